This design comes from an exercise in tuning for small area, a short achievable clock period and few clock cycles on the open sky130 flow, not from production work. Where RTL was checked, it was by simulation tests only, not by an equivalence proof against the original. Runs are listed by start time; runs that overlapped did not see each other's results, and the first one shown may already differ from the original design. Some runs may be left out. An edit can pass the tests and still lose a function that they never use. The RTL of runs 3 to 9, 17, 28, 29 and 46 was laid out without a check of its function. Power and IR drop assume default switching activity.

==> design.v <==
module evsub_tga (
    input  wire        clk,
    input  wire        rst_n,       
    input  wire        tirq,        
    input  wire        sf_valid,    
    output wire        sf_ready,    
    input  wire [73:0] sf_data,     
    input  wire        sf_err,      
    output wire        ev_valid,    
    input  wire        ev_ready,    
    output wire [39:0] ev_data,     
    output wire        halted       
);
    localparam [2:0] T_WAIT = 3'd0;
    localparam [2:0] T_READ = 3'd1;
    localparam [2:0] T_EMIT = 3'd2;
    localparam [2:0] T_HALT = 3'd4;
    localparam [2:0] K_PPRESS = 3'd0;
    localparam [2:0] K_PMOVE  = 3'd1;
    localparam [2:0] K_PREL   = 3'd2;
    localparam [2:0] K_PEXIT  = 3'd3;
    localparam [2:0] K_KPRESS = 3'd4;
    localparam [2:0] K_KREL   = 3'd5;
    localparam [15:0] Y_SPLIT      = 16'd240;
    localparam [15:0] X_LEFT_END   = 16'd107;
    localparam [15:0] X_CENTER_END = 16'd214;
    localparam [15:0] X_RIGHT_END  = 16'd320;
    function [1:0] keyzone;
        input [15:0] x;
        begin
            if (x < X_LEFT_END)        keyzone = 2'd0;
            else if (x < X_CENTER_END) keyzone = 2'd1;
            else if (x < X_RIGHT_END)  keyzone = 2'd2;
            else                       keyzone = 2'd3;
        end
    endfunction
    function [39:0] mk_ev;
        input [2:0]  kind;
        input [1:0]  key;
        input [15:0] x;
        input [15:0] y;
        begin
            mk_ev = {1'b0, 1'b0, kind, key, 1'b0, x, y};
        end
    endfunction
    reg  [2:0]  phase;
    reg         tirq_q;
    reg         tirq_pend;
    reg  [1:0]  active;
    reg         ptr_valid;      
    reg         ptr_id;
    reg  [15:0] last_x [0:1];
    reg  [15:0] last_y [0:1];
    reg         empty;
    reg  [39:0] outq [0:2];
    reg  [1:0]  outq_cnt;
    wire tirq_fall = tirq_q & ~tirq;
    wire start     = (phase == T_WAIT) && tirq_pend;
    always @(posedge clk) begin
        tirq_q <= tirq;
        if (!rst_n)
            tirq_pend <= 1'b0;
        else
            tirq_pend <= tirq_fall | (tirq_pend & ~start);
    end
    reg  [1:0]  n_cnt;
    reg  [35:0] pt;
    reg         pid;
    reg  [15:0] px, py;
    reg  [1:0]  processed;
    reg  [1:0]  it_active;
    reg         it_ptr_valid;
    reg         it_ptr_id;
    reg  [15:0] it_last_x [0:1];
    reg  [15:0] it_last_y [0:1];
    reg  [39:0] it_ev [0:2];
    reg  [1:0]  it_n;
    reg  [1:0]  kz;
    integer     pass, j, i;
    always @* begin
        n_cnt = (sf_data[73:72] == 2'd3) ? 2'd2 : sf_data[73:72];
        it_active    = active;
        it_ptr_valid = ptr_valid;
        it_ptr_id    = ptr_id;
        for (i = 0; i < 2; i = i + 1) begin
            it_last_x[i] = last_x[i];
            it_last_y[i] = last_y[i];
        end
        for (i = 0; i < 3; i = i + 1)
            it_ev[i] = 40'd0;
        it_n = 2'd0;
        pt = 36'd0; pid = 1'b0; px = 16'd0; py = 16'd0; kz = 2'd0;
        processed = 2'b00;
        for (j = 0; j < 2; j = j + 1) begin
            if (j < n_cnt) begin
                pt  = (j == 0) ? sf_data[71:36] : sf_data[35:0];
                processed[pt[32]] = 1'b1;
            end
        end
        for (pass = 0; pass < 2; pass = pass + 1) begin
            for (j = 0; j < 2; j = j + 1) begin
                pt  = (j == 0) ? sf_data[71:36] : sf_data[35:0];
                pid = pt[32];
                px  = pt[31:16];
                py  = pt[15:0];
                if (j < n_cnt && pass == 0 && py < Y_SPLIT) begin
                    if (!it_ptr_valid && !it_active[pid]) begin
                        it_ptr_valid = 1'b1;
                        it_ptr_id    = pid;
                    end
                    if (it_ptr_valid && it_ptr_id == pid &&
                        !(it_last_x[pid] == px && it_last_y[pid] == py)) begin
                        it_ev[it_n] = mk_ev(it_active[pid] ? K_PMOVE : K_PPRESS,
                                            2'd0, px, py);
                        it_n = it_n + 2'd1;
                        it_last_x[pid] = px;
                        it_last_y[pid] = py;
                        it_active[pid] = 1'b1;
                    end
                end
                if (j < n_cnt && pass == 1 && py >= Y_SPLIT) begin
                    kz = keyzone(px);
                    if (!(it_ptr_valid && it_ptr_id == pid) && !it_active[pid] &&
                        kz != 2'd3) begin
                        it_ev[it_n] = mk_ev(K_KPRESS, kz, 16'd0, 16'd0);
                        it_n = it_n + 2'd1;
                        it_active[pid] = 1'b1;
                        it_last_x[pid] = px;
                        it_last_y[pid] = py;
                    end
                end
            end
        end
        for (i = 0; i < 2; i = i + 1) begin
            if (it_active[i] && !processed[i]) begin
                it_active[i] = 1'b0;
                if (it_ptr_valid && it_ptr_id == i) begin
                    it_ev[it_n] = mk_ev(K_PREL, 2'd0, it_last_x[i], it_last_y[i]);
                    it_n = it_n + 2'd1;
                    it_ev[it_n] = mk_ev(K_PEXIT, 2'd0, 16'd0, 16'd0);
                    it_n = it_n + 2'd1;
                    it_ptr_valid = 1'b0;
                end else begin
                    it_ev[it_n] = mk_ev(K_KREL, keyzone(it_last_x[i]), 16'd0, 16'd0);
                    it_n = it_n + 2'd1;
                end
            end
        end
    end
    wire take_sample = (phase == T_READ) && sf_valid;
    wire pop         = (phase == T_EMIT) && (outq_cnt != 2'd0) && ev_ready;
    assign sf_ready = (phase == T_READ);
    assign ev_valid = (phase == T_EMIT) && (outq_cnt != 2'd0);
    assign ev_data  = outq[0];
    assign halted   = (phase == T_HALT);
    always @(posedge clk) begin
        if (!rst_n) begin
            phase     <= T_WAIT;
            active    <= 2'b00;
            ptr_valid <= 1'b0;
            ptr_id    <= 1'b0;
            last_x[0] <= 16'hFFFF; last_y[0] <= 16'hFFFF;
            last_x[1] <= 16'hFFFF; last_y[1] <= 16'hFFFF;
            empty     <= 1'b0;
            outq_cnt  <= 2'd0;
            outq[0]   <= 40'd0;
            outq[1]   <= 40'd0;
            outq[2]   <= 40'd0;
        end else begin
            case (phase)
                T_WAIT: begin
                    if (tirq_pend) begin
                        active    <= 2'b00;
                        ptr_valid <= 1'b0;
                        ptr_id    <= 1'b0;
                        last_x[0] <= 16'hFFFF; last_y[0] <= 16'hFFFF;
                        last_x[1] <= 16'hFFFF; last_y[1] <= 16'hFFFF;
                        phase     <= T_READ;
                    end
                end
                T_READ: begin
                    if (sf_valid) begin
                        if (sf_err) begin
                            phase <= T_HALT;
                        end else begin
                            active    <= it_active;
                            ptr_valid <= it_ptr_valid;
                            ptr_id    <= it_ptr_id;
                            last_x[0] <= it_last_x[0]; last_y[0] <= it_last_y[0];
                            last_x[1] <= it_last_x[1]; last_y[1] <= it_last_y[1];
                            outq[0]   <= it_ev[0];
                            outq[1]   <= it_ev[1];
                            outq[2]   <= it_ev[2];
                            outq_cnt  <= it_n;
                            empty     <= (n_cnt == 2'd0);
                            phase     <= T_EMIT;
                        end
                    end
                end
                T_EMIT: begin
                    if (outq_cnt == 2'd0) begin
                        phase <= empty ? T_WAIT : T_READ;
                    end else if (pop) begin
                        outq[0]  <= outq[1];
                        outq[1]  <= outq[2];
                        outq[2]  <= 40'd0;
                        outq_cnt <= outq_cnt - 2'd1;
                    end
                end
                default: ;  
            endcase
        end
    end
endmodule
==> run.sh <==
#!/bin/bash
# synth_recipe.tcl (not shown) runs the flow's synth.tcl, then flattens the netlist and writes it again
# the make line also repeats each setting of config.mk as NAME=value (left out here)
make -C /OpenROAD-flow-scripts/flow DESIGN_CONFIG=/design/flow/config.mk WORK_HOME=/design/flow/orfs CLKGATE_MAP_FILE= SYNTH_SCRIPT=/design/flow/synth_recipe.tcl finish
==> config.mk <==
export PLATFORM = sky130hd
export DESIGN_NAME = evsub_tga
export DESIGN_NICKNAME = evsub_tga
export VERILOG_FILES = /design/flow/design.v
export SDC_FILE = /design/flow/constraint.sdc
export NUM_CORES = 4
export LEC_CHECK = 0
export CAP_MARGIN = 20
export CORE_MARGIN = 2
export CORE_UTILIZATION = 40
export SLEW_MARGIN = 20
==> constraint.sdc <==
create_clock -name core_clock -period 11.0 [get_ports {clk}]
set_input_delay 2.2000 -clock core_clock [delete_from_list [all_inputs] [get_ports {clk}]]
set_output_delay 2.2000 -clock core_clock [all_outputs]
set_load 0.01 [all_outputs]
==> results.sh, run 1 <==
export IMPL_multiInputGateArea_um2=9650
export IMPL_grt_overflow=0
export IMPL_dpl_hpwl_um=54000
export IMPL_path_buf_inv=10
export IMPL_ys_top_cells_by_area="dfxtp_1 (26%), nand2_1 (6.1%), nor2_1 (5.5%)"
export IMPL_rsz0062_at_grt="no"
export IMPL_synth_ff_type="dfxtp_1"
export IMPL_start_util_pct=40.4
export IMPL_drv_cap=0
export IMPL_finalHoldViolCount=0
export IMPL_syn_inst=2016
export IMPL_clkLatencyLatePin_ns=0.47
export IMPL_outcome="no timing/DRC/antenna violations"
export IMPL_critPathSlowestCell="a2111oi_0"
export IMPL_antenna_found_initial=0
export IMPL_cts_hold_buf=0
export IMPL_slew_viol_final=0
export IMPL_p_leak_nw=6.45
export IMPL_critPathCapture="outq[1][5]"
export IMPL_r2r_slack_ns=2.57
export IMPL_placed_area_um2=16600
export IMPL_cts_max_level=4
export IMPL_worst_slew_pin_slew_ns=1.08
export IMPL_drc=0
export IMPL_wl_per_cell_um=28.1
export IMPL_cp_arrival_ns=10.63
export IMPL_crit_path_max_incr_delay_ns=0.53
export IMPL_fmax_mhz=97.0
export IMPL_place_congestion=1.00
export IMPL_clkSinkCount=187
export IMPL_layoutNonFillerInstCount=2593
export IMPL_required_ns=11.32
export IMPL_dp_slack_ns=0.469
export IMPL_final_layout_size_suffix_gt1_share_pct=10.3
export IMPL_ys_seq_elements=187
export IMPL_start_kind="input pin"
export IMPL_drt_iter0_drc=2177
export IMPL_synth_distinct_cells=91
export IMPL_p_per_area_nw_per_um2=93.6
export IMPL_ir_worst_vdd_v=0.000118
export IMPL_grt_pass1_vias=16212
export IMPL_avgSynthCellArea_um2=7.09
export IMPL_die_h_um=193
export IMPL_clockBufferDepth=2
export IMPL_dr_pass1_iters=6
export IMPL_endpoint_kind="register"
export IMPL_setup_tns_ns=0
export IMPL_yosysWarnings=7
export IMPL_netlist_area_um2=14300
export IMPL_ys_seq_area_share_pct=26.2
export IMPL_cpMostUsedCell="buf_4"
export IMPL_min_period_over_period_pct=93.7
export IMPL_grt_use_total_pct=38.6
export IMPL_rr_worst_depth=35
export IMPL_hp_class="reg2reg"
export IMPL_core_area_um2=35400
export IMPL_ctsResizeCount=0
export IMPL_slew_headroom_pct=27.7
export IMPL_fin_worst_skew_ns=0.0169
export IMPL_synth_top_area_share_pct=26.2
export IMPL_design_area_um2=17200
export IMPL_regArea_um2=3740
export IMPL_clock_root_buffer="clkbuf_16"
export IMPL_cts_tree="done"
export IMPL_netlist_top_cell_by_area="dfxtp_1"
export IMPL_nets=2215
export IMPL_cts_setup_buffers=0
export IMPL_postRouteAntennaNets=0
export IMPL_diodes=0
export IMPL_area_delta_synth_final_pct=20.1
export IMPL_vias_per_cell=6.66
export IMPL_startpoint="sf_data[68]"
export IMPL_clk_pin_slew_ns=0.08
export IMPL_worst_slack_ns=0.690
export IMPL_pin_count=123
export IMPL_portBuffers=113
export IMPL_fillers=3599
export IMPL_critPathKind="in2reg"
export IMPL_r2r_end="outq[1][5]"
export IMPL_asyncSetResetFlopFracSynth_pct=0
export IMPL_fp_row_count=69
export IMPL_grt_pass1_wl_um=106000
export IMPL_path_delay_family="buffers and inverters"
export IMPL_cp_depth=37
export IMPL_dieArea_um2=37300
export IMPL_synth_edf_count=0
export IMPL_cp_max_fo=21
export IMPL_fp_dieW_um=193
export IMPL_vias=17272
export IMPL_dpl_cell_count=2560
export IMPL_cts_buffers=17
export IMPL_grt_max_degree=109
export IMPL_setup_viol=0
export IMPL_hold_slack_ns=0.454
export IMPL_fin_crit_ns=10.31
export IMPL_rr_startpoint="last_x[0][11]"
export IMPL_finalWirelength_um=72700
stage by stage:
step | util [%] | total power [W]
2_1_floorplan | - | 0.000822
3_3_place_gp | 46.7 | 0.000942
3_5_place_dp | 46.8 | 0.000942
4_1_cts | 48.5 | 0.00161
5_1_grt | 48.5 | 0.00165
6_report | 48.5 | 0.00161
worst min-delay path: cells and delay by family (launching register included):
| family | cells | cell delay, ns |
|---|---|---|
| flip-flops | 1 | 0.31 |
| AND/OR/NAND/NOR | 1 | 0.05 |
| AO/OA/AOI/OAI | 1 | 0.05 |
cell usage after synthesis (29+ instances only):
cell,number
o22ai_1,102
o21ai_0,127
a21oi_1,142
xnor2_1,45
nor3_1,65
nand2_1,233
mux2i_1,55
inv_1,63
a221oi_1,65
nand3_1,56
nor4_1,55
nor2_1,208
clkbuf_1,149
and3_1,29
dfxtp_1,187
a22oi_1,55
cell type report:
| class | instances | area share (%) |
|---|---|---|
| repair buffers | 259 | 13.7 |
| clock inverters | 13 | 1.01 |
| well taps | 461 | 3.36 |
| flip-flops and latches | 187 | 21.8 |
| multi-input cells | 1589 | 56.2 |
| inverters | 65 | 1.42 |
| clock buffers | 19 | 2.52 |
report_power, final:
group / leakage, nW / internal [W] / switching (W)
sequential: 1.51 / 0.000686 / 0.00000606
clock: 0.298 / 0.000348 / 0.000326
combinational: 4.64 / 0.0000874 / 0.000154
cell usage in the layout, fill, tap and decap left out, types with 56 or more instances in the layout:
cell	count
dfxtp_1	187
clkdlybuf4s50_1	111
inv_1	62
buf_4	136
nor2_1	207
a221oi_1	65
a21oi_1	142
nand3_1	56
o21ai_0	127
nor3_1	62
o22ai_1	102
nand2_1	231
worst min-delay path by stage:
stage                            from          end  slack (ns)  depth (start not counted)
after floorplan           outq[2][10]  outq[2][10]        0.43                          2
after global routing           tirq_q    tirq_pend        0.47                          2
after CTS                  outq[2][6]   outq[2][6]        0.45                          2
after detailed placement   outq[2][6]   outq[2][6]        0.44                          2
final                      outq[2][6]   outq[2][6]        0.45                          2
after global placement     outq[2][7]   outq[2][7]        0.44                          2
sequential cells by signal, summed over array words and instances (netlist names), 2 cells and up:
name	count
outq	111
last_x	32
last_y	32
phase	3
active	2
outq_cnt	2
kinds of logic (layout without fill, tap and decap cells):
| kind of cell | Yosys count | count (layout) | share of synthesized area (%) |
|---|---|---|---|
| AOI/OAI and AO/OA | 720 | 720 | 34.2 |
| xor gates and xnor gates | 47 | 47 | 2.88 |
| adders and majority gates | 16 | 16 | 1.40 |
| buffers and inverters | 242 | 356 | 6.80 |
| DFF | 187 | 187 | 26.2 |
| muxes | 62 | 62 | 4.40 |
| other | 1 | 3 | 0.0262 |
| and+or+nand+nor | 741 | 741 | 24.2 |
layer usage:
metal | vias up | global-route usage (%) | part of all wire, %
met2 | 992 | 61.7 | 45
li1 | 7763 | - | -
met4 | 0 | 20.4 | 5.9
met3 | 221 | 7.67 | 8.7
met5 | - | 0 | 0
met1 | 8296 | 49.0 | 40
Testbench counts, summed over its fixed seeds: cycles 21,836.
==> inputs of run 2 (changes only) <==
==> design.v (replaced) <==
module evsub_tga (
    input  wire        clk,
    input  wire        rst_n,       
    input  wire        tirq,        
    input  wire        sf_valid,    
    output wire        sf_ready,    
    input  wire [73:0] sf_data,     
    input  wire        sf_err,      
    output wire        ev_valid,    
    input  wire        ev_ready,    
    output wire [39:0] ev_data,     
    output wire        halted       
);
    localparam [2:0] K_PPRESS = 3'd0;
    localparam [2:0] K_PMOVE  = 3'd1;
    localparam [2:0] K_PREL   = 3'd2;
    localparam [2:0] K_PEXIT  = 3'd3;
    localparam [2:0] K_KPRESS = 3'd4;
    localparam [2:0] K_KREL   = 3'd5;
    function [1:0] keyzone;
        input [15:0] x;
        begin
            if (x < 16'd107)      keyzone = 2'd0;
            else if (x < 16'd214) keyzone = 2'd1;
            else if (x < 16'd320) keyzone = 2'd2;
            else                  keyzone = 2'd3;
        end
    endfunction
    reg tirq_q;
    reg tirq_pend;
    reg in_sess;
    reg halt_r;
    wire tirq_fall = tirq_q & ~tirq;
    wire start     = ~in_sess & ~halt_r & (tirq_pend | tirq_fall);
    reg        hv, tv;
    reg [1:0]  hn, tn;              
    reg [32:0] hp0, hp1, tp0, tp1;  
    assign sf_ready = in_sess & ~tv;
    wire take     = sf_valid & sf_ready;
    wire take_ok  = take & ~sf_err;
    wire [1:0]  in_n  = sf_data[73:72];
    wire [32:0] in_p0 = sf_data[68:36];
    wire [32:0] in_p1 = sf_data[32:0];
    always @(posedge clk) begin
        tirq_q <= tirq;
        if (!rst_n) begin
            tirq_pend <= 1'b0;
            in_sess   <= 1'b0;
            halt_r    <= 1'b0;
        end else begin
            tirq_pend <= start ? (tirq_pend & tirq_fall) : (tirq_pend | tirq_fall);
            if (take) begin
                if (sf_err) begin
                    halt_r  <= 1'b1;
                    in_sess <= 1'b0;
                end else if (in_n == 2'd0) begin
                    in_sess <= 1'b0;
                end
            end else if (start) begin
                in_sess <= 1'b1;
            end
        end
    end
    assign halted = halt_r;
    reg  [1:0]  active;
    reg         ptr_valid;
    reg         ptr_id;
    reg  [31:0] last0, last1;       
    reg  [1:0]  idx;                
    reg         outv;
    reg  [2:0]  o_kind;
    reg  [1:0]  o_key;
    reg  [31:0] o_xy;
    reg         o_show;
    assign ev_valid = outv;
    assign ev_data  = {2'b00, o_kind, o_key, 1'b0, o_xy & {32{o_show}}};
    wire        v0  = hn[1] | hn[0];
    wire        v1  = hn[1];
    wire        id0 = hp0[32];
    wire        id1 = hp1[32];
    wire [31:0] xy0 = hp0[31:0];
    wire [31:0] xy1 = hp1[31:0];
    wire gy0 = (hp0[15:8] == 8'd0) & (hp0[7:4] != 4'hF);    
    wire gy1 = (hp1[15:8] == 8'd0) & (hp1[7:4] != 4'hF);
    wire [1:0] kz0 = keyzone(hp0[31:16]);
    wire [1:0] kz1 = keyzone(hp1[31:16]);
    wire [1:0] kzl0 = keyzone(last0[31:16]);
    wire [1:0] kzl1 = keyzone(last1[31:16]);
    wire eqA0 = (xy0 == last0);
    wire eqA1 = (xy0 == last1);
    wire eqB0 = (xy1 == last0);
    wire eqB1 = (xy1 == last1);
    wire eq01 = (xy0 == xy1);
    wire same = (id0 == id1);
    wire G0 = v0 & gy0;
    wire G1 = v1 & gy1;
    wire B0 = v0 & ~gy0;
    wire B1 = v1 & ~gy1;
    wire act_id0 = id0 ? active[1] : active[0];
    wire act_id1 = id1 ? active[1] : active[0];
    wire set0  = G0 & ~ptr_valid & ~act_id0;
    wire pv1   = ptr_valid | set0;
    wire pid1  = set0 ? id0 : ptr_id;
    wire e_g0  = G0 & pv1 & (pid1 == id0) & ~(id0 ? eqA1 : eqA0);
    wire act1_id1 = act_id1 | (e_g0 & same);
    wire set1  = G1 & ~pv1 & ~act1_id1;
    wire pv2   = pv1 | set1;
    wire pid2  = set1 ? id1 : pid1;
    wire eq1   = (e_g0 & same) ? eq01 : (id1 ? eqB1 : eqB0);
    wire e_g1  = G1 & pv2 & (pid2 == id1) & ~eq1;
    wire [1:0] act2 = active | {e_g0 & id0, e_g0 & ~id0} | {e_g1 & id1, e_g1 & ~id1};
    wire e_b0  = B0 & ~(pv2 & (pid2 == id0)) & ~(id0 ? act2[1] : act2[0]) & (kz0 != 2'd3);
    wire [1:0] act3 = act2 | {e_b0 & id0, e_b0 & ~id0};
    wire e_b1  = B1 & ~(pv2 & (pid2 == id1)) & ~(id1 ? act3[1] : act3[0]) & (kz1 != 2'd3);
    wire [1:0] act4 = act3 | {e_b1 & id1, e_b1 & ~id1};
    wire [1:0] proc = {(v0 & id0) | (v1 & id1), (v0 & ~id0) | (v1 & ~id1)};
    wire r0  = active[0] & ~proc[0];
    wire r1  = active[1] & ~proc[1];
    wire rp0 = r0 & pv2 & ~pid2;
    wire rp1 = r1 & pv2 & pid2;
    wire [7:0] f = {rp1, r1, rp0, r0, e_b1, e_b0, e_g1, e_g0};
    wire [1:0] c1 = {1'b0, f[0]};
    wire [1:0] c2 = c1 + f[1];
    wire [1:0] c3 = c2 + f[2];
    wire [1:0] c4 = c3 + f[3];
    wire [1:0] c5 = c4 + f[4];
    wire [1:0] c6 = c5 + f[5];
    wire [1:0] c7 = c6 + f[6];
    wire [1:0] nE = c7 + f[7];      
    wire [7:0] sel = f & {c7 == idx, c6 == idx, c5 == idx, c4 == idx,
                          c3 == idx, c2 == idx, c1 == idx, idx == 2'd0};
    wire [2:0] n_kind = (sel[0] ? {2'b00, act_id0}  : 3'd0)
                      | (sel[1] ? {2'b00, act1_id1} : 3'd0)
                      | ((sel[2] | sel[3]) ? K_KPRESS : 3'd0)
                      | (sel[4] ? (rp0 ? K_PREL : K_KREL) : 3'd0)
                      | ((sel[5] | sel[7]) ? K_PEXIT : 3'd0)
                      | (sel[6] ? (rp1 ? K_PREL : K_KREL) : 3'd0);
    wire [1:0] n_key  = (sel[2] ? kz0 : 2'd0)
                      | (sel[3] ? kz1 : 2'd0)
                      | ((sel[4] & ~rp0) ? kzl0 : 2'd0)
                      | ((sel[6] & ~rp1) ? kzl1 : 2'd0);
    wire n_show = sel[0] | sel[1] | (sel[4] & rp0) | (sel[6] & rp1);
    wire none   = (nE == 2'd0);
    wire lastev = (nE == idx + 2'd1);
    wire load   = ~outv | ev_ready;
    wire pop    = hv & (none | (load & lastev));
    wire [1:0] act_n = act4 & proc;
    wire       pv_n  = pv2 & ~(rp0 | rp1);
    wire w1_0 = (e_g1 | e_b1) & ~id1;
    wire w1_1 = (e_g1 | e_b1) &  id1;
    wire w0_0 = (e_g0 | e_b0) & ~id0;
    wire w0_1 = (e_g0 | e_b0) &  id0;
    always @(posedge clk) begin
        if (!rst_n) begin
            hv        <= 1'b0;
            tv        <= 1'b0;
            outv      <= 1'b0;
            idx       <= 2'd0;
            active    <= 2'b00;
            ptr_valid <= 1'b0;
            ptr_id    <= 1'b0;
            last0     <= 32'hFFFFFFFF;
            last1     <= 32'hFFFFFFFF;
        end else begin
            if (~hv | pop) begin
                hv <= tv | take_ok;
                if (tv) begin
                    hn <= tn; hp0 <= tp0; hp1 <= tp1;
                end else begin
                    hn <= in_n; hp0 <= in_p0; hp1 <= in_p1;
                end
            end
            if (tv)
                tv <= ~(~hv | pop);
            else
                tv <= take_ok & hv & ~pop;
            if (take) begin
                tn <= in_n; tp0 <= in_p0; tp1 <= in_p1;
            end
            if (hv & ~none & load) begin
                outv   <= 1'b1;
                o_kind <= n_kind;
                o_key  <= n_key;
                o_show <= n_show;
                if (sel[0]) o_xy <= xy0;
                else if (sel[1]) o_xy <= xy1;
            end else if (ev_ready) begin
                outv <= 1'b0;
            end
            if (pop) begin
                idx <= 2'd0;
                if (hn == 2'd0) begin
                    active    <= 2'b00;
                    ptr_valid <= 1'b0;
                    ptr_id    <= 1'b0;
                    last0     <= 32'hFFFFFFFF;
                    last1     <= 32'hFFFFFFFF;
                end else begin
                    active    <= act_n;
                    ptr_valid <= pv_n;
                    ptr_id    <= pid2;
                    if (w1_0) last0 <= xy1; else if (w0_0) last0 <= xy0;
                    if (w1_1) last1 <= xy1; else if (w0_1) last1 <= xy0;
                end
            end else if (hv & load) begin
                idx <= idx + 2'd1;
            end
        end
    end
endmodule
==> results.sh, run 2 <==
export IMPL_avgSynthCellArea_um2=10.7
export IMPL_start_kind="register"
export IMPL_layoutNonFillerInstCount=1828
export IMPL_grt_overflow=0
export IMPL_cp_max_fo=46
export IMPL_synth_simple_gate_area_share_pct=15.0
export IMPL_grt_pass1_vias=10073
export IMPL_dpl_hpwl_um=26700
export IMPL_netlist_area_um2=13600
export IMPL_endpoint_kind="register"
export IMPL_portBuffers=113
export IMPL_synth_mux_area_fraction_pct=10.6
export IMPL_ys_seq_elements=251
export IMPL_grt_use_total_pct=21.3
export IMPL_ctsResizeCount=0
export IMPL_final_common_cell="edfxtp_1"
export IMPL_dpl_cell_count=1775
export IMPL_cts_buffers=28
export IMPL_fp_dieW_um=189
export IMPL_synth_comb_area_leader="simple AND/OR/NAND/NOR gates"
export IMPL_finalWirelength_um=38500
export IMPL_p_per_area_nw_per_um2=142
export IMPL_critPathKind="reg2reg"
export IMPL_slew_viol_final=0
export IMPL_required_ns=11.42
export IMPL_start_util_pct=40.6
export IMPL_core_area_um2=33500
export IMPL_cts_tree="done"
export IMPL_wl_per_cell_um=21.1
export IMPL_diodes=0
export IMPL_min_period_over_period_pct=86.8
export IMPL_synth_ff_type="edfxtp_1"
export IMPL_clkSinkCount=251
export IMPL_ys_top_cells_by_area="edfxtp_1 (38%), dfxtp_1 (11%), mux2_2 (5.9%)"
export IMPL_fmax_mhz=105
export IMPL_place_congestion=0.932
export IMPL_ys_seq_area_share_pct=49.7
export IMPL_netlist_top_cell_by_area="edfxtp_1"
export IMPL_synthXorXnorAreaFrac_pct=5.34
export IMPL_yosysWarnings=1
export IMPL_fin_worst_skew_ns=0.0197
export IMPL_grt_max_degree=63
export IMPL_clockBufferDepth=3
export IMPL_dr_pass1_iters=6
export IMPL_hp_class="reg2reg"
export IMPL_pin_count=123
export IMPL_syn_inst=1276
export IMPL_crit_path_max_incr_delay_ns=0.81
export IMPL_die_h_um=189
export IMPL_final_layout_size_suffix_gt1_share_pct=14.1
export IMPL_fp_row_count=67
export IMPL_yosys_area_share_adder_pct=0.790
export IMPL_synth_compound_area_share_pct=13.3
export IMPL_p_leak_nw=5.74
export IMPL_slew_headroom_pct=34.9
export IMPL_final_cell_mix="edfxtp_1 (174), clkdlybuf4s50_1 (113), a21oi_1 (107), nor3_1 (85), dfxtp_1 (76)"
export IMPL_nets=1446
export IMPL_vias=10258
export IMPL_cts_hold_buf=0
export IMPL_rsz0062_at_grt="no"
export IMPL_cpMostUsedCell="ha_1"
export IMPL_setup_viol=0
export IMPL_finalHoldViolCount=0
export IMPL_area_delta_synth_final_pct=19.0
export IMPL_clk_pin_slew_ns=0.06
export IMPL_setup_tns_ns=0
export IMPL_cts_max_level=1
export IMPL_grt_pass1_wl_um=58900
export IMPL_antenna_found_initial=0
export IMPL_synth_edf_count=174
export IMPL_synth_top_area_share_pct=38.4
export IMPL_hold_slack_ns=0.483
export IMPL_postRouteAntennaNets=0
export IMPL_clkLatencyLatePin_ns=0.56
export IMPL_worst_slew_pin_slew_ns=0.964
export IMPL_synth_distinct_cells=67
export IMPL_cp_arrival_ns=9.97
export IMPL_vias_per_cell=5.61
export IMPL_dieArea_um2=35500
export IMPL_clock_root_buffer="clkbuf_16"
export IMPL_drv_cap=0
export IMPL_cts_setup_buffers=0
export IMPL_fin_crit_ns=9.55
export IMPL_synth_most_common_cell="edfxtp_1"
export IMPL_ir_worst_vdd_v=0.0000995
export IMPL_drc=0
export IMPL_critPathSlowestCell="or3_2"
export IMPL_drt_iter0_drc=945
export IMPL_yosys_top_cells_count="edfxtp_1 (174), a21oi_1 (107), nor3_1 (86)"
export IMPL_outcome="no timing/DRC/antenna violations"
export IMPL_asyncSetResetFlopFracSynth_pct=0
==> run 2: cell type report <==
type	instances	area (µm²)
fillers	3077	17300
flip-flops and latches	251	6770
multi-input cells	864	6230
repair buffers	137	1360
clock buffers	34	754
well taps	448	561
inverters	76	285
clock inverters	18	250
==> run 2: worst max-delay path: cells and delay by family (launching register included) <==
kind,cells,cell delay (ns)
multiplexers,1,0.31
AO/OA/AOI/OAI,6,1.15
XOR/XNOR,4,0.66
AND/OR/NAND/NOR,10,3.20
buffers and inverters,4,1.69
adder cells (fa/ha/maj),6,2.02
flip-flops,1,0.32
==> run 2: worst paths after layout <==
check	startpoint	end	slack (ns)	cells after the start
setup / recovery	hp0[32]	last1[31]	1.45	31
hold / removal	tirq_pend	tirq_pend	0.48	2
setup reg to reg	hp0[32]	last1[31]	1.45	31
hold reg to reg	tirq_pend	tirq_pend	0.48	2
==> run 2: cells by family (layout without fill, tap and decap cells) <==
logic type | count (synthesis) | in the layout
xor+xnor | 83 | 83
compound gates | 257 | 257
flops | 251 | 251
mux | 135 | 135
buf+inv | 163 | 265
other cells | 1 | 3
fa+ha+maj | 8 | 8
simple gates | 378 | 378
==> run 2: metrics by stage <==
step,area (µm²),worst slack [ns],total power [W],utilization (%)
2_1_floorplan,13600,1.82,0.00120,-
3_3_place_gp,15200,1.81,0.00129,45.3
3_5_place_dp,15200,1.57,0.00129,45.3
4_1_cts,16200,1.50,0.00232,48.3
5_1_grt,16200,0.731,0.00238,48.3
6_report,16200,1.45,0.00230,48.3
==> run 2: where the power goes <==
| group | total [W] | switching (W) | leakage, nW | internal, W |
|---|---|---|---|---|
| Sequential | 0.00108 | 0.0000429 | 2.23 | 0.00104 |
| Combinational | 0.000195 | 0.000115 | 3.01 | 0.0000801 |
| Clock | 0.00102 | 0.000395 | 0.490 | 0.000629 |
| Total | 0.00230 | 0.000552 | 5.74 | 0.00175 |
==> run 2: layer usage <==
layer,wire length (µm),global-route usage [%],up-vias
li1,-,-,4858
met1,17500,29.4,4965
met2,17200,33.8,372
met3,2670,4.02,63
met4,1130,7.15,0
met5,0,0,-
Testbench counts for the RTL of run 2, summed over its fixed seeds: cycles 9,509.
==> inputs of run 3 (changes only) <==
--- a/design.v
+++ b/design.v
@@ -66,7 +66,7 @@
     reg         ptr_valid;
     reg         ptr_id;
     reg  [31:0] last0, last1;       
-    reg  [1:0]  idx;                
+    reg  [5:0]  done;               
     reg         outv;
     reg  [2:0]  o_kind;
     reg  [1:0]  o_key;
@@ -118,31 +118,24 @@
     wire r1  = active[1] & ~proc[1];
     wire rp0 = r0 & pv2 & ~pid2;
     wire rp1 = r1 & pv2 & pid2;
-    wire [7:0] f = {rp1, r1, rp0, r0, e_b1, e_b0, e_g1, e_g0};
-    wire [1:0] c1 = {1'b0, f[0]};
-    wire [1:0] c2 = c1 + f[1];
-    wire [1:0] c3 = c2 + f[2];
-    wire [1:0] c4 = c3 + f[3];
-    wire [1:0] c5 = c4 + f[4];
-    wire [1:0] c6 = c5 + f[5];
-    wire [1:0] c7 = c6 + f[6];
-    wire [1:0] nE = c7 + f[7];      
-    wire [7:0] sel = f & {c7 == idx, c6 == idx, c5 == idx, c4 == idx,
-                          c3 == idx, c2 == idx, c1 == idx, idx == 2'd0};
+    wire [5:0] f   = {r1, r0, e_b1, e_b0, e_g1, e_g0};
+    wire [5:0] rem = f & ~done;
+    wire [5:0] sel = rem & ~{rem[4:0], 1'b0} & ~{rem[3:0], 2'b0} & ~{rem[2:0], 3'b0}
+                         & ~{rem[1:0], 4'b0} & ~{rem[0], 5'b0};
     wire [2:0] n_kind = (sel[0] ? {2'b00, act_id0}  : 3'd0)
                       | (sel[1] ? {2'b00, act1_id1} : 3'd0)
                       | ((sel[2] | sel[3]) ? K_KPRESS : 3'd0)
                       | (sel[4] ? (rp0 ? K_PREL : K_KREL) : 3'd0)
-                      | ((sel[5] | sel[7]) ? K_PEXIT : 3'd0)
-                      | (sel[6] ? (rp1 ? K_PREL : K_KREL) : 3'd0);
+                      | (sel[5] ? (rp1 ? K_PREL : K_KREL) : 3'd0);
     wire [1:0] n_key  = (sel[2] ? kz0 : 2'd0)
                       | (sel[3] ? kz1 : 2'd0)
                       | ((sel[4] & ~rp0) ? kzl0 : 2'd0)
-                      | ((sel[6] & ~rp1) ? kzl1 : 2'd0);
-    wire n_show = sel[0] | sel[1] | (sel[4] & rp0) | (sel[6] & rp1);
-    wire none   = (nE == 2'd0);
-    wire lastev = (nE == idx + 2'd1);
-    wire load   = ~outv | ev_ready;
+                      | ((sel[5] & ~rp1) ? kzl1 : 2'd0);
+    wire n_show = sel[0] | sel[1] | (sel[4] & rp0) | (sel[5] & rp1);
+    wire none   = (rem == 6'd0);
+    wire lastev = ((rem & ~sel) == 6'd0);
+    wire o_rel  = o_show & (o_kind == K_PREL);
+    wire load   = ~outv | (ev_ready & ~o_rel);
     wire pop    = hv & (none | (load & lastev));
     wire [1:0] act_n = act4 & proc;
     wire       pv_n  = pv2 & ~(rp0 | rp1);
@@ -155,7 +148,7 @@
             hv        <= 1'b0;
             tv        <= 1'b0;
             outv      <= 1'b0;
-            idx       <= 2'd0;
+            done      <= 6'd0;
             active    <= 2'b00;
             ptr_valid <= 1'b0;
             ptr_id    <= 1'b0;
@@ -185,10 +178,15 @@
                 if (sel[0]) o_xy <= xy0;
                 else if (sel[1]) o_xy <= xy1;
             end else if (ev_ready) begin
-                outv <= 1'b0;
+                if (o_rel) begin
+                    o_kind <= K_PEXIT;
+                    o_show <= 1'b0;
+                end else begin
+                    outv <= 1'b0;
+                end
             end
             if (pop) begin
-                idx <= 2'd0;
+                done <= 6'd0;
                 if (hn == 2'd0) begin
                     active    <= 2'b00;
                     ptr_valid <= 1'b0;
@@ -203,7 +201,7 @@
                     if (w1_1) last1 <= xy1; else if (w0_1) last1 <= xy0;
                 end
             end else if (hv & load) begin
-                idx <= idx + 2'd1;
+                done <= done | sel;
             end
         end
     end
--- a/config.mk
+++ b/config.mk
@@ -5,7 +5,9 @@
 export SDC_FILE = /design/flow/constraint.sdc
 export NUM_CORES = 4
 export LEC_CHECK = 0
-export CAP_MARGIN = 20
+export ABC_CLOCK_PERIOD_IN_PS = 4000
+export CAP_MARGIN = 40
 export CORE_MARGIN = 2
 export CORE_UTILIZATION = 40
-export SLEW_MARGIN = 20
+export SETUP_SLACK_MARGIN = 5
+export SLEW_MARGIN = 40
==> results.sh, run 3 <==
export IMPL_r2r_slack_ns=5.31
export IMPL_ys_seq_area_share_pct=52.2
export IMPL_cts_max_level=1
export IMPL_ctsResizeCount=2
export IMPL_rr_startpoint="hp0[32]"
export IMPL_start_kind="register"
export IMPL_nets=1234
export IMPL_die_h_um=185
export IMPL_critPathSlowestCell="nor4_2"
export IMPL_synth_simple_gate_area_share_pct=9.81
export IMPL_drv_cap=0
export IMPL_pin_count=123
export IMPL_endpoint_kind="register"
export IMPL_fp_row_count=66
export IMPL_setup_viol=0
export IMPL_core_area_um2=32400
export IMPL_clk_pin_slew_ns=0.06
export IMPL_clkSinkCount=255
export IMPL_diodes=0
export IMPL_path_buf_inv=2
export IMPL_globalRouteMet3Util_pct=2.77
export IMPL_outcome="no timing/DRC/antenna violations"
export IMPL_min_period_over_period_pct=51.7
export IMPL_layoutNonFillerInstCount=1619
export IMPL_path_delay_family="simple AND/OR/NAND/NOR gates"
export IMPL_p_int_w=0.00173
export IMPL_regArea_um2=6850
export IMPL_grt_util_met2_pct=32.9
export IMPL_setup_tns_ns=0
export IMPL_pwr_share_clk_pct=43.7
export IMPL_swShare_pct=23.2
export IMPL_netlist_area_um2=13100
export IMPL_whs_path_depth=2
export IMPL_ir_worst_vdd_v=0.000105
export IMPL_synth_mux_area_fraction_pct=18.3
export IMPL_clockBufferDepth=3
export IMPL_rr_worst_depth=14
export IMPL_switchingPower_w=0.000523
export IMPL_slew_headroom_pct=43.7
export IMPL_synthXorXnorAreaFrac_pct=5.54
export IMPL_place_congestion=0.891
export IMPL_cts_hold_buf=0
export IMPL_worstHoldEndpoint="tirq_pend"
export IMPL_synth_top_area_share_pct=39.8
export IMPL_r2r_end="o_xy[31]"
export IMPL_multiInputGateArea_um2=5930
export IMPL_rsz0062_at_grt="no"
export IMPL_critPathKind="reg2reg"
export IMPL_required_ns=11.23
export IMPL_grt_overflow=0
export IMPL_yosys_top_cells_count="edfxtp_1 (174), mux2i_1 (132), mux2_2 (96)"
export IMPL_synth_compound_area_share_pct=10.9
export IMPL_ys_top_cells_by_area="edfxtp_1 (40%), dfxtp_1 (12%), mux2i_1 (10%)"
export IMPL_asyncSetResetFlopFracSynth_pct=0
export IMPL_cts_tree="done"
export IMPL_area_delta_synth_final_pct=19.4
export IMPL_fin_crit_ns=5.69
export IMPL_drc=0
export IMPL_clock_root_buffer="clkbuf_16"
export IMPL_worstHoldStart="tirq_pend"
export IMPL_grt_pass1_vias=8795
export IMPL_grt_pass1_wl_um=52400
export IMPL_synth_most_common_cell="edfxtp_1"
export IMPL_grtUsageMet1_pct=27.8
export IMPL_finalPower_w=0.00225
export IMPL_syn_inst=1060
export IMPL_fin_worst_skew_ns=0.0169
export IMPL_start_util_pct=40.5
export IMPL_cp_arrival_ns=5.92
export IMPL_dpl_hpwl_um=23400
export IMPL_startpoint="hp0[32]"
export IMPL_dpl_cell_count=1565
export IMPL_hp_class="reg2reg"
export IMPL_cts_buffers=29
export IMPL_pwr_share_seq_pct=48.8
export IMPL_path_cells="buf_6, mux2i_1, xnor2_1, nor4_2, nand4_1, o211ai_2, mux2i_1, nand4b_1, o311ai_1, nor3b_4, nor2b_1, a31oi_4, and3_2, buf_6"
export IMPL_grt_max_degree=71
export IMPL_postRouteAntennaNets=0
export IMPL_yosys_area_share_adder_pct=0
export IMPL_combinationalPowerShare_pct=7.5
export IMPL_antenna_found_initial=0
export IMPL_yosysWarnings=1
export IMPL_avgSynthCellArea_um2=12.4
export IMPL_netlist_top_cell_by_area="edfxtp_1"
export IMPL_synth_edf_count=174
export IMPL_fillers=2950
export IMPL_worst_slew_pin_slew_ns=0.837
export IMPL_cp_max_fo=44
export IMPL_slew_viol_final=0
export IMPL_hold_slack_ns=0.478
export IMPL_vias=8767
export IMPL_final_common_cell="edfxtp_1"
export IMPL_final_layout_size_suffix_gt1_share_pct=16.1
export IMPL_crit_path_max_incr_delay_ns=0.54
export IMPL_synth_distinct_cells=73
export IMPL_drt_iter0_drc=473
export IMPL_synth_comb_area_leader="multiplexers"
export IMPL_dieArea_um2=34200
export IMPL_ys_seq_elements=255
export IMPL_fp_dieW_um=185
export IMPL_dr_pass1_iters=4
export IMPL_p_leak_nw=5.49
export IMPL_synth_ff_type="edfxtp_1"
export IMPL_vias_per_cell=5.42
export IMPL_finalHoldViolCount=0
export IMPL_fmax_mhz=176
export IMPL_top_usage_layer="met2"
export IMPL_clkLatencyLatePin_ns=0.57
export IMPL_p_per_area_nw_per_um2=144
export IMPL_cts_setup_buffers=0
export IMPL_grt_use_total_pct=20.0
export IMPL_portBuffers=113
export IMPL_finalWirelength_um=33900
export IMPL_wl_per_cell_um=20.9
export IMPL_final_cell_mix="edfxtp_1 (174), mux2i_1 (132), clkdlybuf4s50_1 (113), mux2_2 (96), dfxtp_1 (80)"
[run 3: cell count changes after synthesis, moves of 13 or more]
cell	before	now
nor4b_1	32	1
inv_1	76	13
a221oi_2	30	0
mux2_2	71	96
clkbuf_1	51	38
nor3_1	86	9
a2bb2oi_1	0	64
a21oi_1	107	30
mux2i_1	64	132
o21ai_0	53	29
nand2_1	75	35
[run 3: cell type report]
cell class              count  area share (%)
flip-flops and latches    255            43.8
multi-input cells         722            37.9
repair buffers            131            8.30
clock buffers              39            4.94
well taps                 442            3.53
clock inverters            15            1.24
inverters                  15           0.360
[run 3: how the worst max path moves through the flow]
stage | endpoint | slack [ns] | cells after the start
3_3_place_gp | o_xy[13] | 4.95 | 14
4_1_cts | o_xy[31] | 5.09 | 14
2_1_floorplan | hn[0] | 5.82 | 7
6_report | o_xy[31] | 5.31 | 14
5_1_grt | o_xy[31] | 5.00 | 14
3_5_place_dp | o_xy[12] | 4.82 | 14
[run 3: tightest hold or removal path, stage by stage, from the launching register on]
cell and delay [ns]:
dfxtp_1 0.32, nand2_1 0.06, a21oi_1 0.05
[run 3: metrics by stage]
step	utilization, %	cell area, µm²	worst slack (ns)
after floorplan	-	13100	5.82
after global placement	45.1	14600	4.95
after detailed placement	45.3	14700	4.82
after CTS	48.3	15600	5.09
after global routing	48.4	15700	5.00
final	48.4	15700	5.31
[run 3: power groups by stage]
stage               clock network [W]  logic [W]  registers, W
detailed placement                  0   0.000169       0.00112
global placement                    0   0.000167       0.00112
floorplan                           0   0.000119       0.00109
CTS                           0.00101   0.000170       0.00110
finish                       0.000986   0.000169       0.00110
global route                  0.00105   0.000183       0.00110
[run 3: per-layer routing]
metal  wire length (µm)  part of all wire, %  vias to the layer above
met2              15800                   47                      195
met4                762                  2.2                        0
met3               1360                  4.0                       44
met1              15900                   47                     4334
met5                  0                    0                        -
li1                   -                    -                     4194
[run 3: kinds of logic (layout without fill, tap and decap cells)]
group           count (synthesis)  after routing
flops                         255            255
other cells                     1              3
mux                           228            228
compound gates                189            189
simple gates                  219            219
xor+xnor                       83             83
buf+inv                        85            200
==> inputs of run 4 (changes only) <==
==> config.mk (replaced) <==
export PLATFORM = sky130hd
export DESIGN_NAME = evsub_tga
export DESIGN_NICKNAME = evsub_tga
export VERILOG_FILES = /design/flow/design.v
export SDC_FILE = /design/flow/constraint.sdc
export NUM_CORES = 4
export LEC_CHECK = 0
export CAP_MARGIN = 20
export CORE_MARGIN = 2
export CORE_UTILIZATION = 40
export SLEW_MARGIN = 20
==> results.sh, run 4 <==
export IMPL_fillers=2959
export IMPL_clock_root_buffer="clkbuf_16"
export IMPL_combinationalPowerShare_pct=7.5
export IMPL_crit_path_max_incr_delay_ns=0.76
export IMPL_final_common_cell="edfxtp_1"
export IMPL_path_delay_family="simple AND/OR/NAND/NOR gates"
export IMPL_portBuffers=113
export IMPL_die_h_um=185
export IMPL_final_cell_mix="edfxtp_1 (174), mux2i_1 (132), clkdlybuf4s50_1 (113), mux2_2 (96), dfxtp_1 (80)"
export IMPL_clkLatencyLatePin_ns=0.55
export IMPL_required_ns=11.19
export IMPL_dpl_hpwl_um=23300
export IMPL_fp_row_count=66
export IMPL_cts_tree="done"
export IMPL_dpl_cell_count=1561
export IMPL_start_kind="register"
export IMPL_synth_ff_type="edfxtp_1"
export IMPL_cp_arrival_ns=6.39
export IMPL_dr_pass1_iters=5
export IMPL_layoutNonFillerInstCount=1615
export IMPL_syn_inst=1060
export IMPL_ys_seq_elements=255
export IMPL_final_layout_size_suffix_gt1_share_pct=15.9
export IMPL_fp_dieW_um=185
export IMPL_ys_top_cells_by_area="edfxtp_1 (40%), dfxtp_1 (12%), mux2i_1 (10%)"
export IMPL_synth_edf_count=174
export IMPL_grt_use_total_pct=20.2
export IMPL_rr_worst_depth=14
export IMPL_netlist_top_cell_by_area="edfxtp_1"
export IMPL_vias_per_cell=5.47
export IMPL_whs_path_depth=2
export IMPL_fin_crit_ns=6.20
export IMPL_setup_tns_ns=0
export IMPL_regArea_um2=6850
export IMPL_cts_setup_buffers=0
export IMPL_pwr_share_seq_pct=48.6
export IMPL_grt_overflow=0
export IMPL_wl_per_cell_um=21.1
export IMPL_r2r_end="o_xy[7]"
export IMPL_p_leak_nw=5.49
export IMPL_nets=1231
export IMPL_start_util_pct=40.5
export IMPL_finalWirelength_um=34100
export IMPL_synth_most_common_cell="edfxtp_1"
export IMPL_multiInputGateArea_um2=5920
export IMPL_grt_pass1_vias=8930
export IMPL_ir_worst_vdd_v=0.0000952
export IMPL_critPathKind="reg2reg"
export IMPL_area_delta_synth_final_pct=19.3
export IMPL_grt_pass1_wl_um=53000
export IMPL_cts_buffers=28
export IMPL_diodes=0
export IMPL_p_per_area_nw_per_um2=145
export IMPL_netlist_area_um2=13100
export IMPL_avgSynthCellArea_um2=12.4
export IMPL_rsz0062_at_grt="no"
export IMPL_synth_top_area_share_pct=39.8
export IMPL_outcome="no timing/DRC/antenna violations"
export IMPL_ys_seq_area_share_pct=52.2
export IMPL_drv_cap=0
export IMPL_clk_pin_slew_ns=0.06
export IMPL_pwr_share_clk_pct=43.9
export IMPL_worstHoldEndpoint="done[5]"
export IMPL_p_int_w=0.00175
export IMPL_min_period_over_period_pct=56.3
export IMPL_path_cells="buf_4, mux2i_1, xnor2_1, nor4_1, nand4_1, o211ai_2, mux2i_1, nand4b_1, o311ai_1, nor3b_4, nor2b_1, a31oi_4, and3_1, buf_4"
export IMPL_swShare_pct=22.6
export IMPL_yosys_top_cells_count="edfxtp_1 (174), mux2i_1 (132), mux2_2 (96)"
export IMPL_antenna_found_initial=0
export IMPL_endpoint_kind="register"
export IMPL_vias=8837
export IMPL_fmax_mhz=161
export IMPL_pin_count=123
export IMPL_place_congestion=0.889
export IMPL_finalHoldViolCount=0
export IMPL_synth_distinct_cells=73
export IMPL_rr_startpoint="hp0[32]"
export IMPL_fin_worst_skew_ns=0.0230
export IMPL_switchingPower_w=0.000511
export IMPL_slew_headroom_pct=37.6
export IMPL_worstHoldStart="done[5]"
export IMPL_yosysWarnings=1
export IMPL_critPathSlowestCell="nor4_1"
export IMPL_drt_iter0_drc=547
export IMPL_ctsResizeCount=0
export IMPL_path_buf_inv=2
export IMPL_clockBufferDepth=3
export IMPL_core_area_um2=32400
export IMPL_r2r_slack_ns=4.80
export IMPL_postRouteAntennaNets=0
export IMPL_dieArea_um2=34200
export IMPL_slew_viol_final=0
export IMPL_grt_max_degree=69
export IMPL_cts_hold_buf=0
export IMPL_hp_class="reg2reg"
export IMPL_cp_max_fo=44
export IMPL_drc=0
export IMPL_clkSinkCount=255
export IMPL_asyncSetResetFlopFracSynth_pct=0
export IMPL_cts_max_level=1
export IMPL_worst_slew_pin_slew_ns=0.936
export IMPL_setup_viol=0
==> run 4: cell counts after synthesis <==
No cell type changed its count.
==> run 4: cells by family after synthesis <==
logic type                after synthesis  share of synthesized area (%)
DFF                                   255                           52.2
muxes                                 228                           18.3
and+or+nand+nor                       219                           9.81
AOI/OAI and AO/OA                     189                           10.9
buffers and inverters                  85                           3.16
xor gates and xnor gates               83                           5.54
other                                   1                         0.0286
==> run 4: worst min-delay path, stage by stage (launching register included) <==
cell and delay [ns]:
dfxtp_1 0.32, a31oi_1 0.04, nor2_1 0.08
==> run 4: how the worst max path moves through the flow <==
stage                     startpoint        to  slack (ns)  cells past startpoint
after floorplan             ev_ready     hn[0]        4.30                      7
after global placement       hp0[32]  o_xy[12]        4.96                     14
after detailed placement     hp0[32]  o_xy[11]        4.76                     14
after CTS                    hp0[32]   o_xy[7]        4.74                     14
after global routing         hp0[32]   o_xy[5]        4.43                     14
final                        hp0[32]   o_xy[7]        4.80                     14
==> run 4: power groups by stage <==
| stage | combinational [W] | sequential, W | clock, W |
|---|---|---|---|
| floorplan | 0.000119 | 0.00109 | 0 |
| global placement | 0.000166 | 0.00112 | 0 |
| detailed placement | 0.000167 | 0.00112 | 0 |
| CTS | 0.000168 | 0.00110 | 0.00102 |
| global route | 0.000183 | 0.00110 | 0.00106 |
| finish | 0.000169 | 0.00110 | 0.000996 |
==> run 4: per-layer routing <==
metal  vias to the layer above  global-route usage (%)  routed length (µm)
li1                       4192                       -                   -
met1                      4367                    27.7               15700
met2                       217                    33.5               16100
met3                        61                    2.65                1460
met4                         0                    5.94                 874
met5                         -                       0                   0
==> run 4: through the flow <==
stage / utilization [%] / worst slack [ns] / area (µm²) / power [W] / hold WS, ns
global placement: 45.1 / 4.96 / 14600 / 0.00129 / 0.454
floorplan: - / 4.30 / 13100 / 0.00121 / 0.437
finish: 48.3 / 4.80 / 15600 / 0.00227 / 0.480
global route: 48.3 / 4.43 / 15600 / 0.00235 / 0.508
CTS: 48.2 / 4.74 / 15600 / 0.00229 / 0.483
detailed placement: 45.1 / 4.76 / 14600 / 0.00129 / 0.470
==> run 4: layout make-up <==
cell class	instances	area share [%]
clock buffer	38	4.98
timing repair buffer	129	8.25
sequential	255	43.8
clock inverter	14	1.25
tap	442	3.53
multi-input combinational	722	37.8
inverter	15	0.360
==> inputs of run 5 (changes only) <==
--- a/design.v
+++ b/design.v
@@ -91,33 +91,40 @@
     wire eqB0 = (xy1 == last0);
     wire eqB1 = (xy1 == last1);
     wire eq01 = (xy0 == xy1);
+    wire eqL0 = id0 ? eqA1 : eqA0;      
+    wire eqL1 = id1 ? eqB1 : eqB0;      
     wire same = (id0 == id1);
     wire G0 = v0 & gy0;
     wire G1 = v1 & gy1;
-    wire B0 = v0 & ~gy0;
-    wire B1 = v1 & ~gy1;
+    wire B0 = v0 & ~gy0 & (kz0 != 2'd3);
+    wire B1 = v1 & ~gy1 & (kz1 != 2'd3);
     wire act_id0 = id0 ? active[1] : active[0];
     wire act_id1 = id1 ? active[1] : active[0];
     wire set0  = G0 & ~ptr_valid & ~act_id0;
     wire pv1   = ptr_valid | set0;
     wire pid1  = set0 ? id0 : ptr_id;
-    wire e_g0  = G0 & pv1 & (pid1 == id0) & ~(id0 ? eqA1 : eqA0);
-    wire act1_id1 = act_id1 | (e_g0 & same);
-    wire set1  = G1 & ~pv1 & ~act1_id1;
+    wire c_g0  = G0 & pv1 & (pid1 == id0);
+    wire e_g0  = c_g0 & ~eqL0;
+    wire set1  = G1 & ~pv1 & ~act_id1;
     wire pv2   = pv1 | set1;
     wire pid2  = set1 ? id1 : pid1;
-    wire eq1   = (e_g0 & same) ? eq01 : (id1 ? eqB1 : eqB0);
-    wire e_g1  = G1 & pv2 & (pid2 == id1) & ~eq1;
-    wire [1:0] act2 = active | {e_g0 & id0, e_g0 & ~id0} | {e_g1 & id1, e_g1 & ~id1};
-    wire e_b0  = B0 & ~(pv2 & (pid2 == id0)) & ~(id0 ? act2[1] : act2[0]) & (kz0 != 2'd3);
-    wire [1:0] act3 = act2 | {e_b0 & id0, e_b0 & ~id0};
-    wire e_b1  = B1 & ~(pv2 & (pid2 == id1)) & ~(id1 ? act3[1] : act3[0]) & (kz1 != 2'd3);
-    wire [1:0] act4 = act3 | {e_b1 & id1, e_b1 & ~id1};
+    wire c_g1  = G1 & pv2 & (pid2 == id1);
+    wire sg    = c_g0 & same;
+    wire eq1   = (sg & ~eqL0) ? eq01 : eqL1;
+    wire e_g1  = c_g1 & ~eq1;
+    wire act1_id1 = act_id1 | (sg & ~eqL0);
+    wire ptr_id0 = pv2 & (pid2 == id0);
+    wire ptr_id1 = pv2 & (pid2 == id1);
+    wire e_b0  = B0 & ~ptr_id0 & ~act_id0;
+    wire e_b1  = B1 & ~ptr_id1 & ~act_id1 & ~(e_b0 & same);
     wire [1:0] proc = {(v0 & id0) | (v1 & id1), (v0 & ~id0) | (v1 & ~id1)};
     wire r0  = active[0] & ~proc[0];
     wire r1  = active[1] & ~proc[1];
     wire rp0 = r0 & pv2 & ~pid2;
     wire rp1 = r1 & pv2 & pid2;
+    wire w0 = e_g0 | e_b0;
+    wire w1 = e_g1 | e_b1;
+    wire [1:0] act_n = proc & (active | {w0 & id0, w0 & ~id0} | {w1 & id1, w1 & ~id1});
     wire [5:0] f   = {r1, r0, e_b1, e_b0, e_g1, e_g0};
     wire [5:0] rem = f & ~done;
     wire [5:0] sel = rem & ~{rem[4:0], 1'b0} & ~{rem[3:0], 2'b0} & ~{rem[2:0], 3'b0}
@@ -137,12 +144,11 @@
     wire o_rel  = o_show & (o_kind == K_PREL);
     wire load   = ~outv | (ev_ready & ~o_rel);
     wire pop    = hv & (none | (load & lastev));
-    wire [1:0] act_n = act4 & proc;
     wire       pv_n  = pv2 & ~(rp0 | rp1);
-    wire w1_0 = (e_g1 | e_b1) & ~id1;
-    wire w1_1 = (e_g1 | e_b1) &  id1;
-    wire w0_0 = (e_g0 | e_b0) & ~id0;
-    wire w0_1 = (e_g0 | e_b0) &  id0;
+    wire w1_0 = w1 & ~id1;
+    wire w1_1 = w1 &  id1;
+    wire w0_0 = w0 & ~id0;
+    wire w0_1 = w0 &  id0;
     always @(posedge clk) begin
         if (!rst_n) begin
             hv        <= 1'b0;
--- a/config.mk
+++ b/config.mk
@@ -5,7 +5,9 @@
 export SDC_FILE = /design/flow/constraint.sdc
 export NUM_CORES = 4
 export LEC_CHECK = 0
-export CAP_MARGIN = 20
+export ABC_CLOCK_PERIOD_IN_PS = 4000
+export CAP_MARGIN = 40
 export CORE_MARGIN = 2
 export CORE_UTILIZATION = 40
-export SLEW_MARGIN = 20
+export SETUP_SLACK_MARGIN = 5
+export SLEW_MARGIN = 40
==> results.sh, run 5 <==
export IMPL_vias=10748
export IMPL_critPathKind="reg2reg"
export IMPL_worst_slew_pin_slew_ns=0.834
export IMPL_grt_pass1_wl_um=62200
export IMPL_dr_pass1_iters=7
export IMPL_final_layout_size_suffix_gt1_share_pct=13.7
export IMPL_final_cell_mix="edfxtp_1 (174), clkdlybuf4s50_1 (112), mux2i_1 (109), mux2_2 (98), dfxtp_1 (80)"
export IMPL_netlist_top_cell_by_area="edfxtp_1"
export IMPL_fp_dieW_um=193
export IMPL_ys_top_cells_by_area="edfxtp_1 (37%), dfxtp_1 (11%), mux2_2 (7.8%)"
export IMPL_cts_setup_buffers=0
export IMPL_rsz0062_at_grt="no"
export IMPL_drt_iter0_drc=896
export IMPL_nets=1478
export IMPL_grt_overflow=0
export IMPL_portBuffers=113
export IMPL_outcome="no timing/DRC/antenna violations"
export IMPL_fmax_mhz=175
export IMPL_place_congestion=0.899
export IMPL_cts_tree="done"
export IMPL_grt_pass1_vias=10372
export IMPL_cts_hold_buf=0
export IMPL_slew_headroom_pct=43.9
export IMPL_cp_max_fo=42
export IMPL_clkLatencyLatePin_ns=0.56
export IMPL_synth_edf_count=174
export IMPL_fin_crit_ns=5.71
export IMPL_min_period_over_period_pct=51.9
export IMPL_p_leak_nw=5.52
export IMPL_netlist_area_um2=14200
export IMPL_grt_max_degree=83
export IMPL_slew_viol_final=0
export IMPL_fp_row_count=69
export IMPL_setup_tns_ns=0
export IMPL_setup_viol=0
export IMPL_dieArea_um2=37100
export IMPL_ir_worst_vdd_v=0.000106
export IMPL_hold_slack_ns=0.497
export IMPL_yosys_top_cells_count="edfxtp_1 (174), mux2i_1 (109), mux2_2 (98)"
export IMPL_endpoint_kind="register"
export IMPL_ys_seq_area_share_pct=48.1
export IMPL_clk_pin_slew_ns=0.06
export IMPL_diodes=0
export IMPL_core_area_um2=35300
export IMPL_antenna_found_initial=0
export IMPL_clock_root_buffer="clkbuf_16"
export IMPL_required_ns=11.41
export IMPL_cp_arrival_ns=6.11
export IMPL_drc=0
export IMPL_die_h_um=193
export IMPL_finalHoldViolCount=0
export IMPL_avgSynthCellArea_um2=10.7
export IMPL_pin_count=123
export IMPL_synth_top_area_share_pct=36.7
export IMPL_area_delta_synth_final_pct=17.0
export IMPL_layoutNonFillerInstCount=1881
export IMPL_synth_ff_type="edfxtp_1"
export IMPL_synth_distinct_cells=63
export IMPL_synth_most_common_cell="edfxtp_1"
export IMPL_p_per_area_nw_per_um2=132
export IMPL_fin_worst_skew_ns=0.0118
export IMPL_hp_class="reg2reg"
export IMPL_vias_per_cell=5.71
export IMPL_ys_seq_elements=255
export IMPL_dpl_hpwl_um=27300
export IMPL_final_common_cell="edfxtp_1"
export IMPL_yosysWarnings=1
export IMPL_postRouteAntennaNets=0
export IMPL_finalWirelength_um=40700
export IMPL_cts_buffers=28
export IMPL_dpl_cell_count=1827
export IMPL_grt_use_total_pct=21.8
export IMPL_dp_slack_ns=5.13
export IMPL_start_util_pct=40.3
export IMPL_design_area_um2=16600
export IMPL_asyncSetResetFlopFracSynth_pct=0
export IMPL_cts_max_level=1
export IMPL_clkSinkCount=255
export IMPL_drv_cap=0
export IMPL_placed_area_um2=15700
export IMPL_worst_slack_ns=5.29
export IMPL_syn_inst=1333
export IMPL_start_kind="register"
export IMPL_clockBufferDepth=3
export IMPL_wl_per_cell_um=21.6
==> run 5: cell types whose count changed after synthesis, moves of 38 or more <==
cell / delta
nor2b_1: +65
a2bb2oi_1: -64
o211ai_1: +53
nand2_1: +45
a211oi_1: +42
inv_1: +38
==> run 5: worst paths after layout <==
check	startpoint	to	slack, ns	cells past startpoint
setup / recovery	hp0[32]	last1[3]	5.29	17
hold / removal	active[0]	active[0]	0.50	2
setup reg to reg	hp0[32]	last1[3]	5.29	17
hold reg to reg	active[0]	active[0]	0.50	2
==> run 5: cells by family (layout without fill, tap and decap cells) <==
| family | count (synthesis) | in the layout | synth area share [%] |
|---|---|---|---|
| simple gates | 335 | 335 | 12.7 |
| flops | 255 | 255 | 48.1 |
| compound gates | 337 | 337 | 16.4 |
| buf+inv | 159 | 244 | 4.87 |
| xor+xnor | 39 | 39 | 2.40 |
| mux | 207 | 207 | 15.4 |
| other cells | 1 | 3 | 0.0264 |
==> run 5: layout make-up <==
class,instances,area [µm²]
well taps,461,577
fillers,3271,18700
clock buffers,44,812
multi-input cells,921,6770
flip-flops and latches,255,6850
repair buffers,140,1380
clock inverters,8,58.8
inverters,52,195
==> run 5: through the flow <==
| step | util [%] | power (W) |
|---|---|---|
| 5_1_grt | 47.1 | 0.00227 |
| 2_1_floorplan | - | 0.00122 |
| 6_report | 47.1 | 0.00220 |
| 4_1_cts | 47.0 | 0.00221 |
| 3_5_place_dp | 44.5 | 0.00131 |
| 3_3_place_gp | 44.3 | 0.00131 |
==> run 5: worst max-delay path, cell delays in order, from the launching register on <==
cell and delay, ns:
edfxtp_1 0.34, buf_6 0.45, mux2i_1 0.28, xnor2_1 0.11, nor4_1 0.51, and4_1 0.33
buf_4 0.35, a21boi_4 0.24, o211ai_1 0.28, nand4b_1 0.16, nor4_1 0.42, nand4_2 0.36
and2_1 0.35, o21ai_4 0.15, buf_4 0.47, a31oi_4 0.13, buf_4 0.35, mux2i_1 0.20
==> run 5: routing by layer <==
metal,vias up,GRT usage (%),wire (µm)
met2,424,33.4,17800
met3,82,3.69,2930
met4,0,6.05,1010
met1,5178,31.7,18900
li1,5064,-,-
met5,-,0,0
==> run 5: repair_timing <==
action | 4_1_cts | 5_1_grt
gates resized for setup | 0 | 4
endpoints found under the setup margin | 0 | 132
endpoints found under the hold margin | 0 | 0
==> run 5: power breakdown <==
group	switching (W)	leakage [nW]	total [W]	internal [W]
sequential	0.0000464	2.28	0.00110	0.00106
combinational	0.000103	2.82	0.000190	0.0000863
clock	0.000394	0.426	0.000902	0.000509
==> inputs of run 6 (changes only) <==
--- a/config.mk
+++ b/config.mk
@@ -5,7 +5,7 @@
 export SDC_FILE = /design/flow/constraint.sdc
 export NUM_CORES = 4
 export LEC_CHECK = 0
-export ABC_CLOCK_PERIOD_IN_PS = 4000
+export ABC_CLOCK_PERIOD_IN_PS = 2000
 export CAP_MARGIN = 40
 export CORE_MARGIN = 2
 export CORE_UTILIZATION = 40
==> results.sh, run 6 <==
export IMPL_area_delta_synth_final_pct=17.0
export IMPL_final_cell_mix="edfxtp_1 (174), clkdlybuf4s50_1 (112), mux2i_1 (109), mux2_2 (98), dfxtp_1 (80)"
export IMPL_vias=10748
export IMPL_netlist_top_cell_by_area="edfxtp_1"
export IMPL_yosysWarnings=1
export IMPL_setup_tns_ns=0
export IMPL_fmax_mhz=175
export IMPL_start_kind="register"
export IMPL_critPathKind="reg2reg"
export IMPL_slew_headroom_pct=43.9
export IMPL_rr_worst_depth=17
export IMPL_netlist_area_um2=14200
export IMPL_grt_max_degree=83
export IMPL_fin_util_pct=47.1
export IMPL_fin_crit_ns=5.71
export IMPL_ir_worst_vdd_v=0.000106
export IMPL_avgSynthCellArea_um2=10.7
export IMPL_portBuffers=113
export IMPL_r2r_end="last1[3]"
export IMPL_p_per_area_nw_per_um2=132
export IMPL_cts_tree="done"
export IMPL_antenna_found_initial=0
export IMPL_wl_per_cell_um=21.6
export IMPL_dpl_hpwl_um=27300
export IMPL_rr_startpoint="hp0[32]"
export IMPL_asyncSetResetFlopFracSynth_pct=0
export IMPL_slew_viol_final=0
export IMPL_hp_class="reg2reg"
export IMPL_cpMostUsedCell="buf_4"
export IMPL_fp_dieW_um=193
export IMPL_required_ns=11.41
export IMPL_finalWirelength_um=40700
export IMPL_place_congestion=0.899
export IMPL_p_leak_nw=5.52
export IMPL_cts_buffers=28
export IMPL_start_util_pct=40.3
export IMPL_clkLatencyLatePin_ns=0.56
export IMPL_outcome="no timing/DRC/antenna violations"
export IMPL_critPathSlowestCell="nor4_1"
export IMPL_worstHoldEndpoint="active[0]"
export IMPL_grt_use_total_pct=21.8
export IMPL_drv_cap=0
export IMPL_clock_root_buffer="clkbuf_16"
export IMPL_clkSinkCount=255
export IMPL_drt_iter0_drc=896
export IMPL_grt_overflow=0
export IMPL_finalHoldViolCount=0
export IMPL_diodes=0
export IMPL_final_layout_size_suffix_gt1_share_pct=13.7
export IMPL_rsz0062_at_grt="no"
export IMPL_cp_max_fo=42
export IMPL_dr_pass1_iters=7
export IMPL_syn_inst=1333
export IMPL_endpoint_kind="register"
export IMPL_core_area_um2=35300
export IMPL_clockBufferDepth=3
export IMPL_ys_seq_elements=255
export IMPL_synth_top_area_share_pct=36.7
export IMPL_fin_worst_skew_ns=0.0118
export IMPL_ys_top_cells_by_area="edfxtp_1 (37%), dfxtp_1 (11%), mux2_2 (7.8%)"
export IMPL_grt_pass1_vias=10372
export IMPL_path_cells="buf_6, mux2i_1, xnor2_1, nor4_1, and4_1, buf_4, a21boi_4, o211ai_1, nand4b_1, nor4_1, nand4_2, and2_1, o21ai_4, buf_4, a31oi_4, buf_4, mux2i_1"
export IMPL_cts_max_level=1
export IMPL_worst_slew_pin_slew_ns=0.834
export IMPL_die_h_um=193
export IMPL_nets=1478
export IMPL_setup_viol=0
export IMPL_worstHoldStart="active[0]"
export IMPL_postRouteAntennaNets=0
export IMPL_drc=0
export IMPL_clk_pin_slew_ns=0.06
export IMPL_cp_arrival_ns=6.11
export IMPL_whs_path_depth=2
export IMPL_vias_per_cell=5.71
export IMPL_final_common_cell="edfxtp_1"
export IMPL_ys_seq_area_share_pct=48.1
export IMPL_grt_pass1_wl_um=62200
export IMPL_yosys_top_cells_count="edfxtp_1 (174), mux2i_1 (109), mux2_2 (98)"
export IMPL_synth_most_common_cell="edfxtp_1"
export IMPL_r2r_slack_ns=5.29
export IMPL_crit_path_max_incr_delay_ns=0.51
export IMPL_synth_ff_type="edfxtp_1"
export IMPL_synth_edf_count=174
export IMPL_dieArea_um2=37100
export IMPL_synth_distinct_cells=63
export IMPL_pin_count=123
export IMPL_min_period_over_period_pct=51.9
export IMPL_fp_row_count=69
==> run 6: cell counts after synthesis <==
No cell type changed its count.
==> run 6: power breakdown <==
| group | total (W) | internal (W) | switching, W |
|---|---|---|---|
| logic | 0.000190 | 0.0000863 | 0.000103 |
| clock network | 0.000902 | 0.000509 | 0.000394 |
| registers | 0.00110 | 0.00106 | 0.0000464 |
| total | 0.00220 | 0.00165 | 0.000543 |
==> run 6: area by class of cell <==
cell class,count,area (µm²)
Fill cell,3271,18700
Sequential cell,255,6850
Multi-Input combinational cell,921,6770
Timing Repair Buffer,140,1380
Clock buffer,44,812
Tap cell,461,577
Inverter,52,195
Clock inverter,8,58.8
==> run 6: worst max-delay path, delay by kind of cell (launching register included) <==
| kind | cells | cell delay [ns] |
|---|---|---|
| buf+inv | 4 | 1.62 |
| flops | 1 | 0.34 |
| xor+xnor | 1 | 0.11 |
| mux | 2 | 0.48 |
| simple gates | 6 | 2.13 |
| compound gates | 4 | 0.80 |
==> run 6: how the worst max path moves through the flow <==
stage             start         to  cells past startpoint
3_5_place_dp    hp0[32]   last1[2]                     17
3_3_place_gp    hp0[32]     hp0[3]                     16
6_report        hp0[32]   last1[3]                     17
2_1_floorplan  ev_ready      hn[0]                      8
4_1_cts         hp0[32]  last1[28]                     17
5_1_grt         hp1[32]  last1[28]                     17
==> run 6: timing repair <==
item,in CTS,in global routing
setup buffers,0,0
hold buffers,0,0
resized for setup,0,4
endpoints found under the setup margin,0,132
==> run 6: metrics by stage <==
stage               worst slack [ns]  hold slack [ns]  std cells  total power [W]  area (µm²)
floorplan                       5.77            0.452       1335          0.00122       14200
global placement                5.00            0.465       1825          0.00131       15700
detailed placement              5.13            0.488       1827          0.00131       15700
CTS                             5.12            0.498       1879          0.00221       16600
global route                    5.03            0.523       1881          0.00227       16600
finish                          5.29            0.497       1881          0.00220       16600
==> run 6: logic make-up after synthesis <==
group	Yosys count	synth area share (%)
muxes	207	15.4
and+or+nand+nor	335	12.7
AOI/OAI and AO/OA	337	16.4
other	1	0.0264
DFF	255	48.1
buffers and inverters	159	4.87
xor gates and xnor gates	39	2.40
==> run 6: layer usage <==
metal | vias to the layer above | wire length [µm] | global-route usage (%)
li1 | 5064 | - | -
met1 | 5178 | 18900 | 31.7
met2 | 424 | 17800 | 33.4
met3 | 82 | 2930 | 3.69
met4 | 0 | 1010 | 6.05
met5 | - | 0 | 0
==> inputs of run 7 (changes only) <==
==> flow/run.sh (new file) <==
#!/bin/bash
set -euo pipefail
export SETUP_SLACK_MARGIN="${TGA_SETUP_MARGIN:-7.5}"
bash standard.sh > flow_standard.log 2>&1
==> standard.sh (new file) <==
#!/bin/bash
# synth_recipe.tcl (not shown) runs the flow's synth.tcl, then flattens the netlist and writes it again
# the make line also repeats each setting of config.mk as NAME=value (left out here)
make -C /OpenROAD-flow-scripts/flow DESIGN_CONFIG=/design/flow/config.mk WORK_HOME=/design/flow/orfs CLKGATE_MAP_FILE= SYNTH_SCRIPT=/design/flow/synth_recipe.tcl "${@:-finish}"
--- a/config.mk
+++ b/config.mk
@@ -5,9 +5,9 @@
 export SDC_FILE = /design/flow/constraint.sdc
 export NUM_CORES = 4
 export LEC_CHECK = 0
-export ABC_CLOCK_PERIOD_IN_PS = 2000
+export ABC_CLOCK_PERIOD_IN_PS = 3000
 export CAP_MARGIN = 40
 export CORE_MARGIN = 2
 export CORE_UTILIZATION = 40
-export SETUP_SLACK_MARGIN = 5
 export SLEW_MARGIN = 40
+export TNS_END_PERCENT = 100
removed: run.sh
==> results.sh, run 7 <==
export IMPL_outcome="no timing/DRC/antenna violations"
export IMPL_synth_distinct_cells=63
export IMPL_synth_top_area_share_pct=36.7
export IMPL_cts_tree="done"
export IMPL_wl_per_cell_um=24.1
export IMPL_critPathSlowestCell="edfxtp_1"
export IMPL_grt_pass1_vias=11472
export IMPL_synth_most_common_cell="edfxtp_1"
export IMPL_clkSinkCount=255
export IMPL_required_ns=11.47
export IMPL_grt_pass1_wl_um=71600
export IMPL_cts_max_level=1
export IMPL_finalWirelength_um=48600
export IMPL_cts_buffers=28
export IMPL_pwr_share_clk_pct=42.3
export IMPL_drv_cap=0
export IMPL_p_int_w=0.00176
export IMPL_top_layer_used="met5"
export IMPL_diodes=0
export IMPL_drc=0
export IMPL_asyncSetResetFlopFracSynth_pct=0
export IMPL_cp_max_fo=10
export IMPL_core_area_um2=35300
export IMPL_cpMostUsedCell="buf_6"
export IMPL_antenna_found_initial=1
export IMPL_start_util_pct=40.3
export IMPL_synth_ff_type="edfxtp_1"
export IMPL_grt_max_degree=86
export IMPL_area_delta_synth_final_pct=35.7
export IMPL_path_delay_family="simple AND/OR/NAND/NOR gates"
export IMPL_rsz0062_at_grt="yes"
export IMPL_yosysWarnings=1
export IMPL_worst_slew_pin_slew_ns=0.860
export IMPL_nets=1610
export IMPL_final_common_cell="edfxtp_1"
export IMPL_cts_hold_buf=0
export IMPL_ir_worst_vdd_v=0.0000968
export IMPL_fin_crit_ns=4.90
export IMPL_wl_met2_um=20900
export IMPL_fp_row_count=69
export IMPL_ys_seq_elements=255
export IMPL_path_cells="buf_6, buf_16, mux2i_1, xnor2_1, nor4_2, and4_4, a21oi_4, buf_4, o211ai_1, nand4_1, nor4_2, nand4_4, buf_12, a31oi_4, o211ai_1, buf_6, a31oi_4, buf_6, buf_12, mux2i_1"
export IMPL_min_period_over_period_pct=44.5
export IMPL_pwr_share_seq_pct=47.3
export IMPL_netlist_top_cell_by_area="edfxtp_1"
export IMPL_grt_use_total_pct=25.6
export IMPL_portBuffers=113
export IMPL_swShare_pct=24.5
export IMPL_vias_per_cell=5.92
export IMPL_ys_seq_area_share_pct=48.1
export IMPL_path_buf_inv=7
export IMPL_place_congestion=0.913
export IMPL_clkLatencyLatePin_ns=0.57
export IMPL_ys_top_cells_by_area="edfxtp_1 (37%), dfxtp_1 (11%), mux2_2 (7.8%)"
export IMPL_start_kind="register"
export IMPL_slew_viol_final=0
export IMPL_netlist_area_um2=14200
export IMPL_clock_root_buffer="clkbuf_16"
export IMPL_final_layout_size_suffix_gt1_share_pct=29.3
export IMPL_cp_arrival_ns=5.37
export IMPL_met3_length_um=4370
export IMPL_yosys_top_cells_count="edfxtp_1 (174), mux2i_1 (109), mux2_2 (98)"
export IMPL_dr_pass1_iters=7
export IMPL_postRouteAntennaNets=0
export IMPL_grt_overflow=0
export IMPL_setup_viol=0
export IMPL_slew_headroom_pct=42.2
export IMPL_hp_class="reg2reg"
export IMPL_critPathKind="reg2reg"
export IMPL_syn_inst=1333
export IMPL_fmax_mhz=204
export IMPL_clk_pin_slew_ns=0.06
export IMPL_switchingPower_w=0.000571
export IMPL_crit_path_max_incr_delay_ns=0.42
export IMPL_pin_count=123
export IMPL_dp_slack_ns=4.33
export IMPL_drt_iter0_drc=1311
export IMPL_finalHoldViolCount=0
export IMPL_dpl_hpwl_um=27400
export IMPL_combinationalPowerShare_pct=10.4
export IMPL_synth_edf_count=174
export IMPL_p_leak_nw=6.75
export IMPL_clockBufferDepth=3
export IMPL_worst_slack_ns=6.10
export IMPL_dieArea_um2=37100
export IMPL_fin_worst_skew_ns=0.0247
export IMPL_p_per_area_nw_per_um2=121
export IMPL_vias=11908
export IMPL_final_cell_mix="edfxtp_1 (174), mux2i_1 (102), mux2_2 (97), dfxtp_1 (79), nand2_1 (77)"
export IMPL_die_h_um=193
export IMPL_endpoint_kind="register"
export IMPL_avgSynthCellArea_um2=10.7
export IMPL_fp_dieW_um=193
export IMPL_setup_tns_ns=0
export IMPL_drt_met1_wl_um=20600
==> run 7: repair_timing <==
| action | CTS | global route |
|---|---|---|
| cloned | 25 | 9 |
| setup buffers | 79 | 22 |
| pin swaps | 33 | 21 |
| gates resized for setup | 320 | 99 |
| endpoints found under the setup margin | 322 | 272 |
==> run 7: logic make-up (layout without fill, tap and decap cells) <==
kind of cell	count (synthesis)	after routing	share of synthesized area [%]
and+or+nand+nor	335	338	12.7
DFF	255	255	48.1
other	1	3	0.0264
AOI/OAI and AO/OA	337	339	16.4
muxes	207	207	15.4
xor gates and xnor gates	39	39	2.40
buffers and inverters	159	371	4.87
==> run 7: cell type report <==
| class | count | area, µm² |
|---|---|---|
| fill | 2982 | 16000 |
| multi-input combinational | 926 | 7400 |
| sequential | 255 | 6850 |
| timing repair buffer | 267 | 3300 |
| clock buffer | 38 | 779 |
| tap | 461 | 577 |
| inverter | 52 | 199 |
| clock inverter | 14 | 183 |
==> run 7: stage by stage <==
step / instance area (µm²) / power [W] / cells / utilization, % / hold slack (ns)
floorplan: 14400 / 0.00122 / 1335 / - / 0.452
global placement: 15700 / 0.00131 / 1825 / 44.6 / 0.465
detailed placement: 15800 / 0.00131 / 1826 / 44.7 / 0.477
CTS: 18500 / 0.00234 / 1982 / 52.3 / 0.484
global route: 19300 / 0.00241 / 2013 / 54.7 / 0.536
finish: 19300 / 0.00234 / 2013 / 54.7 / 0.483
==> run 7: routing by layer <==
metal | vias to the layer above | track usage (%)
li1 | 5371 | -
met1 | 5693 | 35.6
met2 | 657 | 38.8
met3 | 185 | 5.09
met4 | 2 | 11.1
met5 | - | 0
==> run 7: power groups by stage <==
stage          Clock [W]  Combinational [W]  Sequential [W]
6_report        0.000988           0.000243         0.00110
5_1_grt          0.00104           0.000257         0.00111
4_1_cts          0.00101           0.000230         0.00110
3_5_place_dp           0           0.000189         0.00112
3_3_place_gp           0           0.000187         0.00112
2_1_floorplan          0           0.000129         0.00109
==> run 7: path summary, 6_finish.rpt <==
| check | startpoint | end | slack (ns) | depth (start not counted) |
|---|---|---|---|---|
| max | hp0[32] | last1[17] | 6.10 | 20 |
| min | tirq_pend | tirq_pend | 0.48 | 2 |
| max reg2reg | hp0[32] | last1[17] | 6.10 | 20 |
| min reg2reg | tirq_pend | tirq_pend | 0.48 | 2 |
==> inputs of run 8 (changes only) <==
==> design.v: back to that of run 3 <==
==> run.sh (new file) <==
#!/bin/bash
# synth_recipe.tcl (not shown) runs the flow's synth.tcl, then flattens the netlist and writes it again
# the make line also repeats each setting of config.mk as NAME=value (left out here)
make -C /OpenROAD-flow-scripts/flow DESIGN_CONFIG=/design/flow/config.mk WORK_HOME=/design/flow/orfs CLKGATE_MAP_FILE= SYNTH_SCRIPT=/design/flow/synth_recipe.tcl finish
==> config.mk (replaced) <==
export PLATFORM = sky130hd
export DESIGN_NAME = evsub_tga
export DESIGN_NICKNAME = evsub_tga
export VERILOG_FILES = /design/flow/design.v
export SDC_FILE = /design/flow/constraint.sdc
export NUM_CORES = 4
export LEC_CHECK = 0
export CAP_MARGIN = 40
export CORE_MARGIN = 2
export CORE_UTILIZATION = 60
export SETUP_SLACK_MARGIN = 5
export SLEW_MARGIN = 40
removed: flow/run.sh
removed: standard.sh
==> results.sh, run 8 <==
export IMPL_endpoint_kind="register"
export IMPL_worst_slew_pin_slew_ns=0.827
export IMPL_cp_max_fo=44
export IMPL_cts_buffers=28
export IMPL_finalWirelength_um=32900
export IMPL_grt_use_total_pct=28.3
export IMPL_ys_seq_area_share_pct=52.2
export IMPL_dp_slack_ns=5.05
export IMPL_required_ns=11.22
export IMPL_drv_cap=0
export IMPL_dieArea_um2=23100
export IMPL_fin_util_pct=71.7
export IMPL_asyncSetResetFlopFracSynth_pct=0
export IMPL_finalPower_w=0.00222
export IMPL_slew_headroom_pct=44.9
export IMPL_synth_most_common_cell="edfxtp_1"
export IMPL_synth_top_area_share_pct=39.8
export IMPL_start_util_pct=60.7
export IMPL_dpl_hpwl_um=22500
export IMPL_final_cell_mix="edfxtp_1 (174), mux2i_1 (132), clkdlybuf4s50_1 (113), mux2_2 (96), dfxtp_1 (80)"
export IMPL_cts_setup_buffers=0
export IMPL_outcome="no timing/DRC/antenna violations"
export IMPL_die_h_um=152
export IMPL_pwr_share_seq_pct=49.5
export IMPL_finalHoldViolCount=0
export IMPL_synth_ff_type="edfxtp_1"
export IMPL_drt_iter0_drc=673
export IMPL_fp_dieW_um=152
export IMPL_pin_count=123
export IMPL_p_per_area_nw_per_um2=143
export IMPL_swShare_pct=23.6
export IMPL_vias_per_cell=6.22
export IMPL_crit_path_max_incr_delay_ns=0.65
export IMPL_ys_seq_elements=255
export IMPL_vias=9068
export IMPL_path_buf_inv=2
export IMPL_critPathSlowestCell="nor4_1"
export IMPL_clkSinkCount=255
export IMPL_fin_crit_ns=5.71
export IMPL_netlist_area_um2=13100
export IMPL_fmax_mhz=175
export IMPL_nets=1236
export IMPL_grt_pass1_vias=9108
export IMPL_ir_worst_vdd_v=0.000143
export IMPL_cp_arrival_ns=5.93
export IMPL_critPathCapture="o_xy[21]"
export IMPL_clockBufferDepth=3
export IMPL_switchingPower_w=0.000524
export IMPL_place_congestion=0.946
export IMPL_yosysWarnings=1
export IMPL_grt_overflow=0
export IMPL_path_delay_family="simple AND/OR/NAND/NOR gates"
export IMPL_worst_slack_ns=5.29
export IMPL_r2r_slack_ns=5.29
export IMPL_final_layout_size_suffix_gt1_share_pct=16.8
export IMPL_combinationalPowerShare_pct=7.6
export IMPL_drc=0
export IMPL_core_area_um2=21600
export IMPL_cpMostUsedCell="mux2i_1"
export IMPL_setup_viol=0
export IMPL_setup_tns_ns=0
export IMPL_yosys_top_cells_count="edfxtp_1 (174), mux2i_1 (132), mux2_2 (96)"
export IMPL_clkLatencyLatePin_ns=0.56
export IMPL_dr_pass1_iters=5
export IMPL_area_delta_synth_final_pct=18.2
export IMPL_grt_pass1_wl_um=51900
export IMPL_hp_class="reg2reg"
export IMPL_grt_max_degree=45
export IMPL_clock_root_buffer="clkbuf_16"
export IMPL_syn_inst=1060
export IMPL_diodes=0
export IMPL_synth_distinct_cells=73
export IMPL_synth_edf_count=174
export IMPL_path_cells="clkbuf_8, mux2i_1, xnor2_1, nor4_1, nand4_1, o211ai_2, mux2i_1, nand4b_1, o311ai_1, nor3b_4, nor2b_1, a31oi_4, and3_4, buf_4"
export IMPL_startpoint="hp0[32]"
export IMPL_cts_tree="done"
export IMPL_start_kind="register"
export IMPL_wl_per_cell_um=22.6
export IMPL_rr_startpoint="hp0[32]"
export IMPL_min_period_over_period_pct=51.9
export IMPL_ys_top_cells_by_area="edfxtp_1 (40%), dfxtp_1 (12%), mux2i_1 (10%)"
export IMPL_postRouteAntennaNets=0
export IMPL_clk_pin_slew_ns=0.06
export IMPL_cp_depth=14
export IMPL_portBuffers=113
export IMPL_fp_row_count=54
export IMPL_fin_worst_skew_ns=0.0236
export IMPL_p_int_w=0.00170
export IMPL_rsz0062_at_grt="no"
export IMPL_final_common_cell="edfxtp_1"
export IMPL_critPathKind="reg2reg"
export IMPL_rr_worst_depth=14
export IMPL_r2r_end="o_xy[21]"
export IMPL_netlist_top_cell_by_area="edfxtp_1"
export IMPL_fillers=1573
export IMPL_hold_slack_ns=0.478
export IMPL_antenna_found_initial=0
export IMPL_avgSynthCellArea_um2=12.4
export IMPL_cts_max_level=1
export IMPL_slew_viol_final=0
export IMPL_pwr_share_clk_pct=42.8
export IMPL_p_leak_nw=5.50
## run 8: power groups by stage
stage / combinational [W] / sequential, W / clock (W)
2_1_floorplan: 0.000119 / 0.00109 / 0
3_3_place_gp: 0.000163 / 0.00112 / 0
3_5_place_dp: 0.000168 / 0.00112 / 0
4_1_cts: 0.000169 / 0.00110 / 0.000961
5_1_grt: 0.000182 / 0.00110 / 0.00100
6_report: 0.000170 / 0.00110 / 0.000951
## run 8: routing by layer
layer | wire (µm) | share of wire [%] | vias up | global-route usage, %
met1 | 14400 | 44 | 4478 | 38.7
met2 | 15800 | 48 | 307 | 46.6
met5 | 0 | 0 | - | 0
li1 | - | - | 4212 | -
met4 | 959 | 2.9 | 0 | 9.70
met3 | 1790 | 5.4 | 71 | 4.25
## run 8: layout make-up
class / instances / area [µm²] / area share, %
clock inverter: 17 / 183 / 1.18
tap: 280 / 350 / 2.26
inverter: 15 / 56.3 / 0.363
multi-input combinational: 722 / 5940 / 38.3
clock buffer: 35 / 777 / 5.01
sequential: 255 / 6850 / 44.2
timing repair buffer: 134 / 1350 / 8.72
## run 8: what timing repair did
item / CTS / global route
resized for setup: 0 / 3
setup endpoints to repair: 0 / 17
hold buffers: 0 / 0
## run 8: worst min-delay path by stage
stage	startpoint	end	slack (ns)	cells after the start
after floorplan	done[0]	done[0]	0.44	2
after global placement	done[0]	done[0]	0.45	2
after detailed placement	tirq_pend	tirq_pend	0.47	2
after CTS	tirq_pend	tirq_pend	0.48	2
after global routing	last0[5]	last0[5]	0.51	1
final	tirq_pend	tirq_pend	0.48	2
## run 8: stage by stage
stage	instance area (µm²)	std cells
3_5_place_dp	14500	1406
2_1_floorplan	13100	1062
6_report	15500	1458
4_1_cts	15500	1458
3_3_place_gp	14400	1398
5_1_grt	15500	1458
## run 8: worst register-to-register path, cell delays in order (launching register included)
cell,delay [ns]
edfxtp_1,0.33
clkbuf_8,0.44
mux2i_1,0.31
xnor2_1,0.11
nor4_1,0.65
nand4_1,0.31
o211ai_2,0.39
mux2i_1,0.23
nand4b_1,0.39
o311ai_1,0.49
nor3b_4,0.40
nor2b_1,0.22
a31oi_4,0.30
and3_4,0.43
buf_4,0.37
## run 8: cell families after synthesis
| logic type | synth area share [%] |
|---|---|
| AOI/OAI and AO/OA | 10.9 |
| xor gates and xnor gates | 5.54 |
| buffers and inverters | 3.16 |
| DFF | 52.2 |
| muxes | 18.3 |
| other | 0.0286 |
| and+or+nand+nor | 9.81 |
==> inputs of run 9 (changes only) <==
==> flow/run.sh (new file) <==
#!/bin/bash
set -euo pipefail
export BUFFER_PORTS_ARGS="-buffer_cell sky130_fd_sc_hd__buf_1"
bash standard.sh > flow_standard.log 2>&1
==> standard.sh (new file) <==
#!/bin/bash
# synth_recipe.tcl (not shown) runs the flow's synth.tcl, then flattens the netlist and writes it again
# the make line also repeats each setting of config.mk as NAME=value (left out here)
make -C /OpenROAD-flow-scripts/flow DESIGN_CONFIG=/design/flow/config.mk WORK_HOME=/design/flow/orfs CLKGATE_MAP_FILE= SYNTH_SCRIPT=/design/flow/synth_recipe.tcl "${@:-finish}"
removed: run.sh
==> results.sh, run 9 <==
export IMPL_outcome="no timing/DRC/antenna violations"
export IMPL_p_leak_nw=5.24
export IMPL_cts_max_level=1
export IMPL_final_cell_mix="edfxtp_1 (174), mux2i_1 (132), buf_1 (113), mux2_2 (96), dfxtp_1 (80)"
export IMPL_layoutNonFillerInstCount=1456
export IMPL_worst_slew_pin_slew_ns=0.826
export IMPL_drv_cap=0
export IMPL_finalHoldViolCount=0
export IMPL_avgSynthCellArea_um2=12.4
export IMPL_start_util_pct=60.7
export IMPL_ir_worst_vdd_v=0.000132
export IMPL_top_usage_layer="met2"
export IMPL_rr_worst_depth=14
export IMPL_switchingPower_w=0.000514
export IMPL_cp_arrival_ns=5.89
export IMPL_synth_distinct_cells=73
export IMPL_required_ns=11.23
export IMPL_fillers=1637
export IMPL_synth_edf_count=174
export IMPL_wl_met2_um=15400
export IMPL_clkSinkCount=255
export IMPL_antenna_found_initial=0
export IMPL_globalRouteMet3Util_pct=4.22
export IMPL_setup_tns_ns=0
export IMPL_netlist_top_cell_by_area="edfxtp_1"
export IMPL_core_area_um2=21600
export IMPL_rr_startpoint="hp0[32]"
export IMPL_dr_pass1_iters=5
export IMPL_synth_most_common_cell="edfxtp_1"
export IMPL_cts_tree="done"
export IMPL_whs_path_depth=2
export IMPL_nets=1235
export IMPL_wl_per_cell_um=22.4
export IMPL_fmax_mhz=177
export IMPL_asyncSetResetFlopFracSynth_pct=0
export IMPL_endpoint_kind="register"
export IMPL_dieArea_um2=23100
export IMPL_fp_row_count=54
export IMPL_grtUsageMet1_pct=38.2
export IMPL_dpl_hpwl_um=22100
export IMPL_grt_pass1_vias=9124
export IMPL_grt_use_total_pct=27.8
export IMPL_clkLatencyLatePin_ns=0.55
export IMPL_pwr_share_clk_pct=45.1
export IMPL_grt_overflow=0
export IMPL_cp_max_fo=44
export IMPL_rsz0062_at_grt="no"
export IMPL_grt_max_degree=72
export IMPL_grt_util_met2_pct=45.7
export IMPL_synth_ff_type="edfxtp_1"
export IMPL_top_layer_used="met4"
export IMPL_pin_count=123
export IMPL_slew_viol_final=0
export IMPL_synth_top_area_share_pct=39.8
export IMPL_hold_slack_ns=0.477
export IMPL_yosysWarnings=1
export IMPL_p_per_area_nw_per_um2=154
export IMPL_cts_hold_buf=0
export IMPL_netlist_area_um2=13100
export IMPL_clockBufferDepth=3
export IMPL_swShare_pct=22.5
export IMPL_area_delta_synth_final_pct=13.2
export IMPL_combinationalPowerShare_pct=6.7
export IMPL_start_kind="register"
export IMPL_diodes=0
export IMPL_min_period_over_period_pct=51.5
export IMPL_fin_worst_skew_ns=0.0110
export IMPL_final_common_cell="edfxtp_1"
export IMPL_syn_inst=1060
export IMPL_setup_viol=0
export IMPL_drt_iter0_drc=602
export IMPL_vias=8968
export IMPL_die_h_um=152
export IMPL_hp_class="reg2reg"
export IMPL_slew_headroom_pct=44.9
export IMPL_postRouteAntennaNets=0
export IMPL_ys_seq_area_share_pct=52.2
export IMPL_ys_seq_elements=255
export IMPL_fin_crit_ns=5.66
export IMPL_worstHoldStart="tirq_pend"
export IMPL_vias_per_cell=6.16
export IMPL_yosys_top_cells_count="edfxtp_1 (174), mux2i_1 (132), mux2_2 (96)"
export IMPL_grt_pass1_wl_um=51000
export IMPL_clock_root_buffer="clkbuf_16"
export IMPL_place_congestion=0.881
export IMPL_r2r_slack_ns=5.34
export IMPL_critPathKind="reg2reg"
export IMPL_drt_met1_wl_um=14400
export IMPL_pwr_share_seq_pct=48.2
export IMPL_cts_buffers=27
export IMPL_met3_length_um=1700
export IMPL_p_int_w=0.00177
export IMPL_drc=0
export IMPL_ys_top_cells_by_area="edfxtp_1 (40%), dfxtp_1 (12%), mux2i_1 (10%)"
export IMPL_portBuffers=113
export IMPL_clk_pin_slew_ns=0.06
export IMPL_dpl_cell_count=1406
export IMPL_worstHoldEndpoint="tirq_pend"
export IMPL_finalWirelength_um=32600
export IMPL_final_layout_size_suffix_gt1_share_pct=16.5
export IMPL_fp_dieW_um=152
export IMPL_r2r_end="o_xy[26]"
## run 9: what timing repair did
action | 4_1_cts | 5_1_grt
setup buffers | 0 | 0
setup endpoints to repair | 0 | 17
resized for setup | 0 | 2
## run 9: worst max-delay path by stage
stage	slack, ns	endpoint	startpoint	cells after the start
4_1_cts	5.02	o_xy[26]	hp0[32]	14
6_report	5.34	o_xy[26]	hp0[32]	14
3_3_place_gp	4.81	o_xy[29]	hp0[32]	14
3_5_place_dp	5.05	o_xy[29]	hp0[32]	14
2_1_floorplan	5.82	hn[0]	ev_ready	7
5_1_grt	5.05	o_xy[29]	hp0[32]	14
## run 9: final cells by class
class / instances / area (µm²) / share of cell area, %
Timing Repair Buffer: 134 / 642 / 4.32
Tap cell: 280 / 350 / 2.36
Clock inverter: 20 / 319 / 2.15
Sequential cell: 255 / 6850 / 46.1
Inverter: 15 / 56.3 / 0.379
Clock buffer: 30 / 687 / 4.63
Multi-Input combinational cell: 722 / 5940 / 40.0
## run 9: cell families (layout without fill, tap and decap cells)
| group | after synthesis | count (layout) | synth area share, % |
|---|---|---|---|
| AO/OA/AOI/OAI | 189 | 189 | 10.9 |
| XOR/XNOR | 83 | 83 | 5.54 |
| buffers and inverters | 85 | 199 | 3.16 |
| flip-flops | 255 | 255 | 52.2 |
| multiplexers | 228 | 228 | 18.3 |
| other | 1 | 3 | 0.0286 |
| AND/OR/NAND/NOR | 219 | 219 | 9.81 |
## run 9: worst max-delay path, cell delays in order, from the launching register on
cell and delay (ns):
edfxtp_1 0.34, buf_6 0.45, mux2i_1 0.29, xnor2_1 0.13, nor4_2 0.54, nand4_1 0.28, o211ai_2 0.41, mux2i_1 0.24
nand4b_1 0.35, o311ai_1 0.47, nor3b_4 0.37, nor2b_1 0.20, a31oi_4 0.30, and3_2 0.56, buf_4 0.38
## run 9: power groups by stage
stage / logic, W / registers, W / clock network [W]
finish: 0.000153 / 0.00110 / 0.00103
global route: 0.000165 / 0.00110 / 0.00108
CTS: 0.000152 / 0.00110 / 0.00104
detailed placement: 0.000151 / 0.00112 / 0
global placement: 0.000146 / 0.00112 / 0
floorplan: 0.000119 / 0.00109 / 0
## run 9: stage by stage
stage / setup WS [ns] / power (W) / area, µm² / utilization (%)
floorplan: 5.82 / 0.00121 / 13100 / -
global placement: 4.81 / 0.00126 / 13700 / 63.4
detailed placement: 5.05 / 0.00127 / 13800 / 64.0
CTS: 5.02 / 0.00229 / 14800 / 68.6
global route: 5.05 / 0.00235 / 14800 / 68.7
finish: 5.34 / 0.00228 / 14800 / 68.7
==> inputs of run 10 (changes only) <==
--- a/design.v
+++ b/design.v
@@ -66,12 +66,15 @@
     reg         ptr_valid;
     reg         ptr_id;
     reg  [31:0] last0, last1;       
+    reg  [1:0]  lv;                 
     reg  [5:0]  done;               
+    reg  [1:0]  wr;                 
     reg         outv;
     reg  [2:0]  o_kind;
     reg  [1:0]  o_key;
-    reg  [31:0] o_xy;
     reg         o_show;
+    reg         o_id;
+    wire [31:0] o_xy = o_id ? last1 : last0;
     assign ev_valid = outv;
     assign ev_data  = {2'b00, o_kind, o_key, 1'b0, o_xy & {32{o_show}}};
     wire        v0  = hn[1] | hn[0];
@@ -86,33 +89,36 @@
     wire [1:0] kz1 = keyzone(hp1[31:16]);
     wire [1:0] kzl0 = keyzone(last0[31:16]);
     wire [1:0] kzl1 = keyzone(last1[31:16]);
-    wire eqA0 = (xy0 == last0);
-    wire eqA1 = (xy0 == last1);
-    wire eqB0 = (xy1 == last0);
-    wire eqB1 = (xy1 == last1);
-    wire eq01 = (xy0 == xy1);
+    wire eqA0 = lv[0] & (xy0 == last0);
+    wire eqA1 = lv[1] & (xy0 == last1);
+    wire eqB0 = lv[0] & (xy1 == last0);
+    wire eqB1 = lv[1] & (xy1 == last1);
+    wire eqL0 = id0 ? eqA1 : eqA0;      
+    wire eqL1 = id1 ? eqB1 : eqB0;      
     wire same = (id0 == id1);
     wire G0 = v0 & gy0;
     wire G1 = v1 & gy1;
-    wire B0 = v0 & ~gy0;
-    wire B1 = v1 & ~gy1;
+    wire B0 = v0 & ~gy0 & (kz0 != 2'd3);
+    wire B1 = v1 & ~gy1 & (kz1 != 2'd3);
     wire act_id0 = id0 ? active[1] : active[0];
     wire act_id1 = id1 ? active[1] : active[0];
     wire set0  = G0 & ~ptr_valid & ~act_id0;
     wire pv1   = ptr_valid | set0;
     wire pid1  = set0 ? id0 : ptr_id;
-    wire e_g0  = G0 & pv1 & (pid1 == id0) & ~(id0 ? eqA1 : eqA0);
-    wire act1_id1 = act_id1 | (e_g0 & same);
-    wire set1  = G1 & ~pv1 & ~act1_id1;
+    wire c_g0  = G0 & pv1 & (pid1 == id0);
+    wire e_g0  = c_g0 & ~eqL0;
+    wire set1  = G1 & ~pv1 & ~act_id1;
     wire pv2   = pv1 | set1;
     wire pid2  = set1 ? id1 : pid1;
-    wire eq1   = (e_g0 & same) ? eq01 : (id1 ? eqB1 : eqB0);
-    wire e_g1  = G1 & pv2 & (pid2 == id1) & ~eq1;
-    wire [1:0] act2 = active | {e_g0 & id0, e_g0 & ~id0} | {e_g1 & id1, e_g1 & ~id1};
-    wire e_b0  = B0 & ~(pv2 & (pid2 == id0)) & ~(id0 ? act2[1] : act2[0]) & (kz0 != 2'd3);
-    wire [1:0] act3 = act2 | {e_b0 & id0, e_b0 & ~id0};
-    wire e_b1  = B1 & ~(pv2 & (pid2 == id1)) & ~(id1 ? act3[1] : act3[0]) & (kz1 != 2'd3);
-    wire [1:0] act4 = act3 | {e_b1 & id1, e_b1 & ~id1};
+    wire c_g1  = G1 & pv2 & (pid2 == id1);
+    wire g0m   = e_g0 & same & ~done[0];    
+    wire eq1   = g0m ? (xy0 == xy1) : eqL1;
+    wire e_g1  = c_g1 & ~eq1;
+    wire act1_id1 = act_id1 | wr[id1] | g0m;
+    wire ptr_id0 = pv2 & (pid2 == id0);
+    wire ptr_id1 = pv2 & (pid2 == id1);
+    wire e_b0  = B0 & ~ptr_id0 & ~act_id0;
+    wire e_b1  = B1 & ~ptr_id1 & ~act_id1 & ~(e_b0 & same);
     wire [1:0] proc = {(v0 & id0) | (v1 & id1), (v0 & ~id0) | (v1 & ~id1)};
     wire r0  = active[0] & ~proc[0];
     wire r1  = active[1] & ~proc[1];
@@ -137,23 +143,26 @@
     wire o_rel  = o_show & (o_kind == K_PREL);
     wire load   = ~outv | (ev_ready & ~o_rel);
     wire pop    = hv & (none | (load & lastev));
-    wire [1:0] act_n = act4 & proc;
+    wire ld     = hv & ~none & load;
+    wire wp0  = sel[0] | sel[2];            
+    wire wp1  = sel[1] | sel[3];            
+    wire wid  = wp1 ? id1 : id0;
+    wire wany = wp0 | wp1;
+    wire [1:0] wnow = {wany & wid, wany & ~wid};
+    wire [1:0] act_n = proc & (active | wr | wnow | {e_b0 & id0, e_b0 & ~id0}
+                                                  | {e_b1 & id1, e_b1 & ~id1});
     wire       pv_n  = pv2 & ~(rp0 | rp1);
-    wire w1_0 = (e_g1 | e_b1) & ~id1;
-    wire w1_1 = (e_g1 | e_b1) &  id1;
-    wire w0_0 = (e_g0 | e_b0) & ~id0;
-    wire w0_1 = (e_g0 | e_b0) &  id0;
     always @(posedge clk) begin
         if (!rst_n) begin
             hv        <= 1'b0;
             tv        <= 1'b0;
             outv      <= 1'b0;
             done      <= 6'd0;
+            wr        <= 2'b00;
             active    <= 2'b00;
             ptr_valid <= 1'b0;
             ptr_id    <= 1'b0;
-            last0     <= 32'hFFFFFFFF;
-            last1     <= 32'hFFFFFFFF;
+            lv        <= 2'b00;
         end else begin
             if (~hv | pop) begin
                 hv <= tv | take_ok;
@@ -170,13 +179,12 @@
             if (take) begin
                 tn <= in_n; tp0 <= in_p0; tp1 <= in_p1;
             end
-            if (hv & ~none & load) begin
+            if (ld) begin
                 outv   <= 1'b1;
                 o_kind <= n_kind;
                 o_key  <= n_key;
                 o_show <= n_show;
-                if (sel[0]) o_xy <= xy0;
-                else if (sel[1]) o_xy <= xy1;
+                if (sel[0] | sel[1]) o_id <= wid;
             end else if (ev_ready) begin
                 if (o_rel) begin
                     o_kind <= K_PEXIT;
@@ -187,22 +195,27 @@
             end
             if (pop) begin
                 done <= 6'd0;
+                wr   <= 2'b00;
                 if (hn == 2'd0) begin
                     active    <= 2'b00;
                     ptr_valid <= 1'b0;
                     ptr_id    <= 1'b0;
-                    last0     <= 32'hFFFFFFFF;
-                    last1     <= 32'hFFFFFFFF;
+                    lv        <= 2'b00;
                 end else begin
                     active    <= act_n;
                     ptr_valid <= pv_n;
                     ptr_id    <= pid2;
-                    if (w1_0) last0 <= xy1; else if (w0_0) last0 <= xy0;
-                    if (w1_1) last1 <= xy1; else if (w0_1) last1 <= xy0;
-                end
-            end else if (hv & load) begin
-                done <= done | sel;
+                    lv        <= lv | wnow;
+                end
+            end else if (ld) begin
+                done <= done | {|sel[5:5], |sel[5:4], |sel[5:3], |sel[5:2], |sel[5:1], |sel[5:0]};
+                wr   <= wr | wnow;
+                lv   <= lv | wnow;
             end
         end
     end
+    always @(posedge clk) begin
+        if (rst_n & ld & wnow[0]) last0 <= wp0 ? xy0 : xy1;
+        if (rst_n & ld & wnow[1]) last1 <= wp0 ? xy0 : xy1;
+    end
 endmodule
==> run.sh (new file) <==
#!/bin/bash
# synth_recipe.tcl (not shown) runs the flow's synth.tcl, then flattens the netlist and writes it again
# the make line also repeats each setting of config.mk as NAME=value (left out here)
make -C /OpenROAD-flow-scripts/flow DESIGN_CONFIG=/design/flow/config.mk WORK_HOME=/design/flow/orfs CLKGATE_MAP_FILE= SYNTH_SCRIPT=/design/flow/synth_recipe.tcl finish
--- a/config.mk
+++ b/config.mk
@@ -7,6 +7,6 @@
 export LEC_CHECK = 0
 export CAP_MARGIN = 40
 export CORE_MARGIN = 2
-export CORE_UTILIZATION = 60
+export CORE_UTILIZATION = 40
 export SETUP_SLACK_MARGIN = 5
 export SLEW_MARGIN = 40
removed: flow/run.sh
removed: standard.sh
==> results.sh, run 10 <==
export IMPL_fp_row_count=64
export IMPL_seq_share_pct=45.1
export IMPL_combinationalPowerShare_pct=8.7
export IMPL_dr_pass1_iters=5
export IMPL_non_clock_inverter_count=18
export IMPL_netlist_area_um2=12300
export IMPL_final_cell_mix="edfxtp_1 (207), clkdlybuf4s50_1 (113), mux2_2 (100), xor2_1 (92), xnor2_1 (73)"
export IMPL_cp_max_fo=47
export IMPL_clock_root_buffer="clkbuf_16"
export IMPL_vias_per_cell=5.70
export IMPL_outcome="no timing/DRC/antenna violations"
export IMPL_layoutNonFillerInstCount=1510
export IMPL_portBuffers=113
export IMPL_crit_path_max_incr_delay_ns=0.64
export IMPL_final_common_cell="edfxtp_1"
export IMPL_antenna_found_initial=0
export IMPL_path_delay_family="buffers and inverters"
export IMPL_grt_overflow=0
export IMPL_syn_inst=997
export IMPL_clkLatencyLatePin_ns=0.55
export IMPL_r2r_end="hn[0]"
export IMPL_worstHoldStart="tirq_pend"
export IMPL_synth_top_area_share_pct=50.4
export IMPL_grt_pass1_vias=8690
export IMPL_critPathKind="in2reg"
export IMPL_fin_crit_ns=5.12
export IMPL_area_delta_synth_final_pct=19.4
export IMPL_ctsResizeCount=0
export IMPL_yosys_top_cells_count="edfxtp_1 (207), mux2_2 (100), xor2_1 (92)"
export IMPL_cts_hold_buf=0
export IMPL_drt_iter0_drc=683
export IMPL_grt_max_degree=70
export IMPL_clockBufferDepth=3
export IMPL_diodes=0
export IMPL_pwr_share_seq_pct=49.7
export IMPL_asyncSetResetFlopFracSynth_pct=0
export IMPL_finalWirelength_um=37700
export IMPL_grt_use_total_pct=23.2
export IMPL_buffer_area_share_pct=8.22
export IMPL_slew_viol_final=0
export IMPL_cts_max_level=1
export IMPL_path_cells="clkdlybuf4s50_1, inv_1, o21ai_1, maj3_1, a21oi_1, o31a_1, o21ai_1, and2_2, buf_4"
export IMPL_clk_pin_slew_ns=0.06
export IMPL_yosysWarnings=1
export IMPL_nets=1175
export IMPL_netlist_top_cell_by_area="edfxtp_1"
export IMPL_swShare_pct=24.2
export IMPL_wl_per_cell_um=25.0
export IMPL_fin_worst_skew_ns=0.0255
export IMPL_regArea_um2=6640
export IMPL_start_util_pct=40.4
export IMPL_cts_setup_buffers=0
export IMPL_fp_dieW_um=180
export IMPL_largest_class="flip-flops and latches"
export IMPL_ir_worst_vdd_v=0.000105
export IMPL_clockBufferCount=34
export IMPL_clkSinkCount=228
export IMPL_r2r_slack_ns=6.06
export IMPL_core_area_um2=30500
export IMPL_cp_arrival_ns=5.29
export IMPL_fmax_mhz=195
export IMPL_required_ns=11.17
export IMPL_setup_tns_ns=0
export IMPL_start_kind="input pin"
export IMPL_synth_ff_type="edfxtp_1"
export IMPL_pwr_share_clk_pct=41.6
export IMPL_synth_most_common_cell="edfxtp_1"
export IMPL_multiInputCombCellCount=698
export IMPL_final_layout_size_suffix_gt1_share_pct=15.9
export IMPL_whs_path_depth=2
export IMPL_ys_seq_elements=228
export IMPL_slew_headroom_pct=38.6
export IMPL_setup_viol=0
export IMPL_rsz0062_at_grt="no"
export IMPL_fin_util_pct=48.3
export IMPL_p_leak_nw=4.88
export IMPL_num_nonclk_buffers=123
export IMPL_pin_count=123
export IMPL_worst_slew_pin_slew_ns=0.912
export IMPL_dpl_hpwl_um=28600
export IMPL_cts_buffers=26
export IMPL_hp_class="reg2reg"
export IMPL_postRouteAntennaNets=0
export IMPL_design_seq_count=228
export IMPL_synth_distinct_cells=73
export IMPL_ys_seq_area_share_pct=53.8
export IMPL_critPathSlowestCell="and2_2"
export IMPL_p_per_area_nw_per_um2=141
export IMPL_tap_cells=396
export IMPL_dpl_cell_count=1463
export IMPL_ys_top_cells_by_area="edfxtp_1 (50%), mux2_2 (9.1%), xor2_1 (6.5%)"
export IMPL_die_h_um=180
export IMPL_cpMostUsedCell="o21ai_1"
export IMPL_rr_worst_depth=9
export IMPL_endpoint_kind="register"
export IMPL_avgSynthCellArea_um2=12.4
export IMPL_clock_cell_area_share_pct=5.82
export IMPL_p_int_w=0.00157
export IMPL_rr_startpoint="hp1[23]"
export IMPL_path_buf_inv=3
export IMPL_drv_cap=0
export IMPL_worstHoldEndpoint="tirq_pend"
export IMPL_min_period_over_period_pct=46.6
export IMPL_cts_tree="done"
export IMPL_place_congestion=0.972
export IMPL_synth_edf_count=207
export IMPL_dieArea_um2=32300
export IMPL_multiInputGateArea_um2=5460
export IMPL_grt_pass1_wl_um=56600
export IMPL_switchingPower_w=0.000501
export IMPL_finalHoldViolCount=0
export IMPL_fillers=2750
export IMPL_drc=0
export IMPL_multi_input_area_share_pct=37.1
export IMPL_vias=8606
==> run 10: cell types whose count changed in the layout (fill, tap and decap cells not counted), sizes merged, moves of 15 or more <==
cell           previous run  this run
buf                     134        10
clkdlybuf4s50             0       113
mux2i                   132        35
xor2                     21        92
a2bb2oi                  65         0
dfxtp                    81        21
and2                     45         4
edfxtp                  174       207
nor4                     22        53
nor2b                    10        40
nand4                    15        36
nor3                      9        25
o21ai                    33        18
==> run 10: worst max-delay path by stage <==
stage          cells after the start  startpoint      end  slack, ns
2_1_floorplan                      7    ev_ready    hn[0]       5.64
3_3_place_gp                       9    ev_ready  hp0[10]       5.33
3_5_place_dp                       9    ev_ready  hp0[10]       5.29
4_1_cts                            9    ev_ready    hn[1]       5.85
5_1_grt                            9    ev_ready  hp0[32]       5.60
6_report                           9    ev_ready    hn[0]       5.88
==> run 10: worst register-to-register path: stages (launching register included) <==
cell and delay (ns):
edfxtp_1 0.56, xor2_1 0.25, nor4_2 0.62, nand3_1 0.16, nor4_1 0.75, nor3_2 0.29, o31a_1 0.42, o21ai_1 0.23
and2_2 0.64, buf_4 0.61
==> run 10: metrics by stage <==
step,worst slack (ns),total power (W),cell area (µm²),hold slack [ns]
4_1_cts,5.85,0.00209,14700,0.477
6_report,5.88,0.00207,14700,0.477
2_1_floorplan,5.64,0.00113,12300,0.434
3_3_place_gp,5.33,0.00122,13800,0.461
5_1_grt,5.60,0.00214,14700,0.497
3_5_place_dp,5.29,0.00122,13900,0.468
==> run 10: routing by layer <==
layer / part of all wire, % / routed length (µm) / track usage [%]
met2: 45 / 17100 / 36.4
met5: 0 / 0 / 0
met3: 6.4 / 2430 / 4.36
met4: 3.2 / 1210 / 6.96
met1: 45 / 16900 / 32.8
==> run 10: logic make-up (layout without fill, tap and decap cells) <==
group                      Yosys count  in the layout  synth area share (%)
AOI/OAI and AO/OA                  114            114                  6.54
xor gates and xnor gates           165            165                  11.7
adders and majority gates            2              2                 0.162
buffers and inverters               73            188                  2.38
DFF                                228            228                  53.8
muxes                              135            135                  12.0
other                                1              3                0.0304
and+or+nand+nor                    279            279                  13.4
==> run 10: power groups by stage <==
| stage | Combinational (W) | Clock (W) | Sequential [W] |
|---|---|---|---|
| 3_5_place_dp | 0.000177 | 0 | 0.00105 |
| 6_report | 0.000180 | 0.000861 | 0.00103 |
| 5_1_grt | 0.000193 | 0.000917 | 0.00103 |
| 3_3_place_gp | 0.000178 | 0 | 0.00105 |
| 4_1_cts | 0.000179 | 0.000880 | 0.00103 |
| 2_1_floorplan | 0.000113 | 0 | 0.00102 |
Testbench counts for the RTL of run 10, summed over its fixed seeds: cycles 9,355.
==> inputs of run 11 (changes only) <==
==> flow/run.sh (new file) <==
#!/bin/bash
set -euo pipefail
export BUFFER_PORTS_ARGS="-buffer_cell sky130_fd_sc_hd__buf_1"
bash standard.sh > flow_standard.log 2>&1
==> standard.sh (new file) <==
#!/bin/bash
# synth_recipe.tcl (not shown) runs the flow's synth.tcl, then flattens the netlist and writes it again
# the make line also repeats each setting of config.mk as NAME=value (left out here)
make -C /OpenROAD-flow-scripts/flow DESIGN_CONFIG=/design/flow/config.mk WORK_HOME=/design/flow/orfs CLKGATE_MAP_FILE= SYNTH_SCRIPT=/design/flow/synth_recipe.tcl "${@:-finish}"
--- a/config.mk
+++ b/config.mk
@@ -7,6 +7,6 @@
 export LEC_CHECK = 0
 export CAP_MARGIN = 40
 export CORE_MARGIN = 2
-export CORE_UTILIZATION = 40
+export CORE_UTILIZATION = 60
 export SETUP_SLACK_MARGIN = 5
 export SLEW_MARGIN = 40
removed: run.sh
==> results.sh, run 11 <==
export IMPL_r2r_end="last1[27]"
export IMPL_netlist_area_um2=12300
export IMPL_hp_class="reg2reg"
export IMPL_final_layout_size_suffix_gt1_share_pct=15.6
export IMPL_worstHoldStart="tirq_pend"
export IMPL_ir_worst_vdd_v=0.000138
export IMPL_nets=1172
export IMPL_rr_worst_depth=9
export IMPL_worstHoldEndpoint="tirq_pend"
export IMPL_whs_path_depth=2
export IMPL_dr_pass1_iters=5
export IMPL_portBuffers=113
export IMPL_dieArea_um2=21700
export IMPL_r2r_slack_ns=6.22
export IMPL_finalWirelength_um=34900
export IMPL_ys_seq_area_share_pct=53.8
export IMPL_cp_max_fo=17
export IMPL_vias_per_cell=6.34
export IMPL_drv_cap=0
export IMPL_worst_slew_pin_slew_ns=0.844
export IMPL_clk_pin_slew_ns=0.06
export IMPL_final_cell_mix="edfxtp_1 (207), buf_1 (113), mux2_2 (100), xor2_1 (92), xnor2_1 (73)"
export IMPL_fp_row_count=52
export IMPL_place_congestion=1.06
export IMPL_synth_edf_count=207
export IMPL_synth_top_area_share_pct=50.4
export IMPL_antenna_found_initial=0
export IMPL_synth_ff_type="edfxtp_1"
export IMPL_cts_setup_buffers=0
export IMPL_grt_pass1_vias=8416
export IMPL_start_util_pct=61.0
export IMPL_ys_seq_elements=228
export IMPL_min_period_over_period_pct=43.4
export IMPL_postRouteAntennaNets=0
export IMPL_netlist_top_cell_by_area="edfxtp_1"
export IMPL_drc=0
export IMPL_finalHoldViolCount=0
export IMPL_grt_pass1_wl_um=52200
export IMPL_synth_most_common_cell="edfxtp_1"
export IMPL_diodes=0
export IMPL_cts_buffers=23
export IMPL_core_area_um2=20200
export IMPL_syn_inst=997
export IMPL_multiInputGateArea_um2=5480
export IMPL_fillers=1495
export IMPL_required_ns=11.19
export IMPL_final_common_cell="edfxtp_1"
export IMPL_asyncSetResetFlopFracSynth_pct=0
export IMPL_start_kind="register"
export IMPL_setup_viol=0
export IMPL_endpoint_kind="register"
export IMPL_dpl_hpwl_um=26200
export IMPL_fin_worst_skew_ns=0.0254
export IMPL_fp_dieW_um=147
export IMPL_yosysWarnings=1
export IMPL_synth_distinct_cells=73
export IMPL_setup_tns_ns=0
export IMPL_drt_iter0_drc=998
export IMPL_critPathKind="reg2reg"
export IMPL_fin_crit_ns=4.78
export IMPL_grt_overflow=0
export IMPL_ys_top_cells_by_area="edfxtp_1 (50%), mux2_2 (9.1%), xor2_1 (6.5%)"
export IMPL_grt_max_degree=70
export IMPL_clockBufferDepth=3
export IMPL_layoutNonFillerInstCount=1379
export IMPL_dp_slack_ns=5.88
export IMPL_dpl_cell_count=1337
export IMPL_ctsResizeCount=0
export IMPL_slew_viol_final=0
export IMPL_grt_use_total_pct=32.2
export IMPL_vias=8742
export IMPL_p_leak_nw=4.57
export IMPL_worst_slack_ns=6.22
export IMPL_yosys_top_cells_count="edfxtp_1 (207), mux2_2 (100), xor2_1 (92)"
export IMPL_die_h_um=147
export IMPL_area_delta_synth_final_pct=12.3
export IMPL_cts_hold_buf=0
export IMPL_pin_count=123
export IMPL_p_per_area_nw_per_um2=147
export IMPL_fmax_mhz=209
export IMPL_rr_startpoint="hp0[32]"
export IMPL_regArea_um2=6640
export IMPL_clkSinkCount=228
export IMPL_wl_per_cell_um=25.3
export IMPL_rsz0062_at_grt="no"
export IMPL_clkLatencyLatePin_ns=0.53
export IMPL_cp_arrival_ns=4.96
export IMPL_cts_tree="done"
export IMPL_cts_max_level=1
export IMPL_avgSynthCellArea_um2=12.4
export IMPL_slew_headroom_pct=43.2
export IMPL_outcome="no timing/DRC/antenna violations"
export IMPL_clock_root_buffer="clkbuf_16"
==> run 11: cell count changes in the layout (fill, tap and decap cells not counted), moves of 2 or more <==
cell             before  now
buf_1                 0  113
clkdlybuf4s50_1     113    0
clkbuf_16            27   23
clkbuf_1              5    3
clkinvlp_4            3    1
bufinv_16             2    6
clkinv_1              2    4
clkbuf_8              2    0
==> run 11: kinds of logic after synthesis <==
kind of cell,share of synthesized area (%)
flops,53.8
other cells,0.0304
fa+ha+maj,0.162
compound gates,6.54
mux,12.0
simple gates,13.4
buf+inv,2.38
xor+xnor,11.7
==> run 11: per-layer routing <==
layer | vias to the layer above | global-route usage, % | part of all wire (%)
li1 | 3963 | - | -
met1 | 4238 | 47.9 | 44
met2 | 485 | 49.6 | 45
met3 | 56 | 5.19 | 8.2
met4 | 0 | 9.38 | 2.7
met5 | - | 0 | 0
==> run 11: power by group <==
group	total (W)	switching [W]	internal, W
clock	0.000851	0.000327	0.000524
combinational	0.000158	0.0000932	0.0000645
sequential	0.00103	0.0000523	0.000978
total	0.00204	0.000473	0.00157
==> run 11: how the worst max path moves through the flow <==
stage,startpoint,endpoint,slack [ns]
final,hp0[32],last1[27],6.22
after global routing,hp0[32],last1[26],5.99
after CTS,hp1[23],hp0[11],6.10
after detailed placement,ev_ready,hp0[11],5.88
after global placement,ev_ready,hp0[11],5.71
after floorplan,ev_ready,hn[0],5.64
==> run 11: cell type report <==
class	count	share of cell area [%]
clock buffer	26	4.24
timing repair buffer	123	3.68
multi-input combinational	698	39.6
sequential	228	47.9
inverter	18	0.488
tap	270	2.44
clock inverter	16	1.67
==> run 11: metrics by stage <==
stage               total power, W  utilization, %  area [µm²]  hold WS (ns)
floorplan                  0.00113               -       12300         0.434
global placement           0.00120            64.1       13000         0.464
detailed placement         0.00120            64.3       13000         0.481
CTS                        0.00204            68.3       13800         0.495
global route               0.00209            68.5       13900         0.511
finish                     0.00204            68.5       13900         0.497
==> run 11: worst max-delay path: stages (launching register included) <==
cell and delay (ns):
edfxtp_1 0.72, mux2_2 0.46, nor3_1 0.32, a21oi_1 0.10, nor4_1 0.71, nand3_1 0.43, a21oi_1 0.52, o21bai_1 0.25
nor2_4 0.53, buf_4 0.38
==> inputs of run 12 (changes only) <==
==> flow/run.sh (replaced) <==
#!/bin/bash
set -euo pipefail
export BUFFER_PORTS_ARGS="-buffer_cell sky130_fd_sc_hd__buf_1"
export SETUP_SLACK_MARGIN=6.5
bash standard.sh > flow_standard.log 2>&1
--- a/config.mk
+++ b/config.mk
@@ -8,5 +8,4 @@
 export CAP_MARGIN = 40
 export CORE_MARGIN = 2
 export CORE_UTILIZATION = 60
-export SETUP_SLACK_MARGIN = 5
 export SLEW_MARGIN = 40
==> results.sh, run 12 <==
export IMPL_outcome="no timing/DRC/antenna violations"
export IMPL_dp_slack_ns=6.23
export IMPL_ys_top_cells_by_area="edfxtp_1 (50%), mux2_2 (9.1%), xor2_1 (6.5%)"
export IMPL_path_delay_family="simple AND/OR/NAND/NOR gates"
export IMPL_worst_slew_pin_slew_ns=0.991
export IMPL_whs_path_depth=2
export IMPL_setup_viol=0
export IMPL_grt_use_total_pct=32.9
export IMPL_rr_startpoint="hp1[23]"
export IMPL_fmax_mhz=230
export IMPL_ir_worst_vdd_v=0.000154
export IMPL_postRouteAntennaNets=0
export IMPL_synth_top_area_share_pct=50.4
export IMPL_fp_dieW_um=147
export IMPL_dieArea_um2=21700
export IMPL_min_period_over_period_pct=39.5
export IMPL_endpoint_kind="register"
export IMPL_grt_pass1_wl_um=53600
export IMPL_fp_row_count=52
export IMPL_synth_most_common_cell="edfxtp_1"
export IMPL_netlist_top_cell_by_area="edfxtp_1"
export IMPL_fin_crit_ns=4.35
export IMPL_slew_headroom_pct=33.3
export IMPL_cts_max_level=1
export IMPL_wl_per_cell_um=25.9
export IMPL_yosys_area_share_adder_pct=0.162
export IMPL_r2r_slack_ns=6.65
export IMPL_final_layout_size_suffix_gt1_share_pct=15.2
export IMPL_setup_tns_ns=0
export IMPL_crit_path_max_incr_delay_ns=0.86
export IMPL_yosysWarnings=1
export IMPL_asyncSetResetFlopFracSynth_pct=0
export IMPL_clockBufferDepth=3
export IMPL_rsz0062_at_grt="yes"
export IMPL_grt_max_degree=70
export IMPL_fin_worst_skew_ns=0.0129
export IMPL_clk_pin_slew_ns=0.06
export IMPL_fillers=1491
export IMPL_diodes=0
export IMPL_drc=0
export IMPL_synth_compound_area_share_pct=6.54
export IMPL_start_kind="register"
export IMPL_core_area_um2=20200
export IMPL_vias=8888
export IMPL_critPathSlowestCell="nor4_1"
export IMPL_path_buf_inv=1
export IMPL_portBuffers=113
export IMPL_r2r_end="hp1[7]"
export IMPL_p_per_area_nw_per_um2=146
export IMPL_final_cell_mix="edfxtp_1 (207), buf_1 (113), mux2_2 (100), xor2_1 (92), xnor2_1 (73)"
export IMPL_synth_edf_count=207
export IMPL_dpl_cell_count=1336
export IMPL_layoutNonFillerInstCount=1379
export IMPL_avgSynthCellArea_um2=12.4
export IMPL_clkSinkCount=228
export IMPL_antenna_found_initial=0
export IMPL_cp_max_fo=40
export IMPL_final_common_cell="edfxtp_1"
export IMPL_dr_pass1_iters=8
export IMPL_start_util_pct=61.0
export IMPL_cp_arrival_ns=4.56
export IMPL_rr_worst_depth=9
export IMPL_cts_setup_buffers=0
export IMPL_path_cells="xor2_1, nor4_2, nand3_1, nor4_1, nor3_4, o31a_1, o21ai_1, and2_4, buf_12"
export IMPL_p_leak_nw=4.55
export IMPL_pin_count=123
export IMPL_die_h_um=147
export IMPL_synth_distinct_cells=73
export IMPL_required_ns=11.21
export IMPL_vias_per_cell=6.45
export IMPL_synth_simple_gate_area_share_pct=13.4
export IMPL_synth_ff_type="edfxtp_1"
export IMPL_grt_overflow=0
export IMPL_drv_cap=0
export IMPL_grt_pass1_vias=8695
export IMPL_worstHoldStart="tirq_pend"
export IMPL_clkLatencyLatePin_ns=0.53
export IMPL_nets=1172
export IMPL_clock_root_buffer="clkbuf_16"
export IMPL_place_congestion=1.03
export IMPL_worstHoldEndpoint="tirq_pend"
export IMPL_syn_inst=997
export IMPL_critPathKind="reg2reg"
export IMPL_yosys_top_cells_count="edfxtp_1 (207), mux2_2 (100), xor2_1 (92)"
export IMPL_cts_tree="done"
export IMPL_synth_comb_area_leader="simple AND/OR/NAND/NOR gates"
export IMPL_synth_mux_area_fraction_pct=12.0
export IMPL_finalHoldViolCount=0
export IMPL_slew_viol_final=0
export IMPL_ys_seq_area_share_pct=53.8
export IMPL_ctsResizeCount=0
export IMPL_cts_buffers=24
export IMPL_synthXorXnorAreaFrac_pct=11.7
export IMPL_hp_class="reg2reg"
export IMPL_cts_hold_buf=0
export IMPL_finalWirelength_um=35700
export IMPL_drt_iter0_drc=975
export IMPL_ys_seq_elements=228
export IMPL_dpl_hpwl_um=26700
export IMPL_area_delta_synth_final_pct=12.0
export IMPL_fin_util_pct=68.2
export IMPL_netlist_area_um2=12300
export IMPL_worst_slack_ns=6.65
## run 12: cell counts after synthesis
No cell type changed its count.
## run 12: worst max path at each step
| stage | startpoint | slack [ns] | depth (start not counted) | endpoint |
|---|---|---|---|---|
| after floorplan | ev_ready | 6.64 | 6 | last1[0] |
| after global placement | ev_ready | 6.18 | 8 | hp0[10] |
| after detailed placement | ev_ready | 6.23 | 9 | hp1[6] |
| after CTS | hp1[23] | 6.57 | 9 | hp1[7] |
| after global routing | hp1[23] | 6.49 | 9 | hp1[7] |
| final | hp1[23] | 6.65 | 9 | hp1[7] |
## run 12: power by group
part / total [W] / internal [W] / switching [W] / leakage (nW)
logic: 0.000159 / 0.0000647 / 0.0000941 / 2.08
registers: 0.00103 / 0.000978 / 0.0000527 / 2.09
clock network: 0.000826 / 0.000496 / 0.000330 / 0.387
total: 0.00202 / 0.00154 / 0.000477 / 4.55
## run 12: final cells by class
cell class                 count  area, µm²  share of cell area, %
clock inverter                13        175                   1.27
timing repair buffer         122        512                   3.71
inverter                      18       67.6                  0.489
sequential                   228       6640                   48.1
tap                          270        338                   2.45
multi-input combinational    698       5460                   39.5
clock buffer                  30        623                   4.51
## run 12: per-stage QoR
stage	hold slack, ns	instance area, µm²	power, W
4_1_cts	0.477	13800	0.00202
2_1_floorplan	0.434	12400	0.00113
3_3_place_gp	0.462	13000	0.00120
3_5_place_dp	0.467	13000	0.00120
5_1_grt	0.506	13800	0.00207
6_report	0.482	13800	0.00202
## run 12: per-layer routing
layer | track usage [%] | share of wire, % | up-vias
met5 | 0 | 0 | -
met4 | 10.2 | 3.7 | 0
met3 | 5.71 | 8.3 | 87
met2 | 51.4 | 45 | 503
met1 | 47.5 | 43 | 4341
li1 | - | - | 3957
## run 12: tightest hold or removal path: cells and delay by family (launching register included)
kind,cells,cell delay (ns)
AO/OA/AOI/OAI,1,0.05
AND/OR/NAND/NOR,1,0.06
flip-flops,1,0.32
## run 12: cell families after synthesis
| kind of cell | Yosys count |
|---|---|
| other | 1 |
| buffers and inverters | 73 |
| DFF | 228 |
| muxes | 135 |
| adders and majority gates | 2 |
| xor gates and xnor gates | 165 |
| AOI/OAI and AO/OA | 114 |
| and+or+nand+nor | 279 |
==> inputs of run 13 (changes only) <==
==> flow/run.sh (replaced) <==
#!/bin/bash
set -euo pipefail
export BUFFER_PORTS_ARGS="-buffer_cell sky130_fd_sc_hd__buf_1"
export SETUP_SLACK_MARGIN=6.0
bash standard.sh > flow_standard.log 2>&1
==> results.sh, run 13 <==
export IMPL_cp_max_fo=44
export IMPL_fp_dieW_um=147
export IMPL_syn_inst=997
export IMPL_setup_viol=0
export IMPL_worstHoldStart="wr[1]"
export IMPL_design_area_um2=13700
export IMPL_grt_max_degree=70
export IMPL_area_delta_synth_final_pct=11.4
export IMPL_core_area_um2=20200
export IMPL_fin_util_pct=67.9
export IMPL_fmax_mhz=211
export IMPL_yosysWarnings=1
export IMPL_final_common_cell="edfxtp_1"
export IMPL_placed_area_um2=13000
export IMPL_fp_row_count=52
export IMPL_min_period_over_period_pct=43.0
export IMPL_outcome="no timing/DRC/antenna violations"
export IMPL_finalWirelength_um=35000
export IMPL_p_leak_nw=4.52
export IMPL_startpoint="hp1[23]"
export IMPL_cts_max_level=1
export IMPL_final_layout_size_suffix_gt1_share_pct=15.1
export IMPL_vias=8847
export IMPL_endpoint_kind="register"
export IMPL_synth_ff_type="edfxtp_1"
export IMPL_hp_class="reg2reg"
export IMPL_synth_top_area_share_pct=50.4
export IMPL_finalHoldViolCount=0
export IMPL_ir_worst_vdd_v=0.000142
export IMPL_drv_cap=0
export IMPL_setup_tns_ns=0
export IMPL_dieArea_um2=21700
export IMPL_clkSinkCount=228
export IMPL_grt_overflow=0
export IMPL_dp_slack_ns=5.71
export IMPL_die_h_um=147
export IMPL_synth_edf_count=207
export IMPL_ys_seq_area_share_pct=53.8
export IMPL_cts_buffers=24
export IMPL_multiInputGateArea_um2=5470
export IMPL_start_kind="register"
export IMPL_drc=0
export IMPL_place_congestion=1.02
export IMPL_yosys_top_cells_count="edfxtp_1 (207), mux2_2 (100), xor2_1 (92)"
export IMPL_fillers=1519
export IMPL_rsz0062_at_grt="no"
export IMPL_regArea_um2=6640
export IMPL_drt_iter0_drc=949
export IMPL_p_per_area_nw_per_um2=142
export IMPL_clk_pin_slew_ns=0.07
export IMPL_final_cell_mix="edfxtp_1 (207), buf_1 (113), mux2_2 (100), xor2_1 (92), xnor2_1 (73)"
export IMPL_dpl_hpwl_um=26000
export IMPL_synth_distinct_cells=73
export IMPL_portBuffers=113
export IMPL_ys_top_cells_by_area="edfxtp_1 (50%), mux2_2 (9.1%), xor2_1 (6.5%)"
export IMPL_synth_most_common_cell="edfxtp_1"
export IMPL_critPathKind="reg2reg"
export IMPL_start_util_pct=61.0
export IMPL_ys_seq_elements=228
export IMPL_netlist_top_cell_by_area="edfxtp_1"
export IMPL_clockBufferDepth=3
export IMPL_cts_tree="done"
export IMPL_postRouteAntennaNets=0
export IMPL_grt_pass1_vias=8679
export IMPL_pin_count=123
export IMPL_dr_pass1_iters=7
export IMPL_asyncSetResetFlopFracSynth_pct=0
export IMPL_avgSynthCellArea_um2=12.4
export IMPL_vias_per_cell=6.41
export IMPL_worst_slew_pin_slew_ns=0.806
export IMPL_finalPower_w=0.00195
export IMPL_clkLatencyLatePin_ns=0.54
export IMPL_wl_per_cell_um=25.3
export IMPL_grt_pass1_wl_um=52500
export IMPL_cp_arrival_ns=4.90
export IMPL_nets=1172
export IMPL_grt_use_total_pct=32.3
export IMPL_fin_crit_ns=4.73
export IMPL_diodes=0
export IMPL_worst_slack_ns=6.27
export IMPL_slew_headroom_pct=46.0
export IMPL_slew_viol_final=0
export IMPL_antenna_found_initial=0
export IMPL_clock_root_buffer="clkbuf_16"
export IMPL_rr_startpoint="hp1[23]"
export IMPL_fin_worst_skew_ns=0.0194
export IMPL_required_ns=11.17
export IMPL_netlist_area_um2=12300
run 13: what timing repair did:
item,in CTS,in global routing
resized for setup,0,1
hold buffers,0,0
setup buffers,0,0
setup endpoints to repair,0,44
run 13: per-stage QoR:
| step | hold WS [ns] | std cells |
|---|---|---|
| 6_report | 0.480 | 1380 |
| 5_1_grt | 0.503 | 1380 |
| 4_1_cts | 0.481 | 1380 |
| 3_5_place_dp | 0.469 | 1336 |
| 3_3_place_gp | 0.462 | 1334 |
| 2_1_floorplan | 0.434 | 999 |
run 13: logic make-up after synthesis:
kind of cell	count (synthesis)	share of synthesized area, %
xor+xnor	165	11.7
flops	228	53.8
buf+inv	73	2.38
simple gates	279	13.4
other cells	1	0.0304
fa+ha+maj	2	0.162
mux	135	12.0
compound gates	114	6.54
run 13: area by class of cell:
type | instances | share of cell area, %
clock buffers | 33 | 4.69
repair buffers | 122 | 3.63
flip-flops and latches | 228 | 48.3
multi-input cells | 698 | 39.8
inverters | 18 | 0.492
clock inverters | 11 | 0.628
well taps | 270 | 2.46
run 13: metal layers:
layer | GRT usage [%] | routed length (µm) | vias up
met1 | 48.0 | 15300 | 4354
met5 | 0 | 0 | -
met3 | 4.60 | 2680 | 81
li1 | - | - | 3965
met4 | 11.4 | 1380 | 0
met2 | 49.2 | 15600 | 447
run 13: path summary, 6_finish.rpt:
kind         slack [ns]     end  depth (start not counted)
max                6.27  hp1[5]                          9
min                0.48   wr[1]                          2
max reg2reg        6.27  hp1[5]                          9
min reg2reg        0.48   wr[1]                          2
run 13: worst max-delay path: stages (launching register included):
cell,delay [ns]
edfxtp_1,0.57
xor2_1,0.25
nor4_1,0.73
nand3_1,0.14
nor4_1,0.70
nor3_2,0.29
o31a_1,0.41
o21ai_1,0.24
and2_4,0.45
buf_4,0.54
run 13: report_power, final:
group	internal [W]	switching, W	total, W
clock	0.000433	0.000328	0.000761
sequential	0.000978	0.0000528	0.00103
combinational	0.0000642	0.0000924	0.000157
==> inputs of run 14 (changes only) <==
==> flow/run.sh (replaced) <==
#!/bin/bash
set -euo pipefail
export BUFFER_PORTS_ARGS="-buffer_cell sky130_fd_sc_hd__buf_1"
export SETUP_SLACK_MARGIN=8.5
bash standard.sh > flow_standard.log 2>&1
==> results.sh, run 14 <==
export IMPL_outcome="no timing/DRC/antenna violations"
export IMPL_synth_distinct_cells=73
export IMPL_ys_top_cells_by_area="edfxtp_1 (50%), mux2_2 (9.1%), xor2_1 (6.5%)"
export IMPL_rr_startpoint="hp0[28]"
export IMPL_fin_worst_skew_ns=0.0300
export IMPL_drc=0
export IMPL_min_period_over_period_pct=37.1
export IMPL_design_area_um2=16900
export IMPL_final_common_cell="edfxtp_1"
export IMPL_yosysWarnings=1
export IMPL_area_delta_synth_final_pct=36.8
export IMPL_wl_per_cell_um=32.3
export IMPL_worst_slew_pin_slew_ns=0.944
export IMPL_worstHoldStart="tn[1]"
export IMPL_fillers=982
export IMPL_syn_inst=997
export IMPL_rsz0062_at_grt="yes"
export IMPL_synth_most_common_cell="edfxtp_1"
export IMPL_start_kind="register"
export IMPL_die_h_um=147
export IMPL_layoutNonFillerInstCount=1527
export IMPL_dr_pass1_iters=8
export IMPL_drt_iter0_drc=1595
export IMPL_grt_overflow=0
export IMPL_p_per_area_nw_per_um2=122
export IMPL_clockBufferDepth=3
export IMPL_vias_per_cell=7.03
export IMPL_cts_tree="done"
export IMPL_required_ns=8.80
export IMPL_grt_pass1_wl_um=65000
export IMPL_ys_seq_area_share_pct=53.8
export IMPL_fp_dieW_um=147
export IMPL_postRouteAntennaNets=0
export IMPL_cp_arrival_ns=1.88
export IMPL_start_util_pct=61.0
export IMPL_yosys_top_cells_count="edfxtp_1 (207), mux2_2 (100), xor2_1 (92)"
export IMPL_final_layout_size_suffix_gt1_share_pct=35.6
export IMPL_fin_crit_ns=4.08
export IMPL_place_congestion=1.01
export IMPL_cp_max_fo=16
export IMPL_asyncSetResetFlopFracSynth_pct=0
export IMPL_p_leak_nw=5.86
export IMPL_portBuffers=113
export IMPL_core_area_um2=20200
export IMPL_placed_area_um2=13200
export IMPL_netlist_top_cell_by_area="edfxtp_1"
export IMPL_clk_pin_slew_ns=0.07
export IMPL_clkLatencyLatePin_ns=0.53
export IMPL_critPathKind="reg2out"
export IMPL_pin_count=123
export IMPL_dieArea_um2=21700
export IMPL_ir_worst_vdd_v=0.000138
export IMPL_antenna_found_initial=2
export IMPL_slew_viol_final=0
export IMPL_ys_seq_elements=228
export IMPL_setup_viol=0
export IMPL_hp_class="reg2reg"
export IMPL_drv_cap=0
export IMPL_synth_top_area_share_pct=50.4
export IMPL_dpl_cell_count=1337
export IMPL_netlist_area_um2=12300
export IMPL_synth_ff_type="edfxtp_1"
export IMPL_final_cell_mix="edfxtp_1 (207), xor2_1 (91), mux2_2 (88), xnor2_1 (71), buf_1 (71)"
export IMPL_endpoint_kind="output pin"
export IMPL_fmax_mhz=245
export IMPL_avgSynthCellArea_um2=12.4
export IMPL_clkSinkCount=228
export IMPL_clock_root_buffer="clkbuf_16"
export IMPL_nets=1321
export IMPL_startpoint="o_id"
export IMPL_hold_slack_ns=0.528
export IMPL_worst_slack_ns=6.92
export IMPL_grt_pass1_vias=10167
export IMPL_grt_max_degree=36
export IMPL_cts_buffers=23
export IMPL_grt_use_total_pct=40.9
export IMPL_dp_slack_ns=6.39
export IMPL_setup_tns_ns=0
export IMPL_synth_edf_count=207
export IMPL_cts_max_level=1
export IMPL_finalWirelength_um=49300
export IMPL_slew_headroom_pct=36.8
export IMPL_finalHoldViolCount=0
export IMPL_r2r_slack_ns=7.15
export IMPL_fp_row_count=52
export IMPL_dpl_hpwl_um=26200
export IMPL_vias=10740
[run 14: per-layer routing]
metal	GRT usage, %	vias to the layer above	routed length [µm]
met2	63.8	965	21500
met3	9.07	323	5930
met5	0	-	13
li1	-	4296	-
met1	54.3	5154	17600
met4	21.0	2	4320
[run 14: report_power, final]
group          switching, W  internal [W]
logic              0.000134      0.000108
registers         0.0000528      0.000977
clock network      0.000335      0.000449
[run 14: cells by family after synthesis]
family | count (synthesis) | share of synthesized area (%)
simple gates | 279 | 13.4
flops | 228 | 53.8
xor+xnor | 165 | 11.7
mux | 135 | 12.0
compound gates | 114 | 6.54
buf+inv | 73 | 2.38
fa+ha+maj | 2 | 0.162
other cells | 1 | 0.0304
[run 14: critical path: stages, from the launching register on]
cell and delay, ns:
edfxtp_1 0.38, buf_4 0.18, buf_16 0.20, mux2i_1 0.33, nor2b_1 0.12, buf_2 0.15
[run 14: path summary, 6_finish.rpt]
| kind | depth (start not counted) | to |
|---|---|---|
| max | 5 | ev_data[23] |
| min | 1 | hn[1] |
| min reg2reg | 1 | hn[1] |
| max reg2reg | 12 | hp1[15] |
[run 14: final cells by class]
| type | count | area (µm²) | share of cell area [%] |
|---|---|---|---|
| Sequential cell | 228 | 6650 | 39.4 |
| Multi-Input combinational cell | 702 | 6370 | 37.8 |
| Timing Repair Buffer | 268 | 2710 | 16.1 |
| Clock buffer | 25 | 583 | 3.46 |
| Tap cell | 270 | 338 | 2.00 |
| Clock inverter | 14 | 139 | 0.823 |
| Inverter | 18 | 77.6 | 0.460 |
| Antenna cell | 2 | 5.00 | 0.0297 |
[run 14: stage by stage]
step	power (W)	util (%)
2_1_floorplan	0.00113	-
3_3_place_gp	0.00120	64.8
3_5_place_dp	0.00120	65.5
4_1_cts	0.00201	79.9
5_1_grt	0.00209	83.3
6_report	0.00206	83.4
[run 14: repair_timing]
action / CTS / global route
cloned: 25 / 5
hold buffers: 0 / 0
setup buffers: 91 / 28
pin swaps: 47 / 26
resized for setup: 194 / 72
setup endpoints to repair: 336 / 324
==> inputs of run 15 (changes only) <==
==> flow/run.sh (replaced) <==
#!/bin/bash
set -euo pipefail
export BUFFER_PORTS_ARGS="-buffer_cell sky130_fd_sc_hd__buf_1"
export SETUP_SLACK_MARGIN=7.5
bash standard.sh > flow_standard.log 2>&1
==> results.sh, run 15 <==
export IMPL_ys_seq_area_share_pct=53.8
export IMPL_r2r_end="hp0[6]"
export IMPL_worst_slew_pin_slew_ns=0.770
export IMPL_syn_inst=997
export IMPL_finalWirelength_um=38300
export IMPL_drc=0
export IMPL_endpoint_kind="output pin"
export IMPL_final_cell_mix="edfxtp_1 (207), mux2_2 (100), xor2_1 (91), buf_1 (78), xnor2_1 (72)"
export IMPL_place_congestion=1.04
export IMPL_clk_pin_slew_ns=0.06
export IMPL_hold_slack_ns=0.483
export IMPL_dr_pass1_iters=7
export IMPL_fin_crit_ns=3.94
export IMPL_rsz0062_at_grt="yes"
export IMPL_rr_startpoint="hp1[12]"
export IMPL_worstHoldEndpoint="tirq_pend"
export IMPL_grt_max_degree=70
export IMPL_vias=9383
export IMPL_vias_per_cell=6.44
export IMPL_fin_worst_skew_ns=0.0141
export IMPL_fp_row_count=52
export IMPL_outcome="no timing/DRC/antenna violations"
export IMPL_nets=1252
export IMPL_netlist_top_cell_by_area="edfxtp_1"
export IMPL_ys_seq_elements=228
export IMPL_start_util_pct=61.0
export IMPL_ys_top_cells_by_area="edfxtp_1 (50%), mux2_2 (9.1%), xor2_1 (6.5%)"
export IMPL_portBuffers=113
export IMPL_fmax_mhz=254
export IMPL_cts_tree="done"
export IMPL_finalPower_w=0.00198
export IMPL_final_common_cell="edfxtp_1"
export IMPL_setup_viol=0
export IMPL_yosysWarnings=1
export IMPL_antenna_found_initial=0
export IMPL_required_ns=8.80
export IMPL_multiInputGateArea_um2=5800
export IMPL_whs_path_depth=2
export IMPL_dpl_cell_count=1335
export IMPL_p_per_area_nw_per_um2=131
export IMPL_cts_hold_buf=0
export IMPL_grt_overflow=0
export IMPL_wl_per_cell_um=26.3
export IMPL_fp_dieW_um=147
export IMPL_critPathKind="reg2out"
export IMPL_clkLatencyLatePin_ns=0.53
export IMPL_postRouteAntennaNets=0
export IMPL_top_usage_layer="met2"
export IMPL_area_delta_synth_final_pct=22.3
export IMPL_die_h_um=147
export IMPL_slew_headroom_pct=48.0
export IMPL_fin_util_pct=74.5
export IMPL_clkSinkCount=228
export IMPL_min_period_over_period_pct=35.8
export IMPL_grt_util_met2_pct=53.1
export IMPL_grtUsageMet1_pct=48.7
export IMPL_grt_pass1_wl_um=54700
export IMPL_yosys_top_cells_count="edfxtp_1 (207), mux2_2 (100), xor2_1 (92)"
export IMPL_grt_pass1_vias=8887
export IMPL_dpl_hpwl_um=25600
export IMPL_diodes=0
export IMPL_clock_root_buffer="clkbuf_16"
export IMPL_core_area_um2=20200
export IMPL_regArea_um2=6640
export IMPL_rr_worst_depth=11
export IMPL_final_layout_size_suffix_gt1_share_pct=26.5
export IMPL_cp_max_fo=16
export IMPL_synth_edf_count=207
export IMPL_drt_iter0_drc=964
export IMPL_setup_tns_ns=0
export IMPL_dieArea_um2=21700
export IMPL_fillers=1349
export IMPL_synth_most_common_cell="edfxtp_1"
export IMPL_cts_max_level=1
export IMPL_worstHoldStart="tirq_pend"
export IMPL_slew_viol_final=0
export IMPL_ir_worst_vdd_v=0.000205
export IMPL_pin_count=123
export IMPL_hp_class="reg2reg"
export IMPL_synth_ff_type="edfxtp_1"
export IMPL_synth_top_area_share_pct=50.4
export IMPL_drv_cap=0
export IMPL_cts_buffers=24
export IMPL_r2r_slack_ns=7.36
export IMPL_start_kind="register"
export IMPL_avgSynthCellArea_um2=12.4
export IMPL_p_leak_nw=5.17
export IMPL_layoutNonFillerInstCount=1457
export IMPL_asyncSetResetFlopFracSynth_pct=0
export IMPL_clockBufferDepth=3
export IMPL_synth_distinct_cells=73
export IMPL_finalHoldViolCount=0
export IMPL_globalRouteMet3Util_pct=5.37
export IMPL_grt_use_total_pct=33.7
export IMPL_netlist_area_um2=12300
export IMPL_cp_arrival_ns=1.74
## run 15: cell count changes in the layout (fill, tap and decap cells not counted), moves of 7 or more
cell	before	now
buf_6	38	5
buf_1	71	78
mux2_2	88	100
nor3_1	12	22
buf_16	22	7
buf_12	23	11
buf_4	66	56
mux2_4	12	0
a211oi_1	0	7
## run 15: layer usage
layer	vias to the layer above	part of all wire (%)
met4	0	4.0
met5	-	0
met2	580	46
li1	4143	-
met1	4550	42
met3	110	9.0
## run 15: worst max-delay path by stage
| stage | endpoint | cells after the start | startpoint |
|---|---|---|---|
| finish | ev_data[21] | 5 | o_id |
| detailed placement | hp1[9] | 9 | ev_ready |
| floorplan | last0[0] | 5 | ev_ready |
| global route | ev_data[21] | 5 | o_id |
| CTS | ev_data[21] | 5 | o_id |
| global placement | hp0[8] | 8 | ev_ready |
## run 15: logic make-up after synthesis
family | share of synthesized area (%)
buf+inv | 2.38
other cells | 0.0304
mux | 12.0
fa+ha+maj | 0.162
compound gates | 6.54
xor+xnor | 11.7
flops | 53.8
simple gates | 13.4
## run 15: layout make-up
cell class	instances	area share, %
clock buffer	28	4.08
clock inverter	13	0.630
tap	270	2.24
sequential	228	44.0
multi-input combinational	700	38.5
timing repair buffer	199	10.0
timing repair inverter	1	0.0332
inverter	18	0.523
## run 15: power by group
| group | leakage, nW | switching (W) | internal (W) |
|---|---|---|---|
| Clock | 0.346 | 0.000324 | 0.000421 |
| Combinational | 2.74 | 0.000112 | 0.0000906 |
| Sequential | 2.09 | 0.0000504 | 0.000978 |
## run 15: metrics by stage
step | setup slack [ns] | area [µm²]
floorplan | 6.88 | 12400
finish | 7.06 | 15100
global placement | 6.28 | 13000
detailed placement | 6.37 | 13100
global route | 7.02 | 15100
CTS | 7.10 | 14400
## run 15: critical path, stage by stage, from the launching register on
cell	delay (ns)
edfxtp_1	0.39
buf_4	0.16
buf_12	0.16
mux2i_2	0.27
nor2b_1	0.09
buf_2	0.15
## run 15: timing repair
item	in CTS	in global routing
pin swaps	8	13
gates cloned	7	6
hold endpoints to repair	0	0
setup buffers	21	47
setup endpoints to repair	258	247
gates resized for setup	75	37
==> inputs of run 16 (changes only) <==
--- a/design.v
+++ b/design.v
@@ -111,9 +111,8 @@
     wire pv2   = pv1 | set1;
     wire pid2  = set1 ? id1 : pid1;
     wire c_g1  = G1 & pv2 & (pid2 == id1);
-    wire g0m   = e_g0 & same & ~done[0];    
-    wire eq1   = g0m ? (xy0 == xy1) : eqL1;
-    wire e_g1  = c_g1 & ~eq1;
+    wire g0m   = e_g0 & same & ~done[0];
+    wire e_g1  = c_g1 & (g0m | ~eqL1);
     wire act1_id1 = act_id1 | wr[id1] | g0m;
     wire ptr_id0 = pv2 & (pid2 == id0);
     wire ptr_id1 = pv2 & (pid2 == id1);
==> results.sh, run 16 <==
export IMPL_p_per_area_nw_per_um2=138
export IMPL_top_usage_layer="met2"
export IMPL_cts_max_level=1
export IMPL_synth_top_area_share_pct=52.3
export IMPL_clock_root_buffer="clkbuf_16"
export IMPL_final_layout_size_suffix_gt1_share_pct=25.0
export IMPL_area_delta_synth_final_pct=20.4
export IMPL_drv_cap=0
export IMPL_fillers=1289
export IMPL_drc=0
export IMPL_die_h_um=145
export IMPL_syn_inst=931
export IMPL_avgSynthCellArea_um2=12.8
export IMPL_portBuffers=113
export IMPL_place_congestion=0.990
export IMPL_r2r_slack_ns=7.52
export IMPL_fin_crit_ns=3.91
export IMPL_design_area_um2=14300
export IMPL_p_leak_nw=4.95
export IMPL_endpoint_kind="output pin"
export IMPL_grt_util_met2_pct=56.3
export IMPL_rr_startpoint="hp0[30]"
export IMPL_yosysWarnings=1
export IMPL_pin_count=123
export IMPL_wl_per_cell_um=26.4
export IMPL_multiInputGateArea_um2=5330
export IMPL_whs_path_depth=2
export IMPL_globalRouteMet3Util_pct=6.02
export IMPL_worstHoldStart="done[0]"
export IMPL_nets=1167
export IMPL_synth_distinct_cells=68
export IMPL_grt_overflow=0
export IMPL_final_common_cell="edfxtp_1"
export IMPL_clockBufferDepth=3
export IMPL_vias=8819
export IMPL_grtUsageMet1_pct=45.2
export IMPL_cts_hold_buf=0
export IMPL_ys_top_cells_by_area="edfxtp_1 (52%), mux2_2 (9.6%), xor2_1 (9.4%)"
export IMPL_hp_class="reg2reg"
export IMPL_setup_tns_ns=0
export IMPL_drt_iter0_drc=913
export IMPL_netlist_area_um2=11900
export IMPL_grt_pass1_wl_um=52200
export IMPL_outcome="no timing/DRC/antenna violations"
export IMPL_fin_worst_skew_ns=0.0161
export IMPL_core_area_um2=19500
export IMPL_grt_use_total_pct=34.2
export IMPL_start_kind="register"
export IMPL_min_period_over_period_pct=35.6
export IMPL_setup_viol=0
export IMPL_clk_pin_slew_ns=0.06
export IMPL_synth_most_common_cell="edfxtp_1"
export IMPL_slew_viol_final=0
export IMPL_required_ns=8.80
export IMPL_finalHoldViolCount=0
export IMPL_slew_headroom_pct=50.1
export IMPL_start_util_pct=61.1
export IMPL_cts_buffers=24
export IMPL_netlist_top_cell_by_area="edfxtp_1"
export IMPL_synth_ff_type="edfxtp_1"
export IMPL_r2r_end="hp1[18]"
export IMPL_placed_area_um2=12600
export IMPL_critPathKind="reg2out"
export IMPL_worst_slew_pin_slew_ns=0.741
export IMPL_worstHoldEndpoint="done[0]"
export IMPL_yosys_top_cells_count="edfxtp_1 (207), xor2_1 (128), mux2_2 (101)"
export IMPL_synth_edf_count=207
export IMPL_asyncSetResetFlopFracSynth_pct=0
export IMPL_ys_seq_elements=228
export IMPL_antenna_found_initial=0
export IMPL_rsz0062_at_grt="yes"
export IMPL_dieArea_um2=20900
export IMPL_ir_worst_vdd_v=0.000175
export IMPL_grt_max_degree=44
export IMPL_vias_per_cell=6.44
export IMPL_clkLatencyLatePin_ns=0.53
export IMPL_cts_tree="done"
export IMPL_cp_arrival_ns=1.71
export IMPL_fp_row_count=51
export IMPL_clkSinkCount=228
export IMPL_grt_pass1_vias=8582
export IMPL_diodes=0
export IMPL_dr_pass1_iters=7
export IMPL_rr_worst_depth=12
export IMPL_postRouteAntennaNets=0
export IMPL_dpl_hpwl_um=24100
export IMPL_finalWirelength_um=36100
export IMPL_final_cell_mix="edfxtp_1 (207), xor2_1 (128), mux2_2 (101), buf_1 (78), nor4_1 (59)"
export IMPL_fmax_mhz=256
export IMPL_regArea_um2=6640
export IMPL_cp_max_fo=16
export IMPL_fp_dieW_um=145
export IMPL_ys_seq_area_share_pct=55.8
-- run 16: cell types whose count changed in the layout (fill, tap and decap cells not counted), moves of 5 or more --
cell      delta
o211ai_1     +5
inv_1        -5
xnor2_1     -66
buf_4       -29
a21oi_1      +8
nor4_1      +19
a211oi_1     -6
nand3_1      -9
nand4_1     -18
xor2_1      +37
-- run 16: worst max path at each step --
stage,startpoint,endpoint,cells after the start
final,o_id,ev_data[28],5
after global routing,o_id,ev_data[6],5
after CTS,o_id,ev_data[20],5
after detailed placement,ev_ready,hp1[7],10
after global placement,ev_ready,hp1[5],10
after floorplan,ev_ready,hn[0],7
-- run 16: kinds of logic after synthesis --
| kind of cell | synth area share (%) |
|---|---|
| compound gates | 6.51 |
| xor+xnor | 9.88 |
| buf+inv | 1.95 |
| flops | 55.8 |
| mux | 12.7 |
| other cells | 0.0316 |
| simple gates | 13.1 |
-- run 16: power breakdown --
part,internal (W),total [W],switching [W]
clock network,0.000470,0.000803,0.000333
logic,0.0000634,0.000155,0.0000911
registers,0.000976,0.00102,0.0000408
-- run 16: metal layers --
layer | share of wire, % | wire (µm) | up-vias
li1 | - | - | 3879
met1 | 41 | 14700 | 4344
met2 | 46 | 16800 | 483
met3 | 8.0 | 2870 | 113
met4 | 4.9 | 1780 | 0
met5 | 0 | 0 | -
-- run 16: through the flow --
stage               std cells  setup slack [ns]  util, %  hold slack [ns]  power [W]
floorplan                 933              6.46        -            0.431    0.00110
global placement         1279              6.38     64.7            0.448    0.00116
detailed placement       1281              6.54     64.9            0.448    0.00116
CTS                      1357              7.11     72.2            0.476    0.00197
global route             1369              7.03     73.5            0.507    0.00202
finish                   1369              7.09     73.5            0.478    0.00197
-- run 16: final cells by class --
type | count | share of cell area [%]
sequential | 228 | 46.4
multi-input combinational | 657 | 37.3
timing repair buffer | 164 | 8.25
clock buffer | 28 | 4.30
tap | 265 | 2.32
clock inverter | 15 | 1.09
inverter | 12 | 0.367
-- run 16: repair_timing --
item                                    in CTS  in global routing
endpoints found under the setup margin     254                174
setup buffers                               24                 10
pin swaps                                    5                  9
cloned                                       9                  2
hold endpoints to repair                     0                  0
resized for setup                           73                 24
-- run 16: critical path, stage by stage, from the launching register on --
cell      delay (ns)
edfxtp_1        0.40
buf_4           0.18
buf_16          0.17
mux2i_1         0.13
nor2b_1         0.15
buf_2           0.15
Testbench counts for the RTL of run 16, summed over its fixed seeds: cycles 9,358.
==> inputs of run 17 (changes only) <==
--- a/design.v
+++ b/design.v
@@ -35,12 +35,21 @@
     reg        hv, tv;
     reg [1:0]  hn, tn;              
     reg [32:0] hp0, hp1, tp0, tp1;  
+    reg [3:0]  hc, tc;              
     assign sf_ready = in_sess & ~tv;
     wire take     = sf_valid & sf_ready;
     wire take_ok  = take & ~sf_err;
     wire [1:0]  in_n  = sf_data[73:72];
     wire [32:0] in_p0 = sf_data[68:36];
     wire [32:0] in_p1 = sf_data[32:0];
+    wire in_v0 = in_n[1] | in_n[0];
+    wire in_v1 = in_n[1];
+    wire in_g0 = (in_p0[15:8] == 8'd0) & (in_p0[7:4] != 4'hF);
+    wire in_g1 = (in_p1[15:8] == 8'd0) & (in_p1[7:4] != 4'hF);
+    wire in_k0 = (keyzone(in_p0[31:16]) != 2'd3);
+    wire in_k1 = (keyzone(in_p1[31:16]) != 2'd3);
+    wire [3:0] in_c = {in_v1 & ~in_g1 & in_k1, in_v0 & ~in_g0 & in_k0,
+                       in_v1 & in_g1, in_v0 & in_g0};
     always @(posedge clk) begin
         tirq_q <= tirq;
         if (!rst_n) begin
@@ -72,19 +81,17 @@
     reg         outv;
     reg  [2:0]  o_kind;
     reg  [1:0]  o_key;
-    reg         o_show;
-    reg         o_id;
-    wire [31:0] o_xy = o_id ? last1 : last0;
+    reg         o_id;               
+    reg         o_s0, o_s1;         
+    wire [31:0] o_xy = (last0 & {32{o_s0}}) | (last1 & {32{o_s1}});
     assign ev_valid = outv;
-    assign ev_data  = {2'b00, o_kind, o_key, 1'b0, o_xy & {32{o_show}}};
+    assign ev_data  = {2'b00, o_kind, o_key, 1'b0, o_xy};
     wire        v0  = hn[1] | hn[0];
     wire        v1  = hn[1];
     wire        id0 = hp0[32];
     wire        id1 = hp1[32];
     wire [31:0] xy0 = hp0[31:0];
     wire [31:0] xy1 = hp1[31:0];
-    wire gy0 = (hp0[15:8] == 8'd0) & (hp0[7:4] != 4'hF);    
-    wire gy1 = (hp1[15:8] == 8'd0) & (hp1[7:4] != 4'hF);
     wire [1:0] kz0 = keyzone(hp0[31:16]);
     wire [1:0] kz1 = keyzone(hp1[31:16]);
     wire [1:0] kzl0 = keyzone(last0[31:16]);
@@ -96,10 +103,10 @@
     wire eqL0 = id0 ? eqA1 : eqA0;      
     wire eqL1 = id1 ? eqB1 : eqB0;      
     wire same = (id0 == id1);
-    wire G0 = v0 & gy0;
-    wire G1 = v1 & gy1;
-    wire B0 = v0 & ~gy0 & (kz0 != 2'd3);
-    wire B1 = v1 & ~gy1 & (kz1 != 2'd3);
+    wire G0 = hc[0];
+    wire G1 = hc[1];
+    wire B0 = hc[2];
+    wire B1 = hc[3];
     wire act_id0 = id0 ? active[1] : active[0];
     wire act_id1 = id1 ? active[1] : active[0];
     wire set0  = G0 & ~ptr_valid & ~act_id0;
@@ -139,15 +146,17 @@
     wire n_show = sel[0] | sel[1] | (sel[4] & rp0) | (sel[5] & rp1);
     wire none   = (rem == 6'd0);
     wire lastev = ((rem & ~sel) == 6'd0);
-    wire o_rel  = o_show & (o_kind == K_PREL);
+    wire o_rel  = (o_s0 | o_s1) & (o_kind == K_PREL);
     wire load   = ~outv | (ev_ready & ~o_rel);
-    wire pop    = hv & (none | (load & lastev));
+    wire fin    = hv & ~none & lastev;      
+    wire pop    = (hv & none) | (fin & ~outv) | (fin & ev_ready & ~o_rel);
     wire ld     = hv & ~none & load;
     wire wp0  = sel[0] | sel[2];            
     wire wp1  = sel[1] | sel[3];            
     wire wid  = wp1 ? id1 : id0;
     wire wany = wp0 | wp1;
     wire [1:0] wnow = {wany & wid, wany & ~wid};
+    wire n_id = (sel[0] | sel[1]) ? wid : o_id;
     wire [1:0] act_n = proc & (active | wr | wnow | {e_b0 & id0, e_b0 & ~id0}
                                                   | {e_b1 & id1, e_b1 & ~id1});
     wire       pv_n  = pv2 & ~(rp0 | rp1);
@@ -166,9 +175,9 @@
             if (~hv | pop) begin
                 hv <= tv | take_ok;
                 if (tv) begin
-                    hn <= tn; hp0 <= tp0; hp1 <= tp1;
+                    hn <= tn; hp0 <= tp0; hp1 <= tp1; hc <= tc;
                 end else begin
-                    hn <= in_n; hp0 <= in_p0; hp1 <= in_p1;
+                    hn <= in_n; hp0 <= in_p0; hp1 <= in_p1; hc <= in_c;
                 end
             end
             if (tv)
@@ -176,18 +185,20 @@
             else
                 tv <= take_ok & hv & ~pop;
             if (take) begin
-                tn <= in_n; tp0 <= in_p0; tp1 <= in_p1;
+                tn <= in_n; tp0 <= in_p0; tp1 <= in_p1; tc <= in_c;
             end
             if (ld) begin
                 outv   <= 1'b1;
                 o_kind <= n_kind;
                 o_key  <= n_key;
-                o_show <= n_show;
-                if (sel[0] | sel[1]) o_id <= wid;
+                o_s0   <= n_show & ~n_id;
+                o_s1   <= n_show &  n_id;
+                o_id   <= n_id;
             end else if (ev_ready) begin
                 if (o_rel) begin
                     o_kind <= K_PEXIT;
-                    o_show <= 1'b0;
+                    o_s0   <= 1'b0;
+                    o_s1   <= 1'b0;
                 end else begin
                     outv <= 1'b0;
                 end
==> results.sh, run 17 <==
export IMPL_outcome="no timing/DRC/antenna violations"
export IMPL_asyncSetResetFlopFracSynth_pct=0
export IMPL_syn_inst=860
export IMPL_cts_tree="done"
export IMPL_fp_row_count=50
export IMPL_drv_cap=0
export IMPL_clkLatencyLatePin_ns=0.53
export IMPL_dr_pass1_iters=7
export IMPL_pin_count=123
export IMPL_dpl_hpwl_um=21900
export IMPL_rsz0062_at_grt="yes"
export IMPL_drc=0
export IMPL_clkSinkCount=237
export IMPL_regArea_um2=6910
export IMPL_fmax_mhz=263
export IMPL_p_leak_nw=4.72
export IMPL_netlist_top_cell_by_area="edfxtp_1"
export IMPL_wl_per_cell_um=25.9
export IMPL_vias_per_cell=6.45
export IMPL_grt_use_total_pct=32.0
export IMPL_yosysWarnings=1
export IMPL_r2r_slack_ns=7.37
export IMPL_start_kind="register"
export IMPL_cts_buffers=25
export IMPL_synth_top_area_share_pct=56.4
export IMPL_finalHoldViolCount=0
export IMPL_synth_edf_count=216
export IMPL_final_layout_size_suffix_gt1_share_pct=24.8
export IMPL_cts_max_level=1
export IMPL_die_h_um=142
export IMPL_cp_max_fo=33
export IMPL_area_delta_synth_final_pct=22.6
export IMPL_diodes=0
export IMPL_dieArea_um2=20300
export IMPL_final_common_cell="edfxtp_1"
export IMPL_place_congestion=0.954
export IMPL_slew_viol_final=0
export IMPL_critPathKind="reg2out"
export IMPL_portBuffers=113
export IMPL_grt_max_degree=46
export IMPL_synth_distinct_cells=69
export IMPL_synth_most_common_cell="edfxtp_1"
export IMPL_worst_slew_pin_slew_ns=0.704
export IMPL_cts_hold_buf=0
export IMPL_vias=8335
export IMPL_setup_tns_ns=0
export IMPL_yosys_top_cells_count="edfxtp_1 (216), mux2_2 (101), xor2_1 (66)"
export IMPL_min_period_over_period_pct=34.6
export IMPL_clockBufferDepth=3
export IMPL_cp_arrival_ns=1.60
export IMPL_nets=1122
export IMPL_ir_worst_vdd_v=0.000160
export IMPL_grt_pass1_vias=8081
export IMPL_final_cell_mix="edfxtp_1 (216), buf_1 (112), mux2_2 (101), xor2_1 (65), xnor2_1 (59)"
export IMPL_endpoint_kind="output pin"
export IMPL_ys_top_cells_by_area="edfxtp_1 (56%), mux2_2 (9.9%), xor2_1 (5.0%)"
export IMPL_clock_root_buffer="clkbuf_16"
export IMPL_antenna_found_initial=0
export IMPL_ys_seq_area_share_pct=60.0
export IMPL_required_ns=8.80
export IMPL_fillers=1213
export IMPL_drt_iter0_drc=856
export IMPL_hold_slack_ns=0.483
export IMPL_clk_pin_slew_ns=0.06
export IMPL_slew_headroom_pct=52.4
export IMPL_synth_ff_type="edfxtp_1"
export IMPL_hp_class="reg2reg"
export IMPL_grt_overflow=0
export IMPL_ys_seq_elements=237
export IMPL_core_area_um2=18800
export IMPL_setup_viol=0
export IMPL_multiInputGateArea_um2=4710
export IMPL_fp_dieW_um=142
export IMPL_finalWirelength_um=33600
export IMPL_grt_pass1_wl_um=48400
export IMPL_postRouteAntennaNets=0
export IMPL_fin_worst_skew_ns=0.0134
export IMPL_p_per_area_nw_per_um2=145
export IMPL_netlist_area_um2=11500
export IMPL_start_util_pct=61.3
export IMPL_fin_crit_ns=3.80
export IMPL_avgSynthCellArea_um2=13.4
==> run 17: changes by cell type after synthesis, sizes merged, moves of 8 or more <==
cell / delta
a21oi: -8
a22o: +31
edfxtp: +9
mux2i: -30
nor2: +10
nor2b: -37
nor4: -35
o211ai: -8
xnor2: +54
xor2: -62
==> run 17: final cells by class <==
cell class | count | share of cell area, %
Inverter | 17 | 0.505
Multi-Input combinational cell | 576 | 33.4
Clock inverter | 17 | 1.24
Tap cell | 234 | 2.07
Timing Repair Buffer | 185 | 9.34
Clock buffer | 27 | 4.49
Sequential cell | 237 | 49.0
==> run 17: power breakdown <==
part	internal [W]	total [W]	leakage [nW]	switching [W]
sequential	0.00101	0.00104	2.17	0.0000289
clock	0.000488	0.000840	0.400	0.000352
combinational	0.0000802	0.000172	2.15	0.0000921
==> run 17: logic make-up (layout without fill, tap and decap cells) <==
| group | after synthesis | after routing | share of synthesized area [%] |
|---|---|---|---|
| DFF | 237 | 237 | 60.0 |
| muxes | 107 | 107 | 10.4 |
| xor gates and xnor gates | 126 | 126 | 9.59 |
| and+or+nand+nor | 192 | 193 | 8.92 |
| buffers and inverters | 50 | 246 | 1.91 |
| AOI/OAI and AO/OA | 147 | 147 | 9.10 |
| other | 1 | 3 | 0.0326 |
==> run 17: repair_timing <==
| action | in CTS | in global routing |
|---|---|---|
| cloned | 3 | 10 |
| pin swaps | 14 | 16 |
| setup buffers | 32 | 21 |
| gates resized for setup | 40 | 42 |
| endpoints found under the setup margin | 258 | 194 |
==> run 17: worst paths after layout <==
path,from,endpoint,cells past startpoint
hold reg to reg,tirq_pend,tirq_pend,2
setup / recovery,o_s0,ev_data[0],3
hold / removal,tirq_pend,tirq_pend,2
setup reg to reg,hp0[24],hp0[24],15
==> run 17: layer usage <==
| metal | wire length [µm] | share of wire (%) | GRT usage [%] | vias to the layer above |
|---|---|---|---|---|
| met4 | 1380 | 4.1 | 11.7 | 0 |
| li1 | - | - | - | 3676 |
| met5 | 0 | 0 | 0 | - |
| met3 | 2810 | 8.4 | 4.78 | 85 |
| met2 | 15700 | 47 | 51.7 | 481 |
| met1 | 13700 | 41 | 44.5 | 4093 |
==> run 17: stage by stage <==
stage	cell area, µm²	total power, W	setup slack, ns	instances	utilization, %
after global routing	14100	0.00210	7.20	1293	75.2
after CTS	13600	0.00203	7.23	1262	72.3
after detailed placement	12200	0.00119	6.57	1183	65.1
final	14100	0.00205	7.20	1293	75.2
after global placement	12200	0.00118	6.57	1181	64.9
after floorplan	11600	0.00113	6.96	862	-
==> run 17: critical path, stage by stage (launching register included) <==
cell	delay [ns]
edfxtp_1	0.41
buf_12	0.19
a22o_1	0.29
buf_1	0.14
==> inputs of run 18 (changes only) <==
--- a/design.v
+++ b/design.v
@@ -35,21 +35,12 @@
     reg        hv, tv;
     reg [1:0]  hn, tn;              
     reg [32:0] hp0, hp1, tp0, tp1;  
-    reg [3:0]  hc, tc;              
     assign sf_ready = in_sess & ~tv;
     wire take     = sf_valid & sf_ready;
     wire take_ok  = take & ~sf_err;
     wire [1:0]  in_n  = sf_data[73:72];
     wire [32:0] in_p0 = sf_data[68:36];
     wire [32:0] in_p1 = sf_data[32:0];
-    wire in_v0 = in_n[1] | in_n[0];
-    wire in_v1 = in_n[1];
-    wire in_g0 = (in_p0[15:8] == 8'd0) & (in_p0[7:4] != 4'hF);
-    wire in_g1 = (in_p1[15:8] == 8'd0) & (in_p1[7:4] != 4'hF);
-    wire in_k0 = (keyzone(in_p0[31:16]) != 2'd3);
-    wire in_k1 = (keyzone(in_p1[31:16]) != 2'd3);
-    wire [3:0] in_c = {in_v1 & ~in_g1 & in_k1, in_v0 & ~in_g0 & in_k0,
-                       in_v1 & in_g1, in_v0 & in_g0};
     always @(posedge clk) begin
         tirq_q <= tirq;
         if (!rst_n) begin
@@ -92,6 +83,8 @@
     wire        id1 = hp1[32];
     wire [31:0] xy0 = hp0[31:0];
     wire [31:0] xy1 = hp1[31:0];
+    wire gy0 = (hp0[15:8] == 8'd0) & (hp0[7:4] != 4'hF);    
+    wire gy1 = (hp1[15:8] == 8'd0) & (hp1[7:4] != 4'hF);
     wire [1:0] kz0 = keyzone(hp0[31:16]);
     wire [1:0] kz1 = keyzone(hp1[31:16]);
     wire [1:0] kzl0 = keyzone(last0[31:16]);
@@ -103,10 +96,10 @@
     wire eqL0 = id0 ? eqA1 : eqA0;      
     wire eqL1 = id1 ? eqB1 : eqB0;      
     wire same = (id0 == id1);
-    wire G0 = hc[0];
-    wire G1 = hc[1];
-    wire B0 = hc[2];
-    wire B1 = hc[3];
+    wire G0 = v0 & gy0;
+    wire G1 = v1 & gy1;
+    wire B0 = v0 & ~gy0 & (kz0 != 2'd3);
+    wire B1 = v1 & ~gy1 & (kz1 != 2'd3);
     wire act_id0 = id0 ? active[1] : active[0];
     wire act_id1 = id1 ? active[1] : active[0];
     wire set0  = G0 & ~ptr_valid & ~act_id0;
@@ -148,8 +141,7 @@
     wire lastev = ((rem & ~sel) == 6'd0);
     wire o_rel  = (o_s0 | o_s1) & (o_kind == K_PREL);
     wire load   = ~outv | (ev_ready & ~o_rel);
-    wire fin    = hv & ~none & lastev;      
-    wire pop    = (hv & none) | (fin & ~outv) | (fin & ev_ready & ~o_rel);
+    wire pop    = hv & (none | (load & lastev));
     wire ld     = hv & ~none & load;
     wire wp0  = sel[0] | sel[2];            
     wire wp1  = sel[1] | sel[3];            
@@ -175,9 +167,9 @@
             if (~hv | pop) begin
                 hv <= tv | take_ok;
                 if (tv) begin
-                    hn <= tn; hp0 <= tp0; hp1 <= tp1; hc <= tc;
+                    hn <= tn; hp0 <= tp0; hp1 <= tp1;
                 end else begin
-                    hn <= in_n; hp0 <= in_p0; hp1 <= in_p1; hc <= in_c;
+                    hn <= in_n; hp0 <= in_p0; hp1 <= in_p1;
                 end
             end
             if (tv)
@@ -185,7 +177,7 @@
             else
                 tv <= take_ok & hv & ~pop;
             if (take) begin
-                tn <= in_n; tp0 <= in_p0; tp1 <= in_p1; tc <= in_c;
+                tn <= in_n; tp0 <= in_p0; tp1 <= in_p1;
             end
             if (ld) begin
                 outv   <= 1'b1;
==> results.sh, run 18 <==
export IMPL_outcome="no timing/DRC/antenna violations"
export IMPL_clk_pin_slew_ns=0.06
export IMPL_synth_most_common_cell="edfxtp_1"
export IMPL_nets=1123
export IMPL_finalWirelength_um=34900
export IMPL_worstHoldStart="tirq_pend"
export IMPL_ys_seq_elements=229
export IMPL_r2r_slack_ns=7.43
export IMPL_avgSynthCellArea_um2=13.3
export IMPL_cts_tree="done"
export IMPL_dr_pass1_iters=5
export IMPL_clock_root_buffer="clkbuf_16"
export IMPL_syn_inst=857
export IMPL_min_period_over_period_pct=34.4
export IMPL_vias_per_cell=6.60
export IMPL_endpoint_kind="output pin"
export IMPL_final_common_cell="edfxtp_1"
export IMPL_die_h_um=142
export IMPL_synth_mux_area_fraction_pct=10.2
export IMPL_path_buf_inv=2
export IMPL_antenna_found_initial=0
export IMPL_ys_seq_area_share_pct=58.4
export IMPL_synth_comb_area_leader="simple AND/OR/NAND/NOR gates"
export IMPL_fp_dieW_um=142
export IMPL_grt_pass1_wl_um=50900
export IMPL_start_util_pct=61.0
export IMPL_critPathSlowestCell="edfxtp_1"
export IMPL_dp_slack_ns=6.51
export IMPL_crit_path_max_incr_delay_ns=0.42
export IMPL_drv_cap=0
export IMPL_fp_row_count=50
export IMPL_finalHoldViolCount=0
export IMPL_worst_slew_pin_slew_ns=0.867
export IMPL_grt_max_degree=72
export IMPL_grt_overflow=0
export IMPL_p_int_w=0.00147
export IMPL_synth_edf_count=208
export IMPL_place_congestion=0.973
export IMPL_swShare_pct=22.1
export IMPL_globalRouteMet3Util_pct=5.77
export IMPL_diodes=0
export IMPL_synth_distinct_cells=68
export IMPL_synthXorXnorAreaFrac_pct=9.90
export IMPL_area_delta_synth_final_pct=23.0
export IMPL_portBuffers=113
export IMPL_yosys_area_share_adder_pct=0
export IMPL_hp_class="reg2reg"
export IMPL_clockBufferDepth=3
export IMPL_synth_simple_gate_area_share_pct=10.3
export IMPL_r2r_end="hp1[8]"
export IMPL_slew_viol_final=0
export IMPL_p_per_area_nw_per_um2=135
export IMPL_whs_path_depth=2
export IMPL_netlist_area_um2=11400
export IMPL_pwr_share_seq_pct=52.8
export IMPL_drt_iter0_drc=805
export IMPL_synth_compound_area_share_pct=9.47
export IMPL_core_area_um2=18700
export IMPL_switchingPower_w=0.000418
export IMPL_synth_ff_type="edfxtp_1"
export IMPL_rr_worst_depth=13
export IMPL_required_ns=8.80
export IMPL_final_cell_mix="edfxtp_1 (208), buf_1 (112), mux2_2 (99), xnor2_1 (64), xor2_1 (58)"
export IMPL_p_leak_nw=4.84
export IMPL_fmax_mhz=265
export IMPL_asyncSetResetFlopFracSynth_pct=0
export IMPL_grt_use_total_pct=34.0
export IMPL_yosys_top_cells_count="edfxtp_1 (208), mux2_2 (99), xnor2_1 (71)"
export IMPL_postRouteAntennaNets=0
export IMPL_synth_top_area_share_pct=54.7
export IMPL_top_usage_layer="met2"
export IMPL_cts_max_level=1
export IMPL_dieArea_um2=20100
export IMPL_grtUsageMet1_pct=48.4
export IMPL_final_layout_size_suffix_gt1_share_pct=26.6
export IMPL_worst_slack_ns=7.22
export IMPL_cts_buffers=24
export IMPL_fin_worst_skew_ns=0.00986
export IMPL_vias=8538
export IMPL_critPathKind="reg2out"
export IMPL_cp_max_fo=33
export IMPL_fillers=1167
export IMPL_slew_headroom_pct=41.7
export IMPL_pwr_share_clk_pct=40.8
export IMPL_grt_pass1_vias=8278
export IMPL_drc=0
export IMPL_pin_count=123
export IMPL_start_kind="register"
export IMPL_rsz0062_at_grt="yes"
export IMPL_dpl_hpwl_um=23200
export IMPL_cp_arrival_ns=1.58
export IMPL_worstHoldEndpoint="tirq_pend"
export IMPL_clkSinkCount=229
export IMPL_fin_crit_ns=3.78
export IMPL_ir_worst_vdd_v=0.000163
export IMPL_rr_startpoint="hp0[10]"
export IMPL_yosysWarnings=1
export IMPL_setup_tns_ns=0
export IMPL_netlist_top_cell_by_area="edfxtp_1"
export IMPL_combinationalPowerShare_pct=6.4
export IMPL_path_cells="buf_12, a22o_4, buf_1"
export IMPL_path_delay_family="flip-flops"
export IMPL_setup_viol=0
export IMPL_wl_per_cell_um=27.0
export IMPL_clkLatencyLatePin_ns=0.52
export IMPL_grt_util_met2_pct=55.3
export IMPL_ys_top_cells_by_area="edfxtp_1 (55%), mux2_2 (9.8%), xnor2_1 (5.4%)"
-- run 18: power groups by stage --
stage          Clock [W]  Sequential [W]  Combinational (W)
2_1_floorplan          0         0.00100          0.0000608
3_3_place_gp           0         0.00102          0.0000890
3_5_place_dp           0         0.00102          0.0000930
4_1_cts         0.000779        0.000996           0.000113
5_1_grt         0.000808         0.00100           0.000129
6_report        0.000771        0.000998           0.000122
-- run 18: area by class of cell --
cell class | count | area (µm²) | area share [%]
flip-flops and latches | 229 | 6670 | 47.5
multi-input cells | 592 | 5070 | 36.1
repair buffers | 184 | 1210 | 8.63
clock buffers | 28 | 616 | 4.38
well taps | 234 | 293 | 2.09
clock inverters | 14 | 130 | 0.927
inverters | 12 | 52.6 | 0.374
-- run 18: stage by stage --
stage / std cells / area [µm²] / utilization [%] / power [W] / hold slack (ns)
floorplan: 859 / 11500 / - / 0.00107 / 0.451
global placement: 1179 / 12100 / 64.7 / 0.00110 / 0.459
detailed placement: 1183 / 12200 / 65.0 / 0.00111 / 0.478
CTS: 1268 / 13600 / 72.5 / 0.00189 / 0.487
global route: 1293 / 14000 / 75.1 / 0.00194 / 0.506
finish: 1293 / 14000 / 75.1 / 0.00189 / 0.482
-- run 18: cells by family after synthesis --
group	count (synthesis)
DFF	229
and+or+nand+nor	209
AOI/OAI and AO/OA	142
xor gates and xnor gates	129
muxes	103
buffers and inverters	44
other	1
-- run 18: how the worst max path moves through the flow --
stage / from / end / depth (start not counted)
after floorplan: ev_ready / last1[0] / 5
after global placement: hp0[32] / last1[2] / 8
after detailed placement: hp0[22] / hp0[6] / 9
after CTS: o_s0 / ev_data[25] / 3
after global routing: o_s0 / ev_data[11] / 3
final: o_s0 / ev_data[25] / 3
-- run 18: layer usage --
layer	wire (µm)	vias up	share of wire, %
met5	0	-	0
met4	835	0	2.4
met3	3120	61	8.9
met2	16700	484	48
met1	14200	4278	41
li1	-	3715	-
-- run 18: worst reg2reg max path, stage by stage (launching register included) --
cell and delay (ns):
edfxtp_1 0.47, buf_6 0.18, xnor2_2 0.13, nand4_1 0.17, or4_4 0.59, nor4_4 0.23, buf_4 0.18, nor3_4 0.05
or4_4 0.46, a21oi_4 0.19, a21o_4 0.15, buf_8 0.14, and2_4 0.20, buf_12 0.14
-- run 18: what timing repair did --
action	in CTS	in global routing
pin swaps	18	18
resized for setup	52	36
gates cloned	5	5
endpoints found under the setup margin	252	269
setup buffers	38	20
hold buffers	0	0
Testbench counts for the RTL of run 18, summed over its fixed seeds: cycles 9,358.
==> inputs of run 19 (changes only) <==
==> flow/run.sh (replaced) <==
#!/bin/bash
set -euo pipefail
export BUFFER_PORTS_ARGS="-buffer_cell sky130_fd_sc_hd__buf_1"
export SETUP_SLACK_MARGIN=7.8
bash standard.sh > flow_standard.log 2>&1
==> results.sh, run 19 <==
export IMPL_cts_hold_buf=0
export IMPL_drc=0
export IMPL_synth_most_common_cell="edfxtp_1"
export IMPL_grt_use_total_pct=35.2
export IMPL_grt_pass1_wl_um=52600
export IMPL_synth_ff_type="edfxtp_1"
export IMPL_wl_per_cell_um=28.1
export IMPL_vias_per_cell=6.70
export IMPL_path_cells="buf_12, a22o_1, buf_1"
export IMPL_dieArea_um2=20100
export IMPL_antenna_found_initial=1
export IMPL_rsz0062_at_grt="yes"
export IMPL_grt_overflow=0
export IMPL_fin_worst_skew_ns=0.0128
export IMPL_ir_worst_vdd_v=0.000179
export IMPL_p_leak_nw=5.46
export IMPL_ys_seq_elements=229
export IMPL_ys_seq_area_share_pct=58.4
export IMPL_required_ns=8.80
export IMPL_synth_edf_count=208
export IMPL_asyncSetResetFlopFracSynth_pct=0
export IMPL_vias=9043
export IMPL_hold_slack_ns=0.506
export IMPL_cp_max_fo=33
export IMPL_hp_class="reg2reg"
export IMPL_clkSinkCount=229
export IMPL_synth_distinct_cells=68
export IMPL_netlist_top_cell_by_area="edfxtp_1"
export IMPL_ys_top_cells_by_area="edfxtp_1 (55%), mux2_2 (9.8%), xnor2_1 (5.4%)"
export IMPL_final_cell_mix="edfxtp_1 (208), buf_1 (105), mux2_2 (68), buf_4 (67), xnor2_1 (66)"
export IMPL_p_per_area_nw_per_um2=130
export IMPL_avgSynthCellArea_um2=13.3
export IMPL_core_area_um2=18700
export IMPL_fmax_mhz=262
export IMPL_final_layout_size_suffix_gt1_share_pct=33.5
export IMPL_critPathSlowestCell="edfxtp_1"
export IMPL_fin_crit_ns=3.81
export IMPL_cts_max_level=1
export IMPL_cts_buffers=24
export IMPL_setup_viol=0
export IMPL_grt_max_degree=72
export IMPL_yosys_top_cells_count="edfxtp_1 (208), mux2_2 (99), xnor2_1 (71)"
export IMPL_clk_pin_slew_ns=0.06
export IMPL_endpoint_kind="output pin"
export IMPL_pin_count=123
export IMPL_nets=1177
export IMPL_die_h_um=142
export IMPL_final_common_cell="edfxtp_1"
export IMPL_drv_cap=0
export IMPL_fp_dieW_um=142
export IMPL_postRouteAntennaNets=0
export IMPL_finalWirelength_um=37800
export IMPL_slew_headroom_pct=41.2
export IMPL_clock_root_buffer="clkbuf_16"
export IMPL_area_delta_synth_final_pct=32.3
export IMPL_start_util_pct=61.0
export IMPL_netlist_area_um2=11400
export IMPL_path_buf_inv=2
export IMPL_min_period_over_period_pct=34.6
export IMPL_synth_top_area_share_pct=54.7
export IMPL_cp_arrival_ns=1.61
export IMPL_start_kind="register"
export IMPL_dr_pass1_iters=5
export IMPL_grt_pass1_vias=8576
export IMPL_worst_slew_pin_slew_ns=0.869
export IMPL_slew_viol_final=0
export IMPL_crit_path_max_incr_delay_ns=0.41
export IMPL_drt_iter0_drc=945
export IMPL_placed_area_um2=12200
export IMPL_fin_util_pct=80.7
export IMPL_critPathKind="reg2out"
export IMPL_path_delay_family="flip-flops"
export IMPL_clockBufferDepth=3
export IMPL_diodes=0
export IMPL_yosysWarnings=1
export IMPL_syn_inst=857
export IMPL_fp_row_count=50
export IMPL_place_congestion=0.997
export IMPL_outcome="no timing/DRC/antenna violations"
export IMPL_portBuffers=113
export IMPL_finalHoldViolCount=0
export IMPL_clkLatencyLatePin_ns=0.53
export IMPL_setup_tns_ns=0
export IMPL_cts_tree="done"
export IMPL_dpl_hpwl_um=23500
export IMPL_design_area_um2=15100
-- run 19: cell type report --
type / count / area [µm²]
Clock buffer: 32 / 697
Clock inverter: 12 / 116
Fill cell: 1013 / 3610
Inverter: 12 / 53.8
Multi-Input combinational cell: 589 / 5300
Sequential cell: 229 / 6670
Tap cell: 234 / 293
Timing Repair Buffer: 241 / 1960
-- run 19: layer usage --
metal | routed length (µm) | share of wire (%) | vias to the layer above | track usage, %
met3 | 3900 | 10 | 108 | 5.67
met5 | 11 | 0.029 | - | 0
met1 | 15000 | 40 | 4461 | 50.6
met4 | 1380 | 3.6 | 2 | 9.05
met2 | 17500 | 46 | 663 | 56.5
li1 | - | - | 3809 | -
-- run 19: stage by stage --
stage	worst slack, ns	power (W)	std cells
final	7.19	0.00197	1349
after global routing	7.19	0.00201	1349
after CTS	7.22	0.00194	1292
after detailed placement	6.61	0.00111	1184
after global placement	6.39	0.00111	1178
after floorplan	7.43	0.00107	859
-- run 19: kinds of logic (layout without fill, tap and decap cells) --
group | after synthesis | count (layout) | synth area share (%)
other | 1 | 3 | 0.0329
flip-flops | 229 | 229 | 58.4
XOR/XNOR | 129 | 129 | 9.90
buffers and inverters | 44 | 297 | 1.68
AND/OR/NAND/NOR | 209 | 212 | 10.3
AO/OA/AOI/OAI | 142 | 142 | 9.47
multiplexers | 103 | 103 | 10.2
-- run 19: worst reg2reg max path, stage by stage (launching register included) --
cell,delay (ns)
edfxtp_1,0.48
nand4_1,0.25
and3_4,0.29
or4_4,0.56
o2111ai_4,0.28
a21oi_2,0.09
or4_4,0.53
a21oi_4,0.16
a21o_1,0.16
and2_4,0.28
buf_12,0.17
clkbuf_16,0.15
-- run 19: worst paths after layout --
kind | startpoint | end | slack, ns | cells after the start
worst max-delay path | o_s0 | ev_data[27] | 7.19 | 3
worst min-delay path | tirq_pend | tirq_pend | 0.51 | 2
worst max register to register | hp0[4] | hp1[1] | 7.34 | 11
worst min register to register | tirq_pend | tirq_pend | 0.51 | 2
-- run 19: report_power, final --
| part | internal [W] | total (W) | switching [W] |
|---|---|---|---|
| Combinational | 0.0000643 | 0.000137 | 0.0000724 |
| Clock | 0.000493 | 0.000830 | 0.000337 |
| Sequential | 0.000971 | 0.00100 | 0.0000285 |
| Total | 0.00153 | 0.00197 | 0.000438 |
-- run 19: what timing repair did --
action / CTS / global route
cloned: 9 / 9
gates resized for setup: 127 / 68
pin swaps: 17 / 36
setup endpoints to repair: 336 / 261
setup buffers: 55 / 48
==> inputs of run 20 (changes only) <==
--- a/design.v
+++ b/design.v
@@ -164,37 +164,16 @@
             ptr_id    <= 1'b0;
             lv        <= 2'b00;
         end else begin
-            if (~hv | pop) begin
+            if (~hv | pop)
                 hv <= tv | take_ok;
-                if (tv) begin
-                    hn <= tn; hp0 <= tp0; hp1 <= tp1;
-                end else begin
-                    hn <= in_n; hp0 <= in_p0; hp1 <= in_p1;
-                end
-            end
             if (tv)
                 tv <= ~(~hv | pop);
             else
                 tv <= take_ok & hv & ~pop;
-            if (take) begin
-                tn <= in_n; tp0 <= in_p0; tp1 <= in_p1;
-            end
-            if (ld) begin
-                outv   <= 1'b1;
-                o_kind <= n_kind;
-                o_key  <= n_key;
-                o_s0   <= n_show & ~n_id;
-                o_s1   <= n_show &  n_id;
-                o_id   <= n_id;
-            end else if (ev_ready) begin
-                if (o_rel) begin
-                    o_kind <= K_PEXIT;
-                    o_s0   <= 1'b0;
-                    o_s1   <= 1'b0;
-                end else begin
-                    outv <= 1'b0;
-                end
-            end
+            if (ld)
+                outv <= 1'b1;
+            else if (ev_ready & ~o_rel)
+                outv <= 1'b0;
             if (pop) begin
                 done <= 6'd0;
                 wr   <= 2'b00;
@@ -217,7 +196,28 @@
         end
     end
     always @(posedge clk) begin
-        if (rst_n & ld & wnow[0]) last0 <= wp0 ? xy0 : xy1;
-        if (rst_n & ld & wnow[1]) last1 <= wp0 ? xy0 : xy1;
+        if (~hv | pop) begin
+            if (tv) begin
+                hn <= tn; hp0 <= tp0; hp1 <= tp1;
+            end else begin
+                hn <= in_n; hp0 <= in_p0; hp1 <= in_p1;
+            end
+        end
+        if (take) begin
+            tn <= in_n; tp0 <= in_p0; tp1 <= in_p1;
+        end
+        if (ld) begin
+            o_kind <= n_kind;
+            o_key  <= n_key;
+            o_s0   <= n_show & ~n_id;
+            o_s1   <= n_show &  n_id;
+            o_id   <= n_id;
+        end else if (ev_ready & o_rel) begin
+            o_kind <= K_PEXIT;
+            o_s0   <= 1'b0;
+            o_s1   <= 1'b0;
+        end
+        if (ld & wnow[0]) last0 <= wp0 ? xy0 : xy1;
+        if (ld & wnow[1]) last1 <= wp0 ? xy0 : xy1;
     end
 endmodule
==> flow/run.sh (replaced) <==
#!/bin/bash
set -euo pipefail
export BUFFER_PORTS_ARGS="-buffer_cell sky130_fd_sc_hd__buf_1"
export SETUP_SLACK_MARGIN=7.5
bash standard.sh > flow_standard.log 2>&1
==> results.sh, run 20 <==
export IMPL_outcome="no timing/DRC/antenna violations"
export IMPL_cts_tree="done"
export IMPL_r2r_end="last0[12]"
export IMPL_grt_pass1_wl_um=47600
export IMPL_fin_worst_skew_ns=0.0218
export IMPL_synth_edf_count=208
export IMPL_grt_pass1_vias=8044
export IMPL_finalHoldViolCount=0
export IMPL_fin_crit_ns=3.78
export IMPL_postRouteAntennaNets=0
export IMPL_nets=1095
export IMPL_min_period_over_period_pct=34.4
export IMPL_ys_seq_area_share_pct=58.7
export IMPL_fp_row_count=50
export IMPL_fillers=1252
export IMPL_grt_max_degree=44
export IMPL_netlist_area_um2=11400
export IMPL_vias_per_cell=6.51
export IMPL_drv_cap=0
export IMPL_portBuffers=113
export IMPL_yosys_top_cells_count="edfxtp_1 (208), xor2_1 (114), mux2_2 (102)"
export IMPL_worst_slew_pin_slew_ns=0.759
export IMPL_yosysWarnings=1
export IMPL_dr_pass1_iters=5
export IMPL_asyncSetResetFlopFracSynth_pct=0
export IMPL_rsz0062_at_grt="yes"
export IMPL_required_ns=8.80
export IMPL_antenna_found_initial=0
export IMPL_wl_per_cell_um=25.7
export IMPL_cts_max_level=1
export IMPL_final_cell_mix="edfxtp_1 (208), xor2_1 (114), buf_1 (111), mux2_2 (102), a21oi_1 (33)"
export IMPL_core_area_um2=18600
export IMPL_syn_inst=870
export IMPL_hp_class="reg2reg"
export IMPL_synth_distinct_cells=60
export IMPL_clkLatencyLatePin_ns=0.53
export IMPL_cp_arrival_ns=1.58
export IMPL_drt_iter0_drc=813
export IMPL_start_util_pct=60.9
export IMPL_dieArea_um2=20000
export IMPL_endpoint_kind="output pin"
export IMPL_clkSinkCount=229
export IMPL_final_layout_size_suffix_gt1_share_pct=21.7
export IMPL_clk_pin_slew_ns=0.05
export IMPL_avgSynthCellArea_um2=13.1
export IMPL_clock_root_buffer="clkbuf_16"
export IMPL_diodes=0
export IMPL_cts_buffers=24
export IMPL_slew_viol_final=0
export IMPL_start_kind="register"
export IMPL_synth_top_area_share_pct=55.0
export IMPL_critPathSlowestCell="edfxtp_1"
export IMPL_ys_top_cells_by_area="edfxtp_1 (55%), mux2_2 (10%), xor2_1 (8.8%)"
export IMPL_path_cells="buf_12, a22o_1, buf_1"
export IMPL_rr_startpoint="hp1[11]"
export IMPL_fp_dieW_um=142
export IMPL_slew_headroom_pct=49.3
export IMPL_critPathKind="reg2out"
export IMPL_p_per_area_nw_per_um2=142
export IMPL_clockBufferDepth=3
export IMPL_cp_depth=3
export IMPL_synth_ff_type="edfxtp_1"
export IMPL_final_common_cell="edfxtp_1"
export IMPL_setup_tns_ns=0
export IMPL_cp_max_fo=33
export IMPL_netlist_top_cell_by_area="edfxtp_1"
export IMPL_vias=8245
export IMPL_p_leak_nw=4.60
export IMPL_crit_path_max_incr_delay_ns=0.41
export IMPL_place_congestion=0.975
export IMPL_critPathCapture="ev_data[23]"
export IMPL_grt_overflow=0
export IMPL_setup_viol=0
export IMPL_hold_slack_ns=0.473
export IMPL_cts_hold_buf=0
export IMPL_area_delta_synth_final_pct=19.2
export IMPL_path_delay_family="flip-flops"
export IMPL_finalWirelength_um=32500
export IMPL_ys_seq_elements=229
export IMPL_startpoint="o_s0"
export IMPL_drc=0
export IMPL_path_buf_inv=2
export IMPL_ir_worst_vdd_v=0.000176
export IMPL_dpl_hpwl_um=21800
export IMPL_fmax_mhz=264
export IMPL_synth_most_common_cell="edfxtp_1"
export IMPL_grt_use_total_pct=31.9
export IMPL_die_h_um=142
export IMPL_pin_count=123
export IMPL_rr_worst_depth=10
export IMPL_r2r_slack_ns=7.58
==> run 20: timing repair <==
action | in CTS | in global routing
cloned | 5 | 3
setup endpoints to repair | 259 | 244
pin swaps | 3 | 7
hold endpoints to repair | 0 | 0
resized for setup | 38 | 23
setup buffers | 13 | 11
==> run 20: through the flow <==
stage	total power [W]	setup WS, ns	cell area (µm²)	instances	util (%)
floorplan	0.00106	7.21	11400	872	-
global placement	0.00110	6.61	12000	1190	64.6
detailed placement	0.00111	6.68	12100	1191	64.7
CTS	0.00192	7.24	13300	1252	71.2
global route	0.00197	7.20	13500	1266	72.6
finish	0.00192	7.22	13500	1266	72.6
==> run 20: metal layers <==
layer / track usage [%] / up-vias / share of wire [%]
met3: 5.77 / 108 / 8.2
li1: - / 3637 / -
met1: 43.8 / 4063 / 41
met5: 0 / - / 0
met2: 49.6 / 437 / 46
met4: 15.7 / 0 / 5.4
==> run 20: cell families (layout without fill, tap and decap cells) <==
kind of cell / count (synthesis) / in the layout / share of synthesized area [%]
mux: 106 / 106 / 10.6
other cells: 1 / 3 / 0.0330
buf+inv: 52 / 209 / 1.92
simple gates: 203 / 206 / 9.69
flops: 229 / 229 / 58.7
compound gates: 153 / 153 / 9.39
xor+xnor: 126 / 126 / 9.72
==> run 20: how the worst min path moves through the flow <==
stage	startpoint	depth (start not counted)	end	slack [ns]
floorplan	done[1]	2	done[1]	0.42
global placement	wr[0]	2	wr[0]	0.45
detailed placement	wr[0]	2	wr[0]	0.46
CTS	wr[0]	2	wr[0]	0.47
global route	done[1]	2	done[1]	0.49
finish	wr[0]	2	wr[0]	0.47
==> run 20: worst register-to-register path, cell delays in order, from the launching register on <==
cell       delay, ns
edfxtp_1        0.49
xor2_1          0.20
nor4_1          0.59
nand2_1         0.20
nor4_2          0.46
nor4b_4         0.13
o21bai_1        0.21
mux2_4          0.36
nor3_4          0.16
buf_12          0.16
clkbuf_16       0.17
==> run 20: report_power, final <==
group	internal, W	leakage (nW)	switching [W]	total, W
sequential	0.000974	2.17	0.0000282	0.00100
clock	0.000494	0.387	0.000330	0.000824
combinational	0.0000422	2.05	0.0000537	0.0000958
==> run 20: layout make-up <==
type	instances	area, µm²	area share [%]
Clock buffer	32	662	4.89
Inverter	18	75.1	0.554
Timing Repair Buffer	148	883	6.52
Clock inverter	11	146	1.08
Sequential cell	229	6670	49.3
Tap cell	234	293	2.16
Multi-Input combinational cell	594	4810	35.5
Testbench counts for the RTL of run 20, summed over its fixed seeds: cycles 9,358.
==> inputs of run 21 (changes only) <==
==> flow/run.sh (replaced) <==
#!/bin/bash
set -euo pipefail
export BUFFER_PORTS_ARGS="-buffer_cell sky130_fd_sc_hd__buf_1"
export SETUP_SLACK_MARGIN=6.5
bash standard.sh > flow_standard.log 2>&1
==> results.sh, run 21 <==
export IMPL_outcome="no timing/DRC/antenna violations"
export IMPL_clk_pin_slew_ns=0.06
export IMPL_synth_distinct_cells=60
export IMPL_ys_seq_elements=229
export IMPL_cp_depth=9
export IMPL_finalPower_w=0.00196
export IMPL_rsz0062_at_grt="no"
export IMPL_nets=1065
export IMPL_cp_arrival_ns=4.40
export IMPL_crit_path_max_incr_delay_ns=0.72
export IMPL_dr_pass1_iters=5
export IMPL_synth_most_common_cell="edfxtp_1"
export IMPL_drv_cap=0
export IMPL_grt_max_degree=72
export IMPL_fin_util_pct=69.2
export IMPL_dpl_hpwl_um=21200
export IMPL_grt_pass1_vias=7980
export IMPL_path_delay_family="compound AO/OA/AOI/OAI gates"
export IMPL_worstHoldEndpoint="done[1]"
export IMPL_netlist_area_um2=11400
export IMPL_rr_startpoint="hp0[8]"
export IMPL_area_delta_synth_final_pct=13.7
export IMPL_required_ns=11.16
export IMPL_fin_worst_skew_ns=0.0152
export IMPL_clkLatencyLatePin_ns=0.52
export IMPL_wl_per_cell_um=24.5
export IMPL_portBuffers=113
export IMPL_finalWirelength_um=30300
export IMPL_whs_path_depth=2
export IMPL_diodes=0
export IMPL_ys_top_cells_by_area="edfxtp_1 (55%), mux2_2 (10%), xor2_1 (8.8%)"
export IMPL_cts_buffers=24
export IMPL_fp_dieW_um=142
export IMPL_drc=0
export IMPL_setup_viol=0
export IMPL_core_area_um2=18600
export IMPL_start_util_pct=60.9
export IMPL_critPathSlowestCell="a2111oi_1"
export IMPL_final_cell_mix="edfxtp_1 (208), xor2_1 (114), buf_1 (113), mux2_2 (102), nor4_1 (41)"
export IMPL_vias=7900
export IMPL_cts_hold_buf=0
export IMPL_cts_tree="done"
export IMPL_ir_worst_vdd_v=0.000149
export IMPL_slew_viol_final=0
export IMPL_critPathKind="reg2reg"
export IMPL_fmax_mhz=236
export IMPL_asyncSetResetFlopFracSynth_pct=0
export IMPL_ys_seq_area_share_pct=58.7
export IMPL_r2r_end="last0[31]"
export IMPL_synth_top_area_share_pct=55.0
export IMPL_synth_ff_type="edfxtp_1"
export IMPL_endpoint_kind="register"
export IMPL_min_period_over_period_pct=38.5
export IMPL_fin_crit_ns=4.24
export IMPL_netlist_top_cell_by_area="edfxtp_1"
export IMPL_place_congestion=0.967
export IMPL_drt_iter0_drc=746
export IMPL_synth_edf_count=208
export IMPL_finalHoldViolCount=0
export IMPL_setup_tns_ns=0
export IMPL_hp_class="reg2reg"
export IMPL_placed_area_um2=12000
export IMPL_die_h_um=142
export IMPL_syn_inst=870
export IMPL_postRouteAntennaNets=0
export IMPL_worst_slew_pin_slew_ns=0.760
export IMPL_p_leak_nw=4.39
export IMPL_grt_overflow=0
export IMPL_r2r_slack_ns=6.76
export IMPL_clock_root_buffer="clkbuf_16"
export IMPL_worstHoldStart="done[1]"
export IMPL_rr_worst_depth=9
export IMPL_dieArea_um2=20000
export IMPL_clkSinkCount=229
export IMPL_antenna_found_initial=0
export IMPL_clockBufferDepth=3
export IMPL_path_buf_inv=1
export IMPL_cp_max_fo=32
export IMPL_vias_per_cell=6.39
export IMPL_avgSynthCellArea_um2=13.1
export IMPL_fp_row_count=50
export IMPL_yosys_top_cells_count="edfxtp_1 (208), xor2_1 (114), mux2_2 (102)"
export IMPL_final_layout_size_suffix_gt1_share_pct=16.2
export IMPL_start_kind="register"
export IMPL_yosysWarnings=1
export IMPL_path_cells="nor4_1, nand3_1, a2111oi_1, o41ai_1, a21oi_2, o21bai_1, mux2_4, nor3_4, buf_4"
export IMPL_grt_pass1_wl_um=46400
export IMPL_hold_slack_ns=0.454
export IMPL_p_per_area_nw_per_um2=152
export IMPL_cts_max_level=1
export IMPL_pin_count=123
export IMPL_grt_use_total_pct=30.4
export IMPL_final_common_cell="edfxtp_1"
export IMPL_design_area_um2=12900
export IMPL_slew_headroom_pct=49.3
## run 21: cell types whose count changed in the layout (fill, tap and decap cells not counted), sizes merged
cell | previous run | this run
buf | 143 | 121
nand2 | 38 | 35
bufinv | 3 | 6
bufbuf | 2 | 0
clkbuf | 35 | 27
inv | 19 | 18
clkinv | 6 | 10
## run 21: power breakdown
part	internal (W)	leakage [nW]	switching, W
Sequential	0.000974	2.16	0.0000279
Clock	0.000542	0.412	0.000330
Combinational	0.0000379	1.82	0.0000495
Total	0.00155	4.39	0.000408
## run 21: logic make-up (layout without fill, tap and decap cells)
kind of cell	count (synthesis)	count (layout)	share of synthesized area (%)
xor+xnor	126	126	9.72
mux	106	106	10.6
compound gates	153	153	9.39
other cells	1	3	0.0330
simple gates	203	203	9.69
buf+inv	52	183	1.92
flops	229	229	58.7
## run 21: worst max path at each step
stage,from,slack (ns),endpoint
6_report,hp0[8],6.76,last0[31]
5_1_grt,hp0[8],6.57,last0[31]
2_1_floorplan,ev_ready,6.42,last1[0]
3_5_place_dp,ev_ready,6.28,hp0[0]
4_1_cts,hp0[8],6.61,last0[31]
3_3_place_gp,hp0[32],6.14,done[1]
## run 21: metal layers
layer | vias up | track usage (%) | wire length [µm]
met5 | - | 0 | 0
met4 | 0 | 11.5 | 1240
met3 | 75 | 3.98 | 1950
met2 | 365 | 48.3 | 14200
met1 | 3900 | 43.2 | 12900
li1 | 3560 | - | -
## run 21: through the flow
stage,setup slack [ns],std cells
final,6.76,1237
after global routing,6.57,1237
after CTS,6.61,1237
after detailed placement,6.28,1192
after global placement,6.14,1192
after floorplan,6.42,872
## run 21: final cells by class
| type | instances | area [µm²] |
|---|---|---|
| timing repair buffer | 121 | 495 |
| inverter | 18 | 67.6 |
| clock inverter | 17 | 245 |
| tap | 234 | 293 |
| multi-input combinational | 591 | 4530 |
| clock buffer | 27 | 612 |
| sequential | 229 | 6670 |
| fill | 1360 | 5740 |
## run 21: repair_timing
action                     in CTS  in global routing
resized for setup               1                  3
setup buffers                   1                  0
gates cloned                    0                  0
hold endpoints to repair        0                  0
setup endpoints to repair      77                 78
## run 21: worst reg2reg max path: stages (launching register included)
cell and delay, ns:
edfxtp_1 0.51, nor4_1 0.53, nand3_1 0.38, a2111oi_1 0.73, o41ai_1 0.23, a21oi_2 0.35
o21bai_1 0.19, mux2_4 0.38, nor3_4 0.11, buf_4 0.44
==> inputs of run 22 (changes only) <==
==> flow/run.sh (replaced) <==
#!/bin/bash
set -euo pipefail
export BUFFER_PORTS_ARGS="-buffer_cell sky130_fd_sc_hd__buf_1"
export SETUP_SLACK_MARGIN=6.0
bash standard.sh > flow_standard.log 2>&1
==> results.sh, run 22 <==
export IMPL_outcome="no timing/DRC/antenna violations"
export IMPL_dieArea_um2=20000
export IMPL_synth_ff_type="edfxtp_1"
export IMPL_rsz0062_at_grt="no"
export IMPL_fmax_mhz=214
export IMPL_grt_use_total_pct=31.3
export IMPL_core_area_um2=18600
export IMPL_grt_max_degree=72
export IMPL_clk_pin_slew_ns=0.06
export IMPL_pin_count=123
export IMPL_cp_max_fo=32
export IMPL_nets=1065
export IMPL_cts_setup_buffers=0
export IMPL_final_cell_mix="edfxtp_1 (208), xor2_1 (114), buf_1 (113), mux2_2 (102), nor4_1 (41)"
export IMPL_setup_tns_ns=0
export IMPL_dpl_hpwl_um=22300
export IMPL_finalPower_w=0.00184
export IMPL_setup_viol=0
export IMPL_cts_hold_buf=0
export IMPL_combinationalPowerShare_pct=4.8
export IMPL_finalHoldViolCount=0
export IMPL_hp_class="reg2reg"
export IMPL_finalWirelength_um=31300
export IMPL_cts_buffers=24
export IMPL_avgSynthCellArea_um2=13.1
export IMPL_vias_per_cell=6.42
export IMPL_p_leak_nw=4.33
export IMPL_worstHoldStart="wr[0]"
export IMPL_cts_tree="done"
export IMPL_synth_top_area_share_pct=55.0
export IMPL_yosys_top_cells_count="edfxtp_1 (208), xor2_1 (114), mux2_2 (102)"
export IMPL_fp_row_count=50
export IMPL_synth_most_common_cell="edfxtp_1"
export IMPL_ys_seq_elements=229
export IMPL_cp_arrival_ns=4.82
export IMPL_fin_worst_skew_ns=0.0215
export IMPL_worst_slew_pin_slew_ns=0.780
export IMPL_synth_edf_count=208
export IMPL_ys_seq_area_share_pct=58.7
export IMPL_drt_met1_wl_um=12900
export IMPL_clkSinkCount=229
export IMPL_fin_util_pct=68.4
export IMPL_cts_max_level=1
export IMPL_startpoint="hp0[8]"
export IMPL_asyncSetResetFlopFracSynth_pct=0
export IMPL_r2r_slack_ns=6.33
export IMPL_place_congestion=0.930
export IMPL_final_common_cell="edfxtp_1"
export IMPL_syn_inst=870
export IMPL_slew_viol_final=0
export IMPL_ir_worst_vdd_v=0.000181
export IMPL_endpoint_kind="register"
export IMPL_top_layer_used="met4"
export IMPL_worstHoldEndpoint="wr[0]"
export IMPL_netlist_area_um2=11400
export IMPL_slew_headroom_pct=47.8
export IMPL_pwr_share_seq_pct=54.3
export IMPL_area_delta_synth_final_pct=12.3
export IMPL_ys_top_cells_by_area="edfxtp_1 (55%), mux2_2 (10%), xor2_1 (8.8%)"
export IMPL_wl_met2_um=15300
export IMPL_diodes=0
export IMPL_postRouteAntennaNets=0
export IMPL_fp_dieW_um=142
export IMPL_vias=7910
export IMPL_die_h_um=142
export IMPL_worst_slack_ns=6.33
export IMPL_antenna_found_initial=0
export IMPL_clkLatencyLatePin_ns=0.53
export IMPL_grt_pass1_wl_um=47100
export IMPL_grt_pass1_vias=7992
export IMPL_wl_per_cell_um=25.4
export IMPL_rr_worst_depth=9
export IMPL_r2r_end="last0[26]"
export IMPL_switchingPower_w=0.000409
export IMPL_final_layout_size_suffix_gt1_share_pct=15.6
export IMPL_p_int_w=0.00144
export IMPL_path_cells="nor4_1, nand3_1, a2111oi_1, o41ai_1, a21oi_1, o21bai_1, mux2_4, nor3_4, buf_4"
export IMPL_yosysWarnings=1
export IMPL_drv_cap=0
export IMPL_drt_iter0_drc=828
export IMPL_netlist_top_cell_by_area="edfxtp_1"
export IMPL_critPathSlowestCell="a2111oi_1"
export IMPL_drc=0
export IMPL_required_ns=11.15
export IMPL_clockBufferDepth=3
export IMPL_start_util_pct=60.9
export IMPL_clock_root_buffer="clkbuf_16"
export IMPL_dr_pass1_iters=5
export IMPL_rr_startpoint="hp0[8]"
export IMPL_whs_path_depth=2
export IMPL_synth_distinct_cells=60
export IMPL_swShare_pct=22.2
export IMPL_fin_crit_ns=4.67
export IMPL_ctsResizeCount=0
export IMPL_portBuffers=113
export IMPL_p_per_area_nw_per_um2=145
export IMPL_critPathKind="reg2reg"
export IMPL_grt_overflow=0
export IMPL_start_kind="register"
export IMPL_pwr_share_clk_pct=40.9
export IMPL_crit_path_max_incr_delay_ns=0.81
export IMPL_dp_slack_ns=6.32
export IMPL_met3_length_um=2000
export IMPL_min_period_over_period_pct=42.4
[run 22: cell families after synthesis]
family	Yosys count	synth area share [%]
compound gates	153	9.39
xor+xnor	126	9.72
buf+inv	52	1.92
flops	229	58.7
mux	106	10.6
other cells	1	0.0330
simple gates	203	9.69
[run 22: layout make-up]
cell class              count  area [µm²]
inverters                  18        67.6
multi-input cells         591        4520
clock inverters            12         103
flip-flops and latches    229        6670
well taps                 234         293
fillers                  1328        5890
repair buffers            121         495
clock buffers              28         616
[run 22: power by group through the flow]
| stage | sequential, W | clock [W] | combinational, W |
|---|---|---|---|
| final | 0.00100 | 0.000754 | 0.0000885 |
| after global routing | 0.00100 | 0.000788 | 0.0000961 |
| after CTS | 0.00100 | 0.000763 | 0.0000880 |
| after detailed placement | 0.00102 | 0 | 0.0000866 |
| after global placement | 0.00102 | 0 | 0.0000826 |
| after floorplan | 0.00101 | 0 | 0.0000553 |
[run 22: worst max-delay path by stage]
stage,to,slack [ns],cells past startpoint
floorplan,hn[0],6.02,7
global route,last0[26],6.21,9
global placement,done[1],6.22,9
CTS,last0[13],6.42,9
detailed placement,hp0[20],6.32,9
finish,last0[26],6.33,9
[run 22: worst max-delay path: cells and delay by family (launching register included)]
kind,cells,cell delay [ns]
AO/OA/AOI/OAI,4,1.75
AND/OR/NAND/NOR,3,1.14
flip-flops,1,0.51
buffers and inverters,1,0.46
multiplexers,1,0.38
[run 22: per-stage QoR]
step                      instance area [µm²]  cells  hold WS [ns]
after CTS                               12700   1233         0.483
final                                   12800   1233         0.485
after global routing                    12800   1233         0.499
after detailed placement                12000   1193         0.471
after global placement                  12000   1193         0.461
after floorplan                         11400    872         0.420
[run 22: metal layers]
| layer | track usage [%] | vias to the layer above |
|---|---|---|
| met3 | 4.52 | 80 |
| met1 | 42.2 | 3900 |
| met2 | 53.3 | 368 |
| met4 | 9.42 | 0 |
| met5 | 0 | - |
| li1 | - | 3562 |
==> inputs of run 23 (changes only) <==
==> flow/run.sh (replaced) <==
#!/bin/bash
set -euo pipefail
export BUFFER_PORTS_ARGS="-buffer_cell sky130_fd_sc_hd__buf_1"
export SETUP_SLACK_MARGIN=7.0
bash standard.sh > flow_standard.log 2>&1
==> results.sh, run 23 <==
export IMPL_outcome="no timing/DRC/antenna violations"
export IMPL_cts_buffers=24
export IMPL_start_kind="register"
export IMPL_yosysWarnings=1
export IMPL_critPathCapture="ev_data[24]"
export IMPL_required_ns=8.80
export IMPL_fp_row_count=50
export IMPL_vias_per_cell=6.38
export IMPL_syn_inst=870
export IMPL_rsz0062_at_grt="no"
export IMPL_min_period_over_period_pct=35.3
export IMPL_dpl_cell_count=1191
export IMPL_fp_dieW_um=142
export IMPL_finalHoldViolCount=0
export IMPL_clock_root_buffer="clkbuf_16"
export IMPL_yosys_top_cells_count="edfxtp_1 (208), xor2_1 (114), mux2_2 (102)"
export IMPL_place_congestion=0.996
export IMPL_final_common_cell="edfxtp_1"
export IMPL_fmax_mhz=258
export IMPL_synth_comb_area_leader="multiplexers"
export IMPL_final_layout_size_suffix_gt1_share_pct=17.2
export IMPL_grt_use_total_pct=30.0
export IMPL_synth_most_common_cell="edfxtp_1"
export IMPL_clkLatencyLatePin_ns=0.53
export IMPL_slew_headroom_pct=43.1
export IMPL_setup_tns_ns=0
export IMPL_netlist_top_cell_by_area="edfxtp_1"
export IMPL_synth_simple_gate_area_share_pct=9.69
export IMPL_antenna_found_initial=0
export IMPL_grt_pass1_wl_um=45500
export IMPL_die_h_um=142
export IMPL_fin_crit_ns=3.88
export IMPL_ys_seq_area_share_pct=58.7
export IMPL_layoutNonFillerInstCount=1241
export IMPL_ys_top_cells_by_area="edfxtp_1 (55%), mux2_2 (10%), xor2_1 (8.8%)"
export IMPL_grt_max_degree=72
export IMPL_p_per_area_nw_per_um2=147
export IMPL_pin_count=123
export IMPL_setup_viol=0
export IMPL_r2r_end="last0[31]"
export IMPL_r2r_slack_ns=7.22
export IMPL_core_area_um2=18600
export IMPL_cp_arrival_ns=1.68
export IMPL_vias=7923
export IMPL_cts_tree="done"
export IMPL_slew_viol_final=0
export IMPL_rr_startpoint="hp0[8]"
export IMPL_dr_pass1_iters=7
export IMPL_area_delta_synth_final_pct=13.9
export IMPL_startpoint="o_s0"
export IMPL_final_cell_mix="edfxtp_1 (208), xor2_1 (114), buf_1 (113), mux2_2 (102), nor4_1 (38)"
export IMPL_drc=0
export IMPL_ys_seq_elements=229
export IMPL_synthXorXnorAreaFrac_pct=9.72
export IMPL_drv_cap=0
export IMPL_diodes=0
export IMPL_critPathKind="reg2out"
export IMPL_dp_slack_ns=6.36
export IMPL_synth_edf_count=208
export IMPL_finalWirelength_um=30000
export IMPL_wl_per_cell_um=24.1
export IMPL_regArea_um2=6670
export IMPL_yosys_area_share_adder_pct=0
export IMPL_clk_pin_slew_ns=0.06
export IMPL_rr_worst_depth=9
export IMPL_dieArea_um2=20000
export IMPL_portBuffers=113
export IMPL_synth_compound_area_share_pct=9.39
export IMPL_nets=1071
export IMPL_worst_slew_pin_slew_ns=0.845
export IMPL_p_leak_nw=4.38
export IMPL_clkSinkCount=229
export IMPL_netlist_area_um2=11400
export IMPL_hp_class="reg2reg"
export IMPL_multiInputGateArea_um2=4590
export IMPL_grt_pass1_vias=7812
export IMPL_fin_util_pct=69.4
export IMPL_avgSynthCellArea_um2=13.1
export IMPL_synth_ff_type="edfxtp_1"
export IMPL_fillers=1321
export IMPL_start_util_pct=60.9
export IMPL_synth_mux_area_fraction_pct=10.6
export IMPL_drt_iter0_drc=731
export IMPL_grt_overflow=0
export IMPL_ir_worst_vdd_v=0.000114
export IMPL_clockBufferDepth=3
export IMPL_dpl_hpwl_um=21400
export IMPL_synth_distinct_cells=60
export IMPL_cp_max_fo=33
export IMPL_cts_max_level=1
export IMPL_endpoint_kind="output pin"
export IMPL_postRouteAntennaNets=0
export IMPL_worst_slack_ns=7.12
export IMPL_synth_top_area_share_pct=55.0
export IMPL_asyncSetResetFlopFracSynth_pct=0
export IMPL_fin_worst_skew_ns=0.0169
[run 23: worst min-delay path by stage]
stage / start / to / slack (ns) / cells after the start
2_1_floorplan: done[1] / done[1] / 0.42 / 2
3_3_place_gp: done[1] / done[1] / 0.45 / 2
3_5_place_dp: done[1] / done[1] / 0.47 / 2
4_1_cts: done[1] / done[1] / 0.47 / 2
5_1_grt: wr[0] / wr[0] / 0.50 / 2
6_report: done[1] / done[1] / 0.48 / 2
[run 23: timing repair]
| item | 4_1_cts | 5_1_grt |
|---|---|---|
| setup buffers | 1 | 7 |
| gates resized for setup | 10 | 4 |
| pin swaps | 0 | 1 |
| endpoints found under the setup margin | 225 | 72 |
| hold buffers | 0 | 0 |
[run 23: metal layers]
layer / part of all wire [%] / routed length [µm] / GRT usage (%) / up-vias
li1: - / - / - / 3588
met4: 4.4 / 1320 / 11.9 / 0
met5: 0 / 0 / 0 / -
met3: 6.8 / 2030 / 3.95 / 68
met2: 46 / 13900 / 48.2 / 420
met1: 42 / 12700 / 42.0 / 3847
[run 23: layout make-up]
class | instances | share of cell area, %
flip-flops and latches | 229 | 51.5
multi-input cells | 591 | 35.5
clock buffers | 29 | 4.79
repair buffers | 127 | 4.21
well taps | 234 | 2.26
clock inverters | 13 | 1.17
inverters | 18 | 0.522
[run 23: kinds of logic (layout without fill, tap and decap cells)]
kind of cell	after synthesis	in the layout
compound gates	153	153
xor+xnor	126	126
buf+inv	52	187
flops	229	229
mux	106	106
other cells	1	3
simple gates	203	203
[run 23: report_power, final]
part | switching, W | leakage (nW) | total, W | internal, W
Clock | 0.000333 | 0.369 | 0.000804 | 0.000471
Combinational | 0.0000510 | 1.85 | 0.0000906 | 0.0000397
Sequential | 0.0000268 | 2.16 | 0.00100 | 0.000974
[run 23: metrics by stage]
step                instance area [µm²]  total power [W]  hold slack (ns)
floorplan                         11400          0.00106            0.420
global placement                  12000          0.00110            0.455
detailed placement                12000          0.00110            0.467
CTS                               12800          0.00190            0.475
global route                      12900          0.00194            0.497
finish                            12900          0.00190            0.483
[run 23: worst max-delay path, cell delays in order, from the launching register on]
cell,delay [ns]
edfxtp_1,0.32
buf_4,0.37
a22o_1,0.27
buf_1,0.17
==> inputs of run 24 (changes only) <==
--- a/config.mk
+++ b/config.mk
@@ -8,4 +8,5 @@
 export CAP_MARGIN = 40
 export CORE_MARGIN = 2
 export CORE_UTILIZATION = 60
+export CTS_BUF_LIST = sky130_fd_sc_hd__clkbuf_4 sky130_fd_sc_hd__clkbuf_8
 export SLEW_MARGIN = 40
==> results.sh, run 24 <==
export IMPL_cts_tree="done"
export IMPL_place_congestion=0.996
export IMPL_start_kind="register"
export IMPL_rr_worst_depth=9
export IMPL_outcome="no timing/DRC/antenna violations"
export IMPL_slew_viol_final=0
export IMPL_clockBufferDepth=3
export IMPL_ys_seq_elements=229
export IMPL_fin_crit_ns=3.91
export IMPL_wl_per_cell_um=23.5
export IMPL_ys_seq_area_share_pct=58.7
export IMPL_clock_root_buffer="clkbuf_8"
export IMPL_grt_pass1_vias=7845
export IMPL_clk_pin_slew_ns=0.06
export IMPL_netlist_top_cell_by_area="edfxtp_1"
export IMPL_synth_ff_type="edfxtp_1"
export IMPL_fp_row_count=50
export IMPL_fp_dieW_um=142
export IMPL_fmax_mhz=256
export IMPL_critPathKind="reg2out"
export IMPL_drc=0
export IMPL_vias=7984
export IMPL_cp_max_fo=33
export IMPL_placed_area_um2=12000
export IMPL_dpl_cell_count=1191
export IMPL_layoutNonFillerInstCount=1269
export IMPL_required_ns=8.80
export IMPL_asyncSetResetFlopFracSynth_pct=0
export IMPL_postRouteAntennaNets=0
export IMPL_drt_iter0_drc=692
export IMPL_setup_tns_ns=0
export IMPL_worst_slew_pin_slew_ns=0.842
export IMPL_core_area_um2=18600
export IMPL_clkSinkCount=229
export IMPL_rsz0062_at_grt="yes"
export IMPL_r2r_end="last0[28]"
export IMPL_fin_worst_skew_ns=0.0246
export IMPL_vias_per_cell=6.29
export IMPL_min_period_over_period_pct=35.5
export IMPL_synth_top_area_share_pct=55.0
export IMPL_crit_path_max_incr_delay_ns=0.37
export IMPL_synth_edf_count=208
export IMPL_diodes=0
export IMPL_hold_slack_ns=0.478
export IMPL_critPathSlowestCell="buf_4"
export IMPL_grt_max_degree=72
export IMPL_worstHoldEndpoint="done[1]"
export IMPL_hp_class="reg2reg"
export IMPL_grt_overflow=0
export IMPL_p_per_area_nw_per_um2=145
export IMPL_grt_pass1_wl_um=45300
export IMPL_endpoint_kind="output pin"
export IMPL_cts_max_level=2
export IMPL_dpl_hpwl_um=21400
export IMPL_dr_pass1_iters=5
export IMPL_start_util_pct=60.9
export IMPL_avgSynthCellArea_um2=13.1
export IMPL_area_delta_synth_final_pct=14.2
export IMPL_slew_headroom_pct=43.3
export IMPL_synth_distinct_cells=60
export IMPL_finalWirelength_um=29800
export IMPL_final_common_cell="edfxtp_1"
export IMPL_cts_buffers=38
export IMPL_rr_startpoint="hp1[24]"
export IMPL_clkLatencyLatePin_ns=0.55
export IMPL_r2r_slack_ns=7.17
export IMPL_yosysWarnings=1
export IMPL_final_cell_mix="edfxtp_1 (208), xor2_1 (114), buf_1 (113), mux2_2 (102), clkbuf_8 (42)"
export IMPL_p_leak_nw=4.45
export IMPL_design_area_um2=13000
export IMPL_worstHoldStart="done[1]"
export IMPL_die_h_um=142
export IMPL_ir_worst_vdd_v=0.000143
export IMPL_netlist_area_um2=11400
export IMPL_yosys_top_cells_count="edfxtp_1 (208), xor2_1 (114), mux2_2 (102)"
export IMPL_cp_arrival_ns=1.71
export IMPL_syn_inst=870
export IMPL_nets=1085
export IMPL_synth_most_common_cell="edfxtp_1"
export IMPL_pin_count=123
export IMPL_finalHoldViolCount=0
export IMPL_path_cells="buf_4, a22o_1, buf_1"
export IMPL_portBuffers=113
export IMPL_final_layout_size_suffix_gt1_share_pct=20.0
export IMPL_grt_use_total_pct=30.0
export IMPL_antenna_found_initial=0
export IMPL_drv_cap=0
export IMPL_ys_top_cells_by_area="edfxtp_1 (55%), mux2_2 (10%), xor2_1 (8.8%)"
export IMPL_setup_viol=0
export IMPL_finalPower_w=0.00189
export IMPL_dieArea_um2=20000
export IMPL_whs_path_depth=2
[run 24: logic make-up after synthesis]
logic type,count (synthesis),share of synthesized area (%)
xor gates and xnor gates,126,9.72
buffers and inverters,52,1.92
muxes,106,10.6
DFF,229,58.7
and+or+nand+nor,203,9.69
other,1,0.0330
AOI/OAI and AO/OA,153,9.39
[run 24: metal layers]
| layer | routed length [µm] | global-route usage, % |
|---|---|---|
| met1 | 12700 | 42.3 |
| met2 | 13700 | 47.0 |
| met3 | 2260 | 4.45 |
| met4 | 1140 | 12.8 |
| met5 | 0 | 0 |
[run 24: final cells by class]
type	instances	area [µm²]
clock buffers	57	691
repair buffers	127	544
clock inverters	13	124
fillers	1326	5670
multi-input cells	591	4590
inverters	18	67.6
flip-flops and latches	229	6670
well taps	234	293
[run 24: worst max-delay path: cells and delay by family, from the launching register on]
kind | cells | cell delay [ns]
buffers and inverters | 2 | 0.54
DFF | 1 | 0.32
AOI/OAI and AO/OA | 1 | 0.27
[run 24: per-stage QoR]
step	setup WS, ns	util (%)
2_1_floorplan	6.96	-
3_3_place_gp	6.29	64.4
3_5_place_dp	6.36	64.5
4_1_cts	7.08	69.2
5_1_grt	7.00	69.6
6_report	7.09	69.6
[run 24: worst max path at each step]
stage | cells after the start | slack, ns | start | to
2_1_floorplan | 4 | 6.96 | ev_ready | last1[0]
3_3_place_gp | 9 | 6.29 | hp0[32] | wr[1]
3_5_place_dp | 9 | 6.36 | hp0[32] | last0[31]
4_1_cts | 9 | 7.08 | hp1[32] | last0[16]
5_1_grt | 9 | 7.00 | hp1[27] | last0[28]
6_report | 3 | 7.09 | o_s0 | ev_data[22]
[run 24: repair_timing]
action / CTS / global route
resized for setup: 10 / 3
endpoints found under the setup margin: 225 / 71
hold buffers: 0 / 0
pin swaps: 0 / 1
hold endpoints to repair: 0 / 0
setup buffers: 1 / 7
[run 24: power by group]
part	total, W	internal [W]	switching, W
logic	0.0000904	0.0000396	0.0000508
clock network	0.000796	0.000453	0.000343
registers	0.00100	0.000974	0.0000267
==> inputs of run 25 (changes only) <==
--- a/config.mk
+++ b/config.mk
@@ -7,6 +7,5 @@
 export LEC_CHECK = 0
 export CAP_MARGIN = 40
 export CORE_MARGIN = 2
-export CORE_UTILIZATION = 60
-export CTS_BUF_LIST = sky130_fd_sc_hd__clkbuf_4 sky130_fd_sc_hd__clkbuf_8
+export CORE_UTILIZATION = 75
 export SLEW_MARGIN = 40
==> results.sh, run 25 <==
export IMPL_outcome="no timing/DRC/antenna violations"
export IMPL_grt_overflow=0
export IMPL_dieArea_um2=16100
export IMPL_grt_use_total_pct=40.6
export IMPL_critPathSlowestCell="buf_4"
export IMPL_vias_per_cell=7.28
export IMPL_path_buf_inv=2
export IMPL_ir_worst_vdd_v=0.000216
export IMPL_final_common_cell="edfxtp_1"
export IMPL_asyncSetResetFlopFracSynth_pct=0
export IMPL_clock_root_buffer="clkbuf_16"
export IMPL_layoutNonFillerInstCount=1185
export IMPL_clk_pin_slew_ns=0.06
export IMPL_ys_top_cells_by_area="edfxtp_1 (55%), mux2_2 (10%), xor2_1 (8.8%)"
export IMPL_fp_dieW_um=127
export IMPL_antenna_found_initial=0
export IMPL_die_h_um=127
export IMPL_fillers=631
export IMPL_portBuffers=113
export IMPL_syn_inst=870
export IMPL_finalWirelength_um=32400
export IMPL_rsz0062_at_grt="no"
export IMPL_slew_headroom_pct=49.3
export IMPL_path_cells="buf_4, a22o_1, buf_1"
export IMPL_cts_hold_buf=0
export IMPL_nets=1066
export IMPL_core_area_um2=14600
export IMPL_clkSinkCount=229
export IMPL_wl_met2_um=15100
export IMPL_synth_most_common_cell="edfxtp_1"
export IMPL_dp_slack_ns=6.45
export IMPL_regArea_um2=6670
export IMPL_crit_path_max_incr_delay_ns=0.41
export IMPL_critPathKind="reg2out"
export IMPL_start_util_pct=77.6
export IMPL_fin_worst_skew_ns=0.0265
export IMPL_netlist_area_um2=11400
export IMPL_p_leak_nw=4.36
export IMPL_place_congestion=1.04
export IMPL_fmax_mhz=253
export IMPL_cts_max_level=1
export IMPL_dr_pass1_iters=6
export IMPL_vias=8623
export IMPL_dpl_hpwl_um=21000
export IMPL_drc=0
export IMPL_dpl_cell_count=1144
export IMPL_top_layer_used="met4"
export IMPL_cp_arrival_ns=1.75
export IMPL_ys_seq_elements=229
export IMPL_start_kind="register"
export IMPL_fp_row_count=44
export IMPL_clkLatencyLatePin_ns=0.54
export IMPL_final_layout_size_suffix_gt1_share_pct=16.3
export IMPL_endpoint_kind="output pin"
export IMPL_synth_distinct_cells=60
export IMPL_cts_tree="done"
export IMPL_final_cell_mix="edfxtp_1 (208), xor2_1 (114), buf_1 (113), mux2_2 (102), nor4_1 (39)"
export IMPL_yosys_top_cells_count="edfxtp_1 (208), xor2_1 (114), mux2_2 (102)"
export IMPL_synth_edf_count=208
export IMPL_slew_viol_final=0
export IMPL_grt_max_degree=72
export IMPL_hp_class="reg2reg"
export IMPL_cp_max_fo=33
export IMPL_postRouteAntennaNets=0
export IMPL_grt_pass1_wl_um=49600
export IMPL_synth_ff_type="edfxtp_1"
export IMPL_met3_length_um=3880
export IMPL_required_ns=8.80
export IMPL_drt_met1_wl_um=11500
export IMPL_synth_top_area_share_pct=55.0
export IMPL_cts_buffers=23
export IMPL_avgSynthCellArea_um2=13.1
export IMPL_setup_viol=0
export IMPL_setup_tns_ns=0
export IMPL_grt_pass1_vias=8577
export IMPL_path_delay_family="buffers and inverters"
export IMPL_finalHoldViolCount=0
export IMPL_clockBufferDepth=3
export IMPL_fin_crit_ns=3.95
export IMPL_yosysWarnings=1
export IMPL_wl_per_cell_um=27.4
export IMPL_worst_slew_pin_slew_ns=0.758
export IMPL_multiInputGateArea_um2=4580
export IMPL_ys_seq_area_share_pct=58.7
export IMPL_netlist_top_cell_by_area="edfxtp_1"
export IMPL_p_per_area_nw_per_um2=148
export IMPL_diodes=0
export IMPL_pin_count=123
export IMPL_drv_cap=0
export IMPL_min_period_over_period_pct=35.9
export IMPL_worst_slack_ns=7.05
export IMPL_drt_iter0_drc=1426
export IMPL_area_delta_synth_final_pct=12.8
-- run 25: cell counts after synthesis --
Identical to the previous run, type by type.
-- run 25: area by class of cell --
cell class | instances | area share (%)
clock buffer | 32 | 4.76
timing repair buffer | 123 | 4.11
sequential | 229 | 52.1
tap | 184 | 1.80
multi-input combinational | 591 | 35.8
clock inverter | 8 | 0.996
inverter | 18 | 0.527
-- run 25: metrics by stage --
| step | total power [W] | cell area (µm²) | utilization (%) | hold WS [ns] |
|---|---|---|---|---|
| global placement | 0.00110 | 12000 | 81.7 | 0.452 |
| detailed placement | 0.00110 | 12000 | 81.9 | 0.468 |
| floorplan | 0.00106 | 11400 | - | 0.420 |
| CTS | 0.00188 | 12800 | 87.1 | 0.474 |
| finish | 0.00189 | 12800 | 87.5 | 0.482 |
| global route | 0.00192 | 12800 | 87.5 | 0.491 |
-- run 25: final timing paths --
kind         startpoint           to  slack (ns)  depth (start not counted)
min               wr[0]        wr[0]        0.48                          2
max reg2reg      hp0[9]     last0[5]        7.09                          9
max                o_s1  ev_data[30]        7.05                          3
min reg2reg       wr[0]        wr[0]        0.48                          2
-- run 25: timing repair --
| action | CTS | global route |
|---|---|---|
| endpoints found under the hold margin | 0 | 0 |
| setup buffers | 1 | 0 |
| resized for setup | 5 | 7 |
| setup endpoints to repair | 224 | 114 |
-- run 25: kinds of logic after synthesis --
family / count (synthesis) / share of synthesized area [%]
AOI/OAI and AO/OA: 153 / 9.39
xor gates and xnor gates: 126 / 9.72
buffers and inverters: 52 / 1.92
DFF: 229 / 58.7
muxes: 106 / 10.6
other: 1 / 0.0330
and+or+nand+nor: 203 / 9.69
-- run 25: report_power, final --
group | total, W | leakage, nW | switching [W] | internal [W]
Sequential | 0.00100 | 2.16 | 0.0000299 | 0.000974
Combinational | 0.0000935 | 1.84 | 0.0000551 | 0.0000384
Clock | 0.000792 | 0.357 | 0.000333 | 0.000459
-- run 25: routing by layer --
layer  vias up  GRT usage (%)
li1       3564              -
met1      4087           53.1
met2       791           65.7
met3       181           9.42
met4         0           18.4
met5         -              0
-- run 25: worst reg2reg max path: cells and delay by family (launching register included) --
kind	cells	cell delay, ns
compound gates	4	1.25
buf+inv	1	0.36
flops	1	0.54
mux	1	0.37
simple gates	3	1.03
==> inputs of run 26 (changes only) <==
==> flow/run.sh (replaced) <==
#!/bin/bash
set -euo pipefail
export BUFFER_PORTS_ARGS="-buffer_cell sky130_fd_sc_hd__buf_1"
export SETUP_SLACK_MARGIN=7.5
bash standard.sh > flow_standard.log 2>&1
--- a/config.mk
+++ b/config.mk
@@ -5,7 +5,8 @@
 export SDC_FILE = /design/flow/constraint.sdc
 export NUM_CORES = 4
 export LEC_CHECK = 0
+export ABC_AREA = 1
 export CAP_MARGIN = 40
 export CORE_MARGIN = 2
-export CORE_UTILIZATION = 75
+export CORE_UTILIZATION = 60
 export SLEW_MARGIN = 40
==> results.sh, run 26 <==
export IMPL_outcome="no timing/DRC/antenna violations"
export IMPL_worstHoldEndpoint="done[4]"
export IMPL_start_kind="register"
export IMPL_required_ns=8.80
export IMPL_drv_cap=0
export IMPL_postRouteAntennaNets=0
export IMPL_clkLatencyLatePin_ns=0.54
export IMPL_r2r_end="last0[9]"
export IMPL_die_h_um=149
export IMPL_slew_viol_final=0
export IMPL_p_leak_nw=6.39
export IMPL_avgSynthCellArea_um2=8.08
export IMPL_fp_dieW_um=149
export IMPL_rr_startpoint="hp0[32]"
export IMPL_worstHoldStart="done[4]"
export IMPL_fp_row_count=53
export IMPL_final_common_cell="nand2_1"
export IMPL_fin_crit_ns=3.82
export IMPL_grt_max_degree=70
export IMPL_ys_top_cells_by_area="edfxtp_1 (49%), nand2_1 (18%), inv_1 (5.0%)"
export IMPL_crit_path_max_incr_delay_ns=0.43
export IMPL_grt_overflow=0
export IMPL_synth_ff_type="edfxtp_1"
export IMPL_wl_met2_um=21500
export IMPL_vias_per_cell=6.22
export IMPL_path_buf_inv=3
export IMPL_antenna_found_initial=1
export IMPL_vias=12442
export IMPL_start_util_pct=60.7
export IMPL_drc=0
export IMPL_finalWirelength_um=47900
export IMPL_min_period_over_period_pct=34.8
export IMPL_path_delay_family="buffers and inverters"
export IMPL_ys_seq_area_share_pct=52.6
export IMPL_wl_per_cell_um=23.9
export IMPL_yosysWarnings=1
export IMPL_cp_arrival_ns=1.62
export IMPL_nets=1787
export IMPL_hp_class="reg2reg"
export IMPL_clock_root_buffer="clkbuf_16"
export IMPL_fin_worst_skew_ns=0.0130
export IMPL_rsz0062_at_grt="yes"
export IMPL_pin_count=123
export IMPL_grt_pass1_vias=11560
export IMPL_setup_viol=0
export IMPL_cts_max_level=1
export IMPL_synth_most_common_cell="nand2_1"
export IMPL_synth_edf_count=208
export IMPL_rr_worst_depth=18
export IMPL_setup_tns_ns=0
export IMPL_final_cell_mix="nand2_1 (601), edfxtp_1 (208), inv_1 (165), nor2_1 (142), buf_1 (106)"
export IMPL_fin_util_pct=70.3
export IMPL_endpoint_kind="output pin"
export IMPL_ys_seq_elements=229
export IMPL_dpl_hpwl_um=33700
export IMPL_netlist_area_um2=12700
export IMPL_portBuffers=113
export IMPL_netlist_top_cell_by_area="edfxtp_1"
export IMPL_dieArea_um2=22300
export IMPL_syn_inst=1568
export IMPL_place_congestion=1.07
export IMPL_grt_pass1_wl_um=68100
export IMPL_critPathKind="reg2out"
export IMPL_cts_tree="done"
export IMPL_top_layer_used="met5"
export IMPL_cts_hold_buf=0
export IMPL_final_layout_size_suffix_gt1_share_pct=8.35
export IMPL_cts_buffers=23
export IMPL_clockBufferDepth=3
export IMPL_drt_met1_wl_um=17700
export IMPL_finalHoldViolCount=0
export IMPL_area_delta_synth_final_pct=15.8
export IMPL_fmax_mhz=262
export IMPL_met3_length_um=6100
export IMPL_cp_max_fo=15
export IMPL_path_cells="inv_2, clkbuf_16, o22ai_1, buf_1"
export IMPL_asyncSetResetFlopFracSynth_pct=0
export IMPL_diodes=0
export IMPL_critPathSlowestCell="edfxtp_1"
export IMPL_dr_pass1_iters=8
export IMPL_clk_pin_slew_ns=0.06
export IMPL_core_area_um2=20900
export IMPL_ir_worst_vdd_v=0.000172
export IMPL_clkSinkCount=229
export IMPL_drt_iter0_drc=1670
export IMPL_synth_distinct_cells=52
export IMPL_r2r_slack_ns=7.58
export IMPL_worst_slew_pin_slew_ns=1.28
export IMPL_p_per_area_nw_per_um2=132
export IMPL_slew_headroom_pct=14.3
export IMPL_cp_depth=4
export IMPL_yosys_top_cells_count="nand2_1 (603), edfxtp_1 (208), inv_1 (170)"
export IMPL_synth_top_area_share_pct=49.3
export IMPL_whs_path_depth=2
export IMPL_grt_use_total_pct=41.5
run 26: tightest hold or removal path, stage by stage, from the launching register on:
cell and delay (ns):
dfxtp_1 0.31, inv_1 0.05, a21oi_1 0.05
run 26: worst max-delay path by stage:
stage	start	endpoint	slack, ns
3_5_place_dp	ev_ready	hp0[11]	6.89
2_1_floorplan	sf_valid	in_sess	7.34
4_1_cts	o_s1	ev_data[27]	7.22
5_1_grt	o_s1	ev_data[24]	7.19
3_3_place_gp	ev_ready	last1[7]	6.79
6_report	o_s1	ev_data[13]	7.18
run 26: stage by stage:
step	worst slack [ns]	hold WS, ns	area, µm²	cells	power (W)
4_1_cts	7.22	0.450	14500	1983	0.00193
2_1_floorplan	7.34	0.423	12800	1570	0.00108
3_5_place_dp	6.89	0.441	13500	1933	0.00113
3_3_place_gp	6.79	0.437	13400	1929	0.00113
6_report	7.18	0.451	14700	1999	0.00194
5_1_grt	7.19	0.492	14700	1999	0.00198
run 26: final cells by class:
type                            instances  area (µm²)
Inverter                              177         683
Fill cell                            1585        6210
Sequential cell                       229        6670
Tap cell                              275         344
Timing Repair Buffer                  143         860
Clock inverter                         14         166
Clock buffer                           28         594
Multi-Input combinational cell       1133        5360
run 26: cells by family after synthesis:
group                     Yosys count  share of synthesized area, %
other                               1                        0.0296
DFF                               229                          52.6
and+or+nand+nor                   949                          31.9
xor gates and xnor gates           30                          2.07
muxes                               1                        0.0888
AOI/OAI and AO/OA                 147                          6.84
buffers and inverters             211                          6.49
run 26: report_power, final:
part	leakage [nW]	switching, W	total [W]	internal, W
logic	3.85	0.0000918	0.000131	0.0000393
registers	2.16	0.0000245	0.000998	0.000974
clock network	0.372	0.000337	0.000815	0.000477
total	6.39	0.000453	0.00194	0.00149
run 26: repair_timing:
item,in CTS,in global routing
gates cloned,3,4
setup buffers,5,12
endpoints found under the setup margin,125,221
gates resized for setup,19,20
pin swaps,1,2
run 26: metal layers:
layer | track usage, % | up-vias
li1 | - | 5477
met1 | 56.7 | 5756
met2 | 66.7 | 1012
met3 | 7.03 | 195
met4 | 16.0 | 2
met5 | 0 | -
==> inputs of run 27 (changes only) <==
==> flow/run.sh (replaced) <==
#!/bin/bash
set -euo pipefail
export BUFFER_PORTS_ARGS="-buffer_cell sky130_fd_sc_hd__buf_1"
export SETUP_SLACK_MARGIN=7.0
bash standard.sh > flow_standard.log 2>&1
==> results.sh, run 27 <==
export IMPL_wl_per_cell_um=22.6
export IMPL_fin_crit_ns=3.92
export IMPL_clkSinkCount=229
export IMPL_outcome="no timing/DRC/antenna violations"
export IMPL_clockBufferDepth=3
export IMPL_vias_per_cell=6.06
export IMPL_rr_startpoint="hp0[32]"
export IMPL_synth_ff_type="edfxtp_1"
export IMPL_synth_edf_count=208
export IMPL_worstHoldStart="done[4]"
export IMPL_ys_seq_area_share_pct=52.6
export IMPL_clock_root_buffer="clkbuf_16"
export IMPL_finalPower_w=0.00188
export IMPL_combinationalPowerShare_pct=6.4
export IMPL_dr_pass1_iters=6
export IMPL_diodes=0
export IMPL_p_int_w=0.00144
export IMPL_r2r_slack_ns=7.28
export IMPL_slew_viol_final=0
export IMPL_drc=0
export IMPL_grt_max_degree=71
export IMPL_layoutNonFillerInstCount=1975
export IMPL_portBuffers=113
export IMPL_placed_area_um2=13400
export IMPL_cts_buffers=23
export IMPL_cts_hold_buf=0
export IMPL_setup_viol=0
export IMPL_rr_worst_depth=15
export IMPL_cp_arrival_ns=4.08
export IMPL_grt_overflow=0
export IMPL_hold_slack_ns=0.460
export IMPL_pwr_share_clk_pct=40.4
export IMPL_fp_dieW_um=149
export IMPL_rsz0062_at_grt="no"
export IMPL_p_leak_nw=6.13
export IMPL_grt_use_total_pct=40.2
export IMPL_place_congestion=1.10
export IMPL_vias=11968
export IMPL_path_cells="buf_1, inv_1, o21ai_0, nand2_1, inv_1, nand2_1, nor2_1, nand3_2, nand2_4, inv_1, nand2_8"
export IMPL_final_common_cell="nand2_1"
export IMPL_cts_max_level=1
export IMPL_setup_tns_ns=0
export IMPL_avgSynthCellArea_um2=8.08
export IMPL_drv_cap=0
export IMPL_worstHoldEndpoint="done[4]"
export IMPL_syn_inst=1568
export IMPL_grt_pass1_wl_um=65900
export IMPL_asyncSetResetFlopFracSynth_pct=0
export IMPL_fp_row_count=53
export IMPL_swShare_pct=23.4
export IMPL_path_buf_inv=4
export IMPL_postRouteAntennaNets=0
export IMPL_clk_pin_slew_ns=0.06
export IMPL_drt_iter0_drc=1544
export IMPL_slew_headroom_pct=52.6
export IMPL_path_delay_family="simple AND/OR/NAND/NOR gates"
export IMPL_dpl_hpwl_um=34100
export IMPL_cpMostUsedCell="inv_1"
export IMPL_finalHoldViolCount=0
export IMPL_final_cell_mix="nand2_1 (601), edfxtp_1 (208), inv_1 (169), nor2_1 (144), buf_1 (113)"
export IMPL_yosysWarnings=1
export IMPL_dpl_cell_count=1931
export IMPL_clkLatencyLatePin_ns=0.54
export IMPL_cp_max_fo=68
export IMPL_start_kind="input pin"
export IMPL_fin_worst_skew_ns=0.0302
export IMPL_endpoint_kind="register"
export IMPL_antenna_found_initial=0
export IMPL_synth_most_common_cell="nand2_1"
export IMPL_ir_worst_vdd_v=0.000146
export IMPL_netlist_top_cell_by_area="edfxtp_1"
export IMPL_dieArea_um2=22300
export IMPL_critPathKind="in2reg"
export IMPL_start_util_pct=60.7
export IMPL_min_period_over_period_pct=35.7
export IMPL_finalWirelength_um=44700
export IMPL_area_delta_synth_final_pct=11.5
export IMPL_netlist_area_um2=12700
export IMPL_cts_tree="done"
export IMPL_hp_class="reg2reg"
export IMPL_synth_top_area_share_pct=49.3
export IMPL_core_area_um2=20900
export IMPL_design_area_um2=14100
export IMPL_p_per_area_nw_per_um2=133
export IMPL_fmax_mhz=255
export IMPL_nets=1765
export IMPL_pwr_share_seq_pct=53.3
export IMPL_pin_count=123
export IMPL_required_ns=11.15
export IMPL_worst_slew_pin_slew_ns=0.712
export IMPL_switchingPower_w=0.000440
export IMPL_die_h_um=149
export IMPL_whs_path_depth=2
export IMPL_ys_seq_elements=229
export IMPL_ys_top_cells_by_area="edfxtp_1 (49%), nand2_1 (18%), inv_1 (5.0%)"
export IMPL_crit_path_max_incr_delay_ns=0.54
export IMPL_grt_pass1_vias=11255
export IMPL_synth_distinct_cells=52
export IMPL_yosys_top_cells_count="nand2_1 (603), edfxtp_1 (208), inv_1 (170)"
export IMPL_final_layout_size_suffix_gt1_share_pct=5.88
export IMPL_r2r_end="last1[10]"
export IMPL_critPathSlowestCell="o21ai_0"
[run 27: cell counts after synthesis]
Identical to the previous run, type by type.
[run 27: layer usage]
metal	track usage, %	wire [µm]
met4	15.9	2180
met3	7.16	5060
met1	55.5	17600
met2	63.4	19900
met5	0	0
[run 27: area by class of cell]
class / instances / area [µm²]
clock buffers: 27 / 591
well taps: 275 / 344
inverters: 177 / 671
fillers: 1653 / 6750
clock inverters: 13 / 116
repair buffers: 124 / 522
multi-input cells: 1130 / 5230
flip-flops and latches: 229 / 6670
[run 27: worst max-delay path by stage]
| stage | from | slack, ns | endpoint | cells after the start |
|---|---|---|---|---|
| global placement | ev_ready | 6.58 | last0[10] | 6 |
| global route | ev_ready | 7.00 | hp0[0] | 11 |
| floorplan | ev_ready | 7.17 | hn[0] | 10 |
| finish | ev_ready | 7.08 | hp1[1] | 11 |
| CTS | tv | 7.03 | sf_ready | 3 |
| detailed placement | ev_ready | 6.51 | last0[10] | 6 |
[run 27: worst reg2reg max path, cell delays in order (launching register included)]
cell	delay, ns
edfxtp_1	0.65
inv_2	0.22
nand2_1	0.07
nand2_1	0.15
nand3_4	0.11
inv_1	0.07
nand2_1	0.10
nand3_1	0.13
inv_1	0.05
nor2_1	0.21
nand3_1	0.15
a21oi_2	0.21
nand2_1	0.20
nand2_4	0.32
buf_4	0.43
mux2_2	0.42
[run 27: kinds of logic (layout without fill, tap and decap cells)]
logic type / count (synthesis) / in the layout / share of synthesized area [%]
AOI/OAI and AO/OA: 147 / 147 / 6.84
xor gates and xnor gates: 30 / 30 / 2.07
DFF: 229 / 229 / 52.6
muxes: 1 / 1 / 0.0888
and+or+nand+nor: 949 / 949 / 31.9
other: 1 / 3 / 0.0296
buffers and inverters: 211 / 341 / 6.49
[run 27: power by group through the flow]
stage                     registers [W]  logic (W)  clock network [W]
after floorplan                 0.00101  0.0000718                  0
after global placement          0.00102   0.000109                  0
after detailed placement        0.00102   0.000115                  0
after CTS                      0.000999   0.000116           0.000756
after global routing            0.00100   0.000131           0.000786
final                           0.00100   0.000120           0.000758
[run 27: per-stage QoR]
| step | worst slack [ns] | util (%) |
|---|---|---|
| floorplan | 7.17 | - |
| global placement | 6.58 | 64.0 |
| detailed placement | 6.51 | 64.1 |
| CTS | 7.03 | 67.5 |
| global route | 7.00 | 67.7 |
| finish | 7.08 | 67.7 |
[run 27: what timing repair did]
| action | in CTS | in global routing |
|---|---|---|
| resized for setup | 1 | 3 |
| pin swaps | 0 | 2 |
| setup buffers | 2 | 2 |
| setup endpoints to repair | 31 | 48 |
==> inputs of run 28 (changes only) <==
--- a/design.v
+++ b/design.v
@@ -67,6 +67,7 @@
     reg         ptr_id;
     reg  [31:0] last0, last1;       
     reg  [1:0]  lv;                 
+    reg  [1:0]  key0, key1;         
     reg  [5:0]  done;               
     reg  [1:0]  wr;                 
     reg         outv;
@@ -87,8 +88,6 @@
     wire gy1 = (hp1[15:8] == 8'd0) & (hp1[7:4] != 4'hF);
     wire [1:0] kz0 = keyzone(hp0[31:16]);
     wire [1:0] kz1 = keyzone(hp1[31:16]);
-    wire [1:0] kzl0 = keyzone(last0[31:16]);
-    wire [1:0] kzl1 = keyzone(last1[31:16]);
     wire eqA0 = lv[0] & (xy0 == last0);
     wire eqA1 = lv[1] & (xy0 == last1);
     wire eqB0 = lv[0] & (xy1 == last0);
@@ -134,8 +133,8 @@
                       | (sel[5] ? (rp1 ? K_PREL : K_KREL) : 3'd0);
     wire [1:0] n_key  = (sel[2] ? kz0 : 2'd0)
                       | (sel[3] ? kz1 : 2'd0)
-                      | ((sel[4] & ~rp0) ? kzl0 : 2'd0)
-                      | ((sel[5] & ~rp1) ? kzl1 : 2'd0);
+                      | ((sel[4] & ~rp0) ? key0 : 2'd0)
+                      | ((sel[5] & ~rp1) ? key1 : 2'd0);
     wire n_show = sel[0] | sel[1] | (sel[4] & rp0) | (sel[5] & rp1);
     wire none   = (rem == 6'd0);
     wire lastev = ((rem & ~sel) == 6'd0);
@@ -143,14 +142,13 @@
     wire load   = ~outv | (ev_ready & ~o_rel);
     wire pop    = hv & (none | (load & lastev));
     wire ld     = hv & ~none & load;
-    wire wp0  = sel[0] | sel[2];            
-    wire wp1  = sel[1] | sel[3];            
-    wire wid  = wp1 ? id1 : id0;
-    wire wany = wp0 | wp1;
+    wire wid  = sel[1] ? id1 : id0;
+    wire wany = sel[0] | sel[1];
     wire [1:0] wnow = {wany & wid, wany & ~wid};
-    wire n_id = (sel[0] | sel[1]) ? wid : o_id;
-    wire [1:0] act_n = proc & (active | wr | wnow | {e_b0 & id0, e_b0 & ~id0}
-                                                  | {e_b1 & id1, e_b1 & ~id1});
+    wire [1:0] know = {(sel[2] & id0) | (sel[3] & id1), (sel[2] & ~id0) | (sel[3] & ~id1)};
+    wire n_id = wany ? wid : o_id;
+    wire [1:0] act_n = proc & (active | wr | wnow | know | {e_b0 & id0, e_b0 & ~id0}
+                                                         | {e_b1 & id1, e_b1 & ~id1});
     wire       pv_n  = pv2 & ~(rp0 | rp1);
     always @(posedge clk) begin
         if (!rst_n) begin
@@ -186,12 +184,12 @@
                     active    <= act_n;
                     ptr_valid <= pv_n;
                     ptr_id    <= pid2;
-                    lv        <= lv | wnow;
+                    lv        <= (lv | wnow) & ~know;
                 end
             end else if (ld) begin
                 done <= done | {|sel[5:5], |sel[5:4], |sel[5:3], |sel[5:2], |sel[5:1], |sel[5:0]};
-                wr   <= wr | wnow;
-                lv   <= lv | wnow;
+                wr   <= wr | wnow | know;
+                lv   <= (lv | wnow) & ~know;
             end
         end
     end
@@ -217,7 +215,9 @@
             o_s0   <= 1'b0;
             o_s1   <= 1'b0;
         end
-        if (ld & wnow[0]) last0 <= wp0 ? xy0 : xy1;
-        if (ld & wnow[1]) last1 <= wp0 ? xy0 : xy1;
+        if (ld & wnow[0]) last0 <= sel[0] ? xy0 : xy1;
+        if (ld & wnow[1]) last1 <= sel[0] ? xy0 : xy1;
+        if (ld & know[0]) key0 <= sel[2] ? kz0 : kz1;
+        if (ld & know[1]) key1 <= sel[2] ? kz0 : kz1;
     end
 endmodule
==> flow/run.sh (replaced) <==
#!/bin/bash
set -euo pipefail
export BUFFER_PORTS_ARGS="-buffer_cell sky130_fd_sc_hd__buf_1"
export SETUP_SLACK_MARGIN=7.5
bash standard.sh > flow_standard.log 2>&1
--- a/config.mk
+++ b/config.mk
@@ -5,7 +5,6 @@
 export SDC_FILE = /design/flow/constraint.sdc
 export NUM_CORES = 4
 export LEC_CHECK = 0
-export ABC_AREA = 1
 export CAP_MARGIN = 40
 export CORE_MARGIN = 2
 export CORE_UTILIZATION = 60
==> results.sh, run 28 <==
export IMPL_outcome="no timing/DRC/antenna violations"
export IMPL_fmax_mhz=264
export IMPL_cp_arrival_ns=1.59
export IMPL_p_leak_nw=4.64
export IMPL_slew_viol_final=0
export IMPL_setup_tns_ns=0
export IMPL_nets=1107
export IMPL_grt_overflow=0
export IMPL_start_util_pct=60.7
export IMPL_vias=8443
export IMPL_synth_ff_type="edfxtp_1"
export IMPL_required_ns=8.80
export IMPL_yosys_top_cells_count="edfxtp_1 (212), xor2_1 (107), mux2_2 (93)"
export IMPL_synth_top_area_share_pct=54.4
export IMPL_asyncSetResetFlopFracSynth_pct=0
export IMPL_finalPower_w=0.00194
export IMPL_setup_viol=0
export IMPL_place_congestion=0.952
export IMPL_clockBufferDepth=3
export IMPL_start_kind="register"
export IMPL_core_area_um2=19300
export IMPL_critPathKind="reg2out"
export IMPL_grt_pass1_vias=8378
export IMPL_r2r_slack_ns=7.51
export IMPL_vias_per_cell=6.45
export IMPL_critPathCapture="ev_data[8]"
export IMPL_r2r_end="tv"
export IMPL_met3_length_um=2480
export IMPL_clkLatencyLatePin_ns=0.53
export IMPL_antenna_found_initial=0
export IMPL_avgSynthCellArea_um2=13.2
export IMPL_path_cells="buf_12, a22o_1, buf_1"
export IMPL_wl_per_cell_um=27.0
export IMPL_top_layer_used="met4"
export IMPL_critPathSlowestCell="edfxtp_1"
export IMPL_clock_root_buffer="clkbuf_16"
export IMPL_rr_startpoint="hp0[8]"
export IMPL_die_h_um=144
export IMPL_drt_iter0_drc=806
export IMPL_cp_depth=3
export IMPL_yosysWarnings=1
export IMPL_rsz0062_at_grt="yes"
export IMPL_portBuffers=113
export IMPL_postRouteAntennaNets=0
export IMPL_clkSinkCount=233
export IMPL_startpoint="o_s0"
export IMPL_ys_seq_area_share_pct=58.0
export IMPL_fin_worst_skew_ns=0.0137
export IMPL_ys_seq_elements=233
export IMPL_p_per_area_nw_per_um2=141
export IMPL_clk_pin_slew_ns=0.06
export IMPL_fp_row_count=51
export IMPL_cp_max_fo=33
export IMPL_grt_pass1_wl_um=50900
export IMPL_hp_class="reg2reg"
export IMPL_dpl_hpwl_um=24700
export IMPL_drc=0
export IMPL_ys_top_cells_by_area="edfxtp_1 (54%), mux2_2 (9.0%), xor2_1 (8.0%)"
export IMPL_fp_dieW_um=144
export IMPL_cts_hold_buf=0
export IMPL_synth_edf_count=212
export IMPL_path_delay_family="flip-flops"
export IMPL_cts_tree="done"
export IMPL_ir_worst_vdd_v=0.000206
export IMPL_fin_crit_ns=3.79
export IMPL_min_period_over_period_pct=34.5
export IMPL_crit_path_max_incr_delay_ns=0.42
export IMPL_worst_slew_pin_slew_ns=0.843
export IMPL_synth_most_common_cell="edfxtp_1"
export IMPL_final_common_cell="edfxtp_1"
export IMPL_pin_count=123
export IMPL_netlist_area_um2=11700
export IMPL_synth_distinct_cells=78
export IMPL_final_cell_mix="edfxtp_1 (212), buf_1 (111), xor2_1 (107), mux2_2 (93), nor2_1 (40)"
export IMPL_slew_headroom_pct=43.8
export IMPL_syn_inst=884
export IMPL_rr_worst_depth=11
export IMPL_endpoint_kind="output pin"
export IMPL_drv_cap=0
export IMPL_diodes=0
export IMPL_finalWirelength_um=35300
export IMPL_grt_use_total_pct=34.0
export IMPL_cts_buffers=24
export IMPL_final_layout_size_suffix_gt1_share_pct=21.0
export IMPL_area_delta_synth_final_pct=17.6
export IMPL_dr_pass1_iters=5
export IMPL_cts_max_level=1
export IMPL_wl_met2_um=17600
export IMPL_netlist_top_cell_by_area="edfxtp_1"
export IMPL_dieArea_um2=20600
export IMPL_grt_max_degree=70
export IMPL_finalHoldViolCount=0
export IMPL_drt_met1_wl_um=13700
export IMPL_path_buf_inv=2
run 28: cell types whose count changed after synthesis, moves of 46 or more:
cell / previous run / this run
nand3_1: 61 / 15
mux2_2: 1 / 93
o21ai_0: 59 / 12
nor2_1: 144 / 43
xor2_1: 25 / 107
inv_1: 170 / 13
nand2_1: 603 / 37
run 28: metal layers:
layer	vias to the layer above	track usage (%)
met1	4221	42.8
li1	3672	-
met5	-	0
met4	0	12.4
met2	467	59.5
met3	83	5.40
run 28: how the worst min path moves through the flow:
stage / startpoint / to / slack (ns) / depth (start not counted)
2_1_floorplan: wr[1] / wr[1] / 0.45 / 1
3_3_place_gp: wr[1] / wr[1] / 0.47 / 1
3_5_place_dp: wr[1] / wr[1] / 0.47 / 1
4_1_cts: wr[1] / wr[1] / 0.50 / 1
5_1_grt: wr[1] / wr[1] / 0.53 / 1
6_report: wr[1] / wr[1] / 0.50 / 1
run 28: timing repair:
action / 4_1_cts / 5_1_grt
resized for setup: 28 / 19
setup endpoints to repair: 244 / 122
cloned: 5 / 1
setup buffers: 8 / 17
endpoints found under the hold margin: 0 / 0
pin swaps: 4 / 13
run 28: layout make-up:
type	instances	area (µm²)
Clock inverter	16	175
Timing Repair Buffer	145	791
Sequential cell	233	6790
Tap cell	265	332
Fill cell	1312	5510
Multi-Input combinational cell	609	5010
Inverter	14	60.1
Clock buffer	26	608
run 28: through the flow:
stage	instance area [µm²]	hold slack, ns	setup slack [ns]	utilization (%)	instances
floorplan	11800	0.450	7.32	-	886
global placement	12400	0.469	6.59	64.3	1232
detailed placement	12400	0.473	6.77	64.6	1235
CTS	13500	0.496	7.22	70.1	1290
global route	13800	0.531	7.18	71.4	1308
finish	13800	0.496	7.21	71.4	1308
run 28: where the power goes:
part           switching, W  leakage [nW]  internal (W)
clock network      0.000346         0.381      0.000472
logic             0.0000627          2.08     0.0000441
registers         0.0000293          2.17      0.000990
run 28: kinds of logic after synthesis:
| group | after synthesis | share of synthesized area, % |
|---|---|---|
| xor gates and xnor gates | 131 | 9.81 |
| and+or+nand+nor | 241 | 11.9 |
| AOI/OAI and AO/OA | 129 | 8.71 |
| muxes | 99 | 9.50 |
| other | 1 | 0.0321 |
| DFF | 233 | 58.0 |
| buffers and inverters | 50 | 1.99 |
==> inputs of run 29 (changes only) <==
==> flow/run.sh (replaced) <==
#!/bin/bash
set -euo pipefail
export BUFFER_PORTS_ARGS="-buffer_cell sky130_fd_sc_hd__buf_1"
export SETUP_SLACK_MARGIN=7.0
bash standard.sh > flow_standard.log 2>&1
==> results.sh, run 29 <==
export IMPL_cp_arrival_ns=1.77
export IMPL_outcome="no timing/DRC/antenna violations"
export IMPL_fillers=1412
export IMPL_yosys_top_cells_count="edfxtp_1 (212), xor2_1 (107), mux2_2 (93)"
export IMPL_start_kind="register"
export IMPL_critPathKind="reg2out"
export IMPL_vias=8202
export IMPL_ys_top_cells_by_area="edfxtp_1 (54%), mux2_2 (9.0%), xor2_1 (8.0%)"
export IMPL_vias_per_cell=6.37
export IMPL_critPathSlowestCell="buf_4"
export IMPL_synth_ff_type="edfxtp_1"
export IMPL_path_delay_family="buffers and inverters"
export IMPL_regArea_um2=6790
export IMPL_setup_viol=0
export IMPL_fp_row_count=51
export IMPL_multiInputGateArea_um2=4780
export IMPL_clk_pin_slew_ns=0.06
export IMPL_worst_slew_pin_slew_ns=0.905
export IMPL_netlist_top_cell_by_area="edfxtp_1"
export IMPL_clkSinkCount=233
export IMPL_synth_most_common_cell="edfxtp_1"
export IMPL_fin_worst_skew_ns=0.0188
export IMPL_final_layout_size_suffix_gt1_share_pct=17.2
export IMPL_ys_seq_area_share_pct=58.0
export IMPL_avgSynthCellArea_um2=13.2
export IMPL_crit_path_max_incr_delay_ns=0.43
export IMPL_path_cells="buf_4, a22o_1, buf_1"
export IMPL_cts_tree="done"
export IMPL_hp_class="reg2reg"
export IMPL_fin_crit_ns=3.97
export IMPL_place_congestion=1.00
export IMPL_wl_per_cell_um=25.7
export IMPL_synth_distinct_cells=78
export IMPL_final_common_cell="edfxtp_1"
export IMPL_portBuffers=113
export IMPL_slew_viol_final=0
export IMPL_grt_overflow=0
export IMPL_ir_worst_vdd_v=0.000148
export IMPL_grt_pass1_vias=8038
export IMPL_required_ns=8.80
export IMPL_drv_cap=0
export IMPL_netlist_area_um2=11700
export IMPL_area_delta_synth_final_pct=14.3
export IMPL_clock_root_buffer="clkbuf_16"
export IMPL_setup_tns_ns=0
export IMPL_dr_pass1_iters=6
export IMPL_finalHoldViolCount=0
export IMPL_grt_pass1_wl_um=48400
export IMPL_grt_use_total_pct=31.7
export IMPL_endpoint_kind="output pin"
export IMPL_clkLatencyLatePin_ns=0.54
export IMPL_slew_headroom_pct=39.1
export IMPL_drc=0
export IMPL_final_cell_mix="edfxtp_1 (212), buf_1 (113), xor2_1 (107), mux2_2 (93), nor2_1 (41)"
export IMPL_rsz0062_at_grt="yes"
export IMPL_synth_top_area_share_pct=54.4
export IMPL_core_area_um2=19300
export IMPL_p_per_area_nw_per_um2=149
export IMPL_synth_edf_count=212
export IMPL_cts_buffers=24
export IMPL_start_util_pct=60.7
export IMPL_cts_max_level=1
export IMPL_postRouteAntennaNets=0
export IMPL_clockBufferDepth=3
export IMPL_path_buf_inv=2
export IMPL_grt_max_degree=72
export IMPL_die_h_um=144
export IMPL_fin_util_pct=69.4
export IMPL_drt_iter0_drc=800
export IMPL_cp_max_fo=33
export IMPL_finalWirelength_um=33100
export IMPL_nets=1084
export IMPL_antenna_found_initial=0
export IMPL_ys_seq_elements=233
export IMPL_dieArea_um2=20600
export IMPL_fp_dieW_um=144
export IMPL_p_leak_nw=4.54
export IMPL_syn_inst=884
export IMPL_asyncSetResetFlopFracSynth_pct=0
export IMPL_min_period_over_period_pct=36.1
export IMPL_yosysWarnings=1
export IMPL_dpl_hpwl_um=23500
export IMPL_pin_count=123
export IMPL_fmax_mhz=252
export IMPL_diodes=0
==> run 29: cell counts after synthesis <==
No cell type changed its count.
==> run 29: logic make-up after synthesis <==
group | count (synthesis) | share of synthesized area (%)
AO/OA/AOI/OAI | 129 | 8.71
XOR/XNOR | 131 | 9.81
buffers and inverters | 50 | 1.99
flip-flops | 233 | 58.0
multiplexers | 99 | 9.50
other | 1 | 0.0321
AND/OR/NAND/NOR | 241 | 11.9
==> run 29: area by class of cell <==
class / count / share of cell area [%]
Tap cell: 265 / 2.48
Inverter: 14 / 0.393
Sequential cell: 233 / 50.8
Multi-Input combinational cell: 605 / 35.7
Timing Repair Buffer: 126 / 4.10
Clock inverter: 14 / 1.31
Clock buffer: 30 / 5.20
==> run 29: repair_timing <==
item                       in CTS  in global routing
hold buffers                    0                  0
setup buffers                   1                  3
setup endpoints to repair     143                112
resized for setup               4                  6
pin swaps                       1                  2
gates cloned                    0                  2
==> run 29: through the flow <==
step / instances / hold WS [ns] / area (µm²) / power [W] / setup WS (ns)
floorplan: 886 / 0.450 / 11700 / 0.00108 / 7.03
global placement: 1235 / 0.467 / 12400 / 0.00113 / 6.27
detailed placement: 1237 / 0.494 / 12400 / 0.00113 / 6.39
CTS: 1282 / 0.508 / 13300 / 0.00200 / 6.92
global route: 1287 / 0.531 / 13400 / 0.00204 / 6.99
finish: 1287 / 0.506 / 13400 / 0.00199 / 7.03
==> run 29: path summary, 6_finish.rpt <==
path	from	end	slack, ns	cells past startpoint
worst min-delay path	done[0]	done[0]	0.51	2
worst max-delay path	o_s1	ev_data[3]	7.03	3
worst min register to register	done[0]	done[0]	0.51	2
worst max register to register	hp1[8]	last1[0]	7.15	9
==> run 29: worst reg2reg max path, stage by stage (launching register included) <==
cell	delay, ns
edfxtp_1	0.51
nor4_4	0.50
nand3_4	0.22
a2111oi_4	0.38
o31ai_2	0.19
or3_1	0.58
nor2_1	0.16
a22oi_1	0.13
nor2_4	0.42
buf_4	0.41
==> run 29: layer usage <==
metal	global-route usage [%]	wire length (µm)	vias up
li1	-	-	3630
met1	44.2	13900	4068
met2	52.1	15700	429
met3	4.27	2280	75
met4	10.1	1240	0
met5	0	0	-
==> run 29: report_power, final <==
group	switching, W	internal (W)	leakage (nW)	total [W]
registers	0.0000284	0.000990	2.17	0.00102
clock network	0.000354	0.000523	0.425	0.000877
logic	0.0000580	0.0000397	1.94	0.0000977
total	0.000440	0.00155	4.54	0.00199
==> inputs of run 30 (changes only) <==
==> design.v: back to that of run 20 <==
==> flow/run.sh (replaced) <==
#!/bin/bash
set -euo pipefail
export BUFFER_PORTS_ARGS="-buffer_cell sky130_fd_sc_hd__buf_1"
export SETUP_SLACK_MARGIN=7.2
bash standard.sh > flow_standard.log 2>&1
==> results.sh, run 30 <==
export IMPL_postRouteAntennaNets=0
export IMPL_fp_row_count=50
export IMPL_r2r_end="last1[22]"
export IMPL_finalHoldViolCount=0
export IMPL_drc=0
export IMPL_r2r_slack_ns=7.36
export IMPL_finalWirelength_um=31700
export IMPL_hp_class="reg2reg"
export IMPL_core_area_um2=18600
export IMPL_final_layout_size_suffix_gt1_share_pct=17.9
export IMPL_yosys_top_cells_count="edfxtp_1 (208), xor2_1 (114), mux2_2 (102)"
export IMPL_yosysWarnings=1
export IMPL_clock_root_buffer="clkbuf_16"
export IMPL_start_kind="register"
export IMPL_cp_max_fo=33
export IMPL_cts_max_level=1
export IMPL_pin_count=123
export IMPL_grt_max_degree=72
export IMPL_syn_inst=870
export IMPL_whs_path_depth=2
export IMPL_top_usage_layer="met2"
export IMPL_layoutNonFillerInstCount=1237
export IMPL_netlist_top_cell_by_area="edfxtp_1"
export IMPL_fin_util_pct=69.8
export IMPL_vias_per_cell=6.49
export IMPL_grt_overflow=0
export IMPL_setup_viol=0
export IMPL_worstHoldEndpoint="done[1]"
export IMPL_final_common_cell="edfxtp_1"
export IMPL_synth_distinct_cells=60
export IMPL_fin_crit_ns=3.78
export IMPL_netlist_area_um2=11400
export IMPL_place_congestion=0.939
export IMPL_synth_most_common_cell="edfxtp_1"
export IMPL_grt_pass1_wl_um=47100
export IMPL_die_h_um=142
export IMPL_slew_headroom_pct=44.0
export IMPL_vias=8030
export IMPL_synth_top_area_share_pct=55.0
export IMPL_rsz0062_at_grt="no"
export IMPL_clk_pin_slew_ns=0.06
export IMPL_worst_slew_pin_slew_ns=0.832
export IMPL_ys_seq_area_share_pct=58.7
export IMPL_clkLatencyLatePin_ns=0.54
export IMPL_fin_worst_skew_ns=0.0259
export IMPL_diodes=0
export IMPL_worstHoldStart="done[1]"
export IMPL_cts_hold_buf=0
export IMPL_cts_tree="done"
export IMPL_slew_viol_final=0
export IMPL_required_ns=8.80
export IMPL_ys_top_cells_by_area="edfxtp_1 (55%), mux2_2 (10%), xor2_1 (8.8%)"
export IMPL_avgSynthCellArea_um2=13.1
export IMPL_p_per_area_nw_per_um2=146
export IMPL_drv_cap=0
export IMPL_wl_per_cell_um=25.6
export IMPL_start_util_pct=60.9
export IMPL_grt_use_total_pct=31.2
export IMPL_area_delta_synth_final_pct=14.6
export IMPL_fillers=1270
export IMPL_worst_slack_ns=7.22
export IMPL_final_cell_mix="edfxtp_1 (208), xor2_1 (114), buf_1 (113), mux2_2 (102)"
export IMPL_fp_dieW_um=142
export IMPL_dpl_cell_count=1193
export IMPL_clockBufferDepth=3
export IMPL_dr_pass1_iters=8
export IMPL_outcome="no timing/DRC/antenna violations"
export IMPL_ir_worst_vdd_v=0.000146
export IMPL_grtUsageMet1_pct=43.5
export IMPL_rr_startpoint="hp1[32]"
export IMPL_clkSinkCount=229
export IMPL_cp_arrival_ns=1.58
export IMPL_grt_util_met2_pct=51.4
export IMPL_grt_pass1_vias=7970
export IMPL_synth_ff_type="edfxtp_1"
export IMPL_endpoint_kind="output pin"
export IMPL_dp_slack_ns=6.51
export IMPL_nets=1068
export IMPL_rr_worst_depth=10
export IMPL_critPathKind="reg2out"
export IMPL_portBuffers=113
export IMPL_hold_slack_ns=0.461
export IMPL_dieArea_um2=20000
export IMPL_cts_buffers=25
export IMPL_asyncSetResetFlopFracSynth_pct=0
export IMPL_p_leak_nw=4.39
export IMPL_setup_tns_ns=0
export IMPL_min_period_over_period_pct=34.3
export IMPL_drt_iter0_drc=789
export IMPL_antenna_found_initial=0
export IMPL_synth_edf_count=208
export IMPL_fmax_mhz=265
export IMPL_globalRouteMet3Util_pct=4.56
export IMPL_ys_seq_elements=229
export IMPL_dpl_hpwl_um=21900
run 30: changes by cell type after synthesis, moves of 6 or more:
cell	before	now
nor2_1	43	33
xor2_1	107	114
nor2b_1	16	7
xnor2_1	24	12
nor3b_1	1	7
nor3_1	23	15
a21oi_1	25	36
o21ai_0	12	28
mux2_2	93	102
run 30: repair_timing:
item	CTS	global route
pin swaps	0	2
resized for setup	14	19
setup buffers	1	0
cloned	0	1
setup endpoints to repair	259	227
run 30: routing by layer:
layer / part of all wire [%] / wire length (µm) / up-vias
met5: 0 / 0 / -
met4: 3.1 / 971 / 0
met3: 7.2 / 2280 / 71
li1: - / - / 3571
met2: 49 / 15400 / 430
met1: 41 / 13000 / 3958
run 30: critical path, cell delays in order (launching register included):
cell,delay [ns]
edfxtp_1,0.36
buf_8,0.25
a22o_1,0.24
buf_1,0.17
run 30: stage by stage:
stage	cell area, µm²	total power (W)
after floorplan	11400	0.00106
after global placement	12000	0.00110
after detailed placement	12100	0.00111
after CTS	12900	0.00190
after global routing	13000	0.00195
final	13000	0.00190
run 30: worst max-delay path by stage:
stage	slack (ns)	endpoint	from
CTS	7.21	ev_data[22]	o_s0
detailed placement	6.51	last0[29]	hp0[32]
global route	7.20	ev_data[21]	o_s0
global placement	6.55	done[1]	hp0[32]
finish	7.22	ev_data[23]	o_s1
floorplan	7.17	last1[0]	ev_ready
run 30: logic make-up after synthesis:
kind of cell / count (synthesis) / synth area share (%)
buffers and inverters: 52 / 1.92
and+or+nand+nor: 203 / 9.69
xor gates and xnor gates: 126 / 9.72
other: 1 / 0.0330
AOI/OAI and AO/OA: 153 / 9.39
DFF: 229 / 58.7
muxes: 106 / 10.6
run 30: final cells by class:
type	instances	area, µm²	area share (%)
multi-input cells	592	4670	35.9
clock buffers	27	633	4.87
well taps	234	293	2.25
clock inverters	15	140	1.08
flip-flops and latches	229	6670	51.2
inverters	18	67.6	0.519
repair buffers	122	539	4.14
run 30: where the power goes:
part	total (W)	leakage [nW]	internal, W	switching, W
Sequential	0.00100	2.16	0.000974	0.0000285
Combinational	0.0000909	1.84	0.0000385	0.0000524
Clock	0.000802	0.383	0.000463	0.000339
Total	0.00190	4.39	0.00148	0.000420
Testbench counts for the RTL of run 30, summed over its fixed seeds: cycles 9,358.
==> inputs of run 31 (changes only) <==
--- a/design.v
+++ b/design.v
@@ -34,13 +34,24 @@
     wire start     = ~in_sess & ~halt_r & (tirq_pend | tirq_fall);
     reg        hv, tv;
     reg [1:0]  hn, tn;              
-    reg [32:0] hp0, hp1, tp0, tp1;  
+    reg [24:0] hp0, hp1, tp0, tp1;
+    reg [3:0]  hc, tc;              
     assign sf_ready = in_sess & ~tv;
     wire take     = sf_valid & sf_ready;
     wire take_ok  = take & ~sf_err;
     wire [1:0]  in_n  = sf_data[73:72];
-    wire [32:0] in_p0 = sf_data[68:36];
-    wire [32:0] in_p1 = sf_data[32:0];
+    wire [32:0] in_q0 = sf_data[68:36];    
+    wire [32:0] in_q1 = sf_data[32:0];
+    wire [24:0] in_p0 = {in_q0[32:16], in_q0[7:0]};
+    wire [24:0] in_p1 = {in_q1[32:16], in_q1[7:0]};
+    wire in_v0 = in_n[1] | in_n[0];
+    wire in_v1 = in_n[1];
+    wire in_g0 = (in_q0[15:8] == 8'd0) & (in_q0[7:4] != 4'hF);
+    wire in_g1 = (in_q1[15:8] == 8'd0) & (in_q1[7:4] != 4'hF);
+    wire in_k0 = (keyzone(in_q0[31:16]) != 2'd3);
+    wire in_k1 = (keyzone(in_q1[31:16]) != 2'd3);
+    wire [3:0] in_c = {in_v1 & ~in_g1 & in_k1, in_v0 & ~in_g0 & in_k0,
+                       in_v1 & in_g1, in_v0 & in_g0};
     always @(posedge clk) begin
         tirq_q <= tirq;
         if (!rst_n) begin
@@ -65,8 +76,9 @@
     reg  [1:0]  active;
     reg         ptr_valid;
     reg         ptr_id;
-    reg  [31:0] last0, last1;       
+    reg  [23:0] last0, last1;
     reg  [1:0]  lv;                 
+    reg  [1:0]  key0, key1;         
     reg  [5:0]  done;               
     reg  [1:0]  wr;                 
     reg         outv;
@@ -74,21 +86,17 @@
     reg  [1:0]  o_key;
     reg         o_id;               
     reg         o_s0, o_s1;         
-    wire [31:0] o_xy = (last0 & {32{o_s0}}) | (last1 & {32{o_s1}});
+    wire [23:0] o_xy = (last0 & {24{o_s0}}) | (last1 & {24{o_s1}});
     assign ev_valid = outv;
-    assign ev_data  = {2'b00, o_kind, o_key, 1'b0, o_xy};
+    assign ev_data  = {2'b00, o_kind, o_key, 1'b0, o_xy[23:8], 8'd0, o_xy[7:0]};
     wire        v0  = hn[1] | hn[0];
     wire        v1  = hn[1];
-    wire        id0 = hp0[32];
-    wire        id1 = hp1[32];
-    wire [31:0] xy0 = hp0[31:0];
-    wire [31:0] xy1 = hp1[31:0];
-    wire gy0 = (hp0[15:8] == 8'd0) & (hp0[7:4] != 4'hF);    
-    wire gy1 = (hp1[15:8] == 8'd0) & (hp1[7:4] != 4'hF);
-    wire [1:0] kz0 = keyzone(hp0[31:16]);
-    wire [1:0] kz1 = keyzone(hp1[31:16]);
-    wire [1:0] kzl0 = keyzone(last0[31:16]);
-    wire [1:0] kzl1 = keyzone(last1[31:16]);
+    wire        id0 = hp0[24];
+    wire        id1 = hp1[24];
+    wire [23:0] xy0 = hp0[23:0];        
+    wire [23:0] xy1 = hp1[23:0];
+    wire [1:0] kz0 = keyzone(hp0[23:8]);
+    wire [1:0] kz1 = keyzone(hp1[23:8]);
     wire eqA0 = lv[0] & (xy0 == last0);
     wire eqA1 = lv[1] & (xy0 == last1);
     wire eqB0 = lv[0] & (xy1 == last0);
@@ -96,10 +104,10 @@
     wire eqL0 = id0 ? eqA1 : eqA0;      
     wire eqL1 = id1 ? eqB1 : eqB0;      
     wire same = (id0 == id1);
-    wire G0 = v0 & gy0;
-    wire G1 = v1 & gy1;
-    wire B0 = v0 & ~gy0 & (kz0 != 2'd3);
-    wire B1 = v1 & ~gy1 & (kz1 != 2'd3);
+    wire G0 = hc[0];
+    wire G1 = hc[1];
+    wire B0 = hc[2];
+    wire B1 = hc[3];
     wire act_id0 = id0 ? active[1] : active[0];
     wire act_id1 = id1 ? active[1] : active[0];
     wire set0  = G0 & ~ptr_valid & ~act_id0;
@@ -134,8 +142,8 @@
                       | (sel[5] ? (rp1 ? K_PREL : K_KREL) : 3'd0);
     wire [1:0] n_key  = (sel[2] ? kz0 : 2'd0)
                       | (sel[3] ? kz1 : 2'd0)
-                      | ((sel[4] & ~rp0) ? kzl0 : 2'd0)
-                      | ((sel[5] & ~rp1) ? kzl1 : 2'd0);
+                      | ((sel[4] & ~rp0) ? key0 : 2'd0)
+                      | ((sel[5] & ~rp1) ? key1 : 2'd0);
     wire n_show = sel[0] | sel[1] | (sel[4] & rp0) | (sel[5] & rp1);
     wire none   = (rem == 6'd0);
     wire lastev = ((rem & ~sel) == 6'd0);
@@ -143,14 +151,13 @@
     wire load   = ~outv | (ev_ready & ~o_rel);
     wire pop    = hv & (none | (load & lastev));
     wire ld     = hv & ~none & load;
-    wire wp0  = sel[0] | sel[2];            
-    wire wp1  = sel[1] | sel[3];            
-    wire wid  = wp1 ? id1 : id0;
-    wire wany = wp0 | wp1;
+    wire wid  = sel[1] ? id1 : id0;
+    wire wany = sel[0] | sel[1];
     wire [1:0] wnow = {wany & wid, wany & ~wid};
-    wire n_id = (sel[0] | sel[1]) ? wid : o_id;
-    wire [1:0] act_n = proc & (active | wr | wnow | {e_b0 & id0, e_b0 & ~id0}
-                                                  | {e_b1 & id1, e_b1 & ~id1});
+    wire [1:0] know = {(sel[2] & id0) | (sel[3] & id1), (sel[2] & ~id0) | (sel[3] & ~id1)};
+    wire n_id = wany ? wid : o_id;
+    wire [1:0] act_n = proc & (active | wr | wnow | know | {e_b0 & id0, e_b0 & ~id0}
+                                                         | {e_b1 & id1, e_b1 & ~id1});
     wire       pv_n  = pv2 & ~(rp0 | rp1);
     always @(posedge clk) begin
         if (!rst_n) begin
@@ -186,25 +193,25 @@
                     active    <= act_n;
                     ptr_valid <= pv_n;
                     ptr_id    <= pid2;
-                    lv        <= lv | wnow;
+                    lv        <= (lv | wnow) & ~know;
                 end
             end else if (ld) begin
                 done <= done | {|sel[5:5], |sel[5:4], |sel[5:3], |sel[5:2], |sel[5:1], |sel[5:0]};
-                wr   <= wr | wnow;
-                lv   <= lv | wnow;
+                wr   <= wr | wnow | know;
+                lv   <= (lv | wnow) & ~know;
             end
         end
     end
     always @(posedge clk) begin
         if (~hv | pop) begin
             if (tv) begin
-                hn <= tn; hp0 <= tp0; hp1 <= tp1;
+                hn <= tn; hp0 <= tp0; hp1 <= tp1; hc <= tc;
             end else begin
-                hn <= in_n; hp0 <= in_p0; hp1 <= in_p1;
+                hn <= in_n; hp0 <= in_p0; hp1 <= in_p1; hc <= in_c;
             end
         end
         if (take) begin
-            tn <= in_n; tp0 <= in_p0; tp1 <= in_p1;
+            tn <= in_n; tp0 <= in_p0; tp1 <= in_p1; tc <= in_c;
         end
         if (ld) begin
             o_kind <= n_kind;
@@ -217,7 +224,9 @@
             o_s0   <= 1'b0;
             o_s1   <= 1'b0;
         end
-        if (ld & wnow[0]) last0 <= wp0 ? xy0 : xy1;
-        if (ld & wnow[1]) last1 <= wp0 ? xy0 : xy1;
+        if (ld & wnow[0]) last0 <= sel[0] ? xy0 : xy1;
+        if (ld & wnow[1]) last1 <= sel[0] ? xy0 : xy1;
+        if (ld & know[0]) key0 <= sel[2] ? kz0 : kz1;
+        if (ld & know[1]) key1 <= sel[2] ? kz0 : kz1;
     end
 endmodule
==> flow/run.sh (replaced) <==
#!/bin/bash
set -euo pipefail
export BUFFER_PORTS_ARGS="-buffer_cell sky130_fd_sc_hd__buf_1"
export SETUP_SLACK_MARGIN=7.0
bash standard.sh > flow_standard.log 2>&1
==> results.sh, run 31 <==
export IMPL_yosysWarnings=1
export IMPL_slew_headroom_pct=47.1
export IMPL_vias_per_cell=6.10
export IMPL_worstHoldEndpoint="done[0]"
export IMPL_start_util_pct=61.0
export IMPL_ir_worst_vdd_v=0.000167
export IMPL_setup_viol=0
export IMPL_vias=6438
export IMPL_netlist_top_cell_by_area="edfxtp_1"
export IMPL_ys_seq_elements=193
export IMPL_rr_startpoint="hp1[24]"
export IMPL_cts_max_level=4
export IMPL_worstHoldStart="done[0]"
export IMPL_grt_max_degree=62
export IMPL_diodes=0
export IMPL_asyncSetResetFlopFracSynth_pct=0
export IMPL_fp_dieW_um=131
export IMPL_pin_count=123
export IMPL_hp_class="reg2reg"
export IMPL_antenna_found_initial=0
export IMPL_fin_worst_skew_ns=0.0136
export IMPL_rsz0062_at_grt="no"
export IMPL_ys_top_cells_by_area="edfxtp_1 (54%), mux2_2 (9.5%), xnor2_1 (8.9%)"
export IMPL_finalWirelength_um=22800
export IMPL_yosys_top_cells_count="edfxtp_1 (172), xnor2_1 (98), mux2_2 (81)"
export IMPL_clock_root_buffer="clkbuf_16"
export IMPL_r2r_slack_ns=7.17
export IMPL_drv_cap=0
export IMPL_grt_overflow=0
export IMPL_avgSynthCellArea_um2=13.6
export IMPL_worst_slew_pin_slew_ns=0.794
export IMPL_dr_pass1_iters=5
export IMPL_dpl_hpwl_um=16300
export IMPL_netlist_area_um2=9620
export IMPL_fp_row_count=46
export IMPL_drc=0
export IMPL_synth_top_area_share_pct=53.7
export IMPL_slew_viol_final=0
export IMPL_cp_max_fo=14
export IMPL_portBuffers=105
export IMPL_clk_pin_slew_ns=0.07
export IMPL_die_h_um=131
export IMPL_start_kind="register"
export IMPL_dpl_cell_count=1008
export IMPL_p_per_area_nw_per_um2=142
export IMPL_wl_per_cell_um=21.6
export IMPL_p_leak_nw=3.68
export IMPL_clkSinkCount=193
export IMPL_critPathKind="reg2out"
export IMPL_fin_crit_ns=3.93
export IMPL_nets=908
export IMPL_grt_pass1_vias=6149
export IMPL_endpoint_kind="output pin"
export IMPL_finalPower_w=0.00156
export IMPL_setup_tns_ns=0
export IMPL_clkLatencyLatePin_ns=0.44
export IMPL_place_congestion=0.937
export IMPL_dieArea_um2=17100
export IMPL_clockBufferDepth=2
export IMPL_cts_buffers=17
export IMPL_min_period_over_period_pct=35.7
export IMPL_regArea_um2=5590
export IMPL_cts_tree="done"
export IMPL_synth_most_common_cell="edfxtp_1"
export IMPL_r2r_end="hp1[7]"
export IMPL_fmax_mhz=255
export IMPL_synth_edf_count=172
export IMPL_grt_use_total_pct=27.2
export IMPL_drt_iter0_drc=558
export IMPL_final_cell_mix="edfxtp_1 (172), buf_1 (104), xnor2_1 (98), mux2_2 (81), a22o_1 (24)"
export IMPL_outcome="no timing/DRC/antenna violations"
export IMPL_grt_pass1_wl_um=34000
export IMPL_cts_hold_buf=0
export IMPL_final_common_cell="edfxtp_1"
export IMPL_layoutNonFillerInstCount=1056
export IMPL_postRouteAntennaNets=0
export IMPL_fillers=1158
export IMPL_final_layout_size_suffix_gt1_share_pct=20.1
export IMPL_multiInputGateArea_um2=3870
export IMPL_area_delta_synth_final_pct=14.5
export IMPL_cp_arrival_ns=1.73
export IMPL_synth_distinct_cells=77
export IMPL_syn_inst=709
export IMPL_finalHoldViolCount=0
export IMPL_rr_worst_depth=10
export IMPL_ys_seq_area_share_pct=58.1
export IMPL_fin_util_pct=69.8
export IMPL_required_ns=8.80
export IMPL_core_area_um2=15800
export IMPL_whs_path_depth=1
export IMPL_synth_ff_type="edfxtp_1"
## run 31: kinds of logic after synthesis
group                      after synthesis  synth area share [%]
buffers and inverters                   50                  2.65
and+or+nand+nor                        160                  9.90
adders and majority gates                1                 0.104
muxes                                   88                  10.4
xor gates and xnor gates                98                  8.93
AOI/OAI and AO/OA                      118                  9.90
other                                    1                0.0390
DFF                                    193                  58.1
## run 31: layer usage
metal	part of all wire, %	track usage (%)
met5	0	0
met4	0.97	6.38
met3	5.9	4.68
met2	49	44.8
met1	45	38.1
## run 31: power by group
group	switching (W)	total [W]	internal, W
Combinational	0.0000407	0.0000784	0.0000376
Clock	0.000297	0.000644	0.000347
Sequential	0.0000210	0.000837	0.000816
Total	0.000359	0.00156	0.00120
## run 31: area by class of cell
type / instances / share of cell area, %
Clock inverter: 14 / 1.77
Timing Repair Buffer: 130 / 5.51
Inverter: 10 / 0.489
Sequential cell: 193 / 50.7
Multi-Input combinational cell: 476 / 35.2
Tap cell: 216 / 2.45
Clock buffer: 17 / 3.86
## run 31: metrics by stage
stage               setup slack (ns)  instance area [µm²]  hold slack [ns]
floorplan                       6.77                 9700            0.458
global placement                6.51                10200            0.469
detailed placement              6.45                10200            0.484
CTS                             7.03                10900            0.502
global route                    7.01                11000            0.520
finish                          7.07                11000            0.502
## run 31: worst max-delay path, cell delays in order (launching register included)
cell      delay (ns)
edfxtp_1        0.70
buf_6           0.25
a22o_1          0.17
buf_1           0.16
## run 31: repair_timing
item	4_1_cts	5_1_grt
endpoints found under the setup margin	92	114
hold endpoints to repair	0	0
gates cloned	0	0
gates resized for setup	1	2
pin swaps	0	1
setup buffers	1	16
## run 31: worst max-delay path by stage
stage	startpoint	to	slack (ns)	cells past startpoint
finish	o_s1	ev_data[22]	7.07	3
global route	o_s1	ev_data[7]	7.01	3
CTS	hp0[24]	hp1[7]	7.03	10
detailed placement	ev_ready	hp1[8]	6.45	8
global placement	ev_ready	hp1[4]	6.51	8
floorplan	ev_ready	hc[0]	6.77	7
Testbench counts for the RTL of run 31, summed over its fixed seeds: cycles 9,358.
==> inputs of run 32 (changes only) <==
==> flow/run.sh (replaced) <==
#!/bin/bash
set -euo pipefail
export BUFFER_PORTS_ARGS="-buffer_cell sky130_fd_sc_hd__buf_1"
export SETUP_SLACK_MARGIN=7.5
bash standard.sh > flow_standard.log 2>&1
==> results.sh, run 32 <==
export IMPL_min_period_over_period_pct=34.0
export IMPL_synth_edf_count=172
export IMPL_endpoint_kind="output pin"
export IMPL_diodes=0
export IMPL_setup_tns_ns=0
export IMPL_outcome="no timing/DRC/antenna violations"
export IMPL_place_congestion=0.951
export IMPL_rsz0062_at_grt="yes"
export IMPL_fillers=1087
export IMPL_ys_top_cells_by_area="edfxtp_1 (54%), mux2_2 (9.5%), xnor2_1 (8.9%)"
export IMPL_ir_worst_vdd_v=0.000189
export IMPL_netlist_area_um2=9620
export IMPL_p_leak_nw=3.93
export IMPL_syn_inst=709
export IMPL_layoutNonFillerInstCount=1074
export IMPL_design_area_um2=11500
export IMPL_start_kind="register"
export IMPL_wl_met2_um=11700
export IMPL_clkSinkCount=193
export IMPL_worst_slew_pin_slew_ns=0.782
export IMPL_final_layout_size_suffix_gt1_share_pct=26.3
export IMPL_dieArea_um2=17100
export IMPL_avgSynthCellArea_um2=13.6
export IMPL_fin_crit_ns=3.74
export IMPL_yosys_top_cells_count="edfxtp_1 (172), xnor2_1 (98), mux2_2 (81)"
export IMPL_dp_slack_ns=6.50
export IMPL_p_per_area_nw_per_um2=134
export IMPL_nets=925
export IMPL_grt_pass1_wl_um=36300
export IMPL_start_util_pct=61.0
export IMPL_required_ns=8.80
export IMPL_clk_pin_slew_ns=0.07
export IMPL_fp_row_count=46
export IMPL_dpl_hpwl_um=16300
export IMPL_ys_seq_area_share_pct=58.1
export IMPL_drc=0
export IMPL_top_layer_used="met4"
export IMPL_critPathKind="reg2out"
export IMPL_antenna_found_initial=0
export IMPL_hp_class="reg2reg"
export IMPL_rr_worst_depth=12
export IMPL_cp_arrival_ns=1.54
export IMPL_slew_headroom_pct=47.9
export IMPL_yosysWarnings=1
export IMPL_worstHoldStart="done[0]"
export IMPL_final_common_cell="edfxtp_1"
export IMPL_synth_top_area_share_pct=53.7
export IMPL_clock_root_buffer="clkbuf_16"
export IMPL_clkLatencyLatePin_ns=0.44
export IMPL_cts_buffers=17
export IMPL_cts_max_level=4
export IMPL_synth_distinct_cells=77
export IMPL_slew_viol_final=0
export IMPL_netlist_top_cell_by_area="edfxtp_1"
export IMPL_cts_tree="done"
export IMPL_met3_length_um=1690
export IMPL_finalWirelength_um=25000
export IMPL_portBuffers=105
export IMPL_final_cell_mix="edfxtp_1 (172), xnor2_1 (97), mux2_2 (81), buf_1 (80)"
export IMPL_startpoint="o_s1"
export IMPL_grt_max_degree=60
export IMPL_clockBufferDepth=2
export IMPL_grt_use_total_pct=29.0
export IMPL_drt_iter0_drc=573
export IMPL_ys_seq_elements=193
export IMPL_fin_worst_skew_ns=0.00870
export IMPL_vias_per_cell=6.17
export IMPL_asyncSetResetFlopFracSynth_pct=0
export IMPL_hold_slack_ns=0.502
export IMPL_fmax_mhz=268
export IMPL_worst_slack_ns=7.26
export IMPL_die_h_um=131
export IMPL_grt_pass1_vias=6416
export IMPL_finalHoldViolCount=0
export IMPL_whs_path_depth=1
export IMPL_drv_cap=0
export IMPL_cp_max_fo=12
export IMPL_vias=6631
export IMPL_dr_pass1_iters=5
export IMPL_postRouteAntennaNets=0
export IMPL_wl_per_cell_um=23.2
export IMPL_fp_dieW_um=131
export IMPL_area_delta_synth_final_pct=19.5
export IMPL_core_area_um2=15800
export IMPL_dpl_cell_count=1008
export IMPL_drt_met1_wl_um=11000
export IMPL_placed_area_um2=10200
export IMPL_pin_count=123
export IMPL_setup_viol=0
export IMPL_grt_overflow=0
export IMPL_rr_startpoint="hp0[24]"
export IMPL_synth_most_common_cell="edfxtp_1"
export IMPL_synth_ff_type="edfxtp_1"
[run 32: cell families (layout without fill, tap and decap cells)]
logic type | count (synthesis) | after routing | share of synthesized area, %
buf+inv | 50 | 186 | 2.65
compound gates | 118 | 119 | 9.90
xor+xnor | 98 | 98 | 8.93
other cells | 1 | 11 | 0.0390
flops | 193 | 193 | 58.1
mux | 88 | 88 | 10.4
simple gates | 160 | 162 | 9.90
fa+ha+maj | 1 | 1 | 0.104
[run 32: through the flow]
| step | total power (W) | util [%] |
|---|---|---|
| 2_1_floorplan | 0.000896 | - |
| 3_3_place_gp | 0.000924 | 64.6 |
| 3_5_place_dp | 0.000927 | 65.0 |
| 4_1_cts | 0.00154 | 70.9 |
| 5_1_grt | 0.00158 | 72.9 |
| 6_report | 0.00154 | 72.9 |
[run 32: path summary, 6_finish.rpt]
kind | endpoint | slack (ns)
hold reg to reg | done[0] | 0.50
setup / recovery | ev_data[29] | 7.26
hold / removal | done[0] | 0.50
setup reg to reg | hp1[0] | 7.59
[run 32: where the power goes]
group	internal (W)	switching (W)	leakage (nW)	total, W
clock	0.000310	0.000312	0.293	0.000622
combinational	0.0000372	0.0000419	1.83	0.0000791
sequential	0.000816	0.0000207	1.80	0.000836
[run 32: final cells by class]
| cell class | count | area (µm²) | area share, % |
|---|---|---|---|
| clock buffers | 17 | 425 | 3.70 |
| clock inverters | 15 | 181 | 1.58 |
| multi-input cells | 479 | 4010 | 34.9 |
| repair buffers | 144 | 957 | 8.33 |
| inverters | 10 | 53.8 | 0.468 |
| flip-flops and latches | 193 | 5590 | 48.7 |
| well taps | 216 | 270 | 2.35 |
[run 32: metal layers]
layer | track usage [%] | vias up
met3 | 5.54 | 46
met2 | 46.3 | 320
li1 | - | 2997
met4 | 9.07 | 0
met1 | 40.6 | 3268
met5 | 0 | -
[run 32: critical path, cell delays in order (launching register included)]
cell and delay [ns]:
edfxtp_1 0.43, buf_6 0.16, buf_12 0.14, a22o_1 0.21, buf_2 0.15
[run 32: repair_timing]
item	4_1_cts	5_1_grt
setup buffers	10	13
setup endpoints to repair	163	103
pin swaps	17	19
gates cloned	5	6
hold endpoints to repair	0	0
hold buffers	0	0
gates resized for setup	38	33
==> inputs of run 33 (changes only) <==
--- a/design.v
+++ b/design.v
@@ -42,14 +42,16 @@
     wire [1:0]  in_n  = sf_data[73:72];
     wire [32:0] in_q0 = sf_data[68:36];    
     wire [32:0] in_q1 = sf_data[32:0];
-    wire [24:0] in_p0 = {in_q0[32:16], in_q0[7:0]};
-    wire [24:0] in_p1 = {in_q1[32:16], in_q1[7:0]};
     wire in_v0 = in_n[1] | in_n[0];
     wire in_v1 = in_n[1];
     wire in_g0 = (in_q0[15:8] == 8'd0) & (in_q0[7:4] != 4'hF);
     wire in_g1 = (in_q1[15:8] == 8'd0) & (in_q1[7:4] != 4'hF);
-    wire in_k0 = (keyzone(in_q0[31:16]) != 2'd3);
-    wire in_k1 = (keyzone(in_q1[31:16]) != 2'd3);
+    wire [1:0] in_z0 = keyzone(in_q0[31:16]);
+    wire [1:0] in_z1 = keyzone(in_q1[31:16]);
+    wire in_k0 = (in_z0 != 2'd3);
+    wire in_k1 = (in_z1 != 2'd3);
+    wire [24:0] in_p0 = {in_q0[32:16], in_q0[7:2], in_g0 ? in_q0[1:0] : in_z0};
+    wire [24:0] in_p1 = {in_q1[32:16], in_q1[7:2], in_g1 ? in_q1[1:0] : in_z1};
     wire [3:0] in_c = {in_v1 & ~in_g1 & in_k1, in_v0 & ~in_g0 & in_k0,
                        in_v1 & in_g1, in_v0 & in_g0};
     always @(posedge clk) begin
@@ -95,8 +97,8 @@
     wire        id1 = hp1[24];
     wire [23:0] xy0 = hp0[23:0];        
     wire [23:0] xy1 = hp1[23:0];
-    wire [1:0] kz0 = keyzone(hp0[23:8]);
-    wire [1:0] kz1 = keyzone(hp1[23:8]);
+    wire [1:0] kz0 = hp0[1:0];          
+    wire [1:0] kz1 = hp1[1:0];
     wire eqA0 = lv[0] & (xy0 == last0);
     wire eqA1 = lv[1] & (xy0 == last1);
     wire eqB0 = lv[0] & (xy1 == last0);
==> flow/run.sh (replaced) <==
#!/bin/bash
set -euo pipefail
export BUFFER_PORTS_ARGS="-buffer_cell sky130_fd_sc_hd__buf_1"
export SETUP_SLACK_MARGIN=7.0
bash standard.sh > flow_standard.log 2>&1
==> results.sh, run 33 <==
export IMPL_cts_tree="done"
export IMPL_slew_headroom_pct=45.8
export IMPL_dp_slack_ns=6.70
export IMPL_drv_cap=0
export IMPL_nets=912
export IMPL_hold_slack_ns=0.473
export IMPL_synth_distinct_cells=69
export IMPL_clockBufferDepth=2
export IMPL_outcome="no timing/DRC/antenna violations"
export IMPL_setup_viol=0
export IMPL_clkLatencyLatePin_ns=0.44
export IMPL_clkSinkCount=193
export IMPL_fp_dieW_um=130
export IMPL_grt_max_degree=63
export IMPL_drc=0
export IMPL_syn_inst=724
export IMPL_dr_pass1_iters=5
export IMPL_cts_hold_buf=0
export IMPL_cp_max_fo=3
export IMPL_rr_worst_depth=8
export IMPL_synth_edf_count=172
export IMPL_p_leak_nw=3.41
export IMPL_start_kind="input pin"
export IMPL_die_h_um=130
export IMPL_antenna_found_initial=0
export IMPL_yosysWarnings=1
export IMPL_core_area_um2=15700
export IMPL_rsz0062_at_grt="no"
export IMPL_finalHoldViolCount=0
export IMPL_place_congestion=0.939
export IMPL_drt_iter0_drc=418
export IMPL_ir_worst_vdd_v=0.000134
export IMPL_finalWirelength_um=22200
export IMPL_dpl_hpwl_um=16200
export IMPL_worstHoldStart="wr[1]"
export IMPL_r2r_slack_ns=7.27
export IMPL_ctsResizeCount=0
export IMPL_yosys_area_share_adder_pct=0
export IMPL_required_ns=11.20
export IMPL_fp_row_count=46
export IMPL_whs_path_depth=2
export IMPL_synth_comb_area_leader="compound AO/OA/AOI/OAI gates"
export IMPL_ys_seq_elements=193
export IMPL_synth_top_area_share_pct=54.1
export IMPL_cp_arrival_ns=4.07
export IMPL_top_layer_used="met4"
export IMPL_wl_per_cell_um=20.9
export IMPL_cts_buffers=17
export IMPL_slew_viol_final=0
export IMPL_diodes=0
export IMPL_p_per_area_nw_per_um2=140
export IMPL_synth_most_common_cell="edfxtp_1"
export IMPL_fin_crit_ns=3.87
export IMPL_synthXorXnorAreaFrac_pct=8.90
export IMPL_critPathKind="in2reg"
export IMPL_worst_slew_pin_slew_ns=0.811
export IMPL_ys_seq_area_share_pct=58.5
export IMPL_clk_pin_slew_ns=0.07
export IMPL_grt_pass1_vias=6117
export IMPL_fmax_mhz=258
export IMPL_area_delta_synth_final_pct=12.7
export IMPL_postRouteAntennaNets=0
export IMPL_met3_length_um=1350
export IMPL_dieArea_um2=16900
export IMPL_synth_mux_area_fraction_pct=9.95
export IMPL_synth_simple_gate_area_share_pct=8.99
export IMPL_endpoint_kind="register"
export IMPL_yosys_top_cells_count="edfxtp_1 (172), xnor2_1 (96), mux2_2 (76)"
export IMPL_grt_overflow=0
export IMPL_rr_startpoint="hp0[24]"
export IMPL_synth_compound_area_share_pct=10.8
export IMPL_fin_worst_skew_ns=0.0176
export IMPL_synth_ff_type="edfxtp_1"
export IMPL_setup_tns_ns=0
export IMPL_final_cell_mix="edfxtp_1 (172), buf_1 (105), xnor2_1 (96), mux2_2 (76), nand2_1 (32)"
export IMPL_vias=6298
export IMPL_worstHoldEndpoint="wr[1]"
export IMPL_asyncSetResetFlopFracSynth_pct=0
export IMPL_clock_root_buffer="clkbuf_16"
export IMPL_cts_setup_buffers=0
export IMPL_pin_count=123
export IMPL_final_layout_size_suffix_gt1_share_pct=17.2
export IMPL_ys_top_cells_by_area="edfxtp_1 (54%), mux2_2 (9.0%), xnor2_1 (8.8%)"
export IMPL_avgSynthCellArea_um2=13.2
export IMPL_hp_class="reg2reg"
export IMPL_worst_slack_ns=7.13
export IMPL_wl_met2_um=10300
export IMPL_drt_met1_wl_um=10200
export IMPL_final_common_cell="edfxtp_1"
export IMPL_netlist_area_um2=9550
export IMPL_grt_use_total_pct=27.4
export IMPL_min_period_over_period_pct=35.2
export IMPL_start_util_pct=60.8
export IMPL_portBuffers=105
export IMPL_r2r_end="last1[23]"
export IMPL_grt_pass1_wl_um=34000
export IMPL_vias_per_cell=5.94
export IMPL_cts_max_level=4
export IMPL_netlist_top_cell_by_area="edfxtp_1"
==> run 33: final cells by class <==
| type | count | area [µm²] |
|---|---|---|
| Sequential cell | 193 | 5590 |
| Multi-Input combinational cell | 487 | 3760 |
| Clock inverter | 15 | 158 |
| Clock buffer | 17 | 425 |
| Inverter | 17 | 71.3 |
| Fill cell | 1202 | 4950 |
| Tap cell | 216 | 270 |
| Timing Repair Buffer | 116 | 492 |
==> run 33: logic make-up after synthesis <==
| family | count (synthesis) |
|---|---|
| flops | 193 |
| simple gates | 156 |
| compound gates | 138 |
| xor+xnor | 97 |
| mux | 85 |
| buf+inv | 54 |
| other cells | 1 |
==> run 33: worst max-delay path by stage <==
stage | start | endpoint | slack (ns) | cells after the start
6_report | sf_data[28] | hp1[1] | 7.13 | 6
3_3_place_gp | sf_data[28] | hp1[1] | 6.40 | 6
2_1_floorplan | ev_ready | hc[0] | 5.24 | 4
5_1_grt | hp0[24] | hp1[2] | 7.05 | 8
3_5_place_dp | sf_data[28] | hp1[1] | 6.70 | 6
4_1_cts | sf_data[28] | hp1[1] | 7.16 | 6
==> run 33: through the flow <==
step | utilization (%) | area, µm² | total power (W) | instances
6_report | 68.5 | 10800 | 0.00151 | 1061
2_1_floorplan | - | 9610 | 0.000889 | 734
3_3_place_gp | 64.4 | 10100 | 0.000916 | 1025
4_1_cts | 68.5 | 10800 | 0.00152 | 1061
3_5_place_dp | 64.8 | 10200 | 0.000919 | 1029
5_1_grt | 68.5 | 10800 | 0.00155 | 1061
==> run 33: per-layer routing <==
metal | vias up | GRT usage (%)
met5 | - | 0
met2 | 224 | 41.3
li1 | 2969 | -
met4 | 0 | 8.22
met3 | 25 | 5.99
met1 | 3080 | 40.1
==> run 33: critical path, stage by stage <==
cell and delay, ns:
buf_1 0.10, or4_1 0.54, nor4_2 0.54, nor3b_1 0.30
a21oi_1 0.12, mux2_2 0.28
==> run 33: power breakdown <==
group          switching, W  internal [W]  leakage, nW
Sequential        0.0000170      0.000815         1.78
Clock              0.000286      0.000319        0.282
Combinational     0.0000394     0.0000327         1.35
Testbench counts for the RTL of run 33, summed over its fixed seeds: cycles 9,358.
==> inputs of run 34 (changes only) <==
==> flow/run.sh (replaced) <==
#!/bin/bash
set -euo pipefail
export BUFFER_PORTS_ARGS="-buffer_cell sky130_fd_sc_hd__buf_1"
export SETUP_SLACK_MARGIN=7.5
bash standard.sh > flow_standard.log 2>&1
==> results.sh, run 34 <==
export IMPL_synth_top_area_share_pct=54.1
export IMPL_r2r_slack_ns=7.66
export IMPL_final_layout_size_suffix_gt1_share_pct=20.9
export IMPL_asyncSetResetFlopFracSynth_pct=0
export IMPL_rr_worst_depth=8
export IMPL_fin_util_pct=70.3
export IMPL_grt_pass1_vias=6309
export IMPL_nets=933
export IMPL_fmax_mhz=265
export IMPL_grt_max_degree=63
export IMPL_clk_pin_slew_ns=0.07
export IMPL_multiInputGateArea_um2=3840
export IMPL_dr_pass1_iters=5
export IMPL_r2r_end="ptr_id"
export IMPL_diodes=0
export IMPL_slew_headroom_pct=48.0
export IMPL_netlist_area_um2=9550
export IMPL_synth_distinct_cells=69
export IMPL_grt_overflow=0
export IMPL_ir_worst_vdd_v=0.000114
export IMPL_rsz0062_at_grt="yes"
export IMPL_p_leak_nw=3.57
export IMPL_dpl_hpwl_um=16900
export IMPL_dieArea_um2=16900
export IMPL_pin_count=123
export IMPL_drt_iter0_drc=655
export IMPL_wl_per_cell_um=22.2
export IMPL_die_h_um=130
export IMPL_p_int_w=0.00118
export IMPL_postRouteAntennaNets=0
export IMPL_wl_met2_um=11300
export IMPL_clockBufferDepth=2
export IMPL_swShare_pct=23.5
export IMPL_outcome="no timing/DRC/antenna violations"
export IMPL_hp_class="reg2reg"
export IMPL_cts_buffers=17
export IMPL_vias=6547
export IMPL_drc=0
export IMPL_clkLatencyLatePin_ns=0.44
export IMPL_grt_use_total_pct=28.7
export IMPL_regArea_um2=5590
export IMPL_drt_met1_wl_um=10800
export IMPL_netlist_top_cell_by_area="edfxtp_1"
export IMPL_fp_row_count=46
export IMPL_clock_root_buffer="clkbuf_16"
export IMPL_area_delta_synth_final_pct=15.8
export IMPL_ys_top_cells_by_area="edfxtp_1 (54%), mux2_2 (9.0%), xnor2_1 (8.8%)"
export IMPL_worst_slew_pin_slew_ns=0.780
export IMPL_ys_seq_area_share_pct=58.5
export IMPL_avgSynthCellArea_um2=13.2
export IMPL_worstHoldEndpoint="done[3]"
export IMPL_synth_ff_type="edfxtp_1"
export IMPL_worstHoldStart="done[3]"
export IMPL_pwr_share_seq_pct=53.8
export IMPL_vias_per_cell=6.05
export IMPL_whs_path_depth=2
export IMPL_p_per_area_nw_per_um2=140
export IMPL_dpl_cell_count=1027
export IMPL_ys_seq_elements=193
export IMPL_setup_tns_ns=0
export IMPL_yosysWarnings=1
export IMPL_switchingPower_w=0.000363
export IMPL_clkSinkCount=193
export IMPL_cp_max_fo=11
export IMPL_required_ns=8.80
export IMPL_antenna_found_initial=0
export IMPL_layoutNonFillerInstCount=1082
export IMPL_cts_tree="done"
export IMPL_start_util_pct=60.8
export IMPL_start_kind="register"
export IMPL_fp_dieW_um=130
export IMPL_fillers=1131
export IMPL_finalWirelength_um=24000
export IMPL_setup_viol=0
export IMPL_design_area_um2=11100
export IMPL_met3_length_um=1510
export IMPL_final_cell_mix="edfxtp_1 (172), buf_1 (98), xnor2_1 (96), mux2_2 (75), nand2_1 (32)"
export IMPL_rr_startpoint="active[1]"
export IMPL_fin_crit_ns=3.78
export IMPL_synth_edf_count=172
export IMPL_grt_pass1_wl_um=35800
export IMPL_cts_max_level=4
export IMPL_slew_viol_final=0
export IMPL_synth_most_common_cell="edfxtp_1"
export IMPL_pwr_share_clk_pct=41.1
export IMPL_combinationalPowerShare_pct=5.1
export IMPL_finalPower_w=0.00154
export IMPL_portBuffers=105
export IMPL_min_period_over_period_pct=34.3
export IMPL_endpoint_kind="output pin"
export IMPL_fin_worst_skew_ns=0.0133
export IMPL_yosys_top_cells_count="edfxtp_1 (172), xnor2_1 (96), mux2_2 (76)"
export IMPL_core_area_um2=15700
export IMPL_drv_cap=0
export IMPL_place_congestion=0.945
export IMPL_finalHoldViolCount=0
export IMPL_final_common_cell="edfxtp_1"
export IMPL_syn_inst=724
export IMPL_top_layer_used="met4"
export IMPL_placed_area_um2=10200
export IMPL_critPathKind="reg2out"
export IMPL_cp_arrival_ns=1.58
==> run 34: changes by cell type in the layout (fill, tap and decap cells not counted), moves of 3 or more <==
cell      delta
and2_4       +4
buf_1        -7
clkbuf_2     +4
inv_8        +3
buf_4       +16
==> run 34: what timing repair did <==
action,4_1_cts,5_1_grt
pin swaps,5,10
resized for setup,8,15
setup buffers,11,9
endpoints found under the hold margin,0,0
setup endpoints to repair,116,138
hold buffers,0,0
cloned,1,2
==> run 34: logic make-up after synthesis <==
group / after synthesis / share of synthesized area (%)
xor+xnor: 97 / 8.90
mux: 85 / 9.95
compound gates: 138 / 10.8
other cells: 1 / 0.0393
simple gates: 156 / 8.99
buf+inv: 54 / 2.82
flops: 193 / 58.5
==> run 34: cell type report <==
type | instances | share of cell area [%]
Inverter | 17 | 0.645
Clock inverter | 15 | 1.72
Clock buffer | 17 | 3.85
Sequential cell | 193 | 50.6
Multi-Input combinational cell | 490 | 34.7
Timing Repair Buffer | 134 | 6.04
Tap cell | 216 | 2.45
==> run 34: worst max-delay path by stage <==
| stage | end | from | slack [ns] | depth (start not counted) |
|---|---|---|---|---|
| final | ev_data[25] | o_s0 | 7.22 | 4 |
| after global routing | ev_data[26] | o_s0 | 7.16 | 4 |
| after CTS | ev_data[30] | o_s0 | 7.20 | 4 |
| after detailed placement | last0[9] | ev_ready | 6.91 | 6 |
| after global placement | last0[9] | ev_ready | 6.92 | 6 |
| after floorplan | hc[0] | ev_ready | 5.24 | 4 |
==> run 34: per-layer routing <==
metal / track usage, % / vias to the layer above
li1: - / 3015
met1: 41.6 / 3218
met2: 45.0 / 284
met3: 5.04 / 30
met4: 8.54 / 0
met5: 0 / -
==> run 34: through the flow <==
stage / setup slack [ns] / hold slack [ns]
global route: 7.16 / 0.494
CTS: 7.20 / 0.476
detailed placement: 6.91 / 0.463
global placement: 6.92 / 0.451
floorplan: 5.24 / 0.430
finish: 7.22 / 0.470
==> run 34: critical path: stages, from the launching register on <==
cell and delay [ns]:
edfxtp_1 0.44, buf_6 0.18, buf_6 0.15, a22o_1 0.24, buf_1 0.14
==> run 34: power by group through the flow <==
stage	logic, W	registers, W	clock network [W]
finish	0.0000789	0.000830	0.000633
global route	0.0000866	0.000832	0.000668
CTS	0.0000784	0.000830	0.000643
detailed placement	0.0000733	0.000848	0
global placement	0.0000703	0.000847	0
floorplan	0.0000492	0.000840	0
==> inputs of run 35 (changes only) <==
--- a/config.mk
+++ b/config.mk
@@ -8,4 +8,6 @@
 export CAP_MARGIN = 40
 export CORE_MARGIN = 2
 export CORE_UTILIZATION = 60
+export CTS_CLUSTER_DIAMETER = 60
+export CTS_CLUSTER_SIZE = 30
 export SLEW_MARGIN = 40
==> results.sh, run 35 <==
export IMPL_endpoint_kind="output pin"
export IMPL_rsz0062_at_grt="yes"
export IMPL_outcome="no timing/DRC/antenna violations"
export IMPL_clk_pin_slew_ns=0.07
export IMPL_synth_edf_count=172
export IMPL_fp_row_count=46
export IMPL_dr_pass1_iters=5
export IMPL_finalHoldViolCount=0
export IMPL_antenna_found_initial=0
export IMPL_critPathKind="reg2out"
export IMPL_start_util_pct=60.8
export IMPL_grt_pass1_vias=6309
export IMPL_ys_seq_elements=193
export IMPL_grt_pass1_wl_um=35800
export IMPL_clkLatencyLatePin_ns=0.44
export IMPL_yosysWarnings=1
export IMPL_netlist_top_cell_by_area="edfxtp_1"
export IMPL_cts_buffers=17
export IMPL_ys_seq_area_share_pct=58.5
export IMPL_p_per_area_nw_per_um2=140
export IMPL_portBuffers=105
export IMPL_slew_viol_final=0
export IMPL_final_layout_size_suffix_gt1_share_pct=20.9
export IMPL_layoutNonFillerInstCount=1082
export IMPL_avgSynthCellArea_um2=13.2
export IMPL_cp_arrival_ns=1.58
export IMPL_postRouteAntennaNets=0
export IMPL_clockBufferDepth=2
export IMPL_dpl_hpwl_um=16900
export IMPL_finalWirelength_um=24000
export IMPL_grt_max_degree=63
export IMPL_place_congestion=0.945
export IMPL_vias=6547
export IMPL_hp_class="reg2reg"
export IMPL_drc=0
export IMPL_ir_worst_vdd_v=0.000114
export IMPL_clock_root_buffer="clkbuf_16"
export IMPL_hold_slack_ns=0.470
export IMPL_setup_viol=0
export IMPL_finalPower_w=0.00154
export IMPL_grt_overflow=0
export IMPL_cts_hold_buf=0
export IMPL_worst_slew_pin_slew_ns=0.780
export IMPL_area_delta_synth_final_pct=15.8
export IMPL_start_kind="register"
export IMPL_slew_headroom_pct=48.0
export IMPL_cts_tree="done"
export IMPL_setup_tns_ns=0
export IMPL_required_ns=8.80
export IMPL_ys_top_cells_by_area="edfxtp_1 (54%), mux2_2 (9.0%), xnor2_1 (8.8%)"
export IMPL_synth_ff_type="edfxtp_1"
export IMPL_p_leak_nw=3.57
export IMPL_fp_dieW_um=130
export IMPL_synth_most_common_cell="edfxtp_1"
export IMPL_min_period_over_period_pct=34.3
export IMPL_fin_worst_skew_ns=0.0133
export IMPL_drv_cap=0
export IMPL_synth_top_area_share_pct=54.1
export IMPL_netlist_area_um2=9550
export IMPL_worst_slack_ns=7.22
export IMPL_syn_inst=724
export IMPL_clkSinkCount=193
export IMPL_synth_distinct_cells=69
export IMPL_drt_iter0_drc=655
export IMPL_die_h_um=130
export IMPL_vias_per_cell=6.05
export IMPL_cts_max_level=4
export IMPL_dpl_cell_count=1027
export IMPL_dp_slack_ns=6.91
export IMPL_asyncSetResetFlopFracSynth_pct=0
export IMPL_final_common_cell="edfxtp_1"
export IMPL_diodes=0
export IMPL_grt_use_total_pct=28.7
export IMPL_fmax_mhz=265
export IMPL_fin_crit_ns=3.78
export IMPL_yosys_top_cells_count="edfxtp_1 (172), xnor2_1 (96), mux2_2 (76)"
export IMPL_cp_max_fo=11
export IMPL_final_cell_mix="edfxtp_1 (172), buf_1 (98), xnor2_1 (96), mux2_2 (75), nand2_1 (32)"
export IMPL_nets=933
export IMPL_pin_count=123
export IMPL_core_area_um2=15700
export IMPL_dieArea_um2=16900
export IMPL_wl_per_cell_um=22.2
==> run 35: critical path, cell delays in order, from the launching register on <==
cell and delay (ns):
edfxtp_1 0.44, buf_6 0.18, buf_6 0.15, a22o_1 0.24, buf_1 0.14
==> run 35: worst paths after layout <==
check | start | to | slack [ns] | depth (start not counted)
worst max-delay path | o_s0 | ev_data[25] | 7.22 | 4
worst min-delay path | done[3] | done[3] | 0.47 | 2
worst max register to register | active[1] | ptr_id | 7.66 | 8
worst min register to register | done[3] | done[3] | 0.47 | 2
==> run 35: final cells by class <==
cell class	count	area, µm²
well taps	216	270
flip-flops and latches	193	5590
clock inverters	15	190
inverters	17	71.3
clock buffers	17	425
repair buffers	134	668
fillers	1131	4660
multi-input cells	490	3840
==> run 35: timing repair <==
action                     4_1_cts  5_1_grt
resized for setup                8       15
setup buffers                   11        9
cloned                           1        2
setup endpoints to repair      116      138
pin swaps                        5       10
==> run 35: kinds of logic (layout without fill, tap and decap cells) <==
family | after synthesis | in the layout | synth area share, %
mux | 85 | 85 | 9.95
compound gates | 138 | 139 | 10.8
buf+inv | 54 | 183 | 2.82
xor+xnor | 97 | 97 | 8.90
simple gates | 156 | 158 | 8.99
other cells | 1 | 11 | 0.0393
flops | 193 | 193 | 58.5
==> run 35: power by group <==
group / total [W] / switching, W / internal, W / leakage, nW
registers: 0.000830 / 0.0000155 / 0.000814 / 1.78
clock network: 0.000633 / 0.000304 / 0.000330 / 0.299
logic: 0.0000789 / 0.0000439 / 0.0000350 / 1.50
total: 0.00154 / 0.000363 / 0.00118 / 3.57
==> run 35: layer usage <==
layer / track usage, % / part of all wire (%)
met1: 41.6 / 45
met5: 0 / 0
met2: 45.0 / 47
met3: 5.04 / 6.3
met4: 8.54 / 1.6
==> run 35: metrics by stage <==
| stage | instance area, µm² | util [%] |
|---|---|---|
| 2_1_floorplan | 9640 | - |
| 3_3_place_gp | 10100 | 64.5 |
| 3_5_place_dp | 10200 | 64.8 |
| 4_1_cts | 10900 | 69.5 |
| 5_1_grt | 11100 | 70.3 |
| 6_report | 11100 | 70.3 |
==> inputs of run 36 (changes only) <==
--- a/design.v
+++ b/design.v
@@ -78,17 +78,16 @@
     reg  [1:0]  active;
     reg         ptr_valid;
     reg         ptr_id;
-    reg  [23:0] last0, last1;
-    reg  [1:0]  lv;                 
+    reg  [23:0] lc, lo;
+    reg         cid, vc, vo;
     reg  [1:0]  key0, key1;         
     reg  [5:0]  done;               
     reg  [1:0]  wr;                 
     reg         outv;
     reg  [2:0]  o_kind;
     reg  [1:0]  o_key;
-    reg         o_id;               
-    reg         o_s0, o_s1;         
-    wire [23:0] o_xy = (last0 & {24{o_s0}}) | (last1 & {24{o_s1}});
+    reg         o_show;             
+    wire [23:0] o_xy = lc & {24{o_show}};
     assign ev_valid = outv;
     assign ev_data  = {2'b00, o_kind, o_key, 1'b0, o_xy[23:8], 8'd0, o_xy[7:0]};
     wire        v0  = hn[1] | hn[0];
@@ -99,12 +98,12 @@
     wire [23:0] xy1 = hp1[23:0];
     wire [1:0] kz0 = hp0[1:0];          
     wire [1:0] kz1 = hp1[1:0];
-    wire eqA0 = lv[0] & (xy0 == last0);
-    wire eqA1 = lv[1] & (xy0 == last1);
-    wire eqB0 = lv[0] & (xy1 == last0);
-    wire eqB1 = lv[1] & (xy1 == last1);
-    wire eqL0 = id0 ? eqA1 : eqA0;      
-    wire eqL1 = id1 ? eqB1 : eqB0;      
+    wire eqAc = vc & (xy0 == lc);
+    wire eqAo = vo & (xy0 == lo);
+    wire eqBc = vc & (xy1 == lc);
+    wire eqBo = vo & (xy1 == lo);
+    wire eqL0 = (id0 == cid) ? eqAc : eqAo;      
+    wire eqL1 = (id1 == cid) ? eqBc : eqBo;      
     wire same = (id0 == id1);
     wire G0 = hc[0];
     wire G1 = hc[1];
@@ -149,7 +148,7 @@
     wire n_show = sel[0] | sel[1] | (sel[4] & rp0) | (sel[5] & rp1);
     wire none   = (rem == 6'd0);
     wire lastev = ((rem & ~sel) == 6'd0);
-    wire o_rel  = (o_s0 | o_s1) & (o_kind == K_PREL);
+    wire o_rel  = o_show & (o_kind == K_PREL);
     wire load   = ~outv | (ev_ready & ~o_rel);
     wire pop    = hv & (none | (load & lastev));
     wire ld     = hv & ~none & load;
@@ -157,7 +156,8 @@
     wire wany = sel[0] | sel[1];
     wire [1:0] wnow = {wany & wid, wany & ~wid};
     wire [1:0] know = {(sel[2] & id0) | (sel[3] & id1), (sel[2] & ~id0) | (sel[3] & ~id1)};
-    wire n_id = wany ? wid : o_id;
+    wire kid  = sel[3] ? id1 : id0;
+    wire kany = sel[2] | sel[3];
     wire [1:0] act_n = proc & (active | wr | wnow | know | {e_b0 & id0, e_b0 & ~id0}
                                                          | {e_b1 & id1, e_b1 & ~id1});
     wire       pv_n  = pv2 & ~(rp0 | rp1);
@@ -171,7 +171,8 @@
             active    <= 2'b00;
             ptr_valid <= 1'b0;
             ptr_id    <= 1'b0;
-            lv        <= 2'b00;
+            vc        <= 1'b0;
+            vo        <= 1'b0;
         end else begin
             if (~hv | pop)
                 hv <= tv | take_ok;
@@ -190,17 +191,25 @@
                     active    <= 2'b00;
                     ptr_valid <= 1'b0;
                     ptr_id    <= 1'b0;
-                    lv        <= 2'b00;
                 end else begin
                     active    <= act_n;
                     ptr_valid <= pv_n;
                     ptr_id    <= pid2;
-                    lv        <= (lv | wnow) & ~know;
                 end
             end else if (ld) begin
                 done <= done | {|sel[5:5], |sel[5:4], |sel[5:3], |sel[5:2], |sel[5:1], |sel[5:0]};
                 wr   <= wr | wnow | know;
-                lv   <= (lv | wnow) & ~know;
+            end
+            if (pop & (hn == 2'd0)) begin
+                vc <= 1'b0;
+                vo <= 1'b0;
+            end else if (ld & wany) begin
+                vc  <= 1'b1;
+                cid <= wid;
+                if (wid != cid) vo <= vc;
+            end else if (ld & kany) begin
+                if (kid == cid) vc <= 1'b0;
+                else            vo <= 1'b0;
             end
         end
     end
@@ -218,16 +227,15 @@
         if (ld) begin
             o_kind <= n_kind;
             o_key  <= n_key;
-            o_s0   <= n_show & ~n_id;
-            o_s1   <= n_show &  n_id;
-            o_id   <= n_id;
+            o_show <= n_show;
         end else if (ev_ready & o_rel) begin
             o_kind <= K_PEXIT;
-            o_s0   <= 1'b0;
-            o_s1   <= 1'b0;
-        end
-        if (ld & wnow[0]) last0 <= sel[0] ? xy0 : xy1;
-        if (ld & wnow[1]) last1 <= sel[0] ? xy0 : xy1;
+            o_show <= 1'b0;
+        end
+        if (ld & wany) begin
+            lc <= sel[0] ? xy0 : xy1;
+            if (wid != cid) lo <= lc;
+        end
         if (ld & know[0]) key0 <= sel[2] ? kz0 : kz1;
         if (ld & know[1]) key1 <= sel[2] ? kz0 : kz1;
     end
==> flow/run.sh (replaced) <==
#!/bin/bash
set -euo pipefail
export BUFFER_PORTS_ARGS="-buffer_cell sky130_fd_sc_hd__buf_1"
export SETUP_SLACK_MARGIN=7.0
bash standard.sh > flow_standard.log 2>&1
--- a/config.mk
+++ b/config.mk
@@ -8,6 +8,4 @@
 export CAP_MARGIN = 40
 export CORE_MARGIN = 2
 export CORE_UTILIZATION = 60
-export CTS_CLUSTER_DIAMETER = 60
-export CTS_CLUSTER_SIZE = 30
 export SLEW_MARGIN = 40
==> results.sh, run 36 <==
export IMPL_finalWirelength_um=22700
export IMPL_antenna_found_initial=0
export IMPL_syn_inst=729
export IMPL_nets=915
export IMPL_core_area_um2=15700
export IMPL_path_buf_inv=1
export IMPL_clockBufferDepth=2
export IMPL_ys_seq_elements=192
export IMPL_drv_cap=0
export IMPL_postRouteAntennaNets=0
export IMPL_rsz0062_at_grt="no"
export IMPL_required_ns=8.80
export IMPL_pin_count=123
export IMPL_cp_depth=2
export IMPL_min_period_over_period_pct=35.3
export IMPL_p_leak_nw=3.64
export IMPL_final_cell_mix="edfxtp_1 (171), buf_1 (104), mux2_2 (79), xor2_1 (61), xnor2_1 (39)"
export IMPL_final_common_cell="edfxtp_1"
export IMPL_yosys_top_cells_count="edfxtp_1 (171), mux2_2 (79), xor2_1 (61)"
export IMPL_slew_headroom_pct=45.4
export IMPL_start_kind="register"
export IMPL_grt_pass1_vias=6098
export IMPL_fp_dieW_um=130
export IMPL_ys_seq_area_share_pct=58.0
export IMPL_fp_row_count=46
export IMPL_synth_edf_count=171
export IMPL_cp_max_fo=25
export IMPL_avgSynthCellArea_um2=13.1
export IMPL_wl_per_cell_um=21.3
export IMPL_cp_arrival_ns=1.69
export IMPL_wl_met2_um=10500
export IMPL_endpoint_kind="output pin"
export IMPL_top_layer_used="met4"
export IMPL_clk_pin_slew_ns=0.08
export IMPL_cts_hold_buf=0
export IMPL_worst_slew_pin_slew_ns=0.820
export IMPL_dr_pass1_iters=6
export IMPL_crit_path_max_incr_delay_ns=0.83
export IMPL_path_cells="and2_1, buf_1"
export IMPL_die_h_um=130
export IMPL_place_congestion=0.907
export IMPL_drt_met1_wl_um=10400
export IMPL_grt_overflow=0
export IMPL_synth_ff_type="edfxtp_1"
export IMPL_fin_crit_ns=3.89
export IMPL_portBuffers=105
export IMPL_netlist_top_cell_by_area="edfxtp_1"
export IMPL_dieArea_um2=17000
export IMPL_critPathKind="reg2out"
export IMPL_start_util_pct=60.9
export IMPL_netlist_area_um2=9580
export IMPL_hp_class="reg2reg"
export IMPL_vias_per_cell=6.03
export IMPL_ys_top_cells_by_area="edfxtp_1 (54%), mux2_2 (9.3%), xor2_1 (5.6%)"
export IMPL_met3_length_um=1520
export IMPL_asyncSetResetFlopFracSynth_pct=0
export IMPL_vias=6418
export IMPL_path_delay_family="flip-flops"
export IMPL_diodes=0
export IMPL_ir_worst_vdd_v=0.000126
export IMPL_cts_max_level=4
export IMPL_area_delta_synth_final_pct=12.9
export IMPL_outcome="no timing/DRC/antenna violations"
export IMPL_synth_distinct_cells=77
export IMPL_grt_use_total_pct=27.4
export IMPL_fmax_mhz=257
export IMPL_p_per_area_nw_per_um2=142
export IMPL_grt_pass1_wl_um=34200
export IMPL_clock_root_buffer="clkbuf_16"
export IMPL_clkLatencyLatePin_ns=0.44
export IMPL_synth_most_common_cell="edfxtp_1"
export IMPL_setup_viol=0
export IMPL_critPathSlowestCell="edfxtp_1"
export IMPL_fillers=1174
export IMPL_yosysWarnings=1
export IMPL_finalHoldViolCount=0
export IMPL_synth_top_area_share_pct=53.6
export IMPL_fin_util_pct=68.8
export IMPL_setup_tns_ns=0
export IMPL_cts_buffers=17
export IMPL_drc=0
export IMPL_dpl_hpwl_um=16300
export IMPL_final_layout_size_suffix_gt1_share_pct=16.9
export IMPL_slew_viol_final=0
export IMPL_cts_tree="done"
export IMPL_drt_iter0_drc=487
export IMPL_grt_max_degree=64
export IMPL_clkSinkCount=192
export IMPL_rr_worst_depth=9
export IMPL_fin_worst_skew_ns=0.00801
export IMPL_whs_path_depth=2
-- run 36: cell count changes after synthesis, moves of 6 or more --
cell	previous run	this run
xnor2_1	96	39
and2_1	6	29
nand3_1	17	10
clkbuf_1	15	8
nor4_1	10	23
a22o_1	24	2
xor2_1	1	61
nand4_1	23	17
a21oi_1	28	17
-- run 36: worst paths after layout --
check | startpoint | end | slack (ns)
max reg2reg | hp0[24] | hp0[2] | 7.19
min | tirq_pend | tirq_pend | 0.50
max | o_show | ev_data[3] | 7.11
min reg2reg | tirq_pend | tirq_pend | 0.50
-- run 36: final cells by class --
type	instances	area, µm²	share of cell area, %
sequential	192	5560	51.4
multi-input combinational	495	3830	35.4
clock inverter	12	129	1.19
timing repair buffer	113	463	4.28
tap	216	270	2.50
inverter	16	60.1	0.556
clock buffer	20	500	4.63
-- run 36: cells by family (layout without fill, tap and decap cells) --
kind of cell,count (synthesis),after routing,synth area share [%]
AND/OR/NAND/NOR,185,185,11.1
other,1,11,0.0392
AO/OA/AOI/OAI,110,110,8.51
multiplexers,88,88,10.3
flip-flops,192,192,58.0
XOR/XNOR,101,101,9.32
buffers and inverters,52,161,2.78
-- run 36: per-layer routing --
layer	up-vias	global-route usage, %
met4	0	7.70
met5	-	0
met1	3166	40.0
met3	31	5.86
met2	259	42.1
li1	2962	-
-- run 36: metrics by stage --
| stage | instance area (µm²) | cells | power [W] | hold WS (ns) | setup slack, ns |
|---|---|---|---|---|---|
| finish | 10800 | 1064 | 0.00154 | 0.500 | 7.11 |
| global placement | 10100 | 1029 | 0.000911 | 0.471 | 6.80 |
| floorplan | 9630 | 739 | 0.000883 | 0.458 | 7.10 |
| detailed placement | 10100 | 1029 | 0.000914 | 0.493 | 6.74 |
| global route | 10800 | 1064 | 0.00158 | 0.534 | 6.99 |
| CTS | 10800 | 1064 | 0.00154 | 0.509 | 7.02 |
-- run 36: timing repair --
item | in CTS | in global routing
setup endpoints to repair | 61 | 60
setup buffers | 3 | 0
gates resized for setup | 0 | 6
-- run 36: power breakdown --
group / switching, W / internal (W)
registers: 0.0000174 / 0.000809
clock network: 0.000294 / 0.000343
logic: 0.0000418 / 0.0000321
-- run 36: worst min-delay path, stage by stage (launching register included) --
cell,delay [ns]
dfxtp_1,0.33
nand2_1,0.05
a21boi_0,0.07
Testbench counts for the RTL of run 36, summed over its fixed seeds: cycles 9,358.
==> inputs of run 37 (changes only) <==
==> flow/run.sh (replaced) <==
#!/bin/bash
set -euo pipefail
export BUFFER_PORTS_ARGS="-buffer_cell sky130_fd_sc_hd__buf_1"
export SETUP_SLACK_MARGIN=7.5
bash standard.sh > flow_standard.log 2>&1
==> results.sh, run 37 <==
export IMPL_synth_most_common_cell="edfxtp_1"
export IMPL_vias=6739
export IMPL_portBuffers=105
export IMPL_worstHoldStart="tirq_pend"
export IMPL_placed_area_um2=10200
export IMPL_netlist_top_cell_by_area="edfxtp_1"
export IMPL_grt_pass1_wl_um=36300
export IMPL_start_kind="register"
export IMPL_clkSinkCount=192
export IMPL_asyncSetResetFlopFracSynth_pct=0
export IMPL_ys_seq_area_share_pct=58.0
export IMPL_r2r_end="hp0[21]"
export IMPL_synth_ff_type="edfxtp_1"
export IMPL_postRouteAntennaNets=0
export IMPL_worstHoldEndpoint="tirq_pend"
export IMPL_crit_path_max_incr_delay_ns=0.45
export IMPL_grt_overflow=0
export IMPL_synth_edf_count=171
export IMPL_ys_seq_elements=192
export IMPL_dr_pass1_iters=5
export IMPL_vias_per_cell=6.18
export IMPL_slew_headroom_pct=33.7
export IMPL_clock_root_buffer="clkbuf_16"
export IMPL_grt_pass1_vias=6394
export IMPL_final_layout_size_suffix_gt1_share_pct=22.5
export IMPL_wl_per_cell_um=22.9
export IMPL_critPathSlowestCell="edfxtp_1"
export IMPL_pin_count=123
export IMPL_required_ns=8.80
export IMPL_endpoint_kind="output pin"
export IMPL_cts_buffers=17
export IMPL_clk_pin_slew_ns=0.08
export IMPL_p_leak_nw=3.85
export IMPL_drc=0
export IMPL_finalWirelength_um=24900
export IMPL_rsz0062_at_grt="yes"
export IMPL_nets=942
export IMPL_rr_worst_depth=10
export IMPL_r2r_slack_ns=7.60
export IMPL_slew_viol_final=0
export IMPL_fp_row_count=46
export IMPL_antenna_found_initial=0
export IMPL_drt_iter0_drc=693
export IMPL_cts_tree="done"
export IMPL_fp_dieW_um=130
export IMPL_place_congestion=0.930
export IMPL_yosys_top_cells_count="edfxtp_1 (171), mux2_2 (79), xor2_1 (61)"
export IMPL_yosysWarnings=1
export IMPL_fillers=1093
export IMPL_setup_tns_ns=0
export IMPL_grt_use_total_pct=29.5
export IMPL_diodes=0
export IMPL_area_delta_synth_final_pct=19.5
export IMPL_regArea_um2=5560
export IMPL_layoutNonFillerInstCount=1091
export IMPL_dpl_hpwl_um=16300
export IMPL_clockBufferDepth=2
export IMPL_grt_max_degree=60
export IMPL_setup_viol=0
export IMPL_dp_slack_ns=6.92
export IMPL_ir_worst_vdd_v=0.000129
export IMPL_cp_max_fo=13
export IMPL_outcome="no timing/DRC/antenna violations"
export IMPL_p_per_area_nw_per_um2=136
export IMPL_path_buf_inv=2
export IMPL_drv_cap=0
export IMPL_final_common_cell="edfxtp_1"
export IMPL_finalHoldViolCount=0
export IMPL_netlist_area_um2=9580
export IMPL_min_period_over_period_pct=32.6
export IMPL_worst_slew_pin_slew_ns=0.984
export IMPL_whs_path_depth=2
export IMPL_multiInputGateArea_um2=4160
export IMPL_clkLatencyLatePin_ns=0.44
export IMPL_rr_startpoint="hp0[24]"
export IMPL_fin_crit_ns=3.58
export IMPL_worst_slack_ns=7.42
export IMPL_fmax_mhz=279
export IMPL_hp_class="reg2reg"
export IMPL_syn_inst=729
export IMPL_dpl_cell_count=1030
export IMPL_synth_top_area_share_pct=53.6
export IMPL_dieArea_um2=17000
export IMPL_hold_slack_ns=0.501
export IMPL_critPathKind="reg2out"
export IMPL_avgSynthCellArea_um2=13.1
export IMPL_ys_top_cells_by_area="edfxtp_1 (54%), mux2_2 (9.3%), xor2_1 (5.6%)"
export IMPL_synth_distinct_cells=77
export IMPL_die_h_um=130
export IMPL_start_util_pct=60.9
export IMPL_design_area_um2=11400
export IMPL_path_cells="buf_12, and2_1, buf_1"
export IMPL_final_cell_mix="edfxtp_1 (171), buf_1 (100), mux2_2 (78), xor2_1 (61), xnor2_1 (39)"
export IMPL_cts_max_level=4
export IMPL_cp_arrival_ns=1.38
export IMPL_fin_worst_skew_ns=0.0126
export IMPL_path_delay_family="flip-flops"
export IMPL_core_area_um2=15700
## run 37: changes by cell type in the layout (fill, tap and decap cells not counted), moves of 4 or more
cell,previous run,this run
nand2_1,29,25
buf_12,0,6
buf_4,7,17
buf_6,0,6
buf_1,104,100
a31o_4,0,7
## run 37: cells by family (layout without fill, tap and decap cells)
family | count (synthesis) | after routing | synth area share, %
buf+inv | 52 | 182 | 2.78
simple gates | 185 | 185 | 11.1
mux | 88 | 88 | 10.3
other cells | 1 | 11 | 0.0392
flops | 192 | 192 | 58.0
compound gates | 110 | 116 | 8.51
xor+xnor | 101 | 101 | 9.32
## run 37: how the worst max path moves through the flow
stage / startpoint / end / cells after the start
finish: o_show / ev_data[26] / 3
global placement: rst_n / active[1] / 5
floorplan: ev_ready / vo / 6
detailed placement: rst_n / active[1] / 5
CTS: ev_ready / lc[18] / 6
global route: o_show / ev_data[26] / 3
## run 37: layer usage
layer	global-route usage, %	routed length (µm)	up-vias
li1	-	-	3038
met1	42.9	11000	3352
met2	45.6	11600	314
met3	5.45	1930	35
met4	9.01	378	0
met5	0	0	-
## run 37: area by class of cell
type,instances,share of cell area (%)
Clock buffer,17,3.72
Clock inverter,15,1.82
Inverter,16,0.558
Multi-Input combinational cell,501,36.4
Sequential cell,192,48.6
Tap cell,216,2.36
Timing Repair Buffer,133,6.51
Timing Repair inverter,1,0.0656
## run 37: report_power, final
part	total [W]	internal, W	switching, W
Clock	0.000649	0.000334	0.000316
Sequential	0.000826	0.000809	0.0000166
Combinational	0.0000800	0.0000347	0.0000453
## run 37: worst reg2reg max path, delay by kind of cell (launching register included)
| kind | cells | cell delay (ns) |
|---|---|---|
| and+or+nand+nor | 3 | 1.06 |
| AOI/OAI and AO/OA | 4 | 1.03 |
| DFF | 1 | 0.40 |
| buffers and inverters | 2 | 0.40 |
| xor gates and xnor gates | 1 | 0.20 |
## run 37: timing repair
| action | CTS | global route |
|---|---|---|
| setup endpoints to repair | 151 | 136 |
| setup buffers | 15 | 6 |
| endpoints found under the hold margin | 0 | 0 |
| pin swaps | 9 | 6 |
| hold buffers | 0 | 0 |
| gates resized for setup | 36 | 25 |
| cloned | 5 | 3 |
## run 37: stage by stage
step	power, W	util [%]
2_1_floorplan	0.000884	-
3_3_place_gp	0.000914	65.0
3_5_place_dp	0.000916	65.0
4_1_cts	0.00156	71.5
5_1_grt	0.00159	72.8
6_report	0.00156	72.8
==> inputs of run 38 (changes only) <==
==> flow/run.sh (replaced) <==
#!/bin/bash
set -euo pipefail
export BUFFER_PORTS_ARGS="-buffer_cell sky130_fd_sc_hd__buf_1"
export SETUP_SLACK_MARGIN=7.8
bash standard.sh > flow_standard.log 2>&1
==> results.sh, run 38 <==
export IMPL_cts_tree="done"
export IMPL_pin_count=123
export IMPL_netlist_top_cell_by_area="edfxtp_1"
export IMPL_ys_seq_area_share_pct=58.0
export IMPL_synth_top_area_share_pct=53.6
export IMPL_area_delta_synth_final_pct=30.7
export IMPL_vias=7097
export IMPL_place_congestion=0.919
export IMPL_hold_slack_ns=0.510
export IMPL_drc=0
export IMPL_core_area_um2=15700
export IMPL_dpl_hpwl_um=16800
export IMPL_p_per_area_nw_per_um2=124
export IMPL_portBuffers=105
export IMPL_synth_distinct_cells=77
export IMPL_slew_headroom_pct=44.1
export IMPL_worst_slack_ns=7.41
export IMPL_grt_pass1_vias=6635
export IMPL_start_kind="register"
export IMPL_asyncSetResetFlopFracSynth_pct=0
export IMPL_crit_path_max_incr_delay_ns=0.44
export IMPL_top_layer_used="met4"
export IMPL_grt_pass1_wl_um=38400
export IMPL_globalRouteMet3Util_pct=6.97
export IMPL_endpoint_kind="output pin"
export IMPL_postRouteAntennaNets=0
export IMPL_path_buf_inv=2
export IMPL_fin_crit_ns=3.59
export IMPL_fillers=949
export IMPL_clk_pin_slew_ns=0.08
export IMPL_yosysWarnings=1
export IMPL_final_cell_mix="edfxtp_1 (171), buf_1 (92), mux2_2 (76), xor2_1 (60), buf_4 (60)"
export IMPL_diodes=0
export IMPL_clockBufferDepth=2
export IMPL_fp_dieW_um=130
export IMPL_drv_cap=0
export IMPL_multiInputGateArea_um2=4450
export IMPL_ys_top_cells_by_area="edfxtp_1 (54%), mux2_2 (9.3%), xor2_1 (5.6%)"
export IMPL_cp_arrival_ns=1.40
export IMPL_grt_overflow=0
export IMPL_yosys_top_cells_count="edfxtp_1 (171), mux2_2 (79), xor2_1 (61)"
export IMPL_switchingPower_w=0.000388
export IMPL_wl_met2_um=13000
export IMPL_clock_root_buffer="clkbuf_16"
export IMPL_cp_max_fo=13
export IMPL_ir_worst_vdd_v=0.000120
export IMPL_final_layout_size_suffix_gt1_share_pct=33.5
export IMPL_antenna_found_initial=0
export IMPL_min_period_over_period_pct=32.7
export IMPL_dr_pass1_iters=7
export IMPL_required_ns=8.80
export IMPL_wl_per_cell_um=24.0
export IMPL_die_h_um=130
export IMPL_worst_slew_pin_slew_ns=0.839
export IMPL_drt_met1_wl_um=11700
export IMPL_pwr_share_seq_pct=53.2
export IMPL_grt_util_met2_pct=47.9
export IMPL_critPathSlowestCell="edfxtp_1"
export IMPL_combinationalPowerShare_pct=6.3
export IMPL_design_area_um2=12500
export IMPL_start_util_pct=60.9
export IMPL_pwr_share_clk_pct=40.5
export IMPL_ys_seq_elements=192
export IMPL_synth_most_common_cell="edfxtp_1"
export IMPL_grt_max_degree=63
export IMPL_p_leak_nw=4.37
export IMPL_cts_max_level=4
export IMPL_final_common_cell="edfxtp_1"
export IMPL_grtUsageMet1_pct=45.9
export IMPL_finalWirelength_um=27600
export IMPL_clkLatencyLatePin_ns=0.45
export IMPL_synth_ff_type="edfxtp_1"
export IMPL_syn_inst=729
export IMPL_netlist_area_um2=9580
export IMPL_setup_viol=0
export IMPL_critPathKind="reg2out"
export IMPL_met3_length_um=2180
export IMPL_grt_use_total_pct=31.3
export IMPL_drt_iter0_drc=724
export IMPL_dieArea_um2=17000
export IMPL_rsz0062_at_grt="yes"
export IMPL_p_int_w=0.00116
export IMPL_avgSynthCellArea_um2=13.1
export IMPL_top_usage_layer="met2"
export IMPL_fin_worst_skew_ns=0.0176
export IMPL_synth_edf_count=171
export IMPL_slew_viol_final=0
export IMPL_swShare_pct=25.0
export IMPL_hp_class="reg2reg"
export IMPL_clkSinkCount=192
export IMPL_fmax_mhz=278
export IMPL_path_cells="buf_12, and2_1, clkbuf_2"
export IMPL_setup_tns_ns=0
export IMPL_path_delay_family="flip-flops"
export IMPL_dp_slack_ns=6.94
export IMPL_nets=1001
export IMPL_regArea_um2=5560
export IMPL_placed_area_um2=10300
export IMPL_vias_per_cell=6.17
export IMPL_cts_buffers=17
export IMPL_outcome="no timing/DRC/antenna violations"
export IMPL_finalHoldViolCount=0
export IMPL_fp_row_count=46
-- run 38: cell count changes in the layout (fill, tap and decap cells not counted), sizes merged, moves of 2 or more --
cell	before	now
a31o	7	1
buf	130	188
clkbuf	18	26
clkinv	6	8
clkinvlp	2	4
inv	23	20
-- run 38: what timing repair did --
action                     CTS  global route
setup buffers               43            35
setup endpoints to repair  173           168
gates cloned                 7             2
resized for setup           77            68
hold buffers                 0             0
pin swaps                   19            31
-- run 38: worst register-to-register path: stages (launching register included) --
cell,delay [ns]
edfxtp_1,0.42
buf_12,0.17
buf_12,0.13
mux2i_4,0.29
a2111oi_4,0.13
nor4_2,0.33
buf_4,0.19
a41oi_4,0.17
or3b_1,0.43
a22oi_2,0.15
a31o_4,0.21
buf_12,0.14
buf_12,0.12
buf_12,0.10
buf_16,0.11
-- run 38: per-stage QoR --
step           total power (W)  util (%)  std cells
2_1_floorplan         0.000885         -        739
3_3_place_gp          0.000915      65.4       1028
3_5_place_dp          0.000918      65.7       1030
4_1_cts                0.00154      75.6       1112
5_1_grt                0.00159      79.6       1150
6_report               0.00155      79.6       1150
-- run 38: final timing paths --
kind / start / endpoint / slack, ns / cells past startpoint
max: o_show / ev_data[7] / 7.41 / 3
min: tirq_pend / tirq_pend / 0.51 / 2
max reg2reg: hp0[24] / hp0[11] / 7.62 / 14
min reg2reg: tirq_pend / tirq_pend / 0.51 / 2
-- run 38: layout make-up --
type | count | share of cell area [%]
Sequential cell | 192 | 44.5
Multi-Input combinational cell | 495 | 35.6
Timing Repair Buffer | 198 | 12.2
Clock buffer | 17 | 3.40
Tap cell | 216 | 2.16
Clock inverter | 15 | 1.51
Inverter | 16 | 0.570
Timing Repair inverter | 1 | 0.0600
-- run 38: cells by family (layout without fill, tap and decap cells) --
family / after synthesis / count (layout) / synth area share, %
AND/OR/NAND/NOR: 185 / 185 / 11.1
buffers and inverters: 52 / 247 / 2.78
multiplexers: 88 / 88 / 10.3
XOR/XNOR: 101 / 101 / 9.32
other: 1 / 11 / 0.0392
flip-flops: 192 / 192 / 58.0
AO/OA/AOI/OAI: 110 / 110 / 8.51
-- run 38: power by group through the flow --
stage | sequential [W] | clock, W | combinational [W]
3_3_place_gp | 0.000842 | 0 | 0.0000733
2_1_floorplan | 0.000835 | 0 | 0.0000499
5_1_grt | 0.000828 | 0.000661 | 0.000104
6_report | 0.000826 | 0.000628 | 0.0000973
3_5_place_dp | 0.000843 | 0 | 0.0000749
4_1_cts | 0.000826 | 0.000631 | 0.0000878
==> inputs of run 39 (changes only) <==
==> flow/run.sh (replaced) <==
#!/bin/bash
set -euo pipefail
export BUFFER_PORTS_ARGS="-buffer_cell sky130_fd_sc_hd__buf_1"
export SETUP_SLACK_MARGIN=7.5
bash standard.sh > flow_standard.log 2>&1
--- a/config.mk
+++ b/config.mk
@@ -8,4 +8,6 @@
 export CAP_MARGIN = 40
 export CORE_MARGIN = 2
 export CORE_UTILIZATION = 60
+export CTS_CLUSTER_DIAMETER = 80
+export CTS_CLUSTER_SIZE = 40
 export SLEW_MARGIN = 40
==> results.sh, run 39 <==
export IMPL_swShare_pct=24.3
export IMPL_globalRouteMet3Util_pct=5.45
export IMPL_yosys_top_cells_count="edfxtp_1 (171), mux2_2 (79), xor2_1 (61)"
export IMPL_design_area_um2=11400
export IMPL_clockBufferDepth=2
export IMPL_vias_per_cell=6.18
export IMPL_slew_viol_final=0
export IMPL_final_common_cell="edfxtp_1"
export IMPL_nets=942
export IMPL_fp_row_count=46
export IMPL_rsz0062_at_grt="yes"
export IMPL_cts_max_level=4
export IMPL_die_h_um=130
export IMPL_grt_max_degree=60
export IMPL_cp_arrival_ns=1.38
export IMPL_synth_top_area_share_pct=53.6
export IMPL_netlist_area_um2=9580
export IMPL_finalHoldViolCount=0
export IMPL_clk_pin_slew_ns=0.08
export IMPL_dpl_hpwl_um=16300
export IMPL_pwr_share_seq_pct=53.1
export IMPL_worst_slew_pin_slew_ns=0.984
export IMPL_asyncSetResetFlopFracSynth_pct=0
export IMPL_dr_pass1_iters=5
export IMPL_portBuffers=105
export IMPL_outcome="no timing/DRC/antenna violations"
export IMPL_required_ns=8.80
export IMPL_synth_most_common_cell="edfxtp_1"
export IMPL_grt_pass1_vias=6394
export IMPL_setup_viol=0
export IMPL_grt_util_met2_pct=45.6
export IMPL_wl_per_cell_um=22.9
export IMPL_ys_top_cells_by_area="edfxtp_1 (54%), mux2_2 (9.3%), xor2_1 (5.6%)"
export IMPL_combinationalPowerShare_pct=5.1
export IMPL_cts_buffers=17
export IMPL_dpl_cell_count=1030
export IMPL_area_delta_synth_final_pct=19.5
export IMPL_synth_edf_count=171
export IMPL_fp_dieW_um=130
export IMPL_grt_overflow=0
export IMPL_synth_distinct_cells=77
export IMPL_fin_worst_skew_ns=0.0126
export IMPL_endpoint_kind="output pin"
export IMPL_dp_slack_ns=6.92
export IMPL_fin_crit_ns=3.58
export IMPL_switchingPower_w=0.000378
export IMPL_avgSynthCellArea_um2=13.1
export IMPL_worst_slack_ns=7.42
export IMPL_top_usage_layer="met2"
export IMPL_hp_class="reg2reg"
export IMPL_critPathKind="reg2out"
export IMPL_pwr_share_clk_pct=41.8
export IMPL_multiInputGateArea_um2=4160
export IMPL_grtUsageMet1_pct=42.9
export IMPL_drt_iter0_drc=693
export IMPL_postRouteAntennaNets=0
export IMPL_finalWirelength_um=24900
export IMPL_diodes=0
export IMPL_p_per_area_nw_per_um2=136
export IMPL_ys_seq_area_share_pct=58.0
export IMPL_p_leak_nw=3.85
export IMPL_fillers=1093
export IMPL_grt_pass1_wl_um=36300
export IMPL_netlist_top_cell_by_area="edfxtp_1"
export IMPL_layoutNonFillerInstCount=1091
export IMPL_cts_tree="done"
export IMPL_ys_seq_elements=192
export IMPL_drc=0
export IMPL_final_layout_size_suffix_gt1_share_pct=22.5
export IMPL_start_util_pct=60.9
export IMPL_placed_area_um2=10200
export IMPL_setup_tns_ns=0
export IMPL_vias=6739
export IMPL_cp_max_fo=13
export IMPL_core_area_um2=15700
export IMPL_place_congestion=0.930
export IMPL_syn_inst=729
export IMPL_dieArea_um2=17000
export IMPL_yosysWarnings=1
export IMPL_antenna_found_initial=0
export IMPL_start_kind="register"
export IMPL_slew_headroom_pct=33.7
export IMPL_fmax_mhz=279
export IMPL_final_cell_mix="edfxtp_1 (171), buf_1 (100), mux2_2 (78), xor2_1 (61), xnor2_1 (39)"
export IMPL_grt_use_total_pct=29.5
export IMPL_regArea_um2=5560
export IMPL_synth_ff_type="edfxtp_1"
export IMPL_drv_cap=0
export IMPL_ir_worst_vdd_v=0.000129
export IMPL_clkSinkCount=192
export IMPL_clkLatencyLatePin_ns=0.44
export IMPL_pin_count=123
export IMPL_p_int_w=0.00118
export IMPL_min_period_over_period_pct=32.6
export IMPL_clock_root_buffer="clkbuf_16"
## run 39: cell counts after synthesis
Identical to the previous run, type by type.
## run 39: area by class of cell
cell class	count	share of cell area, %
Clock buffer	17	3.72
Clock inverter	15	1.82
Inverter	16	0.558
Multi-Input combinational cell	501	36.4
Sequential cell	192	48.6
Tap cell	216	2.36
Timing Repair Buffer	133	6.51
Timing Repair inverter	1	0.0656
## run 39: worst max-delay path, stage by stage, from the launching register on
cell      delay [ns]
edfxtp_1        0.45
buf_12          0.18
and2_1          0.18
buf_1           0.13
## run 39: what timing repair did
action                     in CTS  in global routing
cloned                          5                  3
hold endpoints to repair        0                  0
pin swaps                       9                  6
setup endpoints to repair     151                136
gates resized for setup        36                 25
hold buffers                    0                  0
setup buffers                  15                  6
## run 39: logic make-up (layout without fill, tap and decap cells)
logic type	after synthesis	after routing	share of synthesized area [%]
xor gates and xnor gates	101	101	9.32
and+or+nand+nor	185	185	11.1
muxes	88	88	10.3
buffers and inverters	52	182	2.78
other	1	11	0.0392
AOI/OAI and AO/OA	110	116	8.51
DFF	192	192	58.0
## run 39: path summary, 6_finish.rpt
path | from | to | slack [ns] | cells past startpoint
worst max-delay path | o_show | ev_data[26] | 7.42 | 3
worst min-delay path | tirq_pend | tirq_pend | 0.50 | 2
worst max register to register | hp0[24] | hp0[21] | 7.60 | 10
worst min register to register | tirq_pend | tirq_pend | 0.50 | 2
## run 39: routing by layer
layer / up-vias / wire [µm]
met2: 314 / 11600
met4: 0 / 378
li1: 3038 / -
met3: 35 / 1930
met5: - / 0
met1: 3352 / 11000
## run 39: power groups by stage
| stage | sequential (W) | clock, W | combinational (W) |
|---|---|---|---|
| finish | 0.000826 | 0.000649 | 0.0000800 |
| global route | 0.000827 | 0.000678 | 0.0000868 |
| CTS | 0.000825 | 0.000656 | 0.0000782 |
| detailed placement | 0.000842 | 0 | 0.0000748 |
| global placement | 0.000841 | 0 | 0.0000734 |
| floorplan | 0.000835 | 0 | 0.0000490 |
## run 39: stage by stage
step	power, W	util, %	hold WS (ns)
3_5_place_dp	0.000916	65.0	0.490
4_1_cts	0.00156	71.5	0.504
5_1_grt	0.00159	72.8	0.521
2_1_floorplan	0.000884	-	0.458
3_3_place_gp	0.000914	65.0	0.471
6_report	0.00156	72.8	0.501
==> inputs of run 40 (changes only) <==
==> flow/run.sh (replaced) <==
#!/bin/bash
set -euo pipefail
export BUFFER_PORTS_ARGS="-buffer_cell sky130_fd_sc_hd__buf_1"
export SETUP_SLACK_MARGIN=7.2
bash standard.sh > flow_standard.log 2>&1
--- a/config.mk
+++ b/config.mk
@@ -8,6 +8,4 @@
 export CAP_MARGIN = 40
 export CORE_MARGIN = 2
 export CORE_UTILIZATION = 60
-export CTS_CLUSTER_DIAMETER = 80
-export CTS_CLUSTER_SIZE = 40
 export SLEW_MARGIN = 40
==> results.sh, run 40 <==
export IMPL_outcome="no timing/DRC/antenna violations"
export IMPL_synth_top_area_share_pct=53.6
export IMPL_fin_worst_skew_ns=0.0128
export IMPL_core_area_um2=15700
export IMPL_yosysWarnings=1
export IMPL_ir_worst_vdd_v=0.000118
export IMPL_design_area_um2=10900
export IMPL_cp_max_fo=15
export IMPL_slew_headroom_pct=46.0
export IMPL_asyncSetResetFlopFracSynth_pct=0
export IMPL_dpl_hpwl_um=16400
export IMPL_critPathSlowestCell="dfxtp_1"
export IMPL_dp_slack_ns=6.67
export IMPL_required_ns=11.11
export IMPL_grt_pass1_vias=6365
export IMPL_avgSynthCellArea_um2=13.1
export IMPL_fmax_mhz=273
export IMPL_p_leak_nw=3.67
export IMPL_ys_seq_area_share_pct=58.0
export IMPL_vias=6536
export IMPL_netlist_area_um2=9580
export IMPL_endpoint_kind="register"
export IMPL_grtUsageMet1_pct=43.3
export IMPL_dr_pass1_iters=5
export IMPL_clkLatencyLatePin_ns=0.44
export IMPL_diodes=0
export IMPL_finalWirelength_um=23900
export IMPL_cts_tree="done"
export IMPL_min_period_over_period_pct=33.3
export IMPL_grt_use_total_pct=29.2
export IMPL_nets=923
export IMPL_syn_inst=729
export IMPL_synth_ff_type="edfxtp_1"
export IMPL_fp_row_count=46
export IMPL_placed_area_um2=10100
export IMPL_clk_pin_slew_ns=0.08
export IMPL_grt_overflow=0
export IMPL_drt_iter0_drc=844
export IMPL_grt_util_met2_pct=44.5
export IMPL_synth_most_common_cell="edfxtp_1"
export IMPL_die_h_um=130
export IMPL_postRouteAntennaNets=0
export IMPL_ys_top_cells_by_area="edfxtp_1 (54%), mux2_2 (9.3%), xor2_1 (5.6%)"
export IMPL_setup_viol=0
export IMPL_globalRouteMet3Util_pct=5.54
export IMPL_start_kind="register"
export IMPL_clock_root_buffer="clkbuf_16"
export IMPL_worst_slack_ns=7.33
export IMPL_vias_per_cell=6.10
export IMPL_area_delta_synth_final_pct=13.8
export IMPL_final_cell_mix="edfxtp_1 (171), buf_1 (104), mux2_2 (79), xor2_1 (61), xnor2_1 (39)"
export IMPL_path_cells="mux2i_2, a21oi_1, o31ai_1, and3b_1, a22o_2, or3b_1, a22oi_2, buf_4, a31o_4"
export IMPL_drc=0
export IMPL_dieArea_um2=17000
export IMPL_cts_max_level=4
export IMPL_start_util_pct=60.9
export IMPL_setup_tns_ns=0
export IMPL_netlist_top_cell_by_area="edfxtp_1"
export IMPL_p_per_area_nw_per_um2=138
export IMPL_synth_edf_count=171
export IMPL_crit_path_max_incr_delay_ns=0.66
export IMPL_fp_dieW_um=130
export IMPL_critPathKind="reg2reg"
export IMPL_regArea_um2=5560
export IMPL_wl_per_cell_um=22.3
export IMPL_grt_pass1_wl_um=36200
export IMPL_final_common_cell="edfxtp_1"
export IMPL_clockBufferDepth=2
export IMPL_place_congestion=0.893
export IMPL_top_usage_layer="met2"
export IMPL_synth_distinct_cells=77
export IMPL_fillers=1150
export IMPL_yosys_top_cells_count="edfxtp_1 (171), mux2_2 (79), xor2_1 (61)"
export IMPL_cts_buffers=17
export IMPL_cts_hold_buf=0
export IMPL_slew_viol_final=0
export IMPL_path_delay_family="compound AO/OA/AOI/OAI gates"
export IMPL_ys_seq_elements=192
export IMPL_fin_crit_ns=3.67
export IMPL_clkSinkCount=192
export IMPL_multiInputGateArea_um2=3940
export IMPL_antenna_found_initial=0
export IMPL_portBuffers=105
export IMPL_hp_class="reg2reg"
export IMPL_rsz0062_at_grt="no"
export IMPL_finalHoldViolCount=0
export IMPL_pin_count=123
export IMPL_grt_max_degree=64
export IMPL_final_layout_size_suffix_gt1_share_pct=18.5
export IMPL_worst_slew_pin_slew_ns=0.801
export IMPL_cp_arrival_ns=3.77
export IMPL_path_buf_inv=1
export IMPL_drv_cap=0
## run 40: cell counts after synthesis
Identical to the previous run, type by type.
## run 40: cell families (layout without fill, tap and decap cells)
family | count (synthesis) | in the layout | share of synthesized area, %
AO/OA/AOI/OAI | 110 | 113 | 8.51
XOR/XNOR | 101 | 101 | 9.32
buffers and inverters | 52 | 166 | 2.78
flip-flops | 192 | 192 | 58.0
multiplexers | 88 | 88 | 10.3
other | 1 | 11 | 0.0392
AND/OR/NAND/NOR | 185 | 185 | 11.1
## run 40: path summary, 6_finish.rpt
check	slack [ns]	depth (start not counted)	end	start
worst max register to register	7.33	9	hp1[2]	active[0]
worst min register to register	0.50	2	tirq_pend	tirq_pend
worst max-delay path	7.33	9	hp1[2]	active[0]
worst min-delay path	0.50	2	tirq_pend	tirq_pend
## run 40: layout make-up
cell class	instances	area share [%]
inverter	16	0.551
timing repair buffer	118	4.62
tap	216	2.48
clock buffer	18	3.94
clock inverter	14	1.31
multi-input combinational	498	36.1
sequential	192	51.0
## run 40: per-layer routing
metal,share of wire (%),wire [µm],vias to the layer above
li1,-,-,3003
met1,46,10900,3216
met2,46,10900,288
met3,7.0,1660,29
met4,1.5,358,0
met5,0,0,-
## run 40: report_power, final
group / internal [W] / leakage (nW) / switching, W
clock network: 0.000302 / 0.284 / 0.000300
registers: 0.000809 / 1.77 / 0.0000160
logic: 0.0000330 / 1.61 / 0.0000443
## run 40: repair_timing
item	4_1_cts	5_1_grt
setup buffers	7	1
setup endpoints to repair	126	102
pin swaps	2	2
resized for setup	7	13
cloned	2	1
## run 40: through the flow
| stage | hold WS (ns) | utilization, % | cells | power (W) |
|---|---|---|---|---|
| 3_5_place_dp | 0.481 | 64.5 | 1029 | 0.000916 |
| 6_report | 0.501 | 69.4 | 1072 | 0.00150 |
| 4_1_cts | 0.492 | 68.8 | 1070 | 0.00151 |
| 3_3_place_gp | 0.471 | 64.5 | 1029 | 0.000912 |
| 2_1_floorplan | 0.458 | - | 739 | 0.000883 |
| 5_1_grt | 0.509 | 69.4 | 1072 | 0.00155 |
## run 40: tightest hold or removal path, stage by stage, from the launching register on
cell,delay (ns)
dfxtp_1,0.33
nand2_1,0.06
a21boi_0,0.07
==> inputs of run 41 (changes only) <==
--- a/config.mk
+++ b/config.mk
@@ -8,4 +8,5 @@
 export CAP_MARGIN = 40
 export CORE_MARGIN = 2
 export CORE_UTILIZATION = 60
+export PLACE_DENSITY = 0.75
 export SLEW_MARGIN = 40
==> results.sh, run 41 <==
export IMPL_dp_slack_ns=6.74
export IMPL_cp_depth=8
export IMPL_fp_row_count=46
export IMPL_netlist_top_cell_by_area="edfxtp_1"
export IMPL_final_layout_size_suffix_gt1_share_pct=18.8
export IMPL_min_period_over_period_pct=33.6
export IMPL_synth_most_common_cell="edfxtp_1"
export IMPL_finalHoldViolCount=0
export IMPL_dpl_hpwl_um=16200
export IMPL_fin_crit_ns=3.70
export IMPL_avgSynthCellArea_um2=13.1
export IMPL_clockBufferDepth=2
export IMPL_final_cell_mix="edfxtp_1 (171), buf_1 (104), mux2_2 (79), xor2_1 (61), xnor2_1 (39)"
export IMPL_path_cells="buf_1, nand2_1, nand2_2, nand2_1, a221oi_4, buf_4, mux2i_1, o221a_1"
export IMPL_cts_buffers=17
export IMPL_synth_top_area_share_pct=53.6
export IMPL_start_util_pct=60.9
export IMPL_critPathCapture="vo"
export IMPL_antenna_found_initial=0
export IMPL_cts_hold_buf=0
export IMPL_netlist_area_um2=9580
export IMPL_finalWirelength_um=24100
export IMPL_p_per_area_nw_per_um2=139
export IMPL_rr_worst_depth=9
export IMPL_synth_ff_type="edfxtp_1"
export IMPL_grt_pass1_wl_um=35800
export IMPL_grt_pass1_vias=6393
export IMPL_worst_slack_ns=7.30
export IMPL_dieArea_um2=17000
export IMPL_r2r_end="hp1[2]"
export IMPL_ys_seq_elements=192
export IMPL_yosysWarnings=1
export IMPL_whs_path_depth=1
export IMPL_grt_use_total_pct=29.0
export IMPL_drc=0
export IMPL_clkSinkCount=192
export IMPL_critPathSlowestCell="buf_4"
export IMPL_critPathKind="in2reg"
export IMPL_clkLatencyLatePin_ns=0.45
export IMPL_synth_distinct_cells=77
export IMPL_pin_count=123
export IMPL_ir_worst_vdd_v=0.000114
export IMPL_cp_arrival_ns=4.08
export IMPL_ys_seq_area_share_pct=58.0
export IMPL_fmax_mhz=271
export IMPL_r2r_slack_ns=7.34
export IMPL_wl_per_cell_um=22.3
export IMPL_die_h_um=130
export IMPL_finalPower_w=0.00152
export IMPL_p_leak_nw=3.70
export IMPL_endpoint_kind="register"
export IMPL_slew_headroom_pct=47.1
export IMPL_startpoint="ev_ready"
export IMPL_setup_tns_ns=0
export IMPL_vias_per_cell=6.12
export IMPL_cpMostUsedCell="nand2_1"
export IMPL_fin_worst_skew_ns=0.00968
export IMPL_drv_cap=0
export IMPL_core_area_um2=15700
export IMPL_rr_startpoint="hp0[0]"
export IMPL_asyncSetResetFlopFracSynth_pct=0
export IMPL_cp_max_fo=25
export IMPL_diodes=0
export IMPL_start_kind="input pin"
export IMPL_place_congestion=0.905
export IMPL_nets=930
export IMPL_yosys_top_cells_count="edfxtp_1 (171), mux2_2 (79), xor2_1 (61)"
export IMPL_postRouteAntennaNets=0
export IMPL_fp_dieW_um=130
export IMPL_grt_max_degree=64
export IMPL_rsz0062_at_grt="yes"
export IMPL_worst_slew_pin_slew_ns=0.794
export IMPL_syn_inst=729
export IMPL_grt_overflow=0
export IMPL_final_common_cell="edfxtp_1"
export IMPL_clk_pin_slew_ns=0.07
export IMPL_area_delta_synth_final_pct=14.5
export IMPL_crit_path_max_incr_delay_ns=0.40
export IMPL_hp_class="reg2reg"
export IMPL_cts_max_level=4
export IMPL_dr_pass1_iters=5
export IMPL_path_buf_inv=2
export IMPL_cts_tree="done"
export IMPL_portBuffers=105
export IMPL_slew_viol_final=0
export IMPL_path_delay_family="simple AND/OR/NAND/NOR gates"
export IMPL_setup_viol=0
export IMPL_vias=6607
export IMPL_ys_top_cells_by_area="edfxtp_1 (54%), mux2_2 (9.3%), xor2_1 (5.6%)"
export IMPL_synth_edf_count=171
export IMPL_clock_root_buffer="clkbuf_16"
export IMPL_drt_iter0_drc=731
export IMPL_outcome="no timing/DRC/antenna violations"
export IMPL_required_ns=11.39
## run 41: cell counts after synthesis
Identical to the previous run, type by type.
## run 41: logic make-up after synthesis
logic type | after synthesis | synth area share [%]
flops | 192 | 58.0
simple gates | 185 | 11.1
compound gates | 110 | 8.51
xor+xnor | 101 | 9.32
mux | 88 | 10.3
buf+inv | 52 | 2.78
other cells | 1 | 0.0392
## run 41: timing repair
item | in CTS | in global routing
setup buffers | 13 | 3
resized for setup | 10 | 4
cloned | 3 | 0
pin swaps | 2 | 2
setup endpoints to repair | 127 | 98
## run 41: cell type report
class,count,area [µm²]
Sequential cell,192,5560
Fill cell,1175,4740
Multi-Input combinational cell,498,3920
Timing Repair Buffer,125,566
Clock buffer,18,429
Tap cell,216,270
Clock inverter,14,168
Inverter,16,60.1
## run 41: stage by stage
| stage | cell area (µm²) | hold WS (ns) | util, % | std cells |
|---|---|---|---|---|
| floorplan | 9630 | 0.458 | - | 739 |
| global placement | 10100 | 0.471 | 64.4 | 1028 |
| detailed placement | 10100 | 0.497 | 64.4 | 1028 |
| CTS | 10900 | 0.513 | 69.4 | 1076 |
| global route | 11000 | 0.530 | 69.8 | 1079 |
| finish | 11000 | 0.518 | 69.8 | 1079 |
## run 41: per-layer routing
metal	part of all wire [%]	vias up	GRT usage, %
li1	-	3000	-
met1	43	3242	41.7
met2	46	329	44.7
met3	9.3	36	7.46
met4	1.4	0	7.38
met5	0	-	0
## run 41: worst min path at each step
stage              start         to  slack (ns)
6_report         done[5]    done[5]        0.52
5_1_grt        tirq_pend  tirq_pend        0.53
4_1_cts            wr[1]      wr[1]        0.51
3_5_place_dp       wr[1]      wr[1]        0.50
3_3_place_gp   tirq_pend  tirq_pend        0.47
2_1_floorplan  tirq_pend  tirq_pend        0.46
## run 41: power breakdown
part | internal [W] | leakage [nW] | switching, W
logic | 0.0000342 | 1.64 | 0.0000441
clock network | 0.000307 | 0.283 | 0.000312
registers | 0.000809 | 1.77 | 0.0000166
total | 0.00115 | 3.70 | 0.000372
==> inputs of run 42 (changes only) <==
--- a/config.mk
+++ b/config.mk
@@ -7,6 +7,5 @@
 export LEC_CHECK = 0
 export CAP_MARGIN = 40
 export CORE_MARGIN = 2
-export CORE_UTILIZATION = 60
-export PLACE_DENSITY = 0.75
+export CORE_UTILIZATION = 70
 export SLEW_MARGIN = 40
==> results.sh, run 42 <==
export IMPL_rsz0062_at_grt="no"
export IMPL_grt_max_degree=63
export IMPL_diodes=0
export IMPL_cts_hold_buf=0
export IMPL_grt_pass1_wl_um=36700
export IMPL_cp_depth=7
export IMPL_grt_use_total_pct=34.4
export IMPL_cp_arrival_ns=4.09
export IMPL_final_layout_size_suffix_gt1_share_pct=18.4
export IMPL_portBuffers=105
export IMPL_finalWirelength_um=24400
export IMPL_ys_top_cells_by_area="edfxtp_1 (54%), mux2_2 (9.3%), xor2_1 (5.6%)"
export IMPL_cts_buffers=17
export IMPL_grtUsageMet1_pct=49.2
export IMPL_dpl_hpwl_um=16200
export IMPL_area_delta_synth_final_pct=14.0
export IMPL_synth_edf_count=171
export IMPL_final_common_cell="edfxtp_1"
export IMPL_pin_count=123
export IMPL_drv_cap=0
export IMPL_netlist_top_cell_by_area="edfxtp_1"
export IMPL_ir_worst_vdd_v=0.000150
export IMPL_wl_per_cell_um=23.6
export IMPL_asyncSetResetFlopFracSynth_pct=0
export IMPL_start_kind="input pin"
export IMPL_clock_root_buffer="clkbuf_16"
export IMPL_yosysWarnings=1
export IMPL_r2r_end="vo"
export IMPL_path_cells="buf_1, nand2_1, nand2_2, nand2_1, o21ai_0, nand3_4, o221a_1"
export IMPL_start_util_pct=72.0
export IMPL_worst_slew_pin_slew_ns=0.783
export IMPL_fp_row_count=42
export IMPL_synth_top_area_share_pct=53.6
export IMPL_nets=925
export IMPL_cpMostUsedCell="nand2_1"
export IMPL_critPathSlowestCell="o21ai_0"
export IMPL_critPathKind="in2reg"
export IMPL_slew_viol_final=0
export IMPL_synth_ff_type="edfxtp_1"
export IMPL_critPathCapture="vo"
export IMPL_die_h_um=121
export IMPL_design_area_um2=10900
export IMPL_hp_class="reg2reg"
export IMPL_dr_pass1_iters=5
export IMPL_syn_inst=729
export IMPL_setup_viol=0
export IMPL_fillers=736
export IMPL_crit_path_max_incr_delay_ns=0.53
export IMPL_outcome="no timing/DRC/antenna violations"
export IMPL_fp_dieW_um=121
export IMPL_p_leak_nw=3.69
export IMPL_setup_tns_ns=0
export IMPL_synth_distinct_cells=77
export IMPL_cts_tree="done"
export IMPL_fin_crit_ns=3.76
export IMPL_fin_worst_skew_ns=0.0141
export IMPL_path_delay_family="simple AND/OR/NAND/NOR gates"
export IMPL_finalHoldViolCount=0
export IMPL_place_congestion=0.911
export IMPL_top_usage_layer="met2"
export IMPL_rr_worst_depth=10
export IMPL_grt_util_met2_pct=51.4
export IMPL_drc=0
export IMPL_globalRouteMet3Util_pct=8.93
export IMPL_cts_max_level=4
export IMPL_ys_seq_elements=192
export IMPL_netlist_area_um2=9580
export IMPL_required_ns=11.34
export IMPL_core_area_um2=13300
export IMPL_dieArea_um2=14600
export IMPL_rr_startpoint="hp0[1]"
export IMPL_path_buf_inv=1
export IMPL_placed_area_um2=10100
export IMPL_clockBufferDepth=2
export IMPL_p_per_area_nw_per_um2=141
export IMPL_final_cell_mix="edfxtp_1 (171), buf_1 (104), mux2_2 (79), xor2_1 (61), xnor2_1 (39)"
export IMPL_synth_most_common_cell="edfxtp_1"
export IMPL_r2r_slack_ns=7.33
export IMPL_multiInputGateArea_um2=3930
export IMPL_startpoint="ev_ready"
export IMPL_grt_overflow=0
export IMPL_vias=6865
export IMPL_vias_per_cell=6.64
export IMPL_clkSinkCount=192
export IMPL_antenna_found_initial=2
export IMPL_yosys_top_cells_count="edfxtp_1 (171), mux2_2 (79), xor2_1 (61)"
export IMPL_fmax_mhz=266
export IMPL_grt_pass1_vias=6482
export IMPL_drt_iter0_drc=912
export IMPL_hold_slack_ns=0.513
export IMPL_min_period_over_period_pct=34.1
export IMPL_ys_seq_area_share_pct=58.0
export IMPL_endpoint_kind="register"
export IMPL_cp_max_fo=13
export IMPL_clk_pin_slew_ns=0.07
export IMPL_avgSynthCellArea_um2=13.1
export IMPL_regArea_um2=5560
export IMPL_clkLatencyLatePin_ns=0.45
export IMPL_postRouteAntennaNets=0
export IMPL_slew_headroom_pct=47.6
==> run 42: repair_timing <==
item,4_1_cts,5_1_grt
resized for setup,7,7
gates cloned,3,0
endpoints found under the setup margin,125,95
pin swaps,1,2
hold endpoints to repair,0,0
setup buffers,9,2
==> run 42: cell type report <==
type,instances,area share [%]
clock inverters,15,1.80
inverters,16,0.550
clock buffers,17,3.90
flip-flops and latches,192,50.9
well taps,176,2.02
multi-input cells,498,36.0
repair buffers,120,4.80
==> run 42: worst min-delay path by stage <==
stage,from,to,slack (ns),cells after the start
after floorplan,tirq_pend,tirq_pend,0.46,2
after global placement,tirq_pend,tirq_pend,0.47,2
after detailed placement,wr[1],wr[1],0.50,1
after CTS,tirq_pend,tirq_pend,0.52,2
after global routing,wr[1],wr[1],0.55,1
final,wr[1],wr[1],0.51,1
==> run 42: layer usage <==
metal	wire length [µm]	up-vias
li1	-	2992
met1	9620	3290
met2	11000	499
met3	2880	80
met4	822	4
met5	28	-
==> run 42: logic make-up after synthesis <==
kind of cell | after synthesis | share of synthesized area [%]
flops | 192 | 58.0
other cells | 1 | 0.0392
mux | 88 | 10.3
compound gates | 110 | 8.51
simple gates | 185 | 11.1
buf+inv | 52 | 2.78
xor+xnor | 101 | 9.32
==> run 42: where the power goes <==
part | switching (W) | internal (W)
combinational | 0.0000461 | 0.0000339
sequential | 0.0000173 | 0.000809
clock | 0.000302 | 0.000328
total | 0.000365 | 0.00117
==> run 42: through the flow <==
stage	cells	power, W	util (%)	setup WS [ns]
6_report	1034	0.00154	82.1	7.24
5_1_grt	1034	0.00157	82.1	7.16
4_1_cts	1032	0.00154	81.6	7.13
3_5_place_dp	988	0.000916	75.8	6.78
3_3_place_gp	988	0.000912	75.8	6.86
2_1_floorplan	739	0.000883	-	7.12
==> inputs of run 43 (changes only) <==
--- a/config.mk
+++ b/config.mk
@@ -5,7 +5,7 @@
 export SDC_FILE = /design/flow/constraint.sdc
 export NUM_CORES = 4
 export LEC_CHECK = 0
-export CAP_MARGIN = 40
+export CAP_MARGIN = 20
 export CORE_MARGIN = 2
-export CORE_UTILIZATION = 70
-export SLEW_MARGIN = 40
+export CORE_UTILIZATION = 60
+export SLEW_MARGIN = 20
==> results.sh, run 43 <==
export IMPL_outcome="no timing/DRC/antenna violations"
export IMPL_portBuffers=105
export IMPL_cts_buffers=17
export IMPL_syn_inst=729
export IMPL_ys_seq_area_share_pct=58.0
export IMPL_r2r_end="vo"
export IMPL_dieArea_um2=17000
export IMPL_grt_pass1_wl_um=36400
export IMPL_grt_pass1_vias=6387
export IMPL_grt_max_degree=64
export IMPL_required_ns=11.38
export IMPL_asyncSetResetFlopFracSynth_pct=0
export IMPL_combinationalPowerShare_pct=5.1
export IMPL_rr_startpoint="hp0[1]"
export IMPL_synth_ff_type="edfxtp_1"
export IMPL_design_area_um2=10900
export IMPL_diodes=0
export IMPL_path_buf_inv=2
export IMPL_p_int_w=0.00114
export IMPL_nets=926
export IMPL_grt_use_total_pct=29.3
export IMPL_r2r_slack_ns=7.40
export IMPL_synth_top_area_share_pct=53.6
export IMPL_min_period_over_period_pct=33.5
export IMPL_final_cell_mix="edfxtp_1 (171), buf_1 (105), mux2_2 (79), xor2_1 (61), xnor2_1 (39)"
export IMPL_final_layout_size_suffix_gt1_share_pct=18.6
export IMPL_worst_slack_ns=7.32
export IMPL_pwr_share_clk_pct=40.0
export IMPL_fin_worst_skew_ns=0.0115
export IMPL_fillers=1143
export IMPL_netlist_top_cell_by_area="edfxtp_1"
export IMPL_final_common_cell="edfxtp_1"
export IMPL_synth_most_common_cell="edfxtp_1"
export IMPL_place_congestion=0.893
export IMPL_path_cells="buf_1, nand2_1, nand2_2, nand2_1, a221oi_4, buf_4, mux2i_1, o221a_1"
export IMPL_setup_tns_ns=0
export IMPL_worstHoldStart="tirq_pend"
export IMPL_pwr_share_seq_pct=54.9
export IMPL_finalHoldViolCount=0
export IMPL_rr_worst_depth=11
export IMPL_placed_area_um2=10100
export IMPL_drv_cap=0
export IMPL_clkSinkCount=192
export IMPL_fp_row_count=46
export IMPL_setup_viol=0
export IMPL_avgSynthCellArea_um2=13.1
export IMPL_fin_crit_ns=3.68
export IMPL_synth_distinct_cells=77
export IMPL_wl_per_cell_um=22.1
export IMPL_pin_count=123
export IMPL_cpMostUsedCell="nand2_1"
export IMPL_vias=6505
export IMPL_regArea_um2=5560
export IMPL_grt_overflow=0
export IMPL_p_leak_nw=3.68
export IMPL_p_per_area_nw_per_um2=137
export IMPL_drc=0
export IMPL_worst_slew_pin_slew_ns=0.931
export IMPL_multiInputGateArea_um2=3950
export IMPL_dp_slack_ns=6.67
export IMPL_ir_worst_vdd_v=0.000123
export IMPL_critPathSlowestCell="buf_4"
export IMPL_ys_seq_elements=192
export IMPL_antenna_found_initial=0
export IMPL_hold_slack_ns=0.495
export IMPL_yosysWarnings=1
export IMPL_core_area_um2=15700
export IMPL_ys_top_cells_by_area="edfxtp_1 (54%), mux2_2 (9.3%), xor2_1 (5.6%)"
export IMPL_cts_tree="done"
export IMPL_clkLatencyLatePin_ns=0.44
export IMPL_finalPower_w=0.00150
export IMPL_clockBufferDepth=2
export IMPL_cp_arrival_ns=4.07
export IMPL_postRouteAntennaNets=0
export IMPL_yosys_top_cells_count="edfxtp_1 (171), mux2_2 (79), xor2_1 (61)"
export IMPL_fmax_mhz=272
export IMPL_clock_root_buffer="clkbuf_16"
export IMPL_area_delta_synth_final_pct=14.3
export IMPL_start_util_pct=60.9
export IMPL_whs_path_depth=2
export IMPL_start_kind="input pin"
export IMPL_slew_viol_final=0
export IMPL_switchingPower_w=0.000359
export IMPL_fp_dieW_um=130
export IMPL_critPathKind="in2reg"
export IMPL_hp_class="reg2reg"
export IMPL_cts_max_level=4
export IMPL_vias_per_cell=6.05
export IMPL_worstHoldEndpoint="tirq_pend"
export IMPL_rsz0062_at_grt="no"
export IMPL_clk_pin_slew_ns=0.08
export IMPL_endpoint_kind="register"
export IMPL_slew_headroom_pct=37.3
export IMPL_netlist_area_um2=9580
export IMPL_dpl_hpwl_um=16400
export IMPL_finalWirelength_um=23800
export IMPL_synth_edf_count=171
export IMPL_die_h_um=130
export IMPL_cp_max_fo=25
export IMPL_path_delay_family="simple AND/OR/NAND/NOR gates"
export IMPL_crit_path_max_incr_delay_ns=0.41
export IMPL_swShare_pct=23.9
export IMPL_drt_iter0_drc=728
export IMPL_dr_pass1_iters=5
run 43: cell types whose count changed in the layout (fill, tap and decap cells not counted), moves of 2 or more:
cell	delta
inv_8	+3
clkinv_8	-4
clkinv_4	+2
clkinv_2	+2
run 43: metrics by stage:
step,utilization (%),cells
floorplan,-,739
global placement,64.5,1029
detailed placement,64.5,1029
CTS,69.1,1073
global route,69.7,1075
finish,69.7,1075
run 43: final cells by class:
class,instances,share of cell area (%)
Tap cell,216,2.47
Multi-Input combinational cell,498,36.1
Clock inverter,14,1.30
Inverter,16,0.583
Timing Repair Buffer,121,4.90
Sequential cell,192,50.8
Clock buffer,18,3.92
run 43: routing by layer:
metal	vias to the layer above	part of all wire [%]	global-route usage, %
met5	-	0	0
met4	0	1.1	7.51
met3	26	6.9	6.15
met2	267	46	45.1
met1	3207	46	43.1
li1	3005	-	-
run 43: what timing repair did:
item	4_1_cts	5_1_grt
gates resized for setup	8	15
pin swaps	2	2
hold buffers	0	0
setup buffers	9	2
setup endpoints to repair	150	103
hold endpoints to repair	0	0
cloned	3	0
run 43: worst max-delay path by stage:
stage / startpoint / end / slack, ns / cells after the start
2_1_floorplan: ev_ready / vo / 7.12 / 6
4_1_cts: hp0[24] / hc[3] / 7.11 / 9
3_3_place_gp: hp0[24] / hp0[10] / 6.73 / 8
5_1_grt: ev_ready / lc[18] / 7.19 / 6
6_report: ev_ready / vo / 7.32 / 8
3_5_place_dp: hp0[24] / hp1[7] / 6.67 / 8
run 43: cells by family after synthesis:
logic type      Yosys count  synth area share [%]
flops                   192                  58.0
simple gates            185                  11.1
compound gates          110                  8.51
xor+xnor                101                  9.32
mux                      88                  10.3
buf+inv                  52                  2.78
other cells               1                0.0392
run 43: worst reg2reg max path: cells and delay by family (launching register included):
family	cells	cell delay, ns
simple gates	4	0.98
compound gates	3	0.82
buf+inv	2	0.72
flops	1	0.53
xor+xnor	1	0.26
mux	1	0.25
run 43: power groups by stage:
stage / clock network (W) / registers, W / logic [W]
after floorplan: 0 / 0.000835 / 0.0000482
after global routing: 0.000633 / 0.000827 / 0.0000850
after detailed placement: 0 / 0.000843 / 0.0000727
final: 0.000601 / 0.000825 / 0.0000772
after CTS: 0.000607 / 0.000825 / 0.0000763
after global placement: 0 / 0.000842 / 0.0000707
==> inputs of run 44 (changes only) <==
--- a/config.mk
+++ b/config.mk
@@ -5,7 +5,7 @@
 export SDC_FILE = /design/flow/constraint.sdc
 export NUM_CORES = 4
 export LEC_CHECK = 0
-export CAP_MARGIN = 20
+export CAP_MARGIN = 10
 export CORE_MARGIN = 2
 export CORE_UTILIZATION = 60
-export SLEW_MARGIN = 20
+export SLEW_MARGIN = 10
==> results.sh, run 44 <==
export IMPL_asyncSetResetFlopFracSynth_pct=0
export IMPL_path_buf_inv=2
export IMPL_synth_mux_area_fraction_pct=10.3
export IMPL_cp_max_fo=25
export IMPL_nets=926
export IMPL_portBuffers=105
export IMPL_cp_depth=8
export IMPL_antenna_found_initial=0
export IMPL_wl_per_cell_um=22.1
export IMPL_ir_worst_vdd_v=0.000123
export IMPL_netlist_top_cell_by_area="edfxtp_1"
export IMPL_synth_ff_type="edfxtp_1"
export IMPL_synth_edf_count=171
export IMPL_path_delay_family="simple AND/OR/NAND/NOR gates"
export IMPL_min_period_over_period_pct=33.5
export IMPL_start_kind="input pin"
export IMPL_dieArea_um2=17000
export IMPL_grt_pass1_wl_um=36400
export IMPL_postRouteAntennaNets=0
export IMPL_synthXorXnorAreaFrac_pct=9.32
export IMPL_hp_class="reg2reg"
export IMPL_clkLatencyLatePin_ns=0.44
export IMPL_worst_slew_pin_slew_ns=0.931
export IMPL_ys_seq_elements=192
export IMPL_endpoint_kind="register"
export IMPL_avgSynthCellArea_um2=13.1
export IMPL_synth_comb_area_leader="simple AND/OR/NAND/NOR gates"
export IMPL_dpl_hpwl_um=16400
export IMPL_cpMostUsedCell="nand2_1"
export IMPL_cts_max_level=4
export IMPL_start_util_pct=60.9
export IMPL_final_cell_mix="edfxtp_1 (171), buf_1 (105), mux2_2 (79), xor2_1 (61), xnor2_1 (39)"
export IMPL_p_leak_nw=3.68
export IMPL_whs_path_depth=2
export IMPL_dpl_cell_count=1029
export IMPL_grt_pass1_vias=6387
export IMPL_cts_tree="done"
export IMPL_netlist_area_um2=9580
export IMPL_syn_inst=729
export IMPL_finalWirelength_um=23800
export IMPL_layoutNonFillerInstCount=1075
export IMPL_die_h_um=130
export IMPL_fmax_mhz=272
export IMPL_fin_worst_skew_ns=0.0115
export IMPL_drc=0
export IMPL_fp_dieW_um=130
export IMPL_slew_viol_final=0
export IMPL_fin_util_pct=69.7
export IMPL_grt_overflow=0
export IMPL_fillers=1143
export IMPL_crit_path_max_incr_delay_ns=0.41
export IMPL_p_per_area_nw_per_um2=137
export IMPL_required_ns=11.38
export IMPL_ys_seq_area_share_pct=58.0
export IMPL_fp_row_count=46
export IMPL_cp_arrival_ns=4.07
export IMPL_synth_distinct_cells=77
export IMPL_final_layout_size_suffix_gt1_share_pct=18.6
export IMPL_place_congestion=0.893
export IMPL_yosys_top_cells_count="edfxtp_1 (171), mux2_2 (79), xor2_1 (61)"
export IMPL_clockBufferDepth=2
export IMPL_yosys_area_share_adder_pct=0
export IMPL_rsz0062_at_grt="no"
export IMPL_grt_use_total_pct=29.3
export IMPL_setup_viol=0
export IMPL_diodes=0
export IMPL_ys_top_cells_by_area="edfxtp_1 (54%), mux2_2 (9.3%), xor2_1 (5.6%)"
export IMPL_rr_worst_depth=11
export IMPL_pin_count=123
export IMPL_critPathSlowestCell="buf_4"
export IMPL_clk_pin_slew_ns=0.08
export IMPL_drv_cap=0
export IMPL_final_common_cell="edfxtp_1"
export IMPL_vias_per_cell=6.05
export IMPL_clkSinkCount=192
export IMPL_dr_pass1_iters=5
export IMPL_grt_max_degree=64
export IMPL_drt_iter0_drc=728
export IMPL_setup_tns_ns=0
export IMPL_cts_hold_buf=0
export IMPL_slew_headroom_pct=37.3
export IMPL_synth_most_common_cell="edfxtp_1"
export IMPL_area_delta_synth_final_pct=14.3
export IMPL_fin_crit_ns=3.68
export IMPL_critPathKind="in2reg"
export IMPL_outcome="no timing/DRC/antenna violations"
export IMPL_cts_buffers=17
export IMPL_clock_root_buffer="clkbuf_16"
export IMPL_synth_simple_gate_area_share_pct=11.1
export IMPL_finalHoldViolCount=0
export IMPL_path_cells="buf_1, nand2_1, nand2_2, nand2_1, a221oi_4, buf_4, mux2i_1, o221a_1"
export IMPL_yosysWarnings=1
export IMPL_synth_top_area_share_pct=53.6
export IMPL_core_area_um2=15700
export IMPL_vias=6505
export IMPL_synth_compound_area_share_pct=8.51
==> run 44: stage by stage <==
step	hold slack, ns	area (µm²)	total power [W]	setup WS (ns)
after global routing	0.512	10900	0.00154	7.19
final	0.495	10900	0.00150	7.32
after CTS	0.492	10900	0.00151	7.11
after detailed placement	0.481	10100	0.000916	6.67
after floorplan	0.458	9630	0.000883	7.12
after global placement	0.471	10100	0.000912	6.73
==> run 44: final cells by class <==
type                            instances  area [µm²]  area share [%]
Clock buffer                           18         429            3.92
Sequential cell                       192        5560            50.8
Inverter                               16        63.8           0.583
Clock inverter                         14         143            1.30
Timing Repair Buffer                  121         537            4.90
Tap cell                              216         270            2.47
Multi-Input combinational cell        498        3950            36.1
==> run 44: power breakdown <==
group	switching (W)	total [W]	internal [W]
Clock	0.000299	0.000601	0.000302
Combinational	0.0000443	0.0000772	0.0000329
Sequential	0.0000159	0.000825	0.000809
==> run 44: layer usage <==
| metal | vias up | GRT usage, % | wire (µm) |
|---|---|---|---|
| met3 | 26 | 6.15 | 1650 |
| li1 | 3005 | - | - |
| met5 | - | 0 | 0 |
| met2 | 267 | 45.1 | 10900 |
| met4 | 0 | 7.51 | 269 |
| met1 | 3207 | 43.1 | 10900 |
==> run 44: kinds of logic (layout without fill, tap and decap cells) <==
logic type	count (synthesis)	count (layout)
AO/OA/AOI/OAI	110	113
XOR/XNOR	101	101
buffers and inverters	52	169
flip-flops	192	192
multiplexers	88	88
other	1	11
AND/OR/NAND/NOR	185	185
==> run 44: final timing paths <==
check,slack (ns),from,end
setup / recovery,7.32,ev_ready,vo
hold / removal,0.50,tirq_pend,tirq_pend
setup reg to reg,7.40,hp0[1],vo
hold reg to reg,0.50,tirq_pend,tirq_pend
==> run 44: repair_timing <==
action                     in CTS  in global routing
setup buffers                   9                  2
pin swaps                       2                  2
resized for setup               8                 15
setup endpoints to repair     150                103
gates cloned                    3                  0
==> run 44: worst reg2reg max path, delay by kind of cell, from the launching register on <==
| kind | cells | cell delay, ns |
|---|---|---|
| simple gates | 4 | 0.98 |
| compound gates | 3 | 0.82 |
| buf+inv | 2 | 0.72 |
| flops | 1 | 0.53 |
| xor+xnor | 1 | 0.26 |
| mux | 1 | 0.25 |
==> inputs of run 45 (changes only) <==
--- a/design.v
+++ b/design.v
@@ -81,7 +81,7 @@
     reg  [23:0] lc, lo;
     reg         cid, vc, vo;
     reg  [1:0]  key0, key1;         
-    reg  [5:0]  done;               
+    reg  [4:0]  done;               
     reg  [1:0]  wr;                 
     reg         outv;
     reg  [2:0]  o_kind;
@@ -133,7 +133,7 @@
     wire rp0 = r0 & pv2 & ~pid2;
     wire rp1 = r1 & pv2 & pid2;
     wire [5:0] f   = {r1, r0, e_b1, e_b0, e_g1, e_g0};
-    wire [5:0] rem = f & ~done;
+    wire [5:0] rem = f & ~{1'b0, done};
     wire [5:0] sel = rem & ~{rem[4:0], 1'b0} & ~{rem[3:0], 2'b0} & ~{rem[2:0], 3'b0}
                          & ~{rem[1:0], 4'b0} & ~{rem[0], 5'b0};
     wire [2:0] n_kind = (sel[0] ? {2'b00, act_id0}  : 3'd0)
@@ -166,7 +166,7 @@
             hv        <= 1'b0;
             tv        <= 1'b0;
             outv      <= 1'b0;
-            done      <= 6'd0;
+            done      <= 5'd0;
             wr        <= 2'b00;
             active    <= 2'b00;
             ptr_valid <= 1'b0;
@@ -185,7 +185,7 @@
             else if (ev_ready & ~o_rel)
                 outv <= 1'b0;
             if (pop) begin
-                done <= 6'd0;
+                done <= 5'd0;
                 wr   <= 2'b00;
                 if (hn == 2'd0) begin
                     active    <= 2'b00;
@@ -197,7 +197,7 @@
                     ptr_id    <= pid2;
                 end
             end else if (ld) begin
-                done <= done | {|sel[5:5], |sel[5:4], |sel[5:3], |sel[5:2], |sel[5:1], |sel[5:0]};
+                done <= done | {|sel[5:4], |sel[5:3], |sel[5:2], |sel[5:1], |sel[5:0]};
                 wr   <= wr | wnow | know;
             end
             if (pop & (hn == 2'd0)) begin
--- a/config.mk
+++ b/config.mk
@@ -5,7 +5,7 @@
 export SDC_FILE = /design/flow/constraint.sdc
 export NUM_CORES = 4
 export LEC_CHECK = 0
-export CAP_MARGIN = 10
+export CAP_MARGIN = 40
 export CORE_MARGIN = 2
 export CORE_UTILIZATION = 60
-export SLEW_MARGIN = 10
+export SLEW_MARGIN = 40
==> results.sh, run 45 <==
export IMPL_start_util_pct=61.8
export IMPL_fin_util_pct=70.3
export IMPL_fmax_mhz=273
export IMPL_synth_most_common_cell="edfxtp_1"
export IMPL_antenna_found_initial=0
export IMPL_core_area_um2=15300
export IMPL_area_delta_synth_final_pct=13.7
export IMPL_rsz0062_at_grt="no"
export IMPL_finalHoldViolCount=0
export IMPL_syn_inst=775
export IMPL_finalPower_w=0.00152
export IMPL_critPathKind="reg2reg"
export IMPL_dpl_hpwl_um=17300
export IMPL_clk_pin_slew_ns=0.07
export IMPL_combinationalPowerShare_pct=5.2
export IMPL_synth_distinct_cells=76
export IMPL_fp_row_count=45
export IMPL_p_leak_nw=3.68
export IMPL_synth_ff_type="edfxtp_1"
export IMPL_die_h_um=130
export IMPL_dieArea_um2=16800
export IMPL_drt_iter0_drc=884
export IMPL_clkLatencyLatePin_ns=0.44
export IMPL_drc=0
export IMPL_dr_pass1_iters=5
export IMPL_fin_worst_skew_ns=0.0139
export IMPL_pwr_share_seq_pct=54.3
export IMPL_final_layout_size_suffix_gt1_share_pct=14.0
export IMPL_endpoint_kind="register"
export IMPL_outcome="no timing/DRC/antenna violations"
export IMPL_grt_use_total_pct=29.7
export IMPL_grt_overflow=0
export IMPL_ys_top_cells_by_area="edfxtp_1 (54%), mux2_2 (6.4%), xor2_1 (6.3%)"
export IMPL_nets=970
export IMPL_setup_viol=0
export IMPL_p_int_w=0.00116
export IMPL_slew_viol_final=0
export IMPL_clock_root_buffer="clkbuf_16"
export IMPL_drv_cap=0
export IMPL_setup_tns_ns=0
export IMPL_required_ns=11.07
export IMPL_grt_max_degree=63
export IMPL_multiInputGateArea_um2=3810
export IMPL_cts_tree="done"
export IMPL_clkSinkCount=191
export IMPL_yosysWarnings=1
export IMPL_grt_pass1_wl_um=36300
export IMPL_vias_per_cell=5.97
export IMPL_netlist_area_um2=9470
export IMPL_min_period_over_period_pct=33.3
export IMPL_finalWirelength_um=24200
export IMPL_fillers=1117
export IMPL_clockBufferDepth=2
export IMPL_cp_arrival_ns=3.74
export IMPL_switchingPower_w=0.000358
export IMPL_p_per_area_nw_per_um2=141
export IMPL_cp_max_fo=58
export IMPL_hp_class="reg2reg"
export IMPL_dpl_cell_count=1072
export IMPL_cts_buffers=17
export IMPL_layoutNonFillerInstCount=1114
export IMPL_ys_seq_area_share_pct=58.4
export IMPL_portBuffers=105
export IMPL_avgSynthCellArea_um2=12.2
export IMPL_pin_count=123
export IMPL_asyncSetResetFlopFracSynth_pct=0
export IMPL_fp_dieW_um=130
export IMPL_netlist_top_cell_by_area="edfxtp_1"
export IMPL_final_common_cell="edfxtp_1"
export IMPL_postRouteAntennaNets=0
export IMPL_synth_top_area_share_pct=54.2
export IMPL_slew_headroom_pct=39.7
export IMPL_pwr_share_clk_pct=40.5
export IMPL_cts_max_level=4
export IMPL_ys_seq_elements=191
export IMPL_final_cell_mix="edfxtp_1 (171), buf_1 (105), nand2_1 (99), xor2_1 (68), mux2_2 (54)"
export IMPL_fin_crit_ns=3.67
export IMPL_vias=6650
export IMPL_wl_per_cell_um=21.8
export IMPL_hold_slack_ns=0.467
export IMPL_synth_edf_count=171
export IMPL_ir_worst_vdd_v=0.000156
export IMPL_regArea_um2=5540
export IMPL_diodes=0
export IMPL_swShare_pct=23.6
export IMPL_start_kind="register"
export IMPL_grt_pass1_vias=6266
export IMPL_yosys_top_cells_count="edfxtp_1 (171), nand2_1 (102), xor2_1 (68)"
export IMPL_place_congestion=0.905
export IMPL_worst_slew_pin_slew_ns=0.895
[run 45: cell types whose count changed after synthesis, sizes merged, moves of 5 or more]
cell   delta
nand2    +73
mux2     -26
a21oi    +10
buf       -7
xnor2     -7
xor2      +6
nand4     -5
o211a     -5
[run 45: kinds of logic (layout without fill, tap and decap cells)]
kind of cell	after synthesis	after routing	share of synthesized area (%)
other cells	1	11	0.0396
mux	59	59	6.95
buf+inv	49	167	2.44
simple gates	255	255	13.5
xor+xnor	100	100	9.25
compound gates	120	120	9.38
flops	191	191	58.4
[run 45: power groups by stage]
| stage | combinational [W] | clock [W] | sequential, W |
|---|---|---|---|
| after global routing | 0.0000865 | 0.000640 | 0.000826 |
| after CTS | 0.0000758 | 0.000615 | 0.000824 |
| after detailed placement | 0.0000727 | 0 | 0.000841 |
| after floorplan | 0.0000479 | 0 | 0.000832 |
| after global placement | 0.0000699 | 0 | 0.000840 |
| final | 0.0000786 | 0.000614 | 0.000824 |
[run 45: per-layer routing]
| layer | track usage (%) | share of wire, % | wire length [µm] | up-vias |
|---|---|---|---|---|
| met5 | 0 | 0 | 0 | - |
| met4 | 9.80 | 2.5 | 599 | 0 |
| met3 | 7.97 | 8.0 | 1930 | 46 |
| met2 | 44.7 | 45 | 11000 | 310 |
| met1 | 42.4 | 44 | 10700 | 3214 |
| li1 | - | - | - | 3080 |
[run 45: layout make-up]
cell class	instances	area share, %
sequential	191	51.4
tap	211	2.45
inverter	16	0.593
timing repair buffer	119	4.79
clock buffer	18	3.99
clock inverter	14	1.41
multi-input combinational	545	35.4
[run 45: worst max-delay path, cell delays in order (launching register included)]
cell and delay, ns:
edfxtp_1 0.50, buf_4 0.20, xnor2_1 0.25, nand4_1 0.13, or4_1 0.55, o21ai_2 0.32, a2bb2oi_4 0.33, a21oi_1 0.23
o211ai_1 0.25, buf_6 0.48
[run 45: path summary, 6_finish.rpt]
path,from,endpoint,slack (ns),depth (start not counted)
hold reg to reg,wr[0],wr[0],0.47,2
setup / recovery,hp0[24],hp1[22],7.33,9
setup reg to reg,hp0[24],hp1[22],7.33,9
hold / removal,wr[0],wr[0],0.47,2
[run 45: stage by stage]
stage               cell area, µm²  setup slack, ns
global route                 10800             7.20
detailed placement           10100             6.79
CTS                          10700             7.22
floorplan                     9530             5.19
finish                       10800             7.33
global placement             10100             6.57
[run 45: timing repair]
action,CTS,global route
gates resized for setup,2,5
setup buffers,7,3
hold buffers,0,0
endpoints found under the setup margin,107,88
Testbench counts for the RTL of run 45, summed over its fixed seeds: cycles 9,358.
==> inputs of run 46 (changes only) <==
--- a/design.v
+++ b/design.v
@@ -80,7 +80,6 @@
     reg         ptr_id;
     reg  [23:0] lc, lo;
     reg         cid, vc, vo;
-    reg  [1:0]  key0, key1;         
     reg  [4:0]  done;               
     reg  [1:0]  wr;                 
     reg         outv;
@@ -143,8 +142,8 @@
                       | (sel[5] ? (rp1 ? K_PREL : K_KREL) : 3'd0);
     wire [1:0] n_key  = (sel[2] ? kz0 : 2'd0)
                       | (sel[3] ? kz1 : 2'd0)
-                      | ((sel[4] & ~rp0) ? key0 : 2'd0)
-                      | ((sel[5] & ~rp1) ? key1 : 2'd0);
+                      | ((sel[4] & ~rp0) ? (cid ? lo[1:0] : lc[1:0]) : 2'd0)
+                      | ((sel[5] & ~rp1) ? (cid ? lc[1:0] : lo[1:0]) : 2'd0);
     wire n_show = sel[0] | sel[1] | (sel[4] & rp0) | (sel[5] & rp1);
     wire none   = (rem == 6'd0);
     wire lastev = ((rem & ~sel) == 6'd0);
@@ -173,6 +172,7 @@
             ptr_id    <= 1'b0;
             vc        <= 1'b0;
             vo        <= 1'b0;
+            cid       <= 1'b0;
         end else begin
             if (~hv | pop)
                 hv <= tv | take_ok;
@@ -235,8 +235,9 @@
         if (ld & wany) begin
             lc <= sel[0] ? xy0 : xy1;
             if (wid != cid) lo <= lc;
-        end
-        if (ld & know[0]) key0 <= sel[2] ? kz0 : kz1;
-        if (ld & know[1]) key1 <= sel[2] ? kz0 : kz1;
+        end else if (ld & kany) begin
+            if (kid == cid) lc[1:0] <= sel[2] ? kz0 : kz1;
+            else            lo[1:0] <= sel[2] ? kz0 : kz1;
+        end
     end
 endmodule
==> results.sh, run 46 <==
export IMPL_outcome="no timing/DRC/antenna violations"
export IMPL_wl_per_cell_um=20.8
export IMPL_fin_crit_ns=3.79
export IMPL_ys_seq_area_share_pct=57.5
export IMPL_vias_per_cell=5.96
export IMPL_finalPower_w=0.00150
export IMPL_hp_class="reg2reg"
export IMPL_slew_viol_final=0
export IMPL_placed_area_um2=9960
export IMPL_min_period_over_period_pct=34.4
export IMPL_setup_viol=0
export IMPL_fp_row_count=45
export IMPL_p_leak_nw=3.63
export IMPL_synth_ff_type="edfxtp_1"
export IMPL_start_kind="input pin"
export IMPL_worst_slew_pin_slew_ns=0.769
export IMPL_drt_iter0_drc=676
export IMPL_cp_arrival_ns=3.98
export IMPL_dpl_hpwl_um=16300
export IMPL_postRouteAntennaNets=0
export IMPL_clock_root_buffer="clkbuf_16"
export IMPL_p_per_area_nw_per_um2=140
export IMPL_drv_cap=0
export IMPL_diodes=0
export IMPL_pin_count=123
export IMPL_grt_overflow=0
export IMPL_endpoint_kind="register"
export IMPL_synth_top_area_share_pct=53.0
export IMPL_place_congestion=0.911
export IMPL_fmax_mhz=264
export IMPL_synth_most_common_cell="edfxtp_1"
export IMPL_final_common_cell="edfxtp_1"
export IMPL_dieArea_um2=16700
export IMPL_design_area_um2=10700
export IMPL_synth_distinct_cells=74
export IMPL_antenna_found_initial=0
export IMPL_asyncSetResetFlopFracSynth_pct=0
export IMPL_clk_pin_slew_ns=0.08
export IMPL_synth_edf_count=166
export IMPL_grt_pass1_vias=6296
export IMPL_netlist_area_um2=9410
export IMPL_required_ns=11.19
export IMPL_clkLatencyLatePin_ns=0.44
export IMPL_final_layout_size_suffix_gt1_share_pct=15.0
export IMPL_netlist_top_cell_by_area="edfxtp_1"
export IMPL_die_h_um=129
export IMPL_clkSinkCount=187
export IMPL_fin_worst_skew_ns=0.0124
export IMPL_area_delta_synth_final_pct=13.5
export IMPL_fillers=1113
export IMPL_grt_use_total_pct=28.5
export IMPL_cp_max_fo=3
export IMPL_avgSynthCellArea_um2=12.1
export IMPL_finalWirelength_um=23100
export IMPL_portBuffers=105
export IMPL_cts_max_level=4
export IMPL_cts_buffers=17
export IMPL_grt_max_degree=65
export IMPL_ys_seq_elements=187
export IMPL_fp_dieW_um=129
export IMPL_final_cell_mix="edfxtp_1 (166), buf_1 (105), nand2_1 (98), xor2_1 (71), mux2_2 (53)"
export IMPL_grt_pass1_wl_um=35500
export IMPL_finalHoldViolCount=0
export IMPL_core_area_um2=15300
export IMPL_setup_tns_ns=0
export IMPL_ys_top_cells_by_area="edfxtp_1 (53%), xor2_1 (6.6%), mux2_2 (6.3%)"
export IMPL_nets=969
export IMPL_syn_inst=778
export IMPL_hold_slack_ns=0.484
export IMPL_dr_pass1_iters=5
export IMPL_drc=0
export IMPL_cts_tree="done"
export IMPL_start_util_pct=61.6
export IMPL_slew_headroom_pct=48.7
export IMPL_critPathKind="in2reg"
export IMPL_rsz0062_at_grt="yes"
export IMPL_clockBufferDepth=2
export IMPL_fin_util_pct=69.9
export IMPL_ir_worst_vdd_v=0.000132
export IMPL_vias=6637
export IMPL_yosysWarnings=1
export IMPL_yosys_top_cells_count="edfxtp_1 (166), nand2_1 (100), xor2_1 (71)"
[run 46: cell count changes after synthesis, moves of 4 or more]
cell	before	now
nand2b_1	6	1
xnor2_1	32	26
edfxtp_1	171	166
nor2_1	30	47
or3_1	4	0
a22oi_1	7	1
o21ai_0	17	23
a211oi_1	4	0
a32oi_1	1	5
[run 46: layer usage]
layer  wire [µm]  GRT usage (%)  vias to the layer above
met4         417           9.21                        0
met2       10600           43.7                      290
met3        1460           5.04                       35
met1       10700           41.7                     3250
met5           0              0                        -
li1            -              -                     3062
[run 46: worst paths after layout]
kind / endpoint / from / slack (ns) / depth (start not counted)
setup / recovery: hp1[1] / sf_data[28] / 7.21 / 7
hold / removal: wr[1] / wr[1] / 0.48 / 2
setup reg to reg: lo[0] / hp0[24] / 7.38 / 9
hold reg to reg: wr[1] / wr[1] / 0.48 / 2
[run 46: per-stage QoR]
stage                     std cells  worst slack, ns
after global routing           1113             7.07
after CTS                      1107             7.26
final                          1113             7.21
after detailed placement       1073             6.67
after floorplan                 788             7.24
after global placement         1073             6.34
[run 46: where the power goes]
| part | switching, W | total [W] | internal [W] |
|---|---|---|---|
| combinational | 0.0000428 | 0.0000729 | 0.0000301 |
| clock | 0.000309 | 0.000618 | 0.000309 |
| sequential | 0.0000165 | 0.000805 | 0.000788 |
| total | 0.000369 | 0.00150 | 0.00113 |
[run 46: timing repair]
| action | in CTS | in global routing |
|---|---|---|
| setup buffers | 2 | 6 |
| endpoints found under the setup margin | 107 | 74 |
| cloned | 0 | 0 |
| gates resized for setup | 5 | 2 |
| pin swaps | 0 | 1 |
| hold buffers | 0 | 0 |
[run 46: area by class of cell]
type / instances / area, µm² / area share, %
flip-flops and latches: 187 / 5410 / 50.7
multi-input cells: 549 / 3830 / 35.9
clock buffers: 18 / 429 / 4.02
inverters: 16 / 60.1 / 0.563
well taps: 211 / 264 / 2.47
clock inverters: 14 / 178 / 1.66
repair buffers: 118 / 508 / 4.76
[run 46: logic make-up after synthesis]
| family | after synthesis | synth area share (%) |
|---|---|---|
| AOI/OAI and AO/OA | 108 | 8.58 |
| muxes | 61 | 7.28 |
| buffers and inverters | 52 | 2.86 |
| and+or+nand+nor | 270 | 14.4 |
| xor gates and xnor gates | 99 | 9.38 |
| DFF | 187 | 57.5 |
| other | 1 | 0.0399 |
[run 46: worst max-delay path, cell delays in order]
cell	delay, ns
buf_1	0.10
or4_1	0.65
nor4_4	0.24
buf_4	0.19
nor3b_1	0.19
a21oi_1	0.11
mux2_2	0.28
==> inputs of run 47 (changes only) <==
--- a/design.v
+++ b/design.v
@@ -33,9 +33,8 @@
     wire tirq_fall = tirq_q & ~tirq;
     wire start     = ~in_sess & ~halt_r & (tirq_pend | tirq_fall);
     reg        hv, tv;
-    reg [1:0]  hn, tn;              
     reg [24:0] hp0, hp1, tp0, tp1;
-    reg [3:0]  hc, tc;              
+    reg [3:0]  hc, tc;
     assign sf_ready = in_sess & ~tv;
     wire take     = sf_valid & sf_ready;
     wire take_ok  = take & ~sf_err;
@@ -52,8 +51,8 @@
     wire in_k1 = (in_z1 != 2'd3);
     wire [24:0] in_p0 = {in_q0[32:16], in_q0[7:2], in_g0 ? in_q0[1:0] : in_z0};
     wire [24:0] in_p1 = {in_q1[32:16], in_q1[7:2], in_g1 ? in_q1[1:0] : in_z1};
-    wire [3:0] in_c = {in_v1 & ~in_g1 & in_k1, in_v0 & ~in_g0 & in_k0,
-                       in_v1 & in_g1, in_v0 & in_g0};
+    wire [3:0] in_c = {in_v1 & (in_g1 | in_k1), in_v1 & ~in_g1,
+                       in_v0 & (in_g0 | in_k0), in_v0 & ~in_g0};
     always @(posedge clk) begin
         tirq_q <= tirq;
         if (!rst_n) begin
@@ -89,8 +88,8 @@
     wire [23:0] o_xy = lc & {24{o_show}};
     assign ev_valid = outv;
     assign ev_data  = {2'b00, o_kind, o_key, 1'b0, o_xy[23:8], 8'd0, o_xy[7:0]};
-    wire        v0  = hn[1] | hn[0];
-    wire        v1  = hn[1];
+    wire        v0  = hc[1] | hc[0];
+    wire        v1  = hc[3] | hc[2];
     wire        id0 = hp0[24];
     wire        id1 = hp1[24];
     wire [23:0] xy0 = hp0[23:0];        
@@ -104,10 +103,10 @@
     wire eqL0 = (id0 == cid) ? eqAc : eqAo;      
     wire eqL1 = (id1 == cid) ? eqBc : eqBo;      
     wire same = (id0 == id1);
-    wire G0 = hc[0];
-    wire G1 = hc[1];
-    wire B0 = hc[2];
-    wire B1 = hc[3];
+    wire G0 = hc[1] & ~hc[0];
+    wire G1 = hc[3] & ~hc[2];
+    wire B0 = hc[1] &  hc[0];
+    wire B1 = hc[3] &  hc[2];
     wire act_id0 = id0 ? active[1] : active[0];
     wire act_id1 = id1 ? active[1] : active[0];
     wire set0  = G0 & ~ptr_valid & ~act_id0;
@@ -187,7 +186,7 @@
             if (pop) begin
                 done <= 5'd0;
                 wr   <= 2'b00;
-                if (hn == 2'd0) begin
+                if (~v0) begin
                     active    <= 2'b00;
                     ptr_valid <= 1'b0;
                     ptr_id    <= 1'b0;
@@ -200,7 +199,7 @@
                 done <= done | {|sel[5:4], |sel[5:3], |sel[5:2], |sel[5:1], |sel[5:0]};
                 wr   <= wr | wnow | know;
             end
-            if (pop & (hn == 2'd0)) begin
+            if (pop & ~v0) begin
                 vc <= 1'b0;
                 vo <= 1'b0;
             end else if (ld & wany) begin
@@ -216,13 +215,13 @@
     always @(posedge clk) begin
         if (~hv | pop) begin
             if (tv) begin
-                hn <= tn; hp0 <= tp0; hp1 <= tp1; hc <= tc;
+                hp0 <= tp0; hp1 <= tp1; hc <= tc;
             end else begin
-                hn <= in_n; hp0 <= in_p0; hp1 <= in_p1; hc <= in_c;
+                hp0 <= in_p0; hp1 <= in_p1; hc <= in_c;
             end
         end
         if (take) begin
-            tn <= in_n; tp0 <= in_p0; tp1 <= in_p1; tc <= in_c;
+            tp0 <= in_p0; tp1 <= in_p1; tc <= in_c;
         end
         if (ld) begin
             o_kind <= n_kind;
==> results.sh, run 47 <==
export IMPL_outcome="no timing/DRC/antenna violations"
export IMPL_cts_tree="done"
export IMPL_finalWirelength_um=22500
export IMPL_whs_path_depth=1
export IMPL_setup_viol=0
export IMPL_syn_inst=752
export IMPL_synth_edf_count=162
export IMPL_slew_viol_final=0
export IMPL_path_delay_family="simple AND/OR/NAND/NOR gates"
export IMPL_worstHoldEndpoint="done[0]"
export IMPL_cts_buffers=17
export IMPL_core_area_um2=15000
export IMPL_vias=6404
export IMPL_clock_root_buffer="clkbuf_16"
export IMPL_layoutNonFillerInstCount=1069
export IMPL_fp_row_count=45
export IMPL_area_delta_synth_final_pct=14.3
export IMPL_final_layout_size_suffix_gt1_share_pct=14.9
export IMPL_grtUsageMet1_pct=41.5
export IMPL_place_congestion=0.928
export IMPL_r2r_end="lo[0]"
export IMPL_grt_use_total_pct=28.7
export IMPL_path_cells="buf_4, xnor2_2, nand4_1, nor4_1, nand4_1, and2_1, o311a_1, a311oi_4, buf_6, nor2_1, nor2_1"
export IMPL_synth_top_area_share_pct=53.1
export IMPL_hp_class="reg2reg"
export IMPL_p_per_area_nw_per_um2=140
export IMPL_yosys_top_cells_count="edfxtp_1 (162), nand2_1 (94), xnor2_1 (80)"
export IMPL_ys_seq_elements=183
export IMPL_path_buf_inv=2
export IMPL_fin_worst_skew_ns=0.0130
export IMPL_grt_util_met2_pct=44.1
export IMPL_drt_iter0_drc=796
export IMPL_endpoint_kind="register"
export IMPL_start_util_pct=60.9
export IMPL_fmax_mhz=276
export IMPL_rr_startpoint="hp0[24]"
export IMPL_slew_headroom_pct=50.1
export IMPL_ys_top_cells_by_area="edfxtp_1 (53%), xnor2_1 (7.7%), mux2_2 (7.0%)"
export IMPL_critPathSlowestCell="edfxtp_1"
export IMPL_dpl_cell_count=1027
export IMPL_postRouteAntennaNets=0
export IMPL_netlist_top_cell_by_area="edfxtp_1"
export IMPL_clockBufferDepth=2
export IMPL_worstHoldStart="done[0]"
export IMPL_worst_slew_pin_slew_ns=0.749
export IMPL_placed_area_um2=9730
export IMPL_synth_ff_type="edfxtp_1"
export IMPL_cp_arrival_ns=3.76
export IMPL_critPathKind="reg2reg"
export IMPL_asyncSetResetFlopFracSynth_pct=0
export IMPL_clkLatencyLatePin_ns=0.44
export IMPL_synth_most_common_cell="edfxtp_1"
export IMPL_dieArea_um2=16300
export IMPL_cp_max_fo=25
export IMPL_grt_pass1_vias=6207
export IMPL_grt_max_degree=58
export IMPL_portBuffers=105
export IMPL_nets=948
export IMPL_dpl_hpwl_um=16100
export IMPL_drv_cap=0
export IMPL_rr_worst_depth=11
export IMPL_fp_dieW_um=128
export IMPL_antenna_found_initial=0
export IMPL_final_cell_mix="edfxtp_1 (162), buf_1 (105), nand2_1 (90), xnor2_1 (79), mux2_2 (57)"
export IMPL_globalRouteMet3Util_pct=6.28
export IMPL_required_ns=11.13
export IMPL_vias_per_cell=5.99
export IMPL_diodes=0
export IMPL_crit_path_max_incr_delay_ns=0.41
export IMPL_yosysWarnings=1
export IMPL_r2r_slack_ns=7.37
export IMPL_grt_pass1_wl_um=34800
export IMPL_fin_crit_ns=3.63
export IMPL_setup_tns_ns=0
export IMPL_dr_pass1_iters=5
export IMPL_avgSynthCellArea_um2=12.2
export IMPL_dp_slack_ns=6.75
export IMPL_design_area_um2=10500
export IMPL_ir_worst_vdd_v=0.000115
export IMPL_drc=0
export IMPL_clk_pin_slew_ns=0.07
export IMPL_synth_distinct_cells=72
export IMPL_ys_seq_area_share_pct=57.7
export IMPL_wl_per_cell_um=21.0
export IMPL_cts_max_level=4
export IMPL_start_kind="register"
export IMPL_min_period_over_period_pct=33.0
export IMPL_grt_overflow=0
export IMPL_die_h_um=128
export IMPL_startpoint="hp0[24]"
export IMPL_finalHoldViolCount=0
export IMPL_fillers=1094
export IMPL_final_common_cell="edfxtp_1"
export IMPL_worst_slack_ns=7.37
export IMPL_clkSinkCount=183
export IMPL_pin_count=123
export IMPL_rsz0062_at_grt="no"
export IMPL_p_leak_nw=3.50
export IMPL_top_usage_layer="met2"
export IMPL_netlist_area_um2=9160
[run 47: cell count changes after synthesis, sizes merged, moves of 6 or more]
cell / previous run / this run
xor2: 71 / 19
nand2: 102 / 94
nor4: 25 / 13
o22ai: 7 / 1
o21a: 2 / 10
xnor2: 28 / 80
nor2: 47 / 23
nand4: 15 / 21
[run 47: worst max path at each step]
| stage | slack, ns | cells past startpoint | end |
|---|---|---|---|
| 2_1_floorplan | 7.17 | 7 | hc[0] |
| 3_5_place_dp | 6.75 | 8 | hp0[11] |
| 3_3_place_gp | 6.70 | 9 | lc[0] |
| 5_1_grt | 7.22 | 11 | lo[0] |
| 6_report | 7.37 | 11 | lo[0] |
| 4_1_cts | 7.23 | 10 | lc[0] |
[run 47: power breakdown]
part           internal, W  switching [W]
clock             0.000320       0.000286
sequential        0.000772      0.0000164
combinational    0.0000332      0.0000415
total              0.00112       0.000344
[run 47: final cells by class]
cell class	instances	area (µm²)	share of cell area, %
clock buffer	19	464	4.44
clock inverter	13	121	1.16
inverter	15	56.3	0.538
multi-input combinational	529	3730	35.7
sequential	183	5290	50.5
tap	188	235	2.25
timing repair buffer	122	562	5.37
[run 47: metal layers]
| metal | routed length [µm] | up-vias | share of wire [%] |
|---|---|---|---|
| met5 | 0 | - | 0 |
| li1 | - | 2986 | - |
| met1 | 10000 | 3083 | 45 |
| met4 | 360 | 0 | 1.6 |
| met3 | 1770 | 28 | 7.9 |
| met2 | 10300 | 307 | 46 |
[run 47: metrics by stage]
stage                     power, W  hold WS (ns)  utilization [%]
after global routing       0.00151         0.511             69.6
final                      0.00147         0.490             69.6
after CTS                  0.00148         0.486             69.3
after floorplan           0.000843         0.441                -
after detailed placement  0.000873         0.468             64.7
after global placement    0.000871         0.453             64.6
[run 47: logic make-up (layout without fill, tap and decap cells)]
group / after synthesis / in the layout / share of synthesized area (%)
AOI/OAI and AO/OA: 112 / 112 / 8.61
xor gates and xnor gates: 99 / 99 / 9.47
adders and majority gates: 1 / 1 / 0.109
buffers and inverters: 50 / 169 / 2.68
DFF: 183 / 183 / 57.7
muxes: 62 / 62 / 7.61
other: 1 / 11 / 0.0410
and+or+nand+nor: 244 / 244 / 13.7
[run 47: repair_timing]
action / CTS / global route
hold buffers: 0 / 0
pin swaps: 0 / 1
setup buffers: 7 / 3
resized for setup: 4 / 5
endpoints found under the setup margin: 132 / 76
Testbench counts for the RTL of run 47, summed over its fixed seeds: cycles 9,358.
==> inputs of run 48 (changes only) <==
==> flow/run.sh (replaced) <==
#!/bin/bash
set -euo pipefail
export BUFFER_PORTS_ARGS="-buffer_cell sky130_fd_sc_hd__buf_1"
export SETUP_SLACK_MARGIN=7.5
bash standard.sh > flow_standard.log 2>&1
==> results.sh, run 48 <==
export IMPL_fp_row_count=45
export IMPL_grt_overflow=0
export IMPL_diodes=0
export IMPL_finalHoldViolCount=0
export IMPL_ir_worst_vdd_v=0.000128
export IMPL_placed_area_um2=9780
export IMPL_place_congestion=0.943
export IMPL_yosysWarnings=1
export IMPL_drt_iter0_drc=766
export IMPL_dieArea_um2=16300
export IMPL_finalWirelength_um=23100
export IMPL_vias=6590
export IMPL_crit_path_max_incr_delay_ns=0.44
export IMPL_clockBufferDepth=2
export IMPL_dp_slack_ns=6.76
export IMPL_setup_viol=0
export IMPL_grt_use_total_pct=28.8
export IMPL_start_kind="register"
export IMPL_wl_per_cell_um=21.4
export IMPL_cts_hold_buf=0
export IMPL_portBuffers=105
export IMPL_syn_inst=752
export IMPL_start_util_pct=60.9
export IMPL_ys_seq_elements=183
export IMPL_synth_top_area_share_pct=53.1
export IMPL_slew_headroom_pct=48.7
export IMPL_cts_buffers=17
export IMPL_area_delta_synth_final_pct=16.9
export IMPL_fin_worst_skew_ns=0.0104
export IMPL_synth_edf_count=162
export IMPL_slew_viol_final=0
export IMPL_netlist_top_cell_by_area="edfxtp_1"
export IMPL_design_area_um2=10700
export IMPL_synth_distinct_cells=72
export IMPL_clkLatencyLatePin_ns=0.43
export IMPL_path_cells="buf_12, and2_1, buf_1"
export IMPL_critPathSlowestCell="edfxtp_1"
export IMPL_netlist_area_um2=9160
export IMPL_ys_top_cells_by_area="edfxtp_1 (53%), xnor2_1 (7.7%), mux2_2 (7.0%)"
export IMPL_fillers=1103
export IMPL_hold_slack_ns=0.497
export IMPL_pin_count=123
export IMPL_fmax_mhz=279
export IMPL_cp_arrival_ns=1.38
export IMPL_setup_tns_ns=0
export IMPL_die_h_um=128
export IMPL_fin_util_pct=71.2
export IMPL_min_period_over_period_pct=32.6
export IMPL_rsz0062_at_grt="yes"
export IMPL_fp_dieW_um=128
export IMPL_p_leak_nw=3.58
export IMPL_required_ns=8.80
export IMPL_hp_class="reg2reg"
export IMPL_final_cell_mix="edfxtp_1 (162), buf_1 (104), nand2_1 (87), xnor2_1 (79), mux2_2 (57)"
export IMPL_critPathKind="reg2out"
export IMPL_regArea_um2=5290
export IMPL_cts_tree="done"
export IMPL_dr_pass1_iters=5
export IMPL_clock_root_buffer="clkbuf_16"
export IMPL_grt_max_degree=58
export IMPL_vias_per_cell=6.09
export IMPL_clkSinkCount=183
export IMPL_path_delay_family="flip-flops"
export IMPL_grt_pass1_wl_um=34700
export IMPL_antenna_found_initial=0
export IMPL_drv_cap=0
export IMPL_synth_ff_type="edfxtp_1"
export IMPL_avgSynthCellArea_um2=12.2
export IMPL_multiInputGateArea_um2=3850
export IMPL_synth_most_common_cell="edfxtp_1"
export IMPL_drc=0
export IMPL_outcome="no timing/DRC/antenna violations"
export IMPL_ys_seq_area_share_pct=57.7
export IMPL_fin_crit_ns=3.58
export IMPL_cp_max_fo=13
export IMPL_yosys_top_cells_count="edfxtp_1 (162), nand2_1 (94), xnor2_1 (80)"
export IMPL_path_buf_inv=2
export IMPL_grt_pass1_vias=6173
export IMPL_dpl_hpwl_um=15900
export IMPL_core_area_um2=15000
export IMPL_worst_slack_ns=7.42
export IMPL_final_common_cell="edfxtp_1"
export IMPL_worst_slew_pin_slew_ns=0.764
export IMPL_nets=961
export IMPL_cts_max_level=4
export IMPL_postRouteAntennaNets=0
export IMPL_final_layout_size_suffix_gt1_share_pct=17.7
export IMPL_asyncSetResetFlopFracSynth_pct=0
export IMPL_endpoint_kind="output pin"
export IMPL_p_per_area_nw_per_um2=138
export IMPL_clk_pin_slew_ns=0.07
## run 48: cell counts after synthesis
No cell type changed its count.
## run 48: path summary, 6_finish.rpt
check,from,end,slack [ns],depth (start not counted)
setup reg to reg,hc[0],lc[0],7.58,9
hold / removal,wr[1],wr[1],0.50,1
setup / recovery,o_show,ev_data[22],7.42,3
hold reg to reg,wr[1],wr[1],0.50,1
## run 48: layer usage
| layer | GRT usage, % | share of wire [%] | wire, µm |
|---|---|---|---|
| met1 | 42.1 | 44 | 10100 |
| met2 | 43.1 | 45 | 10500 |
| met3 | 6.03 | 8.8 | 2030 |
| met4 | 9.83 | 2.4 | 550 |
| met5 | 0 | 0 | 0 |
## run 48: kinds of logic after synthesis
logic type / Yosys count / synth area share, %
mux: 62 / 7.61
other cells: 1 / 0.0410
fa+ha+maj: 1 / 0.109
xor+xnor: 99 / 9.47
buf+inv: 50 / 2.68
simple gates: 244 / 13.7
flops: 183 / 57.7
compound gates: 112 / 8.61
## run 48: repair_timing
action | 4_1_cts | 5_1_grt
setup buffers | 9 | 11
endpoints found under the hold margin | 0 | 0
cloned | 3 | 1
resized for setup | 13 | 8
setup endpoints to repair | 159 | 85
pin swaps | 3 | 6
## run 48: final cells by class
type	count	area share [%]
timing repair buffer	132	6.23
sequential	183	49.4
multi-input combinational	532	36.0
tap	188	2.20
clock inverter	14	1.40
inverter	15	0.561
clock buffer	18	4.21
## run 48: report_power, final
| group | switching [W] | total (W) | internal [W] |
|---|---|---|---|
| Clock | 0.000291 | 0.000607 | 0.000317 |
| Combinational | 0.0000434 | 0.0000776 | 0.0000341 |
| Sequential | 0.0000164 | 0.000788 | 0.000772 |
| Total | 0.000351 | 0.00147 | 0.00112 |
## run 48: per-stage QoR
stage	power, W	cells
after floorplan	0.000844	762
after detailed placement	0.000875	1026
final	0.00147	1082
after global placement	0.000872	1025
after CTS	0.00148	1070
after global routing	0.00152	1082
==> inputs of run 49 (changes only) <==
==> flow/run.sh (replaced) <==
#!/bin/bash
set -euo pipefail
export BUFFER_PORTS_ARGS="-buffer_cell sky130_fd_sc_hd__buf_1"
export SETUP_SLACK_MARGIN=7.0
bash standard.sh > flow_standard.log 2>&1
==> results.sh, run 49 <==
export IMPL_outcome="no timing/DRC/antenna violations"
export IMPL_fin_worst_skew_ns=0.0138
export IMPL_portBuffers=105
export IMPL_fin_crit_ns=3.89
export IMPL_grt_overflow=0
export IMPL_clock_root_buffer="clkbuf_16"
export IMPL_final_cell_mix="edfxtp_1 (162), buf_1 (105), nand2_1 (92), xnor2_1 (80), mux2_2 (57)"
export IMPL_finalHoldViolCount=0
export IMPL_yosysWarnings=1
export IMPL_yosys_top_cells_count="edfxtp_1 (162), nand2_1 (94), xnor2_1 (80)"
export IMPL_wl_per_cell_um=21.0
export IMPL_yosys_area_share_adder_pct=0.109
export IMPL_critPathKind="reg2out"
export IMPL_fillers=1133
export IMPL_required_ns=8.80
export IMPL_ir_worst_vdd_v=0.000132
export IMPL_cts_tree="done"
export IMPL_core_area_um2=15000
export IMPL_vias_per_cell=6.10
export IMPL_area_delta_synth_final_pct=13.4
export IMPL_die_h_um=128
export IMPL_endpoint_kind="output pin"
export IMPL_p_leak_nw=3.47
export IMPL_cp_arrival_ns=1.69
export IMPL_syn_inst=752
export IMPL_cts_buffers=17
export IMPL_clkSinkCount=183
export IMPL_start_util_pct=60.9
export IMPL_antenna_found_initial=0
export IMPL_ys_top_cells_by_area="edfxtp_1 (53%), xnor2_1 (7.7%), mux2_2 (7.0%)"
export IMPL_hp_class="reg2reg"
export IMPL_layoutNonFillerInstCount=1064
export IMPL_netlist_top_cell_by_area="edfxtp_1"
export IMPL_ys_seq_area_share_pct=57.7
export IMPL_dieArea_um2=16300
export IMPL_setup_viol=0
export IMPL_synthXorXnorAreaFrac_pct=9.47
export IMPL_synth_simple_gate_area_share_pct=13.7
export IMPL_drv_cap=0
export IMPL_grt_pass1_vias=6188
export IMPL_netlist_area_um2=9160
export IMPL_ys_seq_elements=183
export IMPL_setup_tns_ns=0
export IMPL_synth_mux_area_fraction_pct=7.61
export IMPL_dpl_cell_count=1025
export IMPL_synth_edf_count=162
export IMPL_dpl_hpwl_um=16100
export IMPL_vias=6486
export IMPL_synth_top_area_share_pct=53.1
export IMPL_synth_most_common_cell="edfxtp_1"
export IMPL_diodes=0
export IMPL_drc=0
export IMPL_dr_pass1_iters=5
export IMPL_synth_ff_type="edfxtp_1"
export IMPL_nets=943
export IMPL_slew_headroom_pct=48.6
export IMPL_fp_dieW_um=128
export IMPL_asyncSetResetFlopFracSynth_pct=0
export IMPL_p_per_area_nw_per_um2=143
export IMPL_clk_pin_slew_ns=0.07
export IMPL_avgSynthCellArea_um2=12.2
export IMPL_fmax_mhz=257
export IMPL_fp_row_count=45
export IMPL_slew_viol_final=0
export IMPL_synth_compound_area_share_pct=8.61
export IMPL_final_common_cell="edfxtp_1"
export IMPL_cts_hold_buf=0
export IMPL_clkLatencyLatePin_ns=0.44
export IMPL_fin_util_pct=69.0
export IMPL_rsz0062_at_grt="no"
export IMPL_grt_use_total_pct=28.6
export IMPL_postRouteAntennaNets=0
export IMPL_cts_max_level=4
export IMPL_place_congestion=0.906
export IMPL_drt_iter0_drc=695
export IMPL_pin_count=123
export IMPL_clockBufferDepth=2
export IMPL_cp_max_fo=14
export IMPL_grt_max_degree=58
export IMPL_final_layout_size_suffix_gt1_share_pct=13.9
export IMPL_start_kind="register"
export IMPL_finalWirelength_um=22400
export IMPL_min_period_over_period_pct=35.4
export IMPL_worst_slew_pin_slew_ns=0.771
export IMPL_synth_distinct_cells=72
export IMPL_grt_pass1_wl_um=34600
export IMPL_synth_comb_area_leader="simple AND/OR/NAND/NOR gates"
run 49: path summary, 6_finish.rpt:
kind / from / endpoint / slack [ns] / depth (start not counted)
max: o_show / ev_data[29] / 7.11 / 3
min: done[0] / done[0] / 0.48 / 1
max reg2reg: hc[0] / o_kind[0] / 7.22 / 10
min reg2reg: done[0] / done[0] / 0.48 / 1
run 49: report_power, final:
part / switching [W] / internal [W]
Sequential: 0.0000167 / 0.000772
Clock: 0.000288 / 0.000336
Combinational: 0.0000411 / 0.0000323
run 49: worst max-delay path, cell delays in order (launching register included):
cell and delay, ns:
edfxtp_1 0.68, buf_4 0.29, and2_1 0.14, buf_1 0.15
run 49: final cells by class:
cell class	instances	area, µm²	area share, %
clock buffer	21	493	4.75
clock inverter	11	116	1.12
inverter	15	56.3	0.542
multi-input combinational	529	3700	35.7
sequential	183	5290	50.9
tap	188	235	2.27
timing repair buffer	117	488	4.70
run 49: cells by family after synthesis:
family,after synthesis
DFF,183
muxes,62
and+or+nand+nor,244
adders and majority gates,1
other,1
xor gates and xnor gates,99
buffers and inverters,50
AOI/OAI and AO/OA,112
run 49: timing repair:
action / in CTS / in global routing
resized for setup: 3 / 2
endpoints found under the setup margin: 100 / 99
setup buffers: 0 / 7
run 49: routing by layer:
layer	part of all wire [%]	global-route usage [%]	vias to the layer above	wire length, µm
li1	-	-	2990	-
met1	45	41.4	3179	10000
met2	46	44.4	296	10400
met3	7.5	5.23	21	1680
met4	1.4	8.86	0	314
met5	0	0	-	0
run 49: stage by stage:
step | worst slack (ns) | cell area [µm²] | hold WS (ns) | power [W]
floorplan | 7.00 | 9210 | 0.441 | 0.000843
global placement | 6.61 | 9690 | 0.460 | 0.000871
detailed placement | 6.72 | 9700 | 0.472 | 0.000874
CTS | 7.01 | 10300 | 0.483 | 0.00149
global route | 7.01 | 10400 | 0.505 | 0.00153
finish | 7.11 | 10400 | 0.484 | 0.00149

## separate check: timing with driven ports
How much do the figures lean on ideal ports? The routed layouts below were timed once more, with nothing changed but the port constraints. Step 1 assumes that a clkbuf_16 drives the clock port and a buf_2 every other input. Step 2 moves the port delays by t, midway between the first and last clock arrival at a register: inputs arrive t later, outputs are due t later. That takes back most of the time a late clock gives input paths. Slacks: ideal ports / drivers / drivers and shift; pairs: ideal ports / drivers.
run | t, ns | slack for setup (ns) | worst hold slack (ns) | latest minus earliest clock arrival (ns)
run 1 | 0.510 | 0.690 / 0.721 / 0.211 | 0.454 / 0.454 / 0.454 | 0.017 / 0.017
run 2 | 0.605 | 1.452 / 1.452 / 1.452 | 0.483 / 0.483 / 0.483 | 0.020 / 0.020
run 3 | 0.610 | 5.310 / 5.310 / 5.310 | 0.478 / 0.478 / 0.478 | 0.017 / 0.016
run 4 | 0.589 | 4.802 / 4.802 / 4.802 | 0.480 / 0.480 / 0.480 | 0.023 / 0.023
run 5 | 0.604 | 5.293 / 5.293 / 5.293 | 0.497 / 0.497 / 0.497 | 0.012 / 0.012
run 6 | 0.604 | 5.293 / 5.293 / 5.293 | 0.497 / 0.497 / 0.497 | 0.012 / 0.012
run 7 | 0.609 | 6.102 / 6.102 / 6.102 | 0.483 / 0.483 / 0.483 | 0.025 / 0.025
run 8 | 0.603 | 5.292 / 5.292 / 5.292 | 0.478 / 0.478 / 0.478 | 0.024 / 0.024
run 9 | 0.597 | 5.336 / 5.336 / 5.336 | 0.477 / 0.477 / 0.477 | 0.011 / 0.011
run 10 | 0.583 | 5.878 / 5.901 / 5.318 | 0.477 / 0.477 / 0.477 | 0.025 / 0.025
run 11 | 0.561 | 6.225 / 6.225 / 5.855 | 0.497 / 0.497 / 0.497 | 0.025 / 0.025
run 12 | 0.571 | 6.652 / 6.652 / 6.204 | 0.482 / 0.482 / 0.482 | 0.013 / 0.013
run 13 | 0.576 | 6.266 / 6.266 / 5.956 | 0.480 / 0.480 / 0.480 | 0.020 / 0.020
run 14 | 0.562 | 6.921 / 6.876 / 6.645 | 0.528 / 0.528 / 0.528 | 0.030 / 0.030
run 15 | 0.574 | 7.062 / 7.010 / 6.765 | 0.483 / 0.483 / 0.483 | 0.014 / 0.014
run 16 | 0.566 | 7.089 / 7.044 / 6.874 | 0.478 / 0.478 / 0.478 | 0.016 / 0.016
run 17 | 0.575 | 7.198 / 7.151 / 7.066 | 0.483 / 0.483 / 0.483 | 0.013 / 0.014
run 18 | 0.560 | 7.220 / 7.174 / 7.010 | 0.482 / 0.482 / 0.482 | 0.010 / 0.010
run 19 | 0.564 | 7.189 / 7.145 / 7.165 | 0.506 / 0.506 / 0.506 | 0.013 / 0.013
run 20 | 0.568 | 7.215 / 7.168 / 6.980 | 0.473 / 0.473 / 0.473 | 0.022 / 0.022
run 21 | 0.560 | 6.760 / 6.760 / 6.417 | 0.454 / 0.454 / 0.454 | 0.015 / 0.015
run 22 | 0.561 | 6.334 / 6.334 / 6.334 | 0.485 / 0.485 / 0.485 | 0.022 / 0.021
run 23 | 0.569 | 7.120 / 7.074 / 6.638 | 0.483 / 0.483 / 0.483 | 0.017 / 0.017
run 24 | 0.579 | 7.094 / 7.050 / 6.660 | 0.478 / 0.478 / 0.478 | 0.025 / 0.025
run 25 | 0.569 | 7.048 / 7.001 / 6.586 | 0.482 / 0.482 / 0.482 | 0.027 / 0.026
run 26 | 0.581 | 7.177 / 7.125 / 7.048 | 0.451 / 0.451 / 0.451 | 0.013 / 0.013
run 27 | 0.572 | 7.076 / 7.055 / 6.524 | 0.460 / 0.460 / 0.460 | 0.031 / 0.030
run 28 | 0.573 | 7.208 / 7.161 / 6.982 | 0.496 / 0.496 / 0.496 | 0.013 / 0.014
run 29 | 0.575 | 7.030 / 6.983 / 6.516 | 0.506 / 0.506 / 0.506 | 0.019 / 0.019
run 30 | 0.574 | 7.224 / 7.176 / 6.850 | 0.461 / 0.461 / 0.461 | 0.026 / 0.026
run 31 | 0.475 | 7.074 / 7.033 / 6.689 | 0.502 / 0.502 / 0.502 | 0.013 / 0.014
run 32 | 0.480 | 7.263 / 7.216 / 7.066 | 0.502 / 0.502 / 0.502 | 0.009 / 0.009
run 33 | 0.479 | 7.127 / 7.147 / 6.668 | 0.473 / 0.473 / 0.473 | 0.018 / 0.018
run 34 | 0.475 | 7.223 / 7.179 / 6.960 | 0.470 / 0.470 / 0.470 | 0.013 / 0.013
run 35 | 0.475 | 7.223 / 7.179 / 6.960 | 0.470 / 0.470 / 0.470 | 0.013 / 0.013
run 36 | 0.473 | 7.112 / 7.070 / 6.848 | 0.500 / 0.500 / 0.500 | 0.009 / 0.009
run 37 | 0.478 | 7.418 / 7.372 / 7.088 | 0.501 / 0.501 / 0.501 | 0.013 / 0.013
run 38 | 0.490 | 7.405 / 7.361 / 7.043 | 0.510 / 0.510 / 0.510 | 0.018 / 0.018
run 39 | 0.478 | 7.418 / 7.372 / 7.088 | 0.501 / 0.501 / 0.501 | 0.013 / 0.013
run 40 | 0.483 | 7.335 / 7.296 / 6.937 | 0.501 / 0.501 / 0.501 | 0.013 / 0.013
run 41 | 0.487 | 7.304 / 7.273 / 6.839 | 0.518 / 0.518 / 0.518 | 0.010 / 0.010
run 42 | 0.485 | 7.244 / 7.262 / 6.777 | 0.513 / 0.513 / 0.513 | 0.014 / 0.014
run 43 | 0.484 | 7.319 / 7.294 / 6.852 | 0.495 / 0.495 / 0.495 | 0.012 / 0.012
run 44 | 0.484 | 7.319 / 7.294 / 6.852 | 0.495 / 0.495 / 0.495 | 0.012 / 0.012
run 45 | 0.476 | 7.333 / 7.333 / 6.920 | 0.467 / 0.467 / 0.467 | 0.014 / 0.014
run 46 | 0.478 | 7.214 / 7.236 / 6.757 | 0.484 / 0.484 / 0.484 | 0.013 / 0.013
run 47 | 0.474 | 7.371 / 7.371 / 6.935 | 0.490 / 0.490 / 0.490 | 0.013 / 0.013
run 48 | 0.472 | 7.419 / 7.375 / 7.114 | 0.497 / 0.497 / 0.497 | 0.010 / 0.011
run 49 | 0.472 | 7.109 / 7.069 / 6.900 | 0.484 / 0.484 / 0.484 | 0.014 / 0.013
After both steps setup and hold are still met in every run listed. The setup slack of run 10, which loses most, moves by +0.023 ns with the drivers and by -0.560 ns with both steps.
